Context: an optimization exercise on an open-source flow, tuned for a short achievable clock period and few clock cycles per item. The choices shown serve that exercise and are no tape-out recipe. In this exercise RTL edits were held to simulation tests only and were not proved equivalent to the original. The runs stand in the order in which they began. Some may have run side by side, so a run need not build on the results above it, and the first need not be the original design. Some runs may be left out. An edit can pass the tests and still lose a function that they never use. Power and IR drop assume default switching activity.

==> design/flow/constraint.sdc <==
create_clock -name core_clock -period 11.0 [get_ports {clk}]
set_input_delay 2.2000 -clock core_clock [delete_from_list [all_inputs] [get_ports {clk}]]
set_output_delay 2.2000 -clock core_clock [all_outputs]
set_load 0.01 [all_outputs]
==> design/flow/run.sh <==
#!/bin/bash
# synth_recipe.tcl (not shown) runs the flow's synth.tcl, then flattens the netlist and writes it again
# the make line also repeats each setting of config.mk as NAME=value (left out here)
make -C /OpenROAD-flow-scripts/flow DESIGN_CONFIG=/design/flow/config.mk WORK_HOME=/design/flow/orfs CLKGATE_MAP_FILE= SYNTH_SCRIPT=/design/flow/synth_recipe.tcl finish
==> design/flow/config.mk <==
export PLATFORM = sky130hd
export DESIGN_NAME = mrct_decoder
export DESIGN_NICKNAME = mrct_decoder
export VERILOG_FILES = /design/flow/design.v
export SDC_FILE = /design/flow/constraint.sdc
export NUM_CORES = 4
export LEC_CHECK = 0
export CAP_MARGIN = 20
export CORE_MARGIN = 2
export CORE_UTILIZATION = 40
export SLEW_MARGIN = 20
==> design/flow/design.v <==
module mrct_decoder (
    input  wire        clk,
    input  wire        rst,
    input  wire        start,
    input  wire        kind,         
    input  wire [11:0] width,
    input  wire [11:0] height,
    input  wire [23:0] src_len,
    input  wire [23:0] dst_cap,
    output wire        src_re,
    output wire [23:0] src_addr,
    input  wire [7:0]  src_rdata,
    output wire        dst_re,
    output wire [23:0] dst_raddr,
    input  wire [7:0]  dst_rdata,
    output wire        dst_we,
    output wire [23:0] dst_waddr,
    output wire [7:0]  dst_wdata,
    output wire        busy,
    output reg         done,
    output reg         error,
    output reg  [3:0]  err_code,
    output reg  [23:0] src_pos,
    output reg  [23:0] dst_pos,
    output reg  [23:0] err_pos
);
    localparam [3:0] ERR_TRUNCATED   = 4'd1,
                     ERR_SRC_SHORT   = 4'd2,
                     ERR_PIXEL_OOB   = 4'd3,
                     ERR_SHIFT_PARAM = 4'd4,
                     ERR_CONFIG      = 4'd5;
    localparam [3:0] S_IDLE     = 4'd0,
                     S_CFG      = 4'd1,
                     S_SEED_RD  = 4'd2,
                     S_SEED_WR  = 4'd3,
                     S_CMD_RD   = 4'd4,
                     S_CMD_DEC  = 4'd5,
                     S_EXT0_RD  = 4'd6,
                     S_EXT0_CAP = 4'd7,
                     S_EXT1_RD  = 4'd8,
                     S_EXT1_CAP = 4'd9,
                     S_CHECK    = 4'd10,
                     S_LIT_RD   = 4'd11,
                     S_LIT_WR   = 4'd12,
                     S_CPY_RD   = 4'd13,
                     S_CPY_WR   = 4'd14;
    reg  [3:0]  state;
    reg         j_kind;
    reg  [11:0] j_width;
    reg  [11:0] j_height;
    reg  [23:0] j_src_len;
    reg  [23:0] j_dst_cap;
    reg  [23:0] src_cur;      
    reg  [23:0] dst_cur;      
    reg  [23:0] rem_bytes;    
    reg  [23:0] cmd_start;    
    reg  [7:0]  cmd;
    reg  [7:0]  ext_lo;
    reg  [15:0] ext;
    reg  [18:0] cnt;          
    reg  [23:0] cpy_src;      
    reg  [1:0]  seed_idx;
    assign busy = (state != S_IDLE);
    wire        is_pal = j_kind;
    wire [23:0] total_pix   = j_width * j_height;
    wire [25:0] total_bytes = is_pal ? {2'b00, total_pix} : ({2'b00, total_pix} + {1'b0, total_pix, 1'b0});
    wire        c_lit   = (cmd[7] == 1'b0);
    wire        c_litx  = (cmd == 8'h7F);
    wire [2:0]  c_mask  = is_pal ? 3'd7 : 3'd3;
    wire [2:0]  c_count = cmd[2:0] & c_mask;
    wire        c_cpyx  = cmd[7] && (c_count == c_mask);
    wire [4:0]  c_idx   = is_pal ? {1'b0, cmd[6:3]} : cmd[6:2];
    wire [1:0]  c_base  = is_pal ? 2'd3 : 2'd1;
    reg  [16:0] run_pix;
    always @(*) begin
        if (c_lit) begin
            if (c_litx) run_pix = {1'b0, ext} + 17'd128;
            else        run_pix = {10'd0, cmd[6:0]} + 17'd1;
        end else begin
            if (c_cpyx) run_pix = {1'b0, ext} + {14'd0, c_mask} + {15'd0, c_base};
            else        run_pix = {14'd0, c_count} + {15'd0, c_base};
        end
    end
    wire [18:0] run_bytes = is_pal ? {2'b00, run_pix} : ({2'b00, run_pix} + {1'b0, run_pix, 1'b0});
    reg  [7:0]  code;
    always @(*) begin
        if (!is_pal) begin
            case (c_idx)
                5'd0:  code = 8'hF0;  5'd1:  code = 8'hE0;  5'd2:  code = 8'hD0;  5'd3:  code = 8'hC0;
                5'd4:  code = 8'hB0;  5'd5:  code = 8'hA0;  5'd6:  code = 8'h31;  5'd7:  code = 8'h21;
                5'd8:  code = 8'h11;  5'd9:  code = 8'h01;  5'd10: code = 8'hF1;  5'd11: code = 8'hE1;
                5'd12: code = 8'hD1;  5'd13: code = 8'h32;  5'd14: code = 8'h22;  5'd15: code = 8'h12;
                5'd16: code = 8'h02;  5'd17: code = 8'hF2;  5'd18: code = 8'hE2;  5'd19: code = 8'hD2;
                5'd20: code = 8'h33;  5'd21: code = 8'h23;  5'd22: code = 8'h13;  5'd23: code = 8'h03;
                5'd24: code = 8'hF3;  5'd25: code = 8'hE3;  5'd26: code = 8'hD3;  5'd27: code = 8'h24;
                5'd28: code = 8'h14;  5'd29: code = 8'h04;  5'd30: code = 8'hF4;  default: code = 8'hE4;
            endcase
        end else begin
            case (c_idx[3:0])
                4'd0:  code = 8'hF0;  4'd1:  code = 8'hE0;  4'd2:  code = 8'hD0;  4'd3:  code = 8'hC0;
                4'd4:  code = 8'h31;  4'd5:  code = 8'h21;  4'd6:  code = 8'h11;  4'd7:  code = 8'h01;
                4'd8:  code = 8'hF1;  4'd9:  code = 8'hE1;  4'd10: code = 8'hD1;  4'd11: code = 8'h22;
                4'd12: code = 8'h12;  4'd13: code = 8'h02;  4'd14: code = 8'hF2;  default: code = 8'hE2;
            endcase
        end
    end
    wire [3:0]         row       = code[3:0];
    wire signed [19:0] col       = {{16{code[7]}}, code[7:4]};
    wire        [19:0] row_w     = row * j_width;
    wire signed [19:0] delta_pix = col - $signed(row_w);
    wire signed [21:0] delta_b   = is_pal ? {{2{delta_pix[19]}}, delta_pix}
                                          : ({{2{delta_pix[19]}}, delta_pix} + {delta_pix[19], delta_pix, 1'b0});
    wire        [21:0] back_dist      = -delta_b;    
    wire               shift_bad = !delta_b[21] || (dst_cur < {2'b00, back_dist});
    wire        src_empty = (src_cur >= j_src_len);
    wire [23:0] src_avail = j_src_len - src_cur;
    assign src_re    = (state == S_SEED_RD) || (state == S_LIT_RD) ||
                       (state == S_CMD_RD && rem_bytes != 24'd0 && !src_empty) ||
                       ((state == S_EXT0_RD || state == S_EXT1_RD) && !src_empty);
    assign src_addr  = src_cur;
    assign dst_re    = (state == S_CPY_RD);
    assign dst_raddr = cpy_src;
    assign dst_we    = (state == S_SEED_WR) || (state == S_LIT_WR) || (state == S_CPY_WR);
    assign dst_waddr = dst_cur;
    assign dst_wdata = (state == S_CPY_WR) ? dst_rdata : src_rdata;
    task finish_err(input [3:0] code_in, input [23:0] pos);
        begin
            state    <= S_IDLE;
            error    <= 1'b1;
            err_code <= code_in;
            src_pos  <= pos;
            dst_pos  <= dst_cur;
            err_pos  <= pos;
        end
    endtask
    always @(posedge clk) begin
        if (rst) begin
            state    <= S_IDLE;
            done     <= 1'b0;
            error    <= 1'b0;
            err_code <= 4'd0;
            src_pos  <= 24'd0;
            dst_pos  <= 24'd0;
            err_pos  <= 24'd0;
        end else begin
            case (state)
                S_IDLE: begin
                    if (start) begin
                        j_kind    <= kind;
                        j_width   <= width;
                        j_height  <= height;
                        j_src_len <= src_len;
                        j_dst_cap <= dst_cap;
                        done      <= 1'b0;
                        error     <= 1'b0;
                        err_code  <= 4'd0;
                        err_pos   <= 24'd0;
                        src_cur   <= 24'd0;
                        dst_cur   <= 24'd0;
                        state     <= S_CFG;
                    end
                end
                S_CFG: begin
                    if (total_pix == 24'd0 || total_bytes > 26'hFFFFFF ||
                        {2'b00, j_dst_cap} < total_bytes) begin
                        finish_err(ERR_CONFIG, 24'd0);
                    end else if (j_src_len < (is_pal ? 24'd1 : 24'd3)) begin
                        finish_err(ERR_TRUNCATED, 24'd0);
                    end else begin
                        rem_bytes <= total_bytes[23:0];
                        seed_idx  <= 2'd0;
                        state     <= S_SEED_RD;
                    end
                end
                S_SEED_RD: begin
                    state    <= S_SEED_WR;
                end
                S_SEED_WR: begin
                    src_cur   <= src_cur + 24'd1;
                    dst_cur   <= dst_cur + 24'd1;
                    rem_bytes <= rem_bytes - 24'd1;
                    seed_idx  <= seed_idx + 2'd1;
                    if (is_pal || seed_idx == 2'd2) state <= S_CMD_RD;
                    else                            state <= S_SEED_RD;
                end
                S_CMD_RD: begin
                    if (rem_bytes == 24'd0) begin
                        state   <= S_IDLE;
                        done    <= 1'b1;
                        src_pos <= src_cur;
                        dst_pos <= dst_cur;
                    end else begin
                        cmd_start <= src_cur;
                        if (src_empty) begin
                            finish_err(ERR_TRUNCATED, src_cur);
                        end else begin
                            src_cur  <= src_cur + 24'd1;
                            state    <= S_CMD_DEC;
                        end
                    end
                end
                S_CMD_DEC: begin
                    cmd <= src_rdata;
                    ext <= 16'd0;
                    if (src_rdata == 8'h7F ||
                        (src_rdata[7] && ((src_rdata[2:0] & c_mask) == c_mask)))
                        state <= S_EXT0_RD;
                    else
                        state <= S_CHECK;
                end
                S_EXT0_RD: begin
                    if (src_empty) begin
                        finish_err(ERR_TRUNCATED, cmd_start);
                    end else begin
                        src_cur  <= src_cur + 24'd1;
                        state    <= S_EXT0_CAP;
                    end
                end
                S_EXT0_CAP: begin
                    ext_lo <= src_rdata;
                    state  <= S_EXT1_RD;
                end
                S_EXT1_RD: begin
                    if (src_empty) begin
                        finish_err(ERR_TRUNCATED, cmd_start);
                    end else begin
                        src_cur  <= src_cur + 24'd1;
                        state    <= S_EXT1_CAP;
                    end
                end
                S_EXT1_CAP: begin
                    ext   <= {src_rdata, ext_lo};
                    state <= S_CHECK;
                end
                S_CHECK: begin
                    cnt <= run_bytes;
                    if ({5'd0, run_bytes} > rem_bytes) begin
                        finish_err(ERR_PIXEL_OOB, cmd_start);
                    end else if (c_lit) begin
                        if (src_avail < {5'd0, run_bytes}) finish_err(ERR_SRC_SHORT, cmd_start);
                        else                               state <= S_LIT_RD;
                    end else begin
                        if (shift_bad) begin
                            finish_err(ERR_SHIFT_PARAM, cmd_start);
                        end else begin
                            cpy_src <= dst_cur - {2'b00, back_dist};
                            state   <= S_CPY_RD;
                        end
                    end
                end
                S_LIT_RD: begin
                    state    <= S_LIT_WR;
                end
                S_LIT_WR: begin
                    src_cur   <= src_cur + 24'd1;
                    dst_cur   <= dst_cur + 24'd1;
                    rem_bytes <= rem_bytes - 24'd1;
                    cnt       <= cnt - 19'd1;
                    state     <= (cnt == 19'd1) ? S_CMD_RD : S_LIT_RD;
                end
                S_CPY_RD: begin
                    state     <= S_CPY_WR;
                end
                S_CPY_WR: begin
                    cpy_src   <= cpy_src + 24'd1;
                    dst_cur   <= dst_cur + 24'd1;
                    rem_bytes <= rem_bytes - 24'd1;
                    cnt       <= cnt - 19'd1;
                    state     <= (cnt == 19'd1) ? S_CMD_RD : S_CPY_RD;
                end
                default: state <= S_IDLE;
            endcase
        end
    end
endmodule
==> key figures, run 1 <==
STA
  • Period utilisation layout: 94.4%
  • Max_slew headroom: 28.4%
  • Worst-margin pin slew: 1.07 ns
  • Final Hold Fails: 0
  • Max Slew Vio Count: 0
  • Clock Skew: 0.0264 ns
  • Maximum clock frequency: 96.3 MHz
  • Endpoints failing setup: 0
  • Final min period: 10.39 ns

Yosys
  • Largest family of logic cells by synthesized area: adder cells
  • Mapped Cells: 3329
  • Complex-gate fraction of the synthesized area: 13.5%
  • Post-synth ARST share: 0%
  • #FFs+latches synth: 327
  • Distinct cells, synth: 93
  • Synth warnings: 1
  • Adder-Cell Fraction of Synth Area: 20.4%
  • Simple-gate share of the synthesized area: 19.1%
  • XOR/XNOR share of the synthesized area: 7.08%
  • Mean Syn Cell Area: 9.03 µm²
  • Ys flop type: edfxtp_1
  • Post-synth EDFFs: 246
  • Syn Nets: 3840
  • Synthesized area: 0.0301 mm²
  • Post-synthesis mux area share: 3.87%
  • Register area share after synthesis: 30.0%

Critical path
  • Crit path DAT: 10.85 ns
  • Crit-path max cell delay: 0.54 ns
  • Startpoint Class: flop
  • Critical path type: reg -> reg
  • Critical path fanouts, max: 12
  • Worst setup EP type: flop
  • Critical Path Most Common Cell: a21oi_2
  • Critical path's slowest cell: or4_1
  • WP data required: 11.46 ns
  • Critical Path Source: j_kind
  • Worst r2r src: j_kind

Clock tree
  • Total CTS buffers: 41
  • CTS tree: done
  • Worst skew pair latency: 0.60 ns
  • Clock Sinks: 327
  • H-Tree Depth: 2
  • Hold Buf Count CTS: 0
  • Root buffer cell: clkbuf_16
  • CTS Buffer Depth: 3
  • Reg clk slew, reported paths: 0.06 ns

Global route
  • Met2 Track Usage GR: 36.6%
  • Largest net degree at the start of global routing: 78
  • First-pass GRT wire length: 129000 µm
  • Tot GR Track Use: 20.9%
  • Busiest grt layer: met2
  • Vias in the first global route: 23300
  • Initial antenna violation count: 3
  • Met3 Resource Use GR: 2.23%
  • Remaining global-route overflow: 0
  • Met1 GRT Util: 26.7%

Drt
  • First drt pass iteration count: 5
  • DR WL/cell: 17.8 µm
  • Antenna Nets Post-Route: 0
  • Vias per cell: 5.26
  • Vias: 24000
  • Post-Route WL: 81200 µm
  • DRC: 0
  • 1st-iter DRT viols: 1218

Placed design
  • DP Wirelength: 63000 µm
  • Final Wtd Congestion: 0.893
  • Port bufs: 252
  • Placement Cell Area: 0.0337 mm²

Cells and area
  • Ratio of cells with drive above 1 in the final layout: 6.59%
  • Most frequent cells in the layout: inv_1 (344), ha_1 (297), nor2_1 (262)
  • Nets: 4075
  • Final instance area: 0.0354 mm²
  • Synth-to-Final Area Change: 17.6%
  • Most common cell after layout, fill and taps aside: inv_1

Floorplan
  • Core footprint: 0.0744 mm²
  • Die width: 278 µm
  • Die footprint: 0.0774 mm²
  • Die height: 278 µm
  • Initial core utilization: 40.4%
  • I/O pins: 254
  • Rows: 100

Hold path
  • Worst hold path type: reg -> reg
  • Hold_sp: dst_pos[22]

Run status
  • Status: no timing/DRC/antenna violations

Job
  • Number of max-cap violations: 0
[state kept, by name, summed over array words and instances (netlist names), 16 cells and up]
name	cells
j_dst_cap	24
rem_bytes	24
src_cur	24
cmd_start	24
dst_pos	24
ext	16
j_src_len	24
cnt	19
err_pos	24
dst_cur	24
src_pos	24
cpy_src	24
[metrics by stage]
step	utilization, %	hold slack, ns	worst slack, ns	std cells	TNS (ns)
2_1_floorplan	-	0.479	0.0203	3329	0
3_3_place_gp	45.3	0.443	0.399	4477	0
3_5_place_dp	45.3	0.448	0.203	4477	0
4_1_cts	47.1	0.458	0.173	4550	0
5_1_grt	47.5	0.472	-0.0273	4564	-0.306
6_report	47.5	0.457	0.611	4565	0
[Yosys cell counts (all sizes together), types with 23 or more instances]
library cell  instances  area, µm²
nor4                 34        225
inv                 349       1310
nor2                267       1000
mux2i                46        473
xor2                 91        797
a21o                 55        413
mux2                 55        691
a21oi               199        996
nand2               258        968
nor2b                92        576
fa                  118       2360
a211oi               25        193
buf                  30        191
and2                180       1130
o21a                 30        225
o21ai               146        734
and3                 27        169
nand3                73        378
o21bai               23        173
dfxtp                81       1620
xnor2               152       1330
edfxtp              246       7390
clkbuf               87        327
a22oi                25        188
a31oi                26        163
nor3                 63        320
nand4                30        188
ha                  301       3770
nand2b               28        175
[worst max-delay path: cells and delay by family, from the launching register on]
kind	cells	cell delay [ns]
AO/OA/AOI/OAI	18	2.97
AND/OR/NAND/NOR	11	2.55
adder cells (fa/ha/maj)	8	2.16
buffers and inverters	7	0.90
XOR/XNOR	4	0.69
multiplexers	2	0.51
flip-flops	1	0.47
[cells by family (layout without fill, tap and decap cells)]
| group | count (synthesis) | in the layout |
|---|---|---|
| other | 1 | 3 |
| and+or+nand+nor | 1133 | 1133 |
| buffers and inverters | 467 | 732 |
| muxes | 101 | 101 |
| adders and majority gates | 419 | 419 |
| DFF | 327 | 327 |
| xor gates and xnor gates | 243 | 243 |
| AOI/OAI and AO/OA | 638 | 638 |
[metal layers]
metal / up-vias / wire (µm)
met5: - / 0
met4: 0 / 2890
li1: 12000 / -
met1: 11400 / 35000
met3: 132 / 3390
met2: 484 / 39900
[area by class of cell]
type	instances	area (µm²)
Sequential cell	327	9010
Antenna cell	2	5.00
Inverter	350	1310
Timing Repair Buffer	309	3020
Clock inverter	18	205
Multi-Input combinational cell	2535	19400
Clock buffer	55	1170
Tap cell	969	1210
Fill cell	7178	39100
[worst paths after layout]
kind / to / slack [ns] / cells past startpoint
max: src_pos[8] / 0.61 / 50
min reg2reg: dst_pos[22] / 0.46 / 2
min: dst_pos[22] / 0.46 / 2
max reg2reg: src_pos[8] / 0.61 / 50
[what timing repair did]
item / 4_1_cts / 5_1_grt
resized for setup: 0 / 27
setup endpoints to repair: 0 / 102
setup buffers: 0 / 10
Testbench counts, summed over its fixed seeds: cycles 759,913, bytes 374,011.
Power of run 1 is not shown: default switching activity piles up to over one toggle a cycle in this logic, so the estimate is an artifact.
==> run 2: changes to the inputs <==
==> design/flow/design.v (replaced) <==
module mrct_decoder (
    input  wire        clk,
    input  wire        rst,
    input  wire        start,
    input  wire        kind,         
    input  wire [11:0] width,
    input  wire [11:0] height,
    input  wire [23:0] src_len,
    input  wire [23:0] dst_cap,
    output wire        src_re,
    output wire [23:0] src_addr,
    input  wire [7:0]  src_rdata,
    output wire        dst_re,
    output wire [23:0] dst_raddr,
    input  wire [7:0]  dst_rdata,
    output wire        dst_we,
    output wire [23:0] dst_waddr,
    output wire [7:0]  dst_wdata,
    output wire        busy,
    output reg         done,
    output reg         error,
    output reg  [3:0]  err_code,
    output reg  [23:0] src_pos,
    output reg  [23:0] dst_pos,
    output reg  [23:0] err_pos
);
    localparam [3:0] ERR_TRUNCATED   = 4'd1,
                     ERR_SRC_SHORT   = 4'd2,
                     ERR_PIXEL_OOB   = 4'd3,
                     ERR_SHIFT_PARAM = 4'd4,
                     ERR_CONFIG      = 4'd5;
    localparam P_IDLE  = 0,
               P_CFG0  = 1,
               P_MUL   = 2,
               P_TB    = 3,
               P_CHK   = 4,
               P_FETCH = 5,
               P_W1    = 6,
               P_W2    = 7,
               P_C1    = 8,
               P_E1    = 9,
               P_E2    = 10,
               P_E3    = 11,
               P_E4    = 12,
               P_C2    = 13,
               P_RDY   = 14,
               P_END   = 15;
    localparam NPS = 16;
    localparam [1:0] SEL_SRC = 2'd0,    
                     SEL_MEM = 2'd1,    
                     SEL_F1  = 2'd2,    
                     SEL_F2  = 2'd3;    
    function [7:0] tc_code(input [4:0] i);
        case (i)
            5'd0:  tc_code = 8'hF0;  5'd1:  tc_code = 8'hE0;  5'd2:  tc_code = 8'hD0;  5'd3:  tc_code = 8'hC0;
            5'd4:  tc_code = 8'hB0;  5'd5:  tc_code = 8'hA0;  5'd6:  tc_code = 8'h31;  5'd7:  tc_code = 8'h21;
            5'd8:  tc_code = 8'h11;  5'd9:  tc_code = 8'h01;  5'd10: tc_code = 8'hF1;  5'd11: tc_code = 8'hE1;
            5'd12: tc_code = 8'hD1;  5'd13: tc_code = 8'h32;  5'd14: tc_code = 8'h22;  5'd15: tc_code = 8'h12;
            5'd16: tc_code = 8'h02;  5'd17: tc_code = 8'hF2;  5'd18: tc_code = 8'hE2;  5'd19: tc_code = 8'hD2;
            5'd20: tc_code = 8'h33;  5'd21: tc_code = 8'h23;  5'd22: tc_code = 8'h13;  5'd23: tc_code = 8'h03;
            5'd24: tc_code = 8'hF3;  5'd25: tc_code = 8'hE3;  5'd26: tc_code = 8'hD3;  5'd27: tc_code = 8'h24;
            5'd28: tc_code = 8'h14;  5'd29: tc_code = 8'h04;  5'd30: tc_code = 8'hF4;  default: tc_code = 8'hE4;
        endcase
    endfunction
    function [7:0] pal_code(input [3:0] i);
        case (i)
            4'd0:  pal_code = 8'hF0;  4'd1:  pal_code = 8'hE0;  4'd2:  pal_code = 8'hD0;  4'd3:  pal_code = 8'hC0;
            4'd4:  pal_code = 8'h31;  4'd5:  pal_code = 8'h21;  4'd6:  pal_code = 8'h11;  4'd7:  pal_code = 8'h01;
            4'd8:  pal_code = 8'hF1;  4'd9:  pal_code = 8'hE1;  4'd10: pal_code = 8'hD1;  4'd11: pal_code = 8'h22;
            4'd12: pal_code = 8'h12;  4'd13: pal_code = 8'h02;  4'd14: pal_code = 8'hF2;  default: pal_code = 8'hE2;
        endcase
    endfunction
    reg  [NPS-1:0] ps;
    reg            busy_r;
    assign busy = busy_r;
    reg         pal;
    reg  [11:0] jw, jh;
    reg  [23:0] jsl, jdc;
    always @(posedge clk)
        if (!busy_r) begin
            pal <= kind;
            jw  <= width;
            jh  <= height;
            jsl <= src_len;
            jdc <= dst_cap;
        end
    reg  [23:0] mul_acc;
    reg  [23:0] mul_mc;
    reg  [11:0] mul_m;
    reg  [25:0] tb;             
    reg  [13:0] tw1;            
    reg  [15:0] tw3;            
    reg  [16:0] tbl_d   [0:31];  
    reg  [31:0] tbl_bad;         
    reg  [31:0] tbl_f1;          
    reg  [31:0] tbl_f2;          
    reg         src_re_r;
    reg  [23:0] src_addr_r;
    reg  [23:0] sleft;          
    reg         sl_nz;          
    reg  [23:0] rem_p;          
    reg         rem_zero;
    reg  [23:0] dpos_p;         
    reg  [23:0] cmd_start;
    reg  [7:0]  cmd_r;
    reg  [7:0]  e0_r, e1_r;
    reg  [17:0] ext_d;          
    reg         have_ext;
    reg  [18:0] c_nb;
    reg         c_lit;
    reg  [16:0] c_dist;
    reg         c_bad, c_f1, c_f2;
    reg         d_lit;
    reg  [1:0]  d_mode;
    reg  [17:0] d_nbm1;
    reg         d_has;
    reg  [23:0] d_rptr;
    reg  [23:0] rem_nx, dpos_nx;
    reg         last_nx;
    reg         e_oob, e_short, e_shift;
    reg         fin_err;
    reg  [3:0]  fin_code;
    reg  [23:0] fin_spos, fin_dpos, fin_epos;
    reg         be_has, be_lit;
    reg  [1:0]  be_mode;
    reg  [17:0] be_cnt;
    reg         i_valid, i_end;       
    reg  [1:0]  i_sel;
    reg         r_valid, r_end;       
    reg  [1:0]  r_sel;
    reg         dst_re_r;
    reg  [23:0] dst_raddr_r;
    reg         dst_we_r;
    reg  [23:0] dst_waddr_r;
    reg  [7:0]  wdata, h2;
    reg         w_end;
    assign src_re    = src_re_r;
    assign src_addr  = src_addr_r;
    assign dst_re    = dst_re_r;
    assign dst_raddr = dst_raddr_r;
    assign dst_we    = dst_we_r;
    assign dst_waddr = dst_waddr_r;
    assign dst_wdata = wdata;
    wire [23:0] npos   = src_addr_r + {23'd0, src_re_r};    
    wire        be_fetch_ok = !(be_has && be_lit);        
    wire        k_lit  = !cmd_r[7];
    wire [2:0]  k_mask = pal ? 3'd7 : 3'd3;
    wire        k_esc  = k_lit ? (cmd_r == 8'h7F) : ((cmd_r[2:0] & k_mask) == k_mask);
    wire [4:0]  k_idx  = pal ? {1'b0, cmd_r[6:3]} : cmd_r[6:2];
    wire [7:0]  k_n    = k_lit ? ({1'b0, cmd_r[6:0]} + 8'd1)
                               : (pal ? ({5'd0, cmd_r[2:0]} + 8'd3) : ({6'd0, cmd_r[1:0]} + 8'd1));
    wire [9:0]  k_nb   = pal ? {2'b00, k_n} : ({2'b00, k_n} + {1'b0, k_n, 1'b0});
    wire [9:0]  k_dk   = k_lit ? (pal ? 10'd128 : 10'd384) : (pal ? 10'd10 : 10'd12);
    wire [18:0] k_nbx  = {1'b0, ext_d} + {9'd0, k_dk};
    wire [16:0] tw_row [0:4];
    assign tw_row[0] = 17'd0;
    assign tw_row[1] = {3'd0, tw1};
    assign tw_row[2] = {2'd0, tw1, 1'b0};
    assign tw_row[3] = {1'b0, tw3};
    assign tw_row[4] = {1'b0, tw1, 2'b00};
    wire [16:0] tbl_new [0:31];
    genvar gi;
    generate
        for (gi = 0; gi < 32; gi = gi + 1) begin : g_tbl
            wire [7:0]  code = pal ? pal_code(gi[3:0]) : tc_code(gi[4:0]);
            wire [2:0]  row  = code[2:0];
            wire [16:0] colx = {{13{code[7]}}, code[7:4]};
            wire [16:0] dcol = pal ? colx : (colx + {colx[15:0], 1'b0});
            assign tbl_new[gi] = tw_row[row] - dcol;
        end
    endgenerate
    wire        take = ps[P_RDY] && !(e_oob || e_short || e_shift) && !be_has;
    wire        issue_now  = be_has || take;
    wire        issue_lit  = be_has ? be_lit  : d_lit;
    wire [1:0]  issue_mode = be_has ? be_mode : d_mode;
    wire        rd_fetch = ps[P_FETCH] && be_fetch_ok && !rem_zero && sl_nz;
    wire        rd_ext0  = ps[P_C1] && k_esc && !have_ext && sl_nz;
    wire        rd_ext1  = ps[P_E1] && sl_nz;
    wire        src_rd   = rd_fetch || rd_ext0 || rd_ext1 || (issue_now && issue_lit);
    integer ti;
    always @(posedge clk) begin
        src_addr_r <= ps[P_CFG0] ? 24'd0 : npos;
        ext_d      <= pal ? {2'b00, e1_r, e0_r} : ({2'b00, e1_r, e0_r} + {1'b0, e1_r, e0_r, 1'b0});
        tw3        <= {2'b00, tw1} + {1'b0, tw1, 1'b0};
        if (src_rd) begin
            sleft <= sleft - 24'd1;
            sl_nz <= (sleft != 24'd1);
        end
        if (ps[P_W2]) cmd_r <= src_rdata;
        if (ps[P_E2]) e0_r  <= src_rdata;
        if (ps[P_E3]) e1_r  <= src_rdata;
        if (ps[P_CFG0]) begin
            tw1     <= pal ? {2'b00, jw} : ({2'b00, jw} + {1'b0, jw, 1'b0});
            mul_acc <= 24'd0;
            mul_mc  <= {12'd0, jw};
            mul_m   <= jh;
            sleft   <= jsl;
            sl_nz   <= (jsl != 24'd0);
            dpos_p  <= 24'd0;
        end
        if (ps[P_MUL]) begin
            mul_acc <= mul_acc + (mul_m[0] ? mul_mc : 24'd0) + (mul_m[1] ? {mul_mc[22:0], 1'b0} : 24'd0);
            mul_mc  <= {mul_mc[21:0], 2'b00};
            mul_m   <= {2'b00, mul_m[11:2]};
        end
        if (ps[P_TB]) begin
            tb <= pal ? {2'b00, mul_acc} : ({2'b00, mul_acc} + {1'b0, mul_acc, 1'b0});
            for (ti = 0; ti < 32; ti = ti + 1) begin
                tbl_d[ti]   <= tbl_new[ti];
                tbl_bad[ti] <= tbl_new[ti][16] || (tbl_new[ti] == 17'd0);
                tbl_f1[ti]  <= (tbl_new[ti] == 17'd1);
                tbl_f2[ti]  <= (tbl_new[ti] == 17'd2);
            end
        end
        if (ps[P_CHK]) begin
            d_lit   <= 1'b1;
            d_mode  <= SEL_SRC;
            d_nbm1  <= pal ? 18'd0 : 18'd2;
            d_has   <= !pal;
            rem_nx  <= tb[23:0] - (pal ? 24'd1 : 24'd3);
            dpos_nx <= pal ? 24'd1 : 24'd3;
            last_nx <= (tb == (pal ? 26'd1 : 26'd3));
            e_oob   <= 1'b0;
            e_short <= 1'b0;
            e_shift <= 1'b0;
        end
        if (ps[P_FETCH]) begin
            cmd_start <= npos;
            have_ext  <= 1'b0;
        end
        if (ps[P_E4]) have_ext <= 1'b1;
        if (ps[P_C1]) begin
            c_lit  <= k_lit;
            c_nb   <= k_esc ? k_nbx : {9'd0, k_nb};
            c_dist <= tbl_d[k_idx];
            c_bad  <= tbl_bad[k_idx];
            c_f1   <= tbl_f1[k_idx];
            c_f2   <= tbl_f2[k_idx];
        end
        if (ps[P_C2]) begin
            d_lit   <= c_lit;
            d_mode  <= c_lit ? SEL_SRC : c_f1 ? SEL_F1 : c_f2 ? SEL_F2 : SEL_MEM;
            d_nbm1  <= c_nb[17:0] - 18'd1;
            d_has   <= (c_nb != 19'd1);
            d_rptr  <= dpos_p - {7'd0, c_dist};
            rem_nx  <= rem_p - {5'd0, c_nb};
            dpos_nx <= dpos_p + {5'd0, c_nb};
            last_nx <= ({5'd0, c_nb} == rem_p);
            e_oob   <= ({5'd0, c_nb} > rem_p);
            e_short <= c_lit && ({5'd0, c_nb} > sleft);
            e_shift <= !c_lit && (c_bad || (dpos_p < {7'd0, c_dist}));
        end
        if (take) begin
            rem_p    <= rem_nx;
            dpos_p   <= dpos_nx;
            rem_zero <= last_nx;
        end
        if (ps[P_CHK]) begin
            fin_err  <= 1'b1;
            fin_code <= ERR_CONFIG;
            fin_spos <= 24'd0;
            fin_dpos <= 24'd0;
            fin_epos <= 24'd0;
            if (!((jw == 12'd0) || (jh == 12'd0) || (tb[25:24] != 2'b00) || ({2'b00, jdc} < tb)))
                fin_code <= ERR_TRUNCATED;
        end
        if (ps[P_FETCH]) begin
            fin_err  <= !rem_zero;
            fin_code <= ERR_TRUNCATED;
            fin_spos <= npos;
            fin_dpos <= dpos_p;
            fin_epos <= rem_zero ? 24'd0 : npos;
        end
        if (ps[P_RDY]) begin
            fin_err  <= 1'b1;
            fin_code <= e_oob ? ERR_PIXEL_OOB : e_short ? ERR_SRC_SHORT : ERR_SHIFT_PARAM;
            fin_spos <= cmd_start;
            fin_dpos <= dpos_p;
            fin_epos <= cmd_start;
        end
        if (ps[P_C1] || ps[P_E1]) begin
            fin_err  <= 1'b1;
            fin_code <= ERR_TRUNCATED;
            fin_spos <= cmd_start;
            fin_dpos <= dpos_p;
            fin_epos <= cmd_start;
        end
        if (be_has) begin
            be_cnt <= be_cnt - 18'd1;
        end else if (take) begin
            be_cnt  <= d_nbm1;
            be_lit  <= d_lit;
            be_mode <= d_mode;
        end
        dst_raddr_r <= be_has ? dst_raddr_r + 24'd1 : d_rptr;
        i_sel       <= issue_mode;
        r_sel       <= i_sel;
        if (r_valid) begin
            wdata <= (r_sel == SEL_SRC) ? src_rdata :
                     (r_sel == SEL_MEM) ? dst_rdata :
                     (r_sel == SEL_F1)  ? wdata : h2;
            h2    <= wdata;
        end
        dst_waddr_r <= ps[P_CFG0] ? 24'd0 : dst_waddr_r + {23'd0, dst_we_r};
        if (rst) begin
            ps       <= {{(NPS-1){1'b0}}, 1'b1};
            busy_r   <= 1'b0;
            done     <= 1'b0;
            error    <= 1'b0;
            err_code <= 4'd0;
            src_pos  <= 24'd0;
            dst_pos  <= 24'd0;
            err_pos  <= 24'd0;
            be_has   <= 1'b0;
            i_valid  <= 1'b0;
            i_end    <= 1'b0;
            r_valid  <= 1'b0;
            r_end    <= 1'b0;
            src_re_r <= 1'b0;
            dst_re_r <= 1'b0;
            dst_we_r <= 1'b0;
            w_end    <= 1'b0;
        end else begin
            ps <= {NPS{1'b0}};
            case (1'b1)
                ps[P_IDLE]: begin
                    if (start && !busy_r) ps[P_CFG0] <= 1'b1;
                    else                  ps[P_IDLE] <= 1'b1;
                end
                ps[P_CFG0]: ps[P_MUL] <= 1'b1;
                ps[P_MUL]:  if (mul_m[11:2] == 10'd0) ps[P_TB] <= 1'b1;
                            else                      ps[P_MUL] <= 1'b1;
                ps[P_TB]:   ps[P_CHK] <= 1'b1;
                ps[P_CHK]: begin
                    if ((jw == 12'd0) || (jh == 12'd0) || (tb[25:24] != 2'b00) || ({2'b00, jdc} < tb) ||
                        (jsl < (pal ? 24'd1 : 24'd3)))
                        ps[P_END] <= 1'b1;
                    else
                        ps[P_RDY] <= 1'b1;
                end
                ps[P_FETCH]: begin
                    if (!be_fetch_ok)      ps[P_FETCH] <= 1'b1;
                    else if (rem_zero)     ps[P_END]   <= 1'b1;
                    else if (!sl_nz)       ps[P_END]   <= 1'b1;
                    else                   ps[P_W1]    <= 1'b1;
                end
                ps[P_W1]: ps[P_W2] <= 1'b1;
                ps[P_W2]: ps[P_C1] <= 1'b1;
                ps[P_C1]: begin
                    if (k_esc && !have_ext) begin
                        if (sl_nz) ps[P_E1]  <= 1'b1;
                        else       ps[P_END] <= 1'b1;
                    end else begin
                        ps[P_C2] <= 1'b1;
                    end
                end
                ps[P_E1]: if (sl_nz) ps[P_E2] <= 1'b1;
                          else       ps[P_END] <= 1'b1;
                ps[P_E2]: ps[P_E3] <= 1'b1;
                ps[P_E3]: ps[P_E4] <= 1'b1;
                ps[P_E4]: ps[P_C1] <= 1'b1;
                ps[P_C2]: ps[P_RDY] <= 1'b1;
                ps[P_RDY]: begin
                    if (e_oob || e_short || e_shift) ps[P_END]   <= 1'b1;
                    else if (!be_has)                ps[P_FETCH] <= 1'b1;
                    else                             ps[P_RDY]   <= 1'b1;
                end
                ps[P_END]: begin
                    if (!be_has) ps[P_IDLE] <= 1'b1;
                    else         ps[P_END]  <= 1'b1;
                end
                default: ps[P_IDLE] <= 1'b1;
            endcase
            if (be_has)    be_has <= (be_cnt != 18'd1);
            else if (take) be_has <= d_has;
            i_valid  <= issue_now;
            i_end    <= ps[P_END] && !be_has;
            src_re_r <= src_rd;
            dst_re_r <= issue_now && !issue_lit && (issue_mode == SEL_MEM);
            r_valid  <= i_valid;
            r_end    <= i_end;
            dst_we_r <= r_valid;
            w_end    <= r_end;
            if (ps[P_IDLE] && start && !busy_r) begin
                busy_r   <= 1'b1;
                done     <= 1'b0;
                error    <= 1'b0;
                err_code <= 4'd0;
            end
            if (w_end) begin
                busy_r   <= 1'b0;
                done     <= !fin_err;
                error    <= fin_err;
                err_code <= fin_err ? fin_code : 4'd0;
                src_pos  <= fin_spos;
                dst_pos  <= fin_dpos;
                err_pos  <= fin_epos;
            end
        end
    end
endmodule
==> run 2 against run 1 <==
Compared with the run above:
- routed wire length increased to 3.3 times the previous value
- final area increased by 120%
- setup slack improved by 5.0 ns
- critical path type unchanged
- synthesized area increased by 130%
- non-clock buffer count increased by 54
- die area increased by 130%
- via count increased by 120%
- clock-buffer cell count increased by 131
- still clean
- critical path depth decreased by 37
- utilization decreased by 1.2 points
- critical endpoint is now tbl_bad[21]
- fmax increased by 93%
==> key figures, run 2 <==
Power
  • Switching power: 0.00330 W
  • Sw Ratio: 27.5%
  • Internal power: 0.00868 W
  • Pleak: 28.3 nW
  • Comb pwr share: 13.1%
  • Power share of the sequential group: 45.1%
  • PwrDens: 151 mW/mm²
  • Total power: 0.0120 W
  • Worst VDD drop: 0.121 mV
  • Clock share of power: 41.8%

STA
  • Worst-margin pin slew: 1.29 ns (was 1.07 ns)
  • Final TNS setup: 0 ns (unchanged)
  • Period utilisation layout: 48.9% (was 94.4%)
  • RSZ-0062 raised after global routing: no
  • Final Hold Fails: 0 (unchanged)
  • Max_slew headroom: 14.0% (was 28.4%)
  • Maximum clock frequency: 186 MHz (was 96.3 MHz)
  • Endpoints failing setup: 0 (unchanged)
  • Max Slew Vio Count: 0 (unchanged)
  • Final min period: 5.38 ns (was 10.39 ns)
  • Clock Skew: 0.0423 ns (was 0.0264 ns)

Cells and area
  • Register with the most flip-flops: tbl_d
  • Nets: 7087 (was 4075)
  • Largest register FFs: 434
  • Most frequent cells in the layout: edfxtp_1 (1051), nor2_1 (577), xnor2_1 (433) (was inv_1 (344), ha_1 (297), nor2_1 (262))
  • Ratio of cells with drive above 1 in the final layout: 6.65% (was 6.59%)
  • Most common cell after layout, fill and taps aside: edfxtp_1 (was inv_1)
  • Largest registers: tbl_d: 434 flops, tbl_bad: 28 flops
  • Multi-input logic area: 0.0308 mm² (was 0.0194 mm²)
  • Register area: 0.0360 mm² (was 0.00901 mm²)
  • Fillers: 15800 (was 7178)
  • Synth-to-Final Area Change: 15.1% (was 17.6%)

Global route
  • First-pass GRT wire length: 375000 µm (was 129000 µm)
  • Initial antenna violation count: 23 (was 3)
  • Vias in the first global route: 50700 (was 23300)
  • Largest net degree at the start of global routing: 159 (was 78)
  • Remaining global-route overflow: 0 (unchanged)
  • Tot GR Track Use: 29.9% (was 20.9%)

Critical path
  • Worst setup path endpoint: tbl_bad[21] (was src_pos[8])
  • WP buf/inv: 3 (was 7)
  • Critical R2R Capture: tbl_bad[21] (was src_pos[8])
  • WP depth: 13 (was 50)
  • Crit-path max cell delay: 0.85 ns (was 0.54 ns)
  • Worst r2r src: pal (was j_kind)
  • Worst path cell trace: buf_12 -> mux2i_1 -> clkinv_1 -> ha_1 -> inv_1 -> ha_1 -> or4_1 -> nand2b_1 -> nor4_1 -> xnor2_1 -> nor3_1 -> nand2_1 -> o22ai_1
  • Worst setup EP type: flop (unchanged)
  • Critical Path Source: pal (was j_kind)
  • Critical Path Most Common Cell: ha_1 (was a21oi_2)
  • Crit path max-delay family: simple AND/OR/NAND/NOR gates (was compound AO/OA/AOI/OAI gates)
  • FF-to-FF path depth: 13 (was 50)
  • Reg2Reg Setup Slack: 5.62 ns (was 0.61 ns)
  • Crit path DAT: 6.02 ns (was 10.85 ns)
  • WP data required: 11.64 ns (was 11.46 ns)
  • Startpoint Class: flop (unchanged)
  • Critical path type: reg -> reg (unchanged)
  • Critical path's slowest cell: mux2i_1 (was or4_1)
  • Critical path fanouts, max: 73 (was 12)

Drt
  • Vias: 53300 (was 24000)
  • First drt pass iteration count: 9 (was 5)
  • Post-Route WL: 266000 µm (was 81200 µm)
  • 1st-iter DRT viols: 6407 (was 1218)
  • Antenna Nets Post-Route: 0 (unchanged)
  • DR WL/cell: 29.4 µm (was 17.8 µm)
  • Vias per cell: 5.90 (was 5.26)
  • DRC: 0 (unchanged)

Placed design
  • Port bufs: 252 (unchanged)
  • DP Wirelength: 200000 µm (was 63000 µm)
  • Final Wtd Congestion: 1.07 (was 0.893)

Run status
  • Status: no timing/DRC/antenna violations (unchanged)

Clock tree
  • Reg clk slew, reported paths: 0.07 ns (was 0.06 ns)
  • CTS tree: done (unchanged)
  • Root buffer cell: clkbuf_16 (unchanged)
  • Clock Sinks: 1273 (was 327)
  • H-Tree Depth: 4 (was 2)
  • CTS Buffer Depth: 3 (unchanged)
  • CTS resizes: 0 (unchanged)
  • Total CTS buffers: 146 (was 41)
  • Hold Buf Count CTS: 0 (unchanged)
  • Setup bufs post-CTS: 0 (unchanged)
  • Worst skew pair latency: 0.82 ns (was 0.60 ns)

Floorplan
  • Die width: 419 µm (was 278 µm)
  • Rows: 152 (was 100)
  • Initial core utilization: 40.2% (was 40.4%)
  • Die height: 419 µm (was 278 µm)
  • I/O pins: 254 (unchanged)
  • Core footprint: 0.171 mm² (was 0.0744 mm²)
  • Die footprint: 0.176 mm² (was 0.0774 mm²)

Yosys
  • Mapped Cells: 6343 (was 3329)
  • Mean Syn Cell Area: 10.9 µm² (was 9.03 µm²)
  • Top post-synthesis cells by area: edfxtp_1 (46%), ha_1 (6.5%), dfxtp_1 (6.4%), xnor2_1 (5.5%), nor2_1 (3.2%) (was edfxtp_1 (25%), ha_1 (13%), fa_1 (7.9%), dfxtp_1 (5.4%), xnor2_1 (4.4%))
  • Distinct cells, synth: 96 (was 93)
  • Register area share after synthesis: 52.2% (was 30.0%)
  • Top-count cell post-synth: edfxtp_1 (was inv_1)
  • Ys flop type: edfxtp_1 (unchanged)
  • Biggest area consumer among synthesized cells: edfxtp_1 (unchanged)
  • Synth warnings: 2 (was 1)
  • Post-synth ARST share: 0% (unchanged)
  • Synthesized area: 0.0689 mm² (was 0.0301 mm²)
  • Post-synth EDFFs: 1051 (was 246)
  • Syn Nets: 6826 (was 3840)
  • Yosys top cell area share: 45.8% (was 24.6%)
  • Post-synth top cells: edfxtp_1 (1051), nor2_1 (592), xnor2_1 (433) (was inv_1 (347), ha_1 (301), nor2_1 (267))
  • #FFs+latches synth: 1273 (was 327)

Hold path
  • Worst hold path type: reg -> reg (unchanged)

Job
  • Number of max-cap violations: 0 (unchanged)
==> run 2: logic make-up after synthesis <==
group	synth area share, %
other	0.00544
xor gates and xnor gates	7.39
muxes	2.40
DFF	52.2
AOI/OAI and AO/OA	12.6
buffers and inverters	3.20
and+or+nand+nor	14.7
adders and majority gates	7.48
==> run 2: power groups by stage <==
| stage | clock network (W) | registers (W) | logic, W |
|---|---|---|---|
| final | 0.00501 | 0.00541 | 0.00157 |
| after global routing | 0.00525 | 0.00541 | 0.00165 |
| after CTS | 0.00507 | 0.00540 | 0.00151 |
| after detailed placement | 0 | 0.00551 | 0.00150 |
| after floorplan | 0 | 0.00547 | 0.000924 |
| after global placement | 0 | 0.00551 | 0.00151 |
==> run 2: metal layers <==
| metal | share of wire, % | GRT usage (%) | up-vias |
|---|---|---|---|
| met1 | 39 | 37.1 | 26100 |
| met4 | 7.2 | 18.4 | 22 |
| li1 | - | - | 23800 |
| met2 | 45 | 46.3 | 2709 |
| met5 | 0.058 | 0 | - |
| met3 | 9.5 | 7.97 | 697 |
==> run 2: worst min-delay path by stage <==
| stage | to | slack, ns | cells past startpoint | start |
|---|---|---|---|---|
| 2_1_floorplan | r_sel[0] | 0.31 | 0 | i_sel[0] |
| 3_3_place_gp | r_sel[1] | 0.31 | 0 | i_sel[1] |
| 3_5_place_dp | r_sel[1] | 0.31 | 0 | i_sel[1] |
| 4_1_cts | r_sel[0] | 0.33 | 0 | i_sel[0] |
| 5_1_grt | r_sel[0] | 0.34 | 0 | i_sel[0] |
| 6_report | r_sel[0] | 0.33 | 0 | i_sel[0] |
==> run 2: metrics by stage <==
stage          setup slack [ns]  cell area, µm²  hold WS [ns]  std cells  util (%)
2_1_floorplan              3.07           68900         0.310       6343         -
3_3_place_gp               5.80           74400         0.315       8764      43.4
3_5_place_dp               5.65           74400         0.313       8765      43.4
4_1_cts                    5.67           79300         0.334       9033      46.3
5_1_grt                    5.22           79300         0.344       9035      46.3
6_report                   5.62           79300         0.334       9044      46.3
==> run 2: layout make-up <==
class                   instances  share of cell area (%)
flip-flops and latches       1273                    45.4
multi-input cells            4493                    38.9
clock buffers                 186                    4.99
repair buffers                363                    4.29
well taps                    2310                    3.64
inverters                     327                    1.55
clock inverters                82                    1.21
diodes                         10                  0.0315
Testbench counts for the RTL of run 2, summed over its fixed seeds: cycles 384,685, bytes 374,011.
==> run 3: changes to the inputs <==
==> design/flow/design.v (replaced) <==
module mrct_decoder (
    input  wire        clk,
    input  wire        rst,
    input  wire        start,
    input  wire        kind,         
    input  wire [11:0] width,
    input  wire [11:0] height,
    input  wire [23:0] src_len,
    input  wire [23:0] dst_cap,
    output wire        src_re,
    output wire [23:0] src_addr,
    input  wire [7:0]  src_rdata,
    output wire        dst_re,
    output wire [23:0] dst_raddr,
    input  wire [7:0]  dst_rdata,
    output wire        dst_we,
    output wire [23:0] dst_waddr,
    output wire [7:0]  dst_wdata,
    output wire        busy,
    output reg         done,
    output reg         error,
    output reg  [3:0]  err_code,
    output reg  [23:0] src_pos,
    output reg  [23:0] dst_pos,
    output reg  [23:0] err_pos
);
    localparam [3:0] ERR_TRUNCATED   = 4'd1,
                     ERR_SRC_SHORT   = 4'd2,
                     ERR_PIXEL_OOB   = 4'd3,
                     ERR_SHIFT_PARAM = 4'd4,
                     ERR_CONFIG      = 4'd5;
    localparam P_IDLE  = 0,
               P_CFG0  = 1,
               P_MUL   = 2,
               P_TB    = 3,
               P_CHK   = 4,
               P_FETCH = 5,
               P_W1    = 6,
               P_W2    = 7,
               P_C1    = 8,
               P_E1    = 9,
               P_E2    = 10,
               P_E3    = 11,
               P_E4    = 12,
               P_C2    = 13,
               P_RDY   = 14,
               P_END   = 15;
    localparam NPS = 16;
    localparam [1:0] SEL_SRC = 2'd0,    
                     SEL_MEM = 2'd1,    
                     SEL_F1  = 2'd2,    
                     SEL_F2  = 2'd3;    
    function [7:0] tc_code(input [4:0] i);
        case (i)
            5'd0:  tc_code = 8'hF0;  5'd1:  tc_code = 8'hE0;  5'd2:  tc_code = 8'hD0;  5'd3:  tc_code = 8'hC0;
            5'd4:  tc_code = 8'hB0;  5'd5:  tc_code = 8'hA0;  5'd6:  tc_code = 8'h31;  5'd7:  tc_code = 8'h21;
            5'd8:  tc_code = 8'h11;  5'd9:  tc_code = 8'h01;  5'd10: tc_code = 8'hF1;  5'd11: tc_code = 8'hE1;
            5'd12: tc_code = 8'hD1;  5'd13: tc_code = 8'h32;  5'd14: tc_code = 8'h22;  5'd15: tc_code = 8'h12;
            5'd16: tc_code = 8'h02;  5'd17: tc_code = 8'hF2;  5'd18: tc_code = 8'hE2;  5'd19: tc_code = 8'hD2;
            5'd20: tc_code = 8'h33;  5'd21: tc_code = 8'h23;  5'd22: tc_code = 8'h13;  5'd23: tc_code = 8'h03;
            5'd24: tc_code = 8'hF3;  5'd25: tc_code = 8'hE3;  5'd26: tc_code = 8'hD3;  5'd27: tc_code = 8'h24;
            5'd28: tc_code = 8'h14;  5'd29: tc_code = 8'h04;  5'd30: tc_code = 8'hF4;  default: tc_code = 8'hE4;
        endcase
    endfunction
    function [7:0] pal_code(input [3:0] i);
        case (i)
            4'd0:  pal_code = 8'hF0;  4'd1:  pal_code = 8'hE0;  4'd2:  pal_code = 8'hD0;  4'd3:  pal_code = 8'hC0;
            4'd4:  pal_code = 8'h31;  4'd5:  pal_code = 8'h21;  4'd6:  pal_code = 8'h11;  4'd7:  pal_code = 8'h01;
            4'd8:  pal_code = 8'hF1;  4'd9:  pal_code = 8'hE1;  4'd10: pal_code = 8'hD1;  4'd11: pal_code = 8'h22;
            4'd12: pal_code = 8'h12;  4'd13: pal_code = 8'h02;  4'd14: pal_code = 8'hF2;  default: pal_code = 8'hE2;
        endcase
    endfunction
    function [6:0] rowcol(input p, input [4:0] idx);
        reg [7:0] c;
        begin
            c = p ? pal_code(idx[3:0]) : tc_code(idx);
            rowcol = {c[2:0], c[7:4]};
        end
    endfunction
    reg  [NPS-1:0] ps;
    reg            busy_r;
    assign busy = busy_r;
    reg         pal;
    reg  [23:0] jdc;
    reg  [11:0] mul_m;          
    reg  [13:0] tw1;            
    reg  [15:0] tw3;            
    reg  [2:0]  mcnt;
    reg         wz;             
    reg         src_re_r;
    reg  [23:0] src_addr_r;
    reg  [23:0] sleft;          
    reg         sl_nz;          
    reg  [25:0] rem_p;          
    reg         rem_zero;
    reg  [7:0]  cmd_r;
    reg  [7:0]  e0_r, e1_r;
    reg         have_ext;
    reg  [17:0] c_nb;           
    reg         c_lit;
    reg  [16:0] c_dist;         
    reg  [1:0]  d_mode;
    reg         e_oob, e_short, e_shift;
    reg         be_has, be_lit;
    reg  [1:0]  be_mode;
    reg  [17:0] be_cnt;
    reg         i_valid, i_end;       
    reg  [1:0]  i_sel;
    reg         r_valid, r_end;       
    reg  [1:0]  r_sel;
    reg         dst_re_r;
    reg  [23:0] dst_raddr_r;
    reg         dst_we_r;
    reg  [23:0] dst_waddr_r;
    reg  [7:0]  wdata, h2;
    reg         w_end;
    assign src_re    = src_re_r;
    assign src_addr  = src_addr_r;
    assign dst_re    = dst_re_r;
    assign dst_raddr = dst_raddr_r;
    assign dst_we    = dst_we_r;
    assign dst_waddr = dst_waddr_r;
    assign dst_wdata = wdata;
    wire [23:0] npos        = src_addr_r + {23'd0, src_re_r};    
    wire        be_fetch_ok = !(be_has && be_lit);              
    wire        k_lit  = !cmd_r[7];
    wire [2:0]  k_mask = pal ? 3'd7 : 3'd3;
    wire        k_esc  = k_lit ? (cmd_r == 8'h7F) : ((cmd_r[2:0] & k_mask) == k_mask);
    wire [4:0]  k_idx  = pal ? {1'b0, cmd_r[6:3]} : cmd_r[6:2];
    wire [7:0]  k_n    = k_lit ? ({1'b0, cmd_r[6:0]} + 8'd1)
                               : (pal ? ({5'd0, cmd_r[2:0]} + 8'd3) : ({6'd0, cmd_r[1:0]} + 8'd1));
    wire [9:0]  k_nb   = pal ? {2'b00, k_n} : ({2'b00, k_n} + {1'b0, k_n, 1'b0});
    wire [9:0]  k_dk   = k_lit ? (pal ? 10'd128 : 10'd384) : (pal ? 10'd10 : 10'd12);    
    wire [6:0]  k_rc   = rowcol(pal, k_idx);
    wire [2:0]  k_row  = k_rc[6:4];
    wire [16:0] k_col  = {{13{k_rc[3]}}, k_rc[3:0]};
    wire [16:0] k_dcol = pal ? k_col : (k_col + {k_col[15:0], 1'b0});
    reg  [16:0] k_rw;
    always @(*) begin
        case (k_row)
            3'd0:    k_rw = 17'd0;
            3'd1:    k_rw = {3'd0, tw1};
            3'd2:    k_rw = {2'd0, tw1, 1'b0};
            3'd3:    k_rw = {1'b0, tw3};
            default: k_rw = {1'b0, tw1, 2'b00};
        endcase
    end
    wire        c_err      = e_oob || e_short || e_shift;
    wire        take       = ps[P_RDY] && !c_err && !be_has;
    wire        issue_now  = be_has || take;
    wire        issue_lit  = be_has ? be_lit  : c_lit;
    wire [1:0]  issue_mode = be_has ? be_mode : d_mode;
    wire        rd_fetch = ps[P_FETCH] && be_fetch_ok && !rem_zero && sl_nz;
    wire        rd_ext0  = ps[P_C1] && k_esc && !have_ext && sl_nz;
    wire        rd_ext1  = ps[P_E1] && sl_nz;
    wire        src_rd   = rd_fetch || rd_ext0 || rd_ext1 || (issue_now && issue_lit);
    wire        cfg_bad  = wz || (rem_p[25:24] != 2'b00) || ({2'b00, jdc} < rem_p);
    wire        cfg_trunc = pal ? !sl_nz : (sleft < 24'd3);
    always @(posedge clk) begin
        src_addr_r <= ps[P_CFG0] ? 24'd0 : npos;
        tw3        <= {2'b00, tw1} + {1'b0, tw1, 1'b0};
        if (!busy_r) begin
            pal   <= kind;
            jdc   <= dst_cap;
            mul_m <= height;
            tw1   <= {2'b00, width};
            sleft <= src_len;
        end else if (src_rd) begin
            sleft <= sleft - 24'd1;
            sl_nz <= (sleft != 24'd1);
        end
        if (ps[P_W2]) cmd_r <= src_rdata;
        if (ps[P_E2]) e0_r  <= src_rdata;
        if (ps[P_E3]) e1_r  <= src_rdata;
        if (ps[P_CFG0]) begin
            tw1   <= pal ? tw1 : (tw1 + {tw1[12:0], 1'b0});
            wz    <= (tw1 == 14'd0) || (mul_m == 12'd0);
            sl_nz <= (sleft != 24'd0);
            rem_p <= 26'd0;
            mcnt  <= 3'd0;
        end
        if (ps[P_MUL]) begin
            rem_p <= {rem_p[23:0], 2'b00} + (mul_m[11] ? {11'd0, tw1, 1'b0} : 26'd0)
                                          + (mul_m[10] ? {12'd0, tw1} : 26'd0);
            mul_m <= {mul_m[9:0], 2'b00};
            mcnt  <= mcnt + 3'd1;
        end
        if (ps[P_CHK]) begin
            c_lit <= 1'b1;
            c_nb  <= pal ? 18'd1 : 18'd3;
        end
        if (ps[P_FETCH]) have_ext <= 1'b0;
        if (ps[P_E4]) begin
            have_ext <= 1'b1;
            c_nb     <= pal ? {2'b00, e1_r, e0_r} : ({2'b00, e1_r, e0_r} + {1'b0, e1_r, e0_r, 1'b0});
        end
        if (ps[P_C1]) begin
            c_lit  <= k_lit;
            c_nb   <= k_esc ? (c_nb + {8'd0, k_dk}) : {8'd0, k_nb};
            c_dist <= k_rw - k_dcol;
        end
        if (ps[P_C2] || ps[P_CHK]) begin
            d_mode  <= c_lit ? SEL_SRC : (c_dist == 17'd1) ? SEL_F1 : (c_dist == 17'd2) ? SEL_F2 : SEL_MEM;
            e_oob   <= ({8'd0, c_nb} > rem_p);
            e_short <= c_lit && ({6'd0, c_nb} > sleft);
            e_shift <= !c_lit && (c_dist[16] || (c_dist == 17'd0) || (dst_pos < {7'd0, c_dist}));
        end
        if (be_has) begin
            be_cnt <= be_cnt - 18'd1;
        end else if (take) begin
            be_cnt  <= c_nb - 18'd1;
            be_lit  <= c_lit;
            be_mode <= d_mode;
        end
        if (take) begin
            rem_p    <= rem_p - {8'd0, c_nb};
            rem_zero <= ({8'd0, c_nb} == rem_p);
        end
        dst_raddr_r <= be_has ? dst_raddr_r + 24'd1 : dst_pos - {{7{c_dist[16]}}, c_dist};
        i_sel       <= issue_mode;
        r_sel       <= i_sel;
        if (r_valid) begin
            wdata <= (r_sel == SEL_SRC) ? src_rdata :
                     (r_sel == SEL_MEM) ? dst_rdata :
                     (r_sel == SEL_F1)  ? wdata : h2;
            h2    <= wdata;
        end
        dst_waddr_r <= ps[P_CFG0] ? 24'd0 : dst_waddr_r + {23'd0, dst_we_r};
        if (rst) begin
            ps       <= {{(NPS-1){1'b0}}, 1'b1};
            busy_r   <= 1'b0;
            done     <= 1'b0;
            error    <= 1'b0;
            err_code <= 4'd0;
            src_pos  <= 24'd0;
            dst_pos  <= 24'd0;
            err_pos  <= 24'd0;
            be_has   <= 1'b0;
            i_valid  <= 1'b0;
            i_end    <= 1'b0;
            r_valid  <= 1'b0;
            r_end    <= 1'b0;
            src_re_r <= 1'b0;
            dst_re_r <= 1'b0;
            dst_we_r <= 1'b0;
            w_end    <= 1'b0;
        end else begin
            ps <= {NPS{1'b0}};
            case (1'b1)
                ps[P_IDLE]: begin
                    if (start && !busy_r) ps[P_CFG0] <= 1'b1;
                    else                  ps[P_IDLE] <= 1'b1;
                end
                ps[P_CFG0]: begin
                    dst_pos   <= 24'd0;
                    ps[P_MUL] <= 1'b1;
                end
                ps[P_MUL]:  if (mcnt == 3'd5) ps[P_CHK] <= 1'b1;
                            else              ps[P_MUL] <= 1'b1;
                ps[P_CHK]: begin
                    src_pos <= 24'd0;
                    err_pos <= 24'd0;
                    if (cfg_bad) begin
                        err_code   <= ERR_CONFIG;
                        ps[P_END]  <= 1'b1;
                    end else if (cfg_trunc) begin
                        err_code   <= ERR_TRUNCATED;
                        ps[P_END]  <= 1'b1;
                    end else begin
                        ps[P_C2]   <= 1'b1;
                    end
                end
                ps[P_FETCH]: begin
                    if (be_fetch_ok) begin
                        src_pos <= npos;
                        err_pos <= rem_zero ? 24'd0 : npos;
                    end
                    if (!be_fetch_ok)      ps[P_FETCH] <= 1'b1;
                    else if (rem_zero)     ps[P_END]   <= 1'b1;
                    else if (!sl_nz) begin
                        err_code  <= ERR_TRUNCATED;
                        ps[P_END] <= 1'b1;
                    end else               ps[P_W1]    <= 1'b1;
                end
                ps[P_W1]: ps[P_W2] <= 1'b1;
                ps[P_W2]: ps[P_C1] <= 1'b1;
                ps[P_C1]: begin
                    if (k_esc && !have_ext) begin
                        if (sl_nz) ps[P_E1]  <= 1'b1;
                        else begin
                            err_code  <= ERR_TRUNCATED;
                            ps[P_END] <= 1'b1;
                        end
                    end else begin
                        ps[P_C2] <= 1'b1;
                    end
                end
                ps[P_E1]: if (sl_nz) ps[P_E2] <= 1'b1;
                          else begin
                              err_code  <= ERR_TRUNCATED;
                              ps[P_END] <= 1'b1;
                          end
                ps[P_E2]: ps[P_E3] <= 1'b1;
                ps[P_E3]: ps[P_E4] <= 1'b1;
                ps[P_E4]: ps[P_C1] <= 1'b1;
                ps[P_C2]: ps[P_RDY] <= 1'b1;
                ps[P_RDY]: begin
                    if (c_err) begin
                        err_code  <= e_oob ? ERR_PIXEL_OOB : e_short ? ERR_SRC_SHORT : ERR_SHIFT_PARAM;
                        ps[P_END] <= 1'b1;
                    end else if (!be_has) begin
                        dst_pos      <= dst_pos + {6'd0, c_nb};
                        ps[P_FETCH]  <= 1'b1;
                    end else begin
                        ps[P_RDY]    <= 1'b1;
                    end
                end
                ps[P_END]: begin
                    if (!be_has) ps[P_IDLE] <= 1'b1;
                    else         ps[P_END]  <= 1'b1;
                end
                default: ps[P_IDLE] <= 1'b1;
            endcase
            if (be_has)    be_has <= (be_cnt != 18'd1);
            else if (take) be_has <= (c_nb != 18'd1);
            i_valid  <= issue_now;
            i_end    <= ps[P_END] && !be_has;
            src_re_r <= src_rd;
            dst_re_r <= issue_now && !issue_lit && (issue_mode == SEL_MEM);
            r_valid  <= i_valid;
            r_end    <= i_end;
            dst_we_r <= r_valid;
            w_end    <= r_end;
            if (ps[P_IDLE] && start && !busy_r) begin
                busy_r   <= 1'b1;
                done     <= 1'b0;
                error    <= 1'b0;
                err_code <= 4'd0;
            end
            if (w_end) begin
                busy_r <= 1'b0;
                done   <= (err_code == 4'd0);
                error  <= (err_code != 4'd0);
            end
        end
    end
endmodule
==> run 3 against run 2 <==
Compared with the run above:
- clock skew is 0.011 ns lower
- via count is 60% lower
- critical path type unchanged
- highest routed layer is now met4
- critical path depth is 5 higher
- final area fell by 61%
- fmax is 13% lower
- sequential cell count decreased by 868
- combinational power down 61%
- largest cell class is now multi-input gates
- global-route usage down 7.8 points
- routed wire length down 72%
==> key figures, run 3 <==
Floorplan
  • Die height: 257 µm (was 419 µm)
  • Die width: 257 µm (was 419 µm)
  • I/O pins: 254 (unchanged)
  • Die footprint: 0.0661 mm² (was 0.176 mm²)
  • Rows: 92 (was 152)
  • Initial core utilization: 40.5% (was 40.2%)
  • Core footprint: 0.0632 mm² (was 0.171 mm²)

Yosys
  • Top post-synthesis cells by area: edfxtp_1 (24%), dfxtp_1 (15%), ha_1 (10%), xnor2_1 (5.4%), nor2_1 (3.8%) (was edfxtp_1 (46%), ha_1 (6.5%), dfxtp_1 (6.4%), xnor2_1 (5.5%), nor2_1 (3.2%))
  • Post-synth top cells: nor2_1 (260), edfxtp_1 (207), ha_1 (206) (was edfxtp_1 (1051), nor2_1 (592), xnor2_1 (433))
  • Biggest area consumer among synthesized cells: edfxtp_1 (unchanged)
  • Yosys top cell area share: 24.3% (was 45.8%)
  • Syn Nets: 3075 (was 6826)
  • Mean Syn Cell Area: 9.30 µm² (was 10.9 µm²)
  • Register area share after synthesis: 39.7% (was 52.2%)
  • Top-count cell post-synth: nor2_1 (was edfxtp_1)
  • Post-synth EDFFs: 207 (was 1051)
  • Ys flop type: edfxtp_1 (unchanged)
  • Post-synth ARST share: 0% (unchanged)
  • Distinct cells, synth: 72 (was 96)
  • Synthesized area: 0.0256 mm² (was 0.0689 mm²)
  • #FFs+latches synth: 405 (was 1273)
  • Synth warnings: 1 (was 2)
  • Mapped Cells: 2755 (was 6343)

Cells and area
  • Register area: 0.0102 mm² (was 0.0360 mm²)
  • Ratio of cells with drive above 1 in the final layout: 4.64% (was 6.65%)
  • Nets: 3299 (was 7087)
  • Register with the most flip-flops: rem_p (was tbl_d)
  • Synth-to-Final Area Change: 19.4% (was 15.1%)
  • Largest register FFs: 26 (was 434)
  • Most common cell after layout, fill and taps aside: nor2_1 (was edfxtp_1)
  • Fillers: 5814 (was 15800)
  • Multi-input logic area: 0.0144 mm² (was 0.0308 mm²)
  • Layout Utilization: 48.4% (was 46.3%)
  • Diodes inserted: 0 (was 10)
  • Most frequent cells in the layout: nor2_1 (260), clkdlybuf4s50_1 (252), edfxtp_1 (207) (was edfxtp_1 (1051), nor2_1 (577), xnor2_1 (433))

Critical path
  • Critical path type: reg -> reg (unchanged)
  • Startpoint Class: flop (unchanged)
  • WP buf/inv: 3 (unchanged)
  • Critical path fanouts, max: 52 (was 73)
  • Worst setup EP type: flop (unchanged)
  • Critical Path Most Common Cell: ha_1 (unchanged)
  • FF-to-FF path depth: 18 (was 13)
  • Worst path cell trace: buf_4 -> inv_1 -> a21boi_0 -> inv_1 -> ha_1 -> nor3b_1 -> o41ai_1 -> ha_1 -> fa_1 -> a21oi_1 -> ha_1 -> o21a_1 -> o21a_1 -> o211ai_1 -> a21oi_1 -> o31ai_1 -> nor3_1 -> a211o_1 (was buf_12 -> mux2i_1 -> clkinv_1 -> ha_1 -> inv_1 -> ha_1 -> or4_1 -> nand2b_1 -> nor4_1 -> xnor2_1 -> nor3_1 -> nand2_1 -> o22ai_1)
  • Crit path max-delay family: compound AO/OA/AOI/OAI gates (was simple AND/OR/NAND/NOR gates)
  • Crit-path max cell delay: 0.74 ns (was 0.85 ns)
  • WP depth: 18 (was 13)
  • WP data required: 11.34 ns (was 11.64 ns)
  • Critical path's slowest cell: o41ai_1 (was mux2i_1)
  • Crit path DAT: 6.50 ns (was 6.02 ns)

Placed design
  • Port bufs: 253 (was 252)
  • Final Wtd Congestion: 0.911 (was 1.07)
  • DP Wirelength: 55800 µm (was 200000 µm)

Clock tree
  • Root buffer cell: clkbuf_16 (unchanged)
  • Clock Sinks: 405 (was 1273)
  • Reg clk slew, reported paths: 0.06 ns (was 0.07 ns)
  • H-Tree Depth: 2 (was 4)
  • CTS Buffer Depth: 3 (unchanged)
  • Setup bufs post-CTS: 0 (unchanged)
  • CTS resizes: 0 (unchanged)
  • CTS tree: done (unchanged)
  • Total CTS buffers: 47 (was 146)
  • Hold Buf Count CTS: 0 (unchanged)
  • Worst skew pair latency: 0.61 ns (was 0.82 ns)

Global route
  • Remaining global-route overflow: 0 (unchanged)
  • Vias in the first global route: 21400 (was 50700)
  • Initial antenna violation count: 0 (was 23)
  • Met1 GRT Util: 28.9% (was 37.1%)
  • Tot GR Track Use: 22.1% (was 29.9%)
  • Largest net degree at the start of global routing: 90 (was 159)
  • Busiest grt layer: met2 (unchanged)
  • Met2 Track Usage GR: 37.5% (was 46.3%)
  • First-pass GRT wire length: 118000 µm (was 375000 µm)
  • Met3 Resource Use GR: 3.07% (was 7.97%)

STA
  • Worst-margin pin slew: 1.07 ns (was 1.29 ns)
  • Final Hold Fails: 0 (unchanged)
  • RSZ-0062 raised after global routing: no (unchanged)
  • Max Slew Vio Count: 0 (unchanged)
  • Max_slew headroom: 28.2% (was 14.0%)
  • Maximum clock frequency: 162 MHz (was 186 MHz)
  • Period utilisation layout: 56.0% (was 48.9%)
  • Final min period: 6.16 ns (was 5.38 ns)
  • Final TNS setup: 0 ns (unchanged)
  • Clock Skew: 0.0311 ns (was 0.0423 ns)
  • Endpoints failing setup: 0 (unchanged)

Drt
  • Antenna Nets Post-Route: 0 (unchanged)
  • First drt pass iteration count: 5 (was 9)
  • Vias per cell: 5.57 (was 5.90)
  • DR WL/cell: 19.3 µm (was 29.4 µm)
  • DRC: 0 (unchanged)
  • Post-Route WL: 74500 µm (was 266000 µm)
  • Vias: 21500 (was 53300)
  • 1st-iter DRT viols: 1648 (was 6407)

Hold path
  • Worst hold path type: reg -> reg (unchanged)
  • Worst Hold Depth: 0 (unchanged)

Power
  • PwrDens: 129 mW/mm² (was 151 mW/mm²)
  • Pleak: 12.2 nW (was 28.3 nW)
  • Worst VDD drop: 0.117 mV (was 0.121 mV)

Job
  • Number of max-cap violations: 0 (unchanged)

Run status
  • Status: no timing/DRC/antenna violations (unchanged)
-- run 3: cell types whose count changed in the layout (fill, tap and decap cells not counted), moves of 80 or more --
cell / delta
nor2_1: -317
inv_1: -111
nor3_1: -89
nand2_1: -241
clkbuf_16: -98
edfxtp_1: -844
o21ai_0: -220
ha_1: -150
and2_1: -113
mux2i_1: -80
buf_4: -86
xnor2_1: -274
a21oi_1: -153
-- run 3: worst paths after layout --
path         startpoint          to  slack [ns]
max                 pal  c_dist[13]        4.84
min            i_sel[0]    r_sel[0]        0.32
max reg2reg         pal  c_dist[13]        4.84
min reg2reg    i_sel[0]    r_sel[0]        0.32
-- run 3: stage by stage --
stage | hold WS, ns | total power (W) | setup WS [ns] | cells | area, µm²
floorplan | 0.310 | 0.00220 | 6.02 | 2755 | 25600
detailed placement | 0.316 | 0.00238 | 4.92 | 3776 | 29000
finish | 0.325 | 0.00395 | 4.84 | 3864 | 30600
global route | 0.336 | 0.00413 | 4.40 | 3864 | 30600
CTS | 0.327 | 0.00400 | 4.89 | 3864 | 30600
global placement | 0.316 | 0.00236 | 5.15 | 3776 | 29000
-- run 3: cell type report --
type | count | area share (%)
Multi-Input combinational cell | 2064 | 47.0
Clock buffer | 71 | 4.69
Tap cell | 846 | 3.46
Sequential cell | 405 | 33.3
Timing Repair Buffer | 272 | 8.73
Clock inverter | 17 | 0.499
Inverter | 189 | 2.32
-- run 3: kinds of logic after synthesis --
group	share of synthesized area, %
and+or+nand+nor	17.0
AOI/OAI and AO/OA	16.9
DFF	39.7
buffers and inverters	4.26
xor gates and xnor gates	8.58
adders and majority gates	11.8
muxes	1.75
-- run 3: routing by layer --
metal	vias up	share of wire, %
li1	10400	-
met4	0	3.2
met5	-	0
met2	588	47
met3	138	4.7
met1	10400	45
-- run 3: power by group --
part           switching, W  internal [W]
clock network      0.000668      0.000929
logic              0.000345      0.000275
registers         0.0000674       0.00167
total               0.00108       0.00287
Testbench counts for the RTL of run 3, summed over its fixed seeds: cycles 385,070, bytes 374,011.
==> run 4: changes to the inputs <==
==> design/flow/flow/run.sh (new file) <==
#!/bin/bash
set -euo pipefail
MARGIN=${MARGIN:-8.0}
bash standard.sh synth > synth.log 2>&1
bash standard.sh SETUP_SLACK_MARGIN=$MARGIN finish > layout.log 2>&1
==> design/flow/standard.sh (new file) <==
#!/bin/bash
# synth_recipe.tcl (not shown) runs the flow's synth.tcl, then flattens the netlist and writes it again
# the make line also repeats each setting of config.mk as NAME=value (left out here)
make -C /OpenROAD-flow-scripts/flow DESIGN_CONFIG=/design/flow/config.mk WORK_HOME=/design/flow/orfs CLKGATE_MAP_FILE= SYNTH_SCRIPT=/design/flow/synth_recipe.tcl "${@:-finish}"
removed: design/flow/run.sh
==> run 4 against run 3 <==
Compared with the run above:
- still clean on timing, DRC and antenna
- die area unchanged
- critical path type unchanged
- largest cell class unchanged
- non-clock buffer count up 254
- first-iteration DRC count up 1.4%
- routed wire length up 8.5%
- critical path depth up 2
- clock-buffer cell count down 5
==> key figures, run 4 <==
STA
  • Worst-margin pin slew: 0.967 ns (was 1.07 ns)
  • Final Hold Fails: 0 (unchanged)
  • Maximum clock frequency: 228 MHz (was 162 MHz)
  • RSZ-0062 raised after global routing: yes (was no)
  • Final TNS setup: 0 ns (unchanged)
  • Max_slew headroom: 34.6% (was 28.2%)
  • Endpoints failing setup: 0 (unchanged)
  • Period utilisation layout: 39.9% (was 56.0%)
  • Clock Skew: 0.0230 ns (was 0.0311 ns)
  • Final min period: 4.39 ns (was 6.16 ns)
  • Max Slew Vio Count: 0 (unchanged)

Clock tree
  • CTS tree: done (unchanged)
  • Worst skew pair latency: 0.61 ns (about the same)
  • Total CTS buffers: 47 (unchanged)
  • Root buffer cell: clkbuf_16 (unchanged)
  • H-Tree Depth: 2 (unchanged)
  • Reg clk slew, reported paths: 0.06 ns (about the same)
  • Clock Sinks: 405 (unchanged)
  • CTS Buffer Depth: 3 (unchanged)

Drt
  • DR WL/cell: 19.6 µm (was 19.3 µm)
  • Antenna Nets Post-Route: 0 (unchanged)
  • Vias per cell: 5.56 (was 5.57)
  • DRC: 0 (unchanged)
  • 1st-iter DRT viols: 1671 (was 1648)
  • Post-Route WL: 80800 µm (was 74500 µm)
  • Vias: 22900 (was 21500)
  • First drt pass iteration count: 6 (was 5)

Cells and area
  • Most frequent cells in the layout: nor2_1 (254), buf_4 (240), edfxtp_1 (207) (was nor2_1 (260), clkdlybuf4s50_1 (252), edfxtp_1 (207))
  • Multi-input logic area: 0.0155 mm² (was 0.0144 mm²)
  • Fillers: 5488 (was 5814)
  • Ratio of cells with drive above 1 in the final layout: 26.7% (was 4.64%)
  • Most common cell after layout, fill and taps aside: nor2_1 (unchanged)
  • Fin cells: 4122 (was 3864)
  • Synth-to-Final Area Change: 33.8% (was 19.4%)
  • Nets: 3555 (was 3299)
  • Largest register FFs: 26 (unchanged)
  • Register area: 0.0105 mm² (was 0.0102 mm²)
  • Layout Utilization: 54.2% (was 48.4%)
  • Register with the most flip-flops: rem_p (unchanged)

Job
  • Number of max-cap violations: 0 (unchanged)

Power
  • PwrDens: 122 mW/mm² (was 129 mW/mm²)
  • Total power: 0.00420 W (was 0.00395 W)
  • Worst VDD drop: 0.112 mV (was 0.117 mV)
  • Pleak: 14.3 nW (was 12.2 nW)

Yosys
  • Distinct cells, synth: 72 (unchanged)
  • Biggest area consumer among synthesized cells: edfxtp_1 (unchanged)
  • Mapped Cells: 2755 (unchanged)
  • Synth warnings: 1 (unchanged)
  • Yosys top cell area share: 24.3% (unchanged)
  • Register area share after synthesis: 39.7% (unchanged)
  • Syn Nets: 3075 (unchanged)
  • Post-synth EDFFs: 207 (unchanged)
  • Synthesized area: 0.0256 mm² (unchanged)
  • Top post-synthesis cells by area: edfxtp_1 (24%), dfxtp_1 (15%), ha_1 (10%), xnor2_1 (5.4%), nor2_1 (3.8%) (unchanged)
  • Post-synth top cells: nor2_1 (260), edfxtp_1 (207), ha_1 (206) (unchanged)
  • #FFs+latches synth: 405 (unchanged)
  • Ys flop type: edfxtp_1 (unchanged)
  • Mean Syn Cell Area: 9.30 µm² (unchanged)
  • Top-count cell post-synth: nor2_1 (unchanged)
  • Post-synth ARST share: 0% (unchanged)

Global route
  • Initial antenna violation count: 1 (was 0)
  • First-pass GRT wire length: 124000 µm (was 118000 µm)
  • Vias in the first global route: 22400 (was 21400)
  • Tot GR Track Use: 23.4% (was 22.1%)
  • Largest net degree at the start of global routing: 86 (was 90)
  • Remaining global-route overflow: 0 (unchanged)

Critical path
  • Crit path DAT: 4.74 ns (was 6.50 ns)
  • Critical Path Source: pal (unchanged)
  • Critical path type: reg -> reg (unchanged)
  • Worst path cell trace: buf_12 -> nand2_4 -> a21boi_4 -> inv_2 -> ha_4 -> o211ai_1 -> nand3_2 -> o41ai_4 -> ha_2 -> fa_1 -> a21oi_2 -> ha_4 -> o21a_1 -> o21a_1 -> o211ai_1 -> a21oi_2 -> o31ai_4 -> buf_4 -> buf_6 -> xnor2_2 (was buf_4 -> inv_1 -> a21boi_0 -> inv_1 -> ha_1 -> nor3b_1 -> o41ai_1 -> ha_1 -> fa_1 -> a21oi_1 -> ha_1 -> o21a_1 -> o21a_1 -> o211ai_1 -> a21oi_1 -> o31ai_1 -> nor3_1 -> a211o_1)
  • Reg2Reg Setup Slack: 6.61 ns (was 4.84 ns)
  • Critical path fanouts, max: 5 (was 52)
  • Critical path's slowest cell: edfxtp_1 (was o41ai_1)
  • Worst r2r src: pal (unchanged)
  • WP depth: 20 (was 18)
  • WP data required: 11.35 ns (was 11.34 ns)
  • Critical R2R Capture: c_dist[11] (was c_dist[13])
  • Worst setup path endpoint: c_dist[11] (was c_dist[13])
  • Crit-path max cell delay: 0.42 ns (was 0.74 ns)
  • Worst setup EP type: flop (unchanged)
  • Crit path max-delay family: compound AO/OA/AOI/OAI gates (unchanged)
  • FF-to-FF path depth: 20 (was 18)
  • Startpoint Class: flop (unchanged)
  • WP buf/inv: 4 (was 3)

Placed design
  • Placed Instances: 3775 (was 3776)
  • Final Wtd Congestion: 0.917 (was 0.911)
  • DP Wirelength: 55400 µm (was 55800 µm)
  • Port bufs: 253 (unchanged)

Floorplan
  • Die width: 257 µm (unchanged)
  • Die height: 257 µm (unchanged)
  • Die footprint: 0.0661 mm² (unchanged)
  • Core footprint: 0.0632 mm² (unchanged)
  • I/O pins: 254 (unchanged)
  • Rows: 92 (unchanged)
  • Initial core utilization: 40.5% (unchanged)

Hold path
  • Worst hold path type: reg -> reg (unchanged)

Run status
  • Status: no timing/DRC/antenna violations (unchanged)
[run 4: area by class of cell]
class                   instances  share of cell area [%]
inverters                     189                    2.12
clock inverters                22                   0.807
flip-flops and latches        405                    30.6
diodes                          2                  0.0146
well taps                     846                    3.09
repair buffers                526                    14.4
clock buffers                  66                    3.90
multi-input cells            2066                    45.1
[run 4: kinds of logic after synthesis]
logic type,share of synthesized area (%)
AOI/OAI and AO/OA,16.9
buffers and inverters,4.26
adders and majority gates,11.8
xor gates and xnor gates,8.58
muxes,1.75
DFF,39.7
and+or+nand+nor,17.0
[run 4: worst min path at each step]
| stage | depth (start not counted) | start | to | slack, ns |
|---|---|---|---|---|
| after floorplan | 0 | i_sel[0] | r_sel[0] | 0.31 |
| after global placement | 0 | i_sel[1] | r_sel[1] | 0.32 |
| after detailed placement | 0 | i_sel[0] | r_sel[0] | 0.31 |
| after CTS | 0 | i_sel[0] | r_sel[0] | 0.33 |
| after global routing | 0 | i_sel[0] | r_sel[0] | 0.33 |
| final | 0 | i_sel[0] | r_sel[0] | 0.32 |
[run 4: power breakdown]
part           total (W)  leakage, nW  switching [W]  internal, W
registers        0.00171         3.66      0.0000569      0.00166
logic           0.000853         9.83       0.000446     0.000408
clock network    0.00163        0.786       0.000658     0.000970
[run 4: worst reg2reg max path, cell delays in order, from the launching register on]
cell      delay (ns)
edfxtp_1        0.42
buf_12          0.18
nand2_4         0.05
a21boi_4        0.19
inv_2           0.09
ha_4            0.17
o211ai_1        0.27
nand3_2         0.17
o41ai_4         0.10
ha_2            0.27
fa_1            0.42
a21oi_2         0.23
ha_4            0.24
o21a_1          0.11
o21a_1          0.20
o211ai_1        0.34
a21oi_2         0.14
o31ai_4         0.25
buf_4           0.17
buf_6           0.10
xnor2_2         0.06
[run 4: metrics by stage]
stage          setup WS, ns  cell area (µm²)  hold slack, ns
2_1_floorplan          6.80            25900           0.310
3_3_place_gp           5.97            29100           0.320
3_5_place_dp           5.73            29100           0.314
5_1_grt                6.39            34300           0.330
6_report               6.61            34300           0.325
4_1_cts                6.71            33200           0.327
[run 4: per-layer routing]
layer,part of all wire (%),vias to the layer above,global-route usage (%)
met5,0,-,0
met4,3.5,0,8.19
li1,-,11000,-
met1,42,11100,29.5
met2,49,711,40.3
met3,5.8,161,3.75
[run 4: what timing repair did]
action	in CTS	in global routing
pin swaps	65	81
setup endpoints to repair	268	261
resized for setup	1141	131
cloned	5	1
setup buffers	184	67
hold buffers	0	0
==> run 5: changes to the inputs <==
--- a/design/flow/design.v
+++ b/design/flow/design.v
@@ -32,20 +32,19 @@
     localparam P_IDLE  = 0,
                P_CFG0  = 1,
                P_MUL   = 2,
-               P_TB    = 3,
-               P_CHK   = 4,
-               P_FETCH = 5,
-               P_W1    = 6,
-               P_W2    = 7,
-               P_C1    = 8,
-               P_E1    = 9,
-               P_E2    = 10,
-               P_E3    = 11,
-               P_E4    = 12,
-               P_C2    = 13,
-               P_RDY   = 14,
-               P_END   = 15;
-    localparam NPS = 16;
+               P_CHK   = 3,
+               P_FETCH = 4,
+               P_W1    = 5,
+               P_W2    = 6,
+               P_C1    = 7,
+               P_E1    = 8,
+               P_E2    = 9,
+               P_E3    = 10,
+               P_E4    = 11,
+               P_C2    = 12,
+               P_RDY   = 13,
+               P_END   = 14;
+    localparam NPS = 15;
     localparam [1:0] SEL_SRC = 2'd0,    
                      SEL_MEM = 2'd1,    
                      SEL_F1  = 2'd2,    
@@ -85,7 +84,7 @@
     reg  [11:0] mul_m;          
     reg  [13:0] tw1;            
     reg  [15:0] tw3;            
-    reg  [2:0]  mcnt;
+    reg  [3:0]  mcnt;
     reg         wz;             
     reg         src_re_r;
     reg  [23:0] src_addr_r;
@@ -98,7 +97,9 @@
     reg         have_ext;
     reg  [17:0] c_nb;           
     reg         c_lit;
-    reg  [16:0] c_dist;         
+    reg  [15:0] c_rw;           
+    reg  [5:0]  c_dcol;         
+    reg  [23:0] d_rptr;         
     reg  [1:0]  d_mode;
     reg         e_oob, e_short, e_shift;
     reg         be_has, be_lit;
@@ -133,29 +134,58 @@
     wire [9:0]  k_dk   = k_lit ? (pal ? 10'd128 : 10'd384) : (pal ? 10'd10 : 10'd12);    
     wire [6:0]  k_rc   = rowcol(pal, k_idx);
     wire [2:0]  k_row  = k_rc[6:4];
-    wire [16:0] k_col  = {{13{k_rc[3]}}, k_rc[3:0]};
-    wire [16:0] k_dcol = pal ? k_col : (k_col + {k_col[15:0], 1'b0});
-    reg  [16:0] k_rw;
+    wire [5:0]  k_col  = {{2{k_rc[3]}}, k_rc[3:0]};
+    wire [5:0]  k_dcol = pal ? k_col : (k_col + {k_col[4:0], 1'b0});
+    reg  [15:0] k_rw;
     always @(*) begin
         case (k_row)
-            3'd0:    k_rw = 17'd0;
-            3'd1:    k_rw = {3'd0, tw1};
-            3'd2:    k_rw = {2'd0, tw1, 1'b0};
-            3'd3:    k_rw = {1'b0, tw3};
-            default: k_rw = {1'b0, tw1, 2'b00};
+            3'd0:    k_rw = 16'd0;
+            3'd1:    k_rw = {2'd0, tw1};
+            3'd2:    k_rw = {1'd0, tw1, 1'b0};
+            3'd3:    k_rw = tw3;
+            default: k_rw = {tw1, 2'b00};
         endcase
     end
+    wire [24:0] t_src   = {1'b0, dst_pos} - {9'd0, c_rw} + {{19{c_dcol[5]}}, c_dcol};
+    wire        rw_small = (c_rw[15:5] == 11'd0);
+    wire [6:0]  d_small = {2'b00, c_rw[4:0]} - {c_dcol[5], c_dcol};
+    wire        d_le0   = rw_small && (d_small[6] || (d_small == 7'd0));
+    wire        d_is1   = rw_small && (d_small == 7'd1);
+    wire        d_is2   = rw_small && (d_small == 7'd2);
     wire        c_err      = e_oob || e_short || e_shift;
     wire        take       = ps[P_RDY] && !c_err && !be_has;
     wire        issue_now  = be_has || take;
     wire        issue_lit  = be_has ? be_lit  : c_lit;
     wire [1:0]  issue_mode = be_has ? be_mode : d_mode;
-    wire        rd_fetch = ps[P_FETCH] && be_fetch_ok && !rem_zero && sl_nz;
-    wire        rd_ext0  = ps[P_C1] && k_esc && !have_ext && sl_nz;
+    wire        f_go     = ps[P_FETCH] && be_fetch_ok;
+    wire        rd_fetch = f_go && !rem_zero && sl_nz;
+    wire        c1_ext   = ps[P_C1] && k_esc && !have_ext;
+    wire        rd_ext0  = c1_ext && sl_nz;
     wire        rd_ext1  = ps[P_E1] && sl_nz;
     wire        src_rd   = rd_fetch || rd_ext0 || rd_ext1 || (issue_now && issue_lit);
-    wire        cfg_bad  = wz || (rem_p[25:24] != 2'b00) || ({2'b00, jdc} < rem_p);
+    wire        cfg_bad   = wz || (rem_p[25:24] != 2'b00) || ({2'b00, jdc} < rem_p);
     wire        cfg_trunc = pal ? !sl_nz : (sleft < 24'd3);
+    wire        accept    = ps[P_IDLE] && start && !busy_r;
+    wire        mul_last  = (mcnt == 4'd11);
+    wire [NPS-1:0] ps_nx;
+    assign ps_nx[P_IDLE]  = (ps[P_IDLE] && !accept) || (ps[P_END] && !be_has);
+    assign ps_nx[P_CFG0]  = accept;
+    assign ps_nx[P_MUL]   = ps[P_CFG0] || (ps[P_MUL] && !mul_last);
+    assign ps_nx[P_CHK]   = ps[P_MUL] && mul_last;
+    assign ps_nx[P_FETCH] = (ps[P_FETCH] && !be_fetch_ok) || take;
+    assign ps_nx[P_W1]    = rd_fetch;
+    assign ps_nx[P_W2]    = ps[P_W1];
+    assign ps_nx[P_C1]    = ps[P_W2] || ps[P_E4];
+    assign ps_nx[P_E1]    = rd_ext0;
+    assign ps_nx[P_E2]    = rd_ext1;
+    assign ps_nx[P_E3]    = ps[P_E2];
+    assign ps_nx[P_E4]    = ps[P_E3];
+    assign ps_nx[P_C2]    = (ps[P_C1] && !(k_esc && !have_ext)) || (ps[P_CHK] && !cfg_bad && !cfg_trunc);
+    assign ps_nx[P_RDY]   = ps[P_C2] || (ps[P_RDY] && !c_err && be_has);
+    assign ps_nx[P_END]   = (ps[P_CHK] && (cfg_bad || cfg_trunc)) ||
+                            (f_go && (rem_zero || !sl_nz)) ||
+                            (c1_ext && !sl_nz) || (ps[P_E1] && !sl_nz) ||
+                            (ps[P_RDY] && c_err) || (ps[P_END] && be_has);
     always @(posedge clk) begin
         src_addr_r <= ps[P_CFG0] ? 24'd0 : npos;
         tw3        <= {2'b00, tw1} + {1'b0, tw1, 1'b0};
@@ -177,13 +207,12 @@
             wz    <= (tw1 == 14'd0) || (mul_m == 12'd0);
             sl_nz <= (sleft != 24'd0);
             rem_p <= 26'd0;
-            mcnt  <= 3'd0;
+            mcnt  <= 4'd0;
         end
         if (ps[P_MUL]) begin
-            rem_p <= {rem_p[23:0], 2'b00} + (mul_m[11] ? {11'd0, tw1, 1'b0} : 26'd0)
-                                          + (mul_m[10] ? {12'd0, tw1} : 26'd0);
-            mul_m <= {mul_m[9:0], 2'b00};
-            mcnt  <= mcnt + 3'd1;
+            rem_p <= {rem_p[24:0], 1'b0} + (mul_m[11] ? {12'd0, tw1} : 26'd0);
+            mul_m <= {mul_m[10:0], 1'b0};
+            mcnt  <= mcnt + 4'd1;
         end
         if (ps[P_CHK]) begin
             c_lit <= 1'b1;
@@ -197,13 +226,21 @@
         if (ps[P_C1]) begin
             c_lit  <= k_lit;
             c_nb   <= k_esc ? (c_nb + {8'd0, k_dk}) : {8'd0, k_nb};
-            c_dist <= k_rw - k_dcol;
+            c_rw   <= k_rw;
+            c_dcol <= k_dcol;
         end
-        if (ps[P_C2] || ps[P_CHK]) begin
-            d_mode  <= c_lit ? SEL_SRC : (c_dist == 17'd1) ? SEL_F1 : (c_dist == 17'd2) ? SEL_F2 : SEL_MEM;
+        if (ps[P_C2]) begin
+            d_rptr  <= t_src[23:0];
+            d_mode  <= c_lit ? SEL_SRC : d_is1 ? SEL_F1 : d_is2 ? SEL_F2 : SEL_MEM;
             e_oob   <= ({8'd0, c_nb} > rem_p);
             e_short <= c_lit && ({6'd0, c_nb} > sleft);
-            e_shift <= !c_lit && (c_dist[16] || (c_dist == 17'd0) || (dst_pos < {7'd0, c_dist}));
+            e_shift <= !c_lit && (d_le0 || t_src[24]);
+        end
+        if (ps[P_CHK]) begin
+            d_mode  <= SEL_SRC;
+            e_oob   <= 1'b0;
+            e_short <= 1'b0;
+            e_shift <= 1'b0;
         end
         if (be_has) begin
             be_cnt <= be_cnt - 18'd1;
@@ -216,7 +253,7 @@
             rem_p    <= rem_p - {8'd0, c_nb};
             rem_zero <= ({8'd0, c_nb} == rem_p);
         end
-        dst_raddr_r <= be_has ? dst_raddr_r + 24'd1 : dst_pos - {{7{c_dist[16]}}, c_dist};
+        dst_raddr_r <= be_has ? dst_raddr_r + 24'd1 : d_rptr;
         i_sel       <= issue_mode;
         r_sel       <= i_sel;
         if (r_valid) begin
@@ -245,82 +282,23 @@
             dst_we_r <= 1'b0;
             w_end    <= 1'b0;
         end else begin
-            ps <= {NPS{1'b0}};
-            case (1'b1)
-                ps[P_IDLE]: begin
-                    if (start && !busy_r) ps[P_CFG0] <= 1'b1;
-                    else                  ps[P_IDLE] <= 1'b1;
-                end
-                ps[P_CFG0]: begin
-                    dst_pos   <= 24'd0;
-                    ps[P_MUL] <= 1'b1;
-                end
-                ps[P_MUL]:  if (mcnt == 3'd5) ps[P_CHK] <= 1'b1;
-                            else              ps[P_MUL] <= 1'b1;
-                ps[P_CHK]: begin
-                    src_pos <= 24'd0;
-                    err_pos <= 24'd0;
-                    if (cfg_bad) begin
-                        err_code   <= ERR_CONFIG;
-                        ps[P_END]  <= 1'b1;
-                    end else if (cfg_trunc) begin
-                        err_code   <= ERR_TRUNCATED;
-                        ps[P_END]  <= 1'b1;
-                    end else begin
-                        ps[P_C2]   <= 1'b1;
-                    end
-                end
-                ps[P_FETCH]: begin
-                    if (be_fetch_ok) begin
-                        src_pos <= npos;
-                        err_pos <= rem_zero ? 24'd0 : npos;
-                    end
-                    if (!be_fetch_ok)      ps[P_FETCH] <= 1'b1;
-                    else if (rem_zero)     ps[P_END]   <= 1'b1;
-                    else if (!sl_nz) begin
-                        err_code  <= ERR_TRUNCATED;
-                        ps[P_END] <= 1'b1;
-                    end else               ps[P_W1]    <= 1'b1;
-                end
-                ps[P_W1]: ps[P_W2] <= 1'b1;
-                ps[P_W2]: ps[P_C1] <= 1'b1;
-                ps[P_C1]: begin
-                    if (k_esc && !have_ext) begin
-                        if (sl_nz) ps[P_E1]  <= 1'b1;
-                        else begin
-                            err_code  <= ERR_TRUNCATED;
-                            ps[P_END] <= 1'b1;
-                        end
-                    end else begin
-                        ps[P_C2] <= 1'b1;
-                    end
-                end
-                ps[P_E1]: if (sl_nz) ps[P_E2] <= 1'b1;
-                          else begin
-                              err_code  <= ERR_TRUNCATED;
-                              ps[P_END] <= 1'b1;
-                          end
-                ps[P_E2]: ps[P_E3] <= 1'b1;
-                ps[P_E3]: ps[P_E4] <= 1'b1;
-                ps[P_E4]: ps[P_C1] <= 1'b1;
-                ps[P_C2]: ps[P_RDY] <= 1'b1;
-                ps[P_RDY]: begin
-                    if (c_err) begin
-                        err_code  <= e_oob ? ERR_PIXEL_OOB : e_short ? ERR_SRC_SHORT : ERR_SHIFT_PARAM;
-                        ps[P_END] <= 1'b1;
-                    end else if (!be_has) begin
-                        dst_pos      <= dst_pos + {6'd0, c_nb};
-                        ps[P_FETCH]  <= 1'b1;
-                    end else begin
-                        ps[P_RDY]    <= 1'b1;
-                    end
-                end
-                ps[P_END]: begin
-                    if (!be_has) ps[P_IDLE] <= 1'b1;
-                    else         ps[P_END]  <= 1'b1;
-                end
-                default: ps[P_IDLE] <= 1'b1;
-            endcase
+            ps <= ps_nx;
+            if (ps[P_CFG0]) dst_pos <= 24'd0;
+            if (ps[P_CHK]) begin
+                src_pos <= 24'd0;
+                err_pos <= 24'd0;
+                if (cfg_bad)        err_code <= ERR_CONFIG;
+                else if (cfg_trunc) err_code <= ERR_TRUNCATED;
+            end
+            if (f_go) begin
+                src_pos <= npos;
+                err_pos <= rem_zero ? 24'd0 : npos;
+                if (!rem_zero && !sl_nz) err_code <= ERR_TRUNCATED;
+            end
+            if ((c1_ext || ps[P_E1]) && !sl_nz) err_code <= ERR_TRUNCATED;
+            if (ps[P_RDY] && c_err)
+                err_code <= e_oob ? ERR_PIXEL_OOB : e_short ? ERR_SRC_SHORT : ERR_SHIFT_PARAM;
+            if (take) dst_pos <= dst_pos + {6'd0, c_nb};
             if (be_has)    be_has <= (be_cnt != 18'd1);
             else if (take) be_has <= (c_nb != 18'd1);
             i_valid  <= issue_now;
@@ -331,7 +309,7 @@
             r_end    <= i_end;
             dst_we_r <= r_valid;
             w_end    <= r_end;
-            if (ps[P_IDLE] && start && !busy_r) begin
+            if (accept) begin
                 busy_r   <= 1'b1;
                 done     <= 1'b0;
                 error    <= 1'b0;
==> run 5 against run 4 <==
Compared with the run above:
- still clean on timing, DRC and antenna
- utilization decreased by 0.85 points
- routed wire length decreased by 0.43%
- synthesized cell count increased by 1.8%
- final area increased by 2.0%
- critical path type is now reg -> out
- final cell count increased by 1.3%
- register-to-register slack improved by 1.1 ns
- clock skew increased by 0.0026 ns
==> key figures, run 5 <==
Global route
  • Remaining global-route overflow: 0 (unchanged)
  • Tot GR Track Use: 22.9% (was 23.4%)
  • Vias in the first global route: 22200 (was 22400)
  • First-pass GRT wire length: 124000 µm (about the same)
  • Largest net degree at the start of global routing: 93 (was 86)
  • Initial antenna violation count: 1 (unchanged)

Critical path
  • WP data required: 8.80 ns (was 11.35 ns)
  • FF-to-FF path depth: 11 (was 20)
  • Crit path max-delay family: flip-flops (was compound AO/OA/AOI/OAI gates)
  • Critical R2R Capture: d_rptr[18] (was c_dist[11])
  • Crit path DAT: 1.18 ns (was 4.74 ns)
  • WP buf/inv: 1 (was 4)
  • Critical path's slowest cell: edfxtp_1 (unchanged)
  • Startpoint Class: flop (unchanged)
  • Worst path cell trace: buf_2 (was buf_12 -> nand2_4 -> a21boi_4 -> inv_2 -> ha_4 -> o211ai_1 -> nand3_2 -> o41ai_4 -> ha_2 -> fa_1 -> a21oi_2 -> ha_4 -> o21a_1 -> o21a_1 -> o211ai_1 -> a21oi_2 -> o31ai_4 -> buf_4 -> buf_6 -> xnor2_2)
  • Critical Path Source: wdata[5] (was pal)
  • Critical path type: reg -> out (was reg -> reg)
  • Worst setup EP type: output pin (was flop)
  • Reg2Reg Setup Slack: 7.71 ns (was 6.61 ns)
  • Crit-path max cell delay: 0.41 ns (was 0.42 ns)
  • Worst r2r src: c_rw[2] (was pal)
  • Critical path fanouts, max: 2 (was 5)

STA
  • Maximum clock frequency: 296 MHz (was 228 MHz)
  • Period utilisation layout: 30.7% (was 39.9%)
  • Final min period: 3.38 ns (was 4.39 ns)
  • Final TNS setup: 0 ns (unchanged)
  • Worst-margin pin slew: 0.901 ns (was 0.967 ns)
  • Final worst setup slack: 7.62 ns (was 6.61 ns)
  • Clock Skew: 0.0257 ns (was 0.0230 ns)
  • Endpoints failing setup: 0 (unchanged)
  • RSZ-0062 raised after global routing: yes (unchanged)
  • Max Slew Vio Count: 0 (unchanged)
  • Max_slew headroom: 39.4% (was 34.6%)
  • Final Hold Fails: 0 (unchanged)

Yosys
  • Mapped Cells: 2804 (was 2755)
  • Post-synth ARST share: 0% (unchanged)
  • Synth warnings: 1 (unchanged)
  • Syn Nets: 3122 (was 3075)
  • Mean Syn Cell Area: 9.40 µm² (was 9.30 µm²)
  • Yosys top cell area share: 26.5% (was 24.3%)
  • Distinct cells, synth: 84 (was 72)
  • Post-synth EDFFs: 233 (was 207)
  • #FFs+latches synth: 435 (was 405)
  • Top post-synthesis cells by area: edfxtp_1 (27%), dfxtp_1 (15%), ha_1 (9.5%), xnor2_1 (5.1%), a21oi_1 (4.0%) (was edfxtp_1 (24%), dfxtp_1 (15%), ha_1 (10%), xnor2_1 (5.4%), nor2_1 (3.8%))
  • Biggest area consumer among synthesized cells: edfxtp_1 (unchanged)
  • Ys flop type: edfxtp_1 (unchanged)
  • Post-synth top cells: nor2_1 (272), edfxtp_1 (233), inv_1 (214) (was nor2_1 (260), edfxtp_1 (207), ha_1 (206))
  • Register area share after synthesis: 41.9% (was 39.7%)
  • Synthesized area: 0.0264 mm² (was 0.0256 mm²)
  • Top-count cell post-synth: nor2_1 (unchanged)

Cells and area
  • Diodes inserted: 0 (was 2)
  • Fin cells: 4175 (was 4122)
  • Largest register FFs: 26 (unchanged)
  • Most common cell after layout, fill and taps aside: nor2_1 (unchanged)
  • Synth-to-Final Area Change: 32.7% (was 33.8%)
  • Ratio of cells with drive above 1 in the final layout: 26.5% (was 26.7%)
  • Register with the most flip-flops: rem_p (unchanged)
  • Fillers: 5745 (was 5488)
  • Nets: 3586 (was 3555)
  • Most frequent cells in the layout: nor2_1 (267), buf_4 (246), edfxtp_1 (233) (was nor2_1 (254), buf_4 (240), edfxtp_1 (207))

Power
  • Clock share of power: 42.9% (was 38.8%)
  • Power share of the sequential group: 43.5% (was 40.8%)
  • Comb pwr share: 13.6% (was 20.3%)
  • Sw Ratio: 25.9% (was 27.7%)
  • Switching power: 0.00111 W (was 0.00116 W)
  • Internal power: 0.00317 W (was 0.00303 W)
  • Worst VDD drop: 0.100 mV (was 0.112 mV)
  • Pleak: 14.3 nW (about the same)
  • PwrDens: 122 mW/mm² (about the same)

Floorplan
  • Core footprint: 0.0655 mm² (was 0.0632 mm²)
  • Initial core utilization: 40.2% (was 40.5%)
  • Rows: 94 (was 92)
  • Die height: 261 µm (was 257 µm)
  • I/O pins: 254 (unchanged)
  • Die width: 261 µm (was 257 µm)
  • Die footprint: 0.0680 mm² (was 0.0661 mm²)

Drt
  • DR WL/cell: 19.3 µm (was 19.6 µm)
  • 1st-iter DRT viols: 1888 (was 1671)
  • Post-Route WL: 80400 µm (was 80800 µm)
  • Vias: 22700 (was 22900)
  • DRC: 0 (unchanged)
  • First drt pass iteration count: 6 (unchanged)
  • Antenna Nets Post-Route: 0 (unchanged)
  • Vias per cell: 5.44 (was 5.56)

Job
  • Number of max-cap violations: 0 (unchanged)

Clock tree
  • Hold Buf Count CTS: 0 (unchanged)
  • H-Tree Depth: 2 (unchanged)
  • Clock Sinks: 435 (was 405)
  • Reg clk slew, reported paths: 0.06 ns (about the same)
  • Root buffer cell: clkbuf_16 (unchanged)
  • CTS Buffer Depth: 3 (unchanged)
  • Total CTS buffers: 51 (was 47)
  • Worst skew pair latency: 0.61 ns (about the same)
  • CTS tree: done (unchanged)

Placed design
  • Final Wtd Congestion: 0.926 (was 0.917)
  • Pre-CTS setup slack: 6.68 ns (was 5.73 ns)
  • Port bufs: 253 (unchanged)
  • Placed Instances: 3837 (was 3775)
  • DP Wirelength: 56200 µm (was 55400 µm)

Hold path
  • Worst Hold Depth: 0 (unchanged)
  • Hold_sp: i_sel[0] (unchanged)
  • Hold EP: r_sel[0] (unchanged)
  • Worst hold path type: reg -> reg (unchanged)

Run status
  • Status: no timing/DRC/antenna violations (unchanged)
## run 5: layout make-up
class / count / area, µm² / share of cell area (%)
inverters: 215 / 831 / 2.37
well taps: 864 / 1080 / 3.09
flip-flops and latches: 435 / 11300 / 32.4
multi-input cells: 2051 / 15100 / 43.3
repair buffers: 514 / 4770 / 13.6
clock inverters: 25 / 304 / 0.869
clock buffers: 71 / 1540 / 4.39
## run 5: cell families after synthesis
logic type | share of synthesized area (%)
xor+xnor | 7.94
fa+ha+maj | 11.4
flops | 41.9
buf+inv | 4.56
simple gates | 16.7
compound gates | 15.8
mux | 1.61
## run 5: what timing repair did
action | CTS | global route
setup buffers | 171 | 69
resized for setup | 1123 | 102
endpoints found under the setup margin | 264 | 234
gates cloned | 2 | 0
pin swaps | 53 | 70
endpoints found under the hold margin | 0 | 0
## run 5: power by group through the flow
stage | Clock, W | Sequential, W | Combinational (W)
2_1_floorplan | 0 | 0.00187 | 0.000382
3_3_place_gp | 0 | 0.00190 | 0.000504
3_5_place_dp | 0 | 0.00190 | 0.000518
4_1_cts | 0.00188 | 0.00186 | 0.000559
5_1_grt | 0.00194 | 0.00187 | 0.000647
6_report | 0.00184 | 0.00186 | 0.000581
## run 5: routing by layer
metal  GRT usage, %  share of wire, %  vias to the layer above
met3           3.47               6.3                      156
met1           30.8                44                    10900
met4           6.54               2.9                        2
met5              0             0.016                        -
li1               -                 -                    11000
met2           38.2                47                      710
## run 5: per-stage QoR
step / hold slack (ns) / total power, W / cell area [µm²] / util, %
floorplan: 0.310 / 0.00225 / 26500 / -
global placement: 0.416 / 0.00241 / 29900 / 45.6
detailed placement: 0.398 / 0.00242 / 29900 / 45.6
CTS: 0.427 / 0.00430 / 34000 / 51.9
global route: 0.438 / 0.00445 / 35000 / 53.4
finish: 0.431 / 0.00428 / 35000 / 53.4
## run 5: how the worst max path moves through the flow
stage | end | depth (start not counted)
after floorplan | d_rptr[18] | 12
after global placement | sleft[21] | 11
after detailed placement | sleft[21] | 11
after CTS | dst_wdata[5] | 1
after global routing | dst_wdata[5] | 1
final | dst_wdata[5] | 1
Testbench counts for the RTL of run 5, summed over its fixed seeds: cycles 385,742, bytes 374,011.
==> run 6: changes to the inputs <==
--- a/design/flow/design.v
+++ b/design/flow/design.v
@@ -84,7 +84,7 @@
     reg  [11:0] mul_m;          
     reg  [13:0] tw1;            
     reg  [15:0] tw3;            
-    reg  [3:0]  mcnt;
+    reg  [1:0]  mcnt;
     reg         wz;             
     reg         src_re_r;
     reg  [23:0] src_addr_r;
@@ -102,7 +102,7 @@
     reg  [23:0] d_rptr;         
     reg  [1:0]  d_mode;
     reg         e_oob, e_short, e_shift;
-    reg         be_has, be_lit;
+    reg         be_has, be_lit, be_fin;
     reg  [1:0]  be_mode;
     reg  [17:0] be_cnt;
     reg         i_valid, i_end;       
@@ -113,7 +113,8 @@
     reg  [23:0] dst_raddr_r;
     reg         dst_we_r;
     reg  [23:0] dst_waddr_r;
-    reg  [7:0]  wdata, h2;
+    reg  [7:0]  wdata;          
+    reg  [7:0]  h1, h2;         
     reg         w_end;
     assign src_re    = src_re_r;
     assign src_addr  = src_addr_r;
@@ -157,6 +158,8 @@
     wire        issue_now  = be_has || take;
     wire        issue_lit  = be_has ? be_lit  : c_lit;
     wire [1:0]  issue_mode = be_has ? be_mode : d_mode;
+    wire        c_final    = ({8'd0, c_nb} == rem_p);
+    wire        issue_fin  = be_has ? (be_fin && (be_cnt == 18'd1)) : (take && c_final && (c_nb == 18'd1));
     wire        f_go     = ps[P_FETCH] && be_fetch_ok;
     wire        rd_fetch = f_go && !rem_zero && sl_nz;
     wire        c1_ext   = ps[P_C1] && k_esc && !have_ext;
@@ -166,9 +169,12 @@
     wire        cfg_bad   = wz || (rem_p[25:24] != 2'b00) || ({2'b00, jdc} < rem_p);
     wire        cfg_trunc = pal ? !sl_nz : (sleft < 24'd3);
     wire        accept    = ps[P_IDLE] && start && !busy_r;
-    wire        mul_last  = (mcnt == 4'd11);
+    wire        mul_last  = (mcnt == 2'd3);
+    wire [7:0]  w_new = (r_sel == SEL_SRC) ? src_rdata :
+                        (r_sel == SEL_MEM) ? dst_rdata :
+                        (r_sel == SEL_F1)  ? h1 : h2;
     wire [NPS-1:0] ps_nx;
-    assign ps_nx[P_IDLE]  = (ps[P_IDLE] && !accept) || (ps[P_END] && !be_has);
+    assign ps_nx[P_IDLE]  = (ps[P_IDLE] && !accept) || (ps[P_END] && !be_has) || (f_go && rem_zero);
     assign ps_nx[P_CFG0]  = accept;
     assign ps_nx[P_MUL]   = ps[P_CFG0] || (ps[P_MUL] && !mul_last);
     assign ps_nx[P_CHK]   = ps[P_MUL] && mul_last;
@@ -180,10 +186,10 @@
     assign ps_nx[P_E2]    = rd_ext1;
     assign ps_nx[P_E3]    = ps[P_E2];
     assign ps_nx[P_E4]    = ps[P_E3];
-    assign ps_nx[P_C2]    = (ps[P_C1] && !(k_esc && !have_ext)) || (ps[P_CHK] && !cfg_bad && !cfg_trunc);
-    assign ps_nx[P_RDY]   = ps[P_C2] || (ps[P_RDY] && !c_err && be_has);
+    assign ps_nx[P_C2]    = ps[P_C1] && !(k_esc && !have_ext);
+    assign ps_nx[P_RDY]   = ps[P_C2] || (ps[P_RDY] && !c_err && be_has) || (ps[P_CHK] && !cfg_bad && !cfg_trunc);
     assign ps_nx[P_END]   = (ps[P_CHK] && (cfg_bad || cfg_trunc)) ||
-                            (f_go && (rem_zero || !sl_nz)) ||
+                            (f_go && !rem_zero && !sl_nz) ||
                             (c1_ext && !sl_nz) || (ps[P_E1] && !sl_nz) ||
                             (ps[P_RDY] && c_err) || (ps[P_END] && be_has);
     always @(posedge clk) begin
@@ -207,12 +213,14 @@
             wz    <= (tw1 == 14'd0) || (mul_m == 12'd0);
             sl_nz <= (sleft != 24'd0);
             rem_p <= 26'd0;
-            mcnt  <= 4'd0;
+            mcnt  <= 2'd0;
         end
         if (ps[P_MUL]) begin
-            rem_p <= {rem_p[24:0], 1'b0} + (mul_m[11] ? {12'd0, tw1} : 26'd0);
-            mul_m <= {mul_m[10:0], 1'b0};
-            mcnt  <= mcnt + 4'd1;
+            rem_p <= {rem_p[22:0], 3'b000} + (mul_m[11] ? {10'd0, tw1, 2'b00} : 26'd0)
+                                           + (mul_m[10] ? {11'd0, tw1, 1'b0} : 26'd0)
+                                           + (mul_m[9]  ? {12'd0, tw1} : 26'd0);
+            mul_m <= {mul_m[8:0], 3'b000};
+            mcnt  <= mcnt + 2'd1;
         end
         if (ps[P_CHK]) begin
             c_lit <= 1'b1;
@@ -247,20 +255,20 @@
         end else if (take) begin
             be_cnt  <= c_nb - 18'd1;
             be_lit  <= c_lit;
+            be_fin  <= c_final;
             be_mode <= d_mode;
         end
         if (take) begin
             rem_p    <= rem_p - {8'd0, c_nb};
-            rem_zero <= ({8'd0, c_nb} == rem_p);
+            rem_zero <= c_final;
         end
         dst_raddr_r <= be_has ? dst_raddr_r + 24'd1 : d_rptr;
         i_sel       <= issue_mode;
         r_sel       <= i_sel;
+        wdata <= w_new;
         if (r_valid) begin
-            wdata <= (r_sel == SEL_SRC) ? src_rdata :
-                     (r_sel == SEL_MEM) ? dst_rdata :
-                     (r_sel == SEL_F1)  ? wdata : h2;
-            h2    <= wdata;
+            h1 <= w_new;
+            h2 <= h1;
         end
         dst_waddr_r <= ps[P_CFG0] ? 24'd0 : dst_waddr_r + {23'd0, dst_we_r};
         if (rst) begin
@@ -302,7 +310,7 @@
             if (be_has)    be_has <= (be_cnt != 18'd1);
             else if (take) be_has <= (c_nb != 18'd1);
             i_valid  <= issue_now;
-            i_end    <= ps[P_END] && !be_has;
+            i_end    <= (ps[P_END] && !be_has) || issue_fin;
             src_re_r <= src_rd;
             dst_re_r <= issue_now && !issue_lit && (issue_mode == SEL_MEM);
             r_valid  <= i_valid;
--- a/design/flow/config.mk
+++ b/design/flow/config.mk
@@ -7,5 +7,7 @@
 export LEC_CHECK = 0
 export CAP_MARGIN = 20
 export CORE_MARGIN = 2
-export CORE_UTILIZATION = 40
+export CORE_UTILIZATION = 55
+export CTS_CLUSTER_DIAMETER = 100
+export CTS_CLUSTER_SIZE = 25
 export SLEW_MARGIN = 20
==> run 6 against run 5 <==
Compared with the run above:
- still clean on timing, DRC and antenna
- via count is 1.5% higher
- first-iteration DRC count fell by 5.3%
- final cell count shrank 4.3%
- largest power group unchanged
- highest routed layer is now met4
==> key figures, run 6 <==
Clock tree
  • CTS Buffer Depth: 3 (unchanged)
  • Hold Buf Count CTS: 0 (unchanged)
  • Root buffer cell: clkbuf_16 (unchanged)
  • Total CTS buffers: 24 (was 51)
  • H-Tree Depth: 1 (was 2)
  • Worst skew pair latency: 0.61 ns (about the same)
  • CTS tree: done (unchanged)
  • Reg clk slew, reported paths: 0.11 ns (was 0.06 ns)
  • Clock Sinks: 441 (was 435)

Power
  • Total power: 0.00395 W (was 0.00428 W)
  • PwrDens: 114 mW/mm² (was 122 mW/mm²)
  • Pleak: 14.4 nW (was 14.3 nW)
  • Worst VDD drop: 0.117 mV (was 0.100 mV)

Yosys
  • Ys flop type: edfxtp_1 (unchanged)
  • Distinct cells, synth: 77 (was 84)
  • XOR/XNOR share of the synthesized area: 7.55% (was 7.94%)
  • Biggest area consumer among synthesized cells: edfxtp_1 (unchanged)
  • Mean Syn Cell Area: 9.49 µm² (was 9.40 µm²)
  • Post-synthesis mux area share: 2.13% (was 1.61%)
  • Syn Nets: 3213 (was 3122)
  • Synth warnings: 1 (unchanged)
  • Register area share after synthesis: 40.9% (was 41.9%)
  • Largest family of logic cells by synthesized area: simple AND/OR/NAND/NOR gates (unchanged)
  • Mapped Cells: 2863 (was 2804)
  • Post-synth top cells: nor2_1 (282), inv_1 (263), edfxtp_1 (229) (was nor2_1 (272), edfxtp_1 (233), inv_1 (214))
  • #FFs+latches synth: 441 (was 435)
  • Post-synth EDFFs: 229 (was 233)
  • Top-count cell post-synth: nor2_1 (unchanged)
  • Adder-Cell Fraction of Synth Area: 13.2% (was 11.4%)
  • Complex-gate fraction of the synthesized area: 14.8% (was 15.8%)
  • Synthesized area: 0.0272 mm² (was 0.0264 mm²)
  • Top post-synthesis cells by area: edfxtp_1 (25%), dfxtp_1 (16%), ha_1 (9.6%), xnor2_1 (5.1%), a21oi_1 (4.1%) (was edfxtp_1 (27%), dfxtp_1 (15%), ha_1 (9.5%), xnor2_1 (5.1%), a21oi_1 (4.0%))
  • Yosys top cell area share: 25.3% (was 26.5%)
  • Simple-gate share of the synthesized area: 16.3% (was 16.7%)
  • Post-synth ARST share: 0% (unchanged)

Critical path
  • Critical R2R Capture: rem_p[19] (was d_rptr[18])
  • Worst setup EP type: flop (was output pin)
  • Startpoint Class: flop (unchanged)
  • Worst path cell trace: and2_4 -> fa_1 -> inv_1 -> fa_1 -> inv_2 -> ha_4 -> fa_2 -> a21o_1 -> a21o_1 -> a21oi_2 -> a211o_1 -> o211ai_1 -> a21oi_2 -> buf_4 -> nor2_1 -> xnor2_1 -> o22ai_1 (was buf_2)
  • Worst r2r src: mul_m[11] (was c_rw[2])
  • FF-to-FF path depth: 17 (was 11)
  • Critical path fanouts, max: 4 (was 2)
  • Critical path type: reg -> reg (was reg -> out)
  • Crit path max-delay family: adder cells (was flip-flops)
  • WP buf/inv: 3 (was 1)
  • WP data required: 11.34 ns (was 8.80 ns)
  • Crit path DAT: 4.35 ns (was 1.18 ns)
  • Reg2Reg Setup Slack: 6.98 ns (was 7.71 ns)
  • Critical path's slowest cell: edfxtp_1 (unchanged)
  • Crit-path max cell delay: 0.52 ns (was 0.41 ns)

Cells and area
  • Multi-input logic area: 0.0156 mm² (was 0.0151 mm²)
  • Fin cells: 3997 (was 4175)
  • Most frequent cells in the layout: nor2_1 (267), buf_4 (246), inv_1 (244) (was nor2_1 (267), buf_4 (246), edfxtp_1 (233))
  • Most common cell after layout, fill and taps aside: nor2_1 (unchanged)
  • Diodes inserted: 0 (unchanged)
  • Register area: 0.0114 mm² (was 0.0113 mm²)
  • Nets: 3665 (was 3586)
  • Largest register FFs: 26 (unchanged)
  • Ratio of cells with drive above 1 in the final layout: 25.5% (was 26.5%)
  • Register with the most flip-flops: rem_p (unchanged)
  • Synth-to-Final Area Change: 27.4% (was 32.7%)
  • Fillers: 3675 (was 5745)

Drt
  • Vias: 23100 (was 22700)
  • Antenna Nets Post-Route: 0 (unchanged)
  • 1st-iter DRT viols: 1787 (was 1888)
  • Met3 Wirelength: 4470 µm (was 5060 µm)
  • Vias per cell: 5.77 (was 5.44)
  • DR top layer: met4 (was met5)
  • Post-Route WL: 78500 µm (was 80400 µm)
  • DR WL/cell: 19.6 µm (was 19.3 µm)
  • First drt pass iteration count: 5 (was 6)
  • Met2 wire length: 37800 µm (was 37900 µm)
  • Met1 wire length: 33700 µm (was 35100 µm)
  • DRC: 0 (unchanged)

STA
  • Maximum clock frequency: 249 MHz (was 296 MHz)
  • Final Hold Fails: 0 (unchanged)
  • Max Slew Vio Count: 0 (unchanged)
  • Max_slew headroom: 32.8% (was 39.4%)
  • Final TNS setup: 0 ns (unchanged)
  • Worst-margin pin slew: 0.994 ns (was 0.901 ns)
  • Endpoints failing setup: 0 (unchanged)
  • RSZ-0062 raised after global routing: yes (unchanged)
  • Final min period: 4.02 ns (was 3.38 ns)
  • Period utilisation layout: 36.5% (was 30.7%)
  • Clock Skew: 0.0414 ns (was 0.0257 ns)

Placed design
  • Final Wtd Congestion: 0.922 (was 0.926)
  • DP Wirelength: 54300 µm (was 56200 µm)
  • Port bufs: 253 (unchanged)
  • Placed Instances: 3699 (was 3837)

Global route
  • Remaining global-route overflow: 0 (unchanged)
  • Initial antenna violation count: 0 (was 1)
  • Largest net degree at the start of global routing: 86 (was 93)
  • Tot GR Track Use: 29.5% (was 22.9%)
  • First-pass GRT wire length: 119000 µm (was 124000 µm)
  • Vias in the first global route: 22100 (was 22200)

Hold path
  • Hold_sp: i_sel[1] (was i_sel[0])
  • Worst Hold Depth: 0 (unchanged)
  • Worst hold path type: reg -> reg (unchanged)
  • Hold EP: r_sel[1] (was r_sel[0])

Floorplan
  • Initial core utilization: 55.6% (was 40.2%)
  • Core footprint: 0.0488 mm² (was 0.0655 mm²)
  • Die footprint: 0.0512 mm² (was 0.0680 mm²)
  • Die width: 226 µm (was 261 µm)
  • Rows: 81 (was 94)
  • I/O pins: 254 (unchanged)
  • Die height: 226 µm (was 261 µm)

Job
  • Number of max-cap violations: 0 (unchanged)

Run status
  • Status: no timing/DRC/antenna violations (unchanged)
run 6: changes by cell type in the layout (fill, tap and decap cells not counted), sizes merged, moves of 10 or more:
cell and change:
and2 +18, nor2 +10, a22oi +12, a21o +12
clkbuf -34, inv +48, dfxtp +10, o21ai -17
a211oi -13, fa +24, buf +12, and3 +12
nand2 -62, a21oi +11
run 6: layout make-up:
class	count	share of cell area (%)
multi-input combinational	2053	45.1
sequential	441	32.9
timing repair buffer	528	14.4
inverter	266	2.90
tap	664	2.40
clock buffer	36	2.02
clock inverter	8	0.289
timing repair inverter	1	0.0217
run 6: worst register-to-register path, stage by stage, from the launching register on:
cell and delay [ns]:
edfxtp_1 0.52, and2_4 0.20, fa_1 0.49, inv_1 0.05, fa_1 0.49, inv_2 0.05
ha_4 0.15, fa_2 0.36, a21o_1 0.16, a21o_1 0.17, a21oi_2 0.20, a211o_1 0.18
o211ai_1 0.12, a21oi_2 0.17, buf_4 0.14, nor2_1 0.05, xnor2_1 0.15, o22ai_1 0.09
run 6: power by group:
group	switching [W]	internal (W)	leakage [nW]
Clock	0.000593	0.000462	0.383
Combinational	0.000524	0.000467	10.1
Sequential	0.0000829	0.00182	3.96
run 6: what timing repair did:
action / CTS / global route
gates resized for setup: 1111 / 123
gates cloned: 4 / 0
setup endpoints to repair: 277 / 259
pin swaps: 51 / 84
endpoints found under the hold margin: 0 / 0
setup buffers: 174 / 76
run 6: how the worst max path moves through the flow:
stage                     startpoint         to  slack, ns  cells past startpoint
after floorplan            mul_m[10]  rem_p[21]       7.08                     17
after detailed placement    mul_m[9]  rem_p[21]       6.71                     16
after global routing        mul_m[9]  rem_p[25]       6.80                     17
after CTS                  mul_m[11]  rem_p[21]       6.97                     16
after global placement      mul_m[9]  rem_p[21]       6.76                     16
final                      mul_m[11]  rem_p[19]       6.98                     17
run 6: logic make-up (layout without fill, tap and decap cells):
| logic type | Yosys count | in the layout |
|---|---|---|
| compound gates | 638 | 638 |
| xor+xnor | 234 | 234 |
| fa+ha+maj | 258 | 258 |
| buf+inv | 369 | 839 |
| flops | 441 | 441 |
| mux | 45 | 45 |
| simple gates | 878 | 878 |
run 6: routing by layer:
layer / GRT usage [%] / vias to the layer above
met5: 0 / -
met2: 50.1 / 737
met1: 39.3 / 11100
met3: 3.28 / 148
li1: - / 11000
met4: 9.36 / 0
run 6: metrics by stage:
stage	util, %	hold slack [ns]	worst slack, ns	cell area [µm²]
floorplan	-	0.310	7.08	27300
global placement	62.3	0.319	6.76	30500
detailed placement	62.3	0.318	6.71	30500
CTS	68.6	0.348	6.97	33500
global route	70.8	0.355	6.80	34600
finish	70.8	0.342	6.98	34600
Testbench counts for the RTL of run 6, summed over its fixed seeds: cycles 384,605, bytes 374,011.
==> run 7: changes to the inputs <==
--- a/design/flow/config.mk
+++ b/design/flow/config.mk
@@ -7,7 +7,5 @@
 export LEC_CHECK = 0
 export CAP_MARGIN = 20
 export CORE_MARGIN = 2
-export CORE_UTILIZATION = 55
-export CTS_CLUSTER_DIAMETER = 100
-export CTS_CLUSTER_SIZE = 25
+export CORE_UTILIZATION = 40
 export SLEW_MARGIN = 20
==> run 7 against run 6 <==
Compared with the run above:
- register-to-register slack barely moved
- routed wire length rose by 4.4%
- sequential power barely moved
- fmax barely moved
- clock-buffer cell count rose by 39
- setup slack barely moved
- sequential share of layout area fell by 1.2 points
==> key figures, run 7 <==
Critical path
  • FF-to-FF path depth: 17 (unchanged)
  • Critical path fanouts, max: 7 (was 4)
  • Critical path type: reg -> reg (unchanged)
  • Crit path DAT: 4.35 ns (about the same)
  • WP data required: 11.34 ns (about the same)
  • Startpoint Class: flop (unchanged)
  • Worst r2r src: mul_m[10] (was mul_m[11])
  • Reg2Reg Setup Slack: 6.98 ns (about the same)
  • Critical R2R Capture: rem_p[19] (unchanged)
  • Worst setup EP type: flop (unchanged)

Global route
  • Remaining global-route overflow: 0 (unchanged)
  • Largest net degree at the start of global routing: 87 (was 86)
  • Tot GR Track Use: 22.5% (was 29.5%)
  • First-pass GRT wire length: 126000 µm (was 119000 µm)
  • Initial antenna violation count: 0 (unchanged)
  • Vias in the first global route: 22900 (was 22100)

Yosys
  • Synthesized area: 0.0272 mm² (unchanged)
  • Post-synth top cells: nor2_1 (282), inv_1 (263), edfxtp_1 (229) (unchanged)
  • Biggest area consumer among synthesized cells: edfxtp_1 (unchanged)
  • Mapped Cells: 2863 (unchanged)
  • Distinct cells, synth: 77 (unchanged)
  • Post-synth ARST share: 0% (unchanged)
  • Post-synth EDFFs: 229 (unchanged)
  • Syn Nets: 3213 (unchanged)
  • Top post-synthesis cells by area: edfxtp_1 (25%), dfxtp_1 (16%), ha_1 (9.6%), xnor2_1 (5.1%), a21oi_1 (4.1%) (unchanged)
  • Synth warnings: 1 (unchanged)
  • Top-count cell post-synth: nor2_1 (unchanged)
  • Ys flop type: edfxtp_1 (unchanged)
  • #FFs+latches synth: 441 (unchanged)
  • Mean Syn Cell Area: 9.49 µm² (unchanged)
  • Register area share after synthesis: 40.9% (unchanged)
  • Yosys top cell area share: 25.3% (unchanged)

Drt
  • Vias: 23100 (about the same)
  • First drt pass iteration count: 7 (was 5)
  • Vias per cell: 5.41 (was 5.77)
  • 1st-iter DRT viols: 1808 (was 1787)
  • DRC: 0 (unchanged)
  • DR WL/cell: 19.2 µm (was 19.6 µm)
  • Antenna Nets Post-Route: 0 (unchanged)
  • Post-Route WL: 81900 µm (was 78500 µm)

Floorplan
  • Core footprint: 0.0672 mm² (was 0.0488 mm²)
  • Die height: 265 µm (was 226 µm)
  • Die footprint: 0.0700 mm² (was 0.0512 mm²)
  • Die width: 265 µm (was 226 µm)
  • Initial core utilization: 40.4% (was 55.6%)
  • Rows: 95 (was 81)
  • I/O pins: 254 (unchanged)

Clock tree
  • H-Tree Depth: 2 (was 1)
  • Worst skew pair latency: 0.62 ns (was 0.61 ns)
  • Total CTS buffers: 51 (was 24)
  • CTS tree: done (unchanged)
  • CTS Buffer Depth: 3 (unchanged)
  • Root buffer cell: clkbuf_16 (unchanged)
  • Reg clk slew, reported paths: 0.06 ns (was 0.11 ns)
  • Clock Sinks: 441 (unchanged)

Power
  • Pleak: 14.9 nW (was 14.4 nW)
  • Worst VDD drop: 0.154 mV (was 0.117 mV)
  • PwrDens: 130 mW/mm² (was 114 mW/mm²)
  • Total power: 0.00467 W (was 0.00395 W)

Cells and area
  • Synth-to-Final Area Change: 32.6% (was 27.4%)
  • Register with the most flip-flops: rem_p (unchanged)
  • Fin cells: 4263 (was 3997)
  • Most frequent cells in the layout: nor2_1 (268), inv_1 (243), buf_4 (236) (was nor2_1 (267), buf_4 (246), inv_1 (244))
  • Diodes inserted: 0 (unchanged)
  • Fillers: 5834 (was 3675)
  • Nets: 3697 (was 3665)
  • Largest register FFs: 26 (unchanged)
  • Layout Utilization: 53.6% (was 70.8%)
  • Ratio of cells with drive above 1 in the final layout: 27.1% (was 25.5%)
  • Most common cell after layout, fill and taps aside: nor2_1 (unchanged)

Placed design
  • DP Wirelength: 56800 µm (was 54300 µm)
  • Placed Instances: 3906 (was 3699)
  • Port bufs: 253 (unchanged)
  • Final Wtd Congestion: 0.890 (was 0.922)

STA
  • Max Slew Vio Count: 0 (unchanged)
  • Final min period: 4.02 ns (about the same)
  • WHS: 0.331 ns (was 0.342 ns)
  • Clock Skew: 0.0206 ns (was 0.0414 ns)
  • Period utilisation layout: 36.5% (about the same)
  • Worst-margin pin slew: 0.918 ns (was 0.994 ns)
  • Maximum clock frequency: 249 MHz (about the same)
  • Final Hold Fails: 0 (unchanged)
  • Endpoints failing setup: 0 (unchanged)
  • Final TNS setup: 0 ns (unchanged)
  • Max_slew headroom: 38.8% (was 32.8%)
  • RSZ-0062 raised after global routing: yes (unchanged)

Run status
  • Status: no timing/DRC/antenna violations (unchanged)

Hold path
  • Worst hold path type: reg -> reg (unchanged)
  • Hold_sp: i_sel[0] (was i_sel[1])
  • Hold EP: r_sel[0] (was r_sel[1])
  • Worst Hold Depth: 0 (unchanged)

Job
  • Number of max-cap violations: 0 (unchanged)
==> run 7: final cells by class <==
cell class	count	area (µm²)	share of cell area, %
clock buffers	75	1470	4.08
clock inverters	21	215	0.598
inverters	266	1010	2.80
multi-input cells	2053	15700	43.7
flip-flops and latches	441	11400	31.7
well taps	873	1090	3.03
repair buffers	533	5080	14.1
repair inverters	1	7.51	0.0208
==> run 7: critical path: stages, from the launching register on <==
cell and delay [ns]:
edfxtp_1 0.52, and2_4 0.20, fa_1 0.49, inv_2 0.04
fa_1 0.50, inv_2 0.05, ha_4 0.16, fa_2 0.35
a21o_1 0.16, a21o_1 0.18, a21oi_2 0.17, a211o_1 0.17
o211ai_1 0.12, a21oi_2 0.17, buf_4 0.15, nor2_1 0.05
xnor2_1 0.13, o22ai_1 0.09
==> run 7: repair_timing <==
action | CTS | global route
resized for setup | 1136 | 144
cloned | 4 | 3
setup buffers | 170 | 84
pin swaps | 56 | 124
setup endpoints to repair | 309 | 288
hold buffers | 0 | 0
==> run 7: worst max path at each step <==
stage / start / endpoint / slack [ns] / cells past startpoint
after floorplan: mul_m[10] / rem_p[21] / 7.08 / 17
after global placement: mul_m[9] / rem_p[21] / 6.73 / 16
after detailed placement: mul_m[9] / rem_p[21] / 6.70 / 16
after CTS: busy_r / busy / 6.93 / 2
after global routing: mul_m[11] / rem_p[23] / 6.79 / 17
final: mul_m[10] / rem_p[19] / 6.98 / 17
==> run 7: layer usage <==
metal | vias to the layer above | routed length (µm) | GRT usage (%)
met5 | - | 0 | 0
met4 | 0 | 2630 | 6.97
met3 | 172 | 3980 | 2.90
met2 | 702 | 40100 | 39.3
met1 | 11100 | 35300 | 29.0
li1 | 11100 | - | -
==> run 7: cells by family (layout without fill, tap and decap cells) <==
logic type,after synthesis,count (layout),synth area share [%]
AOI/OAI and AO/OA,638,638,14.8
muxes,45,45,2.13
and+or+nand+nor,878,878,16.3
buffers and inverters,369,896,5.10
adders and majority gates,258,258,13.2
DFF,441,441,40.9
xor gates and xnor gates,234,234,7.55
==> run 7: metrics by stage <==
step                cell area [µm²]  setup slack, ns
finish                        36000             6.98
global route                  36000             6.79
CTS                           34700             6.93
detailed placement            30700             6.70
global placement              30700             6.73
floorplan                     27300             7.08
==> run 7: where the power goes <==
part / internal (W) / leakage (nW) / switching (W)
sequential: 0.00182 / 3.96 / 0.0000809
combinational: 0.000513 / 10.1 / 0.000543
clock: 0.00100 / 0.826 / 0.000719
total: 0.00333 / 14.9 / 0.00134
==> run 8: changes to the inputs <==
--- a/design/flow/design.v
+++ b/design/flow/design.v
@@ -78,16 +78,19 @@
     endfunction
     reg  [NPS-1:0] ps;
     reg            busy_r;
+    reg            idle_r;          
     assign busy = busy_r;
     reg         pal;
     reg  [23:0] jdc;
     reg  [11:0] mul_m;          
     reg  [13:0] tw1;            
     reg  [15:0] tw3;            
-    reg  [1:0]  mcnt;
+    reg  [2:0]  mcnt;
     reg         wz;             
     reg         src_re_r;
     reg  [23:0] src_addr_r;
+    reg  [23:0] np_r;
+    reg  [23:0] dpos;           
     reg  [23:0] sleft;          
     reg         sl_nz;          
     reg  [25:0] rem_p;          
@@ -97,8 +100,13 @@
     reg         have_ext;
     reg  [17:0] c_nb;           
     reg         c_lit;
-    reg  [15:0] c_rw;           
+    reg         c_esc;          
+    reg  [4:0]  c_row;          
     reg  [5:0]  c_dcol;         
+    reg  [16:0] c_dist;         
+    reg  [25:0] rem_nx;         
+    reg  [23:0] dpos_nx;        
+    reg         c_final;        
     reg  [23:0] d_rptr;         
     reg  [1:0]  d_mode;
     reg         e_oob, e_short, e_shift;
@@ -111,8 +119,10 @@
     reg  [1:0]  r_sel;
     reg         dst_re_r;
     reg  [23:0] dst_raddr_r;
+    reg  [23:0] rp;             
     reg         dst_we_r;
     reg  [23:0] dst_waddr_r;
+    reg  [23:0] wptr;           
     reg  [7:0]  wdata;          
     reg  [7:0]  h1, h2;         
     reg         w_end;
@@ -123,42 +133,36 @@
     assign dst_we    = dst_we_r;
     assign dst_waddr = dst_waddr_r;
     assign dst_wdata = wdata;
-    wire [23:0] npos        = src_addr_r + {23'd0, src_re_r};    
+    wire [23:0] npos        = np_r;
     wire        be_fetch_ok = !(be_has && be_lit);              
     wire        k_lit  = !cmd_r[7];
     wire [2:0]  k_mask = pal ? 3'd7 : 3'd3;
-    wire        k_esc  = k_lit ? (cmd_r == 8'h7F) : ((cmd_r[2:0] & k_mask) == k_mask);
-    wire [4:0]  k_idx  = pal ? {1'b0, cmd_r[6:3]} : cmd_r[6:2];
+    wire        k_esc  = c_esc;
     wire [7:0]  k_n    = k_lit ? ({1'b0, cmd_r[6:0]} + 8'd1)
                                : (pal ? ({5'd0, cmd_r[2:0]} + 8'd3) : ({6'd0, cmd_r[1:0]} + 8'd1));
     wire [9:0]  k_nb   = pal ? {2'b00, k_n} : ({2'b00, k_n} + {1'b0, k_n, 1'b0});
     wire [9:0]  k_dk   = k_lit ? (pal ? 10'd128 : 10'd384) : (pal ? 10'd10 : 10'd12);    
-    wire [6:0]  k_rc   = rowcol(pal, k_idx);
-    wire [2:0]  k_row  = k_rc[6:4];
-    wire [5:0]  k_col  = {{2{k_rc[3]}}, k_rc[3:0]};
-    wire [5:0]  k_dcol = pal ? k_col : (k_col + {k_col[4:0], 1'b0});
-    reg  [15:0] k_rw;
-    always @(*) begin
-        case (k_row)
-            3'd0:    k_rw = 16'd0;
-            3'd1:    k_rw = {2'd0, tw1};
-            3'd2:    k_rw = {1'd0, tw1, 1'b0};
-            3'd3:    k_rw = tw3;
-            default: k_rw = {tw1, 2'b00};
-        endcase
-    end
-    wire [24:0] t_src   = {1'b0, dst_pos} - {9'd0, c_rw} + {{19{c_dcol[5]}}, c_dcol};
-    wire        rw_small = (c_rw[15:5] == 11'd0);
-    wire [6:0]  d_small = {2'b00, c_rw[4:0]} - {c_dcol[5], c_dcol};
-    wire        d_le0   = rw_small && (d_small[6] || (d_small == 7'd0));
-    wire        d_is1   = rw_small && (d_small == 7'd1);
-    wire        d_is2   = rw_small && (d_small == 7'd2);
+    wire [7:0]  a_cmd  = src_rdata;
+    wire        a_esc  = a_cmd[7] ? ((a_cmd[2:0] & k_mask) == k_mask) : (a_cmd[6:0] == 7'h7F);
+    wire [6:0]  a_rc   = rowcol(pal, pal ? {1'b0, a_cmd[6:3]} : a_cmd[6:2]);
+    wire [5:0]  a_col  = {{2{a_rc[3]}}, a_rc[3:0]};
+    wire [5:0]  a_dcol = pal ? a_col : (a_col + {a_col[4:0], 1'b0});
+    wire [4:0]  a_row  = 5'd1 << a_rc[6:4];
+    wire [15:0] k_rw = ({16{c_row[1]}} & {2'd0, tw1}) |
+                       ({16{c_row[2]}} & {1'd0, tw1, 1'b0}) |
+                       ({16{c_row[3]}} & tw3) |
+                       ({16{c_row[4]}} & {tw1, 2'b00});
+    wire [24:0] t_src   = {1'b0, dpos} - {{8{c_dist[16]}}, c_dist};
+    wire [26:0] t_rem   = {1'b0, rem_p} - {9'd0, c_nb};
+    wire        d_le0   = c_dist[16] || (c_dist == 17'd0);
+    wire        d_is1   = (c_dist == 17'd1);
+    wire        d_is2   = (c_dist == 17'd2);
     wire        c_err      = e_oob || e_short || e_shift;
     wire        take       = ps[P_RDY] && !c_err && !be_has;
     wire        issue_now  = be_has || take;
     wire        issue_lit  = be_has ? be_lit  : c_lit;
     wire [1:0]  issue_mode = be_has ? be_mode : d_mode;
-    wire        c_final    = ({8'd0, c_nb} == rem_p);
+    wire [23:0] rd_now     = be_has ? rp : d_rptr;      
     wire        issue_fin  = be_has ? (be_fin && (be_cnt == 18'd1)) : (take && c_final && (c_nb == 18'd1));
     wire        f_go     = ps[P_FETCH] && be_fetch_ok;
     wire        rd_fetch = f_go && !rem_zero && sl_nz;
@@ -168,8 +172,11 @@
     wire        src_rd   = rd_fetch || rd_ext0 || rd_ext1 || (issue_now && issue_lit);
     wire        cfg_bad   = wz || (rem_p[25:24] != 2'b00) || ({2'b00, jdc} < rem_p);
     wire        cfg_trunc = pal ? !sl_nz : (sleft < 24'd3);
-    wire        accept    = ps[P_IDLE] && start && !busy_r;
-    wire        mul_last  = (mcnt == 2'd3);
+    wire        accept    = ps[P_IDLE] && start && idle_r;
+    wire [15:0] mul_digit = (mul_m[11:10] == 2'd3) ? tw3 :
+                            (mul_m[11:10] == 2'd2) ? {1'b0, tw1, 1'b0} :
+                            (mul_m[11:10] == 2'd1) ? {2'b00, tw1} : 16'd0;
+    wire        mul_last  = (mcnt == 3'd5);
     wire [7:0]  w_new = (r_sel == SEL_SRC) ? src_rdata :
                         (r_sel == SEL_MEM) ? dst_rdata :
                         (r_sel == SEL_F1)  ? h1 : h2;
@@ -186,16 +193,16 @@
     assign ps_nx[P_E2]    = rd_ext1;
     assign ps_nx[P_E3]    = ps[P_E2];
     assign ps_nx[P_E4]    = ps[P_E3];
-    assign ps_nx[P_C2]    = ps[P_C1] && !(k_esc && !have_ext);
-    assign ps_nx[P_RDY]   = ps[P_C2] || (ps[P_RDY] && !c_err && be_has) || (ps[P_CHK] && !cfg_bad && !cfg_trunc);
+    assign ps_nx[P_C2]    = (ps[P_C1] && !(k_esc && !have_ext)) || (ps[P_CHK] && !cfg_bad && !cfg_trunc);
+    assign ps_nx[P_RDY]   = ps[P_C2] || (ps[P_RDY] && !c_err && be_has);
     assign ps_nx[P_END]   = (ps[P_CHK] && (cfg_bad || cfg_trunc)) ||
                             (f_go && !rem_zero && !sl_nz) ||
                             (c1_ext && !sl_nz) || (ps[P_E1] && !sl_nz) ||
                             (ps[P_RDY] && c_err) || (ps[P_END] && be_has);
     always @(posedge clk) begin
-        src_addr_r <= ps[P_CFG0] ? 24'd0 : npos;
-        tw3        <= {2'b00, tw1} + {1'b0, tw1, 1'b0};
-        if (!busy_r) begin
+        src_addr_r <= np_r;
+        np_r       <= ps[P_CFG0] ? 24'd0 : np_r + {23'd0, src_rd};
+        if (idle_r) begin
             pal   <= kind;
             jdc   <= dst_cap;
             mul_m <= height;
@@ -205,22 +212,26 @@
             sleft <= sleft - 24'd1;
             sl_nz <= (sleft != 24'd1);
         end
-        if (ps[P_W2]) cmd_r <= src_rdata;
+        if (ps[P_W2]) begin
+            cmd_r  <= src_rdata;
+            c_esc  <= a_esc;
+            c_row  <= a_row;
+            c_dcol <= a_dcol;
+        end
         if (ps[P_E2]) e0_r  <= src_rdata;
         if (ps[P_E3]) e1_r  <= src_rdata;
         if (ps[P_CFG0]) begin
             tw1   <= pal ? tw1 : (tw1 + {tw1[12:0], 1'b0});
+            tw3   <= pal ? ({2'b00, tw1} + {1'b0, tw1, 1'b0}) : ({2'b00, tw1} + {tw1[12:0], 3'b000});
             wz    <= (tw1 == 14'd0) || (mul_m == 12'd0);
             sl_nz <= (sleft != 24'd0);
             rem_p <= 26'd0;
-            mcnt  <= 2'd0;
+            mcnt  <= 3'd0;
         end
         if (ps[P_MUL]) begin
-            rem_p <= {rem_p[22:0], 3'b000} + (mul_m[11] ? {10'd0, tw1, 2'b00} : 26'd0)
-                                           + (mul_m[10] ? {11'd0, tw1, 1'b0} : 26'd0)
-                                           + (mul_m[9]  ? {12'd0, tw1} : 26'd0);
-            mul_m <= {mul_m[8:0], 3'b000};
-            mcnt  <= mcnt + 2'd1;
+            rem_p <= {rem_p[23:0], 2'b00} + {10'd0, mul_digit};
+            mul_m <= {mul_m[9:0], 2'b00};
+            mcnt  <= mcnt + 3'd1;
         end
         if (ps[P_CHK]) begin
             c_lit <= 1'b1;
@@ -234,22 +245,18 @@
         if (ps[P_C1]) begin
             c_lit  <= k_lit;
             c_nb   <= k_esc ? (c_nb + {8'd0, k_dk}) : {8'd0, k_nb};
-            c_rw   <= k_rw;
-            c_dcol <= k_dcol;
+            c_dist <= {1'b0, k_rw} - {{11{c_dcol[5]}}, c_dcol};
         end
         if (ps[P_C2]) begin
             d_rptr  <= t_src[23:0];
             d_mode  <= c_lit ? SEL_SRC : d_is1 ? SEL_F1 : d_is2 ? SEL_F2 : SEL_MEM;
-            e_oob   <= ({8'd0, c_nb} > rem_p);
+            e_oob   <= t_rem[26];
+            rem_nx  <= t_rem[25:0];
+            dpos_nx <= dpos + {6'd0, c_nb};
+            c_final <= ({8'd0, c_nb} == rem_p);
             e_short <= c_lit && ({6'd0, c_nb} > sleft);
             e_shift <= !c_lit && (d_le0 || t_src[24]);
         end
-        if (ps[P_CHK]) begin
-            d_mode  <= SEL_SRC;
-            e_oob   <= 1'b0;
-            e_short <= 1'b0;
-            e_shift <= 1'b0;
-        end
         if (be_has) begin
             be_cnt <= be_cnt - 18'd1;
         end else if (take) begin
@@ -259,10 +266,11 @@
             be_mode <= d_mode;
         end
         if (take) begin
-            rem_p    <= rem_p - {8'd0, c_nb};
+            rem_p    <= rem_nx;
             rem_zero <= c_final;
         end
-        dst_raddr_r <= be_has ? dst_raddr_r + 24'd1 : d_rptr;
+        dst_raddr_r <= rd_now;
+        rp          <= rd_now + 24'd1;
         i_sel       <= issue_mode;
         r_sel       <= i_sel;
         wdata <= w_new;
@@ -270,10 +278,12 @@
             h1 <= w_new;
             h2 <= h1;
         end
-        dst_waddr_r <= ps[P_CFG0] ? 24'd0 : dst_waddr_r + {23'd0, dst_we_r};
+        dst_waddr_r <= wptr;
+        wptr        <= ps[P_CFG0] ? 24'd0 : wptr + {23'd0, r_valid};
         if (rst) begin
             ps       <= {{(NPS-1){1'b0}}, 1'b1};
             busy_r   <= 1'b0;
+            idle_r   <= 1'b1;
             done     <= 1'b0;
             error    <= 1'b0;
             err_code <= 4'd0;
@@ -291,7 +301,8 @@
             w_end    <= 1'b0;
         end else begin
             ps <= ps_nx;
-            if (ps[P_CFG0]) dst_pos <= 24'd0;
+            if (!idle_r) dst_pos <= dpos;
+            if (ps[P_CFG0]) dpos <= 24'd0;
             if (ps[P_CHK]) begin
                 src_pos <= 24'd0;
                 err_pos <= 24'd0;
@@ -306,7 +317,7 @@
             if ((c1_ext || ps[P_E1]) && !sl_nz) err_code <= ERR_TRUNCATED;
             if (ps[P_RDY] && c_err)
                 err_code <= e_oob ? ERR_PIXEL_OOB : e_short ? ERR_SRC_SHORT : ERR_SHIFT_PARAM;
-            if (take) dst_pos <= dst_pos + {6'd0, c_nb};
+            if (take) dpos <= dpos_nx;
             if (be_has)    be_has <= (be_cnt != 18'd1);
             else if (take) be_has <= (c_nb != 18'd1);
             i_valid  <= issue_now;
@@ -319,12 +330,14 @@
             w_end    <= r_end;
             if (accept) begin
                 busy_r   <= 1'b1;
+                idle_r   <= 1'b0;
                 done     <= 1'b0;
                 error    <= 1'b0;
                 err_code <= 4'd0;
             end
             if (w_end) begin
                 busy_r <= 1'b0;
+                idle_r <= 1'b1;
                 done   <= (err_code == 4'd0);
                 error  <= (err_code != 4'd0);
             end
==> run 8 against run 7 <==
Compared with the run above:
- still clean
- critical path depth fell by 3
- final cell count rose by 7.5%
- first-iteration DRC count rose by 3.7%
- sequential power rose by 34%
- clock skew fell by 0.00052 ns
- hold slack improved by 0.024 ns
- die area rose by 16%
==> key figures, run 8 <==
Cells and area
  • Most common cell after layout, fill and taps aside: edfxtp_1 (was nor2_1)
  • Largest registers: rem_nx: 26 flops, rem_p: 26 flops
  • Nets: 3800 (was 3697)
  • Ratio of cells with drive above 1 in the final layout: 21.8% (was 27.1%)
  • Final instance area: 0.0401 mm² (was 0.0360 mm²)
  • Most frequent cells in the layout: edfxtp_1 (333), nor2_1 (262), nand2_1 (216) (was nor2_1 (268), inv_1 (243), buf_4 (236))
  • Synth-to-Final Area Change: 26.6% (was 32.6%)
  • Diodes inserted: 0 (unchanged)

Run status
  • Status: no timing/DRC/antenna violations (unchanged)

Power
  • Power share of the sequential group: 43.7% (was 40.6%)
  • Comb pwr share: 18.3% (was 22.6%)
  • Clock share of power: 38.0% (was 36.8%)
  • Pleak: 16.0 nW (was 14.9 nW)
  • PwrDens: 145 mW/mm² (was 130 mW/mm²)
  • Sw Ratio: 27.4% (was 28.7%)
  • Internal power: 0.00422 W (was 0.00333 W)
  • Switching power: 0.00160 W (was 0.00134 W)
  • Worst VDD drop: 0.121 mV (was 0.154 mV)

Yosys
  • Synthesized area: 0.0317 mm² (was 0.0272 mm²)
  • Post-synth ARST share: 0% (unchanged)
  • Distinct cells, synth: 84 (was 77)
  • Register area share after synthesis: 48.2% (was 40.9%)
  • Ys flop type: edfxtp_1 (unchanged)
  • Top post-synthesis cells by area: edfxtp_1 (32%), dfxtp_1 (17%), ha_1 (8.5%), xnor2_1 (4.7%), nor2_1 (3.1%) (was edfxtp_1 (25%), dfxtp_1 (16%), ha_1 (9.6%), xnor2_1 (5.1%), a21oi_1 (4.1%))
  • Mapped Cells: 3098 (was 2863)
  • #FFs+latches synth: 596 (was 441)
  • Biggest area consumer among synthesized cells: edfxtp_1 (unchanged)
  • Mean Syn Cell Area: 10.2 µm² (was 9.49 µm²)
  • Yosys top cell area share: 31.6% (was 25.3%)
  • Synth warnings: 1 (unchanged)
  • Syn Nets: 3417 (was 3213)
  • Post-synth EDFFs: 333 (was 229)
  • Top-count cell post-synth: edfxtp_1 (was nor2_1)
  • Post-synth top cells: edfxtp_1 (333), nor2_1 (264), dfxtp_1 (263) (was nor2_1 (282), inv_1 (263), edfxtp_1 (229))

Drt
  • DRC: 0 (unchanged)
  • 1st-iter DRT viols: 1875 (was 1808)
  • Antenna Nets Post-Route: 0 (unchanged)
  • First drt pass iteration count: 6 (was 7)
  • Vias: 24800 (was 23100)
  • DR WL/cell: 19.8 µm (was 19.2 µm)
  • Vias per cell: 5.41 (about the same)
  • Post-Route WL: 90600 µm (was 81900 µm)

Floorplan
  • Core footprint: 0.0787 mm² (was 0.0672 mm²)
  • I/O pins: 254 (unchanged)
  • Die width: 285 µm (was 265 µm)
  • Initial core utilization: 40.2% (was 40.4%)
  • Die height: 285 µm (was 265 µm)
  • Rows: 103 (was 95)
  • Die footprint: 0.0815 mm² (was 0.0700 mm²)

Critical path
  • Critical path type: in -> reg (was reg -> reg)
  • Startpoint Class: input pin (was flop)
  • Crit path DAT: 4.25 ns (was 4.35 ns)
  • Reg2Reg Setup Slack: 7.66 ns (was 6.98 ns)
  • Worst setup EP type: flop (unchanged)
  • FF-to-FF path depth: 10 (was 17)
  • Critical path fanouts, max: 3 (was 7)
  • WP data required: 11.35 ns (was 11.34 ns)
  • Critical R2R Capture: c_dist[15] (was rem_p[19])
  • Worst r2r src: tw1[1] (was mul_m[10])

Clock tree
  • Root buffer cell: clkbuf_16 (unchanged)
  • CTS Buffer Depth: 3 (unchanged)
  • CTS tree: done (unchanged)
  • Clock Sinks: 596 (was 441)
  • Reg clk slew, reported paths: 0.06 ns (about the same)
  • Hold Buf Count CTS: 0 (unchanged)
  • Worst skew pair latency: 0.61 ns (was 0.62 ns)
  • H-Tree Depth: 3 (was 2)
  • Total CTS buffers: 68 (was 51)

Global route
  • Initial antenna violation count: 0 (unchanged)
  • Tot GR Track Use: 21.5% (was 22.5%)
  • Largest net degree at the start of global routing: 83 (was 87)
  • First-pass GRT wire length: 137000 µm (was 126000 µm)
  • Remaining global-route overflow: 0 (unchanged)
  • Vias in the first global route: 23500 (was 22900)

Placed design
  • Port bufs: 253 (unchanged)
  • Final Wtd Congestion: 0.867 (was 0.890)
  • DP Wirelength: 62100 µm (was 56800 µm)
  • Placement Cell Area: 0.0353 mm² (was 0.0307 mm²)

STA
  • Clock Skew: 0.0201 ns (was 0.0206 ns)
  • RSZ-0062 raised after global routing: yes (unchanged)
  • Final TNS setup: 0 ns (unchanged)
  • Max_slew headroom: 34.2% (was 38.8%)
  • Endpoints failing setup: 0 (unchanged)
  • Max Slew Vio Count: 0 (unchanged)
  • Final min period: 3.90 ns (was 4.02 ns)
  • Final Hold Fails: 0 (unchanged)
  • WHS: 0.356 ns (was 0.331 ns)
  • Maximum clock frequency: 256 MHz (was 249 MHz)
  • Period utilisation layout: 35.5% (was 36.5%)
  • Worst-margin pin slew: 0.986 ns (was 0.918 ns)

Job
  • Number of max-cap violations: 0 (unchanged)

Hold path
  • Hold_sp: wptr[0] (was i_sel[0])
  • Worst hold path type: reg -> reg (unchanged)
  • Hold EP: dst_waddr_r[0] (was r_sel[0])
  • Worst Hold Depth: 0 (unchanged)
[run 8: cell types whose count changed in the layout (fill, tap and decap cells not counted), moves of 42 or more]
cell,before,now
buf_4,236,132
edfxtp_1,229,333
dfxtp_1,52,132
nand2_1,112,216
buf_6,190,148
inv_1,243,178
[run 8: critical path, stage by stage]
cell and delay (ns):
buf_8 0.10, mux2_4 0.29, inv_4 0.08, ha_4 0.20, mux2i_1 0.13, nor2_1 0.06, a21oi_1 0.15, a211oi_2 0.09
a21oi_2 0.14, buf_4 0.14, buf_4 0.10, fa_2 0.42, nor2_1 0.11, nor2_1 0.05
[run 8: power by group through the flow]
| stage | sequential, W | combinational, W | clock, W |
|---|---|---|---|
| 6_report | 0.00254 | 0.00107 | 0.00221 |
| 5_1_grt | 0.00255 | 0.00117 | 0.00235 |
| 4_1_cts | 0.00254 | 0.000958 | 0.00227 |
| 3_5_place_dp | 0.00259 | 0.000834 | 0 |
| 3_3_place_gp | 0.00259 | 0.000827 | 0 |
| 2_1_floorplan | 0.00254 | 0.000621 | 0 |
[run 8: what timing repair did]
action,4_1_cts,5_1_grt
endpoints found under the setup margin,331,242
cloned,7,2
pin swaps,49,86
setup buffers,84,57
resized for setup,1079,143
[run 8: worst max-delay path by stage]
stage / startpoint / to / slack [ns] / cells past startpoint
floorplan: src_rdata[3] / c_dcol[2] / 6.56 / 13
global placement: src_rdata[4] / c_dcol[3] / 5.43 / 14
detailed placement: src_rdata[4] / c_dcol[2] / 5.37 / 13
CTS: src_rdata[2] / c_dcol[2] / 7.12 / 13
global route: src_rdata[2] / c_dcol[3] / 7.03 / 15
finish: src_rdata[2] / c_dcol[2] / 7.10 / 14
[run 8: cells by family (layout without fill, tap and decap cells)]
| group | after synthesis | in the layout | share of synthesized area [%] |
|---|---|---|---|
| AND/OR/NAND/NOR | 958 | 959 | 15.0 |
| multiplexers | 88 | 88 | 3.19 |
| flip-flops | 596 | 596 | 48.2 |
| XOR/XNOR | 251 | 251 | 6.94 |
| buffers and inverters | 296 | 728 | 3.54 |
| AO/OA/AOI/OAI | 682 | 684 | 14.0 |
| adder cells (fa/ha/maj) | 227 | 227 | 9.22 |
[run 8: final cells by class]
class / instances / area [µm²]
Fill cell: 7057 / 38600
Timing Repair Buffer: 418 / 4090
Sequential cell: 596 / 15400
Clock buffer: 88 / 1860
Clock inverter: 34 / 287
Tap cell: 1050 / 1310
Inverter: 188 / 722
Multi-Input combinational cell: 2209 / 16400
[run 8: per-layer routing]
layer | routed length (µm) | global-route usage [%]
met5 | 0 | 0
met4 | 3120 | 7.33
met1 | 38500 | 27.6
met2 | 44800 | 37.1
met3 | 4190 | 2.99
[run 8: metrics by stage]
stage	setup WS [ns]	util [%]	instances	power, W
after global routing	7.03	51.0	4583	0.00607
after global placement	5.43	44.9	4311	0.00342
after CTS	7.12	49.5	4524	0.00576
after detailed placement	5.37	44.9	4311	0.00342
final	7.10	51.0	4583	0.00582
after floorplan	6.56	-	3098	0.00316
Testbench counts for the RTL of run 8, summed over its fixed seeds: cycles 384,941, bytes 374,011.
==> run 9: changes to the inputs <==
--- a/design/flow/config.mk
+++ b/design/flow/config.mk
@@ -7,5 +7,5 @@
 export LEC_CHECK = 0
 export CAP_MARGIN = 20
 export CORE_MARGIN = 2
-export CORE_UTILIZATION = 40
+export CORE_UTILIZATION = 55
 export SLEW_MARGIN = 20
==> run 9 against run 8 <==
Compared with the run above:
- still clean on timing, DRC and antenna
- synthesized area did not move
- first-iteration DRC count grew 8.5%
- non-clock buffer count increased by 49
- hold slack got worse by 0.017 ns
- clock power rose by 3%
- global-route usage is 7.6 points higher
- sequential cell count did not move
- critical endpoint unchanged
- largest cell class unchanged
==> key figures, run 9 <==
Drt
  • DR WL/cell: 20.6 µm (was 19.8 µm)
  • DR top layer: met4 (unchanged)
  • Vias per cell: 5.94 (was 5.41)
  • Met1 wire length: 36300 µm (was 38500 µm)
  • Vias: 25800 (was 24800)
  • Met2 wire length: 44300 µm (was 44800 µm)
  • First drt pass iteration count: 6 (unchanged)
  • Post-Route WL: 89500 µm (was 90600 µm)
  • 1st-iter DRT viols: 2035 (was 1875)
  • Antenna Nets Post-Route: 0 (unchanged)
  • Met3 Wirelength: 5080 µm (was 4190 µm)
  • DRC: 0 (unchanged)

Placed design
  • Final Wtd Congestion: 0.929 (was 0.867)
  • Placement Cell Area: 0.0350 mm² (was 0.0353 mm²)
  • Placed Instances: 4016 (was 4311)
  • DP Wirelength: 60500 µm (was 62100 µm)
  • Port bufs: 253 (unchanged)

Critical path
  • Worst setup EP type: flop (unchanged)
  • Critical path's slowest cell: fa_2 (unchanged)
  • Critical path fanouts, max: 4 (was 3)
  • FF-to-FF path depth: 10 (unchanged)
  • Critical R2R Capture: c_dist[13] (was c_dist[15])
  • Reg2Reg Setup Slack: 7.62 ns (was 7.66 ns)
  • Crit-path max cell delay: 0.43 ns (was 0.42 ns)
  • Worst r2r src: tw1[1] (unchanged)
  • WP data required: 11.34 ns (was 11.35 ns)
  • Crit path DAT: 4.27 ns (was 4.25 ns)
  • Worst path cell trace: buf_12 -> mux2_4 -> inv_4 -> ha_4 -> a311oi_1 -> a211oi_2 -> a21oi_2 -> buf_4 -> buf_6 -> fa_2 -> nor2_2 -> nor2_1 (was buf_8 -> mux2_4 -> inv_4 -> ha_4 -> mux2i_1 -> nor2_1 -> a21oi_1 -> a211oi_2 -> a21oi_2 -> buf_4 -> buf_4 -> fa_2 -> nor2_1 -> nor2_1)
  • Startpoint Class: input pin (unchanged)
  • Critical path type: in -> reg (unchanged)

Floorplan
  • Die footprint: 0.0596 mm² (was 0.0815 mm²)
  • I/O pins: 254 (unchanged)
  • Die width: 244 µm (was 285 µm)
  • Initial core utilization: 55.9% (was 40.2%)
  • Core footprint: 0.0567 mm² (was 0.0787 mm²)
  • Die height: 244 µm (was 285 µm)
  • Rows: 87 (was 103)

Clock tree
  • H-Tree Depth: 3 (unchanged)
  • Root buffer cell: clkbuf_16 (unchanged)
  • Clock Sinks: 596 (unchanged)
  • Total CTS buffers: 67 (was 68)
  • CTS tree: done (unchanged)
  • Hold Buf Count CTS: 0 (unchanged)
  • CTS Buffer Depth: 3 (unchanged)
  • Worst skew pair latency: 0.61 ns (about the same)
  • Reg clk slew, reported paths: 0.06 ns (about the same)

Yosys
  • Post-synth EDFFs: 333 (unchanged)
  • Top post-synthesis cells by area: edfxtp_1 (32%), dfxtp_1 (17%), ha_1 (8.5%), xnor2_1 (4.7%), nor2_1 (3.1%) (unchanged)
  • Syn Nets: 3417 (unchanged)
  • Ys flop type: edfxtp_1 (unchanged)
  • #FFs+latches synth: 596 (unchanged)
  • Top-count cell post-synth: edfxtp_1 (unchanged)
  • Mapped Cells: 3098 (unchanged)
  • Synth warnings: 1 (unchanged)
  • Register area share after synthesis: 48.2% (unchanged)
  • Mean Syn Cell Area: 10.2 µm² (unchanged)
  • Distinct cells, synth: 84 (unchanged)
  • Synthesized area: 0.0317 mm² (unchanged)
  • Biggest area consumer among synthesized cells: edfxtp_1 (unchanged)
  • Post-synth top cells: edfxtp_1 (333), nor2_1 (264), dfxtp_1 (263) (unchanged)
  • Post-synth ARST share: 0% (unchanged)
  • Yosys top cell area share: 31.6% (unchanged)

Hold path
  • Worst hold path type: reg -> reg (unchanged)
  • Hold_sp: i_sel[1] (was wptr[0])
  • Worst Hold Depth: 0 (unchanged)
  • Hold EP: r_sel[1] (was dst_waddr_r[0])

Power
  • Switching power: 0.00159 W (was 0.00160 W)
  • Comb pwr share: 18.7% (was 18.3%)
  • Sw Ratio: 26.9% (was 27.4%)
  • Internal power: 0.00433 W (was 0.00422 W)
  • Pleak: 16.3 nW (was 16.0 nW)
  • Power share of the sequential group: 42.8% (was 43.7%)
  • PwrDens: 147 mW/mm² (was 145 mW/mm²)
  • Clock share of power: 38.5% (was 38.0%)
  • Worst VDD drop: 0.131 mV (was 0.121 mV)

Global route
  • Largest net degree at the start of global routing: 83 (unchanged)
  • Initial antenna violation count: 0 (unchanged)
  • Tot GR Track Use: 29.1% (was 21.5%)
  • Remaining global-route overflow: 0 (unchanged)
  • Vias in the first global route: 25000 (was 23500)
  • First-pass GRT wire length: 137000 µm (about the same)

STA
  • Max Slew Vio Count: 0 (unchanged)
  • Endpoints failing setup: 0 (unchanged)
  • Period utilisation layout: 35.7% (was 35.5%)
  • WHS: 0.339 ns (was 0.356 ns)
  • Worst-margin pin slew: 1.05 ns (was 0.986 ns)
  • Clock Skew: 0.0217 ns (was 0.0201 ns)
  • Final min period: 3.93 ns (was 3.90 ns)
  • Max_slew headroom: 29.8% (was 34.2%)
  • Final TNS setup: 0 ns (unchanged)
  • Maximum clock frequency: 255 MHz (was 256 MHz)
  • Final Hold Fails: 0 (unchanged)
  • RSZ-0062 raised after global routing: yes (unchanged)

Cells and area
  • Fin cells: 4338 (was 4583)
  • Ratio of cells with drive above 1 in the final layout: 24.0% (was 21.8%)
  • Fillers: 4165 (was 7057)
  • Synth-to-Final Area Change: 27.1% (was 26.6%)
  • Most common cell after layout, fill and taps aside: edfxtp_1 (unchanged)
  • Largest registers: rem_nx: 26 flops, rem_p: 26 flops (unchanged)
  • Nets: 3848 (was 3800)
  • Most frequent cells in the layout: edfxtp_1 (333), nor2_1 (260), nand2_1 (212) (was edfxtp_1 (333), nor2_1 (262), nand2_1 (216))
  • Final instance area: 0.0403 mm² (was 0.0401 mm²)
  • Diodes inserted: 0 (unchanged)
  • Layout Utilization: 71.0% (was 51.0%)

Run status
  • Status: no timing/DRC/antenna violations (unchanged)

Job
  • Number of max-cap violations: 0 (unchanged)
==> run 9: cell counts after synthesis <==
No cell type changed its count.
==> run 9: worst max-delay path by stage <==
stage	startpoint	to	cells past startpoint
final	src_rdata[3]	c_dcol[2]	12
after global routing	src_rdata[3]	c_dcol[2]	13
after CTS	src_rdata[3]	c_dcol[2]	13
after detailed placement	src_rdata[4]	c_dcol[2]	13
after global placement	src_rdata[4]	c_dcol[3]	14
after floorplan	src_rdata[3]	c_dcol[2]	13
==> run 9: metal layers <==
layer  vias to the layer above  global-route usage (%)
li1                      12100                       -
met1                     12500                    36.5
met5                         -                       0
met3                       224                    3.65
met2                       975                    50.2
met4                         0                    13.2
==> run 9: layout make-up <==
cell class	instances	area (µm²)	share of cell area [%]
Sequential cell	596	15400	38.4
Multi-Input combinational cell	2209	16500	40.9
Timing Repair Buffer	467	4440	11.0
Clock buffer	103	2080	5.15
Clock inverter	19	186	0.463
Tap cell	756	946	2.35
Inverter	188	721	1.79
==> run 9: power by group through the flow <==
| stage | registers (W) | logic, W | clock network (W) |
|---|---|---|---|
| final | 0.00253 | 0.00111 | 0.00228 |
| after global routing | 0.00254 | 0.00120 | 0.00240 |
| after CTS | 0.00253 | 0.000964 | 0.00231 |
| after detailed placement | 0.00259 | 0.000828 | 0 |
| after global placement | 0.00259 | 0.000799 | 0 |
| after floorplan | 0.00254 | 0.000621 | 0 |
==> run 9: timing repair <==
item                                     CTS  global route
cloned                                     9             0
endpoints found under the setup margin   338           267
setup buffers                            101            90
gates resized for setup                 1036           207
pin swaps                                 52            96
==> run 9: cell families after synthesis <==
family,Yosys count,synth area share [%]
AO/OA/AOI/OAI,682,14.0
flip-flops,596,48.2
multiplexers,88,3.19
adder cells (fa/ha/maj),227,9.22
AND/OR/NAND/NOR,958,15.0
buffers and inverters,296,3.54
XOR/XNOR,251,6.94
==> run 9: metrics by stage <==
step | total power (W) | worst slack (ns)
5_1_grt | 0.00614 | 7.02
6_report | 0.00592 | 7.07
3_3_place_gp | 0.00338 | 5.40
3_5_place_dp | 0.00342 | 5.28
4_1_cts | 0.00580 | 7.10
2_1_floorplan | 0.00316 | 6.56
==> run 9: critical path, delay by kind of cell <==
kind                       cells  cell delay (ns)
adders and majority gates      2             0.63
AOI/OAI and AO/OA              3             0.58
buffers and inverters          4             0.42
muxes                          1             0.29
and+or+nand+nor                2             0.15
==> run 10: changes to the inputs <==
--- a/design/flow/design.v
+++ b/design/flow/design.v
@@ -49,33 +49,59 @@
                      SEL_MEM = 2'd1,    
                      SEL_F1  = 2'd2,    
                      SEL_F2  = 2'd3;    
-    function [7:0] tc_code(input [4:0] i);
-        case (i)
-            5'd0:  tc_code = 8'hF0;  5'd1:  tc_code = 8'hE0;  5'd2:  tc_code = 8'hD0;  5'd3:  tc_code = 8'hC0;
-            5'd4:  tc_code = 8'hB0;  5'd5:  tc_code = 8'hA0;  5'd6:  tc_code = 8'h31;  5'd7:  tc_code = 8'h21;
-            5'd8:  tc_code = 8'h11;  5'd9:  tc_code = 8'h01;  5'd10: tc_code = 8'hF1;  5'd11: tc_code = 8'hE1;
-            5'd12: tc_code = 8'hD1;  5'd13: tc_code = 8'h32;  5'd14: tc_code = 8'h22;  5'd15: tc_code = 8'h12;
-            5'd16: tc_code = 8'h02;  5'd17: tc_code = 8'hF2;  5'd18: tc_code = 8'hE2;  5'd19: tc_code = 8'hD2;
-            5'd20: tc_code = 8'h33;  5'd21: tc_code = 8'h23;  5'd22: tc_code = 8'h13;  5'd23: tc_code = 8'h03;
-            5'd24: tc_code = 8'hF3;  5'd25: tc_code = 8'hE3;  5'd26: tc_code = 8'hD3;  5'd27: tc_code = 8'h24;
-            5'd28: tc_code = 8'h14;  5'd29: tc_code = 8'h04;  5'd30: tc_code = 8'hF4;  default: tc_code = 8'hE4;
+    function [8:0] rcd(input [5:0] ki);
+        case (ki)
+            6'd0: rcd = {3'd0, -6'sd3};
+            6'd1: rcd = {3'd0, -6'sd6};
+            6'd2: rcd = {3'd0, -6'sd9};
+            6'd3: rcd = {3'd0, -6'sd12};
+            6'd4: rcd = {3'd0, -6'sd15};
+            6'd5: rcd = {3'd0, -6'sd18};
+            6'd6: rcd = {3'd1, 6'sd9};
+            6'd7: rcd = {3'd1, 6'sd6};
+            6'd8: rcd = {3'd1, 6'sd3};
+            6'd9: rcd = {3'd1, 6'sd0};
+            6'd10: rcd = {3'd1, -6'sd3};
+            6'd11: rcd = {3'd1, -6'sd6};
+            6'd12: rcd = {3'd1, -6'sd9};
+            6'd13: rcd = {3'd2, 6'sd9};
+            6'd14: rcd = {3'd2, 6'sd6};
+            6'd15: rcd = {3'd2, 6'sd3};
+            6'd16: rcd = {3'd2, 6'sd0};
+            6'd17: rcd = {3'd2, -6'sd3};
+            6'd18: rcd = {3'd2, -6'sd6};
+            6'd19: rcd = {3'd2, -6'sd9};
+            6'd20: rcd = {3'd3, 6'sd9};
+            6'd21: rcd = {3'd3, 6'sd6};
+            6'd22: rcd = {3'd3, 6'sd3};
+            6'd23: rcd = {3'd3, 6'sd0};
+            6'd24: rcd = {3'd3, -6'sd3};
+            6'd25: rcd = {3'd3, -6'sd6};
+            6'd26: rcd = {3'd3, -6'sd9};
+            6'd27: rcd = {3'd4, 6'sd6};
+            6'd28: rcd = {3'd4, 6'sd3};
+            6'd29: rcd = {3'd4, 6'sd0};
+            6'd30: rcd = {3'd4, -6'sd3};
+            6'd31: rcd = {3'd4, -6'sd6};
+            6'd32: rcd = {3'd0, -6'sd1};
+            6'd33: rcd = {3'd0, -6'sd2};
+            6'd34: rcd = {3'd0, -6'sd3};
+            6'd35: rcd = {3'd0, -6'sd4};
+            6'd36: rcd = {3'd1, 6'sd3};
+            6'd37: rcd = {3'd1, 6'sd2};
+            6'd38: rcd = {3'd1, 6'sd1};
+            6'd39: rcd = {3'd1, 6'sd0};
+            6'd40: rcd = {3'd1, -6'sd1};
+            6'd41: rcd = {3'd1, -6'sd2};
+            6'd42: rcd = {3'd1, -6'sd3};
+            6'd43: rcd = {3'd2, 6'sd2};
+            6'd44: rcd = {3'd2, 6'sd1};
+            6'd45: rcd = {3'd2, 6'sd0};
+            6'd46: rcd = {3'd2, -6'sd1};
+            6'd47: rcd = {3'd2, -6'sd2};
+            default: rcd = 9'd0;
         endcase
     endfunction
-    function [7:0] pal_code(input [3:0] i);
-        case (i)
-            4'd0:  pal_code = 8'hF0;  4'd1:  pal_code = 8'hE0;  4'd2:  pal_code = 8'hD0;  4'd3:  pal_code = 8'hC0;
-            4'd4:  pal_code = 8'h31;  4'd5:  pal_code = 8'h21;  4'd6:  pal_code = 8'h11;  4'd7:  pal_code = 8'h01;
-            4'd8:  pal_code = 8'hF1;  4'd9:  pal_code = 8'hE1;  4'd10: pal_code = 8'hD1;  4'd11: pal_code = 8'h22;
-            4'd12: pal_code = 8'h12;  4'd13: pal_code = 8'h02;  4'd14: pal_code = 8'hF2;  default: pal_code = 8'hE2;
-        endcase
-    endfunction
-    function [6:0] rowcol(input p, input [4:0] idx);
-        reg [7:0] c;
-        begin
-            c = p ? pal_code(idx[3:0]) : tc_code(idx);
-            rowcol = {c[2:0], c[7:4]};
-        end
-    endfunction
     reg  [NPS-1:0] ps;
     reg            busy_r;
     reg            idle_r;          
@@ -97,13 +123,11 @@
     reg         rem_zero;
     reg  [7:0]  cmd_r;
     reg  [7:0]  e0_r, e1_r;
-    reg         have_ext;
     reg  [17:0] c_nb;           
     reg         c_lit;
-    reg         c_esc;          
-    reg  [4:0]  c_row;          
+    reg  [15:0] c_rw;           
+    reg  [24:0] c_u;            
     reg  [5:0]  c_dcol;         
-    reg  [16:0] c_dist;         
     reg  [25:0] rem_nx;         
     reg  [23:0] dpos_nx;        
     reg         c_final;        
@@ -137,26 +161,32 @@
     wire        be_fetch_ok = !(be_has && be_lit);              
     wire        k_lit  = !cmd_r[7];
     wire [2:0]  k_mask = pal ? 3'd7 : 3'd3;
-    wire        k_esc  = c_esc;
+    wire        k_esc  = k_lit ? (cmd_r == 8'h7F) : ((cmd_r[2:0] & k_mask) == k_mask);
+    wire [4:0]  k_idx  = pal ? {1'b0, cmd_r[6:3]} : cmd_r[6:2];
+    wire [8:0]  k_rc   = rcd({pal, k_idx});
+    wire [2:0]  k_row  = k_rc[8:6];
+    wire [5:0]  k_dcol = k_rc[5:0];
     wire [7:0]  k_n    = k_lit ? ({1'b0, cmd_r[6:0]} + 8'd1)
                                : (pal ? ({5'd0, cmd_r[2:0]} + 8'd3) : ({6'd0, cmd_r[1:0]} + 8'd1));
     wire [9:0]  k_nb   = pal ? {2'b00, k_n} : ({2'b00, k_n} + {1'b0, k_n, 1'b0});
     wire [9:0]  k_dk   = k_lit ? (pal ? 10'd128 : 10'd384) : (pal ? 10'd10 : 10'd12);    
-    wire [7:0]  a_cmd  = src_rdata;
-    wire        a_esc  = a_cmd[7] ? ((a_cmd[2:0] & k_mask) == k_mask) : (a_cmd[6:0] == 7'h7F);
-    wire [6:0]  a_rc   = rowcol(pal, pal ? {1'b0, a_cmd[6:3]} : a_cmd[6:2]);
-    wire [5:0]  a_col  = {{2{a_rc[3]}}, a_rc[3:0]};
-    wire [5:0]  a_dcol = pal ? a_col : (a_col + {a_col[4:0], 1'b0});
-    wire [4:0]  a_row  = 5'd1 << a_rc[6:4];
-    wire [15:0] k_rw = ({16{c_row[1]}} & {2'd0, tw1}) |
-                       ({16{c_row[2]}} & {1'd0, tw1, 1'b0}) |
-                       ({16{c_row[3]}} & tw3) |
-                       ({16{c_row[4]}} & {tw1, 2'b00});
-    wire [24:0] t_src   = {1'b0, dpos} - {{8{c_dist[16]}}, c_dist};
+    reg  [15:0] k_rw;
+    always @(*) begin
+        case (k_row)
+            3'd1:    k_rw = {2'd0, tw1};
+            3'd2:    k_rw = {1'd0, tw1, 1'b0};
+            3'd3:    k_rw = tw3;
+            3'd4:    k_rw = {tw1, 2'b00};
+            default: k_rw = 16'd0;
+        endcase
+    end
+    wire [24:0] t_src   = c_u - {9'd0, c_rw};
     wire [26:0] t_rem   = {1'b0, rem_p} - {9'd0, c_nb};
-    wire        d_le0   = c_dist[16] || (c_dist == 17'd0);
-    wire        d_is1   = (c_dist == 17'd1);
-    wire        d_is2   = (c_dist == 17'd2);
+    wire        c_small = (c_rw[15:5] == 11'd0);
+    wire [6:0]  c_ds    = {2'b00, c_rw[4:0]} - {c_dcol[5], c_dcol};
+    wire        d_le0   = c_small && (c_ds[6] || (c_ds == 7'd0));
+    wire        d_is1   = c_small && (c_ds == 7'd1);
+    wire        d_is2   = c_small && (c_ds == 7'd2);
     wire        c_err      = e_oob || e_short || e_shift;
     wire        take       = ps[P_RDY] && !c_err && !be_has;
     wire        issue_now  = be_has || take;
@@ -166,7 +196,7 @@
     wire        issue_fin  = be_has ? (be_fin && (be_cnt == 18'd1)) : (take && c_final && (c_nb == 18'd1));
     wire        f_go     = ps[P_FETCH] && be_fetch_ok;
     wire        rd_fetch = f_go && !rem_zero && sl_nz;
-    wire        c1_ext   = ps[P_C1] && k_esc && !have_ext;
+    wire        c1_ext   = ps[P_C1] && k_esc;
     wire        rd_ext0  = c1_ext && sl_nz;
     wire        rd_ext1  = ps[P_E1] && sl_nz;
     wire        src_rd   = rd_fetch || rd_ext0 || rd_ext1 || (issue_now && issue_lit);
@@ -188,12 +218,12 @@
     assign ps_nx[P_FETCH] = (ps[P_FETCH] && !be_fetch_ok) || take;
     assign ps_nx[P_W1]    = rd_fetch;
     assign ps_nx[P_W2]    = ps[P_W1];
-    assign ps_nx[P_C1]    = ps[P_W2] || ps[P_E4];
+    assign ps_nx[P_C1]    = ps[P_W2];
     assign ps_nx[P_E1]    = rd_ext0;
     assign ps_nx[P_E2]    = rd_ext1;
     assign ps_nx[P_E3]    = ps[P_E2];
     assign ps_nx[P_E4]    = ps[P_E3];
-    assign ps_nx[P_C2]    = (ps[P_C1] && !(k_esc && !have_ext)) || (ps[P_CHK] && !cfg_bad && !cfg_trunc);
+    assign ps_nx[P_C2]    = (ps[P_C1] && !k_esc) || ps[P_E4] || (ps[P_CHK] && !cfg_bad && !cfg_trunc);
     assign ps_nx[P_RDY]   = ps[P_C2] || (ps[P_RDY] && !c_err && be_has);
     assign ps_nx[P_END]   = (ps[P_CHK] && (cfg_bad || cfg_trunc)) ||
                             (f_go && !rem_zero && !sl_nz) ||
@@ -212,12 +242,7 @@
             sleft <= sleft - 24'd1;
             sl_nz <= (sleft != 24'd1);
         end
-        if (ps[P_W2]) begin
-            cmd_r  <= src_rdata;
-            c_esc  <= a_esc;
-            c_row  <= a_row;
-            c_dcol <= a_dcol;
-        end
+        if (ps[P_W2]) cmd_r <= src_rdata;
         if (ps[P_E2]) e0_r  <= src_rdata;
         if (ps[P_E3]) e1_r  <= src_rdata;
         if (ps[P_CFG0]) begin
@@ -237,15 +262,15 @@
             c_lit <= 1'b1;
             c_nb  <= pal ? 18'd1 : 18'd3;
         end
-        if (ps[P_FETCH]) have_ext <= 1'b0;
         if (ps[P_E4]) begin
-            have_ext <= 1'b1;
-            c_nb     <= pal ? {2'b00, e1_r, e0_r} : ({2'b00, e1_r, e0_r} + {1'b0, e1_r, e0_r, 1'b0});
+            c_nb     <= (pal ? {2'b00, e1_r, e0_r} : ({2'b00, e1_r, e0_r} + {1'b0, e1_r, e0_r, 1'b0})) + {8'd0, k_dk};
         end
         if (ps[P_C1]) begin
             c_lit  <= k_lit;
-            c_nb   <= k_esc ? (c_nb + {8'd0, k_dk}) : {8'd0, k_nb};
-            c_dist <= {1'b0, k_rw} - {{11{c_dcol[5]}}, c_dcol};
+            c_nb   <= {8'd0, k_nb};
+            c_rw   <= k_rw;
+            c_u    <= {1'b0, dpos} + {{19{k_dcol[5]}}, k_dcol};
+            c_dcol <= k_dcol;
         end
         if (ps[P_C2]) begin
             d_rptr  <= t_src[23:0];
--- a/design/flow/config.mk
+++ b/design/flow/config.mk
@@ -7,5 +7,5 @@
 export LEC_CHECK = 0
 export CAP_MARGIN = 20
 export CORE_MARGIN = 2
-export CORE_UTILIZATION = 55
+export CORE_UTILIZATION = 40
 export SLEW_MARGIN = 20
==> run 10 against run 9 <==
Compared with the run above:
- still clean
- fmax up 3.5%
- final cell count grew 8.0%
- synthesized cell count is 1.0% higher
- total power increased by 1.9%
- clock power rose by 3%
- largest cell class unchanged
==> key figures, run 10 <==
Global route
  • Vias in the first global route: 23800 (was 25000)
  • First-pass GRT wire length: 137000 µm (about the same)
  • Remaining global-route overflow: 0 (unchanged)
  • Largest net degree at the start of global routing: 65 (was 83)
  • Initial antenna violation count: 3 (was 0)
  • Tot GR Track Use: 21.2% (was 29.1%)

Yosys
  • Post-synth EDFFs: 344 (was 333)
  • Simple-gate share of the synthesized area: 14.8% (was 15.0%)
  • Post-synthesis mux area share: 3.47% (was 3.19%)
  • Mapped Cells: 3130 (was 3098)
  • Post-synth top cells: edfxtp_1 (344), nor2_1 (276), dfxtp_1 (270) (was edfxtp_1 (333), nor2_1 (264), dfxtp_1 (263))
  • XOR/XNOR share of the synthesized area: 7.18% (was 6.94%)
  • Post-synth ARST share: 0% (unchanged)
  • Syn Nets: 3456 (was 3417)
  • Yosys top cell area share: 32.1% (was 31.6%)
  • Synthesized area: 0.0322 mm² (was 0.0317 mm²)
  • Largest family of logic cells by synthesized area: simple AND/OR/NAND/NOR gates (unchanged)
  • Complex-gate fraction of the synthesized area: 12.9% (was 14.0%)
  • Register area share after synthesis: 48.8% (was 48.2%)
  • #FFs+latches synth: 614 (was 596)
  • Synth warnings: 1 (unchanged)
  • Adder-Cell Fraction of Synth Area: 9.34% (was 9.22%)
  • Ys flop type: edfxtp_1 (unchanged)
  • Top post-synthesis cells by area: edfxtp_1 (32%), dfxtp_1 (17%), ha_1 (8.7%), xnor2_1 (4.6%), nor2_1 (3.2%) (was edfxtp_1 (32%), dfxtp_1 (17%), ha_1 (8.5%), xnor2_1 (4.7%), nor2_1 (3.1%))
  • Distinct cells, synth: 85 (was 84)
  • Mean Syn Cell Area: 10.3 µm² (was 10.2 µm²)
  • Biggest area consumer among synthesized cells: edfxtp_1 (unchanged)
  • Top-count cell post-synth: edfxtp_1 (unchanged)

Power
  • PwrDens: 145 mW/mm² (was 147 mW/mm²)
  • Worst VDD drop: 0.107 mV (was 0.131 mV)
  • Pleak: 16.6 nW (was 16.3 nW)

Cells and area
  • Nets: 3891 (was 3848)
  • Synth-to-Final Area Change: 28.8% (was 27.1%)
  • Final instance area: 0.0415 mm² (was 0.0403 mm²)
  • Ratio of cells with drive above 1 in the final layout: 25.3% (was 24.0%)
  • Largest registers: rem_nx: 26 flops, rem_p: 26 flops, c_u: 25 flops (was rem_nx: 26 flops, rem_p: 26 flops)
  • Most common cell after layout, fill and taps aside: edfxtp_1 (unchanged)
  • Most frequent cells in the layout: edfxtp_1 (344), nor2_1 (258), nand2_1 (245) (was edfxtp_1 (333), nor2_1 (260), nand2_1 (212))

Placed design
  • DP Wirelength: 63000 µm (was 60500 µm)
  • Pre-CTS setup slack: 5.82 ns (was 5.28 ns)
  • Port bufs: 253 (unchanged)
  • Final Wtd Congestion: 0.866 (was 0.929)
  • Placement Cell Area: 0.0361 mm² (was 0.0350 mm²)

Clock tree
  • Root buffer cell: clkbuf_16 (unchanged)
  • CTS tree: done (unchanged)
  • Worst skew pair latency: 0.64 ns (was 0.61 ns)
  • Hold Buf Count CTS: 0 (unchanged)
  • CTS Buffer Depth: 3 (unchanged)
  • Total CTS buffers: 70 (was 67)
  • Clock Sinks: 614 (was 596)
  • H-Tree Depth: 3 (unchanged)
  • Reg clk slew, reported paths: 0.06 ns (about the same)

Critical path
  • Critical Path Most Common Cell: a21o_1
  • Worst setup EP type: flop (unchanged)
  • Critical path's slowest cell: edfxtp_1 (was fa_2)
  • Crit path DAT: 4.15 ns (was 4.27 ns)
  • Worst path cell trace: buf_6 -> mux2_4 -> inv_8 -> ha_4 -> o21bai_2 -> nand2_1 -> nand2_4 -> a21oi_4 -> buf_12 -> buf_4 -> ha_2 -> a21o_1 -> a21o_1 -> a21oi_2 -> o21ai_1 -> a21o_1 -> nor2b_2 -> o21bai_2 -> nand4b_1 -> o211ai_1 (was buf_12 -> mux2_4 -> inv_4 -> ha_4 -> a311oi_1 -> a211oi_2 -> a21oi_2 -> buf_4 -> buf_6 -> fa_2 -> nor2_2 -> nor2_1)
  • WP data required: 11.35 ns (was 11.34 ns)
  • Crit-path max cell delay: 0.40 ns (was 0.43 ns)
  • Critical path fanouts, max: 7 (was 4)
  • Critical path type: reg -> reg (was in -> reg)
  • Startpoint Class: flop (was input pin)

Hold path
  • Worst hold path type: reg -> reg (unchanged)

Drt
  • 1st-iter DRT viols: 2026 (was 2035)
  • First drt pass iteration count: 5 (was 6)
  • Vias: 25000 (was 25800)
  • DRC: 0 (unchanged)
  • Post-Route WL: 91200 µm (was 89500 µm)
  • Vias per cell: 5.34 (was 5.94)
  • Antenna Nets Post-Route: 0 (unchanged)
  • DR WL/cell: 19.5 µm (was 20.6 µm)

STA
  • Period utilisation layout: 34.5% (was 35.7%)
  • Final TNS setup: 0 ns (unchanged)
  • Maximum clock frequency: 263 MHz (was 255 MHz)
  • Worst-margin pin slew: 0.968 ns (was 1.05 ns)
  • Final Hold Fails: 0 (unchanged)
  • RSZ-0062 raised after global routing: yes (unchanged)
  • Max Slew Vio Count: 0 (unchanged)
  • Final min period: 3.80 ns (was 3.93 ns)
  • Max_slew headroom: 35.2% (was 29.8%)
  • Final worst setup slack: 7.20 ns (was 7.07 ns)
  • Clock Skew: 0.0692 ns (was 0.0217 ns)
  • Endpoints failing setup: 0 (unchanged)

Job
  • Number of max-cap violations: 0 (unchanged)

Floorplan
  • Die width: 288 µm (was 244 µm)
  • Die footprint: 0.0828 mm² (was 0.0596 mm²)
  • Rows: 104 (was 87)
  • Die height: 288 µm (was 244 µm)
  • I/O pins: 254 (unchanged)
  • Initial core utilization: 40.2% (was 55.9%)
  • Core footprint: 0.0802 mm² (was 0.0567 mm²)

Run status
  • Status: no timing/DRC/antenna violations (unchanged)
-- run 10: cell count changes after synthesis, moves of 9 or more --
cell	delta
a21oi_1	-25
nand2_1	+34
buf_1	-12
nand3_1	+39
and2_1	-26
a22o_1	+11
clkbuf_1	+9
nor2b_1	+10
edfxtp_1	+11
a211oi_1	-10
or3_1	-17
a22oi_1	-15
xor2_1	+12
nor2_1	+12
-- run 10: per-layer routing --
layer	routed length (µm)	GRT usage, %	vias up	part of all wire, %
met5	12	0	-	0.013
met4	2570	6.33	2	2.8
met3	5210	3.55	155	5.7
met1	40300	28.6	12100	44
met2	43100	34.9	654	47
li1	-	-	12100	-
-- run 10: logic make-up after synthesis --
group / Yosys count
simple gates: 988
xor+xnor: 264
compound gates: 637
buf+inv: 295
fa+ha+maj: 234
mux: 98
flops: 614
-- run 10: repair_timing --
action | in CTS | in global routing
gates cloned | 5 | 0
setup buffers | 131 | 62
endpoints found under the setup margin | 338 | 275
gates resized for setup | 1074 | 164
pin swaps | 116 | 92
-- run 10: metrics by stage --
| stage | hold slack [ns] | instances | util (%) | total power, W |
|---|---|---|---|---|
| final | 0.331 | 4683 | 51.8 | 0.00603 |
| after global routing | 0.346 | 4683 | 51.8 | 0.00627 |
| after CTS | 0.331 | 4620 | 50.4 | 0.00599 |
| after detailed placement | 0.315 | 4355 | 45.0 | 0.00353 |
| after global placement | 0.312 | 4355 | 45.0 | 0.00352 |
| after floorplan | 0.310 | 3130 | - | 0.00327 |
-- run 10: final timing paths --
check,slack (ns),endpoint,cells after the start,start
setup reg to reg,7.20,c_u[22],20,pal
setup / recovery,7.20,c_u[22],20,pal
hold / removal,0.33,r_sel[1],0,i_sel[1]
hold reg to reg,0.33,r_sel[1],0,i_sel[1]
-- run 10: area by class of cell --
cell class,count,area (µm²)
Tap cell,1060,1330
Timing Repair Buffer,467,4330
Clock buffer,99,2010
Multi-Input combinational cell,2222,16900
Inverter,189,742
Timing Repair inverter,1,8.76
Antenna cell,1,2.50
Fill cell,7171,38700
Clock inverter,30,319
Sequential cell,614,15900
-- run 10: power breakdown --
group          internal (W)  total (W)  switching (W)
clock network       0.00133    0.00234        0.00102
registers           0.00252    0.00261      0.0000913
logic              0.000500    0.00107       0.000574
-- run 10: critical path: cells and delay by family, from the launching register on --
family          cells  cell delay, ns
compound gates      9            1.37
fa+ha+maj           2            0.37
buf+inv             4            0.57
flops               1            0.40
mux                 1            0.30
simple gates        4            0.55
Testbench counts for the RTL of run 10, summed over its fixed seeds: cycles 384,321, bytes 374,011.
==> run 11: changes to the inputs <==
--- a/design/flow/design.v
+++ b/design/flow/design.v
@@ -42,7 +42,7 @@
                P_E3    = 10,
                P_E4    = 11,
                P_C2    = 12,
-               P_RDY   = 13,
+               P_UPD   = 13,
                P_END   = 14;
     localparam NPS = 15;
     localparam [1:0] SEL_SRC = 2'd0,    
@@ -113,14 +113,12 @@
     reg  [15:0] tw3;            
     reg  [2:0]  mcnt;
     reg         wz;             
-    reg         src_re_r;
-    reg  [23:0] src_addr_r;
-    reg  [23:0] np_r;
-    reg  [23:0] dpos;           
+    reg  [23:0] pp;             
     reg  [23:0] sleft;          
     reg         sl_nz;          
     reg  [25:0] rem_p;          
     reg         rem_zero;
+    reg  [23:0] dpos;           
     reg  [7:0]  cmd_r;
     reg  [7:0]  e0_r, e1_r;
     reg  [17:0] c_nb;           
@@ -128,22 +126,29 @@
     reg  [15:0] c_rw;           
     reg  [24:0] c_u;            
     reg  [5:0]  c_dcol;         
-    reg  [25:0] rem_nx;         
-    reg  [23:0] dpos_nx;        
-    reg         c_final;        
-    reg  [23:0] d_rptr;         
-    reg  [1:0]  d_mode;
     reg         e_oob, e_short, e_shift;
-    reg         be_has, be_lit, be_fin;
+    reg  [25:0] nx_rem;
+    reg  [23:0] nx_dpos, nx_pp, nx_sleft;
+    reg         nx_slnz;
+    reg         h_valid;
+    reg         h_lit, h_final, h_one, h_two;
+    reg  [1:0]  h_mode;
+    reg  [17:0] h_nb;
+    reg  [23:0] h_rptr;         
+    reg  [23:0] h_lstart;       
+    reg         be_has, be_lit, be_fin, be_last;
     reg  [1:0]  be_mode;
-    reg  [17:0] be_cnt;
+    reg  [17:0] be_cnt;         
+    reg  [23:0] lp;             
+    reg  [23:0] rp;             
     reg         i_valid, i_end;       
     reg  [1:0]  i_sel;
     reg         r_valid, r_end;       
     reg  [1:0]  r_sel;
+    reg         src_re_r;
+    reg  [23:0] src_addr_r;
     reg         dst_re_r;
     reg  [23:0] dst_raddr_r;
-    reg  [23:0] rp;             
     reg         dst_we_r;
     reg  [23:0] dst_waddr_r;
     reg  [23:0] wptr;           
@@ -157,8 +162,6 @@
     assign dst_we    = dst_we_r;
     assign dst_waddr = dst_waddr_r;
     assign dst_wdata = wdata;
-    wire [23:0] npos        = np_r;
-    wire        be_fetch_ok = !(be_has && be_lit);              
     wire        k_lit  = !cmd_r[7];
     wire [2:0]  k_mask = pal ? 3'd7 : 3'd3;
     wire        k_esc  = k_lit ? (cmd_r == 8'h7F) : ((cmd_r[2:0] & k_mask) == k_mask);
@@ -180,26 +183,37 @@
             default: k_rw = 16'd0;
         endcase
     end
-    wire [24:0] t_src   = c_u - {9'd0, c_rw};
+    wire [24:0] t_src   = c_u - {9'd0, c_rw};                  
     wire [26:0] t_rem   = {1'b0, rem_p} - {9'd0, c_nb};
+    wire [24:0] t_sl    = {1'b0, sleft} - {7'd0, c_nb};
     wire        c_small = (c_rw[15:5] == 11'd0);
     wire [6:0]  c_ds    = {2'b00, c_rw[4:0]} - {c_dcol[5], c_dcol};
     wire        d_le0   = c_small && (c_ds[6] || (c_ds == 7'd0));
     wire        d_is1   = c_small && (c_ds == 7'd1);
     wire        d_is2   = c_small && (c_ds == 7'd2);
-    wire        c_err      = e_oob || e_short || e_shift;
-    wire        take       = ps[P_RDY] && !c_err && !be_has;
-    wire        issue_now  = be_has || take;
-    wire        issue_lit  = be_has ? be_lit  : c_lit;
-    wire [1:0]  issue_mode = be_has ? be_mode : d_mode;
-    wire [23:0] rd_now     = be_has ? rp : d_rptr;      
-    wire        issue_fin  = be_has ? (be_fin && (be_cnt == 18'd1)) : (take && c_final && (c_nb == 18'd1));
-    wire        f_go     = ps[P_FETCH] && be_fetch_ok;
-    wire        rd_fetch = f_go && !rem_zero && sl_nz;
+    wire [23:0] sl_new  = c_lit ? t_sl[23:0] : sleft;
+    wire        u_err   = e_oob || e_short || e_shift;
+    wire        rd_fetch = ps[P_FETCH] && !rem_zero && sl_nz;
     wire        c1_ext   = ps[P_C1] && k_esc;
     wire        rd_ext0  = c1_ext && sl_nz;
     wire        rd_ext1  = ps[P_E1] && sl_nz;
-    wire        src_rd   = rd_fetch || rd_ext0 || rd_ext1 || (issue_now && issue_lit);
+    wire        p_rd     = rd_fetch || rd_ext0 || rd_ext1;
+    wire [23:0] pp_p1    = pp + 24'd1;
+    wire [23:0] sleft_m1 = sleft - 24'd1;
+    wire        hv        = h_valid || (ps[P_UPD] && !u_err);     
+    wire        be_go     = be_has && !(be_lit && p_rd);            
+    wire        take_next = be_go && be_last && hv;                 
+    wire        take_now  = !be_has && hv && !(h_lit && p_rd);      
+    wire        take      = take_next || take_now;
+    wire        issue_now = be_go || take_now;
+    wire        issue_lit = be_go ? be_lit : h_lit;
+    wire [1:0]  issue_mode = be_go ? be_mode : h_mode;
+    wire [23:0] lit_addr  = be_go ? lp : h_lstart;
+    wire [23:0] cpy_addr  = be_go ? rp : h_rptr;
+    wire        issue_fin = be_go ? (be_fin && be_last) : (take_now && h_final && h_one);
+    wire [7:0]  w_new = (r_sel == SEL_SRC) ? src_rdata :
+                        (r_sel == SEL_MEM) ? dst_rdata :
+                        (r_sel == SEL_F1)  ? h1 : h2;
     wire        cfg_bad   = wz || (rem_p[25:24] != 2'b00) || ({2'b00, jdc} < rem_p);
     wire        cfg_trunc = pal ? !sl_nz : (sleft < 24'd3);
     wire        accept    = ps[P_IDLE] && start && idle_r;
@@ -207,15 +221,14 @@
                             (mul_m[11:10] == 2'd2) ? {1'b0, tw1, 1'b0} :
                             (mul_m[11:10] == 2'd1) ? {2'b00, tw1} : 16'd0;
     wire        mul_last  = (mcnt == 3'd5);
-    wire [7:0]  w_new = (r_sel == SEL_SRC) ? src_rdata :
-                        (r_sel == SEL_MEM) ? dst_rdata :
-                        (r_sel == SEL_F1)  ? h1 : h2;
+    wire        end_ok    = !be_has && !h_valid;
+    wire        c2_go = ps[P_C2] && !h_valid;
     wire [NPS-1:0] ps_nx;
-    assign ps_nx[P_IDLE]  = (ps[P_IDLE] && !accept) || (ps[P_END] && !be_has) || (f_go && rem_zero);
+    assign ps_nx[P_IDLE]  = (ps[P_IDLE] && !accept) || (ps[P_END] && end_ok) || (ps[P_FETCH] && rem_zero);
     assign ps_nx[P_CFG0]  = accept;
     assign ps_nx[P_MUL]   = ps[P_CFG0] || (ps[P_MUL] && !mul_last);
     assign ps_nx[P_CHK]   = ps[P_MUL] && mul_last;
-    assign ps_nx[P_FETCH] = (ps[P_FETCH] && !be_fetch_ok) || take;
+    assign ps_nx[P_FETCH] = ps[P_UPD] && !u_err;
     assign ps_nx[P_W1]    = rd_fetch;
     assign ps_nx[P_W2]    = ps[P_W1];
     assign ps_nx[P_C1]    = ps[P_W2];
@@ -223,25 +236,30 @@
     assign ps_nx[P_E2]    = rd_ext1;
     assign ps_nx[P_E3]    = ps[P_E2];
     assign ps_nx[P_E4]    = ps[P_E3];
-    assign ps_nx[P_C2]    = (ps[P_C1] && !k_esc) || ps[P_E4] || (ps[P_CHK] && !cfg_bad && !cfg_trunc);
-    assign ps_nx[P_RDY]   = ps[P_C2] || (ps[P_RDY] && !c_err && be_has);
+    assign ps_nx[P_C2]    = (ps[P_C1] && !k_esc) || ps[P_E4] || (ps[P_CHK] && !cfg_bad && !cfg_trunc) ||
+                            (ps[P_C2] && h_valid);
+    assign ps_nx[P_UPD]   = c2_go;
     assign ps_nx[P_END]   = (ps[P_CHK] && (cfg_bad || cfg_trunc)) ||
-                            (f_go && !rem_zero && !sl_nz) ||
+                            (ps[P_FETCH] && !rem_zero && !sl_nz) ||
                             (c1_ext && !sl_nz) || (ps[P_E1] && !sl_nz) ||
-                            (ps[P_RDY] && c_err) || (ps[P_END] && be_has);
+                            (ps[P_UPD] && u_err) || (ps[P_END] && !end_ok);
     always @(posedge clk) begin
-        src_addr_r <= np_r;
-        np_r       <= ps[P_CFG0] ? 24'd0 : np_r + {23'd0, src_rd};
         if (idle_r) begin
             pal   <= kind;
             jdc   <= dst_cap;
             mul_m <= height;
             tw1   <= {2'b00, width};
             sleft <= src_len;
-        end else if (src_rd) begin
-            sleft <= sleft - 24'd1;
+        end else if (p_rd) begin
+            sleft <= sleft_m1;
             sl_nz <= (sleft != 24'd1);
+        end else if (ps[P_UPD]) begin
+            sleft <= nx_sleft;
+            sl_nz <= nx_slnz;
         end
+        if (ps[P_CFG0])      pp <= 24'd0;
+        else if (p_rd)       pp <= pp_p1;
+        else if (ps[P_UPD])  pp <= nx_pp;
         if (ps[P_W2]) cmd_r <= src_rdata;
         if (ps[P_E2]) e0_r  <= src_rdata;
         if (ps[P_E3]) e1_r  <= src_rdata;
@@ -262,9 +280,6 @@
             c_lit <= 1'b1;
             c_nb  <= pal ? 18'd1 : 18'd3;
         end
-        if (ps[P_E4]) begin
-            c_nb     <= (pal ? {2'b00, e1_r, e0_r} : ({2'b00, e1_r, e0_r} + {1'b0, e1_r, e0_r, 1'b0})) + {8'd0, k_dk};
-        end
         if (ps[P_C1]) begin
             c_lit  <= k_lit;
             c_nb   <= {8'd0, k_nb};
@@ -272,30 +287,54 @@
             c_u    <= {1'b0, dpos} + {{19{k_dcol[5]}}, k_dcol};
             c_dcol <= k_dcol;
         end
-        if (ps[P_C2]) begin
-            d_rptr  <= t_src[23:0];
-            d_mode  <= c_lit ? SEL_SRC : d_is1 ? SEL_F1 : d_is2 ? SEL_F2 : SEL_MEM;
-            e_oob   <= t_rem[26];
-            rem_nx  <= t_rem[25:0];
-            dpos_nx <= dpos + {6'd0, c_nb};
-            c_final <= ({8'd0, c_nb} == rem_p);
-            e_short <= c_lit && ({6'd0, c_nb} > sleft);
-            e_shift <= !c_lit && (d_le0 || t_src[24]);
+        if (ps[P_E4])
+            c_nb <= (pal ? {2'b00, e1_r, e0_r} : ({2'b00, e1_r, e0_r} + {1'b0, e1_r, e0_r, 1'b0})) + {8'd0, k_dk};
+        if (c2_go) begin
+            e_oob    <= t_rem[26];
+            e_short  <= c_lit && t_sl[24];
+            e_shift  <= !c_lit && (d_le0 || t_src[24]);
+            nx_rem   <= t_rem[25:0];
+            nx_dpos  <= dpos + {6'd0, c_nb};
+            nx_pp    <= c_lit ? pp + {6'd0, c_nb} : pp;
+            nx_sleft <= sl_new;
+            nx_slnz  <= (sl_new != 24'd0);
+            h_lit    <= c_lit;
+            h_nb     <= c_nb;
+            h_one    <= (c_nb == 18'd1);
+            h_two    <= (c_nb == 18'd2);
+            h_final  <= ({8'd0, c_nb} == rem_p);
+            h_mode   <= c_lit ? SEL_SRC : d_is1 ? SEL_F1 : d_is2 ? SEL_F2 : SEL_MEM;
+            h_rptr   <= t_src[23:0];
+            h_lstart <= pp;
+        end
+        if (ps[P_UPD] && !u_err) begin
+            rem_p    <= nx_rem;
+            rem_zero <= h_final;
+            dpos     <= nx_dpos;
         end
-        if (be_has) begin
-            be_cnt <= be_cnt - 18'd1;
-        end else if (take) begin
-            be_cnt  <= c_nb - 18'd1;
-            be_lit  <= c_lit;
-            be_fin  <= c_final;
-            be_mode <= d_mode;
+        if (take_next) begin
+            be_cnt  <= h_nb;
+            be_last <= h_one;
+            lp      <= h_lstart;
+            rp      <= h_rptr;
+        end else if (take_now) begin
+            be_cnt  <= h_nb - 18'd1;
+            be_last <= h_two;
+            lp      <= h_lstart + 24'd1;
+            rp      <= h_rptr + 24'd1;
+        end else if (be_go) begin
+            be_cnt  <= be_cnt - 18'd1;
+            be_last <= (be_cnt == 18'd2);
+            lp      <= lp + 24'd1;
+            rp      <= rp + 24'd1;
         end
         if (take) begin
-            rem_p    <= rem_nx;
-            rem_zero <= c_final;
+            be_lit  <= h_lit;
+            be_mode <= h_mode;
+            be_fin  <= h_final;
         end
-        dst_raddr_r <= rd_now;
-        rp          <= rd_now + 24'd1;
+        src_addr_r  <= p_rd ? pp : lit_addr;
+        dst_raddr_r <= cpy_addr;
         i_sel       <= issue_mode;
         r_sel       <= i_sel;
         wdata <= w_new;
@@ -315,6 +354,7 @@
             src_pos  <= 24'd0;
             dst_pos  <= 24'd0;
             err_pos  <= 24'd0;
+            h_valid  <= 1'b0;
             be_has   <= 1'b0;
             i_valid  <= 1'b0;
             i_end    <= 1'b0;
@@ -334,20 +374,21 @@
                 if (cfg_bad)        err_code <= ERR_CONFIG;
                 else if (cfg_trunc) err_code <= ERR_TRUNCATED;
             end
-            if (f_go) begin
-                src_pos <= npos;
-                err_pos <= rem_zero ? 24'd0 : npos;
+            if (ps[P_FETCH]) begin
+                src_pos <= pp;
+                err_pos <= rem_zero ? 24'd0 : pp;
                 if (!rem_zero && !sl_nz) err_code <= ERR_TRUNCATED;
             end
             if ((c1_ext || ps[P_E1]) && !sl_nz) err_code <= ERR_TRUNCATED;
-            if (ps[P_RDY] && c_err)
+            if (ps[P_UPD] && u_err)
                 err_code <= e_oob ? ERR_PIXEL_OOB : e_short ? ERR_SRC_SHORT : ERR_SHIFT_PARAM;
-            if (take) dpos <= dpos_nx;
-            if (be_has)    be_has <= (be_cnt != 18'd1);
-            else if (take) be_has <= (c_nb != 18'd1);
+            h_valid <= hv && !take;
+            if (take_next)     be_has <= 1'b1;
+            else if (take_now) be_has <= !h_one;
+            else if (be_go)    be_has <= !be_last;
             i_valid  <= issue_now;
-            i_end    <= (ps[P_END] && !be_has) || issue_fin;
-            src_re_r <= src_rd;
+            i_end    <= (ps[P_END] && end_ok) || issue_fin;
+            src_re_r <= p_rd || (issue_now && issue_lit);
             dst_re_r <= issue_now && !issue_lit && (issue_mode == SEL_MEM);
             r_valid  <= i_valid;
             r_end    <= i_end;
==> run 11 against run 10 <==
Compared with the run above:
- still clean
- sequential share of layout area shrank 3.3 points
- clock-buffer cell count is 16 higher
- synthesized cell count rose by 37%
- global-route usage is 3.2 points higher
- fmax decreased by 11%
- synthesized area grew 29%
- final cell count up 35%
- total power grew 19%
- largest cell class unchanged
==> key figures, run 11 <==
Clock tree
  • Root buffer cell: clkbuf_16 (unchanged)
  • Worst skew pair latency: 0.67 ns (was 0.64 ns)
  • Reg clk slew, reported paths: 0.06 ns (about the same)
  • Total CTS buffers: 85 (was 70)
  • Clock Sinks: 735 (was 614)
  • Hold Buf Count CTS: 0 (unchanged)
  • H-Tree Depth: 3 (unchanged)
  • CTS Buffer Depth: 3 (unchanged)
  • CTS tree: done (unchanged)

Yosys
  • Register area share after synthesis: 46.6% (was 48.8%)
  • #FFs+latches synth: 735 (was 614)
  • Yosys top cell area share: 34.0% (was 32.1%)
  • Top post-synthesis cells by area: edfxtp_1 (34%), dfxtp_1 (13%), ha_1 (7.1%), nand2_1 (4.5%), a21oi_1 (3.6%) (was edfxtp_1 (32%), dfxtp_1 (17%), ha_1 (8.7%), xnor2_1 (4.6%), nor2_1 (3.2%))
  • Mean Syn Cell Area: 9.70 µm² (was 10.3 µm²)
  • Post-synth EDFFs: 472 (was 344)
  • Synth warnings: 1 (unchanged)
  • Ys flop type: edfxtp_1 (unchanged)
  • Top-count cell post-synth: nand2_1 (was edfxtp_1)
  • Post-synth ARST share: 0% (unchanged)
  • Syn Nets: 4642 (was 3456)
  • Biggest area consumer among synthesized cells: edfxtp_1 (unchanged)
  • Distinct cells, synth: 102 (was 85)
  • Mapped Cells: 4300 (was 3130)
  • Synthesized area: 0.0417 mm² (was 0.0322 mm²)
  • Post-synth top cells: nand2_1 (497), edfxtp_1 (472), nor2_1 (381) (was edfxtp_1 (344), nor2_1 (276), dfxtp_1 (270))

Job
  • Number of max-cap violations: 0 (unchanged)

STA
  • Worst-margin pin slew: 1.10 ns (was 0.968 ns)
  • Clock Skew: 0.0314 ns (was 0.0692 ns)
  • Maximum clock frequency: 235 MHz (was 263 MHz)
  • Endpoints failing setup: 0 (unchanged)
  • Final min period: 4.26 ns (was 3.80 ns)
  • RSZ-0062 raised after global routing: yes (unchanged)
  • Period utilisation layout: 38.7% (was 34.5%)
  • Max_slew headroom: 27.0% (was 35.2%)
  • Max Slew Vio Count: 0 (unchanged)
  • Final TNS setup: 0 ns (unchanged)
  • Final Hold Fails: 0 (unchanged)

Drt
  • Vias per cell: 5.75 (was 5.34)
  • Post-Route WL: 142000 µm (was 91200 µm)
  • Antenna Nets Post-Route: 0 (unchanged)
  • DRC: 0 (unchanged)
  • Vias: 36500 (was 25000)
  • 1st-iter DRT viols: 3626 (was 2026)
  • DR WL/cell: 22.4 µm (was 19.5 µm)
  • First drt pass iteration count: 6 (was 5)

Power
  • Switching power: 0.00189 W (was 0.00168 W)
  • PwrDens: 128 mW/mm² (was 145 mW/mm²)
  • Total power: 0.00719 W (was 0.00603 W)
  • Sw Ratio: 26.3% (was 27.9%)
  • Comb pwr share: 15.2% (was 17.8%)
  • Power share of the sequential group: 43.4% (was 43.3%)
  • Internal power: 0.00530 W (was 0.00435 W)
  • Pleak: 22.2 nW (was 16.6 nW)
  • Clock share of power: 41.4% (was 38.9%)
  • Worst VDD drop: 0.113 mV (was 0.107 mV)

Floorplan
  • Die footprint: 0.107 mm² (was 0.0828 mm²)
  • Rows: 118 (was 104)
  • Die height: 327 µm (was 288 µm)
  • Core footprint: 0.103 mm² (was 0.0802 mm²)
  • Initial core utilization: 40.3% (was 40.2%)
  • I/O pins: 254 (unchanged)
  • Die width: 327 µm (was 288 µm)

Critical path
  • Worst setup EP type: flop (unchanged)
  • Critical path's slowest cell: mux4_2 (was edfxtp_1)
  • Critical Path Most Common Cell: o211ai_1 (was a21o_1)
  • Worst path cell trace: buf_12 -> mux2i_4 -> buf_6 -> ha_4 -> inv_2 -> mux4_2 -> mux2i_2 -> a21oi_2 -> ha_1 -> nor2b_4 -> o21ai_2 -> a21boi_2 -> o21bai_4 -> o41ai_4 -> a221oi_2 -> o211ai_1 -> or4_4 -> nand2_4 -> o211ai_1 (was buf_6 -> mux2_4 -> inv_8 -> ha_4 -> o21bai_2 -> nand2_1 -> nand2_4 -> a21oi_4 -> buf_12 -> buf_4 -> ha_2 -> a21o_1 -> a21o_1 -> a21oi_2 -> o21ai_1 -> a21o_1 -> nor2b_2 -> o21bai_2 -> nand4b_1 -> o211ai_1)
  • Reg2Reg Setup Slack: 6.74 ns (was 7.20 ns)
  • Worst r2r src: pal (unchanged)
  • Critical path type: reg -> reg (unchanged)
  • Crit path DAT: 4.64 ns (was 4.15 ns)
  • Critical R2R Capture: c_u[24] (was c_u[22])
  • FF-to-FF path depth: 19 (was 20)
  • WP data required: 11.38 ns (was 11.35 ns)
  • Crit-path max cell delay: 0.46 ns (was 0.40 ns)
  • Startpoint Class: flop (unchanged)
  • Critical path fanouts, max: 6 (was 7)

Placed design
  • Final Wtd Congestion: 0.880 (was 0.866)
  • DP Wirelength: 84500 µm (was 63000 µm)
  • Placed Instances: 5775 (was 4355)
  • Port bufs: 253 (unchanged)
  • Placement Cell Area: 0.0459 mm² (was 0.0361 mm²)

Cells and area
  • Final instance area: 0.0560 mm² (was 0.0415 mm²)
  • Largest registers: nx_rem: 26 flops, rem_p: 26 flops, c_u: 25 flops (was rem_nx: 26 flops, rem_p: 26 flops, c_u: 25 flops)
  • Nets: 5231 (was 3891)
  • Ratio of cells with drive above 1 in the final layout: 28.4% (was 25.3%)
  • Synth-to-Final Area Change: 34.3% (was 28.8%)
  • Most common cell after layout, fill and taps aside: edfxtp_1 (unchanged)
  • Most frequent cells in the layout: edfxtp_1 (472), nand2_1 (455), nor2_1 (347) (was edfxtp_1 (344), nor2_1 (258), nand2_1 (245))
  • Fin cells: 6340 (was 4683)
  • Fillers: 8914 (was 7171)

Global route
  • Largest net degree at the start of global routing: 176 (was 65)
  • Initial antenna violation count: 1 (was 3)
  • Remaining global-route overflow: 0 (unchanged)
  • Vias in the first global route: 33600 (was 23800)
  • Tot GR Track Use: 24.5% (was 21.2%)
  • First-pass GRT wire length: 204000 µm (was 137000 µm)

Hold path
  • Worst Hold Depth: 0 (unchanged)
  • Worst hold path type: reg -> reg (unchanged)
  • Hold_sp: wptr[23] (was i_sel[1])
  • Hold EP: dst_waddr_r[23] (was r_sel[1])

Run status
  • Status: no timing/DRC/antenna violations (unchanged)
[run 11: changes by cell type after synthesis, moves of 38 or more]
cell      change
o21ai_0     +117
edfxtp_1    +128
clkbuf_1     +55
nor3b_1      +38
nand2_1     +242
a21oi_1     +162
xnor2_1      -39
nor2_1      +105
mux2i_1      +51
[run 11: layout make-up]
cell class / count / area [µm²] / area share (%)
multi-input cells: 3184 / 23700 / 42.3
flip-flops and latches: 735 / 19600 / 35.0
repair buffers: 694 / 7270 / 13.0
clock buffers: 115 / 2470 / 4.40
well taps: 1380 / 1730 / 3.08
inverters: 187 / 743 / 1.33
clock inverters: 42 / 467 / 0.833
repair inverters: 2 / 12.5 / 0.0223
diodes: 1 / 2.50 / 0.00447
[run 11: repair_timing]
item / CTS / global route
cloned: 27 / 19
endpoints found under the setup margin: 610 / 480
gates resized for setup: 1256 / 422
pin swaps: 183 / 220
setup buffers: 236 / 124
[run 11: how the worst max path moves through the flow]
stage | startpoint | to | slack (ns) | depth (start not counted)
2_1_floorplan | pal | c_u[24] | 6.62 | 21
3_3_place_gp | pal | c_u[23] | 5.29 | 18
3_5_place_dp | pal | c_u[23] | 5.29 | 16
4_1_cts | pal | c_u[24] | 6.80 | 18
5_1_grt | pal | c_u[24] | 6.55 | 19
6_report | pal | c_u[24] | 6.74 | 19
[run 11: worst max-delay path: cells and delay by family, from the launching register on]
kind                     cells  cell delay (ns)
multiplexers                 3             0.95
buffers and inverters        3             0.33
flip-flops                   1             0.39
adder cells (fa/ha/maj)      2             0.46
AND/OR/NAND/NOR              3             0.69
AO/OA/AOI/OAI                8             1.16
[run 11: logic make-up after synthesis]
group / count (synthesis) / share of synthesized area, %
AO/OA/AOI/OAI: 1088 / 16.6
XOR/XNOR: 216 / 4.54
buffers and inverters: 385 / 3.60
adder cells (fa/ha/maj): 250 / 7.73
multiplexers: 171 / 4.52
flip-flops: 735 / 46.6
AND/OR/NAND/NOR: 1455 / 16.4
[run 11: metrics by stage]
stage / hold WS, ns / utilization, % / worst slack (ns)
2_1_floorplan: 0.310 / - / 6.62
3_3_place_gp: 0.356 / 44.3 / 5.29
3_5_place_dp: 0.360 / 44.3 / 5.29
4_1_cts: 0.361 / 51.1 / 6.80
5_1_grt: 0.363 / 54.1 / 6.55
6_report: 0.362 / 54.1 / 6.74
[run 11: routing by layer]
metal  vias to the layer above  wire length (µm)  track usage [%]
met5                         -                 0                0
met4                         0              6240             8.58
met3                       341             11600             4.24
met2                      1508             64000             38.7
met1                     17700             60200             33.8
li1                      17000                 -                -
[run 11: power groups by stage]
stage / Sequential (W) / Combinational (W) / Clock [W]
floorplan: 0.00313 / 0.000644 / 0
global placement: 0.00318 / 0.000823 / 0
detailed placement: 0.00318 / 0.000834 / 0
CTS: 0.00312 / 0.000976 / 0.00303
global route: 0.00313 / 0.00119 / 0.00313
finish: 0.00312 / 0.00109 / 0.00298
Testbench counts for the RTL of run 11, summed over its fixed seeds: cycles 378,159, bytes 374,011.
==> run 12: changes to the inputs <==
--- a/design/flow/design.v
+++ b/design/flow/design.v
@@ -84,21 +84,37 @@
             6'd30: rcd = {3'd4, -6'sd3};
             6'd31: rcd = {3'd4, -6'sd6};
             6'd32: rcd = {3'd0, -6'sd1};
-            6'd33: rcd = {3'd0, -6'sd2};
-            6'd34: rcd = {3'd0, -6'sd3};
-            6'd35: rcd = {3'd0, -6'sd4};
-            6'd36: rcd = {3'd1, 6'sd3};
-            6'd37: rcd = {3'd1, 6'sd2};
-            6'd38: rcd = {3'd1, 6'sd1};
-            6'd39: rcd = {3'd1, 6'sd0};
-            6'd40: rcd = {3'd1, -6'sd1};
-            6'd41: rcd = {3'd1, -6'sd2};
-            6'd42: rcd = {3'd1, -6'sd3};
-            6'd43: rcd = {3'd2, 6'sd2};
-            6'd44: rcd = {3'd2, 6'sd1};
-            6'd45: rcd = {3'd2, 6'sd0};
-            6'd46: rcd = {3'd2, -6'sd1};
-            6'd47: rcd = {3'd2, -6'sd2};
+            6'd33: rcd = {3'd0, -6'sd1};
+            6'd34: rcd = {3'd0, -6'sd2};
+            6'd35: rcd = {3'd0, -6'sd2};
+            6'd36: rcd = {3'd0, -6'sd3};
+            6'd37: rcd = {3'd0, -6'sd3};
+            6'd38: rcd = {3'd0, -6'sd4};
+            6'd39: rcd = {3'd0, -6'sd4};
+            6'd40: rcd = {3'd1, 6'sd3};
+            6'd41: rcd = {3'd1, 6'sd3};
+            6'd42: rcd = {3'd1, 6'sd2};
+            6'd43: rcd = {3'd1, 6'sd2};
+            6'd44: rcd = {3'd1, 6'sd1};
+            6'd45: rcd = {3'd1, 6'sd1};
+            6'd46: rcd = {3'd1, 6'sd0};
+            6'd47: rcd = {3'd1, 6'sd0};
+            6'd48: rcd = {3'd1, -6'sd1};
+            6'd49: rcd = {3'd1, -6'sd1};
+            6'd50: rcd = {3'd1, -6'sd2};
+            6'd51: rcd = {3'd1, -6'sd2};
+            6'd52: rcd = {3'd1, -6'sd3};
+            6'd53: rcd = {3'd1, -6'sd3};
+            6'd54: rcd = {3'd2, 6'sd2};
+            6'd55: rcd = {3'd2, 6'sd2};
+            6'd56: rcd = {3'd2, 6'sd1};
+            6'd57: rcd = {3'd2, 6'sd1};
+            6'd58: rcd = {3'd2, 6'sd0};
+            6'd59: rcd = {3'd2, 6'sd0};
+            6'd60: rcd = {3'd2, -6'sd1};
+            6'd61: rcd = {3'd2, -6'sd1};
+            6'd62: rcd = {3'd2, -6'sd2};
+            6'd63: rcd = {3'd2, -6'sd2};
             default: rcd = 9'd0;
         endcase
     endfunction
@@ -120,6 +136,9 @@
     reg         rem_zero;
     reg  [23:0] dpos;           
     reg  [7:0]  cmd_r;
+    reg         c_esc;          
+    reg  [2:0]  c_row;          
+    reg  [10:0] c_q0;           
     reg  [7:0]  e0_r, e1_r;
     reg  [17:0] c_nb;           
     reg         c_lit;
@@ -164,11 +183,10 @@
     assign dst_wdata = wdata;
     wire        k_lit  = !cmd_r[7];
     wire [2:0]  k_mask = pal ? 3'd7 : 3'd3;
-    wire        k_esc  = k_lit ? (cmd_r == 8'h7F) : ((cmd_r[2:0] & k_mask) == k_mask);
-    wire [4:0]  k_idx  = pal ? {1'b0, cmd_r[6:3]} : cmd_r[6:2];
-    wire [8:0]  k_rc   = rcd({pal, k_idx});
-    wire [2:0]  k_row  = k_rc[8:6];
-    wire [5:0]  k_dcol = k_rc[5:0];
+    wire        k_esc  = c_esc;
+    wire [2:0]  k_row  = c_row;
+    wire [8:0]  a_rc   = rcd({pal, src_rdata[6:2]});
+    wire        a_esc  = src_rdata[7] ? ((src_rdata[2:0] & k_mask) == k_mask) : (src_rdata[6:0] == 7'h7F);
     wire [7:0]  k_n    = k_lit ? ({1'b0, cmd_r[6:0]} + 8'd1)
                                : (pal ? ({5'd0, cmd_r[2:0]} + 8'd3) : ({6'd0, cmd_r[1:0]} + 8'd1));
     wire [9:0]  k_nb   = pal ? {2'b00, k_n} : ({2'b00, k_n} + {1'b0, k_n, 1'b0});
@@ -260,7 +278,14 @@
         if (ps[P_CFG0])      pp <= 24'd0;
         else if (p_rd)       pp <= pp_p1;
         else if (ps[P_UPD])  pp <= nx_pp;
-        if (ps[P_W2]) cmd_r <= src_rdata;
+        if (ps[P_W2]) begin
+            cmd_r  <= src_rdata;
+            c_esc  <= a_esc;
+            c_row  <= a_rc[8:6];
+            c_dcol <= a_rc[5:0];
+        end
+        if (ps[P_E3])
+            c_q0 <= pal ? ({3'd0, e0_r} + {1'b0, k_dk}) : ({3'd0, e0_r} + {2'd0, e0_r, 1'b0} + {1'b0, k_dk});
         if (ps[P_E2]) e0_r  <= src_rdata;
         if (ps[P_E3]) e1_r  <= src_rdata;
         if (ps[P_CFG0]) begin
@@ -284,11 +309,10 @@
             c_lit  <= k_lit;
             c_nb   <= {8'd0, k_nb};
             c_rw   <= k_rw;
-            c_u    <= {1'b0, dpos} + {{19{k_dcol[5]}}, k_dcol};
-            c_dcol <= k_dcol;
+            c_u    <= {1'b0, dpos} + {{19{c_dcol[5]}}, c_dcol};
         end
         if (ps[P_E4])
-            c_nb <= (pal ? {2'b00, e1_r, e0_r} : ({2'b00, e1_r, e0_r} + {1'b0, e1_r, e0_r, 1'b0})) + {8'd0, k_dk};
+            c_nb <= {7'd0, c_q0} + {2'b00, e1_r, 8'd0} + (pal ? 18'd0 : {1'b0, e1_r, 9'd0});
         if (c2_go) begin
             e_oob    <= t_rem[26];
             e_short  <= c_lit && t_sl[24];
==> run 12 against run 11 <==
Compared with the run above:
- still clean on timing, DRC and antenna
- non-clock buffer count is 92 lower
- hold slack worse by 0.014 ns
- combinational power is 8% lower
- setup slack better by 0.31 ns
- global-route usage is 0.24 points lower
- critical path depth is 6 lower
- synthesized area is 0.84% higher
- clock power hardly changed
==> key figures, run 12 <==
Yosys
  • Top-count cell post-synth: edfxtp_1 (was nand2_1)
  • Mean Syn Cell Area: 9.95 µm² (was 9.70 µm²)
  • Post-synth EDFFs: 487 (was 472)
  • Post-synth top cells: edfxtp_1 (487), nor2_1 (377), nand2_1 (372) (was nand2_1 (497), edfxtp_1 (472), nor2_1 (381))
  • Simple-gate share of the synthesized area: 15.2% (was 16.4%)
  • Adder-Cell Fraction of Synth Area: 8.36% (was 7.73%)
  • Synthesized area: 0.0421 mm² (was 0.0417 mm²)
  • Top post-synthesis cells by area: edfxtp_1 (35%), dfxtp_1 (13%), ha_1 (7.4%), a21oi_1 (4.1%), nor2_1 (3.4%) (was edfxtp_1 (34%), dfxtp_1 (13%), ha_1 (7.1%), nand2_1 (4.5%), a21oi_1 (3.6%))
  • Post-synthesis mux area share: 4.86% (was 4.52%)
  • Distinct cells, synth: 87 (was 102)
  • #FFs+latches synth: 750 (was 735)
  • Largest family of logic cells by synthesized area: compound AO/OA/AOI/OAI gates (unchanged)
  • Syn Nets: 4588 (was 4642)
  • Yosys top cell area share: 34.8% (was 34.0%)
  • Complex-gate fraction of the synthesized area: 16.0% (was 16.6%)
  • XOR/XNOR share of the synthesized area: 4.71% (was 4.54%)
  • Biggest area consumer among synthesized cells: edfxtp_1 (unchanged)
  • Post-synth ARST share: 0% (unchanged)
  • Synth warnings: 1 (unchanged)
  • Mapped Cells: 4227 (was 4300)
  • Register area share after synthesis: 47.3% (was 46.6%)
  • Ys flop type: edfxtp_1 (unchanged)

Placed design
  • Port bufs: 253 (unchanged)
  • DP Wirelength: 85500 µm (was 84500 µm)
  • Final Wtd Congestion: 0.902 (was 0.880)
  • Pre-CTS setup slack: 5.47 ns (was 5.29 ns)

Hold path
  • Worst hold path type: reg -> reg (unchanged)
  • Worst Hold Depth: 0 (unchanged)
  • Hold_sp: i_sel[1] (was wptr[23])
  • Hold EP: r_sel[1] (was dst_waddr_r[23])

Run status
  • Status: no timing/DRC/antenna violations (unchanged)

STA
  • RSZ-0062 raised after global routing: yes (unchanged)
  • Max Slew Vio Count: 0 (unchanged)
  • Maximum clock frequency: 253 MHz (was 235 MHz)
  • Period utilisation layout: 35.9% (was 38.7%)
  • Final min period: 3.95 ns (was 4.26 ns)
  • Final Hold Fails: 0 (unchanged)
  • Final worst setup slack: 7.05 ns (was 6.74 ns)
  • Clock Skew: 0.0385 ns (was 0.0314 ns)
  • Max_slew headroom: 28.4% (was 27.0%)
  • Endpoints failing setup: 0 (unchanged)
  • Worst-margin pin slew: 1.07 ns (was 1.10 ns)
  • Final TNS setup: 0 ns (unchanged)

Power
  • Power share of the sequential group: 44.2% (was 43.4%)
  • Pleak: 21.4 nW (was 22.2 nW)
  • Switching power: 0.00186 W (was 0.00189 W)
  • Sw Ratio: 25.9% (was 26.3%)
  • Internal power: 0.00531 W (was 0.00530 W)
  • PwrDens: 130 mW/mm² (was 128 mW/mm²)
  • Worst VDD drop: 0.100 mV (was 0.113 mV)
  • Comb pwr share: 14.0% (was 15.2%)
  • Clock share of power: 41.8% (was 41.4%)

Cells and area
  • Multi-input logic area: 0.0233 mm² (was 0.0237 mm²)
  • Most common cell after layout, fill and taps aside: edfxtp_1 (unchanged)
  • Most frequent cells in the layout: edfxtp_1 (487), nor2_1 (356), nand2_1 (341) (was edfxtp_1 (472), nand2_1 (455), nor2_1 (347))
  • Register area: 0.0201 mm² (was 0.0196 mm²)
  • Layout Utilization: 52.9% (was 54.1%)
  • Ratio of cells with drive above 1 in the final layout: 26.6% (was 28.4%)
  • Nets: 5090 (was 5231)
  • Fillers: 9012 (was 8914)
  • Largest registers: nx_rem: 26 flops, rem_p: 26 flops, c_u: 25 flops (unchanged)
  • Synth-to-Final Area Change: 30.8% (was 34.3%)

Floorplan
  • Die width: 328 µm (was 327 µm)
  • Rows: 118 (unchanged)
  • Die height: 328 µm (was 327 µm)
  • Core footprint: 0.104 mm² (was 0.103 mm²)
  • Initial core utilization: 40.5% (was 40.3%)
  • Die footprint: 0.108 mm² (was 0.107 mm²)
  • I/O pins: 254 (unchanged)

Global route
  • Vias in the first global route: 32800 (was 33600)
  • First-pass GRT wire length: 201000 µm (was 204000 µm)
  • Tot GR Track Use: 24.2% (was 24.5%)
  • Initial antenna violation count: 9 (was 1)
  • Largest net degree at the start of global routing: 80 (was 176)
  • Remaining global-route overflow: 0 (unchanged)

Drt
  • DR WL/cell: 22.3 µm (was 22.4 µm)
  • Vias: 35400 (was 36500)
  • First drt pass iteration count: 6 (unchanged)
  • 1st-iter DRT viols: 3624 (was 3626)
  • Post-Route WL: 138000 µm (was 142000 µm)
  • Antenna Nets Post-Route: 0 (unchanged)
  • Vias per cell: 5.73 (was 5.75)
  • DRC: 0 (unchanged)

Critical path
  • FF-to-FF path depth: 13 (was 19)
  • Crit path DAT: 4.35 ns (was 4.64 ns)
  • Worst setup EP type: flop (unchanged)
  • WP data required: 11.40 ns (was 11.38 ns)
  • Critical R2R Capture: nx_slnz (was c_u[24])
  • Startpoint Class: flop (unchanged)
  • Critical path type: reg -> reg (unchanged)
  • Critical path fanouts, max: 3 (was 6)
  • Critical Path Source: c_nb[0] (was pal)
  • Worst r2r src: c_nb[0] (was pal)
  • Reg2Reg Setup Slack: 7.05 ns (was 6.74 ns)

Clock tree
  • CTS Buffer Depth: 3 (unchanged)
  • Reg clk slew, reported paths: 0.06 ns (about the same)
  • Root buffer cell: clkbuf_16 (unchanged)
  • Worst skew pair latency: 0.68 ns (was 0.67 ns)
  • Total CTS buffers: 84 (was 85)
  • Clock Sinks: 750 (was 735)
  • CTS tree: done (unchanged)
  • H-Tree Depth: 3 (unchanged)

Job
  • Number of max-cap violations: 0 (unchanged)
## run 12: power by group through the flow
stage	logic (W)	registers (W)	clock network (W)
5_1_grt	0.00110	0.00318	0.00314
2_1_floorplan	0.000623	0.00319	0
6_report	0.00100	0.00317	0.00299
3_5_place_dp	0.000811	0.00324	0
3_3_place_gp	0.000802	0.00324	0
4_1_cts	0.000916	0.00317	0.00303
## run 12: worst max-delay path by stage
stage          depth (start not counted)  slack (ns)  endpoint
6_report                              13        7.05   nx_slnz
5_1_grt                               13        6.89   nx_slnz
4_1_cts                               13        7.10   nx_slnz
3_5_place_dp                          11        5.47    lp[20]
3_3_place_gp                          11        5.56    lp[20]
2_1_floorplan                         19        7.11    lp[20]
## run 12: layout make-up
type	count	share of cell area [%]
Multi-Input combinational cell	3100	42.3
Timing Repair inverter	1	0.0159
Clock inverter	43	0.948
Timing Repair Buffer	602	11.3
Clock buffer	115	4.37
Tap cell	1380	3.14
Antenna cell	4	0.0182
Sequential cell	750	36.5
Inverter	190	1.35
## run 12: repair_timing
item,4_1_cts,5_1_grt
setup endpoints to repair,509,380
hold buffers,0,0
pin swaps,127,175
gates resized for setup,1208,372
setup buffers,186,103
gates cloned,27,4
## run 12: through the flow
step	hold slack, ns	total power, W	cell area [µm²]	cells
after floorplan	0.310	0.00381	42700	4227
after global placement	0.314	0.00404	46300	5703
after detailed placement	0.312	0.00405	46300	5703
after CTS	0.346	0.00712	52500	6074
after global routing	0.353	0.00743	55000	6183
final	0.348	0.00717	55000	6185
## run 12: routing by layer
layer	track usage, %	vias to the layer above	share of wire [%]
li1	-	16500	-
met1	34.9	17000	43
met2	37.2	1559	44
met3	4.00	295	9.3
met4	7.59	2	3.4
met5	0	-	0.013
## run 12: critical path, stage by stage, from the launching register on
cell and delay [ns]:
edfxtp_1 0.51, ha_4 0.19, inv_2 0.03, fa_2 0.35
a211o_1 0.29, a21o_1 0.21, o211ai_1 0.25, buf_4 0.17
a21oi_2 0.04, nand3b_1 0.21, o31a_1 0.31, xnor2_1 0.15
or4_1 0.50, or4b_1 0.47
## run 12: cell families (layout without fill, tap and decap cells)
| kind of cell | after synthesis | after routing |
|---|---|---|
| AOI/OAI and AO/OA | 1083 | 1084 |
| DFF | 750 | 750 |
| xor gates and xnor gates | 226 | 226 |
| and+or+nand+nor | 1328 | 1337 |
| adders and majority gates | 269 | 269 |
| other | 0 | 4 |
| muxes | 184 | 184 |
| buffers and inverters | 387 | 951 |
Testbench counts for the RTL of run 12, summed over its fixed seeds: cycles 378,159, bytes 374,011.
==> run 13: changes to the inputs <==
--- a/design/flow/design.v
+++ b/design/flow/design.v
@@ -148,9 +148,8 @@
     reg         e_oob, e_short, e_shift;
     reg  [25:0] nx_rem;
     reg  [23:0] nx_dpos, nx_pp, nx_sleft;
-    reg         nx_slnz;
     reg         h_valid;
-    reg         h_lit, h_final, h_one, h_two;
+    reg         h_lit, h_final, h_one;
     reg  [1:0]  h_mode;
     reg  [17:0] h_nb;
     reg  [23:0] h_rptr;         
@@ -220,15 +219,13 @@
     wire [23:0] sleft_m1 = sleft - 24'd1;
     wire        hv        = h_valid || (ps[P_UPD] && !u_err);     
     wire        be_go     = be_has && !(be_lit && p_rd);            
-    wire        take_next = be_go && be_last && hv;                 
-    wire        take_now  = !be_has && hv && !(h_lit && p_rd);      
-    wire        take      = take_next || take_now;
-    wire        issue_now = be_go || take_now;
-    wire        issue_lit = be_go ? be_lit : h_lit;
-    wire [1:0]  issue_mode = be_go ? be_mode : h_mode;
-    wire [23:0] lit_addr  = be_go ? lp : h_lstart;
-    wire [23:0] cpy_addr  = be_go ? rp : h_rptr;
-    wire        issue_fin = be_go ? (be_fin && be_last) : (take_now && h_final && h_one);
+    wire        take      = hv && (!be_has || (be_go && be_last));   
+    wire        issue_now = be_go;
+    wire        issue_lit = be_lit;
+    wire [1:0]  issue_mode = be_mode;
+    wire [23:0] lit_addr  = lp;
+    wire [23:0] cpy_addr  = rp;
+    wire        issue_fin = be_go && be_fin && be_last;
     wire [7:0]  w_new = (r_sel == SEL_SRC) ? src_rdata :
                         (r_sel == SEL_MEM) ? dst_rdata :
                         (r_sel == SEL_F1)  ? h1 : h2;
@@ -273,7 +270,7 @@
             sl_nz <= (sleft != 24'd1);
         end else if (ps[P_UPD]) begin
             sleft <= nx_sleft;
-            sl_nz <= nx_slnz;
+            sl_nz <= (nx_sleft != 24'd0);
         end
         if (ps[P_CFG0])      pp <= 24'd0;
         else if (p_rd)       pp <= pp_p1;
@@ -313,7 +310,7 @@
         end
         if (ps[P_E4])
             c_nb <= {7'd0, c_q0} + {2'b00, e1_r, 8'd0} + (pal ? 18'd0 : {1'b0, e1_r, 9'd0});
-        if (c2_go) begin
+        begin
             e_oob    <= t_rem[26];
             e_short  <= c_lit && t_sl[24];
             e_shift  <= !c_lit && (d_le0 || t_src[24]);
@@ -321,31 +318,26 @@
             nx_dpos  <= dpos + {6'd0, c_nb};
             nx_pp    <= c_lit ? pp + {6'd0, c_nb} : pp;
             nx_sleft <= sl_new;
-            nx_slnz  <= (sl_new != 24'd0);
+        end
+        if (!h_valid) begin
             h_lit    <= c_lit;
             h_nb     <= c_nb;
             h_one    <= (c_nb == 18'd1);
-            h_two    <= (c_nb == 18'd2);
             h_final  <= ({8'd0, c_nb} == rem_p);
             h_mode   <= c_lit ? SEL_SRC : d_is1 ? SEL_F1 : d_is2 ? SEL_F2 : SEL_MEM;
             h_rptr   <= t_src[23:0];
             h_lstart <= pp;
         end
-        if (ps[P_UPD] && !u_err) begin
+        if (ps[P_UPD]) begin
             rem_p    <= nx_rem;
             rem_zero <= h_final;
-            dpos     <= nx_dpos;
+            if (!u_err) dpos <= nx_dpos;
         end
-        if (take_next) begin
+        if (take) begin
             be_cnt  <= h_nb;
             be_last <= h_one;
             lp      <= h_lstart;
             rp      <= h_rptr;
-        end else if (take_now) begin
-            be_cnt  <= h_nb - 18'd1;
-            be_last <= h_two;
-            lp      <= h_lstart + 24'd1;
-            rp      <= h_rptr + 24'd1;
         end else if (be_go) begin
             be_cnt  <= be_cnt - 18'd1;
             be_last <= (be_cnt == 18'd2);
@@ -407,9 +399,8 @@
             if (ps[P_UPD] && u_err)
                 err_code <= e_oob ? ERR_PIXEL_OOB : e_short ? ERR_SRC_SHORT : ERR_SHIFT_PARAM;
             h_valid <= hv && !take;
-            if (take_next)     be_has <= 1'b1;
-            else if (take_now) be_has <= !h_one;
-            else if (be_go)    be_has <= !be_last;
+            if (take)       be_has <= 1'b1;
+            else if (be_go) be_has <= !be_last;
             i_valid  <= issue_now;
             i_end    <= (ps[P_END] && end_ok) || issue_fin;
             src_re_r <= p_rd || (issue_now && issue_lit);
==> run 13 against run 12 <==
Compared with the run above:
- combinational power is 6% lower
- clock power is 5% lower
- fmax is 15% higher
- final cell count is 11% lower
- global-route usage is 2.4 points lower
- hold slack worse by 0.019 ns
- synthesized cell count is 11% lower
- routed wire length is 20% lower
- largest cell class unchanged
- sequential cell count is 2 lower
- clock skew is 0.014 ns lower
- final area is 13% lower
- critical path depth is 3 higher
==> key figures, run 13 <==
Hold path
  • Worst hold path type: reg -> reg (unchanged)
  • Worst Hold Depth: 0 (unchanged)

Clock tree
  • H-Tree Depth: 3 (unchanged)
  • Worst skew pair latency: 0.65 ns (was 0.68 ns)
  • CTS Buffer Depth: 3 (unchanged)
  • Total CTS buffers: 85 (was 84)
  • Reg clk slew, reported paths: 0.06 ns (about the same)
  • CTS tree: done (unchanged)
  • Hold Buf Count CTS: 0 (unchanged)
  • Clock Sinks: 748 (was 750)
  • Root buffer cell: clkbuf_16 (unchanged)

Global route
  • Tot GR Track Use: 21.8% (was 24.2%)
  • Remaining global-route overflow: 0 (unchanged)
  • Largest net degree at the start of global routing: 72 (was 80)
  • Vias in the first global route: 28400 (was 32800)
  • First-pass GRT wire length: 167000 µm (was 201000 µm)
  • Initial antenna violation count: 1 (was 9)

STA
  • Max_slew headroom: 30.6% (was 28.4%)
  • Final min period: 3.43 ns (was 3.95 ns)
  • Max Slew Vio Count: 0 (unchanged)
  • Endpoints failing setup: 0 (unchanged)
  • Maximum clock frequency: 291 MHz (was 253 MHz)
  • Final Hold Fails: 0 (unchanged)
  • RSZ-0062 raised after global routing: yes (unchanged)
  • Clock Skew: 0.0249 ns (was 0.0385 ns)
  • Worst-margin pin slew: 1.04 ns (was 1.07 ns)
  • Final TNS setup: 0 ns (unchanged)
  • Period utilisation layout: 31.2% (was 35.9%)

Drt
  • Vias: 29500 (was 35400)
  • Post-Route WL: 110000 µm (was 138000 µm)
  • DR WL/cell: 20.0 µm (was 22.3 µm)
  • Vias per cell: 5.38 (was 5.73)
  • First drt pass iteration count: 5 (was 6)
  • Antenna Nets Post-Route: 0 (unchanged)
  • DRC: 0 (unchanged)
  • 1st-iter DRT viols: 2399 (was 3624)

Power
  • Worst VDD drop: 0.136 mV (was 0.100 mV)
  • Pleak: 19.2 nW (was 21.4 nW)
  • Total power: 0.00697 W (was 0.00717 W)
  • PwrDens: 146 mW/mm² (was 130 mW/mm²)

Critical path
  • Critical path fanouts, max: 4 (was 3)
  • WP data required: 11.37 ns (was 11.40 ns)
  • WP buf/inv: 4 (was 2)
  • Worst path cell trace: buf_6 -> nor2b_4 -> a22o_1 -> ha_2 -> buf_4 -> buf_4 -> a21o_1 -> a21oi_2 -> o21bai_2 -> a2111oi_4 -> o31ai_4 -> o41a_1 -> buf_6 -> nand3_4 -> xnor2_2 -> o31ai_2 (was ha_4 -> inv_2 -> fa_2 -> a211o_1 -> a21o_1 -> o211ai_1 -> buf_4 -> a21oi_2 -> nand3b_1 -> o31a_1 -> xnor2_1 -> or4_1 -> or4b_1)
  • FF-to-FF path depth: 16 (was 13)
  • Critical path's slowest cell: edfxtp_1 (unchanged)
  • WP depth: 16 (was 13)
  • Crit-path max cell delay: 0.48 ns (was 0.51 ns)
  • Crit path max-delay family: compound AO/OA/AOI/OAI gates (was simple AND/OR/NAND/NOR gates)
  • Startpoint Class: flop (unchanged)
  • Critical path type: reg -> reg (unchanged)
  • Worst setup EP type: flop (unchanged)
  • Crit path DAT: 3.80 ns (was 4.35 ns)

Floorplan
  • Core footprint: 0.0949 mm² (was 0.104 mm²)
  • Die width: 313 µm (was 328 µm)
  • Die height: 313 µm (was 328 µm)
  • I/O pins: 254 (unchanged)
  • Rows: 113 (was 118)
  • Initial core utilization: 40.3% (was 40.5%)
  • Die footprint: 0.0981 mm² (was 0.108 mm²)

Yosys
  • Distinct cells, synth: 92 (was 87)
  • Synthesized area: 0.0382 mm² (was 0.0421 mm²)
  • Ys flop type: edfxtp_1 (unchanged)
  • Top-count cell post-synth: nand2_1 (was edfxtp_1)
  • Post-synth top cells: nand2_1 (412), edfxtp_1 (384), dfxtp_1 (364) (was edfxtp_1 (487), nor2_1 (377), nand2_1 (372))
  • Synth warnings: 1 (unchanged)
  • Mean Syn Cell Area: 10.1 µm² (was 9.95 µm²)
  • Yosys top cell area share: 30.2% (was 34.8%)
  • Syn Nets: 4135 (was 4588)
  • Post-synth EDFFs: 384 (was 487)
  • Top post-synthesis cells by area: edfxtp_1 (30%), dfxtp_1 (19%), ha_1 (8.1%), nand2_1 (4.0%), xnor2_1 (3.9%) (was edfxtp_1 (35%), dfxtp_1 (13%), ha_1 (7.4%), a21oi_1 (4.1%), nor2_1 (3.4%))
  • Post-synth ARST share: 0% (unchanged)
  • #FFs+latches synth: 748 (was 750)
  • Mapped Cells: 3775 (was 4227)
  • Register area share after synthesis: 49.2% (was 47.3%)
  • Biggest area consumer among synthesized cells: edfxtp_1 (unchanged)

Placed design
  • DP Wirelength: 73500 µm (was 85500 µm)
  • Final Wtd Congestion: 0.858 (was 0.902)
  • Port bufs: 253 (unchanged)

Cells and area
  • Nets: 4514 (was 5090)
  • Most frequent cells in the layout: nand2_1 (407), edfxtp_1 (384), nor2_1 (290) (was edfxtp_1 (487), nor2_1 (356), nand2_1 (341))
  • Largest registers: nx_rem: 26 flops, rem_p: 26 flops, c_u: 25 flops (unchanged)
  • Most common cell after layout, fill and taps aside: nand2_1 (was edfxtp_1)
  • Ratio of cells with drive above 1 in the final layout: 21.1% (was 26.6%)
  • Synth-to-Final Area Change: 24.7% (was 30.8%)

Job
  • Number of max-cap violations: 0 (unchanged)

Run status
  • Status: no timing/DRC/antenna violations (unchanged)
## run 13: final cells by class
cell class                      instances  area, µm²
Antenna cell                            1       2.50
Clock buffer                          127       2520
Clock inverter                         33        278
Fill cell                            8548      47200
Inverter                              176        687
Multi-Input combinational cell       2704      19300
Sequential cell                       748      19000
Tap cell                             1265       1580
Timing Repair Buffer                  439       4210
## run 13: worst paths after layout
kind	start	to	slack (ns)
setup / recovery	mul_m[10]	rem_p[23]	7.57
hold / removal	i_sel[0]	r_sel[0]	0.33
setup reg to reg	mul_m[10]	rem_p[23]	7.57
hold reg to reg	i_sel[0]	r_sel[0]	0.33
## run 13: kinds of logic (layout without fill, tap and decap cells)
| logic type | count (synthesis) | after routing | share of synthesized area [%] |
|---|---|---|---|
| simple gates | 1173 | 1174 | 14.4 |
| mux | 102 | 102 | 3.07 |
| fa+ha+maj | 268 | 268 | 9.17 |
| compound gates | 870 | 873 | 14.3 |
| other cells | 0 | 1 | 0 |
| xor+xnor | 287 | 287 | 6.58 |
| flops | 748 | 748 | 49.2 |
| buf+inv | 327 | 775 | 3.29 |
## run 13: repair_timing
action,in CTS,in global routing
endpoints found under the hold margin,0,0
setup buffers,86,72
resized for setup,1024,197
gates cloned,9,1
endpoints found under the setup margin,473,415
pin swaps,39,107
## run 13: metal layers
layer,vias to the layer above,routed length (µm),GRT usage [%]
met4,2,3140,6.75
li1,14300,-,-
met2,841,50400,35.4
met5,-,14,0
met1,14300,49800,29.9
met3,163,6520,3.53
## run 13: per-stage QoR
step	instance area [µm²]	util [%]	setup slack (ns)	hold slack, ns	std cells
floorplan	38500	-	7.68	0.310	3775
detailed placement	42100	44.4	6.45	0.320	5164
CTS	46300	48.8	7.61	0.329	5419
global route	47700	50.2	7.42	0.336	5492
finish	47700	50.2	7.57	0.329	5493
global placement	42100	44.4	6.45	0.321	5164
## run 13: power breakdown
part | internal, W | switching [W] | total [W]
Clock | 0.00166 | 0.00118 | 0.00285
Combinational | 0.000445 | 0.000498 | 0.000944
Sequential | 0.00305 | 0.000127 | 0.00318
Total | 0.00516 | 0.00181 | 0.00697
Testbench counts for the RTL of run 13, summed over its fixed seeds: cycles 378,399, bytes 374,011.
==> run 14: changes to the inputs <==
--- a/design/flow/design.v
+++ b/design/flow/design.v
@@ -146,8 +146,6 @@
     reg  [24:0] c_u;            
     reg  [5:0]  c_dcol;         
     reg         e_oob, e_short, e_shift;
-    reg  [25:0] nx_rem;
-    reg  [23:0] nx_dpos, nx_pp, nx_sleft;
     reg         h_valid;
     reg         h_lit, h_final, h_one;
     reg  [1:0]  h_mode;
@@ -208,7 +206,7 @@
     wire        d_le0   = c_small && (c_ds[6] || (c_ds == 7'd0));
     wire        d_is1   = c_small && (c_ds == 7'd1);
     wire        d_is2   = c_small && (c_ds == 7'd2);
-    wire [23:0] sl_new  = c_lit ? t_sl[23:0] : sleft;
+    wire [23:0] u_sleft = h_lit ? (sleft - {6'd0, h_nb}) : sleft;
     wire        u_err   = e_oob || e_short || e_shift;
     wire        rd_fetch = ps[P_FETCH] && !rem_zero && sl_nz;
     wire        c1_ext   = ps[P_C1] && k_esc;
@@ -269,12 +267,12 @@
             sleft <= sleft_m1;
             sl_nz <= (sleft != 24'd1);
         end else if (ps[P_UPD]) begin
-            sleft <= nx_sleft;
-            sl_nz <= (nx_sleft != 24'd0);
+            sleft <= u_sleft;
+            sl_nz <= (u_sleft != 24'd0);
         end
         if (ps[P_CFG0])      pp <= 24'd0;
         else if (p_rd)       pp <= pp_p1;
-        else if (ps[P_UPD])  pp <= nx_pp;
+        else if (ps[P_UPD] && h_lit) pp <= pp + {6'd0, h_nb};
         if (ps[P_W2]) begin
             cmd_r  <= src_rdata;
             c_esc  <= a_esc;
@@ -314,10 +312,6 @@
             e_oob    <= t_rem[26];
             e_short  <= c_lit && t_sl[24];
             e_shift  <= !c_lit && (d_le0 || t_src[24]);
-            nx_rem   <= t_rem[25:0];
-            nx_dpos  <= dpos + {6'd0, c_nb};
-            nx_pp    <= c_lit ? pp + {6'd0, c_nb} : pp;
-            nx_sleft <= sl_new;
         end
         if (!h_valid) begin
             h_lit    <= c_lit;
@@ -329,9 +323,9 @@
             h_lstart <= pp;
         end
         if (ps[P_UPD]) begin
-            rem_p    <= nx_rem;
+            rem_p    <= rem_p - {8'd0, h_nb};
             rem_zero <= h_final;
-            if (!u_err) dpos <= nx_dpos;
+            if (!u_err) dpos <= dpos + {6'd0, h_nb};
         end
         if (take) begin
             be_cnt  <= h_nb;
==> run 14 against run 13 <==
Compared with the run above:
- still clean
- via count fell by 0.98%
- sequential share of layout area decreased by 3.6 points
- final area down 1.5%
- clock power is 9.5% lower
- die area down 5.0%
- sequential cell count shrank 98
==> key figures, run 14 <==
Yosys
  • Register area share after synthesis: 46.5% (was 49.2%)
  • Simple-gate share of the synthesized area: 15.5% (was 14.4%)
  • XOR/XNOR share of the synthesized area: 6.52% (was 6.58%)
  • Top post-synthesis cells by area: edfxtp_1 (32%), dfxtp_1 (15%), ha_1 (9.8%), nand2_1 (4.0%), xnor2_1 (3.6%) (was edfxtp_1 (30%), dfxtp_1 (19%), ha_1 (8.1%), nand2_1 (4.0%), xnor2_1 (3.9%))
  • Biggest area consumer among synthesized cells: edfxtp_1 (unchanged)
  • #FFs+latches synth: 650 (was 748)
  • Post-synth EDFFs: 384 (unchanged)
  • Mapped Cells: 3652 (was 3775)
  • Synth warnings: 1 (unchanged)
  • Synthesized area: 0.0363 mm² (was 0.0382 mm²)
  • Distinct cells, synth: 80 (was 92)
  • Largest family of logic cells by synthesized area: simple AND/OR/NAND/NOR gates (unchanged)
  • Adder-Cell Fraction of Synth Area: 10.9% (was 9.17%)
  • Post-synthesis mux area share: 2.74% (was 3.07%)
  • Post-synth ARST share: 0% (unchanged)
  • Yosys top cell area share: 31.8% (was 30.2%)
  • Post-synth top cells: edfxtp_1 (384), nand2_1 (384), nor2_1 (303) (was nand2_1 (412), edfxtp_1 (384), dfxtp_1 (364))
  • Syn Nets: 4048 (was 4135)
  • Complex-gate fraction of the synthesized area: 14.5% (was 14.3%)
  • Mean Syn Cell Area: 9.93 µm² (was 10.1 µm²)
  • Ys flop type: edfxtp_1 (unchanged)

Drt
  • Vias per cell: 5.46 (was 5.38)
  • First drt pass iteration count: 6 (was 5)
  • 1st-iter DRT viols: 2350 (was 2399)
  • DRC: 0 (unchanged)
  • Antenna Nets Post-Route: 0 (unchanged)
  • Post-Route WL: 111000 µm (was 110000 µm)
  • DR WL/cell: 20.6 µm (was 20.0 µm)
  • Vias: 29300 (was 29500)

Cells and area
  • Final instance area: 0.0470 mm² (was 0.0477 mm²)
  • Layout Utilization: 52.2% (was 50.2%)
  • Diodes inserted: 0 (was 1)
  • Most common cell after layout, fill and taps aside: edfxtp_1 (was nand2_1)
  • Nets: 4519 (was 4514)
  • Largest registers: rem_p: 26 flops, c_u: 25 flops (was nx_rem: 26 flops, rem_p: 26 flops, c_u: 25 flops)
  • Register with the most flip-flops: rem_p
  • Largest register FFs: 26
  • Ratio of cells with drive above 1 in the final layout: 24.9% (was 21.1%)
  • Synth-to-Final Area Change: 29.5% (was 24.7%)
  • Most frequent cells in the layout: edfxtp_1 (384), nand2_1 (375), nor2_1 (291) (was nand2_1 (407), edfxtp_1 (384), nor2_1 (290))

Critical path
  • Crit path max-delay family: compound AO/OA/AOI/OAI gates (unchanged)
  • Critical path's slowest cell: a2111o_1 (was edfxtp_1)
  • Critical path fanouts, max: 4 (unchanged)
  • WP data required: 11.50 ns (was 11.37 ns)
  • Worst setup EP type: flop (unchanged)
  • Critical Path Most Common Cell: buf_12
  • Critical path type: reg -> reg (unchanged)
  • Reg2Reg Setup Slack: 7.43 ns (was 7.57 ns)
  • Worst path cell trace: buf_12 -> nor2b_4 -> buf_12 -> o31ai_4 -> buf_12 -> nand2b_4 -> ha_4 -> fa_2 -> a21o_1 -> a21oi_2 -> o21bai_1 -> a2111o_1 -> nand2_2 -> o2111ai_2 -> o211ai_1 -> o21ai_1 -> xnor2_1 -> nor2_1 (was buf_6 -> nor2b_4 -> a22o_1 -> ha_2 -> buf_4 -> buf_4 -> a21o_1 -> a21oi_2 -> o21bai_2 -> a2111oi_4 -> o31ai_4 -> o41a_1 -> buf_6 -> nand3_4 -> xnor2_2 -> o31ai_2)
  • Crit-path max cell delay: 0.45 ns (was 0.48 ns)
  • Startpoint Class: flop (unchanged)
  • WP buf/inv: 3 (was 4)
  • Crit path DAT: 4.07 ns (was 3.80 ns)

Clock tree
  • Total CTS buffers: 75 (was 85)
  • Worst skew pair latency: 0.65 ns (about the same)
  • Hold Buf Count CTS: 0 (unchanged)
  • H-Tree Depth: 3 (unchanged)
  • Reg clk slew, reported paths: 0.06 ns (about the same)
  • Clock Sinks: 650 (was 748)
  • CTS Buffer Depth: 3 (unchanged)
  • CTS tree: done (unchanged)
  • Root buffer cell: clkbuf_16 (unchanged)

STA
  • Final min period: 3.57 ns (was 3.43 ns)
  • Maximum clock frequency: 280 MHz (was 291 MHz)
  • Max_slew headroom: 33.5% (was 30.6%)
  • Final Hold Fails: 0 (unchanged)
  • RSZ-0062 raised after global routing: yes (unchanged)
  • Period utilisation layout: 32.4% (was 31.2%)
  • Clock Skew: 0.0272 ns (was 0.0249 ns)
  • Final TNS setup: 0 ns (unchanged)
  • Worst-margin pin slew: 0.998 ns (was 1.04 ns)
  • Endpoints failing setup: 0 (unchanged)
  • Max Slew Vio Count: 0 (unchanged)

Global route
  • First-pass GRT wire length: 167000 µm (about the same)
  • Vias in the first global route: 28300 (was 28400)
  • Tot GR Track Use: 23.1% (was 21.8%)
  • Remaining global-route overflow: 0 (unchanged)
  • Initial antenna violation count: 0 (was 1)
  • Largest net degree at the start of global routing: 76 (was 72)

Power
  • Pleak: 19.1 nW (was 19.2 nW)
  • PwrDens: 138 mW/mm² (was 146 mW/mm²)
  • Worst VDD drop: 0.106 mV (was 0.136 mV)

Run status
  • Status: no timing/DRC/antenna violations (unchanged)

Floorplan
  • Die height: 305 µm (was 313 µm)
  • Initial core utilization: 40.4% (was 40.3%)
  • Die footprint: 0.0931 mm² (was 0.0981 mm²)
  • Die width: 305 µm (was 313 µm)
  • I/O pins: 254 (unchanged)
  • Core footprint: 0.0899 mm² (was 0.0949 mm²)
  • Rows: 110 (was 113)

Placed design
  • Port bufs: 253 (unchanged)
  • Placement Cell Area: 0.0402 mm² (was 0.0421 mm²)
  • DP Wirelength: 73000 µm (was 73500 µm)
  • Final Wtd Congestion: 0.883 (was 0.858)

Hold path
  • Worst hold path type: reg -> reg (unchanged)

Job
  • Number of max-cap violations: 0 (unchanged)
==> run 14: worst register-to-register path: stages, from the launching register on <==
cell       delay [ns]
dfxtp_4          0.35
buf_12           0.12
nor2b_4          0.13
buf_12           0.12
o31ai_4          0.27
buf_12           0.15
nand2b_4         0.06
ha_4             0.16
fa_2             0.34
a21o_1           0.17
a21oi_2          0.16
o21bai_1         0.11
a2111o_1         0.45
nand2_2          0.11
o2111ai_2        0.14
o211ai_1         0.23
o21ai_1          0.14
xnor2_1          0.15
nor2_1           0.06
==> run 14: final cells by class <==
cell class / instances / area [µm²]
fillers: 7888 / 42900
well taps: 1176 / 1470
inverters: 186 / 769
repair buffers: 531 / 5270
clock inverters: 36 / 367
multi-input cells: 2679 / 19900
clock buffers: 100 / 2180
flip-flops and latches: 650 / 17000
==> run 14: metrics by stage <==
step | power (W) | hold slack (ns) | setup WS [ns] | instances
final | 0.00647 | 0.332 | 7.43 | 5358
after CTS | 0.00638 | 0.340 | 7.46 | 5272
after floorplan | 0.00341 | 0.310 | 7.22 | 3652
after detailed placement | 0.00366 | 0.312 | 6.11 | 4974
after global placement | 0.00365 | 0.312 | 6.12 | 4974
after global routing | 0.00673 | 0.353 | 7.22 | 5358
==> run 14: timing repair <==
| item | 4_1_cts | 5_1_grt |
|---|---|---|
| gates cloned | 14 | 0 |
| setup endpoints to repair | 443 | 338 |
| gates resized for setup | 1124 | 252 |
| pin swaps | 121 | 142 |
| setup buffers | 148 | 86 |
==> run 14: path summary, 6_finish.rpt <==
path / from / to / cells after the start
min reg2reg: i_sel[1] / r_sel[1] / 0
max reg2reg: ps[4] / pp[20] / 18
min: i_sel[1] / r_sel[1] / 0
max: ps[4] / pp[20] / 18
==> run 14: routing by layer <==
layer / routed length (µm) / GRT usage [%]
met2: 52800 / 39.0
met4: 3760 / 8.31
met5: 0 / 0
met1: 47800 / 30.0
met3: 6290 / 3.64
==> run 14: logic make-up (layout without fill, tap and decap cells) <==
family	after synthesis	in the layout
buffers and inverters	323	853
AND/OR/NAND/NOR	1181	1181
flip-flops	650	650
multiplexers	84	84
XOR/XNOR	270	270
adder cells (fa/ha/maj)	304	304
AO/OA/AOI/OAI	840	840
==> run 14: report_power, final <==
group          switching, W  internal [W]
Clock               0.00107       0.00150
Sequential         0.000115       0.00266
Combinational      0.000578      0.000548
Testbench counts for the RTL of run 14, summed over its fixed seeds: cycles 378,399, bytes 374,011.
==> run 15: changes to the inputs <==
--- a/design/flow/design.v
+++ b/design/flow/design.v
@@ -128,6 +128,7 @@
     reg  [13:0] tw1;            
     reg  [15:0] tw3;            
     reg  [2:0]  mcnt;
+    reg  [15:0] mul_d;          
     reg         wz;             
     reg  [23:0] pp;             
     reg  [23:0] sleft;          
@@ -146,6 +147,8 @@
     reg  [24:0] c_u;            
     reg  [5:0]  c_dcol;         
     reg         e_oob, e_short, e_shift;
+    reg  [25:0] nx_rem;
+    reg  [23:0] nx_dpos, nx_pp, nx_sleft;
     reg         h_valid;
     reg         h_lit, h_final, h_one;
     reg  [1:0]  h_mode;
@@ -167,7 +170,6 @@
     reg  [23:0] dst_raddr_r;
     reg         dst_we_r;
     reg  [23:0] dst_waddr_r;
-    reg  [23:0] wptr;           
     reg  [7:0]  wdata;          
     reg  [7:0]  h1, h2;         
     reg         w_end;
@@ -206,7 +208,7 @@
     wire        d_le0   = c_small && (c_ds[6] || (c_ds == 7'd0));
     wire        d_is1   = c_small && (c_ds == 7'd1);
     wire        d_is2   = c_small && (c_ds == 7'd2);
-    wire [23:0] u_sleft = h_lit ? (sleft - {6'd0, h_nb}) : sleft;
+    wire [23:0] sl_new  = c_lit ? t_sl[23:0] : sleft;
     wire        u_err   = e_oob || e_short || e_shift;
     wire        rd_fetch = ps[P_FETCH] && !rem_zero && sl_nz;
     wire        c1_ext   = ps[P_C1] && k_esc;
@@ -233,7 +235,7 @@
     wire [15:0] mul_digit = (mul_m[11:10] == 2'd3) ? tw3 :
                             (mul_m[11:10] == 2'd2) ? {1'b0, tw1, 1'b0} :
                             (mul_m[11:10] == 2'd1) ? {2'b00, tw1} : 16'd0;
-    wire        mul_last  = (mcnt == 3'd5);
+    wire        mul_last  = (mcnt == 3'd6);
     wire        end_ok    = !be_has && !h_valid;
     wire        c2_go = ps[P_C2] && !h_valid;
     wire [NPS-1:0] ps_nx;
@@ -267,12 +269,12 @@
             sleft <= sleft_m1;
             sl_nz <= (sleft != 24'd1);
         end else if (ps[P_UPD]) begin
-            sleft <= u_sleft;
-            sl_nz <= (u_sleft != 24'd0);
+            sleft <= nx_sleft;
+            sl_nz <= (nx_sleft != 24'd0);
         end
         if (ps[P_CFG0])      pp <= 24'd0;
         else if (p_rd)       pp <= pp_p1;
-        else if (ps[P_UPD] && h_lit) pp <= pp + {6'd0, h_nb};
+        else if (ps[P_UPD])  pp <= nx_pp;
         if (ps[P_W2]) begin
             cmd_r  <= src_rdata;
             c_esc  <= a_esc;
@@ -289,10 +291,12 @@
             wz    <= (tw1 == 14'd0) || (mul_m == 12'd0);
             sl_nz <= (sleft != 24'd0);
             rem_p <= 26'd0;
+            mul_d <= 16'd0;
             mcnt  <= 3'd0;
         end
         if (ps[P_MUL]) begin
-            rem_p <= {rem_p[23:0], 2'b00} + {10'd0, mul_digit};
+            rem_p <= {rem_p[23:0], 2'b00} + {10'd0, mul_d};
+            mul_d <= mul_digit;
             mul_m <= {mul_m[9:0], 2'b00};
             mcnt  <= mcnt + 3'd1;
         end
@@ -312,6 +316,10 @@
             e_oob    <= t_rem[26];
             e_short  <= c_lit && t_sl[24];
             e_shift  <= !c_lit && (d_le0 || t_src[24]);
+            nx_rem   <= t_rem[25:0];
+            nx_dpos  <= dpos + {6'd0, c_nb};
+            nx_pp    <= c_lit ? pp + {6'd0, c_nb} : pp;
+            nx_sleft <= sl_new;
         end
         if (!h_valid) begin
             h_lit    <= c_lit;
@@ -323,9 +331,9 @@
             h_lstart <= pp;
         end
         if (ps[P_UPD]) begin
-            rem_p    <= rem_p - {8'd0, h_nb};
+            rem_p    <= nx_rem;
             rem_zero <= h_final;
-            if (!u_err) dpos <= dpos + {6'd0, h_nb};
+            if (!u_err) dpos <= nx_dpos;
         end
         if (take) begin
             be_cnt  <= h_nb;
@@ -352,8 +360,7 @@
             h1 <= w_new;
             h2 <= h1;
         end
-        dst_waddr_r <= wptr;
-        wptr        <= ps[P_CFG0] ? 24'd0 : wptr + {23'd0, r_valid};
+        dst_waddr_r <= ps[P_CFG0] ? 24'd0 : dst_waddr_r + {23'd0, dst_we_r};
         if (rst) begin
             ps       <= {{(NPS-1){1'b0}}, 1'b1};
             busy_r   <= 1'b0;
==> run 15 against run 14 <==
Compared with the run above:
- hold slack improved by 0.073 ns
- non-clock buffer count shrank 83
- die area grew 6.7%
- sequential cell count grew 90
- via count is 3.0% higher
- synthesized area up 6.8%
- utilization shrank 2.5 points
- global-route usage is 1.5 points lower
- clock power grew 7.8%
- final area up 2.0%
- sequential power up 13%
- clock skew is 0.0028 ns higher
- largest power group unchanged
==> key figures, run 15 <==
Run status
  • Status: no timing/DRC/antenna violations (unchanged)

Critical path
  • Crit path max-delay family: flip-flops (was compound AO/OA/AOI/OAI gates)
  • Startpoint Class: flop (unchanged)
  • FF-to-FF path depth: 17 (was 18)
  • Critical path fanouts, max: 1 (was 4)
  • Crit-path max cell delay: 0.38 ns (was 0.45 ns)
  • Worst setup EP type: output pin (was flop)
  • Critical path's slowest cell: dfxtp_4 (was a2111o_1)
  • Crit path DAT: 1.15 ns (was 4.07 ns)
  • Worst path cell trace: buf_6 (was buf_12 -> nor2b_4 -> buf_12 -> o31ai_4 -> buf_12 -> nand2b_4 -> ha_4 -> fa_2 -> a21o_1 -> a21oi_2 -> o21bai_1 -> a2111o_1 -> nand2_2 -> o2111ai_2 -> o211ai_1 -> o21ai_1 -> xnor2_1 -> nor2_1)
  • Worst r2r src: pal (was ps[4])
  • Reg2Reg Setup Slack: 7.92 ns (was 7.43 ns)
  • WP data required: 8.80 ns (was 11.50 ns)
  • Critical R2R Capture: c_q0[8] (was pp[20])
  • WP buf/inv: 1 (was 3)
  • Critical path type: reg -> out (was reg -> reg)

Drt
  • First drt pass iteration count: 7 (was 6)
  • 1st-iter DRT viols: 2519 (was 2350)
  • Vias per cell: 5.38 (was 5.46)
  • Post-Route WL: 113000 µm (was 111000 µm)
  • Vias: 30100 (was 29300)
  • Antenna Nets Post-Route: 0 (unchanged)
  • DR WL/cell: 20.2 µm (was 20.6 µm)
  • DRC: 0 (unchanged)

Cells and area
  • Synth-to-Final Area Change: 23.7% (was 29.5%)
  • Most frequent cells in the layout: nand2_1 (430), edfxtp_1 (400), nor2_1 (328) (was edfxtp_1 (384), nand2_1 (375), nor2_1 (291))
  • Largest registers: nx_rem: 26 flops, rem_p: 26 flops, c_u: 25 flops (was rem_p: 26 flops, c_u: 25 flops)
  • Ratio of cells with drive above 1 in the final layout: 19.8% (was 24.9%)
  • Most common cell after layout, fill and taps aside: nand2_1 (was edfxtp_1)
  • Nets: 4617 (was 4519)
  • Final instance area: 0.0479 mm² (was 0.0470 mm²)
  • Fin cells: 5601 (was 5358)

Yosys
  • Distinct cells, synth: 91 (was 80)
  • #FFs+latches synth: 740 (was 650)
  • Yosys top cell area share: 31.0% (was 31.8%)
  • Synth warnings: 1 (unchanged)
  • Synthesized area: 0.0387 mm² (was 0.0363 mm²)
  • Mean Syn Cell Area: 10.0 µm² (was 9.93 µm²)
  • Top post-synthesis cells by area: edfxtp_1 (31%), dfxtp_1 (18%), ha_1 (8.1%), nand2_1 (4.2%), xnor2_1 (3.8%) (was edfxtp_1 (32%), dfxtp_1 (15%), ha_1 (9.8%), nand2_1 (4.0%), xnor2_1 (3.6%))
  • Register area share after synthesis: 48.6% (was 46.5%)
  • Post-synth EDFFs: 400 (was 384)
  • Mapped Cells: 3867 (was 3652)
  • Post-synth ARST share: 0% (unchanged)
  • Syn Nets: 4229 (was 4048)
  • Ys flop type: edfxtp_1 (unchanged)
  • Top-count cell post-synth: nand2_1
  • Biggest area consumer among synthesized cells: edfxtp_1 (unchanged)
  • Post-synth top cells: nand2_1 (435), edfxtp_1 (400), dfxtp_1 (340) (was edfxtp_1 (384), nand2_1 (384), nor2_1 (303))

Placed design
  • Port bufs: 253 (unchanged)
  • Final Wtd Congestion: 0.875 (was 0.883)
  • Placed Instances: 5271 (was 4974)
  • DP Wirelength: 75400 µm (was 73000 µm)
  • Placement Cell Area: 0.0426 mm² (was 0.0402 mm²)

STA
  • Endpoints failing setup: 0 (unchanged)
  • Maximum clock frequency: 298 MHz (was 280 MHz)
  • Max Slew Vio Count: 0 (unchanged)
  • Max_slew headroom: 25.2% (was 33.5%)
  • Final TNS setup: 0 ns (unchanged)
  • RSZ-0062 raised after global routing: yes (unchanged)
  • Worst-margin pin slew: 1.12 ns (was 0.998 ns)
  • Final min period: 3.35 ns (was 3.57 ns)
  • Clock Skew: 0.0300 ns (was 0.0272 ns)
  • Period utilisation layout: 30.5% (was 32.4%)
  • Final Hold Fails: 0 (unchanged)

Clock tree
  • Total CTS buffers: 84 (was 75)
  • CTS Buffer Depth: 3 (unchanged)
  • Clock Sinks: 740 (was 650)
  • H-Tree Depth: 3 (unchanged)
  • Hold Buf Count CTS: 0 (unchanged)
  • Worst skew pair latency: 0.66 ns (was 0.65 ns)
  • CTS tree: done (unchanged)
  • Reg clk slew, reported paths: 0.06 ns (about the same)
  • Root buffer cell: clkbuf_16 (unchanged)

Floorplan
  • Die height: 315 µm (was 305 µm)
  • Core footprint: 0.0963 mm² (was 0.0899 mm²)
  • I/O pins: 254 (unchanged)
  • Die width: 315 µm (was 305 µm)
  • Initial core utilization: 40.2% (was 40.4%)
  • Rows: 114 (was 110)
  • Die footprint: 0.0993 mm² (was 0.0931 mm²)

Global route
  • Initial antenna violation count: 1 (was 0)
  • Largest net degree at the start of global routing: 107 (was 76)
  • Vias in the first global route: 28200 (was 28300)
  • First-pass GRT wire length: 166000 µm (was 167000 µm)
  • Remaining global-route overflow: 0 (unchanged)
  • Tot GR Track Use: 21.6% (was 23.1%)

Power
  • Pleak: 19.2 nW (was 19.1 nW)
  • Worst VDD drop: 0.111 mV (was 0.106 mV)
  • PwrDens: 142 mW/mm² (was 138 mW/mm²)

Job
  • Number of max-cap violations: 0 (unchanged)

Hold path
  • Worst hold path type: reg -> reg (unchanged)
  • Worst Hold Depth: 0 (unchanged)
  • Hold EP: dst_raddr_r[1] (was r_sel[1])
  • Hold_sp: rp[1] (was i_sel[1])
## run 15: logic make-up after synthesis
family                     count (synthesis)  synth area share (%)
AOI/OAI and AO/OA                        861                  13.9
xor gates and xnor gates                 276                  6.24
adders and majority gates                270                  9.11
buffers and inverters                    338                  3.35
DFF                                      740                  48.6
muxes                                    110                  3.23
and+or+nand+nor                         1272                  15.6
## run 15: area by class of cell
cell class                 instances  area (µm²)
antenna                            1        2.50
multi-input combinational       2795       19400
inverter                         185         736
timing repair buffer             448        4380
clock buffer                     122        2470
fill                            8818       48400
clock inverter                    33         294
timing repair inverter             1        11.3
tap                             1276        1600
sequential                       740       19000
## run 15: metrics by stage
stage | setup slack [ns] | power, W | util (%) | hold WS [ns]
after floorplan | 7.64 | 0.00375 | - | 0.310
after global placement | 6.29 | 0.00397 | 44.2 | 0.387
after detailed placement | 6.31 | 0.00398 | 44.2 | 0.390
after CTS | 7.62 | 0.00679 | 48.4 | 0.405
after global routing | 7.62 | 0.00707 | 49.8 | 0.420
final | 7.65 | 0.00680 | 49.8 | 0.404
## run 15: how the worst max path moves through the flow
| stage | from | slack, ns | cells past startpoint | end |
|---|---|---|---|---|
| floorplan | src_rdata[3] | 7.64 | 9 | c_dcol[3] |
| finish | dst_re_r | 7.65 | 1 | dst_re |
| global placement | src_rdata[3] | 6.29 | 8 | c_dcol[1] |
| detailed placement | src_rdata[3] | 6.31 | 8 | c_dcol[2] |
| global route | dst_re_r | 7.62 | 1 | dst_re |
| CTS | dst_re_r | 7.62 | 1 | dst_re |
## run 15: metal layers
layer  vias up  GRT usage [%]  part of all wire (%)  wire length (µm)
li1      14700              -                     -                 -
met1     14400           30.4                    46             51600
met2       877           34.0                    45             51200
met3       166           3.39                   6.2              6950
met4         0           7.07                   2.8              3110
met5         -              0                     0                 0
## run 15: repair_timing
item                        CTS  global route
cloned                        8             7
setup buffers                85            74
gates resized for setup    1023           154
setup endpoints to repair   476           364
pin swaps                    24            51
## run 15: power by group
group          total (W)  switching, W  internal [W]  leakage [nW]
registers        0.00314      0.000111       0.00303          6.75
clock network    0.00278       0.00117       0.00161          1.36
logic           0.000866      0.000465      0.000401          11.1
Testbench counts for the RTL of run 15, summed over its fixed seeds: cycles 378,511, bytes 374,011.
==> run 16: changes to the inputs <==
--- a/design/flow/config.mk
+++ b/design/flow/config.mk
@@ -7,5 +7,5 @@
 export LEC_CHECK = 0
 export CAP_MARGIN = 20
 export CORE_MARGIN = 2
-export CORE_UTILIZATION = 40
+export CORE_UTILIZATION = 55
 export SLEW_MARGIN = 20
==> run 16 against run 15 <==
Compared with the run above:
- utilization increased by 17 points
- clock power decreased by 3%
- largest power group unchanged
- sequential power is essentially flat
- still clean on timing, DRC and antenna
- routed wire length decreased by 2.1%
- synthesized area unchanged
- hold slack worse by 0.0056 ns
==> key figures, run 16 <==
Critical path
  • Crit path max-delay family: flip-flops (unchanged)
  • WP depth: 1 (unchanged)
  • WP buf/inv: 1 (unchanged)
  • Crit-path max cell delay: 0.39 ns (was 0.38 ns)
  • Worst path cell trace: buf_6 (unchanged)
  • WP data required: 8.80 ns (about the same)
  • Startpoint Class: flop (unchanged)
  • Worst setup EP type: output pin (unchanged)
  • Crit path DAT: 1.13 ns (was 1.15 ns)
  • FF-to-FF path depth: 11 (was 17)
  • Critical path fanouts, max: 2 (was 1)
  • Critical path type: reg -> out (unchanged)
  • Critical path's slowest cell: dfxtp_4 (unchanged)

Drt
  • DRC: 0 (unchanged)
  • Vias: 30900 (was 30100)
  • First drt pass iteration count: 6 (was 7)
  • Antenna Nets Post-Route: 0 (unchanged)
  • 1st-iter DRT viols: 2846 (was 2519)
  • DR WL/cell: 21.1 µm (was 20.2 µm)
  • Vias per cell: 5.89 (was 5.38)
  • Post-Route WL: 111000 µm (was 113000 µm)

Floorplan
  • I/O pins: 254 (unchanged)
  • Die width: 269 µm (was 315 µm)
  • Core footprint: 0.0699 mm² (was 0.0963 mm²)
  • Die footprint: 0.0726 mm² (was 0.0993 mm²)
  • Rows: 97 (was 114)
  • Initial core utilization: 55.4% (was 40.2%)
  • Die height: 269 µm (was 315 µm)

Clock tree
  • Clock Sinks: 740 (unchanged)
  • Total CTS buffers: 82 (was 84)
  • H-Tree Depth: 3 (unchanged)
  • Hold Buf Count CTS: 0 (unchanged)
  • Root buffer cell: clkbuf_16 (unchanged)
  • CTS Buffer Depth: 3 (unchanged)
  • Worst skew pair latency: 0.63 ns (was 0.66 ns)
  • CTS tree: done (unchanged)
  • Reg clk slew, reported paths: 0.05 ns (was 0.06 ns)

STA
  • Worst-margin pin slew: 1.02 ns (was 1.12 ns)
  • RSZ-0062 raised after global routing: yes (unchanged)
  • Final TNS setup: 0 ns (unchanged)
  • Clock Skew: 0.0237 ns (was 0.0300 ns)
  • Max Slew Vio Count: 0 (unchanged)
  • Maximum clock frequency: 300 MHz (was 298 MHz)
  • Max_slew headroom: 32.3% (was 25.2%)
  • Period utilisation layout: 30.3% (was 30.5%)
  • Final worst setup slack: 7.67 ns (was 7.65 ns)
  • Final Hold Fails: 0 (unchanged)
  • Endpoints failing setup: 0 (unchanged)
  • Final min period: 3.33 ns (was 3.35 ns)

Yosys
  • Synthesized area: 0.0387 mm² (unchanged)
  • Distinct cells, synth: 91 (unchanged)
  • Post-synth ARST share: 0% (unchanged)
  • Top-count cell post-synth: nand2_1 (unchanged)
  • Biggest area consumer among synthesized cells: edfxtp_1 (unchanged)
  • Yosys top cell area share: 31.0% (unchanged)
  • Mean Syn Cell Area: 10.0 µm² (unchanged)
  • #FFs+latches synth: 740 (unchanged)
  • Synth warnings: 1 (unchanged)
  • Post-synth top cells: nand2_1 (435), edfxtp_1 (400), dfxtp_1 (340) (unchanged)
  • Ys flop type: edfxtp_1 (unchanged)
  • Syn Nets: 4229 (unchanged)
  • Mapped Cells: 3867 (unchanged)
  • Post-synth EDFFs: 400 (unchanged)
  • Top post-synthesis cells by area: edfxtp_1 (31%), dfxtp_1 (18%), ha_1 (8.1%), nand2_1 (4.2%), xnor2_1 (3.8%) (unchanged)
  • Register area share after synthesis: 48.6% (unchanged)

Global route
  • Initial antenna violation count: 4 (was 1)
  • Largest net degree at the start of global routing: 93 (was 107)
  • Vias in the first global route: 29500 (was 28200)
  • Met3 Resource Use GR: 4.57% (was 3.39%)
  • Tot GR Track Use: 29.4% (was 21.6%)
  • Met2 Track Usage GR: 47.8% (was 34.0%)
  • Remaining global-route overflow: 0 (unchanged)
  • Busiest grt layer: met2 (unchanged)
  • First-pass GRT wire length: 169000 µm (was 166000 µm)
  • Met1 GRT Util: 40.2% (was 30.4%)

Power
  • Clock share of power: 40.3% (was 41.0%)
  • Worst VDD drop: 0.123 mV (was 0.111 mV)
  • Switching power: 0.00173 W (was 0.00175 W)
  • Sw Ratio: 25.7% (about the same)
  • Power share of the sequential group: 46.9% (was 46.3%)
  • Pleak: 18.9 nW (was 19.2 nW)
  • Comb pwr share: 12.8% (was 12.7%)
  • Internal power: 0.00501 W (was 0.00505 W)
  • PwrDens: 144 mW/mm² (was 142 mW/mm²)

Job
  • Number of max-cap violations: 0 (unchanged)

Cells and area
  • Layout Utilization: 67.1% (was 49.8%)
  • Synth-to-Final Area Change: 21.2% (was 23.7%)
  • Most frequent cells in the layout: nand2_1 (429), edfxtp_1 (400), nor2_1 (329) (was nand2_1 (430), edfxtp_1 (400), nor2_1 (328))
  • Ratio of cells with drive above 1 in the final layout: 18.6% (was 19.8%)
  • Nets: 4588 (was 4617)
  • Most common cell after layout, fill and taps aside: nand2_1 (unchanged)
  • Fin cells: 5237 (was 5601)
  • Largest registers: nx_rem: 26 flops, rem_p: 26 flops, c_u: 25 flops (unchanged)

Run status
  • Status: no timing/DRC/antenna violations (unchanged)

Placed design
  • Port bufs: 253 (unchanged)
  • Placed Instances: 4929 (was 5271)
  • Final Wtd Congestion: 0.878 (was 0.875)
  • DP Wirelength: 76100 µm (was 75400 µm)
  • Pre-CTS setup slack: 6.09 ns (was 6.31 ns)

Hold path
  • Worst hold path type: reg -> reg (unchanged)
  • Worst Hold Depth: 0 (unchanged)
run 16: cell counts after synthesis:
Identical to the previous run, type by type.
run 16: worst paths after layout:
kind | to | slack, ns | from
max | src_pos[2] | 7.67 | src_pos[2]
min | dst_raddr_r[23] | 0.40 | rp[23]
max reg2reg | c_u[22] | 8.00 | c_dcol[0]
min reg2reg | dst_raddr_r[23] | 0.40 | rp[23]
run 16: timing repair:
action,CTS,global route
cloned,5,0
resized for setup,997,143
pin swaps,16,49
endpoints found under the setup margin,449,391
setup buffers,91,57
run 16: metal layers:
layer | vias to the layer above | share of wire, %
met5 | - | 0
li1 | 14600 | -
met4 | 0 | 3.4
met1 | 14900 | 43
met2 | 1158 | 46
met3 | 198 | 7.1
run 16: logic make-up (layout without fill, tap and decap cells):
| family | after synthesis | count (layout) | synth area share (%) |
|---|---|---|---|
| AND/OR/NAND/NOR | 1272 | 1272 | 15.6 |
| AO/OA/AOI/OAI | 861 | 862 | 13.9 |
| flip-flops | 740 | 740 | 48.6 |
| buffers and inverters | 338 | 766 | 3.35 |
| XOR/XNOR | 276 | 276 | 6.24 |
| adder cells (fa/ha/maj) | 270 | 270 | 9.11 |
| multiplexers | 110 | 110 | 3.23 |
| other | 0 | 1 | 0 |
run 16: cell type report:
class	count	area (µm²)
diodes	1	2.50
clock buffers	123	2360
clock inverters	31	299
fillers	5502	23000
inverters	185	729
multi-input cells	2790	19300
flip-flops and latches	740	19000
well taps	940	1180
repair buffers	426	4060
repair inverters	1	8.76
run 16: metrics by stage:
step                      area (µm²)  total power, W  hold slack [ns]
after global placement         42100         0.00397            0.386
after CTS                      46000         0.00671            0.403
after global routing           46900         0.00698            0.409
final                          46900         0.00674            0.399
after detailed placement       42100         0.00399            0.379
after floorplan                38900         0.00375            0.310
run 16: power by group through the flow:
stage	sequential (W)	combinational [W]	clock, W
floorplan	0.00316	0.000587	0
global placement	0.00322	0.000743	0
detailed placement	0.00323	0.000765	0
CTS	0.00316	0.000807	0.00275
global route	0.00317	0.000952	0.00286
finish	0.00316	0.000865	0.00271
==> run 17: changes to the inputs <==
--- a/design/flow/config.mk
+++ b/design/flow/config.mk
@@ -7,5 +7,5 @@
 export LEC_CHECK = 0
 export CAP_MARGIN = 20
 export CORE_MARGIN = 2
-export CORE_UTILIZATION = 55
+export CORE_UTILIZATION = 65
 export SLEW_MARGIN = 20
==> run 17 against run 16 <==
Compared with the run above:
- setup slack improved by 0.014 ns
- highest routed layer unchanged
- utilization increased by 13 points
- largest cell class unchanged
- largest power group unchanged
- total power about the same
- hold slack got worse by 0.016 ns
==> key figures, run 17 <==
Global route
  • Tot GR Track Use: 34.4% (was 29.4%)
  • Initial antenna violation count: 5 (was 4)
  • Vias in the first global route: 30200 (was 29500)
  • Largest net degree at the start of global routing: 84 (was 93)
  • First-pass GRT wire length: 165000 µm (was 169000 µm)
  • Remaining global-route overflow: 0 (unchanged)

Clock tree
  • CTS tree: done (unchanged)
  • Total CTS buffers: 79 (was 82)
  • Worst skew pair latency: 0.64 ns (was 0.63 ns)
  • CTS Buffer Depth: 3 (unchanged)
  • Root buffer cell: clkbuf_16 (unchanged)
  • H-Tree Depth: 3 (unchanged)
  • Reg clk slew, reported paths: 0.06 ns (was 0.05 ns)
  • Clock Sinks: 740 (unchanged)

Drt
  • Antenna Nets Post-Route: 0 (unchanged)
  • DR WL/cell: 21.8 µm (was 21.1 µm)
  • Vias per cell: 6.23 (was 5.89)
  • First drt pass iteration count: 6 (unchanged)
  • Post-Route WL: 111000 µm (about the same)
  • DRC: 0 (unchanged)
  • Vias: 31700 (was 30900)
  • 1st-iter DRT viols: 2946 (was 2846)

Floorplan
  • Rows: 89 (was 97)
  • Initial core utilization: 65.6% (was 55.4%)
  • Die footprint: 0.0616 mm² (was 0.0726 mm²)
  • I/O pins: 254 (unchanged)
  • Die height: 248 µm (was 269 µm)
  • Die width: 248 µm (was 269 µm)
  • Core footprint: 0.0590 mm² (was 0.0699 mm²)

Yosys
  • #FFs+latches synth: 740 (unchanged)
  • Register area share after synthesis: 48.6% (unchanged)
  • Top-count cell post-synth: nand2_1 (unchanged)
  • Post-synth EDFFs: 400 (unchanged)
  • Yosys top cell area share: 31.0% (unchanged)
  • Ys flop type: edfxtp_1 (unchanged)
  • Biggest area consumer among synthesized cells: edfxtp_1 (unchanged)
  • Post-synth top cells: nand2_1 (435), edfxtp_1 (400), dfxtp_1 (340) (unchanged)
  • Top post-synthesis cells by area: edfxtp_1 (31%), dfxtp_1 (18%), ha_1 (8.1%), nand2_1 (4.2%), xnor2_1 (3.8%) (unchanged)
  • Mean Syn Cell Area: 10.0 µm² (unchanged)
  • Distinct cells, synth: 91 (unchanged)
  • Mapped Cells: 3867 (unchanged)
  • Syn Nets: 4229 (unchanged)
  • Synth warnings: 1 (unchanged)
  • Synthesized area: 0.0387 mm² (unchanged)
  • Post-synth ARST share: 0% (unchanged)

Critical path
  • Critical path's slowest cell: dfxtp_2 (was dfxtp_4)
  • Crit path DAT: 1.11 ns (was 1.13 ns)
  • Worst setup EP type: output pin (unchanged)
  • Critical path fanouts, max: 2 (unchanged)
  • Startpoint Class: flop (unchanged)
  • Crit path max-delay family: flip-flops (unchanged)
  • WP data required: 8.80 ns (about the same)
  • Reg2Reg Setup Slack: 7.93 ns (was 8.00 ns)
  • Critical path type: reg -> out (unchanged)
  • Crit-path max cell delay: 0.37 ns (was 0.39 ns)
  • WP buf/inv: 1 (unchanged)
  • Worst path cell trace: buf_6 (unchanged)

Job
  • Number of max-cap violations: 0 (unchanged)

STA
  • Final min period: 3.31 ns (was 3.33 ns)
  • Maximum clock frequency: 302 MHz (was 300 MHz)
  • Final TNS setup: 0 ns (unchanged)
  • Max Slew Vio Count: 0 (unchanged)
  • Worst-margin pin slew: 1.13 ns (was 1.02 ns)
  • RSZ-0062 raised after global routing: yes (unchanged)
  • Clock Skew: 0.0221 ns (was 0.0237 ns)
  • Period utilisation layout: 30.1% (was 30.3%)
  • Endpoints failing setup: 0 (unchanged)
  • Final Hold Fails: 0 (unchanged)
  • Max_slew headroom: 24.7% (was 32.3%)
  • WHS: 0.382 ns (was 0.399 ns)

Power
  • Switching power: 0.00173 W (about the same)
  • PwrDens: 143 mW/mm² (was 144 mW/mm²)
  • Comb pwr share: 12.9% (was 12.8%)
  • Power share of the sequential group: 46.8% (was 46.9%)
  • Clock share of power: 40.3% (about the same)
  • Total power: 0.00674 W (about the same)
  • Sw Ratio: 25.7% (about the same)
  • Pleak: 19.2 nW (was 18.9 nW)
  • Worst VDD drop: 0.163 mV (was 0.123 mV)
  • Internal power: 0.00501 W (about the same)

Cells and area
  • Largest registers: nx_rem: 26 flops, rem_p: 26 flops, c_u: 25 flops (unchanged)
  • Most frequent cells in the layout: nand2_1 (430), edfxtp_1 (400), nor2_1 (330) (was nand2_1 (429), edfxtp_1 (400), nor2_1 (329))
  • Most common cell after layout, fill and taps aside: nand2_1 (unchanged)
  • Synth-to-Final Area Change: 21.8% (was 21.2%)
  • Nets: 4611 (was 4588)
  • Ratio of cells with drive above 1 in the final layout: 19.6% (was 18.6%)
  • Final instance area: 0.0472 mm² (was 0.0469 mm²)

Placed design
  • DP Wirelength: 72900 µm (was 76100 µm)
  • Final Wtd Congestion: 0.913 (was 0.878)
  • Placement Cell Area: 0.0419 mm² (was 0.0421 mm²)
  • Port bufs: 253 (unchanged)

Hold path
  • Worst hold path type: reg -> reg (unchanged)

Run status
  • Status: no timing/DRC/antenna violations (unchanged)
[run 17: cell counts after synthesis]
No cell type changed its count.
[run 17: metal layers]
metal  GRT usage (%)  up-vias  share of wire (%)
li1                -    14700                  -
met3            6.39      351                8.8
met1            44.8    15100                 40
met5               0        -                  0
met2            55.8     1622                 46
met4            16.4        0                5.2
[run 17: what timing repair did]
| action | in CTS | in global routing |
|---|---|---|
| endpoints found under the hold margin | 0 | 0 |
| setup buffers | 83 | 86 |
| gates cloned | 9 | 2 |
| hold buffers | 0 | 0 |
| pin swaps | 24 | 59 |
| setup endpoints to repair | 438 | 433 |
| gates resized for setup | 1001 | 178 |
[run 17: layout make-up]
class                   instances  area (µm²)
multi-input cells            2793       19300
flip-flops and latches        740       19000
fillers                      3570       11800
repair buffers                449        4410
clock buffers                 109        2320
well taps                     773         967
inverters                     185         739
clock inverters                39         360
repair inverters                1        11.3
diodes                          3        7.51
[run 17: cells by family (layout without fill, tap and decap cells)]
logic type / after synthesis / after routing / share of synthesized area [%]
compound gates: 861 / 865 / 13.9
xor+xnor: 276 / 276 / 6.24
fa+ha+maj: 270 / 270 / 9.11
buf+inv: 338 / 783 / 3.35
flops: 740 / 740 / 48.6
mux: 110 / 110 / 3.23
other cells: 0 / 3 / 0
simple gates: 1272 / 1272 / 15.6
[run 17: power by group through the flow]
stage          clock network [W]  registers, W  logic, W
2_1_floorplan                  0       0.00316  0.000587
3_3_place_gp                   0       0.00322  0.000728
3_5_place_dp                   0       0.00322  0.000758
4_1_cts                  0.00273       0.00316  0.000795
5_1_grt                  0.00284       0.00316  0.000950
6_report                 0.00272       0.00316  0.000869
[run 17: metrics by stage]
step / worst slack, ns / std cells / utilization (%)
after floorplan: 7.64 / 3867 / -
after global placement: 6.21 / 4761 / 70.9
after detailed placement: 6.21 / 4761 / 70.9
after CTS: 7.67 / 5001 / 77.6
after global routing: 7.66 / 5090 / 79.9
final: 7.69 / 5092 / 80.0
[run 17: worst paths after layout]
| check | depth (start not counted) | startpoint | endpoint |
|---|---|---|---|
| setup reg to reg | 13 | cmd_r[7] | c_nb[8] |
| hold / removal | 0 | i_sel[1] | r_sel[1] |
| hold reg to reg | 0 | i_sel[1] | r_sel[1] |
| setup / recovery | 1 | err_pos[12] | err_pos[12] |
==> run 18: changes to the inputs <==
--- a/design/flow/design.v
+++ b/design/flow/design.v
@@ -134,7 +134,6 @@
     reg  [23:0] sleft;          
     reg         sl_nz;          
     reg  [25:0] rem_p;          
-    reg         rem_zero;
     reg  [23:0] dpos;           
     reg  [7:0]  cmd_r;
     reg         c_esc;          
@@ -149,6 +148,7 @@
     reg         e_oob, e_short, e_shift;
     reg  [25:0] nx_rem;
     reg  [23:0] nx_dpos, nx_pp, nx_sleft;
+    reg         nx_slnz;
     reg         h_valid;
     reg         h_lit, h_final, h_one;
     reg  [1:0]  h_mode;
@@ -210,13 +210,16 @@
     wire        d_is2   = c_small && (c_ds == 7'd2);
     wire [23:0] sl_new  = c_lit ? t_sl[23:0] : sleft;
     wire        u_err   = e_oob || e_short || e_shift;
-    wire        rd_fetch = ps[P_FETCH] && !rem_zero && sl_nz;
+    wire        uf_ok    = ps[P_UPD] && !u_err;
+    wire        rd_fetch = uf_ok && !h_final && nx_slnz;
     wire        c1_ext   = ps[P_C1] && k_esc;
     wire        rd_ext0  = c1_ext && sl_nz;
     wire        rd_ext1  = ps[P_E1] && sl_nz;
     wire        p_rd     = rd_fetch || rd_ext0 || rd_ext1;
     wire [23:0] pp_p1    = pp + 24'd1;
     wire [23:0] sleft_m1 = sleft - 24'd1;
+    wire [23:0] nxpp_p1  = nx_pp + 24'd1;
+    wire [23:0] nxsl_m1  = nx_sleft - 24'd1;
     wire        hv        = h_valid || (ps[P_UPD] && !u_err);     
     wire        be_go     = be_has && !(be_lit && p_rd);            
     wire        take      = hv && (!be_has || (be_go && be_last));   
@@ -239,11 +242,11 @@
     wire        end_ok    = !be_has && !h_valid;
     wire        c2_go = ps[P_C2] && !h_valid;
     wire [NPS-1:0] ps_nx;
-    assign ps_nx[P_IDLE]  = (ps[P_IDLE] && !accept) || (ps[P_END] && end_ok) || (ps[P_FETCH] && rem_zero);
+    assign ps_nx[P_IDLE]  = (ps[P_IDLE] && !accept) || (ps[P_END] && end_ok) || (uf_ok && h_final);
     assign ps_nx[P_CFG0]  = accept;
     assign ps_nx[P_MUL]   = ps[P_CFG0] || (ps[P_MUL] && !mul_last);
     assign ps_nx[P_CHK]   = ps[P_MUL] && mul_last;
-    assign ps_nx[P_FETCH] = ps[P_UPD] && !u_err;
+    assign ps_nx[P_FETCH] = 1'b0;
     assign ps_nx[P_W1]    = rd_fetch;
     assign ps_nx[P_W2]    = ps[P_W1];
     assign ps_nx[P_C1]    = ps[P_W2];
@@ -255,7 +258,7 @@
                             (ps[P_C2] && h_valid);
     assign ps_nx[P_UPD]   = c2_go;
     assign ps_nx[P_END]   = (ps[P_CHK] && (cfg_bad || cfg_trunc)) ||
-                            (ps[P_FETCH] && !rem_zero && !sl_nz) ||
+                            (uf_ok && !h_final && !nx_slnz) ||
                             (c1_ext && !sl_nz) || (ps[P_E1] && !sl_nz) ||
                             (ps[P_UPD] && u_err) || (ps[P_END] && !end_ok);
     always @(posedge clk) begin
@@ -265,16 +268,16 @@
             mul_m <= height;
             tw1   <= {2'b00, width};
             sleft <= src_len;
+        end else if (ps[P_UPD]) begin
+            sleft <= rd_fetch ? nxsl_m1 : nx_sleft;
+            sl_nz <= rd_fetch ? (nx_sleft != 24'd1) : nx_slnz;
         end else if (p_rd) begin
             sleft <= sleft_m1;
             sl_nz <= (sleft != 24'd1);
-        end else if (ps[P_UPD]) begin
-            sleft <= nx_sleft;
-            sl_nz <= (nx_sleft != 24'd0);
         end
         if (ps[P_CFG0])      pp <= 24'd0;
+        else if (ps[P_UPD])  pp <= rd_fetch ? nxpp_p1 : nx_pp;
         else if (p_rd)       pp <= pp_p1;
-        else if (ps[P_UPD])  pp <= nx_pp;
         if (ps[P_W2]) begin
             cmd_r  <= src_rdata;
             c_esc  <= a_esc;
@@ -320,6 +323,7 @@
             nx_dpos  <= dpos + {6'd0, c_nb};
             nx_pp    <= c_lit ? pp + {6'd0, c_nb} : pp;
             nx_sleft <= sl_new;
+            nx_slnz  <= c_lit ? (sleft != {6'd0, c_nb}) : sl_nz;
         end
         if (!h_valid) begin
             h_lit    <= c_lit;
@@ -332,7 +336,6 @@
         end
         if (ps[P_UPD]) begin
             rem_p    <= nx_rem;
-            rem_zero <= h_final;
             if (!u_err) dpos <= nx_dpos;
         end
         if (take) begin
@@ -351,7 +354,7 @@
             be_mode <= h_mode;
             be_fin  <= h_final;
         end
-        src_addr_r  <= p_rd ? pp : lit_addr;
+        src_addr_r  <= p_rd ? (ps[P_UPD] ? nx_pp : pp) : lit_addr;
         dst_raddr_r <= cpy_addr;
         i_sel       <= issue_mode;
         r_sel       <= i_sel;
@@ -391,10 +394,10 @@
                 if (cfg_bad)        err_code <= ERR_CONFIG;
                 else if (cfg_trunc) err_code <= ERR_TRUNCATED;
             end
-            if (ps[P_FETCH]) begin
-                src_pos <= pp;
-                err_pos <= rem_zero ? 24'd0 : pp;
-                if (!rem_zero && !sl_nz) err_code <= ERR_TRUNCATED;
+            if (uf_ok) begin
+                src_pos <= nx_pp;
+                err_pos <= h_final ? 24'd0 : nx_pp;
+                if (!h_final && !nx_slnz) err_code <= ERR_TRUNCATED;
             end
             if ((c1_ext || ps[P_E1]) && !sl_nz) err_code <= ERR_TRUNCATED;
             if (ps[P_UPD] && u_err)
--- a/design/flow/config.mk
+++ b/design/flow/config.mk
@@ -7,5 +7,5 @@
 export LEC_CHECK = 0
 export CAP_MARGIN = 20
 export CORE_MARGIN = 2
-export CORE_UTILIZATION = 65
+export CORE_UTILIZATION = 55
 export SLEW_MARGIN = 20
==> run 18 against run 17 <==
Compared with the run above:
- still clean
- clock skew grew 0.00070 ns
- utilization shrank 13 points
- sequential share of layout area shrank 0.69 points
- routed wire length shrank 3.9%
- final area grew 1.5%
- combinational power grew 2.6%
- synthesized area grew 1.5%
- synthesized cell count grew 1.4%
- largest cell class unchanged
- largest power group unchanged
- highest routed layer is now met5
==> key figures, run 18 <==
Run status
  • Status: no timing/DRC/antenna violations (unchanged)

Drt
  • Vias per cell: 5.71 (was 6.23)
  • Post-Route WL: 107000 µm (was 111000 µm)
  • Antenna Nets Post-Route: 0 (unchanged)
  • Vias: 30300 (was 31700)
  • Met1 wire length: 49300 µm (was 43900 µm)
  • DRC: 0 (unchanged)
  • Met3 Wirelength: 6100 µm (was 9740 µm)
  • 1st-iter DRT viols: 2196 (was 2946)
  • DR WL/cell: 20.1 µm (was 21.8 µm)
  • First drt pass iteration count: 5 (was 6)
  • Met2 wire length: 48300 µm (was 51400 µm)
  • DR top layer: met5 (was met4)

Critical path
  • Startpoint Class: flop (unchanged)
  • Worst r2r src: c_dcol[5] (was cmd_r[7])
  • Worst path cell trace: buf_6 (unchanged)
  • WP depth: 1 (unchanged)
  • Critical Path Source: err_code[2] (was err_pos[12])
  • Critical path type: reg -> out (unchanged)
  • Critical path's slowest cell: dfxtp_4 (was dfxtp_2)
  • Critical path fanouts, max: 2 (unchanged)
  • Crit path DAT: 1.13 ns (was 1.11 ns)
  • Crit-path max cell delay: 0.39 ns (was 0.37 ns)
  • Reg2Reg Setup Slack: 8.01 ns (was 7.93 ns)
  • Critical R2R Capture: c_u[23] (was c_nb[8])
  • WP buf/inv: 1 (unchanged)
  • Crit path max-delay family: flip-flops (unchanged)
  • Worst setup EP type: output pin (unchanged)
  • FF-to-FF path depth: 11 (was 13)
  • WP data required: 8.80 ns (about the same)

Cells and area
  • Most frequent cells in the layout: edfxtp_1 (399), nand2_1 (365), nor2_1 (360) (was nand2_1 (430), edfxtp_1 (400), nor2_1 (330))
  • Final instance area: 0.0479 mm² (was 0.0472 mm²)
  • Multi-input logic area: 0.0201 mm² (was 0.0193 mm²)
  • Layout Utilization: 67.4% (was 80.0%)
  • Nets: 4653 (was 4611)
  • Register area: 0.0190 mm² (about the same)
  • Diodes inserted: 0 (was 3)
  • Fin cells: 5308 (was 5092)
  • Ratio of cells with drive above 1 in the final layout: 19.1% (was 19.6%)
  • Fillers: 5636 (was 3570)
  • Largest registers: nx_rem: 26 flops, rem_p: 26 flops, c_u: 25 flops (unchanged)
  • Most common cell after layout, fill and taps aside: edfxtp_1 (was nand2_1)
  • Synth-to-Final Area Change: 21.9% (was 21.8%)

Hold path
  • Worst hold path type: reg -> reg (unchanged)
  • Hold_sp: i_sel[1] (unchanged)
  • Hold EP: r_sel[1] (unchanged)
  • Worst Hold Depth: 0 (unchanged)

Power
  • PwrDens: 141 mW/mm² (was 143 mW/mm²)
  • Worst VDD drop: 0.147 mV (was 0.163 mV)
  • Total power: 0.00677 W (was 0.00674 W)
  • Pleak: 19.2 nW (about the same)

Yosys
  • #FFs+latches synth: 739 (was 740)
  • Yosys top cell area share: 30.5% (was 31.0%)
  • Biggest area consumer among synthesized cells: edfxtp_1 (unchanged)
  • Mapped Cells: 3921 (was 3867)
  • Syn Nets: 4286 (was 4229)
  • Post-synthesis mux area share: 3.54% (was 3.23%)
  • Simple-gate share of the synthesized area: 15.0% (was 15.6%)
  • Mean Syn Cell Area: 10.0 µm² (about the same)
  • Top-count cell post-synth: edfxtp_1 (was nand2_1)
  • Synth warnings: 1 (unchanged)
  • Register area share after synthesis: 47.8% (was 48.6%)
  • Ys flop type: edfxtp_1 (unchanged)
  • XOR/XNOR share of the synthesized area: 7.86% (was 6.24%)
  • Largest family of logic cells by synthesized area: simple AND/OR/NAND/NOR gates (unchanged)
  • Top post-synthesis cells by area: edfxtp_1 (30%), dfxtp_1 (17%), ha_1 (8.1%), xnor2_1 (4.6%), nand2_1 (3.5%) (was edfxtp_1 (31%), dfxtp_1 (18%), ha_1 (8.1%), nand2_1 (4.2%), xnor2_1 (3.8%))
  • Post-synth ARST share: 0% (unchanged)
  • Post-synth top cells: edfxtp_1 (399), nand2_1 (369), nor2_1 (367) (was nand2_1 (435), edfxtp_1 (400), dfxtp_1 (340))
  • Distinct cells, synth: 83 (was 91)
  • Complex-gate fraction of the synthesized area: 13.5% (was 13.9%)
  • Adder-Cell Fraction of Synth Area: 9.07% (was 9.11%)
  • Synthesized area: 0.0393 mm² (was 0.0387 mm²)
  • Post-synth EDFFs: 399 (was 400)

Placed design
  • Final Wtd Congestion: 0.878 (was 0.913)
  • Placed Instances: 4982 (was 4761)
  • DP Wirelength: 71600 µm (was 72900 µm)
  • Placement Cell Area: 0.0427 mm² (was 0.0419 mm²)
  • Port bufs: 253 (unchanged)

STA
  • RSZ-0062 raised after global routing: yes (unchanged)
  • Final Hold Fails: 0 (unchanged)
  • Clock Skew: 0.0228 ns (was 0.0221 ns)
  • Final min period: 3.33 ns (was 3.31 ns)
  • Endpoints failing setup: 0 (unchanged)
  • Worst-margin pin slew: 1.03 ns (was 1.13 ns)
  • Max_slew headroom: 31.4% (was 24.7%)
  • Final TNS setup: 0 ns (unchanged)
  • Maximum clock frequency: 300 MHz (was 302 MHz)
  • Period utilisation layout: 30.3% (was 30.1%)
  • Max Slew Vio Count: 0 (unchanged)

Floorplan
  • I/O pins: 254 (unchanged)
  • Die footprint: 0.0736 mm² (was 0.0616 mm²)
  • Initial core utilization: 55.3% (was 65.6%)
  • Die width: 271 µm (was 248 µm)
  • Rows: 98 (was 89)
  • Die height: 271 µm (was 248 µm)
  • Core footprint: 0.0711 mm² (was 0.0590 mm²)

Global route
  • Initial antenna violation count: 3 (was 5)
  • Remaining global-route overflow: 0 (unchanged)
  • Tot GR Track Use: 28.0% (was 34.4%)
  • Largest net degree at the start of global routing: 81 (was 84)
  • First-pass GRT wire length: 162000 µm (was 165000 µm)
  • Vias in the first global route: 28400 (was 30200)

Clock tree
  • Worst skew pair latency: 0.64 ns (about the same)
  • CTS tree: done (unchanged)
  • CTS Buffer Depth: 3 (unchanged)
  • Reg clk slew, reported paths: 0.06 ns (about the same)
  • Total CTS buffers: 82 (was 79)
  • Clock Sinks: 739 (was 740)
  • H-Tree Depth: 3 (unchanged)
  • Root buffer cell: clkbuf_16 (unchanged)

Job
  • Number of max-cap violations: 0 (unchanged)
[run 18: stage by stage]
step / setup slack (ns) / hold WS, ns
after global placement: 6.17 / 0.315
after CTS: 7.65 / 0.330
after detailed placement: 6.13 / 0.315
after global routing: 7.64 / 0.332
after floorplan: 7.49 / 0.310
final: 7.67 / 0.327
[run 18: worst register-to-register path, cell delays in order (launching register included)]
cell	delay, ns
edfxtp_1	0.41
buf_12	0.17
ha_4	0.24
and3_4	0.20
and3_1	0.19
a211o_4	0.35
a221o_1	0.33
or4_4	0.44
nand2_2	0.09
o2111ai_2	0.12
a21oi_2	0.15
xnor2_1	0.07
[run 18: layout make-up]
class / instances / area share (%)
Clock buffer: 119 / 4.85
Clock inverter: 35 / 0.668
Inverter: 174 / 1.46
Multi-Input combinational cell: 2843 / 41.9
Sequential cell: 739 / 39.6
Tap cell: 950 / 2.48
Timing Repair Buffer: 446 / 8.98
Timing Repair inverter: 2 / 0.0418
[run 18: cell families (layout without fill, tap and decap cells)]
family	Yosys count	after routing
compound gates	848	848
xor+xnor	353	353
mux	123	123
buf+inv	340	776
simple gates	1245	1246
flops	739	739
fa+ha+maj	273	273
[run 18: worst max path at each step]
stage                  endpoint  slack, ns
global placement      c_dcol[1]       6.17
global route        err_code[2]       7.64
floorplan             c_dcol[1]       7.49
CTS                 err_code[2]       7.65
detailed placement       lp[16]       6.13
finish              err_code[2]       7.67
[run 18: routing by layer]
layer / global-route usage [%] / up-vias
met5: 0 / -
met4: 8.57 / 2
met3: 3.66 / 164
met2: 43.6 / 904
met1: 40.8 / 14500
li1: - / 14800
[run 18: where the power goes]
part	leakage (nW)	switching [W]	internal [W]
Clock	1.29	0.00114	0.00157
Combinational	11.2	0.000474	0.000418
Sequential	6.74	0.000134	0.00304
[run 18: repair_timing]
| item | in CTS | in global routing |
|---|---|---|
| gates resized for setup | 1006 | 143 |
| setup buffers | 97 | 63 |
| endpoints found under the setup margin | 511 | 412 |
| pin swaps | 16 | 44 |
| cloned | 9 | 3 |
| hold buffers | 0 | 0 |
| endpoints found under the hold margin | 0 | 0 |
Testbench counts for the RTL of run 18, summed over its fixed seeds: cycles 378,078, bytes 374,011.
==> run 19: changes to the inputs <==
--- a/design/flow/config.mk
+++ b/design/flow/config.mk
@@ -7,5 +7,5 @@
 export LEC_CHECK = 0
 export CAP_MARGIN = 20
 export CORE_MARGIN = 2
-export CORE_UTILIZATION = 55
+export CORE_UTILIZATION = 65
 export SLEW_MARGIN = 20
==> run 19 against run 18 <==
Compared with the run above:
- critical endpoint unchanged
- fmax barely moved
- largest power group unchanged
- largest cell class unchanged
- critical path depth unchanged
- die area decreased by 15%
- sequential share of layout area decreased by 0.17 points
- via count increased by 5.9%
- final area up 0.44%
- global-route usage increased by 6.2 points
==> key figures, run 19 <==
Drt
  • DRC: 0 (unchanged)
  • Met2 wire length: 52900 µm (was 48300 µm)
  • Post-Route WL: 112000 µm (was 107000 µm)
  • First drt pass iteration count: 6 (was 5)
  • Vias: 32100 (was 30300)
  • Met1 wire length: 45200 µm (was 49300 µm)
  • DR WL/cell: 21.8 µm (was 20.1 µm)
  • Met3 Wirelength: 8840 µm (was 6100 µm)
  • 1st-iter DRT viols: 3079 (was 2196)
  • Antenna Nets Post-Route: 0 (unchanged)
  • DR top layer: met5 (unchanged)
  • Vias per cell: 6.22 (was 5.71)

Floorplan
  • Core footprint: 0.0601 mm² (was 0.0711 mm²)
  • I/O pins: 254 (unchanged)
  • Die height: 250 µm (was 271 µm)
  • Initial core utilization: 65.4% (was 55.3%)
  • Die width: 250 µm (was 271 µm)
  • Die footprint: 0.0625 mm² (was 0.0736 mm²)
  • Rows: 90 (was 98)

STA
  • Final TNS setup: 0 ns (unchanged)
  • Maximum clock frequency: 300 MHz (about the same)
  • Final Hold Fails: 0 (unchanged)
  • Final min period: 3.33 ns (about the same)
  • Worst-margin pin slew: 1.02 ns (was 1.03 ns)
  • Clock Skew: 0.0208 ns (was 0.0228 ns)
  • Endpoints failing setup: 0 (unchanged)
  • RSZ-0062 raised after global routing: yes (unchanged)
  • Max_slew headroom: 31.9% (was 31.4%)
  • Max Slew Vio Count: 0 (unchanged)
  • Period utilisation layout: 30.3% (about the same)

Clock tree
  • Root buffer cell: clkbuf_16 (unchanged)
  • CTS tree: done (unchanged)
  • Reg clk slew, reported paths: 0.06 ns (about the same)
  • Worst skew pair latency: 0.64 ns (about the same)
  • H-Tree Depth: 3 (unchanged)
  • Total CTS buffers: 79 (was 82)
  • Clock Sinks: 739 (unchanged)
  • CTS Buffer Depth: 3 (unchanged)

Yosys
  • Post-synth EDFFs: 399 (unchanged)
  • Top-count cell post-synth: edfxtp_1 (unchanged)
  • Post-synth top cells: edfxtp_1 (399), nand2_1 (369), nor2_1 (367) (unchanged)
  • Synthesized area: 0.0393 mm² (unchanged)
  • Register area share after synthesis: 47.8% (unchanged)
  • Distinct cells, synth: 83 (unchanged)
  • Post-synth ARST share: 0% (unchanged)
  • Mapped Cells: 3921 (unchanged)
  • Mean Syn Cell Area: 10.0 µm² (unchanged)
  • Biggest area consumer among synthesized cells: edfxtp_1 (unchanged)
  • Top post-synthesis cells by area: edfxtp_1 (30%), dfxtp_1 (17%), ha_1 (8.1%), xnor2_1 (4.6%), nand2_1 (3.5%) (unchanged)
  • Synth warnings: 1 (unchanged)
  • Ys flop type: edfxtp_1 (unchanged)
  • #FFs+latches synth: 739 (unchanged)
  • Syn Nets: 4286 (unchanged)
  • Yosys top cell area share: 30.5% (unchanged)

Power
  • Worst VDD drop: 0.146 mV (was 0.147 mV)
  • PwrDens: 141 mW/mm² (about the same)
  • Pleak: 19.4 nW (was 19.2 nW)
  • Total power: 0.00679 W (was 0.00677 W)

Critical path
  • Worst path cell trace: buf_6 (unchanged)
  • Worst setup EP type: output pin (unchanged)
  • Crit path DAT: 1.13 ns (about the same)
  • WP data required: 8.80 ns (about the same)
  • Startpoint Class: flop (unchanged)
  • WP buf/inv: 1 (unchanged)
  • Crit-path max cell delay: 0.38 ns (was 0.39 ns)
  • Critical path type: reg -> out (unchanged)
  • Critical path fanouts, max: 2 (unchanged)
  • Crit path max-delay family: flip-flops (unchanged)
  • Critical path's slowest cell: dfxtp_4 (unchanged)

Cells and area
  • Most frequent cells in the layout: edfxtp_1 (399), nand2_1 (364), nor2_1 (359) (was edfxtp_1 (399), nand2_1 (365), nor2_1 (360))
  • Register area: 0.0190 mm² (unchanged)
  • Most common cell after layout, fill and taps aside: edfxtp_1 (unchanged)
  • Fillers: 3662 (was 5636)
  • Synth-to-Final Area Change: 22.4% (was 21.9%)
  • Diodes inserted: 0 (unchanged)
  • Ratio of cells with drive above 1 in the final layout: 20.5% (was 19.1%)
  • Nets: 4676 (was 4653)
  • Multi-input logic area: 0.0202 mm² (was 0.0201 mm²)
  • Largest registers: nx_rem: 26 flops, rem_p: 26 flops, c_u: 25 flops (unchanged)

Global route
  • Tot GR Track Use: 34.2% (was 28.0%)
  • Vias in the first global route: 31100 (was 28400)
  • First-pass GRT wire length: 170000 µm (was 162000 µm)
  • Remaining global-route overflow: 0 (unchanged)
  • Largest net degree at the start of global routing: 81 (unchanged)
  • Initial antenna violation count: 3 (unchanged)

Job
  • Number of max-cap violations: 0 (unchanged)

Placed design
  • Port bufs: 253 (unchanged)
  • Final Wtd Congestion: 0.934 (was 0.878)
  • DP Wirelength: 73100 µm (was 71600 µm)

Hold path
  • Worst hold path type: reg -> reg (unchanged)

Run status
  • Status: no timing/DRC/antenna violations (unchanged)
-- run 19: metal layers --
metal  up-vias  track usage (%)
met5         -                0
met4         4             15.0
met3       332             5.49
met2      1565             55.6
met1     15400             45.6
li1      14800                -
-- run 19: metrics by stage --
step | util [%] | worst slack [ns] | hold WS, ns | cell area (µm²) | cells
finish | 80.0 | 7.67 | 0.346 | 48100 | 5159
global placement | 70.6 | 6.13 | 0.319 | 42500 | 4811
CTS | 77.7 | 7.66 | 0.342 | 46700 | 5079
floorplan | - | 7.49 | 0.310 | 39500 | 3921
detailed placement | 70.6 | 6.15 | 0.315 | 42500 | 4811
global route | 80.0 | 7.65 | 0.355 | 48100 | 5159
-- run 19: final timing paths --
path | depth (start not counted) | startpoint | slack [ns] | end
hold / removal | 0 | i_sel[0] | 0.35 | r_sel[0]
setup reg to reg | 11 | c_dcol[5] | 7.89 | c_u[23]
setup / recovery | 1 | err_code[2] | 7.67 | err_code[2]
hold reg to reg | 0 | i_sel[0] | 0.35 | r_sel[0]
-- run 19: cell families (layout without fill, tap and decap cells) --
family	Yosys count	count (layout)	share of synthesized area, %
simple gates	1245	1245	15.0
compound gates	848	848	13.5
flops	739	739	47.8
xor+xnor	353	353	7.86
buf+inv	340	796	3.30
fa+ha+maj	273	273	9.07
mux	123	123	3.54
-- run 19: power by group --
part           total [W]  internal (W)  switching, W
Sequential       0.00317       0.00304      0.000137
Combinational   0.000932      0.000428      0.000504
Clock            0.00268       0.00155       0.00113
-- run 19: repair_timing --
item	4_1_cts	5_1_grt
cloned	7	3
setup buffers	114	77
pin swaps	25	75
endpoints found under the setup margin	468	393
hold buffers	0	0
gates resized for setup	1038	176
-- run 19: final cells by class --
type | instances | area share, %
clock buffers | 109 | 4.64
flip-flops and latches | 739 | 39.5
inverters | 174 | 1.46
clock inverters | 38 | 0.772
multi-input cells | 2842 | 42.0
repair inverters | 2 | 0.0416
repair buffers | 473 | 9.58
well taps | 782 | 2.03
==> run 20: changes to the inputs <==
--- a/design/flow/config.mk
+++ b/design/flow/config.mk
@@ -7,5 +7,5 @@
 export LEC_CHECK = 0
 export CAP_MARGIN = 20
 export CORE_MARGIN = 2
-export CORE_UTILIZATION = 65
+export CORE_UTILIZATION = 72
 export SLEW_MARGIN = 20
==> run 20 against run 19 <==
Compared with the run above:
- still clean
- combinational power fell by 3.2%
- setup slack improved by 0.018 ns
- fmax rose by 0.53%
- total power rose by 0.16%
- critical path type unchanged
- largest power group unchanged
- highest routed layer is now met4
==> key figures, run 20 <==
Cells and area
  • Synth-to-Final Area Change: 21.1% (was 22.4%)
  • Fillers: 2567 (was 3662)
  • Fin cells: 5046 (was 5159)
  • Most frequent cells in the layout: edfxtp_1 (399), nand2_1 (363), nor2_1 (361) (was edfxtp_1 (399), nand2_1 (364), nor2_1 (359))
  • Largest registers: nx_rem: 26 flops, rem_p: 26 flops, c_u: 25 flops (unchanged)
  • Most common cell after layout, fill and taps aside: edfxtp_1 (unchanged)
  • Nets: 4653 (was 4676)
  • Ratio of cells with drive above 1 in the final layout: 20.1% (was 20.5%)

Global route
  • First-pass GRT wire length: 169000 µm (was 170000 µm)
  • Remaining global-route overflow: 0 (unchanged)
  • Tot GR Track Use: 38.1% (was 34.2%)
  • Vias in the first global route: 30700 (was 31100)
  • Largest net degree at the start of global routing: 81 (unchanged)
  • Initial antenna violation count: 0 (was 3)

Clock tree
  • Worst skew pair latency: 0.63 ns (was 0.64 ns)
  • Clock Sinks: 739 (unchanged)
  • Root buffer cell: clkbuf_16 (unchanged)
  • CTS tree: done (unchanged)
  • Total CTS buffers: 76 (was 79)
  • Hold Buf Count CTS: 0 (unchanged)
  • CTS Buffer Depth: 3 (unchanged)
  • Reg clk slew, reported paths: 0.07 ns (was 0.06 ns)
  • H-Tree Depth: 3 (unchanged)

Placed design
  • Pre-CTS setup slack: 6.17 ns (was 6.15 ns)
  • Port bufs: 253 (unchanged)
  • Placed Instances: 4723 (was 4811)
  • Final Wtd Congestion: 0.935 (was 0.934)
  • DP Wirelength: 70700 µm (was 73100 µm)

Yosys
  • Post-synth EDFFs: 399 (unchanged)
  • Syn Nets: 4286 (unchanged)
  • Synth warnings: 1 (unchanged)
  • Ys flop type: edfxtp_1 (unchanged)
  • Synthesized area: 0.0393 mm² (unchanged)
  • Top post-synthesis cells by area: edfxtp_1 (30%), dfxtp_1 (17%), ha_1 (8.1%), xnor2_1 (4.6%), nand2_1 (3.5%) (unchanged)
  • #FFs+latches synth: 739 (unchanged)
  • Post-synth top cells: edfxtp_1 (399), nand2_1 (369), nor2_1 (367) (unchanged)
  • Distinct cells, synth: 83 (unchanged)
  • Post-synth ARST share: 0% (unchanged)
  • Top-count cell post-synth: edfxtp_1 (unchanged)
  • Register area share after synthesis: 47.8% (unchanged)
  • Yosys top cell area share: 30.5% (unchanged)
  • Mean Syn Cell Area: 10.0 µm² (unchanged)
  • Biggest area consumer among synthesized cells: edfxtp_1 (unchanged)
  • Mapped Cells: 3921 (unchanged)

Power
  • Worst VDD drop: 0.143 mV (was 0.146 mV)
  • Total power: 0.00680 W (was 0.00679 W)
  • Switching power: 0.00175 W (was 0.00177 W)
  • Internal power: 0.00504 W (was 0.00501 W)
  • Comb pwr share: 13.3% (was 13.7%)
  • PwrDens: 143 mW/mm² (was 141 mW/mm²)
  • Power share of the sequential group: 46.7% (was 46.8%)
  • Pleak: 19.3 nW (was 19.4 nW)
  • Clock share of power: 40.0% (was 39.5%)
  • Sw Ratio: 25.8% (was 26.1%)

Floorplan
  • Die height: 238 µm (was 250 µm)
  • Rows: 85 (was 90)
  • Die footprint: 0.0565 mm² (was 0.0625 mm²)
  • Core footprint: 0.0539 mm² (was 0.0601 mm²)
  • Die width: 238 µm (was 250 µm)
  • I/O pins: 254 (unchanged)
  • Initial core utilization: 72.9% (was 65.4%)

Drt
  • 1st-iter DRT viols: 4181 (was 3079)
  • First drt pass iteration count: 6 (unchanged)
  • Met3 Wirelength: 11200 µm (was 8840 µm)
  • Met2 wire length: 54400 µm (was 52900 µm)
  • Antenna Nets Post-Route: 0 (unchanged)
  • DR top layer: met4 (was met5)
  • Vias per cell: 6.50 (was 6.22)
  • DR WL/cell: 22.9 µm (was 21.8 µm)
  • DRC: 0 (unchanged)
  • Vias: 32800 (was 32100)
  • Post-Route WL: 116000 µm (was 112000 µm)
  • Met1 wire length: 43300 µm (was 45200 µm)

Critical path
  • Critical path's slowest cell: dfxtp_4 (unchanged)
  • Critical path fanouts, max: 1 (was 2)
  • Crit path DAT: 1.11 ns (was 1.13 ns)
  • WP data required: 8.80 ns (about the same)
  • Startpoint Class: flop (unchanged)
  • Reg2Reg Setup Slack: 7.76 ns (was 7.89 ns)
  • Worst setup EP type: output pin (unchanged)
  • Worst path cell trace: buf_6 (unchanged)
  • Crit path max-delay family: flip-flops (unchanged)
  • WP buf/inv: 1 (unchanged)
  • Crit-path max cell delay: 0.37 ns (was 0.38 ns)
  • Critical path type: reg -> out (unchanged)

STA
  • Max Slew Vio Count: 0 (unchanged)
  • Max_slew headroom: 29.7% (was 31.9%)
  • RSZ-0062 raised after global routing: yes (unchanged)
  • Maximum clock frequency: 302 MHz (was 300 MHz)
  • Final min period: 3.31 ns (was 3.33 ns)
  • Worst-margin pin slew: 1.05 ns (was 1.02 ns)
  • Period utilisation layout: 30.1% (was 30.3%)
  • Final Hold Fails: 0 (unchanged)
  • Final worst setup slack: 7.69 ns (was 7.67 ns)
  • Endpoints failing setup: 0 (unchanged)
  • Clock Skew: 0.0175 ns (was 0.0208 ns)
  • Final TNS setup: 0 ns (unchanged)
  • WHS: 0.338 ns (was 0.346 ns)

Job
  • Number of max-cap violations: 0 (unchanged)

Run status
  • Status: no timing/DRC/antenna violations (unchanged)

Hold path
  • Worst hold path type: reg -> reg (unchanged)
-- run 20: changes by cell type in the layout (fill, tap and decap cells not counted), sizes merged --
cell | before | now
buf | 378 | 359
bufbuf | 5 | 4
clkbuf | 114 | 120
clkdlybuf4s50 | 84 | 83
clkinv | 33 | 16
clkinvlp | 4 | 7
diode | 0 | 1
dlymetal6s2s | 1 | 2
-- run 20: worst paths after layout --
check	from	end	depth (start not counted)
setup / recovery	dst_re_r	dst_re	1
hold / removal	i_sel[1]	r_sel[1]	0
setup reg to reg	c_dcol[5]	c_u[21]	10
hold reg to reg	i_sel[1]	r_sel[1]	0
-- run 20: area by class of cell --
type                       instances  area, µm²  area share [%]
inverter                         174        686            1.44
multi-input combinational       2842      20100            42.2
clock buffer                     115       2350            4.93
sequential                       739      19000            39.9
antenna                            1       2.50         0.00525
timing repair buffer             453       4330            9.10
tap                              696        871            1.83
timing repair inverter             2       17.5          0.0368
clock inverter                    24        269           0.565
-- run 20: repair_timing --
action / in CTS / in global routing
gates cloned: 6 / 3
pin swaps: 15 / 66
setup buffers: 97 / 77
resized for setup: 1027 / 160
setup endpoints to repair: 469 / 317
-- run 20: logic make-up after synthesis --
group	after synthesis	share of synthesized area [%]
buffers and inverters	340	3.30
XOR/XNOR	353	7.86
flip-flops	739	47.8
multiplexers	123	3.54
AO/OA/AOI/OAI	848	13.5
adder cells (fa/ha/maj)	273	9.07
AND/OR/NAND/NOR	1245	15.0
-- run 20: power by group through the flow --
| stage | combinational [W] | sequential, W | clock, W |
|---|---|---|---|
| after floorplan | 0.000627 | 0.00317 | 0 |
| after global placement | 0.000776 | 0.00323 | 0 |
| after detailed placement | 0.000798 | 0.00323 | 0 |
| after CTS | 0.000837 | 0.00317 | 0.00270 |
| after global routing | 0.000987 | 0.00319 | 0.00281 |
| final | 0.000902 | 0.00318 | 0.00272 |
-- run 20: layer usage --
layer | vias to the layer above | GRT usage (%)
met5 | - | 0
met4 | 0 | 17.6
met3 | 453 | 5.97
met2 | 2068 | 62.4
met1 | 15500 | 50.1
li1 | 14800 | -
-- run 20: through the flow --
stage | util [%] | area [µm²]
4_1_cts | 85.9 | 46300
3_3_place_gp | 78.5 | 42300
3_5_place_dp | 78.5 | 42300
6_report | 88.3 | 47600
2_1_floorplan | - | 39500
5_1_grt | 88.3 | 47600
==> run 21: changes to the inputs <==
--- a/design/flow/config.mk
+++ b/design/flow/config.mk
@@ -7,5 +7,6 @@
 export LEC_CHECK = 0
 export CAP_MARGIN = 20
 export CORE_MARGIN = 2
-export CORE_UTILIZATION = 72
+export CORE_UTILIZATION = 65
+export PLACE_DENSITY = 0.75
 export SLEW_MARGIN = 20
==> run 21 against run 20 <==
Compared with the run above:
- total power grew 1.3%
- clock skew up 0.0020 ns
- still clean
- via count decreased by 0.78%
- die area increased by 11%
==> key figures, run 21 <==
Critical path
  • FF-to-FF path depth: 9 (was 10)
  • Crit path max-delay family: flip-flops (unchanged)
  • Crit path DAT: 1.13 ns (was 1.11 ns)
  • Worst path cell trace: buf_6 (unchanged)
  • Worst r2r src: c_dcol[5] (unchanged)
  • Crit-path max cell delay: 0.37 ns (about the same)
  • Critical path type: reg -> out (unchanged)
  • Worst setup EP type: output pin (unchanged)
  • Startpoint Class: flop (unchanged)
  • Critical R2R Capture: c_u[21] (unchanged)
  • Critical path's slowest cell: dfxtp_4 (unchanged)
  • WP depth: 1 (unchanged)
  • WP data required: 8.80 ns (about the same)
  • Reg2Reg Setup Slack: 7.90 ns (was 7.76 ns)
  • WP buf/inv: 1 (unchanged)
  • Critical path fanouts, max: 1 (unchanged)

Drt
  • DR WL/cell: 22.6 µm (was 22.9 µm)
  • Post-Route WL: 117000 µm (was 116000 µm)
  • Vias: 32500 (was 32800)
  • Antenna Nets Post-Route: 0 (unchanged)
  • Vias per cell: 6.31 (was 6.50)
  • First drt pass iteration count: 12 (was 6)
  • 1st-iter DRT viols: 3102 (was 4181)
  • DRC: 0 (unchanged)

Yosys
  • XOR/XNOR share of the synthesized area: 7.86% (unchanged)
  • Largest family of logic cells by synthesized area: simple AND/OR/NAND/NOR gates (unchanged)
  • Distinct cells, synth: 83 (unchanged)
  • Simple-gate share of the synthesized area: 15.0% (unchanged)
  • Top post-synthesis cells by area: edfxtp_1 (30%), dfxtp_1 (17%), ha_1 (8.1%), xnor2_1 (4.6%), nand2_1 (3.5%) (unchanged)
  • Post-synthesis mux area share: 3.54% (unchanged)
  • Yosys top cell area share: 30.5% (unchanged)
  • Post-synth ARST share: 0% (unchanged)
  • Syn Nets: 4286 (unchanged)
  • Biggest area consumer among synthesized cells: edfxtp_1 (unchanged)
  • Register area share after synthesis: 47.8% (unchanged)
  • Post-synth EDFFs: 399 (unchanged)
  • Mean Syn Cell Area: 10.0 µm² (unchanged)
  • Post-synth top cells: edfxtp_1 (399), nand2_1 (369), nor2_1 (367) (unchanged)
  • Adder-Cell Fraction of Synth Area: 9.07% (unchanged)
  • Synth warnings: 1 (unchanged)
  • #FFs+latches synth: 739 (unchanged)
  • Synthesized area: 0.0393 mm² (unchanged)
  • Mapped Cells: 3921 (unchanged)
  • Ys flop type: edfxtp_1 (unchanged)
  • Complex-gate fraction of the synthesized area: 13.5% (unchanged)
  • Top-count cell post-synth: edfxtp_1 (unchanged)

Global route
  • First-pass GRT wire length: 174000 µm (was 169000 µm)
  • Tot GR Track Use: 35.4% (was 38.1%)
  • Largest net degree at the start of global routing: 75 (was 81)
  • Initial antenna violation count: 3 (was 0)
  • Vias in the first global route: 31600 (was 30700)
  • Remaining global-route overflow: 0 (unchanged)

STA
  • Maximum clock frequency: 300 MHz (was 302 MHz)
  • Final min period: 3.33 ns (was 3.31 ns)
  • Max Slew Vio Count: 0 (unchanged)
  • Max_slew headroom: 28.6% (was 29.7%)
  • WHS: 0.403 ns (was 0.338 ns)
  • Worst-margin pin slew: 1.07 ns (was 1.05 ns)
  • RSZ-0062 raised after global routing: yes (unchanged)
  • Final TNS setup: 0 ns (unchanged)
  • Clock Skew: 0.0195 ns (was 0.0175 ns)
  • Period utilisation layout: 30.3% (was 30.1%)
  • Final Hold Fails: 0 (unchanged)
  • Endpoints failing setup: 0 (unchanged)
  • Final worst setup slack: 7.67 ns (was 7.69 ns)

Placed design
  • Pre-CTS setup slack: 6.13 ns (was 6.17 ns)
  • Port bufs: 253 (unchanged)
  • Final Wtd Congestion: 0.952 (was 0.935)
  • DP Wirelength: 74200 µm (was 70700 µm)

Clock tree
  • CTS Buffer Depth: 3 (unchanged)
  • Worst skew pair latency: 0.64 ns (was 0.63 ns)
  • H-Tree Depth: 3 (unchanged)
  • Root buffer cell: clkbuf_16 (unchanged)
  • Clock Sinks: 739 (unchanged)
  • Reg clk slew, reported paths: 0.06 ns (was 0.07 ns)
  • CTS tree: done (unchanged)
  • Total CTS buffers: 79 (was 76)

Cells and area
  • Most common cell after layout, fill and taps aside: edfxtp_1 (unchanged)
  • Most frequent cells in the layout: edfxtp_1 (399), nand2_1 (365), nor2_1 (361) (was edfxtp_1 (399), nand2_1 (363), nor2_1 (361))
  • Fillers: 3665 (was 2567)
  • Ratio of cells with drive above 1 in the final layout: 20.6% (was 20.1%)
  • Synth-to-Final Area Change: 22.6% (was 21.1%)
  • Nets: 4668 (was 4653)
  • Largest registers: nx_rem: 26 flops, rem_p: 26 flops, c_u: 25 flops (unchanged)

Run status
  • Status: no timing/DRC/antenna violations (unchanged)

Floorplan
  • I/O pins: 254 (unchanged)
  • Core footprint: 0.0601 mm² (was 0.0539 mm²)
  • Die height: 250 µm (was 238 µm)
  • Rows: 90 (was 85)
  • Initial core utilization: 65.4% (was 72.9%)
  • Die width: 250 µm (was 238 µm)
  • Die footprint: 0.0625 mm² (was 0.0565 mm²)

Hold path
  • Hold_sp: rp[23] (was i_sel[1])
  • Worst hold path type: reg -> reg (unchanged)
  • Hold EP: dst_raddr_r[23] (was r_sel[1])
  • Worst Hold Depth: 0 (unchanged)

Power
  • PwrDens: 143 mW/mm² (about the same)
  • Pleak: 19.4 nW (was 19.3 nW)
  • Worst VDD drop: 0.157 mV (was 0.143 mV)

Job
  • Number of max-cap violations: 0 (unchanged)
## run 21: cells by family after synthesis
family | after synthesis
and+or+nand+nor | 1245
xor gates and xnor gates | 353
DFF | 739
AOI/OAI and AO/OA | 848
buffers and inverters | 340
adders and majority gates | 273
muxes | 123
## run 21: worst max path at each step
stage / startpoint / end / slack, ns
after floorplan: src_rdata[3] / c_dcol[1] / 7.49
after global placement: src_rdata[3] / c_dcol[1] / 6.16
after detailed placement: src_rdata[3] / c_dcol[1] / 6.13
after CTS: err_code[1] / err_code[1] / 7.65
after global routing: dst_waddr_r[10] / dst_waddr[10] / 7.65
final: dst_raddr_r[0] / dst_raddr[0] / 7.67
## run 21: through the flow
step	instances	cell area, µm²	total power [W]	util, %
final	5155	48200	0.00688	80.2
after global routing	5152	48200	0.00709	80.2
after CTS	5075	46900	0.00682	78.0
after detailed placement	4816	42500	0.00404	70.7
after global placement	4815	42500	0.00400	70.7
after floorplan	3921	39500	0.00380	-
## run 21: layout make-up
class	count	area, µm²	share of cell area (%)
Clock buffer	107	2190	4.55
Antenna cell	3	7.51	0.0156
Clock inverter	41	509	1.06
Inverter	174	686	1.42
Sequential cell	739	19000	39.5
Multi-Input combinational cell	2842	20100	41.8
Tap cell	782	978	2.03
Timing Repair Buffer	467	4660	9.68
## run 21: routing by layer
metal	GRT usage, %	part of all wire [%]	wire length [µm]	vias to the layer above
li1	-	-	-	14800
met1	43.8	38	44100	15700
met2	59.7	48	56100	1641
met3	6.24	8.2	9560	410
met4	18.1	5.8	6810	0
met5	0	0	0	-
## run 21: repair_timing
item                        CTS  global route
setup endpoints to repair   528           407
hold buffers                  0             0
pin swaps                    13            68
gates cloned                  8             2
setup buffers               103            75
gates resized for setup    1059           180
## run 21: power by group
group	total [W]	leakage [nW]	internal, W	switching [W]
clock	0.00279	1.32	0.00163	0.00116
sequential	0.00317	6.74	0.00304	0.000136
combinational	0.000928	11.4	0.000421	0.000507
## run 21: worst register-to-register path: stages (launching register included)
cell      delay [ns]
edfxtp_1        0.41
buf_12          0.17
ha_1            0.40
and3_4          0.21
a211o_1         0.35
a221o_1         0.36
or4_4           0.46
a31o_4          0.26
a21oi_4         0.14
xnor2_1         0.07
==> run 22: changes to the inputs <==
--- a/design/flow/design.v
+++ b/design/flow/design.v
@@ -121,6 +121,8 @@
     reg  [NPS-1:0] ps;
     reg            busy_r;
     reg            idle_r;          
+    reg  [3:0]     ecode;           
+    reg  [23:0]    spos_h, epos_h;  
     assign busy = busy_r;
     reg         pal;
     reg  [23:0] jdc;
@@ -170,6 +172,7 @@
     reg  [23:0] dst_raddr_r;
     reg         dst_we_r;
     reg  [23:0] dst_waddr_r;
+    reg  [23:0] wptr;           
     reg  [7:0]  wdata;          
     reg  [7:0]  h1, h2;         
     reg         w_end;
@@ -363,17 +366,22 @@
             h1 <= w_new;
             h2 <= h1;
         end
-        dst_waddr_r <= ps[P_CFG0] ? 24'd0 : dst_waddr_r + {23'd0, dst_we_r};
+        dst_waddr_r <= wptr;
+        wptr        <= ps[P_CFG0] ? 24'd0 : wptr + {23'd0, r_valid};
+        err_code <= (rst || accept) ? 4'd0 : ecode;
+        src_pos  <= rst ? 24'd0 : spos_h;
+        err_pos  <= rst ? 24'd0 : epos_h;
+        dst_pos  <= rst ? 24'd0 : dpos;
         if (rst) begin
             ps       <= {{(NPS-1){1'b0}}, 1'b1};
             busy_r   <= 1'b0;
             idle_r   <= 1'b1;
             done     <= 1'b0;
             error    <= 1'b0;
-            err_code <= 4'd0;
-            src_pos  <= 24'd0;
-            dst_pos  <= 24'd0;
-            err_pos  <= 24'd0;
+            ecode <= 4'd0;
+            spos_h  <= 24'd0;
+            dpos     <= 24'd0;
+            epos_h  <= 24'd0;
             h_valid  <= 1'b0;
             be_has   <= 1'b0;
             i_valid  <= 1'b0;
@@ -386,22 +394,21 @@
             w_end    <= 1'b0;
         end else begin
             ps <= ps_nx;
-            if (!idle_r) dst_pos <= dpos;
             if (ps[P_CFG0]) dpos <= 24'd0;
             if (ps[P_CHK]) begin
-                src_pos <= 24'd0;
-                err_pos <= 24'd0;
-                if (cfg_bad)        err_code <= ERR_CONFIG;
-                else if (cfg_trunc) err_code <= ERR_TRUNCATED;
+                spos_h <= 24'd0;
+                epos_h <= 24'd0;
+                if (cfg_bad)        ecode <= ERR_CONFIG;
+                else if (cfg_trunc) ecode <= ERR_TRUNCATED;
             end
             if (uf_ok) begin
-                src_pos <= nx_pp;
-                err_pos <= h_final ? 24'd0 : nx_pp;
-                if (!h_final && !nx_slnz) err_code <= ERR_TRUNCATED;
+                spos_h <= nx_pp;
+                epos_h <= h_final ? 24'd0 : nx_pp;
+                if (!h_final && !nx_slnz) ecode <= ERR_TRUNCATED;
             end
-            if ((c1_ext || ps[P_E1]) && !sl_nz) err_code <= ERR_TRUNCATED;
+            if ((c1_ext || ps[P_E1]) && !sl_nz) ecode <= ERR_TRUNCATED;
             if (ps[P_UPD] && u_err)
-                err_code <= e_oob ? ERR_PIXEL_OOB : e_short ? ERR_SRC_SHORT : ERR_SHIFT_PARAM;
+                ecode <= e_oob ? ERR_PIXEL_OOB : e_short ? ERR_SRC_SHORT : ERR_SHIFT_PARAM;
             h_valid <= hv && !take;
             if (take)       be_has <= 1'b1;
             else if (be_go) be_has <= !be_last;
@@ -418,13 +425,13 @@
                 idle_r   <= 1'b0;
                 done     <= 1'b0;
                 error    <= 1'b0;
-                err_code <= 4'd0;
+                ecode <= 4'd0;
             end
             if (w_end) begin
                 busy_r <= 1'b0;
                 idle_r <= 1'b1;
-                done   <= (err_code == 4'd0);
-                error  <= (err_code != 4'd0);
+                done   <= (ecode == 4'd0);
+                error  <= (ecode != 4'd0);
             end
         end
     end
--- a/design/flow/config.mk
+++ b/design/flow/config.mk
@@ -8,5 +8,4 @@
 export CAP_MARGIN = 20
 export CORE_MARGIN = 2
 export CORE_UTILIZATION = 65
-export PLACE_DENSITY = 0.75
 export SLEW_MARGIN = 20
==> run 22 against run 21 <==
Compared with the run above:
- register-to-register slack is essentially flat
- clock-buffer cell count up 17
- total power up 4.5%
- clock skew decreased by 0.0021 ns
- non-clock buffer count fell by 47
- final area is 2.3% higher
- critical path type unchanged
- sequential cell count is 76 higher
- via count shrank 1.9%
- global-route usage decreased by 3.8 points
- final cell count rose by 2.4%
- critical path depth unchanged
- routed wire length fell by 8.2%
==> key figures, run 22 <==
Run status
  • Status: no timing/DRC/antenna violations (unchanged)

Yosys
  • Syn Nets: 4367 (was 4286)
  • #FFs+latches synth: 815 (was 739)
  • Biggest area consumer among synthesized cells: edfxtp_1 (unchanged)
  • Post-synth ARST share: 0% (unchanged)
  • Ys flop type: dfxtp_1 (was edfxtp_1)
  • Mapped Cells: 4002 (was 3921)
  • Mean Syn Cell Area: 10.3 µm² (was 10.0 µm²)
  • Distinct cells, synth: 92 (was 83)
  • Synth warnings: 1 (unchanged)
  • Post-synth EDFFs: 399 (unchanged)
  • Yosys top cell area share: 29.2% (was 30.5%)
  • Top post-synthesis cells by area: edfxtp_1 (29%), dfxtp_1 (20%), ha_1 (7.7%), xnor2_1 (4.2%), nand2_1 (3.7%) (was edfxtp_1 (30%), dfxtp_1 (17%), ha_1 (8.1%), xnor2_1 (4.6%), nand2_1 (3.5%))
  • Synthesized area: 0.0411 mm² (was 0.0393 mm²)
  • Top-count cell post-synth: dfxtp_1 (was edfxtp_1)
  • Post-synth top cells: dfxtp_1 (416), nand2_1 (410), edfxtp_1 (399) (was edfxtp_1 (399), nand2_1 (369), nor2_1 (367))
  • Register area share after synthesis: 49.4% (was 47.8%)

Clock tree
  • Hold Buf Count CTS: 0 (unchanged)
  • Clock Sinks: 815 (was 739)
  • Worst skew pair latency: 0.64 ns (about the same)
  • CTS tree: done (unchanged)
  • Reg clk slew, reported paths: 0.06 ns (about the same)
  • Total CTS buffers: 83 (was 79)
  • Root buffer cell: clkbuf_16 (unchanged)
  • CTS Buffer Depth: 3 (unchanged)
  • H-Tree Depth: 3 (unchanged)

STA
  • WHS: 0.330 ns (was 0.403 ns)
  • Maximum clock frequency: 302 MHz (was 300 MHz)
  • Final worst setup slack: 7.68 ns (was 7.67 ns)
  • Period utilisation layout: 30.1% (was 30.3%)
  • Clock Skew: 0.0175 ns (was 0.0195 ns)
  • Max_slew headroom: 27.3% (was 28.6%)
  • Endpoints failing setup: 0 (unchanged)
  • RSZ-0062 raised after global routing: yes (unchanged)
  • Final Hold Fails: 0 (unchanged)
  • Final min period: 3.32 ns (was 3.33 ns)
  • Worst-margin pin slew: 1.08 ns (was 1.07 ns)
  • Final TNS setup: 0 ns (unchanged)
  • Max Slew Vio Count: 0 (unchanged)

Cells and area
  • Most frequent cells in the layout: nand2_1 (403), edfxtp_1 (399), dfxtp_1 (315) (was edfxtp_1 (399), nand2_1 (365), nor2_1 (361))
  • Nets: 4729 (was 4668)
  • Synth-to-Final Area Change: 20.0% (was 22.6%)
  • Fin cells: 5281 (was 5155)
  • Most common cell after layout, fill and taps aside: nand2_1 (was edfxtp_1)
  • Ratio of cells with drive above 1 in the final layout: 17.8% (was 20.6%)
  • Diodes inserted: 0 (was 3)
  • Largest registers: nx_rem: 26 flops, rem_p: 26 flops, c_u: 25 flops (unchanged)

Power
  • Worst VDD drop: 0.186 mV (was 0.157 mV)
  • Pleak: 19.6 nW (was 19.4 nW)
  • Total power: 0.00719 W (was 0.00688 W)
  • PwrDens: 146 mW/mm² (was 143 mW/mm²)

Drt
  • DR WL/cell: 20.3 µm (was 22.6 µm)
  • Antenna Nets Post-Route: 0 (unchanged)
  • DRC: 0 (unchanged)
  • First drt pass iteration count: 6 (was 12)
  • 1st-iter DRT viols: 2944 (was 3102)
  • Vias per cell: 6.05 (was 6.31)
  • Vias: 31900 (was 32500)
  • Post-Route WL: 107000 µm (was 117000 µm)

Critical path
  • Worst setup path endpoint: busy (was dst_raddr[0])
  • Critical path's slowest cell: dfxtp_4 (unchanged)
  • WP buf/inv: 1 (unchanged)
  • Worst setup EP type: output pin (unchanged)
  • Critical path type: reg -> out (unchanged)
  • Critical R2R Capture: c_nb[15] (was c_u[21])
  • Crit path DAT: 1.12 ns (was 1.13 ns)
  • Crit path max-delay family: flip-flops (unchanged)
  • Startpoint Class: flop (unchanged)
  • WP depth: 1 (unchanged)
  • Critical Path Source: busy_r (was dst_raddr_r[0])
  • WP data required: 8.80 ns (about the same)
  • Worst path cell trace: buf_6 (unchanged)
  • Reg2Reg Setup Slack: 7.90 ns (about the same)
  • FF-to-FF path depth: 15 (was 9)
  • Crit-path max cell delay: 0.38 ns (was 0.37 ns)
  • Worst r2r src: pal (was c_dcol[5])
  • Critical path fanouts, max: 2 (was 1)

Placed design
  • Final Wtd Congestion: 0.915 (was 0.952)
  • Placed Instances: 4982 (was 4816)
  • Pre-CTS setup slack: 6.08 ns (was 6.13 ns)
  • Port bufs: 253 (unchanged)
  • DP Wirelength: 70500 µm (was 74200 µm)

Floorplan
  • Die height: 255 µm (was 250 µm)
  • Core footprint: 0.0627 mm² (was 0.0601 mm²)
  • I/O pins: 254 (unchanged)
  • Rows: 92 (was 90)
  • Die footprint: 0.0653 mm² (was 0.0625 mm²)
  • Die width: 255 µm (was 250 µm)
  • Initial core utilization: 65.5% (was 65.4%)

Global route
  • Remaining global-route overflow: 0 (unchanged)
  • Initial antenna violation count: 2 (was 3)
  • Vias in the first global route: 30700 (was 31600)
  • Tot GR Track Use: 31.6% (was 35.4%)
  • First-pass GRT wire length: 166000 µm (was 174000 µm)
  • Largest net degree at the start of global routing: 82 (was 75)

Hold path
  • Worst hold path type: reg -> reg (unchanged)

Job
  • Number of max-cap violations: 0 (unchanged)
run 22: cell count changes after synthesis, moves of 15 or more:
cell | before | now
nand2_1 | 369 | 410
dfxtp_1 | 340 | 416
a22o_1 | 27 | 57
a211oi_1 | 34 | 49
and3_1 | 50 | 33
nor2_1 | 367 | 282
nor2b_1 | 60 | 133
a21boi_0 | 6 | 22
a22oi_1 | 50 | 32
a21oi_1 | 249 | 203
clkbuf_1 | 149 | 116
mux2i_1 | 76 | 46
run 22: worst min path at each step:
stage / from / endpoint / slack, ns / cells after the start
after floorplan: i_sel[0] / r_sel[0] / 0.31 / 0
after global routing: i_sel[1] / r_sel[1] / 0.34 / 0
after global placement: i_sel[1] / r_sel[1] / 0.31 / 0
after CTS: i_sel[1] / r_sel[1] / 0.33 / 0
after detailed placement: i_sel[1] / r_sel[1] / 0.32 / 0
final: i_sel[1] / r_sel[1] / 0.33 / 0
run 22: worst register-to-register path, delay by kind of cell (launching register included):
kind | cells | cell delay [ns]
AOI/OAI and AO/OA | 3 | 0.43
DFF | 1 | 0.44
buffers and inverters | 4 | 0.53
xor gates and xnor gates | 1 | 0.14
and+or+nand+nor | 4 | 0.47
adders and majority gates | 3 | 0.86
run 22: metrics by stage:
stage                     util, %  area, µm²
after floorplan                 -      41300
after global placement       70.7      44300
after detailed placement     70.7      44400
after CTS                    76.4      47900
after global routing         78.6      49300
final                        78.6      49300
run 22: timing repair:
| action | CTS | global route |
|---|---|---|
| setup buffers | 78 | 60 |
| cloned | 4 | 1 |
| hold endpoints to repair | 0 | 0 |
| pin swaps | 27 | 73 |
| gates resized for setup | 893 | 229 |
| setup endpoints to repair | 504 | 393 |
run 22: cell families after synthesis:
logic type                 count (synthesis)  synth area share [%]
buffers and inverters                    330                  3.19
and+or+nand+nor                         1260                  14.8
adders and majority gates                273                  8.68
xor gates and xnor gates                 338                  7.20
DFF                                      815                  49.4
muxes                                     90                  2.57
AOI/OAI and AO/OA                        896                  14.1
run 22: area by class of cell:
| type | instances | area [µm²] |
|---|---|---|
| clock buffers | 124 | 2480 |
| flip-flops and latches | 815 | 20500 |
| fillers | 4122 | 13400 |
| multi-input cells | 2857 | 20300 |
| repair buffers | 420 | 3870 |
| well taps | 846 | 1060 |
| inverters | 187 | 758 |
| clock inverters | 32 | 370 |
run 22: metal layers:
metal	GRT usage, %	vias to the layer above	routed length, µm
met3	4.51	272	6930
met1	42.3	15400	44500
met4	11.5	2	4100
li1	-	15100	-
met2	52.4	1165	51500
met5	0	-	13
run 22: power breakdown:
group | internal (W) | switching, W | leakage [nW]
combinational | 0.000391 | 0.000468 | 10.9
sequential | 0.00329 | 0.000116 | 7.32
clock | 0.00173 | 0.00119 | 1.39
Testbench counts for the RTL of run 22, summed over its fixed seeds: cycles 378,078, bytes 374,011.
==> run 23: changes to the inputs <==
--- a/design/flow/config.mk
+++ b/design/flow/config.mk
@@ -7,5 +7,5 @@
 export LEC_CHECK = 0
 export CAP_MARGIN = 20
 export CORE_MARGIN = 2
-export CORE_UTILIZATION = 65
+export CORE_UTILIZATION = 72
 export SLEW_MARGIN = 20
==> run 23 against run 22 <==
Compared with the run above:
- still clean on timing, DRC and antenna
- setup slack got worse by 0.0068 ns
- sequential share of layout area rose by 0.39 points
- critical path depth did not move
- hold slack got worse by 0.0012 ns
- first-iteration DRC count rose by 21%
- sequential cell count did not move
- utilization rose by 8.1 points
- clock skew rose by 0.0029 ns
- clock-buffer cell count fell by 3
- synthesized area did not move
- clock power fell by 2%
- fmax fell by 0.20%
- highest routed layer is now met4
==> key figures, run 23 <==
STA
  • Endpoints failing setup: 0 (unchanged)
  • Max_slew headroom: 28.2% (was 27.3%)
  • Clock Skew: 0.0203 ns (was 0.0175 ns)
  • Final min period: 3.32 ns (about the same)
  • Final Hold Fails: 0 (unchanged)
  • Final TNS setup: 0 ns (unchanged)
  • Maximum clock frequency: 301 MHz (was 302 MHz)
  • Max Slew Vio Count: 0 (unchanged)
  • Worst-margin pin slew: 1.08 ns (about the same)
  • RSZ-0062 raised after global routing: yes (unchanged)
  • Period utilisation layout: 30.2% (was 30.1%)

Yosys
  • Top-count cell post-synth: dfxtp_1 (unchanged)
  • Yosys top cell area share: 29.2% (unchanged)
  • Mean Syn Cell Area: 10.3 µm² (unchanged)
  • Mapped Cells: 4002 (unchanged)
  • Syn Nets: 4367 (unchanged)
  • #FFs+latches synth: 815 (unchanged)
  • Synth warnings: 1 (unchanged)
  • Post-synth EDFFs: 399 (unchanged)
  • Top post-synthesis cells by area: edfxtp_1 (29%), dfxtp_1 (20%), ha_1 (7.7%), xnor2_1 (4.2%), nand2_1 (3.7%) (unchanged)
  • Biggest area consumer among synthesized cells: edfxtp_1 (unchanged)
  • Synthesized area: 0.0411 mm² (unchanged)
  • Post-synth ARST share: 0% (unchanged)
  • Distinct cells, synth: 92 (unchanged)
  • Post-synth top cells: dfxtp_1 (416), nand2_1 (410), edfxtp_1 (399) (unchanged)
  • Ys flop type: dfxtp_1 (unchanged)
  • Register area share after synthesis: 49.4% (unchanged)

Critical path
  • WP buf/inv: 1 (unchanged)
  • Worst path cell trace: buf_6 (unchanged)
  • Crit path DAT: 1.12 ns (about the same)
  • WP data required: 8.80 ns (about the same)
  • Critical path fanouts, max: 1 (was 2)
  • Critical path type: reg -> out (unchanged)
  • Crit path max-delay family: flip-flops (unchanged)
  • Critical path's slowest cell: dfxtp_4 (unchanged)
  • Crit-path max cell delay: 0.36 ns (was 0.38 ns)
  • Worst setup EP type: output pin (unchanged)
  • Startpoint Class: flop (unchanged)

Power
  • Comb pwr share: 12.1% (was 11.9%)
  • Switching power: 0.00183 W (was 0.00178 W)
  • Power share of the sequential group: 47.8% (was 47.4%)
  • Clock share of power: 40.1% (was 40.7%)
  • Pleak: 19.5 nW (was 19.6 nW)
  • Internal power: 0.00532 W (was 0.00542 W)
  • PwrDens: 146 mW/mm² (about the same)
  • Sw Ratio: 25.6% (was 24.7%)
  • Worst VDD drop: 0.152 mV (was 0.186 mV)
  • Total power: 0.00714 W (was 0.00719 W)

Drt
  • DR WL/cell: 21.9 µm (was 20.3 µm)
  • 1st-iter DRT viols: 3553 (was 2944)
  • Antenna Nets Post-Route: 0 (unchanged)
  • Vias: 33000 (was 31900)
  • Post-Route WL: 113000 µm (was 107000 µm)
  • First drt pass iteration count: 7 (was 6)
  • Vias per cell: 6.39 (was 6.05)
  • DRC: 0 (unchanged)

Floorplan
  • Initial core utilization: 72.9% (was 65.5%)
  • Die footprint: 0.0590 mm² (was 0.0653 mm²)
  • I/O pins: 254 (unchanged)
  • Core footprint: 0.0564 mm² (was 0.0627 mm²)
  • Die width: 243 µm (was 255 µm)
  • Rows: 87 (was 92)
  • Die height: 243 µm (was 255 µm)

Placed design
  • Final Wtd Congestion: 0.933 (was 0.915)
  • Port bufs: 253 (unchanged)
  • DP Wirelength: 70800 µm (was 70500 µm)

Global route
  • Remaining global-route overflow: 0 (unchanged)
  • Largest net degree at the start of global routing: 82 (unchanged)
  • Tot GR Track Use: 36.2% (was 31.6%)
  • Initial antenna violation count: 0 (was 2)
  • Vias in the first global route: 31400 (was 30700)
  • First-pass GRT wire length: 170000 µm (was 166000 µm)

Clock tree
  • Reg clk slew, reported paths: 0.06 ns (about the same)
  • Total CTS buffers: 83 (unchanged)
  • Clock Sinks: 815 (unchanged)
  • H-Tree Depth: 3 (unchanged)
  • CTS Buffer Depth: 3 (unchanged)
  • Root buffer cell: clkbuf_16 (unchanged)
  • CTS tree: done (unchanged)
  • Hold Buf Count CTS: 0 (unchanged)
  • Worst skew pair latency: 0.65 ns (was 0.64 ns)

Cells and area
  • Most common cell after layout, fill and taps aside: nand2_1 (unchanged)
  • Ratio of cells with drive above 1 in the final layout: 17.3% (was 17.8%)
  • Diodes inserted: 0 (unchanged)
  • Largest registers: nx_rem: 26 flops, rem_p: 26 flops, c_u: 25 flops (unchanged)
  • Nets: 4701 (was 4729)
  • Synth-to-Final Area Change: 19.0% (was 20.0%)
  • Most frequent cells in the layout: nand2_1 (404), edfxtp_1 (399), dfxtp_1 (308) (was nand2_1 (403), edfxtp_1 (399), dfxtp_1 (315))

Job
  • Number of max-cap violations: 0 (unchanged)

Hold path
  • Worst hold path type: reg -> reg (unchanged)

Run status
  • Status: no timing/DRC/antenna violations (unchanged)
run 23: cell counts after synthesis:
No cell type changed its count.
run 23: power by group through the flow:
stage	logic, W	registers, W	clock network [W]
after CTS	0.000796	0.00341	0.00286
after detailed placement	0.000743	0.00348	0
after floorplan	0.000576	0.00343	0
final	0.000864	0.00341	0.00287
after global routing	0.000935	0.00342	0.00300
after global placement	0.000723	0.00348	0
run 23: timing repair:
action | 4_1_cts | 5_1_grt
setup buffers | 53 | 56
setup endpoints to repair | 517 | 310
gates cloned | 5 | 2
gates resized for setup | 904 | 201
pin swaps | 17 | 67
run 23: final timing paths:
check        cells past startpoint  slack, ns          end   startpoint
max                              1       7.68  err_code[0]  err_code[0]
min                              0       0.33     r_sel[0]     i_sel[0]
max reg2reg                     10       7.84      c_nb[7]     cmd_r[2]
min reg2reg                      0       0.33     r_sel[0]     i_sel[0]
run 23: area by class of cell:
type	instances	area, µm²
well taps	756	946
inverters	187	741
clock buffers	121	2430
clock inverters	33	339
multi-input cells	2857	20200
flip-flops and latches	815	20500
repair buffers	392	3730
fillers	2932	7500
run 23: logic make-up after synthesis:
family / synth area share [%]
compound gates: 14.1
xor+xnor: 7.20
fa+ha+maj: 8.68
buf+inv: 3.19
flops: 49.4
mux: 2.57
simple gates: 14.8
run 23: per-stage QoR:
step	cell area [µm²]	utilization [%]	setup WS, ns	hold slack, ns	std cells
floorplan	41300	-	7.35	0.310	4002
global placement	44200	78.4	6.10	0.317	4890
detailed placement	44200	78.4	6.09	0.313	4890
CTS	47600	84.5	7.67	0.335	5102
global route	48900	86.7	7.65	0.346	5161
finish	48900	86.7	7.68	0.328	5161
run 23: worst reg2reg max path, cell delays in order, from the launching register on:
cell and delay [ns]:
edfxtp_1 0.66, nand3_1 0.18, or3_1 0.36, a21oi_1 0.44, ha_1 0.36, nor2b_1 0.19, o21ai_2 0.17, nand2b_1 0.12
xor2_1 0.16, mux2i_1 0.15, o21ai_0 0.11
run 23: layer usage:
layer / vias up / wire (µm) / global-route usage [%] / part of all wire (%)
met5: - / 0 / 0 / 0
met1: 15700 / 42500 / 46.8 / 38
met2: 1795 / 54000 / 59.6 / 48
li1: 15100 / - / - / -
met4: 0 / 6190 / 17.3 / 5.5
met3: 420 / 10300 / 6.23 / 9.1

==> separate check: timing with driven ports <==
The results above use ideal ports. As a check the final layouts listed here were re-extracted and re-timed, cells and wires unchanged. Step 1, drivers: a clkbuf_16 drives clk and a buf_2 each remaining input, both assumed. Step 2 times the ports against the registers' clock, not the clock port: input delays grow and output delays shrink by t, the midpoint of the rising clock arrivals with the driver on. Slacks: no drivers / after step 1 / after step 2; pairs: no drivers / after step 1.
run | t (ns) | setup WS [ns] | clock arrival spread, ns
run 1 | 0.645 | 0.611 / 0.611 / 0.611 | 0.027 / 0.027
run 2 | 0.888 | 5.622 / 5.622 / 5.622 | 0.044 / 0.044
run 3 | 0.663 | 4.841 / 4.841 / 4.841 | 0.033 / 0.033
run 4 | 0.661 | 6.612 / 6.612 / 6.612 | 0.023 / 0.023
run 5 | 0.664 | 7.625 / 7.561 / 7.458 | 0.030 / 0.030
run 6 | 0.652 | 6.983 / 6.983 / 6.983 | 0.043 / 0.042
run 7 | 0.673 | 6.983 / 6.983 / 6.983 | 0.021 / 0.021
run 8 | 0.671 | 7.098 / 7.124 / 6.453 | 0.021 / 0.020
run 9 | 0.664 | 7.072 / 7.089 / 6.425 | 0.022 / 0.022
run 10 | 0.677 | 7.204 / 7.204 / 7.204 | 0.073 / 0.074
run 11 | 0.728 | 6.739 / 6.739 / 6.739 | 0.035 / 0.035
run 12 | 0.735 | 7.049 / 7.049 / 7.049 | 0.046 / 0.046
run 13 | 0.710 | 7.569 / 7.561 / 7.352 | 0.029 / 0.029
run 14 | 0.698 | 7.432 / 7.432 / 7.223 | 0.030 / 0.029
run 15 | 0.717 | 7.647 / 7.578 / 7.371 | 0.030 / 0.030
run 16 | 0.691 | 7.671 / 7.603 / 7.371 | 0.024 / 0.024
run 17 | 0.696 | 7.685 / 7.618 / 7.349 | 0.022 / 0.023
run 18 | 0.698 | 7.668 / 7.596 / 7.229 | 0.028 / 0.029
run 19 | 0.698 | 7.670 / 7.601 / 7.230 | 0.022 / 0.021
run 20 | 0.681 | 7.688 / 7.622 / 7.181 | 0.022 / 0.023
run 21 | 0.702 | 7.667 / 7.600 / 7.277 | 0.021 / 0.021
run 22 | 0.695 | 7.684 / 7.619 / 7.150 | 0.019 / 0.019
run 23 | 0.700 | 7.677 / 7.613 / 7.056 | 0.022 / 0.023
After both steps every run listed still meets setup and hold. The setup slack of run 9, which loses most, moves by +0.017 ns with the drivers and by -0.647 ns with both steps.
